This is an optimization exercise on Yosys and OpenROAD, whose aim is small area, a short achievable clock period and few clock cycles per item, not a production implementation.
Function was checked by simulation only, so behaviour that the tests miss may differ from the original.
Order is by start time. A run may have started before the one above it ended, and the first run may already hold edits.
Not every run is shown, and edits may drop behaviour that the tests do not exercise.

===== flow/constraint.sdc =====
create_clock -name core_clock -period 22.0 [get_ports {clk}]
set_input_delay 4.4000 -clock core_clock [delete_from_list [all_inputs] [get_ports {clk}]]
set_output_delay 4.4000 -clock core_clock [all_outputs]
set_load 0.01 [all_outputs]

===== flow/design.v =====
module biquad_stage (
    input  wire               clk,
    input  wire               rst,
    input  wire               en,
    input  wire signed [15:0] x,
    input  wire        [35:0] bx0,
    input  wire signed [17:0] b1,
    input  wire signed [17:0] b2,
    input  wire signed [17:0] a1,
    input  wire signed [17:0] a2,
    output wire signed [15:0] y
);
    reg [35:0] z1s, z1c, z2s, z2c;
    wire s_0 = z1s[0] ^ z1c[0] ^ bx0[0];
    wire c_1 = (z1s[0] & z1c[0]) | (z1s[0] & bx0[0]) | (z1c[0] & bx0[0]);
    wire s_2 = z1s[1] ^ z1c[1] ^ bx0[1];
    wire c_3 = (z1s[1] & z1c[1]) | (z1s[1] & bx0[1]) | (z1c[1] & bx0[1]);
    wire s_4 = z1s[2] ^ z1c[2] ^ bx0[2];
    wire c_5 = (z1s[2] & z1c[2]) | (z1s[2] & bx0[2]) | (z1c[2] & bx0[2]);
    wire s_6 = z1s[3] ^ z1c[3] ^ bx0[3];
    wire c_7 = (z1s[3] & z1c[3]) | (z1s[3] & bx0[3]) | (z1c[3] & bx0[3]);
    wire s_8 = z1s[4] ^ z1c[4] ^ bx0[4];
    wire c_9 = (z1s[4] & z1c[4]) | (z1s[4] & bx0[4]) | (z1c[4] & bx0[4]);
    wire s_10 = z1s[5] ^ z1c[5] ^ bx0[5];
    wire c_11 = (z1s[5] & z1c[5]) | (z1s[5] & bx0[5]) | (z1c[5] & bx0[5]);
    wire s_12 = z1s[6] ^ z1c[6] ^ bx0[6];
    wire c_13 = (z1s[6] & z1c[6]) | (z1s[6] & bx0[6]) | (z1c[6] & bx0[6]);
    wire s_14 = z1s[7] ^ z1c[7] ^ bx0[7];
    wire c_15 = (z1s[7] & z1c[7]) | (z1s[7] & bx0[7]) | (z1c[7] & bx0[7]);
    wire s_16 = z1s[8] ^ z1c[8] ^ bx0[8];
    wire c_17 = (z1s[8] & z1c[8]) | (z1s[8] & bx0[8]) | (z1c[8] & bx0[8]);
    wire s_18 = z1s[9] ^ z1c[9] ^ bx0[9];
    wire c_19 = (z1s[9] & z1c[9]) | (z1s[9] & bx0[9]) | (z1c[9] & bx0[9]);
    wire s_20 = z1s[10] ^ z1c[10] ^ bx0[10];
    wire c_21 = (z1s[10] & z1c[10]) | (z1s[10] & bx0[10]) | (z1c[10] & bx0[10]);
    wire s_22 = z1s[11] ^ z1c[11] ^ bx0[11];
    wire c_23 = (z1s[11] & z1c[11]) | (z1s[11] & bx0[11]) | (z1c[11] & bx0[11]);
    wire s_24 = z1s[12] ^ z1c[12] ^ bx0[12];
    wire c_25 = (z1s[12] & z1c[12]) | (z1s[12] & bx0[12]) | (z1c[12] & bx0[12]);
    wire s_26 = z1s[13] ^ z1c[13] ^ bx0[13];
    wire c_27 = (z1s[13] & z1c[13]) | (z1s[13] & bx0[13]) | (z1c[13] & bx0[13]);
    wire s_28 = z1s[14] ^ z1c[14] ^ bx0[14];
    wire c_29 = (z1s[14] & z1c[14]) | (z1s[14] & bx0[14]) | (z1c[14] & bx0[14]);
    wire s_30 = z1s[15] ^ z1c[15] ^ bx0[15];
    wire c_31 = (z1s[15] & z1c[15]) | (z1s[15] & bx0[15]) | (z1c[15] & bx0[15]);
    wire s_32 = z1s[16] ^ z1c[16] ^ bx0[16];
    wire c_33 = (z1s[16] & z1c[16]) | (z1s[16] & bx0[16]) | (z1c[16] & bx0[16]);
    wire s_34 = z1s[17] ^ z1c[17] ^ bx0[17];
    wire c_35 = (z1s[17] & z1c[17]) | (z1s[17] & bx0[17]) | (z1c[17] & bx0[17]);
    wire s_36 = z1s[18] ^ z1c[18] ^ bx0[18];
    wire c_37 = (z1s[18] & z1c[18]) | (z1s[18] & bx0[18]) | (z1c[18] & bx0[18]);
    wire s_38 = z1s[19] ^ z1c[19] ^ bx0[19];
    wire c_39 = (z1s[19] & z1c[19]) | (z1s[19] & bx0[19]) | (z1c[19] & bx0[19]);
    wire s_40 = z1s[20] ^ z1c[20] ^ bx0[20];
    wire c_41 = (z1s[20] & z1c[20]) | (z1s[20] & bx0[20]) | (z1c[20] & bx0[20]);
    wire s_42 = z1s[21] ^ z1c[21] ^ bx0[21];
    wire c_43 = (z1s[21] & z1c[21]) | (z1s[21] & bx0[21]) | (z1c[21] & bx0[21]);
    wire s_44 = z1s[22] ^ z1c[22] ^ bx0[22];
    wire c_45 = (z1s[22] & z1c[22]) | (z1s[22] & bx0[22]) | (z1c[22] & bx0[22]);
    wire s_46 = z1s[23] ^ z1c[23] ^ bx0[23];
    wire c_47 = (z1s[23] & z1c[23]) | (z1s[23] & bx0[23]) | (z1c[23] & bx0[23]);
    wire s_48 = z1s[24] ^ z1c[24] ^ bx0[24];
    wire c_49 = (z1s[24] & z1c[24]) | (z1s[24] & bx0[24]) | (z1c[24] & bx0[24]);
    wire s_50 = z1s[25] ^ z1c[25] ^ bx0[25];
    wire c_51 = (z1s[25] & z1c[25]) | (z1s[25] & bx0[25]) | (z1c[25] & bx0[25]);
    wire s_52 = z1s[26] ^ z1c[26] ^ bx0[26];
    wire c_53 = (z1s[26] & z1c[26]) | (z1s[26] & bx0[26]) | (z1c[26] & bx0[26]);
    wire s_54 = z1s[27] ^ z1c[27] ^ bx0[27];
    wire c_55 = (z1s[27] & z1c[27]) | (z1s[27] & bx0[27]) | (z1c[27] & bx0[27]);
    wire s_56 = z1s[28] ^ z1c[28] ^ bx0[28];
    wire c_57 = (z1s[28] & z1c[28]) | (z1s[28] & bx0[28]) | (z1c[28] & bx0[28]);
    wire s_58 = z1s[29] ^ z1c[29] ^ bx0[29];
    wire c_59 = (z1s[29] & z1c[29]) | (z1s[29] & bx0[29]) | (z1c[29] & bx0[29]);
    wire s_60 = z1s[30] ^ z1c[30] ^ bx0[30];
    wire c_61 = (z1s[30] & z1c[30]) | (z1s[30] & bx0[30]) | (z1c[30] & bx0[30]);
    wire s_62 = z1s[31] ^ z1c[31] ^ bx0[31];
    wire c_63 = (z1s[31] & z1c[31]) | (z1s[31] & bx0[31]) | (z1c[31] & bx0[31]);
    wire s_64 = z1s[32] ^ z1c[32] ^ bx0[32];
    wire c_65 = (z1s[32] & z1c[32]) | (z1s[32] & bx0[32]) | (z1c[32] & bx0[32]);
    wire s_66 = z1s[33] ^ z1c[33] ^ bx0[33];
    wire c_67 = (z1s[33] & z1c[33]) | (z1s[33] & bx0[33]) | (z1c[33] & bx0[33]);
    wire s_68 = z1s[34] ^ z1c[34] ^ bx0[34];
    wire c_69 = (z1s[34] & z1c[34]) | (z1s[34] & bx0[34]) | (z1c[34] & bx0[34]);
    wire s_70 = z1s[35] ^ z1c[35] ^ bx0[35];
    wire c_71 = (z1s[35] & z1c[35]) | (z1s[35] & bx0[35]) | (z1c[35] & bx0[35]);
    wire [35:0] acc_a = {c_69, c_67, c_65, c_63, c_61, c_59, c_57, c_55, c_53, c_51, c_49, c_47, c_45, c_43, c_41, c_39, c_37, c_35, c_33, c_31, c_29, c_27, c_25, c_23, c_21, c_19, c_17, c_15, c_13, c_11, c_9, c_7, c_5, c_3, c_1, s_0};
    wire [35:0] acc_b = {s_70, s_68, s_66, s_64, s_62, s_60, s_58, s_56, s_54, s_52, s_50, s_48, s_46, s_44, s_42, s_40, s_38, s_36, s_34, s_32, s_30, s_28, s_26, s_24, s_22, s_20, s_18, s_16, s_14, s_12, s_10, s_8, s_6, s_4, s_2, 1'b0};
    wire [35:0] acc = acc_a + acc_b;
    wire ovf = ~((&acc[35:29]) | ~(|acc[35:29]));
    assign y = ovf ? {acc[35], {15{~acc[35]}}} : acc[29:14];
    wire eb1o_72 = b1[0] ^ 1'b0;
    wire eb1t_73 = (b1[1] & ~b1[0] & ~1'b0) | (~b1[1] & b1[0] & 1'b0);
    wire eb1n_74 = b1[1];
    wire eb1o_75 = b1[2] ^ b1[1];
    wire eb1t_76 = (b1[3] & ~b1[2] & ~b1[1]) | (~b1[3] & b1[2] & b1[1]);
    wire eb1n_77 = b1[3];
    wire eb1o_78 = b1[4] ^ b1[3];
    wire eb1t_79 = (b1[5] & ~b1[4] & ~b1[3]) | (~b1[5] & b1[4] & b1[3]);
    wire eb1n_80 = b1[5];
    wire eb1o_81 = b1[6] ^ b1[5];
    wire eb1t_82 = (b1[7] & ~b1[6] & ~b1[5]) | (~b1[7] & b1[6] & b1[5]);
    wire eb1n_83 = b1[7];
    wire eb1o_84 = b1[8] ^ b1[7];
    wire eb1t_85 = (b1[9] & ~b1[8] & ~b1[7]) | (~b1[9] & b1[8] & b1[7]);
    wire eb1n_86 = b1[9];
    wire eb1o_87 = b1[10] ^ b1[9];
    wire eb1t_88 = (b1[11] & ~b1[10] & ~b1[9]) | (~b1[11] & b1[10] & b1[9]);
    wire eb1n_89 = b1[11];
    wire eb1o_90 = b1[12] ^ b1[11];
    wire eb1t_91 = (b1[13] & ~b1[12] & ~b1[11]) | (~b1[13] & b1[12] & b1[11]);
    wire eb1n_92 = b1[13];
    wire eb1o_93 = b1[14] ^ b1[13];
    wire eb1t_94 = (b1[15] & ~b1[14] & ~b1[13]) | (~b1[15] & b1[14] & b1[13]);
    wire eb1n_95 = b1[15];
    wire eb1o_96 = b1[16] ^ b1[15];
    wire eb1t_97 = (b1[17] & ~b1[16] & ~b1[15]) | (~b1[17] & b1[16] & b1[15]);
    wire eb1n_98 = b1[17];
    wire eb2o_99 = b2[0] ^ 1'b0;
    wire eb2t_100 = (b2[1] & ~b2[0] & ~1'b0) | (~b2[1] & b2[0] & 1'b0);
    wire eb2n_101 = b2[1];
    wire eb2o_102 = b2[2] ^ b2[1];
    wire eb2t_103 = (b2[3] & ~b2[2] & ~b2[1]) | (~b2[3] & b2[2] & b2[1]);
    wire eb2n_104 = b2[3];
    wire eb2o_105 = b2[4] ^ b2[3];
    wire eb2t_106 = (b2[5] & ~b2[4] & ~b2[3]) | (~b2[5] & b2[4] & b2[3]);
    wire eb2n_107 = b2[5];
    wire eb2o_108 = b2[6] ^ b2[5];
    wire eb2t_109 = (b2[7] & ~b2[6] & ~b2[5]) | (~b2[7] & b2[6] & b2[5]);
    wire eb2n_110 = b2[7];
    wire eb2o_111 = b2[8] ^ b2[7];
    wire eb2t_112 = (b2[9] & ~b2[8] & ~b2[7]) | (~b2[9] & b2[8] & b2[7]);
    wire eb2n_113 = b2[9];
    wire eb2o_114 = b2[10] ^ b2[9];
    wire eb2t_115 = (b2[11] & ~b2[10] & ~b2[9]) | (~b2[11] & b2[10] & b2[9]);
    wire eb2n_116 = b2[11];
    wire eb2o_117 = b2[12] ^ b2[11];
    wire eb2t_118 = (b2[13] & ~b2[12] & ~b2[11]) | (~b2[13] & b2[12] & b2[11]);
    wire eb2n_119 = b2[13];
    wire eb2o_120 = b2[14] ^ b2[13];
    wire eb2t_121 = (b2[15] & ~b2[14] & ~b2[13]) | (~b2[15] & b2[14] & b2[13]);
    wire eb2n_122 = b2[15];
    wire eb2o_123 = b2[16] ^ b2[15];
    wire eb2t_124 = (b2[17] & ~b2[16] & ~b2[15]) | (~b2[17] & b2[16] & b2[15]);
    wire eb2n_125 = b2[17];
    wire ea1o_126 = a1[0] ^ 1'b0;
    wire ea1t_127 = (a1[1] & ~a1[0] & ~1'b0) | (~a1[1] & a1[0] & 1'b0);
    wire ea1n_128 = ~a1[1];
    wire ea1o_129 = a1[2] ^ a1[1];
    wire ea1t_130 = (a1[3] & ~a1[2] & ~a1[1]) | (~a1[3] & a1[2] & a1[1]);
    wire ea1n_131 = ~a1[3];
    wire ea1o_132 = a1[4] ^ a1[3];
    wire ea1t_133 = (a1[5] & ~a1[4] & ~a1[3]) | (~a1[5] & a1[4] & a1[3]);
    wire ea1n_134 = ~a1[5];
    wire ea1o_135 = a1[6] ^ a1[5];
    wire ea1t_136 = (a1[7] & ~a1[6] & ~a1[5]) | (~a1[7] & a1[6] & a1[5]);
    wire ea1n_137 = ~a1[7];
    wire ea1o_138 = a1[8] ^ a1[7];
    wire ea1t_139 = (a1[9] & ~a1[8] & ~a1[7]) | (~a1[9] & a1[8] & a1[7]);
    wire ea1n_140 = ~a1[9];
    wire ea1o_141 = a1[10] ^ a1[9];
    wire ea1t_142 = (a1[11] & ~a1[10] & ~a1[9]) | (~a1[11] & a1[10] & a1[9]);
    wire ea1n_143 = ~a1[11];
    wire ea1o_144 = a1[12] ^ a1[11];
    wire ea1t_145 = (a1[13] & ~a1[12] & ~a1[11]) | (~a1[13] & a1[12] & a1[11]);
    wire ea1n_146 = ~a1[13];
    wire ea1o_147 = a1[14] ^ a1[13];
    wire ea1t_148 = (a1[15] & ~a1[14] & ~a1[13]) | (~a1[15] & a1[14] & a1[13]);
    wire ea1n_149 = ~a1[15];
    wire ea1o_150 = a1[16] ^ a1[15];
    wire ea1t_151 = (a1[17] & ~a1[16] & ~a1[15]) | (~a1[17] & a1[16] & a1[15]);
    wire ea1n_152 = ~a1[17];
    wire ea2o_153 = a2[0] ^ 1'b0;
    wire ea2t_154 = (a2[1] & ~a2[0] & ~1'b0) | (~a2[1] & a2[0] & 1'b0);
    wire ea2n_155 = ~a2[1];
    wire ea2o_156 = a2[2] ^ a2[1];
    wire ea2t_157 = (a2[3] & ~a2[2] & ~a2[1]) | (~a2[3] & a2[2] & a2[1]);
    wire ea2n_158 = ~a2[3];
    wire ea2o_159 = a2[4] ^ a2[3];
    wire ea2t_160 = (a2[5] & ~a2[4] & ~a2[3]) | (~a2[5] & a2[4] & a2[3]);
    wire ea2n_161 = ~a2[5];
    wire ea2o_162 = a2[6] ^ a2[5];
    wire ea2t_163 = (a2[7] & ~a2[6] & ~a2[5]) | (~a2[7] & a2[6] & a2[5]);
    wire ea2n_164 = ~a2[7];
    wire ea2o_165 = a2[8] ^ a2[7];
    wire ea2t_166 = (a2[9] & ~a2[8] & ~a2[7]) | (~a2[9] & a2[8] & a2[7]);
    wire ea2n_167 = ~a2[9];
    wire ea2o_168 = a2[10] ^ a2[9];
    wire ea2t_169 = (a2[11] & ~a2[10] & ~a2[9]) | (~a2[11] & a2[10] & a2[9]);
    wire ea2n_170 = ~a2[11];
    wire ea2o_171 = a2[12] ^ a2[11];
    wire ea2t_172 = (a2[13] & ~a2[12] & ~a2[11]) | (~a2[13] & a2[12] & a2[11]);
    wire ea2n_173 = ~a2[13];
    wire ea2o_174 = a2[14] ^ a2[13];
    wire ea2t_175 = (a2[15] & ~a2[14] & ~a2[13]) | (~a2[15] & a2[14] & a2[13]);
    wire ea2n_176 = ~a2[15];
    wire ea2o_177 = a2[16] ^ a2[15];
    wire ea2t_178 = (a2[17] & ~a2[16] & ~a2[15]) | (~a2[17] & a2[16] & a2[15]);
    wire ea2n_179 = ~a2[17];
    wire pp_180 = (eb1o_72 & x[0]) ^ eb1n_74;
    wire pp_181 = ((eb1o_72 & x[1]) | (eb1t_73 & x[0])) ^ eb1n_74;
    wire pp_182 = ((eb1o_72 & x[2]) | (eb1t_73 & x[1])) ^ eb1n_74;
    wire pp_183 = ((eb1o_72 & x[3]) | (eb1t_73 & x[2])) ^ eb1n_74;
    wire pp_184 = ((eb1o_72 & x[4]) | (eb1t_73 & x[3])) ^ eb1n_74;
    wire pp_185 = ((eb1o_72 & x[5]) | (eb1t_73 & x[4])) ^ eb1n_74;
    wire pp_186 = ((eb1o_72 & x[6]) | (eb1t_73 & x[5])) ^ eb1n_74;
    wire pp_187 = ((eb1o_72 & x[7]) | (eb1t_73 & x[6])) ^ eb1n_74;
    wire pp_188 = ((eb1o_72 & x[8]) | (eb1t_73 & x[7])) ^ eb1n_74;
    wire pp_189 = ((eb1o_72 & x[9]) | (eb1t_73 & x[8])) ^ eb1n_74;
    wire pp_190 = ((eb1o_72 & x[10]) | (eb1t_73 & x[9])) ^ eb1n_74;
    wire pp_191 = ((eb1o_72 & x[11]) | (eb1t_73 & x[10])) ^ eb1n_74;
    wire pp_192 = ((eb1o_72 & x[12]) | (eb1t_73 & x[11])) ^ eb1n_74;
    wire pp_193 = ((eb1o_72 & x[13]) | (eb1t_73 & x[12])) ^ eb1n_74;
    wire pp_194 = ((eb1o_72 & x[14]) | (eb1t_73 & x[13])) ^ eb1n_74;
    wire pp_195 = ((eb1o_72 & x[15]) | (eb1t_73 & x[14])) ^ eb1n_74;
    wire pp_196 = ~(((eb1o_72 & x[15]) | (eb1t_73 & x[15])) ^ eb1n_74);
    wire pp_197 = (eb1o_75 & x[0]) ^ eb1n_77;
    wire pp_198 = ((eb1o_75 & x[1]) | (eb1t_76 & x[0])) ^ eb1n_77;
    wire pp_199 = ((eb1o_75 & x[2]) | (eb1t_76 & x[1])) ^ eb1n_77;
    wire pp_200 = ((eb1o_75 & x[3]) | (eb1t_76 & x[2])) ^ eb1n_77;
    wire pp_201 = ((eb1o_75 & x[4]) | (eb1t_76 & x[3])) ^ eb1n_77;
    wire pp_202 = ((eb1o_75 & x[5]) | (eb1t_76 & x[4])) ^ eb1n_77;
    wire pp_203 = ((eb1o_75 & x[6]) | (eb1t_76 & x[5])) ^ eb1n_77;
    wire pp_204 = ((eb1o_75 & x[7]) | (eb1t_76 & x[6])) ^ eb1n_77;
    wire pp_205 = ((eb1o_75 & x[8]) | (eb1t_76 & x[7])) ^ eb1n_77;
    wire pp_206 = ((eb1o_75 & x[9]) | (eb1t_76 & x[8])) ^ eb1n_77;
    wire pp_207 = ((eb1o_75 & x[10]) | (eb1t_76 & x[9])) ^ eb1n_77;
    wire pp_208 = ((eb1o_75 & x[11]) | (eb1t_76 & x[10])) ^ eb1n_77;
    wire pp_209 = ((eb1o_75 & x[12]) | (eb1t_76 & x[11])) ^ eb1n_77;
    wire pp_210 = ((eb1o_75 & x[13]) | (eb1t_76 & x[12])) ^ eb1n_77;
    wire pp_211 = ((eb1o_75 & x[14]) | (eb1t_76 & x[13])) ^ eb1n_77;
    wire pp_212 = ((eb1o_75 & x[15]) | (eb1t_76 & x[14])) ^ eb1n_77;
    wire pp_213 = ~(((eb1o_75 & x[15]) | (eb1t_76 & x[15])) ^ eb1n_77);
    wire pp_214 = (eb1o_78 & x[0]) ^ eb1n_80;
    wire pp_215 = ((eb1o_78 & x[1]) | (eb1t_79 & x[0])) ^ eb1n_80;
    wire pp_216 = ((eb1o_78 & x[2]) | (eb1t_79 & x[1])) ^ eb1n_80;
    wire pp_217 = ((eb1o_78 & x[3]) | (eb1t_79 & x[2])) ^ eb1n_80;
    wire pp_218 = ((eb1o_78 & x[4]) | (eb1t_79 & x[3])) ^ eb1n_80;
    wire pp_219 = ((eb1o_78 & x[5]) | (eb1t_79 & x[4])) ^ eb1n_80;
    wire pp_220 = ((eb1o_78 & x[6]) | (eb1t_79 & x[5])) ^ eb1n_80;
    wire pp_221 = ((eb1o_78 & x[7]) | (eb1t_79 & x[6])) ^ eb1n_80;
    wire pp_222 = ((eb1o_78 & x[8]) | (eb1t_79 & x[7])) ^ eb1n_80;
    wire pp_223 = ((eb1o_78 & x[9]) | (eb1t_79 & x[8])) ^ eb1n_80;
    wire pp_224 = ((eb1o_78 & x[10]) | (eb1t_79 & x[9])) ^ eb1n_80;
    wire pp_225 = ((eb1o_78 & x[11]) | (eb1t_79 & x[10])) ^ eb1n_80;
    wire pp_226 = ((eb1o_78 & x[12]) | (eb1t_79 & x[11])) ^ eb1n_80;
    wire pp_227 = ((eb1o_78 & x[13]) | (eb1t_79 & x[12])) ^ eb1n_80;
    wire pp_228 = ((eb1o_78 & x[14]) | (eb1t_79 & x[13])) ^ eb1n_80;
    wire pp_229 = ((eb1o_78 & x[15]) | (eb1t_79 & x[14])) ^ eb1n_80;
    wire pp_230 = ~(((eb1o_78 & x[15]) | (eb1t_79 & x[15])) ^ eb1n_80);
    wire pp_231 = (eb1o_81 & x[0]) ^ eb1n_83;
    wire pp_232 = ((eb1o_81 & x[1]) | (eb1t_82 & x[0])) ^ eb1n_83;
    wire pp_233 = ((eb1o_81 & x[2]) | (eb1t_82 & x[1])) ^ eb1n_83;
    wire pp_234 = ((eb1o_81 & x[3]) | (eb1t_82 & x[2])) ^ eb1n_83;
    wire pp_235 = ((eb1o_81 & x[4]) | (eb1t_82 & x[3])) ^ eb1n_83;
    wire pp_236 = ((eb1o_81 & x[5]) | (eb1t_82 & x[4])) ^ eb1n_83;
    wire pp_237 = ((eb1o_81 & x[6]) | (eb1t_82 & x[5])) ^ eb1n_83;
    wire pp_238 = ((eb1o_81 & x[7]) | (eb1t_82 & x[6])) ^ eb1n_83;
    wire pp_239 = ((eb1o_81 & x[8]) | (eb1t_82 & x[7])) ^ eb1n_83;
    wire pp_240 = ((eb1o_81 & x[9]) | (eb1t_82 & x[8])) ^ eb1n_83;
    wire pp_241 = ((eb1o_81 & x[10]) | (eb1t_82 & x[9])) ^ eb1n_83;
    wire pp_242 = ((eb1o_81 & x[11]) | (eb1t_82 & x[10])) ^ eb1n_83;
    wire pp_243 = ((eb1o_81 & x[12]) | (eb1t_82 & x[11])) ^ eb1n_83;
    wire pp_244 = ((eb1o_81 & x[13]) | (eb1t_82 & x[12])) ^ eb1n_83;
    wire pp_245 = ((eb1o_81 & x[14]) | (eb1t_82 & x[13])) ^ eb1n_83;
    wire pp_246 = ((eb1o_81 & x[15]) | (eb1t_82 & x[14])) ^ eb1n_83;
    wire pp_247 = ~(((eb1o_81 & x[15]) | (eb1t_82 & x[15])) ^ eb1n_83);
    wire pp_248 = (eb1o_84 & x[0]) ^ eb1n_86;
    wire pp_249 = ((eb1o_84 & x[1]) | (eb1t_85 & x[0])) ^ eb1n_86;
    wire pp_250 = ((eb1o_84 & x[2]) | (eb1t_85 & x[1])) ^ eb1n_86;
    wire pp_251 = ((eb1o_84 & x[3]) | (eb1t_85 & x[2])) ^ eb1n_86;
    wire pp_252 = ((eb1o_84 & x[4]) | (eb1t_85 & x[3])) ^ eb1n_86;
    wire pp_253 = ((eb1o_84 & x[5]) | (eb1t_85 & x[4])) ^ eb1n_86;
    wire pp_254 = ((eb1o_84 & x[6]) | (eb1t_85 & x[5])) ^ eb1n_86;
    wire pp_255 = ((eb1o_84 & x[7]) | (eb1t_85 & x[6])) ^ eb1n_86;
    wire pp_256 = ((eb1o_84 & x[8]) | (eb1t_85 & x[7])) ^ eb1n_86;
    wire pp_257 = ((eb1o_84 & x[9]) | (eb1t_85 & x[8])) ^ eb1n_86;
    wire pp_258 = ((eb1o_84 & x[10]) | (eb1t_85 & x[9])) ^ eb1n_86;
    wire pp_259 = ((eb1o_84 & x[11]) | (eb1t_85 & x[10])) ^ eb1n_86;
    wire pp_260 = ((eb1o_84 & x[12]) | (eb1t_85 & x[11])) ^ eb1n_86;
    wire pp_261 = ((eb1o_84 & x[13]) | (eb1t_85 & x[12])) ^ eb1n_86;
    wire pp_262 = ((eb1o_84 & x[14]) | (eb1t_85 & x[13])) ^ eb1n_86;
    wire pp_263 = ((eb1o_84 & x[15]) | (eb1t_85 & x[14])) ^ eb1n_86;
    wire pp_264 = ~(((eb1o_84 & x[15]) | (eb1t_85 & x[15])) ^ eb1n_86);
    wire pp_265 = (eb1o_87 & x[0]) ^ eb1n_89;
    wire pp_266 = ((eb1o_87 & x[1]) | (eb1t_88 & x[0])) ^ eb1n_89;
    wire pp_267 = ((eb1o_87 & x[2]) | (eb1t_88 & x[1])) ^ eb1n_89;
    wire pp_268 = ((eb1o_87 & x[3]) | (eb1t_88 & x[2])) ^ eb1n_89;
    wire pp_269 = ((eb1o_87 & x[4]) | (eb1t_88 & x[3])) ^ eb1n_89;
    wire pp_270 = ((eb1o_87 & x[5]) | (eb1t_88 & x[4])) ^ eb1n_89;
    wire pp_271 = ((eb1o_87 & x[6]) | (eb1t_88 & x[5])) ^ eb1n_89;
    wire pp_272 = ((eb1o_87 & x[7]) | (eb1t_88 & x[6])) ^ eb1n_89;
    wire pp_273 = ((eb1o_87 & x[8]) | (eb1t_88 & x[7])) ^ eb1n_89;
    wire pp_274 = ((eb1o_87 & x[9]) | (eb1t_88 & x[8])) ^ eb1n_89;
    wire pp_275 = ((eb1o_87 & x[10]) | (eb1t_88 & x[9])) ^ eb1n_89;
    wire pp_276 = ((eb1o_87 & x[11]) | (eb1t_88 & x[10])) ^ eb1n_89;
    wire pp_277 = ((eb1o_87 & x[12]) | (eb1t_88 & x[11])) ^ eb1n_89;
    wire pp_278 = ((eb1o_87 & x[13]) | (eb1t_88 & x[12])) ^ eb1n_89;
    wire pp_279 = ((eb1o_87 & x[14]) | (eb1t_88 & x[13])) ^ eb1n_89;
    wire pp_280 = ((eb1o_87 & x[15]) | (eb1t_88 & x[14])) ^ eb1n_89;
    wire pp_281 = ~(((eb1o_87 & x[15]) | (eb1t_88 & x[15])) ^ eb1n_89);
    wire pp_282 = (eb1o_90 & x[0]) ^ eb1n_92;
    wire pp_283 = ((eb1o_90 & x[1]) | (eb1t_91 & x[0])) ^ eb1n_92;
    wire pp_284 = ((eb1o_90 & x[2]) | (eb1t_91 & x[1])) ^ eb1n_92;
    wire pp_285 = ((eb1o_90 & x[3]) | (eb1t_91 & x[2])) ^ eb1n_92;
    wire pp_286 = ((eb1o_90 & x[4]) | (eb1t_91 & x[3])) ^ eb1n_92;
    wire pp_287 = ((eb1o_90 & x[5]) | (eb1t_91 & x[4])) ^ eb1n_92;
    wire pp_288 = ((eb1o_90 & x[6]) | (eb1t_91 & x[5])) ^ eb1n_92;
    wire pp_289 = ((eb1o_90 & x[7]) | (eb1t_91 & x[6])) ^ eb1n_92;
    wire pp_290 = ((eb1o_90 & x[8]) | (eb1t_91 & x[7])) ^ eb1n_92;
    wire pp_291 = ((eb1o_90 & x[9]) | (eb1t_91 & x[8])) ^ eb1n_92;
    wire pp_292 = ((eb1o_90 & x[10]) | (eb1t_91 & x[9])) ^ eb1n_92;
    wire pp_293 = ((eb1o_90 & x[11]) | (eb1t_91 & x[10])) ^ eb1n_92;
    wire pp_294 = ((eb1o_90 & x[12]) | (eb1t_91 & x[11])) ^ eb1n_92;
    wire pp_295 = ((eb1o_90 & x[13]) | (eb1t_91 & x[12])) ^ eb1n_92;
    wire pp_296 = ((eb1o_90 & x[14]) | (eb1t_91 & x[13])) ^ eb1n_92;
    wire pp_297 = ((eb1o_90 & x[15]) | (eb1t_91 & x[14])) ^ eb1n_92;
    wire pp_298 = ~(((eb1o_90 & x[15]) | (eb1t_91 & x[15])) ^ eb1n_92);
    wire pp_299 = (eb1o_93 & x[0]) ^ eb1n_95;
    wire pp_300 = ((eb1o_93 & x[1]) | (eb1t_94 & x[0])) ^ eb1n_95;
    wire pp_301 = ((eb1o_93 & x[2]) | (eb1t_94 & x[1])) ^ eb1n_95;
    wire pp_302 = ((eb1o_93 & x[3]) | (eb1t_94 & x[2])) ^ eb1n_95;
    wire pp_303 = ((eb1o_93 & x[4]) | (eb1t_94 & x[3])) ^ eb1n_95;
    wire pp_304 = ((eb1o_93 & x[5]) | (eb1t_94 & x[4])) ^ eb1n_95;
    wire pp_305 = ((eb1o_93 & x[6]) | (eb1t_94 & x[5])) ^ eb1n_95;
    wire pp_306 = ((eb1o_93 & x[7]) | (eb1t_94 & x[6])) ^ eb1n_95;
    wire pp_307 = ((eb1o_93 & x[8]) | (eb1t_94 & x[7])) ^ eb1n_95;
    wire pp_308 = ((eb1o_93 & x[9]) | (eb1t_94 & x[8])) ^ eb1n_95;
    wire pp_309 = ((eb1o_93 & x[10]) | (eb1t_94 & x[9])) ^ eb1n_95;
    wire pp_310 = ((eb1o_93 & x[11]) | (eb1t_94 & x[10])) ^ eb1n_95;
    wire pp_311 = ((eb1o_93 & x[12]) | (eb1t_94 & x[11])) ^ eb1n_95;
    wire pp_312 = ((eb1o_93 & x[13]) | (eb1t_94 & x[12])) ^ eb1n_95;
    wire pp_313 = ((eb1o_93 & x[14]) | (eb1t_94 & x[13])) ^ eb1n_95;
    wire pp_314 = ((eb1o_93 & x[15]) | (eb1t_94 & x[14])) ^ eb1n_95;
    wire pp_315 = ~(((eb1o_93 & x[15]) | (eb1t_94 & x[15])) ^ eb1n_95);
    wire pp_316 = (eb1o_96 & x[0]) ^ eb1n_98;
    wire pp_317 = ((eb1o_96 & x[1]) | (eb1t_97 & x[0])) ^ eb1n_98;
    wire pp_318 = ((eb1o_96 & x[2]) | (eb1t_97 & x[1])) ^ eb1n_98;
    wire pp_319 = ((eb1o_96 & x[3]) | (eb1t_97 & x[2])) ^ eb1n_98;
    wire pp_320 = ((eb1o_96 & x[4]) | (eb1t_97 & x[3])) ^ eb1n_98;
    wire pp_321 = ((eb1o_96 & x[5]) | (eb1t_97 & x[4])) ^ eb1n_98;
    wire pp_322 = ((eb1o_96 & x[6]) | (eb1t_97 & x[5])) ^ eb1n_98;
    wire pp_323 = ((eb1o_96 & x[7]) | (eb1t_97 & x[6])) ^ eb1n_98;
    wire pp_324 = ((eb1o_96 & x[8]) | (eb1t_97 & x[7])) ^ eb1n_98;
    wire pp_325 = ((eb1o_96 & x[9]) | (eb1t_97 & x[8])) ^ eb1n_98;
    wire pp_326 = ((eb1o_96 & x[10]) | (eb1t_97 & x[9])) ^ eb1n_98;
    wire pp_327 = ((eb1o_96 & x[11]) | (eb1t_97 & x[10])) ^ eb1n_98;
    wire pp_328 = ((eb1o_96 & x[12]) | (eb1t_97 & x[11])) ^ eb1n_98;
    wire pp_329 = ((eb1o_96 & x[13]) | (eb1t_97 & x[12])) ^ eb1n_98;
    wire pp_330 = ((eb1o_96 & x[14]) | (eb1t_97 & x[13])) ^ eb1n_98;
    wire pp_331 = ((eb1o_96 & x[15]) | (eb1t_97 & x[14])) ^ eb1n_98;
    wire pp_332 = ~(((eb1o_96 & x[15]) | (eb1t_97 & x[15])) ^ eb1n_98);
    wire pp_333 = (ea1o_126 & y[0]) ^ ea1n_128;
    wire pp_334 = ((ea1o_126 & y[1]) | (ea1t_127 & y[0])) ^ ea1n_128;
    wire pp_335 = ((ea1o_126 & y[2]) | (ea1t_127 & y[1])) ^ ea1n_128;
    wire pp_336 = ((ea1o_126 & y[3]) | (ea1t_127 & y[2])) ^ ea1n_128;
    wire pp_337 = ((ea1o_126 & y[4]) | (ea1t_127 & y[3])) ^ ea1n_128;
    wire pp_338 = ((ea1o_126 & y[5]) | (ea1t_127 & y[4])) ^ ea1n_128;
    wire pp_339 = ((ea1o_126 & y[6]) | (ea1t_127 & y[5])) ^ ea1n_128;
    wire pp_340 = ((ea1o_126 & y[7]) | (ea1t_127 & y[6])) ^ ea1n_128;
    wire pp_341 = ((ea1o_126 & y[8]) | (ea1t_127 & y[7])) ^ ea1n_128;
    wire pp_342 = ((ea1o_126 & y[9]) | (ea1t_127 & y[8])) ^ ea1n_128;
    wire pp_343 = ((ea1o_126 & y[10]) | (ea1t_127 & y[9])) ^ ea1n_128;
    wire pp_344 = ((ea1o_126 & y[11]) | (ea1t_127 & y[10])) ^ ea1n_128;
    wire pp_345 = ((ea1o_126 & y[12]) | (ea1t_127 & y[11])) ^ ea1n_128;
    wire pp_346 = ((ea1o_126 & y[13]) | (ea1t_127 & y[12])) ^ ea1n_128;
    wire pp_347 = ((ea1o_126 & y[14]) | (ea1t_127 & y[13])) ^ ea1n_128;
    wire pp_348 = ((ea1o_126 & y[15]) | (ea1t_127 & y[14])) ^ ea1n_128;
    wire pp_349 = ~(((ea1o_126 & y[15]) | (ea1t_127 & y[15])) ^ ea1n_128);
    wire pp_350 = (ea1o_129 & y[0]) ^ ea1n_131;
    wire pp_351 = ((ea1o_129 & y[1]) | (ea1t_130 & y[0])) ^ ea1n_131;
    wire pp_352 = ((ea1o_129 & y[2]) | (ea1t_130 & y[1])) ^ ea1n_131;
    wire pp_353 = ((ea1o_129 & y[3]) | (ea1t_130 & y[2])) ^ ea1n_131;
    wire pp_354 = ((ea1o_129 & y[4]) | (ea1t_130 & y[3])) ^ ea1n_131;
    wire pp_355 = ((ea1o_129 & y[5]) | (ea1t_130 & y[4])) ^ ea1n_131;
    wire pp_356 = ((ea1o_129 & y[6]) | (ea1t_130 & y[5])) ^ ea1n_131;
    wire pp_357 = ((ea1o_129 & y[7]) | (ea1t_130 & y[6])) ^ ea1n_131;
    wire pp_358 = ((ea1o_129 & y[8]) | (ea1t_130 & y[7])) ^ ea1n_131;
    wire pp_359 = ((ea1o_129 & y[9]) | (ea1t_130 & y[8])) ^ ea1n_131;
    wire pp_360 = ((ea1o_129 & y[10]) | (ea1t_130 & y[9])) ^ ea1n_131;
    wire pp_361 = ((ea1o_129 & y[11]) | (ea1t_130 & y[10])) ^ ea1n_131;
    wire pp_362 = ((ea1o_129 & y[12]) | (ea1t_130 & y[11])) ^ ea1n_131;
    wire pp_363 = ((ea1o_129 & y[13]) | (ea1t_130 & y[12])) ^ ea1n_131;
    wire pp_364 = ((ea1o_129 & y[14]) | (ea1t_130 & y[13])) ^ ea1n_131;
    wire pp_365 = ((ea1o_129 & y[15]) | (ea1t_130 & y[14])) ^ ea1n_131;
    wire pp_366 = ~(((ea1o_129 & y[15]) | (ea1t_130 & y[15])) ^ ea1n_131);
    wire pp_367 = (ea1o_132 & y[0]) ^ ea1n_134;
    wire pp_368 = ((ea1o_132 & y[1]) | (ea1t_133 & y[0])) ^ ea1n_134;
    wire pp_369 = ((ea1o_132 & y[2]) | (ea1t_133 & y[1])) ^ ea1n_134;
    wire pp_370 = ((ea1o_132 & y[3]) | (ea1t_133 & y[2])) ^ ea1n_134;
    wire pp_371 = ((ea1o_132 & y[4]) | (ea1t_133 & y[3])) ^ ea1n_134;
    wire pp_372 = ((ea1o_132 & y[5]) | (ea1t_133 & y[4])) ^ ea1n_134;
    wire pp_373 = ((ea1o_132 & y[6]) | (ea1t_133 & y[5])) ^ ea1n_134;
    wire pp_374 = ((ea1o_132 & y[7]) | (ea1t_133 & y[6])) ^ ea1n_134;
    wire pp_375 = ((ea1o_132 & y[8]) | (ea1t_133 & y[7])) ^ ea1n_134;
    wire pp_376 = ((ea1o_132 & y[9]) | (ea1t_133 & y[8])) ^ ea1n_134;
    wire pp_377 = ((ea1o_132 & y[10]) | (ea1t_133 & y[9])) ^ ea1n_134;
    wire pp_378 = ((ea1o_132 & y[11]) | (ea1t_133 & y[10])) ^ ea1n_134;
    wire pp_379 = ((ea1o_132 & y[12]) | (ea1t_133 & y[11])) ^ ea1n_134;
    wire pp_380 = ((ea1o_132 & y[13]) | (ea1t_133 & y[12])) ^ ea1n_134;
    wire pp_381 = ((ea1o_132 & y[14]) | (ea1t_133 & y[13])) ^ ea1n_134;
    wire pp_382 = ((ea1o_132 & y[15]) | (ea1t_133 & y[14])) ^ ea1n_134;
    wire pp_383 = ~(((ea1o_132 & y[15]) | (ea1t_133 & y[15])) ^ ea1n_134);
    wire pp_384 = (ea1o_135 & y[0]) ^ ea1n_137;
    wire pp_385 = ((ea1o_135 & y[1]) | (ea1t_136 & y[0])) ^ ea1n_137;
    wire pp_386 = ((ea1o_135 & y[2]) | (ea1t_136 & y[1])) ^ ea1n_137;
    wire pp_387 = ((ea1o_135 & y[3]) | (ea1t_136 & y[2])) ^ ea1n_137;
    wire pp_388 = ((ea1o_135 & y[4]) | (ea1t_136 & y[3])) ^ ea1n_137;
    wire pp_389 = ((ea1o_135 & y[5]) | (ea1t_136 & y[4])) ^ ea1n_137;
    wire pp_390 = ((ea1o_135 & y[6]) | (ea1t_136 & y[5])) ^ ea1n_137;
    wire pp_391 = ((ea1o_135 & y[7]) | (ea1t_136 & y[6])) ^ ea1n_137;
    wire pp_392 = ((ea1o_135 & y[8]) | (ea1t_136 & y[7])) ^ ea1n_137;
    wire pp_393 = ((ea1o_135 & y[9]) | (ea1t_136 & y[8])) ^ ea1n_137;
    wire pp_394 = ((ea1o_135 & y[10]) | (ea1t_136 & y[9])) ^ ea1n_137;
    wire pp_395 = ((ea1o_135 & y[11]) | (ea1t_136 & y[10])) ^ ea1n_137;
    wire pp_396 = ((ea1o_135 & y[12]) | (ea1t_136 & y[11])) ^ ea1n_137;
    wire pp_397 = ((ea1o_135 & y[13]) | (ea1t_136 & y[12])) ^ ea1n_137;
    wire pp_398 = ((ea1o_135 & y[14]) | (ea1t_136 & y[13])) ^ ea1n_137;
    wire pp_399 = ((ea1o_135 & y[15]) | (ea1t_136 & y[14])) ^ ea1n_137;
    wire pp_400 = ~(((ea1o_135 & y[15]) | (ea1t_136 & y[15])) ^ ea1n_137);
    wire pp_401 = (ea1o_138 & y[0]) ^ ea1n_140;
    wire pp_402 = ((ea1o_138 & y[1]) | (ea1t_139 & y[0])) ^ ea1n_140;
    wire pp_403 = ((ea1o_138 & y[2]) | (ea1t_139 & y[1])) ^ ea1n_140;
    wire pp_404 = ((ea1o_138 & y[3]) | (ea1t_139 & y[2])) ^ ea1n_140;
    wire pp_405 = ((ea1o_138 & y[4]) | (ea1t_139 & y[3])) ^ ea1n_140;
    wire pp_406 = ((ea1o_138 & y[5]) | (ea1t_139 & y[4])) ^ ea1n_140;
    wire pp_407 = ((ea1o_138 & y[6]) | (ea1t_139 & y[5])) ^ ea1n_140;
    wire pp_408 = ((ea1o_138 & y[7]) | (ea1t_139 & y[6])) ^ ea1n_140;
    wire pp_409 = ((ea1o_138 & y[8]) | (ea1t_139 & y[7])) ^ ea1n_140;
    wire pp_410 = ((ea1o_138 & y[9]) | (ea1t_139 & y[8])) ^ ea1n_140;
    wire pp_411 = ((ea1o_138 & y[10]) | (ea1t_139 & y[9])) ^ ea1n_140;
    wire pp_412 = ((ea1o_138 & y[11]) | (ea1t_139 & y[10])) ^ ea1n_140;
    wire pp_413 = ((ea1o_138 & y[12]) | (ea1t_139 & y[11])) ^ ea1n_140;
    wire pp_414 = ((ea1o_138 & y[13]) | (ea1t_139 & y[12])) ^ ea1n_140;
    wire pp_415 = ((ea1o_138 & y[14]) | (ea1t_139 & y[13])) ^ ea1n_140;
    wire pp_416 = ((ea1o_138 & y[15]) | (ea1t_139 & y[14])) ^ ea1n_140;
    wire pp_417 = ~(((ea1o_138 & y[15]) | (ea1t_139 & y[15])) ^ ea1n_140);
    wire pp_418 = (ea1o_141 & y[0]) ^ ea1n_143;
    wire pp_419 = ((ea1o_141 & y[1]) | (ea1t_142 & y[0])) ^ ea1n_143;
    wire pp_420 = ((ea1o_141 & y[2]) | (ea1t_142 & y[1])) ^ ea1n_143;
    wire pp_421 = ((ea1o_141 & y[3]) | (ea1t_142 & y[2])) ^ ea1n_143;
    wire pp_422 = ((ea1o_141 & y[4]) | (ea1t_142 & y[3])) ^ ea1n_143;
    wire pp_423 = ((ea1o_141 & y[5]) | (ea1t_142 & y[4])) ^ ea1n_143;
    wire pp_424 = ((ea1o_141 & y[6]) | (ea1t_142 & y[5])) ^ ea1n_143;
    wire pp_425 = ((ea1o_141 & y[7]) | (ea1t_142 & y[6])) ^ ea1n_143;
    wire pp_426 = ((ea1o_141 & y[8]) | (ea1t_142 & y[7])) ^ ea1n_143;
    wire pp_427 = ((ea1o_141 & y[9]) | (ea1t_142 & y[8])) ^ ea1n_143;
    wire pp_428 = ((ea1o_141 & y[10]) | (ea1t_142 & y[9])) ^ ea1n_143;
    wire pp_429 = ((ea1o_141 & y[11]) | (ea1t_142 & y[10])) ^ ea1n_143;
    wire pp_430 = ((ea1o_141 & y[12]) | (ea1t_142 & y[11])) ^ ea1n_143;
    wire pp_431 = ((ea1o_141 & y[13]) | (ea1t_142 & y[12])) ^ ea1n_143;
    wire pp_432 = ((ea1o_141 & y[14]) | (ea1t_142 & y[13])) ^ ea1n_143;
    wire pp_433 = ((ea1o_141 & y[15]) | (ea1t_142 & y[14])) ^ ea1n_143;
    wire pp_434 = ~(((ea1o_141 & y[15]) | (ea1t_142 & y[15])) ^ ea1n_143);
    wire pp_435 = (ea1o_144 & y[0]) ^ ea1n_146;
    wire pp_436 = ((ea1o_144 & y[1]) | (ea1t_145 & y[0])) ^ ea1n_146;
    wire pp_437 = ((ea1o_144 & y[2]) | (ea1t_145 & y[1])) ^ ea1n_146;
    wire pp_438 = ((ea1o_144 & y[3]) | (ea1t_145 & y[2])) ^ ea1n_146;
    wire pp_439 = ((ea1o_144 & y[4]) | (ea1t_145 & y[3])) ^ ea1n_146;
    wire pp_440 = ((ea1o_144 & y[5]) | (ea1t_145 & y[4])) ^ ea1n_146;
    wire pp_441 = ((ea1o_144 & y[6]) | (ea1t_145 & y[5])) ^ ea1n_146;
    wire pp_442 = ((ea1o_144 & y[7]) | (ea1t_145 & y[6])) ^ ea1n_146;
    wire pp_443 = ((ea1o_144 & y[8]) | (ea1t_145 & y[7])) ^ ea1n_146;
    wire pp_444 = ((ea1o_144 & y[9]) | (ea1t_145 & y[8])) ^ ea1n_146;
    wire pp_445 = ((ea1o_144 & y[10]) | (ea1t_145 & y[9])) ^ ea1n_146;
    wire pp_446 = ((ea1o_144 & y[11]) | (ea1t_145 & y[10])) ^ ea1n_146;
    wire pp_447 = ((ea1o_144 & y[12]) | (ea1t_145 & y[11])) ^ ea1n_146;
    wire pp_448 = ((ea1o_144 & y[13]) | (ea1t_145 & y[12])) ^ ea1n_146;
    wire pp_449 = ((ea1o_144 & y[14]) | (ea1t_145 & y[13])) ^ ea1n_146;
    wire pp_450 = ((ea1o_144 & y[15]) | (ea1t_145 & y[14])) ^ ea1n_146;
    wire pp_451 = ~(((ea1o_144 & y[15]) | (ea1t_145 & y[15])) ^ ea1n_146);
    wire pp_452 = (ea1o_147 & y[0]) ^ ea1n_149;
    wire pp_453 = ((ea1o_147 & y[1]) | (ea1t_148 & y[0])) ^ ea1n_149;
    wire pp_454 = ((ea1o_147 & y[2]) | (ea1t_148 & y[1])) ^ ea1n_149;
    wire pp_455 = ((ea1o_147 & y[3]) | (ea1t_148 & y[2])) ^ ea1n_149;
    wire pp_456 = ((ea1o_147 & y[4]) | (ea1t_148 & y[3])) ^ ea1n_149;
    wire pp_457 = ((ea1o_147 & y[5]) | (ea1t_148 & y[4])) ^ ea1n_149;
    wire pp_458 = ((ea1o_147 & y[6]) | (ea1t_148 & y[5])) ^ ea1n_149;
    wire pp_459 = ((ea1o_147 & y[7]) | (ea1t_148 & y[6])) ^ ea1n_149;
    wire pp_460 = ((ea1o_147 & y[8]) | (ea1t_148 & y[7])) ^ ea1n_149;
    wire pp_461 = ((ea1o_147 & y[9]) | (ea1t_148 & y[8])) ^ ea1n_149;
    wire pp_462 = ((ea1o_147 & y[10]) | (ea1t_148 & y[9])) ^ ea1n_149;
    wire pp_463 = ((ea1o_147 & y[11]) | (ea1t_148 & y[10])) ^ ea1n_149;
    wire pp_464 = ((ea1o_147 & y[12]) | (ea1t_148 & y[11])) ^ ea1n_149;
    wire pp_465 = ((ea1o_147 & y[13]) | (ea1t_148 & y[12])) ^ ea1n_149;
    wire pp_466 = ((ea1o_147 & y[14]) | (ea1t_148 & y[13])) ^ ea1n_149;
    wire pp_467 = ((ea1o_147 & y[15]) | (ea1t_148 & y[14])) ^ ea1n_149;
    wire pp_468 = ~(((ea1o_147 & y[15]) | (ea1t_148 & y[15])) ^ ea1n_149);
    wire pp_469 = (ea1o_150 & y[0]) ^ ea1n_152;
    wire pp_470 = ((ea1o_150 & y[1]) | (ea1t_151 & y[0])) ^ ea1n_152;
    wire pp_471 = ((ea1o_150 & y[2]) | (ea1t_151 & y[1])) ^ ea1n_152;
    wire pp_472 = ((ea1o_150 & y[3]) | (ea1t_151 & y[2])) ^ ea1n_152;
    wire pp_473 = ((ea1o_150 & y[4]) | (ea1t_151 & y[3])) ^ ea1n_152;
    wire pp_474 = ((ea1o_150 & y[5]) | (ea1t_151 & y[4])) ^ ea1n_152;
    wire pp_475 = ((ea1o_150 & y[6]) | (ea1t_151 & y[5])) ^ ea1n_152;
    wire pp_476 = ((ea1o_150 & y[7]) | (ea1t_151 & y[6])) ^ ea1n_152;
    wire pp_477 = ((ea1o_150 & y[8]) | (ea1t_151 & y[7])) ^ ea1n_152;
    wire pp_478 = ((ea1o_150 & y[9]) | (ea1t_151 & y[8])) ^ ea1n_152;
    wire pp_479 = ((ea1o_150 & y[10]) | (ea1t_151 & y[9])) ^ ea1n_152;
    wire pp_480 = ((ea1o_150 & y[11]) | (ea1t_151 & y[10])) ^ ea1n_152;
    wire pp_481 = ((ea1o_150 & y[12]) | (ea1t_151 & y[11])) ^ ea1n_152;
    wire pp_482 = ((ea1o_150 & y[13]) | (ea1t_151 & y[12])) ^ ea1n_152;
    wire pp_483 = ((ea1o_150 & y[14]) | (ea1t_151 & y[13])) ^ ea1n_152;
    wire pp_484 = ((ea1o_150 & y[15]) | (ea1t_151 & y[14])) ^ ea1n_152;
    wire pp_485 = ~(((ea1o_150 & y[15]) | (ea1t_151 & y[15])) ^ ea1n_152);
    wire s_486 = z2s[0] ^ z2c[0] ^ eb1n_74;
    wire c_487 = (z2s[0] & z2c[0]) | (z2s[0] & eb1n_74) | (z2c[0] & eb1n_74);
    wire s_488 = ea1n_128 ^ pp_180 ^ s_486;
    wire c_489 = (ea1n_128 & pp_180) | (ea1n_128 & s_486) | (pp_180 & s_486);
    wire s_490 = z2s[1] ^ z2c[1] ^ pp_181;
    wire c_491 = (z2s[1] & z2c[1]) | (z2s[1] & pp_181) | (z2c[1] & pp_181);
    wire s_492 = c_487 ^ s_490 ^ c_489;
    wire c_493 = (c_487 & s_490) | (c_487 & c_489) | (s_490 & c_489);
    wire s_494 = z2s[2] ^ z2c[2] ^ eb1n_77;
    wire c_495 = (z2s[2] & z2c[2]) | (z2s[2] & eb1n_77) | (z2c[2] & eb1n_77);
    wire s_496 = ea1n_131 ^ pp_182 ^ pp_197;
    wire c_497 = (ea1n_131 & pp_182) | (ea1n_131 & pp_197) | (pp_182 & pp_197);
    wire s_498 = s_494 ^ c_491 ^ s_496;
    wire c_499 = (s_494 & c_491) | (s_494 & s_496) | (c_491 & s_496);
    wire s_500 = s_498 ^ c_493 ^ pp_335;
    wire c_501 = (s_498 & c_493) | (s_498 & pp_335) | (c_493 & pp_335);
    wire s_502 = z2s[3] ^ z2c[3] ^ pp_183;
    wire c_503 = (z2s[3] & z2c[3]) | (z2s[3] & pp_183) | (z2c[3] & pp_183);
    wire s_504 = pp_198 ^ c_495 ^ c_497;
    wire c_505 = (pp_198 & c_495) | (pp_198 & c_497) | (c_495 & c_497);
    wire s_506 = s_502 ^ c_499 ^ s_504;
    wire c_507 = (s_502 & c_499) | (s_502 & s_504) | (c_499 & s_504);
    wire s_508 = s_506 ^ pp_336 ^ pp_351;
    wire c_509 = (s_506 & pp_336) | (s_506 & pp_351) | (pp_336 & pp_351);
    wire s_510 = z2s[4] ^ z2c[4] ^ eb1n_80;
    wire c_511 = (z2s[4] & z2c[4]) | (z2s[4] & eb1n_80) | (z2c[4] & eb1n_80);
    wire s_512 = ea1n_134 ^ pp_184 ^ pp_199;
    wire c_513 = (ea1n_134 & pp_184) | (ea1n_134 & pp_199) | (pp_184 & pp_199);
    wire s_514 = pp_214 ^ s_510 ^ c_503;
    wire c_515 = (pp_214 & s_510) | (pp_214 & c_503) | (s_510 & c_503);
    wire s_516 = s_512 ^ c_505 ^ s_514;
    wire c_517 = (s_512 & c_505) | (s_512 & s_514) | (c_505 & s_514);
    wire s_518 = c_507 ^ s_516 ^ pp_337;
    wire c_519 = (c_507 & s_516) | (c_507 & pp_337) | (s_516 & pp_337);
    wire s_520 = pp_352 ^ pp_367 ^ c_509;
    wire c_521 = (pp_352 & pp_367) | (pp_352 & c_509) | (pp_367 & c_509);
    wire s_522 = z2s[5] ^ z2c[5] ^ pp_185;
    wire c_523 = (z2s[5] & z2c[5]) | (z2s[5] & pp_185) | (z2c[5] & pp_185);
    wire s_524 = pp_200 ^ pp_215 ^ c_511;
    wire c_525 = (pp_200 & pp_215) | (pp_200 & c_511) | (pp_215 & c_511);
    wire s_526 = c_513 ^ s_522 ^ s_524;
    wire c_527 = (c_513 & s_522) | (c_513 & s_524) | (s_522 & s_524);
    wire s_528 = c_515 ^ s_526 ^ c_517;
    wire c_529 = (c_515 & s_526) | (c_515 & c_517) | (s_526 & c_517);
    wire s_530 = s_528 ^ pp_338 ^ pp_353;
    wire c_531 = (s_528 & pp_338) | (s_528 & pp_353) | (pp_338 & pp_353);
    wire s_532 = pp_368 ^ c_519 ^ s_530;
    wire c_533 = (pp_368 & c_519) | (pp_368 & s_530) | (c_519 & s_530);
    wire s_534 = z2s[6] ^ z2c[6] ^ eb1n_83;
    wire c_535 = (z2s[6] & z2c[6]) | (z2s[6] & eb1n_83) | (z2c[6] & eb1n_83);
    wire s_536 = ea1n_137 ^ pp_186 ^ pp_201;
    wire c_537 = (ea1n_137 & pp_186) | (ea1n_137 & pp_201) | (pp_186 & pp_201);
    wire s_538 = pp_216 ^ pp_231 ^ s_534;
    wire c_539 = (pp_216 & pp_231) | (pp_216 & s_534) | (pp_231 & s_534);
    wire s_540 = c_523 ^ s_536 ^ c_525;
    wire c_541 = (c_523 & s_536) | (c_523 & c_525) | (s_536 & c_525);
    wire s_542 = s_538 ^ c_527 ^ s_540;
    wire c_543 = (s_538 & c_527) | (s_538 & s_540) | (c_527 & s_540);
    wire s_544 = s_542 ^ c_529 ^ pp_339;
    wire c_545 = (s_542 & c_529) | (s_542 & pp_339) | (c_529 & pp_339);
    wire s_546 = pp_354 ^ pp_369 ^ pp_384;
    wire c_547 = (pp_354 & pp_369) | (pp_354 & pp_384) | (pp_369 & pp_384);
    wire s_548 = c_531 ^ s_544 ^ s_546;
    wire c_549 = (c_531 & s_544) | (c_531 & s_546) | (s_544 & s_546);
    wire s_550 = z2s[7] ^ z2c[7] ^ pp_187;
    wire c_551 = (z2s[7] & z2c[7]) | (z2s[7] & pp_187) | (z2c[7] & pp_187);
    wire s_552 = pp_202 ^ pp_217 ^ pp_232;
    wire c_553 = (pp_202 & pp_217) | (pp_202 & pp_232) | (pp_217 & pp_232);
    wire s_554 = c_535 ^ c_537 ^ s_550;
    wire c_555 = (c_535 & c_537) | (c_535 & s_550) | (c_537 & s_550);
    wire s_556 = s_552 ^ c_539 ^ c_541;
    wire c_557 = (s_552 & c_539) | (s_552 & c_541) | (c_539 & c_541);
    wire s_558 = s_554 ^ c_543 ^ s_556;
    wire c_559 = (s_554 & c_543) | (s_554 & s_556) | (c_543 & s_556);
    wire s_560 = s_558 ^ pp_340 ^ pp_355;
    wire c_561 = (s_558 & pp_340) | (s_558 & pp_355) | (pp_340 & pp_355);
    wire s_562 = pp_370 ^ pp_385 ^ c_545;
    wire c_563 = (pp_370 & pp_385) | (pp_370 & c_545) | (pp_385 & c_545);
    wire s_564 = c_547 ^ s_560 ^ c_549;
    wire c_565 = (c_547 & s_560) | (c_547 & c_549) | (s_560 & c_549);
    wire s_566 = z2s[8] ^ z2c[8] ^ eb1n_86;
    wire c_567 = (z2s[8] & z2c[8]) | (z2s[8] & eb1n_86) | (z2c[8] & eb1n_86);
    wire s_568 = ea1n_140 ^ pp_188 ^ pp_203;
    wire c_569 = (ea1n_140 & pp_188) | (ea1n_140 & pp_203) | (pp_188 & pp_203);
    wire s_570 = pp_218 ^ pp_233 ^ pp_248;
    wire c_571 = (pp_218 & pp_233) | (pp_218 & pp_248) | (pp_233 & pp_248);
    wire s_572 = s_566 ^ c_551 ^ c_553;
    wire c_573 = (s_566 & c_551) | (s_566 & c_553) | (c_551 & c_553);
    wire s_574 = s_568 ^ s_570 ^ c_555;
    wire c_575 = (s_568 & s_570) | (s_568 & c_555) | (s_570 & c_555);
    wire s_576 = s_572 ^ c_557 ^ s_574;
    wire c_577 = (s_572 & c_557) | (s_572 & s_574) | (c_557 & s_574);
    wire s_578 = s_576 ^ c_559 ^ pp_341;
    wire c_579 = (s_576 & c_559) | (s_576 & pp_341) | (c_559 & pp_341);
    wire s_580 = pp_356 ^ pp_371 ^ pp_386;
    wire c_581 = (pp_356 & pp_371) | (pp_356 & pp_386) | (pp_371 & pp_386);
    wire s_582 = pp_401 ^ c_561 ^ s_578;
    wire c_583 = (pp_401 & c_561) | (pp_401 & s_578) | (c_561 & s_578);
    wire s_584 = s_580 ^ c_563 ^ s_582;
    wire c_585 = (s_580 & c_563) | (s_580 & s_582) | (c_563 & s_582);
    wire s_586 = z2s[9] ^ z2c[9] ^ pp_189;
    wire c_587 = (z2s[9] & z2c[9]) | (z2s[9] & pp_189) | (z2c[9] & pp_189);
    wire s_588 = pp_204 ^ pp_219 ^ pp_234;
    wire c_589 = (pp_204 & pp_219) | (pp_204 & pp_234) | (pp_219 & pp_234);
    wire s_590 = pp_249 ^ c_567 ^ c_569;
    wire c_591 = (pp_249 & c_567) | (pp_249 & c_569) | (c_567 & c_569);
    wire s_592 = c_571 ^ s_586 ^ s_588;
    wire c_593 = (c_571 & s_586) | (c_571 & s_588) | (s_586 & s_588);
    wire s_594 = c_573 ^ s_590 ^ s_592;
    wire c_595 = (c_573 & s_590) | (c_573 & s_592) | (s_590 & s_592);
    wire s_596 = c_575 ^ s_594 ^ c_577;
    wire c_597 = (c_575 & s_594) | (c_575 & c_577) | (s_594 & c_577);
    wire s_598 = s_596 ^ pp_342 ^ pp_357;
    wire c_599 = (s_596 & pp_342) | (s_596 & pp_357) | (pp_342 & pp_357);
    wire s_600 = pp_372 ^ pp_387 ^ pp_402;
    wire c_601 = (pp_372 & pp_387) | (pp_372 & pp_402) | (pp_387 & pp_402);
    wire s_602 = c_579 ^ c_581 ^ s_598;
    wire c_603 = (c_579 & c_581) | (c_579 & s_598) | (c_581 & s_598);
    wire s_604 = s_600 ^ c_583 ^ s_602;
    wire c_605 = (s_600 & c_583) | (s_600 & s_602) | (c_583 & s_602);
    wire s_606 = z2s[10] ^ z2c[10] ^ eb1n_89;
    wire c_607 = (z2s[10] & z2c[10]) | (z2s[10] & eb1n_89) | (z2c[10] & eb1n_89);
    wire s_608 = ea1n_143 ^ pp_190 ^ pp_205;
    wire c_609 = (ea1n_143 & pp_190) | (ea1n_143 & pp_205) | (pp_190 & pp_205);
    wire s_610 = pp_220 ^ pp_235 ^ pp_250;
    wire c_611 = (pp_220 & pp_235) | (pp_220 & pp_250) | (pp_235 & pp_250);
    wire s_612 = pp_265 ^ s_606 ^ c_587;
    wire c_613 = (pp_265 & s_606) | (pp_265 & c_587) | (s_606 & c_587);
    wire s_614 = c_589 ^ s_608 ^ s_610;
    wire c_615 = (c_589 & s_608) | (c_589 & s_610) | (s_608 & s_610);
    wire s_616 = c_591 ^ c_593 ^ s_612;
    wire c_617 = (c_591 & c_593) | (c_591 & s_612) | (c_593 & s_612);
    wire s_618 = s_614 ^ c_595 ^ s_616;
    wire c_619 = (s_614 & c_595) | (s_614 & s_616) | (c_595 & s_616);
    wire s_620 = s_618 ^ c_597 ^ pp_343;
    wire c_621 = (s_618 & c_597) | (s_618 & pp_343) | (c_597 & pp_343);
    wire s_622 = pp_358 ^ pp_373 ^ pp_388;
    wire c_623 = (pp_358 & pp_373) | (pp_358 & pp_388) | (pp_373 & pp_388);
    wire s_624 = pp_403 ^ pp_418 ^ c_599;
    wire c_625 = (pp_403 & pp_418) | (pp_403 & c_599) | (pp_418 & c_599);
    wire s_626 = c_601 ^ s_620 ^ s_622;
    wire c_627 = (c_601 & s_620) | (c_601 & s_622) | (s_620 & s_622);
    wire s_628 = c_603 ^ s_624 ^ s_626;
    wire c_629 = (c_603 & s_624) | (c_603 & s_626) | (s_624 & s_626);
    wire s_630 = z2s[11] ^ z2c[11] ^ pp_191;
    wire c_631 = (z2s[11] & z2c[11]) | (z2s[11] & pp_191) | (z2c[11] & pp_191);
    wire s_632 = pp_206 ^ pp_221 ^ pp_236;
    wire c_633 = (pp_206 & pp_221) | (pp_206 & pp_236) | (pp_221 & pp_236);
    wire s_634 = pp_251 ^ pp_266 ^ c_607;
    wire c_635 = (pp_251 & pp_266) | (pp_251 & c_607) | (pp_266 & c_607);
    wire s_636 = c_609 ^ c_611 ^ s_630;
    wire c_637 = (c_609 & c_611) | (c_609 & s_630) | (c_611 & s_630);
    wire s_638 = s_632 ^ s_634 ^ c_613;
    wire c_639 = (s_632 & s_634) | (s_632 & c_613) | (s_634 & c_613);
    wire s_640 = c_615 ^ s_636 ^ s_638;
    wire c_641 = (c_615 & s_636) | (c_615 & s_638) | (s_636 & s_638);
    wire s_642 = c_617 ^ s_640 ^ c_619;
    wire c_643 = (c_617 & s_640) | (c_617 & c_619) | (s_640 & c_619);
    wire s_644 = s_642 ^ pp_344 ^ pp_359;
    wire c_645 = (s_642 & pp_344) | (s_642 & pp_359) | (pp_344 & pp_359);
    wire s_646 = pp_374 ^ pp_389 ^ pp_404;
    wire c_647 = (pp_374 & pp_389) | (pp_374 & pp_404) | (pp_389 & pp_404);
    wire s_648 = pp_419 ^ c_621 ^ c_623;
    wire c_649 = (pp_419 & c_621) | (pp_419 & c_623) | (c_621 & c_623);
    wire s_650 = s_644 ^ s_646 ^ c_625;
    wire c_651 = (s_644 & s_646) | (s_644 & c_625) | (s_646 & c_625);
    wire s_652 = c_627 ^ s_648 ^ s_650;
    wire c_653 = (c_627 & s_648) | (c_627 & s_650) | (s_648 & s_650);
    wire s_654 = z2s[12] ^ z2c[12] ^ eb1n_92;
    wire c_655 = (z2s[12] & z2c[12]) | (z2s[12] & eb1n_92) | (z2c[12] & eb1n_92);
    wire s_656 = ea1n_146 ^ pp_192 ^ pp_207;
    wire c_657 = (ea1n_146 & pp_192) | (ea1n_146 & pp_207) | (pp_192 & pp_207);
    wire s_658 = pp_222 ^ pp_237 ^ pp_252;
    wire c_659 = (pp_222 & pp_237) | (pp_222 & pp_252) | (pp_237 & pp_252);
    wire s_660 = pp_267 ^ pp_282 ^ s_654;
    wire c_661 = (pp_267 & pp_282) | (pp_267 & s_654) | (pp_282 & s_654);
    wire s_662 = c_631 ^ c_633 ^ s_656;
    wire c_663 = (c_631 & c_633) | (c_631 & s_656) | (c_633 & s_656);
    wire s_664 = s_658 ^ c_635 ^ s_660;
    wire c_665 = (s_658 & c_635) | (s_658 & s_660) | (c_635 & s_660);
    wire s_666 = c_637 ^ s_662 ^ s_664;
    wire c_667 = (c_637 & s_662) | (c_637 & s_664) | (s_662 & s_664);
    wire s_668 = c_639 ^ s_666 ^ c_641;
    wire c_669 = (c_639 & s_666) | (c_639 & c_641) | (s_666 & c_641);
    wire s_670 = s_668 ^ c_643 ^ pp_345;
    wire c_671 = (s_668 & c_643) | (s_668 & pp_345) | (c_643 & pp_345);
    wire s_672 = pp_360 ^ pp_375 ^ pp_390;
    wire c_673 = (pp_360 & pp_375) | (pp_360 & pp_390) | (pp_375 & pp_390);
    wire s_674 = pp_405 ^ pp_420 ^ pp_435;
    wire c_675 = (pp_405 & pp_420) | (pp_405 & pp_435) | (pp_420 & pp_435);
    wire s_676 = c_645 ^ c_647 ^ s_670;
    wire c_677 = (c_645 & c_647) | (c_645 & s_670) | (c_647 & s_670);
    wire s_678 = s_672 ^ s_674 ^ c_649;
    wire c_679 = (s_672 & s_674) | (s_672 & c_649) | (s_674 & c_649);
    wire s_680 = s_676 ^ c_651 ^ s_678;
    wire c_681 = (s_676 & c_651) | (s_676 & s_678) | (c_651 & s_678);
    wire s_682 = z2s[13] ^ z2c[13] ^ pp_193;
    wire c_683 = (z2s[13] & z2c[13]) | (z2s[13] & pp_193) | (z2c[13] & pp_193);
    wire s_684 = pp_208 ^ pp_223 ^ pp_238;
    wire c_685 = (pp_208 & pp_223) | (pp_208 & pp_238) | (pp_223 & pp_238);
    wire s_686 = pp_253 ^ pp_268 ^ pp_283;
    wire c_687 = (pp_253 & pp_268) | (pp_253 & pp_283) | (pp_268 & pp_283);
    wire s_688 = c_655 ^ c_657 ^ c_659;
    wire c_689 = (c_655 & c_657) | (c_655 & c_659) | (c_657 & c_659);
    wire s_690 = s_682 ^ s_684 ^ s_686;
    wire c_691 = (s_682 & s_684) | (s_682 & s_686) | (s_684 & s_686);
    wire s_692 = c_661 ^ c_663 ^ s_688;
    wire c_693 = (c_661 & c_663) | (c_661 & s_688) | (c_663 & s_688);
    wire s_694 = s_690 ^ c_665 ^ s_692;
    wire c_695 = (s_690 & c_665) | (s_690 & s_692) | (c_665 & s_692);
    wire s_696 = c_667 ^ s_694 ^ c_669;
    wire c_697 = (c_667 & s_694) | (c_667 & c_669) | (s_694 & c_669);
    wire s_698 = s_696 ^ pp_346 ^ pp_361;
    wire c_699 = (s_696 & pp_346) | (s_696 & pp_361) | (pp_346 & pp_361);
    wire s_700 = pp_376 ^ pp_391 ^ pp_406;
    wire c_701 = (pp_376 & pp_391) | (pp_376 & pp_406) | (pp_391 & pp_406);
    wire s_702 = pp_421 ^ pp_436 ^ c_671;
    wire c_703 = (pp_421 & pp_436) | (pp_421 & c_671) | (pp_436 & c_671);
    wire s_704 = c_673 ^ c_675 ^ s_698;
    wire c_705 = (c_673 & c_675) | (c_673 & s_698) | (c_675 & s_698);
    wire s_706 = s_700 ^ c_677 ^ s_702;
    wire c_707 = (s_700 & c_677) | (s_700 & s_702) | (c_677 & s_702);
    wire s_708 = s_704 ^ c_679 ^ s_706;
    wire c_709 = (s_704 & c_679) | (s_704 & s_706) | (c_679 & s_706);
    wire s_710 = z2s[14] ^ z2c[14] ^ eb1n_95;
    wire c_711 = (z2s[14] & z2c[14]) | (z2s[14] & eb1n_95) | (z2c[14] & eb1n_95);
    wire s_712 = ea1n_149 ^ pp_194 ^ pp_209;
    wire c_713 = (ea1n_149 & pp_194) | (ea1n_149 & pp_209) | (pp_194 & pp_209);
    wire s_714 = pp_224 ^ pp_239 ^ pp_254;
    wire c_715 = (pp_224 & pp_239) | (pp_224 & pp_254) | (pp_239 & pp_254);
    wire s_716 = pp_269 ^ pp_284 ^ pp_299;
    wire c_717 = (pp_269 & pp_284) | (pp_269 & pp_299) | (pp_284 & pp_299);
    wire s_718 = s_710 ^ c_683 ^ c_685;
    wire c_719 = (s_710 & c_683) | (s_710 & c_685) | (c_683 & c_685);
    wire s_720 = c_687 ^ s_712 ^ s_714;
    wire c_721 = (c_687 & s_712) | (c_687 & s_714) | (s_712 & s_714);
    wire s_722 = s_716 ^ c_689 ^ c_691;
    wire c_723 = (s_716 & c_689) | (s_716 & c_691) | (c_689 & c_691);
    wire s_724 = s_718 ^ s_720 ^ c_693;
    wire c_725 = (s_718 & s_720) | (s_718 & c_693) | (s_720 & c_693);
    wire s_726 = s_722 ^ c_695 ^ s_724;
    wire c_727 = (s_722 & c_695) | (s_722 & s_724) | (c_695 & s_724);
    wire s_728 = s_726 ^ c_697 ^ pp_347;
    wire c_729 = (s_726 & c_697) | (s_726 & pp_347) | (c_697 & pp_347);
    wire s_730 = pp_362 ^ pp_377 ^ pp_392;
    wire c_731 = (pp_362 & pp_377) | (pp_362 & pp_392) | (pp_377 & pp_392);
    wire s_732 = pp_407 ^ pp_422 ^ pp_437;
    wire c_733 = (pp_407 & pp_422) | (pp_407 & pp_437) | (pp_422 & pp_437);
    wire s_734 = pp_452 ^ c_699 ^ c_701;
    wire c_735 = (pp_452 & c_699) | (pp_452 & c_701) | (c_699 & c_701);
    wire s_736 = s_728 ^ s_730 ^ s_732;
    wire c_737 = (s_728 & s_730) | (s_728 & s_732) | (s_730 & s_732);
    wire s_738 = c_703 ^ c_705 ^ s_734;
    wire c_739 = (c_703 & c_705) | (c_703 & s_734) | (c_705 & s_734);
    wire s_740 = s_736 ^ c_707 ^ s_738;
    wire c_741 = (s_736 & c_707) | (s_736 & s_738) | (c_707 & s_738);
    wire s_742 = z2s[15] ^ z2c[15] ^ pp_195;
    wire c_743 = (z2s[15] & z2c[15]) | (z2s[15] & pp_195) | (z2c[15] & pp_195);
    wire s_744 = pp_210 ^ pp_225 ^ pp_240;
    wire c_745 = (pp_210 & pp_225) | (pp_210 & pp_240) | (pp_225 & pp_240);
    wire s_746 = pp_255 ^ pp_270 ^ pp_285;
    wire c_747 = (pp_255 & pp_270) | (pp_255 & pp_285) | (pp_270 & pp_285);
    wire s_748 = pp_300 ^ c_711 ^ c_713;
    wire c_749 = (pp_300 & c_711) | (pp_300 & c_713) | (c_711 & c_713);
    wire s_750 = c_715 ^ c_717 ^ s_742;
    wire c_751 = (c_715 & c_717) | (c_715 & s_742) | (c_717 & s_742);
    wire s_752 = s_744 ^ s_746 ^ c_719;
    wire c_753 = (s_744 & s_746) | (s_744 & c_719) | (s_746 & c_719);
    wire s_754 = c_721 ^ s_748 ^ s_750;
    wire c_755 = (c_721 & s_748) | (c_721 & s_750) | (s_748 & s_750);
    wire s_756 = s_752 ^ c_723 ^ s_754;
    wire c_757 = (s_752 & c_723) | (s_752 & s_754) | (c_723 & s_754);
    wire s_758 = c_725 ^ s_756 ^ c_727;
    wire c_759 = (c_725 & s_756) | (c_725 & c_727) | (s_756 & c_727);
    wire s_760 = s_758 ^ pp_348 ^ pp_363;
    wire c_761 = (s_758 & pp_348) | (s_758 & pp_363) | (pp_348 & pp_363);
    wire s_762 = pp_378 ^ pp_393 ^ pp_408;
    wire c_763 = (pp_378 & pp_393) | (pp_378 & pp_408) | (pp_393 & pp_408);
    wire s_764 = pp_423 ^ pp_438 ^ pp_453;
    wire c_765 = (pp_423 & pp_438) | (pp_423 & pp_453) | (pp_438 & pp_453);
    wire s_766 = c_729 ^ c_731 ^ c_733;
    wire c_767 = (c_729 & c_731) | (c_729 & c_733) | (c_731 & c_733);
    wire s_768 = s_760 ^ s_762 ^ s_764;
    wire c_769 = (s_760 & s_762) | (s_760 & s_764) | (s_762 & s_764);
    wire s_770 = c_735 ^ c_737 ^ s_766;
    wire c_771 = (c_735 & c_737) | (c_735 & s_766) | (c_737 & s_766);
    wire s_772 = s_768 ^ c_739 ^ s_770;
    wire c_773 = (s_768 & c_739) | (s_768 & s_770) | (c_739 & s_770);
    wire s_774 = z2s[16] ^ z2c[16] ^ eb1n_98;
    wire c_775 = (z2s[16] & z2c[16]) | (z2s[16] & eb1n_98) | (z2c[16] & eb1n_98);
    wire s_776 = ea1n_152 ^ pp_196 ^ pp_211;
    wire c_777 = (ea1n_152 & pp_196) | (ea1n_152 & pp_211) | (pp_196 & pp_211);
    wire s_778 = pp_226 ^ pp_241 ^ pp_256;
    wire c_779 = (pp_226 & pp_241) | (pp_226 & pp_256) | (pp_241 & pp_256);
    wire s_780 = pp_271 ^ pp_286 ^ pp_301;
    wire c_781 = (pp_271 & pp_286) | (pp_271 & pp_301) | (pp_286 & pp_301);
    wire s_782 = pp_316 ^ s_774 ^ c_743;
    wire c_783 = (pp_316 & s_774) | (pp_316 & c_743) | (s_774 & c_743);
    wire s_784 = c_745 ^ c_747 ^ s_776;
    wire c_785 = (c_745 & c_747) | (c_745 & s_776) | (c_747 & s_776);
    wire s_786 = s_778 ^ s_780 ^ c_749;
    wire c_787 = (s_778 & s_780) | (s_778 & c_749) | (s_780 & c_749);
    wire s_788 = c_751 ^ s_782 ^ s_784;
    wire c_789 = (c_751 & s_782) | (c_751 & s_784) | (s_782 & s_784);
    wire s_790 = c_753 ^ s_786 ^ c_755;
    wire c_791 = (c_753 & s_786) | (c_753 & c_755) | (s_786 & c_755);
    wire s_792 = s_788 ^ s_790 ^ c_757;
    wire c_793 = (s_788 & s_790) | (s_788 & c_757) | (s_790 & c_757);
    wire s_794 = s_792 ^ c_759 ^ pp_349;
    wire c_795 = (s_792 & c_759) | (s_792 & pp_349) | (c_759 & pp_349);
    wire s_796 = pp_364 ^ pp_379 ^ pp_394;
    wire c_797 = (pp_364 & pp_379) | (pp_364 & pp_394) | (pp_379 & pp_394);
    wire s_798 = pp_409 ^ pp_424 ^ pp_439;
    wire c_799 = (pp_409 & pp_424) | (pp_409 & pp_439) | (pp_424 & pp_439);
    wire s_800 = pp_454 ^ pp_469 ^ c_761;
    wire c_801 = (pp_454 & pp_469) | (pp_454 & c_761) | (pp_469 & c_761);
    wire s_802 = c_763 ^ c_765 ^ s_794;
    wire c_803 = (c_763 & c_765) | (c_763 & s_794) | (c_765 & s_794);
    wire s_804 = s_796 ^ s_798 ^ c_767;
    wire c_805 = (s_796 & s_798) | (s_796 & c_767) | (s_798 & c_767);
    wire s_806 = c_769 ^ s_800 ^ s_802;
    wire c_807 = (c_769 & s_800) | (c_769 & s_802) | (s_800 & s_802);
    wire s_808 = c_771 ^ s_804 ^ s_806;
    wire c_809 = (c_771 & s_804) | (c_771 & s_806) | (s_804 & s_806);
    wire s_810 = ~(z2s[17] ^ z2c[17]);
    wire c_811 = z2s[17] | z2c[17];
    wire s_812 = s_810 ^ pp_212 ^ pp_227;
    wire c_813 = (s_810 & pp_212) | (s_810 & pp_227) | (pp_212 & pp_227);
    wire s_814 = pp_242 ^ pp_257 ^ pp_272;
    wire c_815 = (pp_242 & pp_257) | (pp_242 & pp_272) | (pp_257 & pp_272);
    wire s_816 = pp_287 ^ pp_302 ^ pp_317;
    wire c_817 = (pp_287 & pp_302) | (pp_287 & pp_317) | (pp_302 & pp_317);
    wire s_818 = c_775 ^ c_777 ^ c_779;
    wire c_819 = (c_775 & c_777) | (c_775 & c_779) | (c_777 & c_779);
    wire s_820 = c_781 ^ s_812 ^ s_814;
    wire c_821 = (c_781 & s_812) | (c_781 & s_814) | (s_812 & s_814);
    wire s_822 = s_816 ^ c_783 ^ c_785;
    wire c_823 = (s_816 & c_783) | (s_816 & c_785) | (c_783 & c_785);
    wire s_824 = s_818 ^ s_820 ^ c_787;
    wire c_825 = (s_818 & s_820) | (s_818 & c_787) | (s_820 & c_787);
    wire s_826 = c_789 ^ s_822 ^ s_824;
    wire c_827 = (c_789 & s_822) | (c_789 & s_824) | (s_822 & s_824);
    wire s_828 = c_791 ^ s_826 ^ c_793;
    wire c_829 = (c_791 & s_826) | (c_791 & c_793) | (s_826 & c_793);
    wire s_830 = pp_365 ^ pp_380 ^ pp_395;
    wire c_831 = (pp_365 & pp_380) | (pp_365 & pp_395) | (pp_380 & pp_395);
    wire s_832 = pp_410 ^ pp_425 ^ pp_440;
    wire c_833 = (pp_410 & pp_425) | (pp_410 & pp_440) | (pp_425 & pp_440);
    wire s_834 = pp_455 ^ pp_470 ^ s_828;
    wire c_835 = (pp_455 & pp_470) | (pp_455 & s_828) | (pp_470 & s_828);
    wire s_836 = c_795 ^ c_797 ^ c_799;
    wire c_837 = (c_795 & c_797) | (c_795 & c_799) | (c_797 & c_799);
    wire s_838 = s_830 ^ s_832 ^ s_834;
    wire c_839 = (s_830 & s_832) | (s_830 & s_834) | (s_832 & s_834);
    wire s_840 = c_801 ^ c_803 ^ s_836;
    wire c_841 = (c_801 & c_803) | (c_801 & s_836) | (c_803 & s_836);
    wire s_842 = s_838 ^ c_805 ^ c_807;
    wire c_843 = (s_838 & c_805) | (s_838 & c_807) | (c_805 & c_807);
    wire s_844 = s_840 ^ c_809 ^ s_842;
    wire c_845 = (s_840 & c_809) | (s_840 & s_842) | (c_809 & s_842);
    wire s_846 = ~(z2s[18] ^ z2c[18]);
    wire c_847 = z2s[18] | z2c[18];
    wire s_848 = c_811 ^ s_846 ^ pp_213;
    wire c_849 = (c_811 & s_846) | (c_811 & pp_213) | (s_846 & pp_213);
    wire s_850 = pp_228 ^ pp_243 ^ pp_258;
    wire c_851 = (pp_228 & pp_243) | (pp_228 & pp_258) | (pp_243 & pp_258);
    wire s_852 = pp_273 ^ pp_288 ^ pp_303;
    wire c_853 = (pp_273 & pp_288) | (pp_273 & pp_303) | (pp_288 & pp_303);
    wire s_854 = pp_318 ^ c_813 ^ c_815;
    wire c_855 = (pp_318 & c_813) | (pp_318 & c_815) | (c_813 & c_815);
    wire s_856 = c_817 ^ s_848 ^ s_850;
    wire c_857 = (c_817 & s_848) | (c_817 & s_850) | (s_848 & s_850);
    wire s_858 = s_852 ^ c_819 ^ c_821;
    wire c_859 = (s_852 & c_819) | (s_852 & c_821) | (c_819 & c_821);
    wire s_860 = s_854 ^ s_856 ^ c_823;
    wire c_861 = (s_854 & s_856) | (s_854 & c_823) | (s_856 & c_823);
    wire s_862 = s_858 ^ c_825 ^ s_860;
    wire c_863 = (s_858 & c_825) | (s_858 & s_860) | (c_825 & s_860);
    wire s_864 = c_827 ^ s_862 ^ c_829;
    wire c_865 = (c_827 & s_862) | (c_827 & c_829) | (s_862 & c_829);
    wire s_866 = pp_366 ^ pp_381 ^ pp_396;
    wire c_867 = (pp_366 & pp_381) | (pp_366 & pp_396) | (pp_381 & pp_396);
    wire s_868 = pp_411 ^ pp_426 ^ pp_441;
    wire c_869 = (pp_411 & pp_426) | (pp_411 & pp_441) | (pp_426 & pp_441);
    wire s_870 = pp_456 ^ pp_471 ^ c_831;
    wire c_871 = (pp_456 & pp_471) | (pp_456 & c_831) | (pp_471 & c_831);
    wire s_872 = c_833 ^ c_835 ^ s_864;
    wire c_873 = (c_833 & c_835) | (c_833 & s_864) | (c_835 & s_864);
    wire s_874 = s_866 ^ s_868 ^ c_837;
    wire c_875 = (s_866 & s_868) | (s_866 & c_837) | (s_868 & c_837);
    wire s_876 = s_870 ^ c_839 ^ s_872;
    wire c_877 = (s_870 & c_839) | (s_870 & s_872) | (c_839 & s_872);
    wire s_878 = c_841 ^ s_874 ^ s_876;
    wire c_879 = (c_841 & s_874) | (c_841 & s_876) | (s_874 & s_876);
    wire s_880 = c_843 ^ s_878;
    wire c_881 = c_843 & s_878;
    wire s_882 = z2s[19] ^ z2c[19] ^ c_847;
    wire c_883 = (z2s[19] & z2c[19]) | (z2s[19] & c_847) | (z2c[19] & c_847);
    wire s_884 = pp_229 ^ pp_244 ^ pp_259;
    wire c_885 = (pp_229 & pp_244) | (pp_229 & pp_259) | (pp_244 & pp_259);
    wire s_886 = pp_274 ^ pp_289 ^ pp_304;
    wire c_887 = (pp_274 & pp_289) | (pp_274 & pp_304) | (pp_289 & pp_304);
    wire s_888 = pp_319 ^ s_882 ^ c_849;
    wire c_889 = (pp_319 & s_882) | (pp_319 & c_849) | (s_882 & c_849);
    wire s_890 = c_851 ^ c_853 ^ s_884;
    wire c_891 = (c_851 & c_853) | (c_851 & s_884) | (c_853 & s_884);
    wire s_892 = s_886 ^ c_855 ^ c_857;
    wire c_893 = (s_886 & c_855) | (s_886 & c_857) | (c_855 & c_857);
    wire s_894 = s_888 ^ s_890 ^ c_859;
    wire c_895 = (s_888 & s_890) | (s_888 & c_859) | (s_890 & c_859);
    wire s_896 = s_892 ^ c_861 ^ s_894;
    wire c_897 = (s_892 & c_861) | (s_892 & s_894) | (c_861 & s_894);
    wire s_898 = c_863 ^ s_896 ^ pp_382;
    wire c_899 = (c_863 & s_896) | (c_863 & pp_382) | (s_896 & pp_382);
    wire s_900 = pp_397 ^ pp_412 ^ pp_427;
    wire c_901 = (pp_397 & pp_412) | (pp_397 & pp_427) | (pp_412 & pp_427);
    wire s_902 = pp_442 ^ pp_457 ^ pp_472;
    wire c_903 = (pp_442 & pp_457) | (pp_442 & pp_472) | (pp_457 & pp_472);
    wire s_904 = c_865 ^ c_867 ^ c_869;
    wire c_905 = (c_865 & c_867) | (c_865 & c_869) | (c_867 & c_869);
    wire s_906 = s_898 ^ s_900 ^ s_902;
    wire c_907 = (s_898 & s_900) | (s_898 & s_902) | (s_900 & s_902);
    wire s_908 = c_871 ^ c_873 ^ s_904;
    wire c_909 = (c_871 & c_873) | (c_871 & s_904) | (c_873 & s_904);
    wire s_910 = s_906 ^ c_875 ^ c_877;
    wire c_911 = (s_906 & c_875) | (s_906 & c_877) | (c_875 & c_877);
    wire s_912 = s_908 ^ c_879 ^ s_910;
    wire c_913 = (s_908 & c_879) | (s_908 & s_910) | (c_879 & s_910);
    wire s_914 = ~(z2s[20] ^ z2c[20]);
    wire c_915 = z2s[20] | z2c[20];
    wire s_916 = s_914 ^ pp_230 ^ pp_245;
    wire c_917 = (s_914 & pp_230) | (s_914 & pp_245) | (pp_230 & pp_245);
    wire s_918 = pp_260 ^ pp_275 ^ pp_290;
    wire c_919 = (pp_260 & pp_275) | (pp_260 & pp_290) | (pp_275 & pp_290);
    wire s_920 = pp_305 ^ pp_320 ^ c_883;
    wire c_921 = (pp_305 & pp_320) | (pp_305 & c_883) | (pp_320 & c_883);
    wire s_922 = c_885 ^ c_887 ^ s_916;
    wire c_923 = (c_885 & c_887) | (c_885 & s_916) | (c_887 & s_916);
    wire s_924 = s_918 ^ s_920 ^ c_889;
    wire c_925 = (s_918 & s_920) | (s_918 & c_889) | (s_920 & c_889);
    wire s_926 = c_891 ^ s_922 ^ s_924;
    wire c_927 = (c_891 & s_922) | (c_891 & s_924) | (s_922 & s_924);
    wire s_928 = c_893 ^ c_895 ^ s_926;
    wire c_929 = (c_893 & c_895) | (c_893 & s_926) | (c_895 & s_926);
    wire s_930 = c_897 ^ s_928 ^ pp_383;
    wire c_931 = (c_897 & s_928) | (c_897 & pp_383) | (s_928 & pp_383);
    wire s_932 = pp_398 ^ pp_413 ^ pp_428;
    wire c_933 = (pp_398 & pp_413) | (pp_398 & pp_428) | (pp_413 & pp_428);
    wire s_934 = pp_443 ^ pp_458 ^ pp_473;
    wire c_935 = (pp_443 & pp_458) | (pp_443 & pp_473) | (pp_458 & pp_473);
    wire s_936 = c_899 ^ c_901 ^ c_903;
    wire c_937 = (c_899 & c_901) | (c_899 & c_903) | (c_901 & c_903);
    wire s_938 = s_930 ^ s_932 ^ s_934;
    wire c_939 = (s_930 & s_932) | (s_930 & s_934) | (s_932 & s_934);
    wire s_940 = c_905 ^ c_907 ^ s_936;
    wire c_941 = (c_905 & c_907) | (c_905 & s_936) | (c_907 & s_936);
    wire s_942 = s_938 ^ c_909 ^ s_940;
    wire c_943 = (s_938 & c_909) | (s_938 & s_940) | (c_909 & s_940);
    wire s_944 = c_911 ^ s_942;
    wire c_945 = c_911 & s_942;
    wire s_946 = z2s[21] ^ z2c[21] ^ c_915;
    wire c_947 = (z2s[21] & z2c[21]) | (z2s[21] & c_915) | (z2c[21] & c_915);
    wire s_948 = pp_246 ^ pp_261 ^ pp_276;
    wire c_949 = (pp_246 & pp_261) | (pp_246 & pp_276) | (pp_261 & pp_276);
    wire s_950 = pp_291 ^ pp_306 ^ pp_321;
    wire c_951 = (pp_291 & pp_306) | (pp_291 & pp_321) | (pp_306 & pp_321);
    wire s_952 = s_946 ^ c_917 ^ c_919;
    wire c_953 = (s_946 & c_917) | (s_946 & c_919) | (c_917 & c_919);
    wire s_954 = s_948 ^ s_950 ^ c_921;
    wire c_955 = (s_948 & s_950) | (s_948 & c_921) | (s_950 & c_921);
    wire s_956 = c_923 ^ s_952 ^ s_954;
    wire c_957 = (c_923 & s_952) | (c_923 & s_954) | (s_952 & s_954);
    wire s_958 = c_925 ^ s_956 ^ c_927;
    wire c_959 = (c_925 & s_956) | (c_925 & c_927) | (s_956 & c_927);
    wire s_960 = c_929 ^ s_958 ^ pp_399;
    wire c_961 = (c_929 & s_958) | (c_929 & pp_399) | (s_958 & pp_399);
    wire s_962 = pp_414 ^ pp_429 ^ pp_444;
    wire c_963 = (pp_414 & pp_429) | (pp_414 & pp_444) | (pp_429 & pp_444);
    wire s_964 = pp_459 ^ pp_474 ^ c_931;
    wire c_965 = (pp_459 & pp_474) | (pp_459 & c_931) | (pp_474 & c_931);
    wire s_966 = c_933 ^ c_935 ^ s_960;
    wire c_967 = (c_933 & c_935) | (c_933 & s_960) | (c_935 & s_960);
    wire s_968 = s_962 ^ c_937 ^ c_939;
    wire c_969 = (s_962 & c_937) | (s_962 & c_939) | (c_937 & c_939);
    wire s_970 = s_964 ^ s_966 ^ c_941;
    wire c_971 = (s_964 & s_966) | (s_964 & c_941) | (s_966 & c_941);
    wire s_972 = s_968 ^ c_943 ^ s_970;
    wire c_973 = (s_968 & c_943) | (s_968 & s_970) | (c_943 & s_970);
    wire s_974 = ~(z2s[22] ^ z2c[22]);
    wire c_975 = z2s[22] | z2c[22];
    wire s_976 = s_974 ^ pp_247 ^ pp_262;
    wire c_977 = (s_974 & pp_247) | (s_974 & pp_262) | (pp_247 & pp_262);
    wire s_978 = pp_277 ^ pp_292 ^ pp_307;
    wire c_979 = (pp_277 & pp_292) | (pp_277 & pp_307) | (pp_292 & pp_307);
    wire s_980 = pp_322 ^ c_947 ^ c_949;
    wire c_981 = (pp_322 & c_947) | (pp_322 & c_949) | (c_947 & c_949);
    wire s_982 = c_951 ^ s_976 ^ s_978;
    wire c_983 = (c_951 & s_976) | (c_951 & s_978) | (s_976 & s_978);
    wire s_984 = c_953 ^ s_980 ^ s_982;
    wire c_985 = (c_953 & s_980) | (c_953 & s_982) | (s_980 & s_982);
    wire s_986 = c_955 ^ s_984 ^ c_957;
    wire c_987 = (c_955 & s_984) | (c_955 & c_957) | (s_984 & c_957);
    wire s_988 = s_986 ^ c_959 ^ pp_400;
    wire c_989 = (s_986 & c_959) | (s_986 & pp_400) | (c_959 & pp_400);
    wire s_990 = pp_415 ^ pp_430 ^ pp_445;
    wire c_991 = (pp_415 & pp_430) | (pp_415 & pp_445) | (pp_430 & pp_445);
    wire s_992 = pp_460 ^ pp_475 ^ c_961;
    wire c_993 = (pp_460 & pp_475) | (pp_460 & c_961) | (pp_475 & c_961);
    wire s_994 = c_963 ^ s_988 ^ s_990;
    wire c_995 = (c_963 & s_988) | (c_963 & s_990) | (s_988 & s_990);
    wire s_996 = c_965 ^ c_967 ^ s_992;
    wire c_997 = (c_965 & c_967) | (c_965 & s_992) | (c_967 & s_992);
    wire s_998 = s_994 ^ c_969 ^ s_996;
    wire c_999 = (s_994 & c_969) | (s_994 & s_996) | (c_969 & s_996);
    wire s_1000 = c_971 ^ s_998;
    wire c_1001 = c_971 & s_998;
    wire s_1002 = z2s[23] ^ z2c[23] ^ c_975;
    wire c_1003 = (z2s[23] & z2c[23]) | (z2s[23] & c_975) | (z2c[23] & c_975);
    wire s_1004 = pp_263 ^ pp_278 ^ pp_293;
    wire c_1005 = (pp_263 & pp_278) | (pp_263 & pp_293) | (pp_278 & pp_293);
    wire s_1006 = pp_308 ^ pp_323 ^ s_1002;
    wire c_1007 = (pp_308 & pp_323) | (pp_308 & s_1002) | (pp_323 & s_1002);
    wire s_1008 = c_977 ^ c_979 ^ s_1004;
    wire c_1009 = (c_977 & c_979) | (c_977 & s_1004) | (c_979 & s_1004);
    wire s_1010 = s_1006 ^ c_981 ^ c_983;
    wire c_1011 = (s_1006 & c_981) | (s_1006 & c_983) | (c_981 & c_983);
    wire s_1012 = s_1008 ^ c_985 ^ s_1010;
    wire c_1013 = (s_1008 & c_985) | (s_1008 & s_1010) | (c_985 & s_1010);
    wire s_1014 = s_1012 ^ c_987 ^ pp_416;
    wire c_1015 = (s_1012 & c_987) | (s_1012 & pp_416) | (c_987 & pp_416);
    wire s_1016 = pp_431 ^ pp_446 ^ pp_461;
    wire c_1017 = (pp_431 & pp_446) | (pp_431 & pp_461) | (pp_446 & pp_461);
    wire s_1018 = pp_476 ^ c_989 ^ c_991;
    wire c_1019 = (pp_476 & c_989) | (pp_476 & c_991) | (c_989 & c_991);
    wire s_1020 = s_1014 ^ s_1016 ^ c_993;
    wire c_1021 = (s_1014 & s_1016) | (s_1014 & c_993) | (s_1016 & c_993);
    wire s_1022 = c_995 ^ s_1018 ^ c_997;
    wire c_1023 = (c_995 & s_1018) | (c_995 & c_997) | (s_1018 & c_997);
    wire s_1024 = s_1020 ^ c_999 ^ s_1022;
    wire c_1025 = (s_1020 & c_999) | (s_1020 & s_1022) | (c_999 & s_1022);
    wire s_1026 = ~(z2s[24] ^ z2c[24]);
    wire c_1027 = z2s[24] | z2c[24];
    wire s_1028 = s_1026 ^ pp_264 ^ pp_279;
    wire c_1029 = (s_1026 & pp_264) | (s_1026 & pp_279) | (pp_264 & pp_279);
    wire s_1030 = pp_294 ^ pp_309 ^ pp_324;
    wire c_1031 = (pp_294 & pp_309) | (pp_294 & pp_324) | (pp_309 & pp_324);
    wire s_1032 = c_1003 ^ c_1005 ^ s_1028;
    wire c_1033 = (c_1003 & c_1005) | (c_1003 & s_1028) | (c_1005 & s_1028);
    wire s_1034 = s_1030 ^ c_1007 ^ c_1009;
    wire c_1035 = (s_1030 & c_1007) | (s_1030 & c_1009) | (c_1007 & c_1009);
    wire s_1036 = s_1032 ^ c_1011 ^ s_1034;
    wire c_1037 = (s_1032 & c_1011) | (s_1032 & s_1034) | (c_1011 & s_1034);
    wire s_1038 = c_1013 ^ s_1036 ^ pp_417;
    wire c_1039 = (c_1013 & s_1036) | (c_1013 & pp_417) | (s_1036 & pp_417);
    wire s_1040 = pp_432 ^ pp_447 ^ pp_462;
    wire c_1041 = (pp_432 & pp_447) | (pp_432 & pp_462) | (pp_447 & pp_462);
    wire s_1042 = pp_477 ^ c_1015 ^ c_1017;
    wire c_1043 = (pp_477 & c_1015) | (pp_477 & c_1017) | (c_1015 & c_1017);
    wire s_1044 = s_1038 ^ s_1040 ^ c_1019;
    wire c_1045 = (s_1038 & s_1040) | (s_1038 & c_1019) | (s_1040 & c_1019);
    wire s_1046 = s_1042 ^ c_1021 ^ s_1044;
    wire c_1047 = (s_1042 & c_1021) | (s_1042 & s_1044) | (c_1021 & s_1044);
    wire s_1048 = c_1023 ^ s_1046;
    wire c_1049 = c_1023 & s_1046;
    wire s_1050 = z2s[25] ^ z2c[25] ^ c_1027;
    wire c_1051 = (z2s[25] & z2c[25]) | (z2s[25] & c_1027) | (z2c[25] & c_1027);
    wire s_1052 = pp_280 ^ pp_295 ^ pp_310;
    wire c_1053 = (pp_280 & pp_295) | (pp_280 & pp_310) | (pp_295 & pp_310);
    wire s_1054 = pp_325 ^ s_1050 ^ c_1029;
    wire c_1055 = (pp_325 & s_1050) | (pp_325 & c_1029) | (s_1050 & c_1029);
    wire s_1056 = c_1031 ^ s_1052 ^ c_1033;
    wire c_1057 = (c_1031 & s_1052) | (c_1031 & c_1033) | (s_1052 & c_1033);
    wire s_1058 = s_1054 ^ c_1035 ^ s_1056;
    wire c_1059 = (s_1054 & c_1035) | (s_1054 & s_1056) | (c_1035 & s_1056);
    wire s_1060 = c_1037 ^ s_1058 ^ pp_433;
    wire c_1061 = (c_1037 & s_1058) | (c_1037 & pp_433) | (s_1058 & pp_433);
    wire s_1062 = pp_448 ^ pp_463 ^ pp_478;
    wire c_1063 = (pp_448 & pp_463) | (pp_448 & pp_478) | (pp_463 & pp_478);
    wire s_1064 = c_1039 ^ c_1041 ^ s_1060;
    wire c_1065 = (c_1039 & c_1041) | (c_1039 & s_1060) | (c_1041 & s_1060);
    wire s_1066 = s_1062 ^ c_1043 ^ s_1064;
    wire c_1067 = (s_1062 & c_1043) | (s_1062 & s_1064) | (c_1043 & s_1064);
    wire s_1068 = c_1045 ^ s_1066 ^ c_1047;
    wire c_1069 = (c_1045 & s_1066) | (c_1045 & c_1047) | (s_1066 & c_1047);
    wire s_1070 = ~(z2s[26] ^ z2c[26]);
    wire c_1071 = z2s[26] | z2c[26];
    wire s_1072 = s_1070 ^ pp_281 ^ pp_296;
    wire c_1073 = (s_1070 & pp_281) | (s_1070 & pp_296) | (pp_281 & pp_296);
    wire s_1074 = pp_311 ^ pp_326 ^ c_1051;
    wire c_1075 = (pp_311 & pp_326) | (pp_311 & c_1051) | (pp_326 & c_1051);
    wire s_1076 = c_1053 ^ s_1072 ^ s_1074;
    wire c_1077 = (c_1053 & s_1072) | (c_1053 & s_1074) | (s_1072 & s_1074);
    wire s_1078 = c_1055 ^ s_1076 ^ c_1057;
    wire c_1079 = (c_1055 & s_1076) | (c_1055 & c_1057) | (s_1076 & c_1057);
    wire s_1080 = c_1059 ^ s_1078 ^ pp_434;
    wire c_1081 = (c_1059 & s_1078) | (c_1059 & pp_434) | (s_1078 & pp_434);
    wire s_1082 = pp_449 ^ pp_464 ^ pp_479;
    wire c_1083 = (pp_449 & pp_464) | (pp_449 & pp_479) | (pp_464 & pp_479);
    wire s_1084 = c_1061 ^ c_1063 ^ s_1080;
    wire c_1085 = (c_1061 & c_1063) | (c_1061 & s_1080) | (c_1063 & s_1080);
    wire s_1086 = s_1082 ^ c_1065 ^ s_1084;
    wire c_1087 = (s_1082 & c_1065) | (s_1082 & s_1084) | (c_1065 & s_1084);
    wire s_1088 = c_1067 ^ s_1086;
    wire c_1089 = c_1067 & s_1086;
    wire s_1090 = z2s[27] ^ z2c[27] ^ c_1071;
    wire c_1091 = (z2s[27] & z2c[27]) | (z2s[27] & c_1071) | (z2c[27] & c_1071);
    wire s_1092 = pp_297 ^ pp_312 ^ pp_327;
    wire c_1093 = (pp_297 & pp_312) | (pp_297 & pp_327) | (pp_312 & pp_327);
    wire s_1094 = s_1090 ^ c_1073 ^ s_1092;
    wire c_1095 = (s_1090 & c_1073) | (s_1090 & s_1092) | (c_1073 & s_1092);
    wire s_1096 = c_1075 ^ s_1094 ^ c_1077;
    wire c_1097 = (c_1075 & s_1094) | (c_1075 & c_1077) | (s_1094 & c_1077);
    wire s_1098 = s_1096 ^ c_1079 ^ pp_450;
    wire c_1099 = (s_1096 & c_1079) | (s_1096 & pp_450) | (c_1079 & pp_450);
    wire s_1100 = pp_465 ^ pp_480 ^ c_1081;
    wire c_1101 = (pp_465 & pp_480) | (pp_465 & c_1081) | (pp_480 & c_1081);
    wire s_1102 = c_1083 ^ s_1098 ^ c_1085;
    wire c_1103 = (c_1083 & s_1098) | (c_1083 & c_1085) | (s_1098 & c_1085);
    wire s_1104 = s_1100 ^ c_1087 ^ s_1102;
    wire c_1105 = (s_1100 & c_1087) | (s_1100 & s_1102) | (c_1087 & s_1102);
    wire s_1106 = ~(z2s[28] ^ z2c[28]);
    wire c_1107 = z2s[28] | z2c[28];
    wire s_1108 = s_1106 ^ pp_298 ^ pp_313;
    wire c_1109 = (s_1106 & pp_298) | (s_1106 & pp_313) | (pp_298 & pp_313);
    wire s_1110 = pp_328 ^ c_1091 ^ c_1093;
    wire c_1111 = (pp_328 & c_1091) | (pp_328 & c_1093) | (c_1091 & c_1093);
    wire s_1112 = s_1108 ^ c_1095 ^ s_1110;
    wire c_1113 = (s_1108 & c_1095) | (s_1108 & s_1110) | (c_1095 & s_1110);
    wire s_1114 = s_1112 ^ c_1097 ^ pp_451;
    wire c_1115 = (s_1112 & c_1097) | (s_1112 & pp_451) | (c_1097 & pp_451);
    wire s_1116 = pp_466 ^ pp_481 ^ c_1099;
    wire c_1117 = (pp_466 & pp_481) | (pp_466 & c_1099) | (pp_481 & c_1099);
    wire s_1118 = s_1114 ^ c_1101 ^ s_1116;
    wire c_1119 = (s_1114 & c_1101) | (s_1114 & s_1116) | (c_1101 & s_1116);
    wire s_1120 = c_1103 ^ s_1118;
    wire c_1121 = c_1103 & s_1118;
    wire s_1122 = z2s[29] ^ z2c[29] ^ c_1107;
    wire c_1123 = (z2s[29] & z2c[29]) | (z2s[29] & c_1107) | (z2c[29] & c_1107);
    wire s_1124 = pp_314 ^ pp_329 ^ s_1122;
    wire c_1125 = (pp_314 & pp_329) | (pp_314 & s_1122) | (pp_329 & s_1122);
    wire s_1126 = c_1109 ^ s_1124 ^ c_1111;
    wire c_1127 = (c_1109 & s_1124) | (c_1109 & c_1111) | (s_1124 & c_1111);
    wire s_1128 = s_1126 ^ c_1113 ^ pp_467;
    wire c_1129 = (s_1126 & c_1113) | (s_1126 & pp_467) | (c_1113 & pp_467);
    wire s_1130 = pp_482 ^ c_1115 ^ s_1128;
    wire c_1131 = (pp_482 & c_1115) | (pp_482 & s_1128) | (c_1115 & s_1128);
    wire s_1132 = c_1117 ^ s_1130 ^ c_1119;
    wire c_1133 = (c_1117 & s_1130) | (c_1117 & c_1119) | (s_1130 & c_1119);
    wire s_1134 = ~(z2s[30] ^ z2c[30]);
    wire c_1135 = z2s[30] | z2c[30];
    wire s_1136 = s_1134 ^ pp_315 ^ pp_330;
    wire c_1137 = (s_1134 & pp_315) | (s_1134 & pp_330) | (pp_315 & pp_330);
    wire s_1138 = c_1123 ^ s_1136 ^ c_1125;
    wire c_1139 = (c_1123 & s_1136) | (c_1123 & c_1125) | (s_1136 & c_1125);
    wire s_1140 = s_1138 ^ c_1127 ^ pp_468;
    wire c_1141 = (s_1138 & c_1127) | (s_1138 & pp_468) | (c_1127 & pp_468);
    wire s_1142 = pp_483 ^ c_1129 ^ s_1140;
    wire c_1143 = (pp_483 & c_1129) | (pp_483 & s_1140) | (c_1129 & s_1140);
    wire s_1144 = c_1131 ^ s_1142;
    wire c_1145 = c_1131 & s_1142;
    wire s_1146 = z2s[31] ^ z2c[31] ^ c_1135;
    wire c_1147 = (z2s[31] & z2c[31]) | (z2s[31] & c_1135) | (z2c[31] & c_1135);
    wire s_1148 = pp_331 ^ s_1146 ^ c_1137;
    wire c_1149 = (pp_331 & s_1146) | (pp_331 & c_1137) | (s_1146 & c_1137);
    wire s_1150 = s_1148 ^ c_1139 ^ pp_484;
    wire c_1151 = (s_1148 & c_1139) | (s_1148 & pp_484) | (c_1139 & pp_484);
    wire s_1152 = c_1141 ^ s_1150 ^ c_1143;
    wire c_1153 = (c_1141 & s_1150) | (c_1141 & c_1143) | (s_1150 & c_1143);
    wire s_1154 = ~(z2s[32] ^ z2c[32]);
    wire c_1155 = z2s[32] | z2c[32];
    wire s_1156 = s_1154 ^ pp_332 ^ c_1147;
    wire c_1157 = (s_1154 & pp_332) | (s_1154 & c_1147) | (pp_332 & c_1147);
    wire s_1158 = s_1156 ^ c_1149 ^ pp_485;
    wire c_1159 = (s_1156 & c_1149) | (s_1156 & pp_485) | (c_1149 & pp_485);
    wire s_1160 = c_1151 ^ s_1158;
    wire c_1161 = c_1151 & s_1158;
    wire s_1162 = z2s[33] ^ z2c[33] ^ c_1155;
    wire c_1163 = (z2s[33] & z2c[33]) | (z2s[33] & c_1155) | (z2c[33] & c_1155);
    wire s_1164 = s_1162 ^ c_1157 ^ c_1159;
    wire c_1165 = (s_1162 & c_1157) | (s_1162 & c_1159) | (c_1157 & c_1159);
    wire s_1166 = ~(z2s[34] ^ z2c[34]);
    wire c_1167 = z2s[34] | z2c[34];
    wire s_1168 = s_1166 ^ c_1163;
    wire c_1169 = s_1166 & c_1163;
    wire s_1170 = ~(z2s[35] ^ z2c[35]);
    wire c_1171 = z2s[35] | z2c[35];
    wire s_1172 = c_1167 ^ s_1170;
    wire c_1173 = c_1167 & s_1170;
    wire pp_1174 = (eb2o_99 & x[0]) ^ eb2n_101;
    wire pp_1175 = ((eb2o_99 & x[1]) | (eb2t_100 & x[0])) ^ eb2n_101;
    wire pp_1176 = ((eb2o_99 & x[2]) | (eb2t_100 & x[1])) ^ eb2n_101;
    wire pp_1177 = ((eb2o_99 & x[3]) | (eb2t_100 & x[2])) ^ eb2n_101;
    wire pp_1178 = ((eb2o_99 & x[4]) | (eb2t_100 & x[3])) ^ eb2n_101;
    wire pp_1179 = ((eb2o_99 & x[5]) | (eb2t_100 & x[4])) ^ eb2n_101;
    wire pp_1180 = ((eb2o_99 & x[6]) | (eb2t_100 & x[5])) ^ eb2n_101;
    wire pp_1181 = ((eb2o_99 & x[7]) | (eb2t_100 & x[6])) ^ eb2n_101;
    wire pp_1182 = ((eb2o_99 & x[8]) | (eb2t_100 & x[7])) ^ eb2n_101;
    wire pp_1183 = ((eb2o_99 & x[9]) | (eb2t_100 & x[8])) ^ eb2n_101;
    wire pp_1184 = ((eb2o_99 & x[10]) | (eb2t_100 & x[9])) ^ eb2n_101;
    wire pp_1185 = ((eb2o_99 & x[11]) | (eb2t_100 & x[10])) ^ eb2n_101;
    wire pp_1186 = ((eb2o_99 & x[12]) | (eb2t_100 & x[11])) ^ eb2n_101;
    wire pp_1187 = ((eb2o_99 & x[13]) | (eb2t_100 & x[12])) ^ eb2n_101;
    wire pp_1188 = ((eb2o_99 & x[14]) | (eb2t_100 & x[13])) ^ eb2n_101;
    wire pp_1189 = ((eb2o_99 & x[15]) | (eb2t_100 & x[14])) ^ eb2n_101;
    wire pp_1190 = ~(((eb2o_99 & x[15]) | (eb2t_100 & x[15])) ^ eb2n_101);
    wire pp_1191 = (eb2o_102 & x[0]) ^ eb2n_104;
    wire pp_1192 = ((eb2o_102 & x[1]) | (eb2t_103 & x[0])) ^ eb2n_104;
    wire pp_1193 = ((eb2o_102 & x[2]) | (eb2t_103 & x[1])) ^ eb2n_104;
    wire pp_1194 = ((eb2o_102 & x[3]) | (eb2t_103 & x[2])) ^ eb2n_104;
    wire pp_1195 = ((eb2o_102 & x[4]) | (eb2t_103 & x[3])) ^ eb2n_104;
    wire pp_1196 = ((eb2o_102 & x[5]) | (eb2t_103 & x[4])) ^ eb2n_104;
    wire pp_1197 = ((eb2o_102 & x[6]) | (eb2t_103 & x[5])) ^ eb2n_104;
    wire pp_1198 = ((eb2o_102 & x[7]) | (eb2t_103 & x[6])) ^ eb2n_104;
    wire pp_1199 = ((eb2o_102 & x[8]) | (eb2t_103 & x[7])) ^ eb2n_104;
    wire pp_1200 = ((eb2o_102 & x[9]) | (eb2t_103 & x[8])) ^ eb2n_104;
    wire pp_1201 = ((eb2o_102 & x[10]) | (eb2t_103 & x[9])) ^ eb2n_104;
    wire pp_1202 = ((eb2o_102 & x[11]) | (eb2t_103 & x[10])) ^ eb2n_104;
    wire pp_1203 = ((eb2o_102 & x[12]) | (eb2t_103 & x[11])) ^ eb2n_104;
    wire pp_1204 = ((eb2o_102 & x[13]) | (eb2t_103 & x[12])) ^ eb2n_104;
    wire pp_1205 = ((eb2o_102 & x[14]) | (eb2t_103 & x[13])) ^ eb2n_104;
    wire pp_1206 = ((eb2o_102 & x[15]) | (eb2t_103 & x[14])) ^ eb2n_104;
    wire pp_1207 = ~(((eb2o_102 & x[15]) | (eb2t_103 & x[15])) ^ eb2n_104);
    wire pp_1208 = (eb2o_105 & x[0]) ^ eb2n_107;
    wire pp_1209 = ((eb2o_105 & x[1]) | (eb2t_106 & x[0])) ^ eb2n_107;
    wire pp_1210 = ((eb2o_105 & x[2]) | (eb2t_106 & x[1])) ^ eb2n_107;
    wire pp_1211 = ((eb2o_105 & x[3]) | (eb2t_106 & x[2])) ^ eb2n_107;
    wire pp_1212 = ((eb2o_105 & x[4]) | (eb2t_106 & x[3])) ^ eb2n_107;
    wire pp_1213 = ((eb2o_105 & x[5]) | (eb2t_106 & x[4])) ^ eb2n_107;
    wire pp_1214 = ((eb2o_105 & x[6]) | (eb2t_106 & x[5])) ^ eb2n_107;
    wire pp_1215 = ((eb2o_105 & x[7]) | (eb2t_106 & x[6])) ^ eb2n_107;
    wire pp_1216 = ((eb2o_105 & x[8]) | (eb2t_106 & x[7])) ^ eb2n_107;
    wire pp_1217 = ((eb2o_105 & x[9]) | (eb2t_106 & x[8])) ^ eb2n_107;
    wire pp_1218 = ((eb2o_105 & x[10]) | (eb2t_106 & x[9])) ^ eb2n_107;
    wire pp_1219 = ((eb2o_105 & x[11]) | (eb2t_106 & x[10])) ^ eb2n_107;
    wire pp_1220 = ((eb2o_105 & x[12]) | (eb2t_106 & x[11])) ^ eb2n_107;
    wire pp_1221 = ((eb2o_105 & x[13]) | (eb2t_106 & x[12])) ^ eb2n_107;
    wire pp_1222 = ((eb2o_105 & x[14]) | (eb2t_106 & x[13])) ^ eb2n_107;
    wire pp_1223 = ((eb2o_105 & x[15]) | (eb2t_106 & x[14])) ^ eb2n_107;
    wire pp_1224 = ~(((eb2o_105 & x[15]) | (eb2t_106 & x[15])) ^ eb2n_107);
    wire pp_1225 = (eb2o_108 & x[0]) ^ eb2n_110;
    wire pp_1226 = ((eb2o_108 & x[1]) | (eb2t_109 & x[0])) ^ eb2n_110;
    wire pp_1227 = ((eb2o_108 & x[2]) | (eb2t_109 & x[1])) ^ eb2n_110;
    wire pp_1228 = ((eb2o_108 & x[3]) | (eb2t_109 & x[2])) ^ eb2n_110;
    wire pp_1229 = ((eb2o_108 & x[4]) | (eb2t_109 & x[3])) ^ eb2n_110;
    wire pp_1230 = ((eb2o_108 & x[5]) | (eb2t_109 & x[4])) ^ eb2n_110;
    wire pp_1231 = ((eb2o_108 & x[6]) | (eb2t_109 & x[5])) ^ eb2n_110;
    wire pp_1232 = ((eb2o_108 & x[7]) | (eb2t_109 & x[6])) ^ eb2n_110;
    wire pp_1233 = ((eb2o_108 & x[8]) | (eb2t_109 & x[7])) ^ eb2n_110;
    wire pp_1234 = ((eb2o_108 & x[9]) | (eb2t_109 & x[8])) ^ eb2n_110;
    wire pp_1235 = ((eb2o_108 & x[10]) | (eb2t_109 & x[9])) ^ eb2n_110;
    wire pp_1236 = ((eb2o_108 & x[11]) | (eb2t_109 & x[10])) ^ eb2n_110;
    wire pp_1237 = ((eb2o_108 & x[12]) | (eb2t_109 & x[11])) ^ eb2n_110;
    wire pp_1238 = ((eb2o_108 & x[13]) | (eb2t_109 & x[12])) ^ eb2n_110;
    wire pp_1239 = ((eb2o_108 & x[14]) | (eb2t_109 & x[13])) ^ eb2n_110;
    wire pp_1240 = ((eb2o_108 & x[15]) | (eb2t_109 & x[14])) ^ eb2n_110;
    wire pp_1241 = ~(((eb2o_108 & x[15]) | (eb2t_109 & x[15])) ^ eb2n_110);
    wire pp_1242 = (eb2o_111 & x[0]) ^ eb2n_113;
    wire pp_1243 = ((eb2o_111 & x[1]) | (eb2t_112 & x[0])) ^ eb2n_113;
    wire pp_1244 = ((eb2o_111 & x[2]) | (eb2t_112 & x[1])) ^ eb2n_113;
    wire pp_1245 = ((eb2o_111 & x[3]) | (eb2t_112 & x[2])) ^ eb2n_113;
    wire pp_1246 = ((eb2o_111 & x[4]) | (eb2t_112 & x[3])) ^ eb2n_113;
    wire pp_1247 = ((eb2o_111 & x[5]) | (eb2t_112 & x[4])) ^ eb2n_113;
    wire pp_1248 = ((eb2o_111 & x[6]) | (eb2t_112 & x[5])) ^ eb2n_113;
    wire pp_1249 = ((eb2o_111 & x[7]) | (eb2t_112 & x[6])) ^ eb2n_113;
    wire pp_1250 = ((eb2o_111 & x[8]) | (eb2t_112 & x[7])) ^ eb2n_113;
    wire pp_1251 = ((eb2o_111 & x[9]) | (eb2t_112 & x[8])) ^ eb2n_113;
    wire pp_1252 = ((eb2o_111 & x[10]) | (eb2t_112 & x[9])) ^ eb2n_113;
    wire pp_1253 = ((eb2o_111 & x[11]) | (eb2t_112 & x[10])) ^ eb2n_113;
    wire pp_1254 = ((eb2o_111 & x[12]) | (eb2t_112 & x[11])) ^ eb2n_113;
    wire pp_1255 = ((eb2o_111 & x[13]) | (eb2t_112 & x[12])) ^ eb2n_113;
    wire pp_1256 = ((eb2o_111 & x[14]) | (eb2t_112 & x[13])) ^ eb2n_113;
    wire pp_1257 = ((eb2o_111 & x[15]) | (eb2t_112 & x[14])) ^ eb2n_113;
    wire pp_1258 = ~(((eb2o_111 & x[15]) | (eb2t_112 & x[15])) ^ eb2n_113);
    wire pp_1259 = (eb2o_114 & x[0]) ^ eb2n_116;
    wire pp_1260 = ((eb2o_114 & x[1]) | (eb2t_115 & x[0])) ^ eb2n_116;
    wire pp_1261 = ((eb2o_114 & x[2]) | (eb2t_115 & x[1])) ^ eb2n_116;
    wire pp_1262 = ((eb2o_114 & x[3]) | (eb2t_115 & x[2])) ^ eb2n_116;
    wire pp_1263 = ((eb2o_114 & x[4]) | (eb2t_115 & x[3])) ^ eb2n_116;
    wire pp_1264 = ((eb2o_114 & x[5]) | (eb2t_115 & x[4])) ^ eb2n_116;
    wire pp_1265 = ((eb2o_114 & x[6]) | (eb2t_115 & x[5])) ^ eb2n_116;
    wire pp_1266 = ((eb2o_114 & x[7]) | (eb2t_115 & x[6])) ^ eb2n_116;
    wire pp_1267 = ((eb2o_114 & x[8]) | (eb2t_115 & x[7])) ^ eb2n_116;
    wire pp_1268 = ((eb2o_114 & x[9]) | (eb2t_115 & x[8])) ^ eb2n_116;
    wire pp_1269 = ((eb2o_114 & x[10]) | (eb2t_115 & x[9])) ^ eb2n_116;
    wire pp_1270 = ((eb2o_114 & x[11]) | (eb2t_115 & x[10])) ^ eb2n_116;
    wire pp_1271 = ((eb2o_114 & x[12]) | (eb2t_115 & x[11])) ^ eb2n_116;
    wire pp_1272 = ((eb2o_114 & x[13]) | (eb2t_115 & x[12])) ^ eb2n_116;
    wire pp_1273 = ((eb2o_114 & x[14]) | (eb2t_115 & x[13])) ^ eb2n_116;
    wire pp_1274 = ((eb2o_114 & x[15]) | (eb2t_115 & x[14])) ^ eb2n_116;
    wire pp_1275 = ~(((eb2o_114 & x[15]) | (eb2t_115 & x[15])) ^ eb2n_116);
    wire pp_1276 = (eb2o_117 & x[0]) ^ eb2n_119;
    wire pp_1277 = ((eb2o_117 & x[1]) | (eb2t_118 & x[0])) ^ eb2n_119;
    wire pp_1278 = ((eb2o_117 & x[2]) | (eb2t_118 & x[1])) ^ eb2n_119;
    wire pp_1279 = ((eb2o_117 & x[3]) | (eb2t_118 & x[2])) ^ eb2n_119;
    wire pp_1280 = ((eb2o_117 & x[4]) | (eb2t_118 & x[3])) ^ eb2n_119;
    wire pp_1281 = ((eb2o_117 & x[5]) | (eb2t_118 & x[4])) ^ eb2n_119;
    wire pp_1282 = ((eb2o_117 & x[6]) | (eb2t_118 & x[5])) ^ eb2n_119;
    wire pp_1283 = ((eb2o_117 & x[7]) | (eb2t_118 & x[6])) ^ eb2n_119;
    wire pp_1284 = ((eb2o_117 & x[8]) | (eb2t_118 & x[7])) ^ eb2n_119;
    wire pp_1285 = ((eb2o_117 & x[9]) | (eb2t_118 & x[8])) ^ eb2n_119;
    wire pp_1286 = ((eb2o_117 & x[10]) | (eb2t_118 & x[9])) ^ eb2n_119;
    wire pp_1287 = ((eb2o_117 & x[11]) | (eb2t_118 & x[10])) ^ eb2n_119;
    wire pp_1288 = ((eb2o_117 & x[12]) | (eb2t_118 & x[11])) ^ eb2n_119;
    wire pp_1289 = ((eb2o_117 & x[13]) | (eb2t_118 & x[12])) ^ eb2n_119;
    wire pp_1290 = ((eb2o_117 & x[14]) | (eb2t_118 & x[13])) ^ eb2n_119;
    wire pp_1291 = ((eb2o_117 & x[15]) | (eb2t_118 & x[14])) ^ eb2n_119;
    wire pp_1292 = ~(((eb2o_117 & x[15]) | (eb2t_118 & x[15])) ^ eb2n_119);
    wire pp_1293 = (eb2o_120 & x[0]) ^ eb2n_122;
    wire pp_1294 = ((eb2o_120 & x[1]) | (eb2t_121 & x[0])) ^ eb2n_122;
    wire pp_1295 = ((eb2o_120 & x[2]) | (eb2t_121 & x[1])) ^ eb2n_122;
    wire pp_1296 = ((eb2o_120 & x[3]) | (eb2t_121 & x[2])) ^ eb2n_122;
    wire pp_1297 = ((eb2o_120 & x[4]) | (eb2t_121 & x[3])) ^ eb2n_122;
    wire pp_1298 = ((eb2o_120 & x[5]) | (eb2t_121 & x[4])) ^ eb2n_122;
    wire pp_1299 = ((eb2o_120 & x[6]) | (eb2t_121 & x[5])) ^ eb2n_122;
    wire pp_1300 = ((eb2o_120 & x[7]) | (eb2t_121 & x[6])) ^ eb2n_122;
    wire pp_1301 = ((eb2o_120 & x[8]) | (eb2t_121 & x[7])) ^ eb2n_122;
    wire pp_1302 = ((eb2o_120 & x[9]) | (eb2t_121 & x[8])) ^ eb2n_122;
    wire pp_1303 = ((eb2o_120 & x[10]) | (eb2t_121 & x[9])) ^ eb2n_122;
    wire pp_1304 = ((eb2o_120 & x[11]) | (eb2t_121 & x[10])) ^ eb2n_122;
    wire pp_1305 = ((eb2o_120 & x[12]) | (eb2t_121 & x[11])) ^ eb2n_122;
    wire pp_1306 = ((eb2o_120 & x[13]) | (eb2t_121 & x[12])) ^ eb2n_122;
    wire pp_1307 = ((eb2o_120 & x[14]) | (eb2t_121 & x[13])) ^ eb2n_122;
    wire pp_1308 = ((eb2o_120 & x[15]) | (eb2t_121 & x[14])) ^ eb2n_122;
    wire pp_1309 = ~(((eb2o_120 & x[15]) | (eb2t_121 & x[15])) ^ eb2n_122);
    wire pp_1310 = (eb2o_123 & x[0]) ^ eb2n_125;
    wire pp_1311 = ((eb2o_123 & x[1]) | (eb2t_124 & x[0])) ^ eb2n_125;
    wire pp_1312 = ((eb2o_123 & x[2]) | (eb2t_124 & x[1])) ^ eb2n_125;
    wire pp_1313 = ((eb2o_123 & x[3]) | (eb2t_124 & x[2])) ^ eb2n_125;
    wire pp_1314 = ((eb2o_123 & x[4]) | (eb2t_124 & x[3])) ^ eb2n_125;
    wire pp_1315 = ((eb2o_123 & x[5]) | (eb2t_124 & x[4])) ^ eb2n_125;
    wire pp_1316 = ((eb2o_123 & x[6]) | (eb2t_124 & x[5])) ^ eb2n_125;
    wire pp_1317 = ((eb2o_123 & x[7]) | (eb2t_124 & x[6])) ^ eb2n_125;
    wire pp_1318 = ((eb2o_123 & x[8]) | (eb2t_124 & x[7])) ^ eb2n_125;
    wire pp_1319 = ((eb2o_123 & x[9]) | (eb2t_124 & x[8])) ^ eb2n_125;
    wire pp_1320 = ((eb2o_123 & x[10]) | (eb2t_124 & x[9])) ^ eb2n_125;
    wire pp_1321 = ((eb2o_123 & x[11]) | (eb2t_124 & x[10])) ^ eb2n_125;
    wire pp_1322 = ((eb2o_123 & x[12]) | (eb2t_124 & x[11])) ^ eb2n_125;
    wire pp_1323 = ((eb2o_123 & x[13]) | (eb2t_124 & x[12])) ^ eb2n_125;
    wire pp_1324 = ((eb2o_123 & x[14]) | (eb2t_124 & x[13])) ^ eb2n_125;
    wire pp_1325 = ((eb2o_123 & x[15]) | (eb2t_124 & x[14])) ^ eb2n_125;
    wire pp_1326 = ~(((eb2o_123 & x[15]) | (eb2t_124 & x[15])) ^ eb2n_125);
    wire pp_1327 = (ea2o_153 & y[0]) ^ ea2n_155;
    wire pp_1328 = ((ea2o_153 & y[1]) | (ea2t_154 & y[0])) ^ ea2n_155;
    wire pp_1329 = ((ea2o_153 & y[2]) | (ea2t_154 & y[1])) ^ ea2n_155;
    wire pp_1330 = ((ea2o_153 & y[3]) | (ea2t_154 & y[2])) ^ ea2n_155;
    wire pp_1331 = ((ea2o_153 & y[4]) | (ea2t_154 & y[3])) ^ ea2n_155;
    wire pp_1332 = ((ea2o_153 & y[5]) | (ea2t_154 & y[4])) ^ ea2n_155;
    wire pp_1333 = ((ea2o_153 & y[6]) | (ea2t_154 & y[5])) ^ ea2n_155;
    wire pp_1334 = ((ea2o_153 & y[7]) | (ea2t_154 & y[6])) ^ ea2n_155;
    wire pp_1335 = ((ea2o_153 & y[8]) | (ea2t_154 & y[7])) ^ ea2n_155;
    wire pp_1336 = ((ea2o_153 & y[9]) | (ea2t_154 & y[8])) ^ ea2n_155;
    wire pp_1337 = ((ea2o_153 & y[10]) | (ea2t_154 & y[9])) ^ ea2n_155;
    wire pp_1338 = ((ea2o_153 & y[11]) | (ea2t_154 & y[10])) ^ ea2n_155;
    wire pp_1339 = ((ea2o_153 & y[12]) | (ea2t_154 & y[11])) ^ ea2n_155;
    wire pp_1340 = ((ea2o_153 & y[13]) | (ea2t_154 & y[12])) ^ ea2n_155;
    wire pp_1341 = ((ea2o_153 & y[14]) | (ea2t_154 & y[13])) ^ ea2n_155;
    wire pp_1342 = ((ea2o_153 & y[15]) | (ea2t_154 & y[14])) ^ ea2n_155;
    wire pp_1343 = ~(((ea2o_153 & y[15]) | (ea2t_154 & y[15])) ^ ea2n_155);
    wire pp_1344 = (ea2o_156 & y[0]) ^ ea2n_158;
    wire pp_1345 = ((ea2o_156 & y[1]) | (ea2t_157 & y[0])) ^ ea2n_158;
    wire pp_1346 = ((ea2o_156 & y[2]) | (ea2t_157 & y[1])) ^ ea2n_158;
    wire pp_1347 = ((ea2o_156 & y[3]) | (ea2t_157 & y[2])) ^ ea2n_158;
    wire pp_1348 = ((ea2o_156 & y[4]) | (ea2t_157 & y[3])) ^ ea2n_158;
    wire pp_1349 = ((ea2o_156 & y[5]) | (ea2t_157 & y[4])) ^ ea2n_158;
    wire pp_1350 = ((ea2o_156 & y[6]) | (ea2t_157 & y[5])) ^ ea2n_158;
    wire pp_1351 = ((ea2o_156 & y[7]) | (ea2t_157 & y[6])) ^ ea2n_158;
    wire pp_1352 = ((ea2o_156 & y[8]) | (ea2t_157 & y[7])) ^ ea2n_158;
    wire pp_1353 = ((ea2o_156 & y[9]) | (ea2t_157 & y[8])) ^ ea2n_158;
    wire pp_1354 = ((ea2o_156 & y[10]) | (ea2t_157 & y[9])) ^ ea2n_158;
    wire pp_1355 = ((ea2o_156 & y[11]) | (ea2t_157 & y[10])) ^ ea2n_158;
    wire pp_1356 = ((ea2o_156 & y[12]) | (ea2t_157 & y[11])) ^ ea2n_158;
    wire pp_1357 = ((ea2o_156 & y[13]) | (ea2t_157 & y[12])) ^ ea2n_158;
    wire pp_1358 = ((ea2o_156 & y[14]) | (ea2t_157 & y[13])) ^ ea2n_158;
    wire pp_1359 = ((ea2o_156 & y[15]) | (ea2t_157 & y[14])) ^ ea2n_158;
    wire pp_1360 = ~(((ea2o_156 & y[15]) | (ea2t_157 & y[15])) ^ ea2n_158);
    wire pp_1361 = (ea2o_159 & y[0]) ^ ea2n_161;
    wire pp_1362 = ((ea2o_159 & y[1]) | (ea2t_160 & y[0])) ^ ea2n_161;
    wire pp_1363 = ((ea2o_159 & y[2]) | (ea2t_160 & y[1])) ^ ea2n_161;
    wire pp_1364 = ((ea2o_159 & y[3]) | (ea2t_160 & y[2])) ^ ea2n_161;
    wire pp_1365 = ((ea2o_159 & y[4]) | (ea2t_160 & y[3])) ^ ea2n_161;
    wire pp_1366 = ((ea2o_159 & y[5]) | (ea2t_160 & y[4])) ^ ea2n_161;
    wire pp_1367 = ((ea2o_159 & y[6]) | (ea2t_160 & y[5])) ^ ea2n_161;
    wire pp_1368 = ((ea2o_159 & y[7]) | (ea2t_160 & y[6])) ^ ea2n_161;
    wire pp_1369 = ((ea2o_159 & y[8]) | (ea2t_160 & y[7])) ^ ea2n_161;
    wire pp_1370 = ((ea2o_159 & y[9]) | (ea2t_160 & y[8])) ^ ea2n_161;
    wire pp_1371 = ((ea2o_159 & y[10]) | (ea2t_160 & y[9])) ^ ea2n_161;
    wire pp_1372 = ((ea2o_159 & y[11]) | (ea2t_160 & y[10])) ^ ea2n_161;
    wire pp_1373 = ((ea2o_159 & y[12]) | (ea2t_160 & y[11])) ^ ea2n_161;
    wire pp_1374 = ((ea2o_159 & y[13]) | (ea2t_160 & y[12])) ^ ea2n_161;
    wire pp_1375 = ((ea2o_159 & y[14]) | (ea2t_160 & y[13])) ^ ea2n_161;
    wire pp_1376 = ((ea2o_159 & y[15]) | (ea2t_160 & y[14])) ^ ea2n_161;
    wire pp_1377 = ~(((ea2o_159 & y[15]) | (ea2t_160 & y[15])) ^ ea2n_161);
    wire pp_1378 = (ea2o_162 & y[0]) ^ ea2n_164;
    wire pp_1379 = ((ea2o_162 & y[1]) | (ea2t_163 & y[0])) ^ ea2n_164;
    wire pp_1380 = ((ea2o_162 & y[2]) | (ea2t_163 & y[1])) ^ ea2n_164;
    wire pp_1381 = ((ea2o_162 & y[3]) | (ea2t_163 & y[2])) ^ ea2n_164;
    wire pp_1382 = ((ea2o_162 & y[4]) | (ea2t_163 & y[3])) ^ ea2n_164;
    wire pp_1383 = ((ea2o_162 & y[5]) | (ea2t_163 & y[4])) ^ ea2n_164;
    wire pp_1384 = ((ea2o_162 & y[6]) | (ea2t_163 & y[5])) ^ ea2n_164;
    wire pp_1385 = ((ea2o_162 & y[7]) | (ea2t_163 & y[6])) ^ ea2n_164;
    wire pp_1386 = ((ea2o_162 & y[8]) | (ea2t_163 & y[7])) ^ ea2n_164;
    wire pp_1387 = ((ea2o_162 & y[9]) | (ea2t_163 & y[8])) ^ ea2n_164;
    wire pp_1388 = ((ea2o_162 & y[10]) | (ea2t_163 & y[9])) ^ ea2n_164;
    wire pp_1389 = ((ea2o_162 & y[11]) | (ea2t_163 & y[10])) ^ ea2n_164;
    wire pp_1390 = ((ea2o_162 & y[12]) | (ea2t_163 & y[11])) ^ ea2n_164;
    wire pp_1391 = ((ea2o_162 & y[13]) | (ea2t_163 & y[12])) ^ ea2n_164;
    wire pp_1392 = ((ea2o_162 & y[14]) | (ea2t_163 & y[13])) ^ ea2n_164;
    wire pp_1393 = ((ea2o_162 & y[15]) | (ea2t_163 & y[14])) ^ ea2n_164;
    wire pp_1394 = ~(((ea2o_162 & y[15]) | (ea2t_163 & y[15])) ^ ea2n_164);
    wire pp_1395 = (ea2o_165 & y[0]) ^ ea2n_167;
    wire pp_1396 = ((ea2o_165 & y[1]) | (ea2t_166 & y[0])) ^ ea2n_167;
    wire pp_1397 = ((ea2o_165 & y[2]) | (ea2t_166 & y[1])) ^ ea2n_167;
    wire pp_1398 = ((ea2o_165 & y[3]) | (ea2t_166 & y[2])) ^ ea2n_167;
    wire pp_1399 = ((ea2o_165 & y[4]) | (ea2t_166 & y[3])) ^ ea2n_167;
    wire pp_1400 = ((ea2o_165 & y[5]) | (ea2t_166 & y[4])) ^ ea2n_167;
    wire pp_1401 = ((ea2o_165 & y[6]) | (ea2t_166 & y[5])) ^ ea2n_167;
    wire pp_1402 = ((ea2o_165 & y[7]) | (ea2t_166 & y[6])) ^ ea2n_167;
    wire pp_1403 = ((ea2o_165 & y[8]) | (ea2t_166 & y[7])) ^ ea2n_167;
    wire pp_1404 = ((ea2o_165 & y[9]) | (ea2t_166 & y[8])) ^ ea2n_167;
    wire pp_1405 = ((ea2o_165 & y[10]) | (ea2t_166 & y[9])) ^ ea2n_167;
    wire pp_1406 = ((ea2o_165 & y[11]) | (ea2t_166 & y[10])) ^ ea2n_167;
    wire pp_1407 = ((ea2o_165 & y[12]) | (ea2t_166 & y[11])) ^ ea2n_167;
    wire pp_1408 = ((ea2o_165 & y[13]) | (ea2t_166 & y[12])) ^ ea2n_167;
    wire pp_1409 = ((ea2o_165 & y[14]) | (ea2t_166 & y[13])) ^ ea2n_167;
    wire pp_1410 = ((ea2o_165 & y[15]) | (ea2t_166 & y[14])) ^ ea2n_167;
    wire pp_1411 = ~(((ea2o_165 & y[15]) | (ea2t_166 & y[15])) ^ ea2n_167);
    wire pp_1412 = (ea2o_168 & y[0]) ^ ea2n_170;
    wire pp_1413 = ((ea2o_168 & y[1]) | (ea2t_169 & y[0])) ^ ea2n_170;
    wire pp_1414 = ((ea2o_168 & y[2]) | (ea2t_169 & y[1])) ^ ea2n_170;
    wire pp_1415 = ((ea2o_168 & y[3]) | (ea2t_169 & y[2])) ^ ea2n_170;
    wire pp_1416 = ((ea2o_168 & y[4]) | (ea2t_169 & y[3])) ^ ea2n_170;
    wire pp_1417 = ((ea2o_168 & y[5]) | (ea2t_169 & y[4])) ^ ea2n_170;
    wire pp_1418 = ((ea2o_168 & y[6]) | (ea2t_169 & y[5])) ^ ea2n_170;
    wire pp_1419 = ((ea2o_168 & y[7]) | (ea2t_169 & y[6])) ^ ea2n_170;
    wire pp_1420 = ((ea2o_168 & y[8]) | (ea2t_169 & y[7])) ^ ea2n_170;
    wire pp_1421 = ((ea2o_168 & y[9]) | (ea2t_169 & y[8])) ^ ea2n_170;
    wire pp_1422 = ((ea2o_168 & y[10]) | (ea2t_169 & y[9])) ^ ea2n_170;
    wire pp_1423 = ((ea2o_168 & y[11]) | (ea2t_169 & y[10])) ^ ea2n_170;
    wire pp_1424 = ((ea2o_168 & y[12]) | (ea2t_169 & y[11])) ^ ea2n_170;
    wire pp_1425 = ((ea2o_168 & y[13]) | (ea2t_169 & y[12])) ^ ea2n_170;
    wire pp_1426 = ((ea2o_168 & y[14]) | (ea2t_169 & y[13])) ^ ea2n_170;
    wire pp_1427 = ((ea2o_168 & y[15]) | (ea2t_169 & y[14])) ^ ea2n_170;
    wire pp_1428 = ~(((ea2o_168 & y[15]) | (ea2t_169 & y[15])) ^ ea2n_170);
    wire pp_1429 = (ea2o_171 & y[0]) ^ ea2n_173;
    wire pp_1430 = ((ea2o_171 & y[1]) | (ea2t_172 & y[0])) ^ ea2n_173;
    wire pp_1431 = ((ea2o_171 & y[2]) | (ea2t_172 & y[1])) ^ ea2n_173;
    wire pp_1432 = ((ea2o_171 & y[3]) | (ea2t_172 & y[2])) ^ ea2n_173;
    wire pp_1433 = ((ea2o_171 & y[4]) | (ea2t_172 & y[3])) ^ ea2n_173;
    wire pp_1434 = ((ea2o_171 & y[5]) | (ea2t_172 & y[4])) ^ ea2n_173;
    wire pp_1435 = ((ea2o_171 & y[6]) | (ea2t_172 & y[5])) ^ ea2n_173;
    wire pp_1436 = ((ea2o_171 & y[7]) | (ea2t_172 & y[6])) ^ ea2n_173;
    wire pp_1437 = ((ea2o_171 & y[8]) | (ea2t_172 & y[7])) ^ ea2n_173;
    wire pp_1438 = ((ea2o_171 & y[9]) | (ea2t_172 & y[8])) ^ ea2n_173;
    wire pp_1439 = ((ea2o_171 & y[10]) | (ea2t_172 & y[9])) ^ ea2n_173;
    wire pp_1440 = ((ea2o_171 & y[11]) | (ea2t_172 & y[10])) ^ ea2n_173;
    wire pp_1441 = ((ea2o_171 & y[12]) | (ea2t_172 & y[11])) ^ ea2n_173;
    wire pp_1442 = ((ea2o_171 & y[13]) | (ea2t_172 & y[12])) ^ ea2n_173;
    wire pp_1443 = ((ea2o_171 & y[14]) | (ea2t_172 & y[13])) ^ ea2n_173;
    wire pp_1444 = ((ea2o_171 & y[15]) | (ea2t_172 & y[14])) ^ ea2n_173;
    wire pp_1445 = ~(((ea2o_171 & y[15]) | (ea2t_172 & y[15])) ^ ea2n_173);
    wire pp_1446 = (ea2o_174 & y[0]) ^ ea2n_176;
    wire pp_1447 = ((ea2o_174 & y[1]) | (ea2t_175 & y[0])) ^ ea2n_176;
    wire pp_1448 = ((ea2o_174 & y[2]) | (ea2t_175 & y[1])) ^ ea2n_176;
    wire pp_1449 = ((ea2o_174 & y[3]) | (ea2t_175 & y[2])) ^ ea2n_176;
    wire pp_1450 = ((ea2o_174 & y[4]) | (ea2t_175 & y[3])) ^ ea2n_176;
    wire pp_1451 = ((ea2o_174 & y[5]) | (ea2t_175 & y[4])) ^ ea2n_176;
    wire pp_1452 = ((ea2o_174 & y[6]) | (ea2t_175 & y[5])) ^ ea2n_176;
    wire pp_1453 = ((ea2o_174 & y[7]) | (ea2t_175 & y[6])) ^ ea2n_176;
    wire pp_1454 = ((ea2o_174 & y[8]) | (ea2t_175 & y[7])) ^ ea2n_176;
    wire pp_1455 = ((ea2o_174 & y[9]) | (ea2t_175 & y[8])) ^ ea2n_176;
    wire pp_1456 = ((ea2o_174 & y[10]) | (ea2t_175 & y[9])) ^ ea2n_176;
    wire pp_1457 = ((ea2o_174 & y[11]) | (ea2t_175 & y[10])) ^ ea2n_176;
    wire pp_1458 = ((ea2o_174 & y[12]) | (ea2t_175 & y[11])) ^ ea2n_176;
    wire pp_1459 = ((ea2o_174 & y[13]) | (ea2t_175 & y[12])) ^ ea2n_176;
    wire pp_1460 = ((ea2o_174 & y[14]) | (ea2t_175 & y[13])) ^ ea2n_176;
    wire pp_1461 = ((ea2o_174 & y[15]) | (ea2t_175 & y[14])) ^ ea2n_176;
    wire pp_1462 = ~(((ea2o_174 & y[15]) | (ea2t_175 & y[15])) ^ ea2n_176);
    wire pp_1463 = (ea2o_177 & y[0]) ^ ea2n_179;
    wire pp_1464 = ((ea2o_177 & y[1]) | (ea2t_178 & y[0])) ^ ea2n_179;
    wire pp_1465 = ((ea2o_177 & y[2]) | (ea2t_178 & y[1])) ^ ea2n_179;
    wire pp_1466 = ((ea2o_177 & y[3]) | (ea2t_178 & y[2])) ^ ea2n_179;
    wire pp_1467 = ((ea2o_177 & y[4]) | (ea2t_178 & y[3])) ^ ea2n_179;
    wire pp_1468 = ((ea2o_177 & y[5]) | (ea2t_178 & y[4])) ^ ea2n_179;
    wire pp_1469 = ((ea2o_177 & y[6]) | (ea2t_178 & y[5])) ^ ea2n_179;
    wire pp_1470 = ((ea2o_177 & y[7]) | (ea2t_178 & y[6])) ^ ea2n_179;
    wire pp_1471 = ((ea2o_177 & y[8]) | (ea2t_178 & y[7])) ^ ea2n_179;
    wire pp_1472 = ((ea2o_177 & y[9]) | (ea2t_178 & y[8])) ^ ea2n_179;
    wire pp_1473 = ((ea2o_177 & y[10]) | (ea2t_178 & y[9])) ^ ea2n_179;
    wire pp_1474 = ((ea2o_177 & y[11]) | (ea2t_178 & y[10])) ^ ea2n_179;
    wire pp_1475 = ((ea2o_177 & y[12]) | (ea2t_178 & y[11])) ^ ea2n_179;
    wire pp_1476 = ((ea2o_177 & y[13]) | (ea2t_178 & y[12])) ^ ea2n_179;
    wire pp_1477 = ((ea2o_177 & y[14]) | (ea2t_178 & y[13])) ^ ea2n_179;
    wire pp_1478 = ((ea2o_177 & y[15]) | (ea2t_178 & y[14])) ^ ea2n_179;
    wire pp_1479 = ~(((ea2o_177 & y[15]) | (ea2t_178 & y[15])) ^ ea2n_179);
    wire s_1480 = eb2n_101 ^ ea2n_155 ^ pp_1174;
    wire c_1481 = (eb2n_101 & ea2n_155) | (eb2n_101 & pp_1174) | (ea2n_155 & pp_1174);
    wire s_1482 = pp_1175 ^ c_1481;
    wire c_1483 = pp_1175 & c_1481;
    wire s_1484 = eb2n_104 ^ ea2n_158 ^ pp_1176;
    wire c_1485 = (eb2n_104 & ea2n_158) | (eb2n_104 & pp_1176) | (ea2n_158 & pp_1176);
    wire s_1486 = pp_1191 ^ s_1484 ^ c_1483;
    wire c_1487 = (pp_1191 & s_1484) | (pp_1191 & c_1483) | (s_1484 & c_1483);
    wire s_1488 = s_1486 ^ pp_1329 ^ pp_1344;
    wire c_1489 = (s_1486 & pp_1329) | (s_1486 & pp_1344) | (pp_1329 & pp_1344);
    wire s_1490 = pp_1177 ^ pp_1192 ^ c_1485;
    wire c_1491 = (pp_1177 & pp_1192) | (pp_1177 & c_1485) | (pp_1192 & c_1485);
    wire s_1492 = s_1490 ^ c_1487 ^ pp_1330;
    wire c_1493 = (s_1490 & c_1487) | (s_1490 & pp_1330) | (c_1487 & pp_1330);
    wire s_1494 = pp_1345 ^ c_1489 ^ s_1492;
    wire c_1495 = (pp_1345 & c_1489) | (pp_1345 & s_1492) | (c_1489 & s_1492);
    wire s_1496 = eb2n_107 ^ ea2n_161 ^ pp_1178;
    wire c_1497 = (eb2n_107 & ea2n_161) | (eb2n_107 & pp_1178) | (ea2n_161 & pp_1178);
    wire s_1498 = pp_1193 ^ pp_1208 ^ s_1496;
    wire c_1499 = (pp_1193 & pp_1208) | (pp_1193 & s_1496) | (pp_1208 & s_1496);
    wire s_1500 = c_1491 ^ s_1498 ^ pp_1331;
    wire c_1501 = (c_1491 & s_1498) | (c_1491 & pp_1331) | (s_1498 & pp_1331);
    wire s_1502 = pp_1346 ^ pp_1361 ^ c_1493;
    wire c_1503 = (pp_1346 & pp_1361) | (pp_1346 & c_1493) | (pp_1361 & c_1493);
    wire s_1504 = s_1500 ^ c_1495 ^ s_1502;
    wire c_1505 = (s_1500 & c_1495) | (s_1500 & s_1502) | (c_1495 & s_1502);
    wire s_1506 = pp_1179 ^ pp_1194 ^ pp_1209;
    wire c_1507 = (pp_1179 & pp_1194) | (pp_1179 & pp_1209) | (pp_1194 & pp_1209);
    wire s_1508 = c_1497 ^ s_1506 ^ c_1499;
    wire c_1509 = (c_1497 & s_1506) | (c_1497 & c_1499) | (s_1506 & c_1499);
    wire s_1510 = s_1508 ^ pp_1332 ^ pp_1347;
    wire c_1511 = (s_1508 & pp_1332) | (s_1508 & pp_1347) | (pp_1332 & pp_1347);
    wire s_1512 = pp_1362 ^ c_1501 ^ s_1510;
    wire c_1513 = (pp_1362 & c_1501) | (pp_1362 & s_1510) | (c_1501 & s_1510);
    wire s_1514 = c_1503 ^ s_1512;
    wire c_1515 = c_1503 & s_1512;
    wire s_1516 = eb2n_110 ^ ea2n_164 ^ pp_1180;
    wire c_1517 = (eb2n_110 & ea2n_164) | (eb2n_110 & pp_1180) | (ea2n_164 & pp_1180);
    wire s_1518 = pp_1195 ^ pp_1210 ^ pp_1225;
    wire c_1519 = (pp_1195 & pp_1210) | (pp_1195 & pp_1225) | (pp_1210 & pp_1225);
    wire s_1520 = c_1507 ^ s_1516 ^ s_1518;
    wire c_1521 = (c_1507 & s_1516) | (c_1507 & s_1518) | (s_1516 & s_1518);
    wire s_1522 = s_1520 ^ c_1509 ^ pp_1333;
    wire c_1523 = (s_1520 & c_1509) | (s_1520 & pp_1333) | (c_1509 & pp_1333);
    wire s_1524 = pp_1348 ^ pp_1363 ^ pp_1378;
    wire c_1525 = (pp_1348 & pp_1363) | (pp_1348 & pp_1378) | (pp_1363 & pp_1378);
    wire s_1526 = c_1511 ^ s_1522 ^ s_1524;
    wire c_1527 = (c_1511 & s_1522) | (c_1511 & s_1524) | (s_1522 & s_1524);
    wire s_1528 = c_1513 ^ s_1526 ^ c_1515;
    wire c_1529 = (c_1513 & s_1526) | (c_1513 & c_1515) | (s_1526 & c_1515);
    wire s_1530 = pp_1181 ^ pp_1196 ^ pp_1211;
    wire c_1531 = (pp_1181 & pp_1196) | (pp_1181 & pp_1211) | (pp_1196 & pp_1211);
    wire s_1532 = pp_1226 ^ c_1517 ^ c_1519;
    wire c_1533 = (pp_1226 & c_1517) | (pp_1226 & c_1519) | (c_1517 & c_1519);
    wire s_1534 = s_1530 ^ c_1521 ^ s_1532;
    wire c_1535 = (s_1530 & c_1521) | (s_1530 & s_1532) | (c_1521 & s_1532);
    wire s_1536 = s_1534 ^ pp_1334 ^ pp_1349;
    wire c_1537 = (s_1534 & pp_1334) | (s_1534 & pp_1349) | (pp_1334 & pp_1349);
    wire s_1538 = pp_1364 ^ pp_1379 ^ c_1523;
    wire c_1539 = (pp_1364 & pp_1379) | (pp_1364 & c_1523) | (pp_1379 & c_1523);
    wire s_1540 = c_1525 ^ s_1536 ^ c_1527;
    wire c_1541 = (c_1525 & s_1536) | (c_1525 & c_1527) | (s_1536 & c_1527);
    wire s_1542 = s_1538 ^ s_1540 ^ c_1529;
    wire c_1543 = (s_1538 & s_1540) | (s_1538 & c_1529) | (s_1540 & c_1529);
    wire s_1544 = eb2n_113 ^ ea2n_167 ^ pp_1182;
    wire c_1545 = (eb2n_113 & ea2n_167) | (eb2n_113 & pp_1182) | (ea2n_167 & pp_1182);
    wire s_1546 = pp_1197 ^ pp_1212 ^ pp_1227;
    wire c_1547 = (pp_1197 & pp_1212) | (pp_1197 & pp_1227) | (pp_1212 & pp_1227);
    wire s_1548 = pp_1242 ^ c_1531 ^ s_1544;
    wire c_1549 = (pp_1242 & c_1531) | (pp_1242 & s_1544) | (c_1531 & s_1544);
    wire s_1550 = s_1546 ^ c_1533 ^ s_1548;
    wire c_1551 = (s_1546 & c_1533) | (s_1546 & s_1548) | (c_1533 & s_1548);
    wire s_1552 = c_1535 ^ s_1550 ^ pp_1335;
    wire c_1553 = (c_1535 & s_1550) | (c_1535 & pp_1335) | (s_1550 & pp_1335);
    wire s_1554 = pp_1350 ^ pp_1365 ^ pp_1380;
    wire c_1555 = (pp_1350 & pp_1365) | (pp_1350 & pp_1380) | (pp_1365 & pp_1380);
    wire s_1556 = pp_1395 ^ c_1537 ^ s_1552;
    wire c_1557 = (pp_1395 & c_1537) | (pp_1395 & s_1552) | (c_1537 & s_1552);
    wire s_1558 = s_1554 ^ c_1539 ^ s_1556;
    wire c_1559 = (s_1554 & c_1539) | (s_1554 & s_1556) | (c_1539 & s_1556);
    wire s_1560 = c_1541 ^ s_1558;
    wire c_1561 = c_1541 & s_1558;
    wire s_1562 = pp_1183 ^ pp_1198 ^ pp_1213;
    wire c_1563 = (pp_1183 & pp_1198) | (pp_1183 & pp_1213) | (pp_1198 & pp_1213);
    wire s_1564 = pp_1228 ^ pp_1243 ^ c_1545;
    wire c_1565 = (pp_1228 & pp_1243) | (pp_1228 & c_1545) | (pp_1243 & c_1545);
    wire s_1566 = c_1547 ^ s_1562 ^ c_1549;
    wire c_1567 = (c_1547 & s_1562) | (c_1547 & c_1549) | (s_1562 & c_1549);
    wire s_1568 = s_1564 ^ c_1551 ^ s_1566;
    wire c_1569 = (s_1564 & c_1551) | (s_1564 & s_1566) | (c_1551 & s_1566);
    wire s_1570 = s_1568 ^ pp_1336 ^ pp_1351;
    wire c_1571 = (s_1568 & pp_1336) | (s_1568 & pp_1351) | (pp_1336 & pp_1351);
    wire s_1572 = pp_1366 ^ pp_1381 ^ pp_1396;
    wire c_1573 = (pp_1366 & pp_1381) | (pp_1366 & pp_1396) | (pp_1381 & pp_1396);
    wire s_1574 = c_1553 ^ c_1555 ^ s_1570;
    wire c_1575 = (c_1553 & c_1555) | (c_1553 & s_1570) | (c_1555 & s_1570);
    wire s_1576 = s_1572 ^ c_1557 ^ s_1574;
    wire c_1577 = (s_1572 & c_1557) | (s_1572 & s_1574) | (c_1557 & s_1574);
    wire s_1578 = c_1559 ^ s_1576 ^ c_1561;
    wire c_1579 = (c_1559 & s_1576) | (c_1559 & c_1561) | (s_1576 & c_1561);
    wire s_1580 = eb2n_116 ^ ea2n_170 ^ pp_1184;
    wire c_1581 = (eb2n_116 & ea2n_170) | (eb2n_116 & pp_1184) | (ea2n_170 & pp_1184);
    wire s_1582 = pp_1199 ^ pp_1214 ^ pp_1229;
    wire c_1583 = (pp_1199 & pp_1214) | (pp_1199 & pp_1229) | (pp_1214 & pp_1229);
    wire s_1584 = pp_1244 ^ pp_1259 ^ c_1563;
    wire c_1585 = (pp_1244 & pp_1259) | (pp_1244 & c_1563) | (pp_1259 & c_1563);
    wire s_1586 = s_1580 ^ s_1582 ^ c_1565;
    wire c_1587 = (s_1580 & s_1582) | (s_1580 & c_1565) | (s_1582 & c_1565);
    wire s_1588 = s_1584 ^ s_1586 ^ c_1567;
    wire c_1589 = (s_1584 & s_1586) | (s_1584 & c_1567) | (s_1586 & c_1567);
    wire s_1590 = c_1569 ^ s_1588 ^ pp_1337;
    wire c_1591 = (c_1569 & s_1588) | (c_1569 & pp_1337) | (s_1588 & pp_1337);
    wire s_1592 = pp_1352 ^ pp_1367 ^ pp_1382;
    wire c_1593 = (pp_1352 & pp_1367) | (pp_1352 & pp_1382) | (pp_1367 & pp_1382);
    wire s_1594 = pp_1397 ^ pp_1412 ^ c_1571;
    wire c_1595 = (pp_1397 & pp_1412) | (pp_1397 & c_1571) | (pp_1412 & c_1571);
    wire s_1596 = c_1573 ^ s_1590 ^ s_1592;
    wire c_1597 = (c_1573 & s_1590) | (c_1573 & s_1592) | (s_1590 & s_1592);
    wire s_1598 = c_1575 ^ s_1594 ^ s_1596;
    wire c_1599 = (c_1575 & s_1594) | (c_1575 & s_1596) | (s_1594 & s_1596);
    wire s_1600 = c_1577 ^ s_1598;
    wire c_1601 = c_1577 & s_1598;
    wire s_1602 = pp_1185 ^ pp_1200 ^ pp_1215;
    wire c_1603 = (pp_1185 & pp_1200) | (pp_1185 & pp_1215) | (pp_1200 & pp_1215);
    wire s_1604 = pp_1230 ^ pp_1245 ^ pp_1260;
    wire c_1605 = (pp_1230 & pp_1245) | (pp_1230 & pp_1260) | (pp_1245 & pp_1260);
    wire s_1606 = c_1581 ^ c_1583 ^ s_1602;
    wire c_1607 = (c_1581 & c_1583) | (c_1581 & s_1602) | (c_1583 & s_1602);
    wire s_1608 = s_1604 ^ c_1585 ^ s_1606;
    wire c_1609 = (s_1604 & c_1585) | (s_1604 & s_1606) | (c_1585 & s_1606);
    wire s_1610 = c_1587 ^ s_1608 ^ c_1589;
    wire c_1611 = (c_1587 & s_1608) | (c_1587 & c_1589) | (s_1608 & c_1589);
    wire s_1612 = s_1610 ^ pp_1338 ^ pp_1353;
    wire c_1613 = (s_1610 & pp_1338) | (s_1610 & pp_1353) | (pp_1338 & pp_1353);
    wire s_1614 = pp_1368 ^ pp_1383 ^ pp_1398;
    wire c_1615 = (pp_1368 & pp_1383) | (pp_1368 & pp_1398) | (pp_1383 & pp_1398);
    wire s_1616 = pp_1413 ^ c_1591 ^ c_1593;
    wire c_1617 = (pp_1413 & c_1591) | (pp_1413 & c_1593) | (c_1591 & c_1593);
    wire s_1618 = s_1612 ^ s_1614 ^ c_1595;
    wire c_1619 = (s_1612 & s_1614) | (s_1612 & c_1595) | (s_1614 & c_1595);
    wire s_1620 = c_1597 ^ s_1616 ^ s_1618;
    wire c_1621 = (c_1597 & s_1616) | (c_1597 & s_1618) | (s_1616 & s_1618);
    wire s_1622 = c_1599 ^ c_1601 ^ s_1620;
    wire c_1623 = (c_1599 & c_1601) | (c_1599 & s_1620) | (c_1601 & s_1620);
    wire s_1624 = eb2n_119 ^ ea2n_173 ^ pp_1186;
    wire c_1625 = (eb2n_119 & ea2n_173) | (eb2n_119 & pp_1186) | (ea2n_173 & pp_1186);
    wire s_1626 = pp_1201 ^ pp_1216 ^ pp_1231;
    wire c_1627 = (pp_1201 & pp_1216) | (pp_1201 & pp_1231) | (pp_1216 & pp_1231);
    wire s_1628 = pp_1246 ^ pp_1261 ^ pp_1276;
    wire c_1629 = (pp_1246 & pp_1261) | (pp_1246 & pp_1276) | (pp_1261 & pp_1276);
    wire s_1630 = c_1603 ^ c_1605 ^ s_1624;
    wire c_1631 = (c_1603 & c_1605) | (c_1603 & s_1624) | (c_1605 & s_1624);
    wire s_1632 = s_1626 ^ s_1628 ^ c_1607;
    wire c_1633 = (s_1626 & s_1628) | (s_1626 & c_1607) | (s_1628 & c_1607);
    wire s_1634 = s_1630 ^ c_1609 ^ s_1632;
    wire c_1635 = (s_1630 & c_1609) | (s_1630 & s_1632) | (c_1609 & s_1632);
    wire s_1636 = s_1634 ^ c_1611 ^ pp_1339;
    wire c_1637 = (s_1634 & c_1611) | (s_1634 & pp_1339) | (c_1611 & pp_1339);
    wire s_1638 = pp_1354 ^ pp_1369 ^ pp_1384;
    wire c_1639 = (pp_1354 & pp_1369) | (pp_1354 & pp_1384) | (pp_1369 & pp_1384);
    wire s_1640 = pp_1399 ^ pp_1414 ^ pp_1429;
    wire c_1641 = (pp_1399 & pp_1414) | (pp_1399 & pp_1429) | (pp_1414 & pp_1429);
    wire s_1642 = c_1613 ^ c_1615 ^ s_1636;
    wire c_1643 = (c_1613 & c_1615) | (c_1613 & s_1636) | (c_1615 & s_1636);
    wire s_1644 = s_1638 ^ s_1640 ^ c_1617;
    wire c_1645 = (s_1638 & s_1640) | (s_1638 & c_1617) | (s_1640 & c_1617);
    wire s_1646 = s_1642 ^ c_1619 ^ s_1644;
    wire c_1647 = (s_1642 & c_1619) | (s_1642 & s_1644) | (c_1619 & s_1644);
    wire s_1648 = c_1621 ^ s_1646;
    wire c_1649 = c_1621 & s_1646;
    wire s_1650 = pp_1187 ^ pp_1202 ^ pp_1217;
    wire c_1651 = (pp_1187 & pp_1202) | (pp_1187 & pp_1217) | (pp_1202 & pp_1217);
    wire s_1652 = pp_1232 ^ pp_1247 ^ pp_1262;
    wire c_1653 = (pp_1232 & pp_1247) | (pp_1232 & pp_1262) | (pp_1247 & pp_1262);
    wire s_1654 = pp_1277 ^ c_1625 ^ c_1627;
    wire c_1655 = (pp_1277 & c_1625) | (pp_1277 & c_1627) | (c_1625 & c_1627);
    wire s_1656 = c_1629 ^ s_1650 ^ s_1652;
    wire c_1657 = (c_1629 & s_1650) | (c_1629 & s_1652) | (s_1650 & s_1652);
    wire s_1658 = c_1631 ^ s_1654 ^ s_1656;
    wire c_1659 = (c_1631 & s_1654) | (c_1631 & s_1656) | (s_1654 & s_1656);
    wire s_1660 = c_1633 ^ s_1658 ^ c_1635;
    wire c_1661 = (c_1633 & s_1658) | (c_1633 & c_1635) | (s_1658 & c_1635);
    wire s_1662 = s_1660 ^ pp_1340 ^ pp_1355;
    wire c_1663 = (s_1660 & pp_1340) | (s_1660 & pp_1355) | (pp_1340 & pp_1355);
    wire s_1664 = pp_1370 ^ pp_1385 ^ pp_1400;
    wire c_1665 = (pp_1370 & pp_1385) | (pp_1370 & pp_1400) | (pp_1385 & pp_1400);
    wire s_1666 = pp_1415 ^ pp_1430 ^ c_1637;
    wire c_1667 = (pp_1415 & pp_1430) | (pp_1415 & c_1637) | (pp_1430 & c_1637);
    wire s_1668 = c_1639 ^ c_1641 ^ s_1662;
    wire c_1669 = (c_1639 & c_1641) | (c_1639 & s_1662) | (c_1641 & s_1662);
    wire s_1670 = s_1664 ^ c_1643 ^ s_1666;
    wire c_1671 = (s_1664 & c_1643) | (s_1664 & s_1666) | (c_1643 & s_1666);
    wire s_1672 = s_1668 ^ c_1645 ^ s_1670;
    wire c_1673 = (s_1668 & c_1645) | (s_1668 & s_1670) | (c_1645 & s_1670);
    wire s_1674 = c_1647 ^ s_1672 ^ c_1649;
    wire c_1675 = (c_1647 & s_1672) | (c_1647 & c_1649) | (s_1672 & c_1649);
    wire s_1676 = eb2n_122 ^ ea2n_176 ^ pp_1188;
    wire c_1677 = (eb2n_122 & ea2n_176) | (eb2n_122 & pp_1188) | (ea2n_176 & pp_1188);
    wire s_1678 = pp_1203 ^ pp_1218 ^ pp_1233;
    wire c_1679 = (pp_1203 & pp_1218) | (pp_1203 & pp_1233) | (pp_1218 & pp_1233);
    wire s_1680 = pp_1248 ^ pp_1263 ^ pp_1278;
    wire c_1681 = (pp_1248 & pp_1263) | (pp_1248 & pp_1278) | (pp_1263 & pp_1278);
    wire s_1682 = pp_1293 ^ c_1651 ^ c_1653;
    wire c_1683 = (pp_1293 & c_1651) | (pp_1293 & c_1653) | (c_1651 & c_1653);
    wire s_1684 = s_1676 ^ s_1678 ^ s_1680;
    wire c_1685 = (s_1676 & s_1678) | (s_1676 & s_1680) | (s_1678 & s_1680);
    wire s_1686 = c_1655 ^ c_1657 ^ s_1682;
    wire c_1687 = (c_1655 & c_1657) | (c_1655 & s_1682) | (c_1657 & s_1682);
    wire s_1688 = s_1684 ^ c_1659 ^ s_1686;
    wire c_1689 = (s_1684 & c_1659) | (s_1684 & s_1686) | (c_1659 & s_1686);
    wire s_1690 = s_1688 ^ c_1661 ^ pp_1341;
    wire c_1691 = (s_1688 & c_1661) | (s_1688 & pp_1341) | (c_1661 & pp_1341);
    wire s_1692 = pp_1356 ^ pp_1371 ^ pp_1386;
    wire c_1693 = (pp_1356 & pp_1371) | (pp_1356 & pp_1386) | (pp_1371 & pp_1386);
    wire s_1694 = pp_1401 ^ pp_1416 ^ pp_1431;
    wire c_1695 = (pp_1401 & pp_1416) | (pp_1401 & pp_1431) | (pp_1416 & pp_1431);
    wire s_1696 = pp_1446 ^ c_1663 ^ c_1665;
    wire c_1697 = (pp_1446 & c_1663) | (pp_1446 & c_1665) | (c_1663 & c_1665);
    wire s_1698 = s_1690 ^ s_1692 ^ s_1694;
    wire c_1699 = (s_1690 & s_1692) | (s_1690 & s_1694) | (s_1692 & s_1694);
    wire s_1700 = c_1667 ^ c_1669 ^ s_1696;
    wire c_1701 = (c_1667 & c_1669) | (c_1667 & s_1696) | (c_1669 & s_1696);
    wire s_1702 = s_1698 ^ c_1671 ^ s_1700;
    wire c_1703 = (s_1698 & c_1671) | (s_1698 & s_1700) | (c_1671 & s_1700);
    wire s_1704 = c_1673 ^ s_1702;
    wire c_1705 = c_1673 & s_1702;
    wire s_1706 = pp_1189 ^ pp_1204 ^ pp_1219;
    wire c_1707 = (pp_1189 & pp_1204) | (pp_1189 & pp_1219) | (pp_1204 & pp_1219);
    wire s_1708 = pp_1234 ^ pp_1249 ^ pp_1264;
    wire c_1709 = (pp_1234 & pp_1249) | (pp_1234 & pp_1264) | (pp_1249 & pp_1264);
    wire s_1710 = pp_1279 ^ pp_1294 ^ c_1677;
    wire c_1711 = (pp_1279 & pp_1294) | (pp_1279 & c_1677) | (pp_1294 & c_1677);
    wire s_1712 = c_1679 ^ c_1681 ^ s_1706;
    wire c_1713 = (c_1679 & c_1681) | (c_1679 & s_1706) | (c_1681 & s_1706);
    wire s_1714 = s_1708 ^ c_1683 ^ c_1685;
    wire c_1715 = (s_1708 & c_1683) | (s_1708 & c_1685) | (c_1683 & c_1685);
    wire s_1716 = s_1710 ^ s_1712 ^ c_1687;
    wire c_1717 = (s_1710 & s_1712) | (s_1710 & c_1687) | (s_1712 & c_1687);
    wire s_1718 = s_1714 ^ c_1689 ^ s_1716;
    wire c_1719 = (s_1714 & c_1689) | (s_1714 & s_1716) | (c_1689 & s_1716);
    wire s_1720 = s_1718 ^ pp_1342 ^ pp_1357;
    wire c_1721 = (s_1718 & pp_1342) | (s_1718 & pp_1357) | (pp_1342 & pp_1357);
    wire s_1722 = pp_1372 ^ pp_1387 ^ pp_1402;
    wire c_1723 = (pp_1372 & pp_1387) | (pp_1372 & pp_1402) | (pp_1387 & pp_1402);
    wire s_1724 = pp_1417 ^ pp_1432 ^ pp_1447;
    wire c_1725 = (pp_1417 & pp_1432) | (pp_1417 & pp_1447) | (pp_1432 & pp_1447);
    wire s_1726 = c_1691 ^ c_1693 ^ c_1695;
    wire c_1727 = (c_1691 & c_1693) | (c_1691 & c_1695) | (c_1693 & c_1695);
    wire s_1728 = s_1720 ^ s_1722 ^ s_1724;
    wire c_1729 = (s_1720 & s_1722) | (s_1720 & s_1724) | (s_1722 & s_1724);
    wire s_1730 = c_1697 ^ c_1699 ^ s_1726;
    wire c_1731 = (c_1697 & c_1699) | (c_1697 & s_1726) | (c_1699 & s_1726);
    wire s_1732 = s_1728 ^ c_1701 ^ s_1730;
    wire c_1733 = (s_1728 & c_1701) | (s_1728 & s_1730) | (c_1701 & s_1730);
    wire s_1734 = c_1703 ^ s_1732 ^ c_1705;
    wire c_1735 = (c_1703 & s_1732) | (c_1703 & c_1705) | (s_1732 & c_1705);
    wire s_1736 = eb2n_125 ^ ea2n_179 ^ pp_1190;
    wire c_1737 = (eb2n_125 & ea2n_179) | (eb2n_125 & pp_1190) | (ea2n_179 & pp_1190);
    wire s_1738 = pp_1205 ^ pp_1220 ^ pp_1235;
    wire c_1739 = (pp_1205 & pp_1220) | (pp_1205 & pp_1235) | (pp_1220 & pp_1235);
    wire s_1740 = pp_1250 ^ pp_1265 ^ pp_1280;
    wire c_1741 = (pp_1250 & pp_1265) | (pp_1250 & pp_1280) | (pp_1265 & pp_1280);
    wire s_1742 = pp_1295 ^ pp_1310 ^ c_1707;
    wire c_1743 = (pp_1295 & pp_1310) | (pp_1295 & c_1707) | (pp_1310 & c_1707);
    wire s_1744 = c_1709 ^ s_1736 ^ s_1738;
    wire c_1745 = (c_1709 & s_1736) | (c_1709 & s_1738) | (s_1736 & s_1738);
    wire s_1746 = s_1740 ^ c_1711 ^ c_1713;
    wire c_1747 = (s_1740 & c_1711) | (s_1740 & c_1713) | (c_1711 & c_1713);
    wire s_1748 = s_1742 ^ s_1744 ^ c_1715;
    wire c_1749 = (s_1742 & s_1744) | (s_1742 & c_1715) | (s_1744 & c_1715);
    wire s_1750 = s_1746 ^ c_1717 ^ s_1748;
    wire c_1751 = (s_1746 & c_1717) | (s_1746 & s_1748) | (c_1717 & s_1748);
    wire s_1752 = c_1719 ^ s_1750 ^ pp_1343;
    wire c_1753 = (c_1719 & s_1750) | (c_1719 & pp_1343) | (s_1750 & pp_1343);
    wire s_1754 = pp_1358 ^ pp_1373 ^ pp_1388;
    wire c_1755 = (pp_1358 & pp_1373) | (pp_1358 & pp_1388) | (pp_1373 & pp_1388);
    wire s_1756 = pp_1403 ^ pp_1418 ^ pp_1433;
    wire c_1757 = (pp_1403 & pp_1418) | (pp_1403 & pp_1433) | (pp_1418 & pp_1433);
    wire s_1758 = pp_1448 ^ pp_1463 ^ c_1721;
    wire c_1759 = (pp_1448 & pp_1463) | (pp_1448 & c_1721) | (pp_1463 & c_1721);
    wire s_1760 = c_1723 ^ c_1725 ^ s_1752;
    wire c_1761 = (c_1723 & c_1725) | (c_1723 & s_1752) | (c_1725 & s_1752);
    wire s_1762 = s_1754 ^ s_1756 ^ c_1727;
    wire c_1763 = (s_1754 & s_1756) | (s_1754 & c_1727) | (s_1756 & c_1727);
    wire s_1764 = c_1729 ^ s_1758 ^ s_1760;
    wire c_1765 = (c_1729 & s_1758) | (c_1729 & s_1760) | (s_1758 & s_1760);
    wire s_1766 = c_1731 ^ s_1762 ^ s_1764;
    wire c_1767 = (c_1731 & s_1762) | (c_1731 & s_1764) | (s_1762 & s_1764);
    wire s_1768 = c_1733 ^ s_1766;
    wire c_1769 = c_1733 & s_1766;
    wire s_1770 = ~(pp_1206 ^ pp_1221);
    wire c_1771 = pp_1206 | pp_1221;
    wire s_1772 = pp_1236 ^ pp_1251 ^ pp_1266;
    wire c_1773 = (pp_1236 & pp_1251) | (pp_1236 & pp_1266) | (pp_1251 & pp_1266);
    wire s_1774 = pp_1281 ^ pp_1296 ^ pp_1311;
    wire c_1775 = (pp_1281 & pp_1296) | (pp_1281 & pp_1311) | (pp_1296 & pp_1311);
    wire s_1776 = s_1770 ^ c_1737 ^ c_1739;
    wire c_1777 = (s_1770 & c_1737) | (s_1770 & c_1739) | (c_1737 & c_1739);
    wire s_1778 = c_1741 ^ s_1772 ^ s_1774;
    wire c_1779 = (c_1741 & s_1772) | (c_1741 & s_1774) | (s_1772 & s_1774);
    wire s_1780 = c_1743 ^ c_1745 ^ s_1776;
    wire c_1781 = (c_1743 & c_1745) | (c_1743 & s_1776) | (c_1745 & s_1776);
    wire s_1782 = s_1778 ^ c_1747 ^ s_1780;
    wire c_1783 = (s_1778 & c_1747) | (s_1778 & s_1780) | (c_1747 & s_1780);
    wire s_1784 = c_1749 ^ s_1782 ^ c_1751;
    wire c_1785 = (c_1749 & s_1782) | (c_1749 & c_1751) | (s_1782 & c_1751);
    wire s_1786 = s_1784 ^ pp_1359 ^ pp_1374;
    wire c_1787 = (s_1784 & pp_1359) | (s_1784 & pp_1374) | (pp_1359 & pp_1374);
    wire s_1788 = pp_1389 ^ pp_1404 ^ pp_1419;
    wire c_1789 = (pp_1389 & pp_1404) | (pp_1389 & pp_1419) | (pp_1404 & pp_1419);
    wire s_1790 = pp_1434 ^ pp_1449 ^ pp_1464;
    wire c_1791 = (pp_1434 & pp_1449) | (pp_1434 & pp_1464) | (pp_1449 & pp_1464);
    wire s_1792 = c_1753 ^ c_1755 ^ c_1757;
    wire c_1793 = (c_1753 & c_1755) | (c_1753 & c_1757) | (c_1755 & c_1757);
    wire s_1794 = s_1786 ^ s_1788 ^ s_1790;
    wire c_1795 = (s_1786 & s_1788) | (s_1786 & s_1790) | (s_1788 & s_1790);
    wire s_1796 = c_1759 ^ c_1761 ^ s_1792;
    wire c_1797 = (c_1759 & c_1761) | (c_1759 & s_1792) | (c_1761 & s_1792);
    wire s_1798 = s_1794 ^ c_1763 ^ c_1765;
    wire c_1799 = (s_1794 & c_1763) | (s_1794 & c_1765) | (c_1763 & c_1765);
    wire s_1800 = s_1796 ^ c_1767 ^ s_1798;
    wire c_1801 = (s_1796 & c_1767) | (s_1796 & s_1798) | (c_1767 & s_1798);
    wire s_1802 = ~(pp_1207 ^ pp_1222);
    wire c_1803 = pp_1207 | pp_1222;
    wire s_1804 = pp_1237 ^ pp_1252 ^ pp_1267;
    wire c_1805 = (pp_1237 & pp_1252) | (pp_1237 & pp_1267) | (pp_1252 & pp_1267);
    wire s_1806 = pp_1282 ^ pp_1297 ^ pp_1312;
    wire c_1807 = (pp_1282 & pp_1297) | (pp_1282 & pp_1312) | (pp_1297 & pp_1312);
    wire s_1808 = c_1771 ^ s_1802 ^ c_1773;
    wire c_1809 = (c_1771 & s_1802) | (c_1771 & c_1773) | (s_1802 & c_1773);
    wire s_1810 = c_1775 ^ s_1804 ^ s_1806;
    wire c_1811 = (c_1775 & s_1804) | (c_1775 & s_1806) | (s_1804 & s_1806);
    wire s_1812 = c_1777 ^ c_1779 ^ s_1808;
    wire c_1813 = (c_1777 & c_1779) | (c_1777 & s_1808) | (c_1779 & s_1808);
    wire s_1814 = s_1810 ^ c_1781 ^ s_1812;
    wire c_1815 = (s_1810 & c_1781) | (s_1810 & s_1812) | (c_1781 & s_1812);
    wire s_1816 = c_1783 ^ s_1814 ^ c_1785;
    wire c_1817 = (c_1783 & s_1814) | (c_1783 & c_1785) | (s_1814 & c_1785);
    wire s_1818 = pp_1360 ^ pp_1375 ^ pp_1390;
    wire c_1819 = (pp_1360 & pp_1375) | (pp_1360 & pp_1390) | (pp_1375 & pp_1390);
    wire s_1820 = pp_1405 ^ pp_1420 ^ pp_1435;
    wire c_1821 = (pp_1405 & pp_1420) | (pp_1405 & pp_1435) | (pp_1420 & pp_1435);
    wire s_1822 = pp_1450 ^ pp_1465 ^ s_1816;
    wire c_1823 = (pp_1450 & pp_1465) | (pp_1450 & s_1816) | (pp_1465 & s_1816);
    wire s_1824 = c_1787 ^ c_1789 ^ c_1791;
    wire c_1825 = (c_1787 & c_1789) | (c_1787 & c_1791) | (c_1789 & c_1791);
    wire s_1826 = s_1818 ^ s_1820 ^ c_1793;
    wire c_1827 = (s_1818 & s_1820) | (s_1818 & c_1793) | (s_1820 & c_1793);
    wire s_1828 = s_1822 ^ c_1795 ^ s_1824;
    wire c_1829 = (s_1822 & c_1795) | (s_1822 & s_1824) | (c_1795 & s_1824);
    wire s_1830 = c_1797 ^ s_1826 ^ s_1828;
    wire c_1831 = (c_1797 & s_1826) | (c_1797 & s_1828) | (s_1826 & s_1828);
    wire s_1832 = c_1799 ^ s_1830;
    wire c_1833 = c_1799 & s_1830;
    wire s_1834 = pp_1223 ^ pp_1238 ^ pp_1253;
    wire c_1835 = (pp_1223 & pp_1238) | (pp_1223 & pp_1253) | (pp_1238 & pp_1253);
    wire s_1836 = pp_1268 ^ pp_1283 ^ pp_1298;
    wire c_1837 = (pp_1268 & pp_1283) | (pp_1268 & pp_1298) | (pp_1283 & pp_1298);
    wire s_1838 = pp_1313 ^ c_1803 ^ c_1805;
    wire c_1839 = (pp_1313 & c_1803) | (pp_1313 & c_1805) | (c_1803 & c_1805);
    wire s_1840 = c_1807 ^ s_1834 ^ s_1836;
    wire c_1841 = (c_1807 & s_1834) | (c_1807 & s_1836) | (s_1834 & s_1836);
    wire s_1842 = c_1809 ^ c_1811 ^ s_1838;
    wire c_1843 = (c_1809 & c_1811) | (c_1809 & s_1838) | (c_1811 & s_1838);
    wire s_1844 = s_1840 ^ c_1813 ^ s_1842;
    wire c_1845 = (s_1840 & c_1813) | (s_1840 & s_1842) | (c_1813 & s_1842);
    wire s_1846 = c_1815 ^ s_1844 ^ pp_1376;
    wire c_1847 = (c_1815 & s_1844) | (c_1815 & pp_1376) | (s_1844 & pp_1376);
    wire s_1848 = pp_1391 ^ pp_1406 ^ pp_1421;
    wire c_1849 = (pp_1391 & pp_1406) | (pp_1391 & pp_1421) | (pp_1406 & pp_1421);
    wire s_1850 = pp_1436 ^ pp_1451 ^ pp_1466;
    wire c_1851 = (pp_1436 & pp_1451) | (pp_1436 & pp_1466) | (pp_1451 & pp_1466);
    wire s_1852 = c_1817 ^ c_1819 ^ c_1821;
    wire c_1853 = (c_1817 & c_1819) | (c_1817 & c_1821) | (c_1819 & c_1821);
    wire s_1854 = s_1846 ^ s_1848 ^ s_1850;
    wire c_1855 = (s_1846 & s_1848) | (s_1846 & s_1850) | (s_1848 & s_1850);
    wire s_1856 = c_1823 ^ c_1825 ^ s_1852;
    wire c_1857 = (c_1823 & c_1825) | (c_1823 & s_1852) | (c_1825 & s_1852);
    wire s_1858 = s_1854 ^ c_1827 ^ c_1829;
    wire c_1859 = (s_1854 & c_1827) | (s_1854 & c_1829) | (c_1827 & c_1829);
    wire s_1860 = s_1856 ^ c_1831 ^ s_1858;
    wire c_1861 = (s_1856 & c_1831) | (s_1856 & s_1858) | (c_1831 & s_1858);
    wire s_1862 = ~(pp_1224 ^ pp_1239);
    wire c_1863 = pp_1224 | pp_1239;
    wire s_1864 = pp_1254 ^ pp_1269 ^ pp_1284;
    wire c_1865 = (pp_1254 & pp_1269) | (pp_1254 & pp_1284) | (pp_1269 & pp_1284);
    wire s_1866 = pp_1299 ^ pp_1314 ^ s_1862;
    wire c_1867 = (pp_1299 & pp_1314) | (pp_1299 & s_1862) | (pp_1314 & s_1862);
    wire s_1868 = c_1835 ^ c_1837 ^ s_1864;
    wire c_1869 = (c_1835 & c_1837) | (c_1835 & s_1864) | (c_1837 & s_1864);
    wire s_1870 = s_1866 ^ c_1839 ^ c_1841;
    wire c_1871 = (s_1866 & c_1839) | (s_1866 & c_1841) | (c_1839 & c_1841);
    wire s_1872 = s_1868 ^ c_1843 ^ s_1870;
    wire c_1873 = (s_1868 & c_1843) | (s_1868 & s_1870) | (c_1843 & s_1870);
    wire s_1874 = c_1845 ^ s_1872 ^ pp_1377;
    wire c_1875 = (c_1845 & s_1872) | (c_1845 & pp_1377) | (s_1872 & pp_1377);
    wire s_1876 = pp_1392 ^ pp_1407 ^ pp_1422;
    wire c_1877 = (pp_1392 & pp_1407) | (pp_1392 & pp_1422) | (pp_1407 & pp_1422);
    wire s_1878 = pp_1437 ^ pp_1452 ^ pp_1467;
    wire c_1879 = (pp_1437 & pp_1452) | (pp_1437 & pp_1467) | (pp_1452 & pp_1467);
    wire s_1880 = c_1847 ^ c_1849 ^ c_1851;
    wire c_1881 = (c_1847 & c_1849) | (c_1847 & c_1851) | (c_1849 & c_1851);
    wire s_1882 = s_1874 ^ s_1876 ^ s_1878;
    wire c_1883 = (s_1874 & s_1876) | (s_1874 & s_1878) | (s_1876 & s_1878);
    wire s_1884 = c_1853 ^ c_1855 ^ s_1880;
    wire c_1885 = (c_1853 & c_1855) | (c_1853 & s_1880) | (c_1855 & s_1880);
    wire s_1886 = s_1882 ^ c_1857 ^ s_1884;
    wire c_1887 = (s_1882 & c_1857) | (s_1882 & s_1884) | (c_1857 & s_1884);
    wire s_1888 = c_1859 ^ s_1886;
    wire c_1889 = c_1859 & s_1886;
    wire s_1890 = pp_1240 ^ pp_1255 ^ pp_1270;
    wire c_1891 = (pp_1240 & pp_1255) | (pp_1240 & pp_1270) | (pp_1255 & pp_1270);
    wire s_1892 = pp_1285 ^ pp_1300 ^ pp_1315;
    wire c_1893 = (pp_1285 & pp_1300) | (pp_1285 & pp_1315) | (pp_1300 & pp_1315);
    wire s_1894 = c_1863 ^ c_1865 ^ s_1890;
    wire c_1895 = (c_1863 & c_1865) | (c_1863 & s_1890) | (c_1865 & s_1890);
    wire s_1896 = s_1892 ^ c_1867 ^ c_1869;
    wire c_1897 = (s_1892 & c_1867) | (s_1892 & c_1869) | (c_1867 & c_1869);
    wire s_1898 = s_1894 ^ c_1871 ^ s_1896;
    wire c_1899 = (s_1894 & c_1871) | (s_1894 & s_1896) | (c_1871 & s_1896);
    wire s_1900 = c_1873 ^ s_1898 ^ pp_1393;
    wire c_1901 = (c_1873 & s_1898) | (c_1873 & pp_1393) | (s_1898 & pp_1393);
    wire s_1902 = pp_1408 ^ pp_1423 ^ pp_1438;
    wire c_1903 = (pp_1408 & pp_1423) | (pp_1408 & pp_1438) | (pp_1423 & pp_1438);
    wire s_1904 = pp_1453 ^ pp_1468 ^ c_1875;
    wire c_1905 = (pp_1453 & pp_1468) | (pp_1453 & c_1875) | (pp_1468 & c_1875);
    wire s_1906 = c_1877 ^ c_1879 ^ s_1900;
    wire c_1907 = (c_1877 & c_1879) | (c_1877 & s_1900) | (c_1879 & s_1900);
    wire s_1908 = s_1902 ^ c_1881 ^ c_1883;
    wire c_1909 = (s_1902 & c_1881) | (s_1902 & c_1883) | (c_1881 & c_1883);
    wire s_1910 = s_1904 ^ s_1906 ^ c_1885;
    wire c_1911 = (s_1904 & s_1906) | (s_1904 & c_1885) | (s_1906 & c_1885);
    wire s_1912 = s_1908 ^ c_1887 ^ s_1910;
    wire c_1913 = (s_1908 & c_1887) | (s_1908 & s_1910) | (c_1887 & s_1910);
    wire s_1914 = ~(pp_1241 ^ pp_1256);
    wire c_1915 = pp_1241 | pp_1256;
    wire s_1916 = pp_1271 ^ pp_1286 ^ pp_1301;
    wire c_1917 = (pp_1271 & pp_1286) | (pp_1271 & pp_1301) | (pp_1286 & pp_1301);
    wire s_1918 = pp_1316 ^ s_1914 ^ c_1891;
    wire c_1919 = (pp_1316 & s_1914) | (pp_1316 & c_1891) | (s_1914 & c_1891);
    wire s_1920 = c_1893 ^ s_1916 ^ c_1895;
    wire c_1921 = (c_1893 & s_1916) | (c_1893 & c_1895) | (s_1916 & c_1895);
    wire s_1922 = s_1918 ^ c_1897 ^ s_1920;
    wire c_1923 = (s_1918 & c_1897) | (s_1918 & s_1920) | (c_1897 & s_1920);
    wire s_1924 = c_1899 ^ s_1922 ^ pp_1394;
    wire c_1925 = (c_1899 & s_1922) | (c_1899 & pp_1394) | (s_1922 & pp_1394);
    wire s_1926 = pp_1409 ^ pp_1424 ^ pp_1439;
    wire c_1927 = (pp_1409 & pp_1424) | (pp_1409 & pp_1439) | (pp_1424 & pp_1439);
    wire s_1928 = pp_1454 ^ pp_1469 ^ c_1901;
    wire c_1929 = (pp_1454 & pp_1469) | (pp_1454 & c_1901) | (pp_1469 & c_1901);
    wire s_1930 = c_1903 ^ s_1924 ^ s_1926;
    wire c_1931 = (c_1903 & s_1924) | (c_1903 & s_1926) | (s_1924 & s_1926);
    wire s_1932 = c_1905 ^ c_1907 ^ s_1928;
    wire c_1933 = (c_1905 & c_1907) | (c_1905 & s_1928) | (c_1907 & s_1928);
    wire s_1934 = s_1930 ^ c_1909 ^ s_1932;
    wire c_1935 = (s_1930 & c_1909) | (s_1930 & s_1932) | (c_1909 & s_1932);
    wire s_1936 = c_1911 ^ s_1934;
    wire c_1937 = c_1911 & s_1934;
    wire s_1938 = pp_1257 ^ pp_1272 ^ pp_1287;
    wire c_1939 = (pp_1257 & pp_1272) | (pp_1257 & pp_1287) | (pp_1272 & pp_1287);
    wire s_1940 = pp_1302 ^ pp_1317 ^ c_1915;
    wire c_1941 = (pp_1302 & pp_1317) | (pp_1302 & c_1915) | (pp_1317 & c_1915);
    wire s_1942 = c_1917 ^ s_1938 ^ s_1940;
    wire c_1943 = (c_1917 & s_1938) | (c_1917 & s_1940) | (s_1938 & s_1940);
    wire s_1944 = c_1919 ^ s_1942 ^ c_1921;
    wire c_1945 = (c_1919 & s_1942) | (c_1919 & c_1921) | (s_1942 & c_1921);
    wire s_1946 = c_1923 ^ s_1944 ^ pp_1410;
    wire c_1947 = (c_1923 & s_1944) | (c_1923 & pp_1410) | (s_1944 & pp_1410);
    wire s_1948 = pp_1425 ^ pp_1440 ^ pp_1455;
    wire c_1949 = (pp_1425 & pp_1440) | (pp_1425 & pp_1455) | (pp_1440 & pp_1455);
    wire s_1950 = pp_1470 ^ c_1925 ^ c_1927;
    wire c_1951 = (pp_1470 & c_1925) | (pp_1470 & c_1927) | (c_1925 & c_1927);
    wire s_1952 = s_1946 ^ s_1948 ^ c_1929;
    wire c_1953 = (s_1946 & s_1948) | (s_1946 & c_1929) | (s_1948 & c_1929);
    wire s_1954 = c_1931 ^ s_1950 ^ c_1933;
    wire c_1955 = (c_1931 & s_1950) | (c_1931 & c_1933) | (s_1950 & c_1933);
    wire s_1956 = s_1952 ^ c_1935 ^ s_1954;
    wire c_1957 = (s_1952 & c_1935) | (s_1952 & s_1954) | (c_1935 & s_1954);
    wire s_1958 = ~(pp_1258 ^ pp_1273);
    wire c_1959 = pp_1258 | pp_1273;
    wire s_1960 = pp_1288 ^ pp_1303 ^ pp_1318;
    wire c_1961 = (pp_1288 & pp_1303) | (pp_1288 & pp_1318) | (pp_1303 & pp_1318);
    wire s_1962 = s_1958 ^ c_1939 ^ s_1960;
    wire c_1963 = (s_1958 & c_1939) | (s_1958 & s_1960) | (c_1939 & s_1960);
    wire s_1964 = c_1941 ^ s_1962 ^ c_1943;
    wire c_1965 = (c_1941 & s_1962) | (c_1941 & c_1943) | (s_1962 & c_1943);
    wire s_1966 = s_1964 ^ c_1945 ^ pp_1411;
    wire c_1967 = (s_1964 & c_1945) | (s_1964 & pp_1411) | (c_1945 & pp_1411);
    wire s_1968 = pp_1426 ^ pp_1441 ^ pp_1456;
    wire c_1969 = (pp_1426 & pp_1441) | (pp_1426 & pp_1456) | (pp_1441 & pp_1456);
    wire s_1970 = pp_1471 ^ c_1947 ^ c_1949;
    wire c_1971 = (pp_1471 & c_1947) | (pp_1471 & c_1949) | (c_1947 & c_1949);
    wire s_1972 = s_1966 ^ s_1968 ^ c_1951;
    wire c_1973 = (s_1966 & s_1968) | (s_1966 & c_1951) | (s_1968 & c_1951);
    wire s_1974 = s_1970 ^ c_1953 ^ s_1972;
    wire c_1975 = (s_1970 & c_1953) | (s_1970 & s_1972) | (c_1953 & s_1972);
    wire s_1976 = c_1955 ^ s_1974;
    wire c_1977 = c_1955 & s_1974;
    wire s_1978 = pp_1274 ^ pp_1289 ^ pp_1304;
    wire c_1979 = (pp_1274 & pp_1289) | (pp_1274 & pp_1304) | (pp_1289 & pp_1304);
    wire s_1980 = pp_1319 ^ c_1959 ^ c_1961;
    wire c_1981 = (pp_1319 & c_1959) | (pp_1319 & c_1961) | (c_1959 & c_1961);
    wire s_1982 = s_1978 ^ c_1963 ^ s_1980;
    wire c_1983 = (s_1978 & c_1963) | (s_1978 & s_1980) | (c_1963 & s_1980);
    wire s_1984 = s_1982 ^ c_1965 ^ pp_1427;
    wire c_1985 = (s_1982 & c_1965) | (s_1982 & pp_1427) | (c_1965 & pp_1427);
    wire s_1986 = pp_1442 ^ pp_1457 ^ pp_1472;
    wire c_1987 = (pp_1442 & pp_1457) | (pp_1442 & pp_1472) | (pp_1457 & pp_1472);
    wire s_1988 = c_1967 ^ c_1969 ^ s_1984;
    wire c_1989 = (c_1967 & c_1969) | (c_1967 & s_1984) | (c_1969 & s_1984);
    wire s_1990 = s_1986 ^ c_1971 ^ s_1988;
    wire c_1991 = (s_1986 & c_1971) | (s_1986 & s_1988) | (c_1971 & s_1988);
    wire s_1992 = c_1973 ^ s_1990 ^ c_1975;
    wire c_1993 = (c_1973 & s_1990) | (c_1973 & c_1975) | (s_1990 & c_1975);
    wire s_1994 = ~(pp_1275 ^ pp_1290);
    wire c_1995 = pp_1275 | pp_1290;
    wire s_1996 = pp_1305 ^ pp_1320 ^ s_1994;
    wire c_1997 = (pp_1305 & pp_1320) | (pp_1305 & s_1994) | (pp_1320 & s_1994);
    wire s_1998 = c_1979 ^ s_1996 ^ c_1981;
    wire c_1999 = (c_1979 & s_1996) | (c_1979 & c_1981) | (s_1996 & c_1981);
    wire s_2000 = s_1998 ^ c_1983 ^ pp_1428;
    wire c_2001 = (s_1998 & c_1983) | (s_1998 & pp_1428) | (c_1983 & pp_1428);
    wire s_2002 = pp_1443 ^ pp_1458 ^ pp_1473;
    wire c_2003 = (pp_1443 & pp_1458) | (pp_1443 & pp_1473) | (pp_1458 & pp_1473);
    wire s_2004 = c_1985 ^ c_1987 ^ s_2000;
    wire c_2005 = (c_1985 & c_1987) | (c_1985 & s_2000) | (c_1987 & s_2000);
    wire s_2006 = s_2002 ^ c_1989 ^ s_2004;
    wire c_2007 = (s_2002 & c_1989) | (s_2002 & s_2004) | (c_1989 & s_2004);
    wire s_2008 = c_1991 ^ s_2006;
    wire c_2009 = c_1991 & s_2006;
    wire s_2010 = pp_1291 ^ pp_1306 ^ pp_1321;
    wire c_2011 = (pp_1291 & pp_1306) | (pp_1291 & pp_1321) | (pp_1306 & pp_1321);
    wire s_2012 = c_1995 ^ s_2010 ^ c_1997;
    wire c_2013 = (c_1995 & s_2010) | (c_1995 & c_1997) | (s_2010 & c_1997);
    wire s_2014 = s_2012 ^ c_1999 ^ pp_1444;
    wire c_2015 = (s_2012 & c_1999) | (s_2012 & pp_1444) | (c_1999 & pp_1444);
    wire s_2016 = pp_1459 ^ pp_1474 ^ c_2001;
    wire c_2017 = (pp_1459 & pp_1474) | (pp_1459 & c_2001) | (pp_1474 & c_2001);
    wire s_2018 = c_2003 ^ s_2014 ^ c_2005;
    wire c_2019 = (c_2003 & s_2014) | (c_2003 & c_2005) | (s_2014 & c_2005);
    wire s_2020 = s_2016 ^ c_2007 ^ s_2018;
    wire c_2021 = (s_2016 & c_2007) | (s_2016 & s_2018) | (c_2007 & s_2018);
    wire s_2022 = ~(pp_1292 ^ pp_1307);
    wire c_2023 = pp_1292 | pp_1307;
    wire s_2024 = pp_1322 ^ s_2022 ^ c_2011;
    wire c_2025 = (pp_1322 & s_2022) | (pp_1322 & c_2011) | (s_2022 & c_2011);
    wire s_2026 = s_2024 ^ c_2013 ^ pp_1445;
    wire c_2027 = (s_2024 & c_2013) | (s_2024 & pp_1445) | (c_2013 & pp_1445);
    wire s_2028 = pp_1460 ^ pp_1475 ^ c_2015;
    wire c_2029 = (pp_1460 & pp_1475) | (pp_1460 & c_2015) | (pp_1475 & c_2015);
    wire s_2030 = s_2026 ^ c_2017 ^ s_2028;
    wire c_2031 = (s_2026 & c_2017) | (s_2026 & s_2028) | (c_2017 & s_2028);
    wire s_2032 = c_2019 ^ s_2030;
    wire c_2033 = c_2019 & s_2030;
    wire s_2034 = pp_1308 ^ pp_1323 ^ c_2023;
    wire c_2035 = (pp_1308 & pp_1323) | (pp_1308 & c_2023) | (pp_1323 & c_2023);
    wire s_2036 = s_2034 ^ c_2025 ^ pp_1461;
    wire c_2037 = (s_2034 & c_2025) | (s_2034 & pp_1461) | (c_2025 & pp_1461);
    wire s_2038 = pp_1476 ^ c_2027 ^ s_2036;
    wire c_2039 = (pp_1476 & c_2027) | (pp_1476 & s_2036) | (c_2027 & s_2036);
    wire s_2040 = c_2029 ^ s_2038 ^ c_2031;
    wire c_2041 = (c_2029 & s_2038) | (c_2029 & c_2031) | (s_2038 & c_2031);
    wire s_2042 = ~(pp_1309 ^ pp_1324);
    wire c_2043 = pp_1309 | pp_1324;
    wire s_2044 = s_2042 ^ c_2035 ^ pp_1462;
    wire c_2045 = (s_2042 & c_2035) | (s_2042 & pp_1462) | (c_2035 & pp_1462);
    wire s_2046 = pp_1477 ^ c_2037 ^ s_2044;
    wire c_2047 = (pp_1477 & c_2037) | (pp_1477 & s_2044) | (c_2037 & s_2044);
    wire s_2048 = c_2039 ^ s_2046;
    wire c_2049 = c_2039 & s_2046;
    wire s_2050 = pp_1325 ^ c_2043 ^ pp_1478;
    wire c_2051 = (pp_1325 & c_2043) | (pp_1325 & pp_1478) | (c_2043 & pp_1478);
    wire s_2052 = c_2045 ^ s_2050 ^ c_2047;
    wire c_2053 = (c_2045 & s_2050) | (c_2045 & c_2047) | (s_2050 & c_2047);
    wire s_2054 = ~(pp_1326 ^ pp_1479);
    wire c_2055 = pp_1326 | pp_1479;
    wire s_2056 = s_2054 ^ c_2051;
    wire c_2057 = s_2054 & c_2051;
    wire [35:0] z1n_s = {c_1169, c_1165, c_1161, c_1153, c_1145, c_1133, c_1121, c_1105, c_1089, c_1069, c_1049, c_1025, c_1001, c_973, c_945, c_913, c_881, c_845, s_844, c_773, c_741, c_709, c_681, c_653, c_629, c_605, c_585, c_565, s_562, c_533, c_521, s_518, c_501, pp_350, pp_334, pp_333};
    wire [35:0] z1n_c = {s_1172, s_1168, s_1164, s_1160, s_1152, s_1144, s_1132, s_1120, s_1104, s_1088, s_1068, s_1048, s_1024, s_1000, s_972, s_944, s_912, s_880, 1'b0, s_808, s_772, s_740, s_708, s_680, s_652, s_628, s_604, s_584, s_564, s_548, s_532, s_520, s_508, s_500, s_492, s_488};
    wire [35:0] z2n_s = {1'b1, 1'b1, c_2055, c_2053, c_2049, c_2041, c_2033, c_2021, c_2009, c_1993, c_1977, c_1957, c_1937, c_1913, c_1889, c_1861, c_1833, c_1801, c_1769, c_1735, s_1734, c_1675, s_1674, c_1623, s_1622, c_1579, s_1578, c_1543, s_1542, s_1528, c_1505, s_1504, s_1494, s_1488, pp_1328, pp_1327};
    wire [35:0] z2n_c = {1'b0, 1'b0, c_2057, s_2056, s_2052, s_2048, s_2040, s_2032, s_2020, s_2008, s_1992, s_1976, s_1956, s_1936, s_1912, s_1888, s_1860, s_1832, s_1800, s_1768, 1'b0, s_1704, 1'b0, s_1648, 1'b0, s_1600, 1'b0, s_1560, 1'b0, 1'b0, s_1514, 1'b0, 1'b0, 1'b0, s_1482, s_1480};
    always @(posedge clk) begin
        if (rst) begin
            z1s <= 36'd0;
            z1c <= 36'd0;
            z2s <= 36'd0;
            z2c <= 36'd0;
        end else if (en) begin
            z1s <= z1n_s;
            z1c <= z1n_c;
            z2s <= z2n_s;
            z2c <= z2n_c;
        end
    end
endmodule
module bq_mul16 (
    input  wire signed [17:0] c,
    input  wire signed [15:0] x,
    output wire        [35:0] p
);
    wire eo_0 = c[0] ^ 1'b0;
    wire et_1 = (c[1] & ~c[0] & ~1'b0) | (~c[1] & c[0] & 1'b0);
    wire en_2 = c[1];
    wire eo_3 = c[2] ^ c[1];
    wire et_4 = (c[3] & ~c[2] & ~c[1]) | (~c[3] & c[2] & c[1]);
    wire en_5 = c[3];
    wire eo_6 = c[4] ^ c[3];
    wire et_7 = (c[5] & ~c[4] & ~c[3]) | (~c[5] & c[4] & c[3]);
    wire en_8 = c[5];
    wire eo_9 = c[6] ^ c[5];
    wire et_10 = (c[7] & ~c[6] & ~c[5]) | (~c[7] & c[6] & c[5]);
    wire en_11 = c[7];
    wire eo_12 = c[8] ^ c[7];
    wire et_13 = (c[9] & ~c[8] & ~c[7]) | (~c[9] & c[8] & c[7]);
    wire en_14 = c[9];
    wire eo_15 = c[10] ^ c[9];
    wire et_16 = (c[11] & ~c[10] & ~c[9]) | (~c[11] & c[10] & c[9]);
    wire en_17 = c[11];
    wire eo_18 = c[12] ^ c[11];
    wire et_19 = (c[13] & ~c[12] & ~c[11]) | (~c[13] & c[12] & c[11]);
    wire en_20 = c[13];
    wire eo_21 = c[14] ^ c[13];
    wire et_22 = (c[15] & ~c[14] & ~c[13]) | (~c[15] & c[14] & c[13]);
    wire en_23 = c[15];
    wire eo_24 = c[16] ^ c[15];
    wire et_25 = (c[17] & ~c[16] & ~c[15]) | (~c[17] & c[16] & c[15]);
    wire en_26 = c[17];
    wire pp_27 = (eo_0 & x[0]) ^ en_2;
    wire pp_28 = ((eo_0 & x[1]) | (et_1 & x[0])) ^ en_2;
    wire pp_29 = ((eo_0 & x[2]) | (et_1 & x[1])) ^ en_2;
    wire pp_30 = ((eo_0 & x[3]) | (et_1 & x[2])) ^ en_2;
    wire pp_31 = ((eo_0 & x[4]) | (et_1 & x[3])) ^ en_2;
    wire pp_32 = ((eo_0 & x[5]) | (et_1 & x[4])) ^ en_2;
    wire pp_33 = ((eo_0 & x[6]) | (et_1 & x[5])) ^ en_2;
    wire pp_34 = ((eo_0 & x[7]) | (et_1 & x[6])) ^ en_2;
    wire pp_35 = ((eo_0 & x[8]) | (et_1 & x[7])) ^ en_2;
    wire pp_36 = ((eo_0 & x[9]) | (et_1 & x[8])) ^ en_2;
    wire pp_37 = ((eo_0 & x[10]) | (et_1 & x[9])) ^ en_2;
    wire pp_38 = ((eo_0 & x[11]) | (et_1 & x[10])) ^ en_2;
    wire pp_39 = ((eo_0 & x[12]) | (et_1 & x[11])) ^ en_2;
    wire pp_40 = ((eo_0 & x[13]) | (et_1 & x[12])) ^ en_2;
    wire pp_41 = ((eo_0 & x[14]) | (et_1 & x[13])) ^ en_2;
    wire pp_42 = ((eo_0 & x[15]) | (et_1 & x[14])) ^ en_2;
    wire pp_43 = ~(((eo_0 & x[15]) | (et_1 & x[15])) ^ en_2);
    wire pp_44 = (eo_3 & x[0]) ^ en_5;
    wire pp_45 = ((eo_3 & x[1]) | (et_4 & x[0])) ^ en_5;
    wire pp_46 = ((eo_3 & x[2]) | (et_4 & x[1])) ^ en_5;
    wire pp_47 = ((eo_3 & x[3]) | (et_4 & x[2])) ^ en_5;
    wire pp_48 = ((eo_3 & x[4]) | (et_4 & x[3])) ^ en_5;
    wire pp_49 = ((eo_3 & x[5]) | (et_4 & x[4])) ^ en_5;
    wire pp_50 = ((eo_3 & x[6]) | (et_4 & x[5])) ^ en_5;
    wire pp_51 = ((eo_3 & x[7]) | (et_4 & x[6])) ^ en_5;
    wire pp_52 = ((eo_3 & x[8]) | (et_4 & x[7])) ^ en_5;
    wire pp_53 = ((eo_3 & x[9]) | (et_4 & x[8])) ^ en_5;
    wire pp_54 = ((eo_3 & x[10]) | (et_4 & x[9])) ^ en_5;
    wire pp_55 = ((eo_3 & x[11]) | (et_4 & x[10])) ^ en_5;
    wire pp_56 = ((eo_3 & x[12]) | (et_4 & x[11])) ^ en_5;
    wire pp_57 = ((eo_3 & x[13]) | (et_4 & x[12])) ^ en_5;
    wire pp_58 = ((eo_3 & x[14]) | (et_4 & x[13])) ^ en_5;
    wire pp_59 = ((eo_3 & x[15]) | (et_4 & x[14])) ^ en_5;
    wire pp_60 = ~(((eo_3 & x[15]) | (et_4 & x[15])) ^ en_5);
    wire pp_61 = (eo_6 & x[0]) ^ en_8;
    wire pp_62 = ((eo_6 & x[1]) | (et_7 & x[0])) ^ en_8;
    wire pp_63 = ((eo_6 & x[2]) | (et_7 & x[1])) ^ en_8;
    wire pp_64 = ((eo_6 & x[3]) | (et_7 & x[2])) ^ en_8;
    wire pp_65 = ((eo_6 & x[4]) | (et_7 & x[3])) ^ en_8;
    wire pp_66 = ((eo_6 & x[5]) | (et_7 & x[4])) ^ en_8;
    wire pp_67 = ((eo_6 & x[6]) | (et_7 & x[5])) ^ en_8;
    wire pp_68 = ((eo_6 & x[7]) | (et_7 & x[6])) ^ en_8;
    wire pp_69 = ((eo_6 & x[8]) | (et_7 & x[7])) ^ en_8;
    wire pp_70 = ((eo_6 & x[9]) | (et_7 & x[8])) ^ en_8;
    wire pp_71 = ((eo_6 & x[10]) | (et_7 & x[9])) ^ en_8;
    wire pp_72 = ((eo_6 & x[11]) | (et_7 & x[10])) ^ en_8;
    wire pp_73 = ((eo_6 & x[12]) | (et_7 & x[11])) ^ en_8;
    wire pp_74 = ((eo_6 & x[13]) | (et_7 & x[12])) ^ en_8;
    wire pp_75 = ((eo_6 & x[14]) | (et_7 & x[13])) ^ en_8;
    wire pp_76 = ((eo_6 & x[15]) | (et_7 & x[14])) ^ en_8;
    wire pp_77 = ~(((eo_6 & x[15]) | (et_7 & x[15])) ^ en_8);
    wire pp_78 = (eo_9 & x[0]) ^ en_11;
    wire pp_79 = ((eo_9 & x[1]) | (et_10 & x[0])) ^ en_11;
    wire pp_80 = ((eo_9 & x[2]) | (et_10 & x[1])) ^ en_11;
    wire pp_81 = ((eo_9 & x[3]) | (et_10 & x[2])) ^ en_11;
    wire pp_82 = ((eo_9 & x[4]) | (et_10 & x[3])) ^ en_11;
    wire pp_83 = ((eo_9 & x[5]) | (et_10 & x[4])) ^ en_11;
    wire pp_84 = ((eo_9 & x[6]) | (et_10 & x[5])) ^ en_11;
    wire pp_85 = ((eo_9 & x[7]) | (et_10 & x[6])) ^ en_11;
    wire pp_86 = ((eo_9 & x[8]) | (et_10 & x[7])) ^ en_11;
    wire pp_87 = ((eo_9 & x[9]) | (et_10 & x[8])) ^ en_11;
    wire pp_88 = ((eo_9 & x[10]) | (et_10 & x[9])) ^ en_11;
    wire pp_89 = ((eo_9 & x[11]) | (et_10 & x[10])) ^ en_11;
    wire pp_90 = ((eo_9 & x[12]) | (et_10 & x[11])) ^ en_11;
    wire pp_91 = ((eo_9 & x[13]) | (et_10 & x[12])) ^ en_11;
    wire pp_92 = ((eo_9 & x[14]) | (et_10 & x[13])) ^ en_11;
    wire pp_93 = ((eo_9 & x[15]) | (et_10 & x[14])) ^ en_11;
    wire pp_94 = ~(((eo_9 & x[15]) | (et_10 & x[15])) ^ en_11);
    wire pp_95 = (eo_12 & x[0]) ^ en_14;
    wire pp_96 = ((eo_12 & x[1]) | (et_13 & x[0])) ^ en_14;
    wire pp_97 = ((eo_12 & x[2]) | (et_13 & x[1])) ^ en_14;
    wire pp_98 = ((eo_12 & x[3]) | (et_13 & x[2])) ^ en_14;
    wire pp_99 = ((eo_12 & x[4]) | (et_13 & x[3])) ^ en_14;
    wire pp_100 = ((eo_12 & x[5]) | (et_13 & x[4])) ^ en_14;
    wire pp_101 = ((eo_12 & x[6]) | (et_13 & x[5])) ^ en_14;
    wire pp_102 = ((eo_12 & x[7]) | (et_13 & x[6])) ^ en_14;
    wire pp_103 = ((eo_12 & x[8]) | (et_13 & x[7])) ^ en_14;
    wire pp_104 = ((eo_12 & x[9]) | (et_13 & x[8])) ^ en_14;
    wire pp_105 = ((eo_12 & x[10]) | (et_13 & x[9])) ^ en_14;
    wire pp_106 = ((eo_12 & x[11]) | (et_13 & x[10])) ^ en_14;
    wire pp_107 = ((eo_12 & x[12]) | (et_13 & x[11])) ^ en_14;
    wire pp_108 = ((eo_12 & x[13]) | (et_13 & x[12])) ^ en_14;
    wire pp_109 = ((eo_12 & x[14]) | (et_13 & x[13])) ^ en_14;
    wire pp_110 = ((eo_12 & x[15]) | (et_13 & x[14])) ^ en_14;
    wire pp_111 = ~(((eo_12 & x[15]) | (et_13 & x[15])) ^ en_14);
    wire pp_112 = (eo_15 & x[0]) ^ en_17;
    wire pp_113 = ((eo_15 & x[1]) | (et_16 & x[0])) ^ en_17;
    wire pp_114 = ((eo_15 & x[2]) | (et_16 & x[1])) ^ en_17;
    wire pp_115 = ((eo_15 & x[3]) | (et_16 & x[2])) ^ en_17;
    wire pp_116 = ((eo_15 & x[4]) | (et_16 & x[3])) ^ en_17;
    wire pp_117 = ((eo_15 & x[5]) | (et_16 & x[4])) ^ en_17;
    wire pp_118 = ((eo_15 & x[6]) | (et_16 & x[5])) ^ en_17;
    wire pp_119 = ((eo_15 & x[7]) | (et_16 & x[6])) ^ en_17;
    wire pp_120 = ((eo_15 & x[8]) | (et_16 & x[7])) ^ en_17;
    wire pp_121 = ((eo_15 & x[9]) | (et_16 & x[8])) ^ en_17;
    wire pp_122 = ((eo_15 & x[10]) | (et_16 & x[9])) ^ en_17;
    wire pp_123 = ((eo_15 & x[11]) | (et_16 & x[10])) ^ en_17;
    wire pp_124 = ((eo_15 & x[12]) | (et_16 & x[11])) ^ en_17;
    wire pp_125 = ((eo_15 & x[13]) | (et_16 & x[12])) ^ en_17;
    wire pp_126 = ((eo_15 & x[14]) | (et_16 & x[13])) ^ en_17;
    wire pp_127 = ((eo_15 & x[15]) | (et_16 & x[14])) ^ en_17;
    wire pp_128 = ~(((eo_15 & x[15]) | (et_16 & x[15])) ^ en_17);
    wire pp_129 = (eo_18 & x[0]) ^ en_20;
    wire pp_130 = ((eo_18 & x[1]) | (et_19 & x[0])) ^ en_20;
    wire pp_131 = ((eo_18 & x[2]) | (et_19 & x[1])) ^ en_20;
    wire pp_132 = ((eo_18 & x[3]) | (et_19 & x[2])) ^ en_20;
    wire pp_133 = ((eo_18 & x[4]) | (et_19 & x[3])) ^ en_20;
    wire pp_134 = ((eo_18 & x[5]) | (et_19 & x[4])) ^ en_20;
    wire pp_135 = ((eo_18 & x[6]) | (et_19 & x[5])) ^ en_20;
    wire pp_136 = ((eo_18 & x[7]) | (et_19 & x[6])) ^ en_20;
    wire pp_137 = ((eo_18 & x[8]) | (et_19 & x[7])) ^ en_20;
    wire pp_138 = ((eo_18 & x[9]) | (et_19 & x[8])) ^ en_20;
    wire pp_139 = ((eo_18 & x[10]) | (et_19 & x[9])) ^ en_20;
    wire pp_140 = ((eo_18 & x[11]) | (et_19 & x[10])) ^ en_20;
    wire pp_141 = ((eo_18 & x[12]) | (et_19 & x[11])) ^ en_20;
    wire pp_142 = ((eo_18 & x[13]) | (et_19 & x[12])) ^ en_20;
    wire pp_143 = ((eo_18 & x[14]) | (et_19 & x[13])) ^ en_20;
    wire pp_144 = ((eo_18 & x[15]) | (et_19 & x[14])) ^ en_20;
    wire pp_145 = ~(((eo_18 & x[15]) | (et_19 & x[15])) ^ en_20);
    wire pp_146 = (eo_21 & x[0]) ^ en_23;
    wire pp_147 = ((eo_21 & x[1]) | (et_22 & x[0])) ^ en_23;
    wire pp_148 = ((eo_21 & x[2]) | (et_22 & x[1])) ^ en_23;
    wire pp_149 = ((eo_21 & x[3]) | (et_22 & x[2])) ^ en_23;
    wire pp_150 = ((eo_21 & x[4]) | (et_22 & x[3])) ^ en_23;
    wire pp_151 = ((eo_21 & x[5]) | (et_22 & x[4])) ^ en_23;
    wire pp_152 = ((eo_21 & x[6]) | (et_22 & x[5])) ^ en_23;
    wire pp_153 = ((eo_21 & x[7]) | (et_22 & x[6])) ^ en_23;
    wire pp_154 = ((eo_21 & x[8]) | (et_22 & x[7])) ^ en_23;
    wire pp_155 = ((eo_21 & x[9]) | (et_22 & x[8])) ^ en_23;
    wire pp_156 = ((eo_21 & x[10]) | (et_22 & x[9])) ^ en_23;
    wire pp_157 = ((eo_21 & x[11]) | (et_22 & x[10])) ^ en_23;
    wire pp_158 = ((eo_21 & x[12]) | (et_22 & x[11])) ^ en_23;
    wire pp_159 = ((eo_21 & x[13]) | (et_22 & x[12])) ^ en_23;
    wire pp_160 = ((eo_21 & x[14]) | (et_22 & x[13])) ^ en_23;
    wire pp_161 = ((eo_21 & x[15]) | (et_22 & x[14])) ^ en_23;
    wire pp_162 = ~(((eo_21 & x[15]) | (et_22 & x[15])) ^ en_23);
    wire pp_163 = (eo_24 & x[0]) ^ en_26;
    wire pp_164 = ((eo_24 & x[1]) | (et_25 & x[0])) ^ en_26;
    wire pp_165 = ((eo_24 & x[2]) | (et_25 & x[1])) ^ en_26;
    wire pp_166 = ((eo_24 & x[3]) | (et_25 & x[2])) ^ en_26;
    wire pp_167 = ((eo_24 & x[4]) | (et_25 & x[3])) ^ en_26;
    wire pp_168 = ((eo_24 & x[5]) | (et_25 & x[4])) ^ en_26;
    wire pp_169 = ((eo_24 & x[6]) | (et_25 & x[5])) ^ en_26;
    wire pp_170 = ((eo_24 & x[7]) | (et_25 & x[6])) ^ en_26;
    wire pp_171 = ((eo_24 & x[8]) | (et_25 & x[7])) ^ en_26;
    wire pp_172 = ((eo_24 & x[9]) | (et_25 & x[8])) ^ en_26;
    wire pp_173 = ((eo_24 & x[10]) | (et_25 & x[9])) ^ en_26;
    wire pp_174 = ((eo_24 & x[11]) | (et_25 & x[10])) ^ en_26;
    wire pp_175 = ((eo_24 & x[12]) | (et_25 & x[11])) ^ en_26;
    wire pp_176 = ((eo_24 & x[13]) | (et_25 & x[12])) ^ en_26;
    wire pp_177 = ((eo_24 & x[14]) | (et_25 & x[13])) ^ en_26;
    wire pp_178 = ((eo_24 & x[15]) | (et_25 & x[14])) ^ en_26;
    wire pp_179 = ~(((eo_24 & x[15]) | (et_25 & x[15])) ^ en_26);
    wire s_180 = en_5 ^ pp_29 ^ pp_44;
    wire c_181 = (en_5 & pp_29) | (en_5 & pp_44) | (pp_29 & pp_44);
    wire s_182 = pp_30 ^ pp_45;
    wire c_183 = pp_30 & pp_45;
    wire s_184 = en_8 ^ pp_31 ^ pp_46;
    wire c_185 = (en_8 & pp_31) | (en_8 & pp_46) | (pp_31 & pp_46);
    wire s_186 = pp_61 ^ c_183 ^ s_184;
    wire c_187 = (pp_61 & c_183) | (pp_61 & s_184) | (c_183 & s_184);
    wire s_188 = pp_32 ^ pp_47 ^ pp_62;
    wire c_189 = (pp_32 & pp_47) | (pp_32 & pp_62) | (pp_47 & pp_62);
    wire s_190 = c_185 ^ s_188;
    wire c_191 = c_185 & s_188;
    wire s_192 = en_11 ^ pp_33 ^ pp_48;
    wire c_193 = (en_11 & pp_33) | (en_11 & pp_48) | (pp_33 & pp_48);
    wire s_194 = pp_63 ^ pp_78 ^ c_189;
    wire c_195 = (pp_63 & pp_78) | (pp_63 & c_189) | (pp_78 & c_189);
    wire s_196 = s_192 ^ c_191 ^ s_194;
    wire c_197 = (s_192 & c_191) | (s_192 & s_194) | (c_191 & s_194);
    wire s_198 = pp_34 ^ pp_49 ^ pp_64;
    wire c_199 = (pp_34 & pp_49) | (pp_34 & pp_64) | (pp_49 & pp_64);
    wire s_200 = pp_79 ^ c_193 ^ s_198;
    wire c_201 = (pp_79 & c_193) | (pp_79 & s_198) | (c_193 & s_198);
    wire s_202 = c_195 ^ s_200;
    wire c_203 = c_195 & s_200;
    wire s_204 = en_14 ^ pp_35 ^ pp_50;
    wire c_205 = (en_14 & pp_35) | (en_14 & pp_50) | (pp_35 & pp_50);
    wire s_206 = pp_65 ^ pp_80 ^ pp_95;
    wire c_207 = (pp_65 & pp_80) | (pp_65 & pp_95) | (pp_80 & pp_95);
    wire s_208 = c_199 ^ s_204 ^ s_206;
    wire c_209 = (c_199 & s_204) | (c_199 & s_206) | (s_204 & s_206);
    wire s_210 = c_201 ^ s_208 ^ c_203;
    wire c_211 = (c_201 & s_208) | (c_201 & c_203) | (s_208 & c_203);
    wire s_212 = pp_36 ^ pp_51 ^ pp_66;
    wire c_213 = (pp_36 & pp_51) | (pp_36 & pp_66) | (pp_51 & pp_66);
    wire s_214 = pp_81 ^ pp_96 ^ c_205;
    wire c_215 = (pp_81 & pp_96) | (pp_81 & c_205) | (pp_96 & c_205);
    wire s_216 = c_207 ^ s_212 ^ s_214;
    wire c_217 = (c_207 & s_212) | (c_207 & s_214) | (s_212 & s_214);
    wire s_218 = c_209 ^ s_216 ^ c_211;
    wire c_219 = (c_209 & s_216) | (c_209 & c_211) | (s_216 & c_211);
    wire s_220 = en_17 ^ pp_37 ^ pp_52;
    wire c_221 = (en_17 & pp_37) | (en_17 & pp_52) | (pp_37 & pp_52);
    wire s_222 = pp_67 ^ pp_82 ^ pp_97;
    wire c_223 = (pp_67 & pp_82) | (pp_67 & pp_97) | (pp_82 & pp_97);
    wire s_224 = pp_112 ^ c_213 ^ s_220;
    wire c_225 = (pp_112 & c_213) | (pp_112 & s_220) | (c_213 & s_220);
    wire s_226 = s_222 ^ c_215 ^ s_224;
    wire c_227 = (s_222 & c_215) | (s_222 & s_224) | (c_215 & s_224);
    wire s_228 = c_217 ^ s_226;
    wire c_229 = c_217 & s_226;
    wire s_230 = pp_38 ^ pp_53 ^ pp_68;
    wire c_231 = (pp_38 & pp_53) | (pp_38 & pp_68) | (pp_53 & pp_68);
    wire s_232 = pp_83 ^ pp_98 ^ pp_113;
    wire c_233 = (pp_83 & pp_98) | (pp_83 & pp_113) | (pp_98 & pp_113);
    wire s_234 = c_221 ^ c_223 ^ s_230;
    wire c_235 = (c_221 & c_223) | (c_221 & s_230) | (c_223 & s_230);
    wire s_236 = s_232 ^ c_225 ^ s_234;
    wire c_237 = (s_232 & c_225) | (s_232 & s_234) | (c_225 & s_234);
    wire s_238 = c_227 ^ s_236 ^ c_229;
    wire c_239 = (c_227 & s_236) | (c_227 & c_229) | (s_236 & c_229);
    wire s_240 = en_20 ^ pp_39 ^ pp_54;
    wire c_241 = (en_20 & pp_39) | (en_20 & pp_54) | (pp_39 & pp_54);
    wire s_242 = pp_69 ^ pp_84 ^ pp_99;
    wire c_243 = (pp_69 & pp_84) | (pp_69 & pp_99) | (pp_84 & pp_99);
    wire s_244 = pp_114 ^ pp_129 ^ c_231;
    wire c_245 = (pp_114 & pp_129) | (pp_114 & c_231) | (pp_129 & c_231);
    wire s_246 = c_233 ^ s_240 ^ s_242;
    wire c_247 = (c_233 & s_240) | (c_233 & s_242) | (s_240 & s_242);
    wire s_248 = s_244 ^ c_235 ^ s_246;
    wire c_249 = (s_244 & c_235) | (s_244 & s_246) | (c_235 & s_246);
    wire s_250 = c_237 ^ s_248;
    wire c_251 = c_237 & s_248;
    wire s_252 = ~(pp_40 ^ pp_55);
    wire c_253 = pp_40 | pp_55;
    wire s_254 = pp_70 ^ pp_85 ^ pp_100;
    wire c_255 = (pp_70 & pp_85) | (pp_70 & pp_100) | (pp_85 & pp_100);
    wire s_256 = pp_115 ^ pp_130 ^ s_252;
    wire c_257 = (pp_115 & pp_130) | (pp_115 & s_252) | (pp_130 & s_252);
    wire s_258 = c_241 ^ c_243 ^ s_254;
    wire c_259 = (c_241 & c_243) | (c_241 & s_254) | (c_243 & s_254);
    wire s_260 = s_256 ^ c_245 ^ c_247;
    wire c_261 = (s_256 & c_245) | (s_256 & c_247) | (c_245 & c_247);
    wire s_262 = s_258 ^ c_249 ^ s_260;
    wire c_263 = (s_258 & c_249) | (s_258 & s_260) | (c_249 & s_260);
    wire s_264 = en_23 ^ pp_41 ^ pp_56;
    wire c_265 = (en_23 & pp_41) | (en_23 & pp_56) | (pp_41 & pp_56);
    wire s_266 = pp_71 ^ pp_86 ^ pp_101;
    wire c_267 = (pp_71 & pp_86) | (pp_71 & pp_101) | (pp_86 & pp_101);
    wire s_268 = pp_116 ^ pp_131 ^ pp_146;
    wire c_269 = (pp_116 & pp_131) | (pp_116 & pp_146) | (pp_131 & pp_146);
    wire s_270 = c_253 ^ c_255 ^ s_264;
    wire c_271 = (c_253 & c_255) | (c_253 & s_264) | (c_255 & s_264);
    wire s_272 = s_266 ^ s_268 ^ c_257;
    wire c_273 = (s_266 & s_268) | (s_266 & c_257) | (s_268 & c_257);
    wire s_274 = c_259 ^ s_270 ^ s_272;
    wire c_275 = (c_259 & s_270) | (c_259 & s_272) | (s_270 & s_272);
    wire s_276 = c_261 ^ s_274 ^ c_263;
    wire c_277 = (c_261 & s_274) | (c_261 & c_263) | (s_274 & c_263);
    wire s_278 = pp_42 ^ pp_57 ^ pp_72;
    wire c_279 = (pp_42 & pp_57) | (pp_42 & pp_72) | (pp_57 & pp_72);
    wire s_280 = pp_87 ^ pp_102 ^ pp_117;
    wire c_281 = (pp_87 & pp_102) | (pp_87 & pp_117) | (pp_102 & pp_117);
    wire s_282 = pp_132 ^ pp_147 ^ c_265;
    wire c_283 = (pp_132 & pp_147) | (pp_132 & c_265) | (pp_147 & c_265);
    wire s_284 = c_267 ^ c_269 ^ s_278;
    wire c_285 = (c_267 & c_269) | (c_267 & s_278) | (c_269 & s_278);
    wire s_286 = s_280 ^ s_282 ^ c_271;
    wire c_287 = (s_280 & s_282) | (s_280 & c_271) | (s_282 & c_271);
    wire s_288 = s_284 ^ c_273 ^ s_286;
    wire c_289 = (s_284 & c_273) | (s_284 & s_286) | (c_273 & s_286);
    wire s_290 = c_275 ^ s_288;
    wire c_291 = c_275 & s_288;
    wire s_292 = ~(en_26 ^ pp_43);
    wire c_293 = en_26 | pp_43;
    wire s_294 = pp_58 ^ pp_73 ^ pp_88;
    wire c_295 = (pp_58 & pp_73) | (pp_58 & pp_88) | (pp_73 & pp_88);
    wire s_296 = pp_103 ^ pp_118 ^ pp_133;
    wire c_297 = (pp_103 & pp_118) | (pp_103 & pp_133) | (pp_118 & pp_133);
    wire s_298 = pp_148 ^ pp_163 ^ s_292;
    wire c_299 = (pp_148 & pp_163) | (pp_148 & s_292) | (pp_163 & s_292);
    wire s_300 = c_279 ^ c_281 ^ s_294;
    wire c_301 = (c_279 & c_281) | (c_279 & s_294) | (c_281 & s_294);
    wire s_302 = s_296 ^ s_298 ^ c_283;
    wire c_303 = (s_296 & s_298) | (s_296 & c_283) | (s_298 & c_283);
    wire s_304 = c_285 ^ s_300 ^ s_302;
    wire c_305 = (c_285 & s_300) | (c_285 & s_302) | (s_300 & s_302);
    wire s_306 = c_287 ^ s_304 ^ c_289;
    wire c_307 = (c_287 & s_304) | (c_287 & c_289) | (s_304 & c_289);
    wire s_308 = ~(pp_59 ^ pp_74);
    wire c_309 = pp_59 | pp_74;
    wire s_310 = pp_89 ^ pp_104 ^ pp_119;
    wire c_311 = (pp_89 & pp_104) | (pp_89 & pp_119) | (pp_104 & pp_119);
    wire s_312 = pp_134 ^ pp_149 ^ pp_164;
    wire c_313 = (pp_134 & pp_149) | (pp_134 & pp_164) | (pp_149 & pp_164);
    wire s_314 = c_293 ^ s_308 ^ c_295;
    wire c_315 = (c_293 & s_308) | (c_293 & c_295) | (s_308 & c_295);
    wire s_316 = c_297 ^ s_310 ^ s_312;
    wire c_317 = (c_297 & s_310) | (c_297 & s_312) | (s_310 & s_312);
    wire s_318 = c_299 ^ s_314 ^ c_301;
    wire c_319 = (c_299 & s_314) | (c_299 & c_301) | (s_314 & c_301);
    wire s_320 = s_316 ^ c_303 ^ s_318;
    wire c_321 = (s_316 & c_303) | (s_316 & s_318) | (c_303 & s_318);
    wire s_322 = c_305 ^ s_320;
    wire c_323 = c_305 & s_320;
    wire s_324 = pp_60 ^ pp_75 ^ pp_90;
    wire c_325 = (pp_60 & pp_75) | (pp_60 & pp_90) | (pp_75 & pp_90);
    wire s_326 = pp_105 ^ pp_120 ^ pp_135;
    wire c_327 = (pp_105 & pp_120) | (pp_105 & pp_135) | (pp_120 & pp_135);
    wire s_328 = pp_150 ^ pp_165 ^ c_309;
    wire c_329 = (pp_150 & pp_165) | (pp_150 & c_309) | (pp_165 & c_309);
    wire s_330 = c_311 ^ c_313 ^ s_324;
    wire c_331 = (c_311 & c_313) | (c_311 & s_324) | (c_313 & s_324);
    wire s_332 = s_326 ^ s_328 ^ c_315;
    wire c_333 = (s_326 & s_328) | (s_326 & c_315) | (s_328 & c_315);
    wire s_334 = c_317 ^ s_330 ^ s_332;
    wire c_335 = (c_317 & s_330) | (c_317 & s_332) | (s_330 & s_332);
    wire s_336 = c_319 ^ s_334 ^ c_321;
    wire c_337 = (c_319 & s_334) | (c_319 & c_321) | (s_334 & c_321);
    wire s_338 = ~(pp_76 ^ pp_91);
    wire c_339 = pp_76 | pp_91;
    wire s_340 = pp_106 ^ pp_121 ^ pp_136;
    wire c_341 = (pp_106 & pp_121) | (pp_106 & pp_136) | (pp_121 & pp_136);
    wire s_342 = pp_151 ^ pp_166 ^ s_338;
    wire c_343 = (pp_151 & pp_166) | (pp_151 & s_338) | (pp_166 & s_338);
    wire s_344 = c_325 ^ c_327 ^ s_340;
    wire c_345 = (c_325 & c_327) | (c_325 & s_340) | (c_327 & s_340);
    wire s_346 = c_329 ^ s_342 ^ c_331;
    wire c_347 = (c_329 & s_342) | (c_329 & c_331) | (s_342 & c_331);
    wire s_348 = s_344 ^ c_333 ^ s_346;
    wire c_349 = (s_344 & c_333) | (s_344 & s_346) | (c_333 & s_346);
    wire s_350 = c_335 ^ s_348;
    wire c_351 = c_335 & s_348;
    wire s_352 = pp_77 ^ pp_92 ^ pp_107;
    wire c_353 = (pp_77 & pp_92) | (pp_77 & pp_107) | (pp_92 & pp_107);
    wire s_354 = pp_122 ^ pp_137 ^ pp_152;
    wire c_355 = (pp_122 & pp_137) | (pp_122 & pp_152) | (pp_137 & pp_152);
    wire s_356 = pp_167 ^ c_339 ^ c_341;
    wire c_357 = (pp_167 & c_339) | (pp_167 & c_341) | (c_339 & c_341);
    wire s_358 = s_352 ^ s_354 ^ c_343;
    wire c_359 = (s_352 & s_354) | (s_352 & c_343) | (s_354 & c_343);
    wire s_360 = s_356 ^ c_345 ^ s_358;
    wire c_361 = (s_356 & c_345) | (s_356 & s_358) | (c_345 & s_358);
    wire s_362 = c_347 ^ s_360 ^ c_349;
    wire c_363 = (c_347 & s_360) | (c_347 & c_349) | (s_360 & c_349);
    wire s_364 = ~(pp_93 ^ pp_108);
    wire c_365 = pp_93 | pp_108;
    wire s_366 = pp_123 ^ pp_138 ^ pp_153;
    wire c_367 = (pp_123 & pp_138) | (pp_123 & pp_153) | (pp_138 & pp_153);
    wire s_368 = pp_168 ^ s_364 ^ c_353;
    wire c_369 = (pp_168 & s_364) | (pp_168 & c_353) | (s_364 & c_353);
    wire s_370 = c_355 ^ s_366 ^ c_357;
    wire c_371 = (c_355 & s_366) | (c_355 & c_357) | (s_366 & c_357);
    wire s_372 = s_368 ^ c_359 ^ s_370;
    wire c_373 = (s_368 & c_359) | (s_368 & s_370) | (c_359 & s_370);
    wire s_374 = c_361 ^ s_372;
    wire c_375 = c_361 & s_372;
    wire s_376 = pp_94 ^ pp_109 ^ pp_124;
    wire c_377 = (pp_94 & pp_109) | (pp_94 & pp_124) | (pp_109 & pp_124);
    wire s_378 = pp_139 ^ pp_154 ^ pp_169;
    wire c_379 = (pp_139 & pp_154) | (pp_139 & pp_169) | (pp_154 & pp_169);
    wire s_380 = c_365 ^ c_367 ^ s_376;
    wire c_381 = (c_365 & c_367) | (c_365 & s_376) | (c_367 & s_376);
    wire s_382 = s_378 ^ c_369 ^ s_380;
    wire c_383 = (s_378 & c_369) | (s_378 & s_380) | (c_369 & s_380);
    wire s_384 = c_371 ^ s_382 ^ c_373;
    wire c_385 = (c_371 & s_382) | (c_371 & c_373) | (s_382 & c_373);
    wire s_386 = ~(pp_110 ^ pp_125);
    wire c_387 = pp_110 | pp_125;
    wire s_388 = pp_140 ^ pp_155 ^ pp_170;
    wire c_389 = (pp_140 & pp_155) | (pp_140 & pp_170) | (pp_155 & pp_170);
    wire s_390 = s_386 ^ c_377 ^ c_379;
    wire c_391 = (s_386 & c_377) | (s_386 & c_379) | (c_377 & c_379);
    wire s_392 = s_388 ^ s_390 ^ c_381;
    wire c_393 = (s_388 & s_390) | (s_388 & c_381) | (s_390 & c_381);
    wire s_394 = c_383 ^ s_392;
    wire c_395 = c_383 & s_392;
    wire s_396 = pp_111 ^ pp_126 ^ pp_141;
    wire c_397 = (pp_111 & pp_126) | (pp_111 & pp_141) | (pp_126 & pp_141);
    wire s_398 = pp_156 ^ pp_171 ^ c_387;
    wire c_399 = (pp_156 & pp_171) | (pp_156 & c_387) | (pp_171 & c_387);
    wire s_400 = c_389 ^ s_396 ^ s_398;
    wire c_401 = (c_389 & s_396) | (c_389 & s_398) | (s_396 & s_398);
    wire s_402 = c_391 ^ s_400 ^ c_393;
    wire c_403 = (c_391 & s_400) | (c_391 & c_393) | (s_400 & c_393);
    wire s_404 = ~(pp_127 ^ pp_142);
    wire c_405 = pp_127 | pp_142;
    wire s_406 = pp_157 ^ pp_172 ^ s_404;
    wire c_407 = (pp_157 & pp_172) | (pp_157 & s_404) | (pp_172 & s_404);
    wire s_408 = c_397 ^ c_399 ^ s_406;
    wire c_409 = (c_397 & c_399) | (c_397 & s_406) | (c_399 & s_406);
    wire s_410 = c_401 ^ s_408;
    wire c_411 = c_401 & s_408;
    wire s_412 = pp_128 ^ pp_143 ^ pp_158;
    wire c_413 = (pp_128 & pp_143) | (pp_128 & pp_158) | (pp_143 & pp_158);
    wire s_414 = pp_173 ^ c_405 ^ s_412;
    wire c_415 = (pp_173 & c_405) | (pp_173 & s_412) | (c_405 & s_412);
    wire s_416 = c_407 ^ s_414 ^ c_409;
    wire c_417 = (c_407 & s_414) | (c_407 & c_409) | (s_414 & c_409);
    wire s_418 = ~(pp_144 ^ pp_159);
    wire c_419 = pp_144 | pp_159;
    wire s_420 = pp_174 ^ s_418 ^ c_413;
    wire c_421 = (pp_174 & s_418) | (pp_174 & c_413) | (s_418 & c_413);
    wire s_422 = s_420 ^ c_415;
    wire c_423 = s_420 & c_415;
    wire s_424 = pp_145 ^ pp_160 ^ pp_175;
    wire c_425 = (pp_145 & pp_160) | (pp_145 & pp_175) | (pp_160 & pp_175);
    wire s_426 = c_419 ^ s_424 ^ c_421;
    wire c_427 = (c_419 & s_424) | (c_419 & c_421) | (s_424 & c_421);
    wire s_428 = ~(pp_161 ^ pp_176);
    wire c_429 = pp_161 | pp_176;
    wire s_430 = s_428 ^ c_425;
    wire c_431 = s_428 & c_425;
    wire s_432 = pp_162 ^ pp_177 ^ c_429;
    wire c_433 = (pp_162 & pp_177) | (pp_162 & c_429) | (pp_177 & c_429);
    wire s_434 = ~(pp_178 ^ c_433);
    wire c_435 = pp_178 | c_433;
    wire [35:0] pa = {1'b1, 1'b1, 1'b1, pp_179, s_434, c_431, c_427, c_423, c_417, c_411, c_403, c_395, c_385, c_375, c_363, c_351, c_337, c_323, c_307, c_291, c_277, s_276, c_251, c_239, s_238, c_219, s_218, s_210, c_197, s_196, c_187, s_186, c_181, s_180, pp_28, pp_27};
    wire [35:0] pb = {1'b0, 1'b0, 1'b0, c_435, 1'b0, s_432, s_430, s_426, s_422, s_416, s_410, s_402, s_394, s_384, s_374, s_362, s_350, s_336, s_322, s_306, s_290, 1'b0, s_262, s_250, 1'b0, s_228, 1'b0, 1'b0, s_202, 1'b0, s_190, 1'b0, s_182, 1'b0, 1'b0, en_2};
    assign p = pa + pb;
endmodule
module bq_mul17 (
    input  wire signed [17:0] c,
    input  wire signed [16:0] x,
    output wire        [35:0] p
);
    wire eo_0 = c[0] ^ 1'b0;
    wire et_1 = (c[1] & ~c[0] & ~1'b0) | (~c[1] & c[0] & 1'b0);
    wire en_2 = c[1];
    wire eo_3 = c[2] ^ c[1];
    wire et_4 = (c[3] & ~c[2] & ~c[1]) | (~c[3] & c[2] & c[1]);
    wire en_5 = c[3];
    wire eo_6 = c[4] ^ c[3];
    wire et_7 = (c[5] & ~c[4] & ~c[3]) | (~c[5] & c[4] & c[3]);
    wire en_8 = c[5];
    wire eo_9 = c[6] ^ c[5];
    wire et_10 = (c[7] & ~c[6] & ~c[5]) | (~c[7] & c[6] & c[5]);
    wire en_11 = c[7];
    wire eo_12 = c[8] ^ c[7];
    wire et_13 = (c[9] & ~c[8] & ~c[7]) | (~c[9] & c[8] & c[7]);
    wire en_14 = c[9];
    wire eo_15 = c[10] ^ c[9];
    wire et_16 = (c[11] & ~c[10] & ~c[9]) | (~c[11] & c[10] & c[9]);
    wire en_17 = c[11];
    wire eo_18 = c[12] ^ c[11];
    wire et_19 = (c[13] & ~c[12] & ~c[11]) | (~c[13] & c[12] & c[11]);
    wire en_20 = c[13];
    wire eo_21 = c[14] ^ c[13];
    wire et_22 = (c[15] & ~c[14] & ~c[13]) | (~c[15] & c[14] & c[13]);
    wire en_23 = c[15];
    wire eo_24 = c[16] ^ c[15];
    wire et_25 = (c[17] & ~c[16] & ~c[15]) | (~c[17] & c[16] & c[15]);
    wire en_26 = c[17];
    wire pp_27 = (eo_0 & x[0]) ^ en_2;
    wire pp_28 = ((eo_0 & x[1]) | (et_1 & x[0])) ^ en_2;
    wire pp_29 = ((eo_0 & x[2]) | (et_1 & x[1])) ^ en_2;
    wire pp_30 = ((eo_0 & x[3]) | (et_1 & x[2])) ^ en_2;
    wire pp_31 = ((eo_0 & x[4]) | (et_1 & x[3])) ^ en_2;
    wire pp_32 = ((eo_0 & x[5]) | (et_1 & x[4])) ^ en_2;
    wire pp_33 = ((eo_0 & x[6]) | (et_1 & x[5])) ^ en_2;
    wire pp_34 = ((eo_0 & x[7]) | (et_1 & x[6])) ^ en_2;
    wire pp_35 = ((eo_0 & x[8]) | (et_1 & x[7])) ^ en_2;
    wire pp_36 = ((eo_0 & x[9]) | (et_1 & x[8])) ^ en_2;
    wire pp_37 = ((eo_0 & x[10]) | (et_1 & x[9])) ^ en_2;
    wire pp_38 = ((eo_0 & x[11]) | (et_1 & x[10])) ^ en_2;
    wire pp_39 = ((eo_0 & x[12]) | (et_1 & x[11])) ^ en_2;
    wire pp_40 = ((eo_0 & x[13]) | (et_1 & x[12])) ^ en_2;
    wire pp_41 = ((eo_0 & x[14]) | (et_1 & x[13])) ^ en_2;
    wire pp_42 = ((eo_0 & x[15]) | (et_1 & x[14])) ^ en_2;
    wire pp_43 = ((eo_0 & x[16]) | (et_1 & x[15])) ^ en_2;
    wire pp_44 = ~(((eo_0 & x[16]) | (et_1 & x[16])) ^ en_2);
    wire pp_45 = (eo_3 & x[0]) ^ en_5;
    wire pp_46 = ((eo_3 & x[1]) | (et_4 & x[0])) ^ en_5;
    wire pp_47 = ((eo_3 & x[2]) | (et_4 & x[1])) ^ en_5;
    wire pp_48 = ((eo_3 & x[3]) | (et_4 & x[2])) ^ en_5;
    wire pp_49 = ((eo_3 & x[4]) | (et_4 & x[3])) ^ en_5;
    wire pp_50 = ((eo_3 & x[5]) | (et_4 & x[4])) ^ en_5;
    wire pp_51 = ((eo_3 & x[6]) | (et_4 & x[5])) ^ en_5;
    wire pp_52 = ((eo_3 & x[7]) | (et_4 & x[6])) ^ en_5;
    wire pp_53 = ((eo_3 & x[8]) | (et_4 & x[7])) ^ en_5;
    wire pp_54 = ((eo_3 & x[9]) | (et_4 & x[8])) ^ en_5;
    wire pp_55 = ((eo_3 & x[10]) | (et_4 & x[9])) ^ en_5;
    wire pp_56 = ((eo_3 & x[11]) | (et_4 & x[10])) ^ en_5;
    wire pp_57 = ((eo_3 & x[12]) | (et_4 & x[11])) ^ en_5;
    wire pp_58 = ((eo_3 & x[13]) | (et_4 & x[12])) ^ en_5;
    wire pp_59 = ((eo_3 & x[14]) | (et_4 & x[13])) ^ en_5;
    wire pp_60 = ((eo_3 & x[15]) | (et_4 & x[14])) ^ en_5;
    wire pp_61 = ((eo_3 & x[16]) | (et_4 & x[15])) ^ en_5;
    wire pp_62 = ~(((eo_3 & x[16]) | (et_4 & x[16])) ^ en_5);
    wire pp_63 = (eo_6 & x[0]) ^ en_8;
    wire pp_64 = ((eo_6 & x[1]) | (et_7 & x[0])) ^ en_8;
    wire pp_65 = ((eo_6 & x[2]) | (et_7 & x[1])) ^ en_8;
    wire pp_66 = ((eo_6 & x[3]) | (et_7 & x[2])) ^ en_8;
    wire pp_67 = ((eo_6 & x[4]) | (et_7 & x[3])) ^ en_8;
    wire pp_68 = ((eo_6 & x[5]) | (et_7 & x[4])) ^ en_8;
    wire pp_69 = ((eo_6 & x[6]) | (et_7 & x[5])) ^ en_8;
    wire pp_70 = ((eo_6 & x[7]) | (et_7 & x[6])) ^ en_8;
    wire pp_71 = ((eo_6 & x[8]) | (et_7 & x[7])) ^ en_8;
    wire pp_72 = ((eo_6 & x[9]) | (et_7 & x[8])) ^ en_8;
    wire pp_73 = ((eo_6 & x[10]) | (et_7 & x[9])) ^ en_8;
    wire pp_74 = ((eo_6 & x[11]) | (et_7 & x[10])) ^ en_8;
    wire pp_75 = ((eo_6 & x[12]) | (et_7 & x[11])) ^ en_8;
    wire pp_76 = ((eo_6 & x[13]) | (et_7 & x[12])) ^ en_8;
    wire pp_77 = ((eo_6 & x[14]) | (et_7 & x[13])) ^ en_8;
    wire pp_78 = ((eo_6 & x[15]) | (et_7 & x[14])) ^ en_8;
    wire pp_79 = ((eo_6 & x[16]) | (et_7 & x[15])) ^ en_8;
    wire pp_80 = ~(((eo_6 & x[16]) | (et_7 & x[16])) ^ en_8);
    wire pp_81 = (eo_9 & x[0]) ^ en_11;
    wire pp_82 = ((eo_9 & x[1]) | (et_10 & x[0])) ^ en_11;
    wire pp_83 = ((eo_9 & x[2]) | (et_10 & x[1])) ^ en_11;
    wire pp_84 = ((eo_9 & x[3]) | (et_10 & x[2])) ^ en_11;
    wire pp_85 = ((eo_9 & x[4]) | (et_10 & x[3])) ^ en_11;
    wire pp_86 = ((eo_9 & x[5]) | (et_10 & x[4])) ^ en_11;
    wire pp_87 = ((eo_9 & x[6]) | (et_10 & x[5])) ^ en_11;
    wire pp_88 = ((eo_9 & x[7]) | (et_10 & x[6])) ^ en_11;
    wire pp_89 = ((eo_9 & x[8]) | (et_10 & x[7])) ^ en_11;
    wire pp_90 = ((eo_9 & x[9]) | (et_10 & x[8])) ^ en_11;
    wire pp_91 = ((eo_9 & x[10]) | (et_10 & x[9])) ^ en_11;
    wire pp_92 = ((eo_9 & x[11]) | (et_10 & x[10])) ^ en_11;
    wire pp_93 = ((eo_9 & x[12]) | (et_10 & x[11])) ^ en_11;
    wire pp_94 = ((eo_9 & x[13]) | (et_10 & x[12])) ^ en_11;
    wire pp_95 = ((eo_9 & x[14]) | (et_10 & x[13])) ^ en_11;
    wire pp_96 = ((eo_9 & x[15]) | (et_10 & x[14])) ^ en_11;
    wire pp_97 = ((eo_9 & x[16]) | (et_10 & x[15])) ^ en_11;
    wire pp_98 = ~(((eo_9 & x[16]) | (et_10 & x[16])) ^ en_11);
    wire pp_99 = (eo_12 & x[0]) ^ en_14;
    wire pp_100 = ((eo_12 & x[1]) | (et_13 & x[0])) ^ en_14;
    wire pp_101 = ((eo_12 & x[2]) | (et_13 & x[1])) ^ en_14;
    wire pp_102 = ((eo_12 & x[3]) | (et_13 & x[2])) ^ en_14;
    wire pp_103 = ((eo_12 & x[4]) | (et_13 & x[3])) ^ en_14;
    wire pp_104 = ((eo_12 & x[5]) | (et_13 & x[4])) ^ en_14;
    wire pp_105 = ((eo_12 & x[6]) | (et_13 & x[5])) ^ en_14;
    wire pp_106 = ((eo_12 & x[7]) | (et_13 & x[6])) ^ en_14;
    wire pp_107 = ((eo_12 & x[8]) | (et_13 & x[7])) ^ en_14;
    wire pp_108 = ((eo_12 & x[9]) | (et_13 & x[8])) ^ en_14;
    wire pp_109 = ((eo_12 & x[10]) | (et_13 & x[9])) ^ en_14;
    wire pp_110 = ((eo_12 & x[11]) | (et_13 & x[10])) ^ en_14;
    wire pp_111 = ((eo_12 & x[12]) | (et_13 & x[11])) ^ en_14;
    wire pp_112 = ((eo_12 & x[13]) | (et_13 & x[12])) ^ en_14;
    wire pp_113 = ((eo_12 & x[14]) | (et_13 & x[13])) ^ en_14;
    wire pp_114 = ((eo_12 & x[15]) | (et_13 & x[14])) ^ en_14;
    wire pp_115 = ((eo_12 & x[16]) | (et_13 & x[15])) ^ en_14;
    wire pp_116 = ~(((eo_12 & x[16]) | (et_13 & x[16])) ^ en_14);
    wire pp_117 = (eo_15 & x[0]) ^ en_17;
    wire pp_118 = ((eo_15 & x[1]) | (et_16 & x[0])) ^ en_17;
    wire pp_119 = ((eo_15 & x[2]) | (et_16 & x[1])) ^ en_17;
    wire pp_120 = ((eo_15 & x[3]) | (et_16 & x[2])) ^ en_17;
    wire pp_121 = ((eo_15 & x[4]) | (et_16 & x[3])) ^ en_17;
    wire pp_122 = ((eo_15 & x[5]) | (et_16 & x[4])) ^ en_17;
    wire pp_123 = ((eo_15 & x[6]) | (et_16 & x[5])) ^ en_17;
    wire pp_124 = ((eo_15 & x[7]) | (et_16 & x[6])) ^ en_17;
    wire pp_125 = ((eo_15 & x[8]) | (et_16 & x[7])) ^ en_17;
    wire pp_126 = ((eo_15 & x[9]) | (et_16 & x[8])) ^ en_17;
    wire pp_127 = ((eo_15 & x[10]) | (et_16 & x[9])) ^ en_17;
    wire pp_128 = ((eo_15 & x[11]) | (et_16 & x[10])) ^ en_17;
    wire pp_129 = ((eo_15 & x[12]) | (et_16 & x[11])) ^ en_17;
    wire pp_130 = ((eo_15 & x[13]) | (et_16 & x[12])) ^ en_17;
    wire pp_131 = ((eo_15 & x[14]) | (et_16 & x[13])) ^ en_17;
    wire pp_132 = ((eo_15 & x[15]) | (et_16 & x[14])) ^ en_17;
    wire pp_133 = ((eo_15 & x[16]) | (et_16 & x[15])) ^ en_17;
    wire pp_134 = ~(((eo_15 & x[16]) | (et_16 & x[16])) ^ en_17);
    wire pp_135 = (eo_18 & x[0]) ^ en_20;
    wire pp_136 = ((eo_18 & x[1]) | (et_19 & x[0])) ^ en_20;
    wire pp_137 = ((eo_18 & x[2]) | (et_19 & x[1])) ^ en_20;
    wire pp_138 = ((eo_18 & x[3]) | (et_19 & x[2])) ^ en_20;
    wire pp_139 = ((eo_18 & x[4]) | (et_19 & x[3])) ^ en_20;
    wire pp_140 = ((eo_18 & x[5]) | (et_19 & x[4])) ^ en_20;
    wire pp_141 = ((eo_18 & x[6]) | (et_19 & x[5])) ^ en_20;
    wire pp_142 = ((eo_18 & x[7]) | (et_19 & x[6])) ^ en_20;
    wire pp_143 = ((eo_18 & x[8]) | (et_19 & x[7])) ^ en_20;
    wire pp_144 = ((eo_18 & x[9]) | (et_19 & x[8])) ^ en_20;
    wire pp_145 = ((eo_18 & x[10]) | (et_19 & x[9])) ^ en_20;
    wire pp_146 = ((eo_18 & x[11]) | (et_19 & x[10])) ^ en_20;
    wire pp_147 = ((eo_18 & x[12]) | (et_19 & x[11])) ^ en_20;
    wire pp_148 = ((eo_18 & x[13]) | (et_19 & x[12])) ^ en_20;
    wire pp_149 = ((eo_18 & x[14]) | (et_19 & x[13])) ^ en_20;
    wire pp_150 = ((eo_18 & x[15]) | (et_19 & x[14])) ^ en_20;
    wire pp_151 = ((eo_18 & x[16]) | (et_19 & x[15])) ^ en_20;
    wire pp_152 = ~(((eo_18 & x[16]) | (et_19 & x[16])) ^ en_20);
    wire pp_153 = (eo_21 & x[0]) ^ en_23;
    wire pp_154 = ((eo_21 & x[1]) | (et_22 & x[0])) ^ en_23;
    wire pp_155 = ((eo_21 & x[2]) | (et_22 & x[1])) ^ en_23;
    wire pp_156 = ((eo_21 & x[3]) | (et_22 & x[2])) ^ en_23;
    wire pp_157 = ((eo_21 & x[4]) | (et_22 & x[3])) ^ en_23;
    wire pp_158 = ((eo_21 & x[5]) | (et_22 & x[4])) ^ en_23;
    wire pp_159 = ((eo_21 & x[6]) | (et_22 & x[5])) ^ en_23;
    wire pp_160 = ((eo_21 & x[7]) | (et_22 & x[6])) ^ en_23;
    wire pp_161 = ((eo_21 & x[8]) | (et_22 & x[7])) ^ en_23;
    wire pp_162 = ((eo_21 & x[9]) | (et_22 & x[8])) ^ en_23;
    wire pp_163 = ((eo_21 & x[10]) | (et_22 & x[9])) ^ en_23;
    wire pp_164 = ((eo_21 & x[11]) | (et_22 & x[10])) ^ en_23;
    wire pp_165 = ((eo_21 & x[12]) | (et_22 & x[11])) ^ en_23;
    wire pp_166 = ((eo_21 & x[13]) | (et_22 & x[12])) ^ en_23;
    wire pp_167 = ((eo_21 & x[14]) | (et_22 & x[13])) ^ en_23;
    wire pp_168 = ((eo_21 & x[15]) | (et_22 & x[14])) ^ en_23;
    wire pp_169 = ((eo_21 & x[16]) | (et_22 & x[15])) ^ en_23;
    wire pp_170 = ~(((eo_21 & x[16]) | (et_22 & x[16])) ^ en_23);
    wire pp_171 = (eo_24 & x[0]) ^ en_26;
    wire pp_172 = ((eo_24 & x[1]) | (et_25 & x[0])) ^ en_26;
    wire pp_173 = ((eo_24 & x[2]) | (et_25 & x[1])) ^ en_26;
    wire pp_174 = ((eo_24 & x[3]) | (et_25 & x[2])) ^ en_26;
    wire pp_175 = ((eo_24 & x[4]) | (et_25 & x[3])) ^ en_26;
    wire pp_176 = ((eo_24 & x[5]) | (et_25 & x[4])) ^ en_26;
    wire pp_177 = ((eo_24 & x[6]) | (et_25 & x[5])) ^ en_26;
    wire pp_178 = ((eo_24 & x[7]) | (et_25 & x[6])) ^ en_26;
    wire pp_179 = ((eo_24 & x[8]) | (et_25 & x[7])) ^ en_26;
    wire pp_180 = ((eo_24 & x[9]) | (et_25 & x[8])) ^ en_26;
    wire pp_181 = ((eo_24 & x[10]) | (et_25 & x[9])) ^ en_26;
    wire pp_182 = ((eo_24 & x[11]) | (et_25 & x[10])) ^ en_26;
    wire pp_183 = ((eo_24 & x[12]) | (et_25 & x[11])) ^ en_26;
    wire pp_184 = ((eo_24 & x[13]) | (et_25 & x[12])) ^ en_26;
    wire pp_185 = ((eo_24 & x[14]) | (et_25 & x[13])) ^ en_26;
    wire pp_186 = ((eo_24 & x[15]) | (et_25 & x[14])) ^ en_26;
    wire pp_187 = ((eo_24 & x[16]) | (et_25 & x[15])) ^ en_26;
    wire pp_188 = ~(((eo_24 & x[16]) | (et_25 & x[16])) ^ en_26);
    wire s_189 = en_5 ^ pp_29 ^ pp_45;
    wire c_190 = (en_5 & pp_29) | (en_5 & pp_45) | (pp_29 & pp_45);
    wire s_191 = pp_30 ^ pp_46;
    wire c_192 = pp_30 & pp_46;
    wire s_193 = en_8 ^ pp_31 ^ pp_47;
    wire c_194 = (en_8 & pp_31) | (en_8 & pp_47) | (pp_31 & pp_47);
    wire s_195 = pp_63 ^ c_192 ^ s_193;
    wire c_196 = (pp_63 & c_192) | (pp_63 & s_193) | (c_192 & s_193);
    wire s_197 = pp_32 ^ pp_48 ^ pp_64;
    wire c_198 = (pp_32 & pp_48) | (pp_32 & pp_64) | (pp_48 & pp_64);
    wire s_199 = c_194 ^ s_197;
    wire c_200 = c_194 & s_197;
    wire s_201 = en_11 ^ pp_33 ^ pp_49;
    wire c_202 = (en_11 & pp_33) | (en_11 & pp_49) | (pp_33 & pp_49);
    wire s_203 = pp_65 ^ pp_81 ^ c_198;
    wire c_204 = (pp_65 & pp_81) | (pp_65 & c_198) | (pp_81 & c_198);
    wire s_205 = s_201 ^ c_200 ^ s_203;
    wire c_206 = (s_201 & c_200) | (s_201 & s_203) | (c_200 & s_203);
    wire s_207 = pp_34 ^ pp_50 ^ pp_66;
    wire c_208 = (pp_34 & pp_50) | (pp_34 & pp_66) | (pp_50 & pp_66);
    wire s_209 = pp_82 ^ c_202 ^ s_207;
    wire c_210 = (pp_82 & c_202) | (pp_82 & s_207) | (c_202 & s_207);
    wire s_211 = c_204 ^ s_209;
    wire c_212 = c_204 & s_209;
    wire s_213 = en_14 ^ pp_35 ^ pp_51;
    wire c_214 = (en_14 & pp_35) | (en_14 & pp_51) | (pp_35 & pp_51);
    wire s_215 = pp_67 ^ pp_83 ^ pp_99;
    wire c_216 = (pp_67 & pp_83) | (pp_67 & pp_99) | (pp_83 & pp_99);
    wire s_217 = c_208 ^ s_213 ^ s_215;
    wire c_218 = (c_208 & s_213) | (c_208 & s_215) | (s_213 & s_215);
    wire s_219 = c_210 ^ s_217 ^ c_212;
    wire c_220 = (c_210 & s_217) | (c_210 & c_212) | (s_217 & c_212);
    wire s_221 = pp_36 ^ pp_52 ^ pp_68;
    wire c_222 = (pp_36 & pp_52) | (pp_36 & pp_68) | (pp_52 & pp_68);
    wire s_223 = pp_84 ^ pp_100 ^ c_214;
    wire c_224 = (pp_84 & pp_100) | (pp_84 & c_214) | (pp_100 & c_214);
    wire s_225 = c_216 ^ s_221 ^ s_223;
    wire c_226 = (c_216 & s_221) | (c_216 & s_223) | (s_221 & s_223);
    wire s_227 = c_218 ^ s_225 ^ c_220;
    wire c_228 = (c_218 & s_225) | (c_218 & c_220) | (s_225 & c_220);
    wire s_229 = en_17 ^ pp_37 ^ pp_53;
    wire c_230 = (en_17 & pp_37) | (en_17 & pp_53) | (pp_37 & pp_53);
    wire s_231 = pp_69 ^ pp_85 ^ pp_101;
    wire c_232 = (pp_69 & pp_85) | (pp_69 & pp_101) | (pp_85 & pp_101);
    wire s_233 = pp_117 ^ c_222 ^ s_229;
    wire c_234 = (pp_117 & c_222) | (pp_117 & s_229) | (c_222 & s_229);
    wire s_235 = s_231 ^ c_224 ^ s_233;
    wire c_236 = (s_231 & c_224) | (s_231 & s_233) | (c_224 & s_233);
    wire s_237 = c_226 ^ s_235;
    wire c_238 = c_226 & s_235;
    wire s_239 = pp_38 ^ pp_54 ^ pp_70;
    wire c_240 = (pp_38 & pp_54) | (pp_38 & pp_70) | (pp_54 & pp_70);
    wire s_241 = pp_86 ^ pp_102 ^ pp_118;
    wire c_242 = (pp_86 & pp_102) | (pp_86 & pp_118) | (pp_102 & pp_118);
    wire s_243 = c_230 ^ c_232 ^ s_239;
    wire c_244 = (c_230 & c_232) | (c_230 & s_239) | (c_232 & s_239);
    wire s_245 = s_241 ^ c_234 ^ s_243;
    wire c_246 = (s_241 & c_234) | (s_241 & s_243) | (c_234 & s_243);
    wire s_247 = c_236 ^ s_245 ^ c_238;
    wire c_248 = (c_236 & s_245) | (c_236 & c_238) | (s_245 & c_238);
    wire s_249 = en_20 ^ pp_39 ^ pp_55;
    wire c_250 = (en_20 & pp_39) | (en_20 & pp_55) | (pp_39 & pp_55);
    wire s_251 = pp_71 ^ pp_87 ^ pp_103;
    wire c_252 = (pp_71 & pp_87) | (pp_71 & pp_103) | (pp_87 & pp_103);
    wire s_253 = pp_119 ^ pp_135 ^ c_240;
    wire c_254 = (pp_119 & pp_135) | (pp_119 & c_240) | (pp_135 & c_240);
    wire s_255 = c_242 ^ s_249 ^ s_251;
    wire c_256 = (c_242 & s_249) | (c_242 & s_251) | (s_249 & s_251);
    wire s_257 = s_253 ^ c_244 ^ s_255;
    wire c_258 = (s_253 & c_244) | (s_253 & s_255) | (c_244 & s_255);
    wire s_259 = c_246 ^ s_257;
    wire c_260 = c_246 & s_257;
    wire s_261 = ~(pp_40 ^ pp_56);
    wire c_262 = pp_40 | pp_56;
    wire s_263 = pp_72 ^ pp_88 ^ pp_104;
    wire c_264 = (pp_72 & pp_88) | (pp_72 & pp_104) | (pp_88 & pp_104);
    wire s_265 = pp_120 ^ pp_136 ^ s_261;
    wire c_266 = (pp_120 & pp_136) | (pp_120 & s_261) | (pp_136 & s_261);
    wire s_267 = c_250 ^ c_252 ^ s_263;
    wire c_268 = (c_250 & c_252) | (c_250 & s_263) | (c_252 & s_263);
    wire s_269 = s_265 ^ c_254 ^ c_256;
    wire c_270 = (s_265 & c_254) | (s_265 & c_256) | (c_254 & c_256);
    wire s_271 = s_267 ^ c_258 ^ s_269;
    wire c_272 = (s_267 & c_258) | (s_267 & s_269) | (c_258 & s_269);
    wire s_273 = en_23 ^ pp_41 ^ pp_57;
    wire c_274 = (en_23 & pp_41) | (en_23 & pp_57) | (pp_41 & pp_57);
    wire s_275 = pp_73 ^ pp_89 ^ pp_105;
    wire c_276 = (pp_73 & pp_89) | (pp_73 & pp_105) | (pp_89 & pp_105);
    wire s_277 = pp_121 ^ pp_137 ^ pp_153;
    wire c_278 = (pp_121 & pp_137) | (pp_121 & pp_153) | (pp_137 & pp_153);
    wire s_279 = c_262 ^ c_264 ^ s_273;
    wire c_280 = (c_262 & c_264) | (c_262 & s_273) | (c_264 & s_273);
    wire s_281 = s_275 ^ s_277 ^ c_266;
    wire c_282 = (s_275 & s_277) | (s_275 & c_266) | (s_277 & c_266);
    wire s_283 = c_268 ^ s_279 ^ s_281;
    wire c_284 = (c_268 & s_279) | (c_268 & s_281) | (s_279 & s_281);
    wire s_285 = c_270 ^ s_283 ^ c_272;
    wire c_286 = (c_270 & s_283) | (c_270 & c_272) | (s_283 & c_272);
    wire s_287 = pp_42 ^ pp_58 ^ pp_74;
    wire c_288 = (pp_42 & pp_58) | (pp_42 & pp_74) | (pp_58 & pp_74);
    wire s_289 = pp_90 ^ pp_106 ^ pp_122;
    wire c_290 = (pp_90 & pp_106) | (pp_90 & pp_122) | (pp_106 & pp_122);
    wire s_291 = pp_138 ^ pp_154 ^ c_274;
    wire c_292 = (pp_138 & pp_154) | (pp_138 & c_274) | (pp_154 & c_274);
    wire s_293 = c_276 ^ c_278 ^ s_287;
    wire c_294 = (c_276 & c_278) | (c_276 & s_287) | (c_278 & s_287);
    wire s_295 = s_289 ^ s_291 ^ c_280;
    wire c_296 = (s_289 & s_291) | (s_289 & c_280) | (s_291 & c_280);
    wire s_297 = s_293 ^ c_282 ^ s_295;
    wire c_298 = (s_293 & c_282) | (s_293 & s_295) | (c_282 & s_295);
    wire s_299 = c_284 ^ s_297;
    wire c_300 = c_284 & s_297;
    wire s_301 = en_26 ^ pp_43 ^ pp_59;
    wire c_302 = (en_26 & pp_43) | (en_26 & pp_59) | (pp_43 & pp_59);
    wire s_303 = pp_75 ^ pp_91 ^ pp_107;
    wire c_304 = (pp_75 & pp_91) | (pp_75 & pp_107) | (pp_91 & pp_107);
    wire s_305 = pp_123 ^ pp_139 ^ pp_155;
    wire c_306 = (pp_123 & pp_139) | (pp_123 & pp_155) | (pp_139 & pp_155);
    wire s_307 = pp_171 ^ c_288 ^ c_290;
    wire c_308 = (pp_171 & c_288) | (pp_171 & c_290) | (c_288 & c_290);
    wire s_309 = s_301 ^ s_303 ^ s_305;
    wire c_310 = (s_301 & s_303) | (s_301 & s_305) | (s_303 & s_305);
    wire s_311 = c_292 ^ s_307 ^ c_294;
    wire c_312 = (c_292 & s_307) | (c_292 & c_294) | (s_307 & c_294);
    wire s_313 = s_309 ^ c_296 ^ s_311;
    wire c_314 = (s_309 & c_296) | (s_309 & s_311) | (c_296 & s_311);
    wire s_315 = c_298 ^ s_313 ^ c_300;
    wire c_316 = (c_298 & s_313) | (c_298 & c_300) | (s_313 & c_300);
    wire s_317 = ~(pp_44 ^ pp_60);
    wire c_318 = pp_44 | pp_60;
    wire s_319 = pp_76 ^ pp_92 ^ pp_108;
    wire c_320 = (pp_76 & pp_92) | (pp_76 & pp_108) | (pp_92 & pp_108);
    wire s_321 = pp_124 ^ pp_140 ^ pp_156;
    wire c_322 = (pp_124 & pp_140) | (pp_124 & pp_156) | (pp_140 & pp_156);
    wire s_323 = pp_172 ^ s_317 ^ c_302;
    wire c_324 = (pp_172 & s_317) | (pp_172 & c_302) | (s_317 & c_302);
    wire s_325 = c_304 ^ c_306 ^ s_319;
    wire c_326 = (c_304 & c_306) | (c_304 & s_319) | (c_306 & s_319);
    wire s_327 = s_321 ^ c_308 ^ s_323;
    wire c_328 = (s_321 & c_308) | (s_321 & s_323) | (c_308 & s_323);
    wire s_329 = c_310 ^ s_325 ^ c_312;
    wire c_330 = (c_310 & s_325) | (c_310 & c_312) | (s_325 & c_312);
    wire s_331 = s_327 ^ c_314 ^ s_329;
    wire c_332 = (s_327 & c_314) | (s_327 & s_329) | (c_314 & s_329);
    wire s_333 = ~(pp_61 ^ pp_77);
    wire c_334 = pp_61 | pp_77;
    wire s_335 = pp_93 ^ pp_109 ^ pp_125;
    wire c_336 = (pp_93 & pp_109) | (pp_93 & pp_125) | (pp_109 & pp_125);
    wire s_337 = pp_141 ^ pp_157 ^ pp_173;
    wire c_338 = (pp_141 & pp_157) | (pp_141 & pp_173) | (pp_157 & pp_173);
    wire s_339 = c_318 ^ s_333 ^ c_320;
    wire c_340 = (c_318 & s_333) | (c_318 & c_320) | (s_333 & c_320);
    wire s_341 = c_322 ^ s_335 ^ s_337;
    wire c_342 = (c_322 & s_335) | (c_322 & s_337) | (s_335 & s_337);
    wire s_343 = c_324 ^ s_339 ^ c_326;
    wire c_344 = (c_324 & s_339) | (c_324 & c_326) | (s_339 & c_326);
    wire s_345 = s_341 ^ c_328 ^ s_343;
    wire c_346 = (s_341 & c_328) | (s_341 & s_343) | (c_328 & s_343);
    wire s_347 = c_330 ^ s_345;
    wire c_348 = c_330 & s_345;
    wire s_349 = pp_62 ^ pp_78 ^ pp_94;
    wire c_350 = (pp_62 & pp_78) | (pp_62 & pp_94) | (pp_78 & pp_94);
    wire s_351 = pp_110 ^ pp_126 ^ pp_142;
    wire c_352 = (pp_110 & pp_126) | (pp_110 & pp_142) | (pp_126 & pp_142);
    wire s_353 = pp_158 ^ pp_174 ^ c_334;
    wire c_354 = (pp_158 & pp_174) | (pp_158 & c_334) | (pp_174 & c_334);
    wire s_355 = c_336 ^ c_338 ^ s_349;
    wire c_356 = (c_336 & c_338) | (c_336 & s_349) | (c_338 & s_349);
    wire s_357 = s_351 ^ s_353 ^ c_340;
    wire c_358 = (s_351 & s_353) | (s_351 & c_340) | (s_353 & c_340);
    wire s_359 = c_342 ^ s_355 ^ s_357;
    wire c_360 = (c_342 & s_355) | (c_342 & s_357) | (s_355 & s_357);
    wire s_361 = c_344 ^ s_359 ^ c_346;
    wire c_362 = (c_344 & s_359) | (c_344 & c_346) | (s_359 & c_346);
    wire s_363 = ~(pp_79 ^ pp_95);
    wire c_364 = pp_79 | pp_95;
    wire s_365 = pp_111 ^ pp_127 ^ pp_143;
    wire c_366 = (pp_111 & pp_127) | (pp_111 & pp_143) | (pp_127 & pp_143);
    wire s_367 = pp_159 ^ pp_175 ^ s_363;
    wire c_368 = (pp_159 & pp_175) | (pp_159 & s_363) | (pp_175 & s_363);
    wire s_369 = c_350 ^ c_352 ^ s_365;
    wire c_370 = (c_350 & c_352) | (c_350 & s_365) | (c_352 & s_365);
    wire s_371 = c_354 ^ s_367 ^ c_356;
    wire c_372 = (c_354 & s_367) | (c_354 & c_356) | (s_367 & c_356);
    wire s_373 = s_369 ^ c_358 ^ s_371;
    wire c_374 = (s_369 & c_358) | (s_369 & s_371) | (c_358 & s_371);
    wire s_375 = c_360 ^ s_373;
    wire c_376 = c_360 & s_373;
    wire s_377 = pp_80 ^ pp_96 ^ pp_112;
    wire c_378 = (pp_80 & pp_96) | (pp_80 & pp_112) | (pp_96 & pp_112);
    wire s_379 = pp_128 ^ pp_144 ^ pp_160;
    wire c_380 = (pp_128 & pp_144) | (pp_128 & pp_160) | (pp_144 & pp_160);
    wire s_381 = pp_176 ^ c_364 ^ c_366;
    wire c_382 = (pp_176 & c_364) | (pp_176 & c_366) | (c_364 & c_366);
    wire s_383 = s_377 ^ s_379 ^ c_368;
    wire c_384 = (s_377 & s_379) | (s_377 & c_368) | (s_379 & c_368);
    wire s_385 = s_381 ^ c_370 ^ s_383;
    wire c_386 = (s_381 & c_370) | (s_381 & s_383) | (c_370 & s_383);
    wire s_387 = c_372 ^ s_385 ^ c_374;
    wire c_388 = (c_372 & s_385) | (c_372 & c_374) | (s_385 & c_374);
    wire s_389 = ~(pp_97 ^ pp_113);
    wire c_390 = pp_97 | pp_113;
    wire s_391 = pp_129 ^ pp_145 ^ pp_161;
    wire c_392 = (pp_129 & pp_145) | (pp_129 & pp_161) | (pp_145 & pp_161);
    wire s_393 = pp_177 ^ s_389 ^ c_378;
    wire c_394 = (pp_177 & s_389) | (pp_177 & c_378) | (s_389 & c_378);
    wire s_395 = c_380 ^ s_391 ^ c_382;
    wire c_396 = (c_380 & s_391) | (c_380 & c_382) | (s_391 & c_382);
    wire s_397 = s_393 ^ c_384 ^ s_395;
    wire c_398 = (s_393 & c_384) | (s_393 & s_395) | (c_384 & s_395);
    wire s_399 = c_386 ^ s_397;
    wire c_400 = c_386 & s_397;
    wire s_401 = pp_98 ^ pp_114 ^ pp_130;
    wire c_402 = (pp_98 & pp_114) | (pp_98 & pp_130) | (pp_114 & pp_130);
    wire s_403 = pp_146 ^ pp_162 ^ pp_178;
    wire c_404 = (pp_146 & pp_162) | (pp_146 & pp_178) | (pp_162 & pp_178);
    wire s_405 = c_390 ^ c_392 ^ s_401;
    wire c_406 = (c_390 & c_392) | (c_390 & s_401) | (c_392 & s_401);
    wire s_407 = s_403 ^ c_394 ^ s_405;
    wire c_408 = (s_403 & c_394) | (s_403 & s_405) | (c_394 & s_405);
    wire s_409 = c_396 ^ s_407 ^ c_398;
    wire c_410 = (c_396 & s_407) | (c_396 & c_398) | (s_407 & c_398);
    wire s_411 = ~(pp_115 ^ pp_131);
    wire c_412 = pp_115 | pp_131;
    wire s_413 = pp_147 ^ pp_163 ^ pp_179;
    wire c_414 = (pp_147 & pp_163) | (pp_147 & pp_179) | (pp_163 & pp_179);
    wire s_415 = s_411 ^ c_402 ^ c_404;
    wire c_416 = (s_411 & c_402) | (s_411 & c_404) | (c_402 & c_404);
    wire s_417 = s_413 ^ s_415 ^ c_406;
    wire c_418 = (s_413 & s_415) | (s_413 & c_406) | (s_415 & c_406);
    wire s_419 = c_408 ^ s_417;
    wire c_420 = c_408 & s_417;
    wire s_421 = pp_116 ^ pp_132 ^ pp_148;
    wire c_422 = (pp_116 & pp_132) | (pp_116 & pp_148) | (pp_132 & pp_148);
    wire s_423 = pp_164 ^ pp_180 ^ c_412;
    wire c_424 = (pp_164 & pp_180) | (pp_164 & c_412) | (pp_180 & c_412);
    wire s_425 = c_414 ^ s_421 ^ s_423;
    wire c_426 = (c_414 & s_421) | (c_414 & s_423) | (s_421 & s_423);
    wire s_427 = c_416 ^ s_425 ^ c_418;
    wire c_428 = (c_416 & s_425) | (c_416 & c_418) | (s_425 & c_418);
    wire s_429 = ~(pp_133 ^ pp_149);
    wire c_430 = pp_133 | pp_149;
    wire s_431 = pp_165 ^ pp_181 ^ s_429;
    wire c_432 = (pp_165 & pp_181) | (pp_165 & s_429) | (pp_181 & s_429);
    wire s_433 = c_422 ^ c_424 ^ s_431;
    wire c_434 = (c_422 & c_424) | (c_422 & s_431) | (c_424 & s_431);
    wire s_435 = c_426 ^ s_433;
    wire c_436 = c_426 & s_433;
    wire s_437 = pp_134 ^ pp_150 ^ pp_166;
    wire c_438 = (pp_134 & pp_150) | (pp_134 & pp_166) | (pp_150 & pp_166);
    wire s_439 = pp_182 ^ c_430 ^ s_437;
    wire c_440 = (pp_182 & c_430) | (pp_182 & s_437) | (c_430 & s_437);
    wire s_441 = c_432 ^ s_439 ^ c_434;
    wire c_442 = (c_432 & s_439) | (c_432 & c_434) | (s_439 & c_434);
    wire s_443 = ~(pp_151 ^ pp_167);
    wire c_444 = pp_151 | pp_167;
    wire s_445 = pp_183 ^ s_443 ^ c_438;
    wire c_446 = (pp_183 & s_443) | (pp_183 & c_438) | (s_443 & c_438);
    wire s_447 = s_445 ^ c_440;
    wire c_448 = s_445 & c_440;
    wire s_449 = pp_152 ^ pp_168 ^ pp_184;
    wire c_450 = (pp_152 & pp_168) | (pp_152 & pp_184) | (pp_168 & pp_184);
    wire s_451 = c_444 ^ s_449 ^ c_446;
    wire c_452 = (c_444 & s_449) | (c_444 & c_446) | (s_449 & c_446);
    wire s_453 = ~(pp_169 ^ pp_185);
    wire c_454 = pp_169 | pp_185;
    wire s_455 = s_453 ^ c_450;
    wire c_456 = s_453 & c_450;
    wire s_457 = pp_170 ^ pp_186 ^ c_454;
    wire c_458 = (pp_170 & pp_186) | (pp_170 & c_454) | (pp_186 & c_454);
    wire s_459 = ~(pp_187 ^ c_458);
    wire c_460 = pp_187 | c_458;
    wire [35:0] pa = {1'b1, 1'b1, pp_188, s_459, c_456, c_452, c_448, c_442, c_436, c_428, c_420, c_410, c_400, c_388, c_376, c_362, c_348, c_332, c_316, s_315, c_286, s_285, c_260, c_248, s_247, c_228, s_227, s_219, c_206, s_205, c_196, s_195, c_190, s_189, pp_28, pp_27};
    wire [35:0] pb = {1'b0, 1'b0, c_460, 1'b0, s_457, s_455, s_451, s_447, s_441, s_435, s_427, s_419, s_409, s_399, s_387, s_375, s_361, s_347, s_331, 1'b0, s_299, 1'b0, s_271, s_259, 1'b0, s_237, 1'b0, 1'b0, s_211, 1'b0, s_199, 1'b0, s_191, 1'b0, 1'b0, en_2};
    assign p = pa + pb;
endmodule
module biquad_chain (
    input  wire        clk,
    input  wire        rst,
    input  wire        cfg_we,
    input  wire [3:0]  cfg_addr,
    input  wire [17:0] cfg_data,
    input  wire        in_valid,
    output wire        in_ready,
    input  wire [15:0] in_l,
    input  wire [15:0] in_r,
    output wire        out_valid,
    input  wire        out_ready,
    output wire [15:0] out_l,
    output wire [15:0] out_r
);
    wire signed [17:0] coef [0:15];
    genvar gi;
    generate
        for (gi = 0; gi < 16; gi = gi + 1) begin : g_coef
            localparam [17:0] RESET_VAL = ((gi % 5 == 0) || (gi == 15)) ? 18'd16384 : 18'd0;
            reg [17:0] r;
            always @(posedge clk) begin
                if (rst)
                    r <= RESET_VAL;
                else if (cfg_we && cfg_addr == gi)
                    r <= cfg_data;
            end
            assign coef[gi] = r;
        end
    endgenerate
    reg v0, v1, v2, v3, v4, v5;
    reg sk_v;
    reg [15:0] sk_l, sk_r;
    wire adv = !v5 || out_ready;
    wire take = in_valid && !sk_v;
    assign in_ready  = !sk_v;
    assign out_valid = v5;
    always @(posedge clk) begin
        if (rst) begin
            v0 <= 1'b0;
            v1 <= 1'b0;
            v2 <= 1'b0;
            v3 <= 1'b0;
            v4 <= 1'b0;
            v5 <= 1'b0;
            sk_v <= 1'b0;
        end else begin
            if (adv) begin
                v0 <= sk_v || take;
                v1 <= v0;
                v2 <= v1;
                v3 <= v2;
                v4 <= v3;
                v5 <= v4;
                sk_v <= 1'b0;
            end else if (take) begin
                sk_v <= 1'b1;
            end
        end
    end
    always @(posedge clk) begin
        if (!adv && take) begin
            sk_l <= in_l;
            sk_r <= in_r;
        end
    end
    reg [15:0] l0, r0;
    always @(posedge clk) begin
        if (adv) begin
            l0 <= sk_v ? sk_l : in_l;
            r0 <= sk_v ? sk_r : in_r;
        end
    end
    wire signed [16:0] sum_lr  = $signed({l0[15], l0}) + $signed({r0[15], r0});
    wire signed [16:0] diff_lr = $signed({l0[15], l0}) - $signed({r0[15], r0});
    wire signed [15:0] m0 = sum_lr[16:1];
    wire signed [15:0] s0 = diff_lr[16:1];
    wire [35:0] bx_m0, bx_s0;
    bq_mul16 u_mb0 (.c(coef[0]), .x(m0), .p(bx_m0));
    bq_mul16 u_mb1 (.c(coef[5]), .x(s0), .p(bx_s0));
    reg signed [15:0] m1, s1;
    reg [35:0] bxm1, bxs1;
    always @(posedge clk) begin
        if (adv) begin
            m1 <= m0;
            s1 <= s0;
            bxm1 <= bx_m0;
            bxs1 <= bx_s0;
        end
    end
    wire signed [15:0] y0, y1, y2;
    biquad_stage u_bq0 (
        .clk(clk), .rst(rst), .en(adv && v1), .x(m1), .bx0(bxm1),
        .b1(coef[1]), .b2(coef[2]), .a1(coef[3]), .a2(coef[4]),
        .y(y0)
    );
    biquad_stage u_bq1 (
        .clk(clk), .rst(rst), .en(adv && v1), .x(s1), .bx0(bxs1),
        .b1(coef[6]), .b2(coef[7]), .a1(coef[8]), .a2(coef[9]),
        .y(y1)
    );
    reg signed [15:0] m2, s2;
    always @(posedge clk) begin
        if (adv) begin
            m2 <= y0;
            s2 <= y1;
        end
    end
    wire [35:0] bx_s2;
    bq_mul16 u_mb2 (.c(coef[10]), .x(s2), .p(bx_s2));
    reg signed [15:0] m3, s3;
    reg [35:0] bxs3;
    always @(posedge clk) begin
        if (adv) begin
            m3 <= m2;
            s3 <= s2;
            bxs3 <= bx_s2;
        end
    end
    biquad_stage u_bq2 (
        .clk(clk), .rst(rst), .en(adv && v3), .x(s3), .bx0(bxs3),
        .b1(coef[11]), .b2(coef[12]), .a1(coef[13]), .a2(coef[14]),
        .y(y2)
    );
    reg signed [15:0] m4, s4;
    always @(posedge clk) begin
        if (adv) begin
            m4 <= m3;
            s4 <= y2;
        end
    end
    wire signed [16:0] dsum  = $signed({m4[15], m4}) + $signed({s4[15], s4});
    wire signed [16:0] ddiff = $signed({m4[15], m4}) - $signed({s4[15], s4});
    wire [35:0] pl, pr;
    bq_mul17 u_gl (.c(coef[15]), .x(dsum), .p(pl));
    bq_mul17 u_gr (.c(coef[15]), .x(ddiff), .p(pr));
    wire ovl = ~((&pl[35:29]) | ~(|pl[35:29]));
    wire ovr = ~((&pr[35:29]) | ~(|pr[35:29]));
    wire [15:0] sl = ovl ? {pl[35], {15{~pl[35]}}} : pl[29:14];
    wire [15:0] sr = ovr ? {pr[35], {15{~pr[35]}}} : pr[29:14];
    reg [15:0] ol, orr;
    always @(posedge clk) begin
        if (adv) begin
            ol  <= sl;
            orr <= sr;
        end
    end
    assign out_l = ol;
    assign out_r = orr;
endmodule

===== flow/config.mk =====
export PLATFORM = sky130hd
export DESIGN_NAME = biquad_chain
export DESIGN_NICKNAME = biquad_chain
export VERILOG_FILES = /design/flow/design.v
export SDC_FILE = /design/flow/constraint.sdc
export NUM_CORES = 4
export LEC_CHECK = 0
export ABC_AREA = 1
export CAP_MARGIN = 20
export CORE_MARGIN = 2
export CORE_UTILIZATION = 50
export SLEW_MARGIN = 20

===== flow/run.sh =====
#!/bin/bash
# synth_recipe.tcl (not shown) runs the flow's synth.tcl, then flattens the netlist and writes it again
# the make line also repeats each setting of config.mk as NAME=value (left out here)
make -C /OpenROAD-flow-scripts/flow DESIGN_CONFIG=/design/flow/config.mk WORK_HOME=/design/flow/orfs CLKGATE_MAP_FILE= SYNTH_SCRIPT=/design/flow/synth_recipe.tcl finish

==> flow_summary.json, run 1 <==
{
  "status": "finished clean",
  "grt-ovfl-total": 0,
  "cts_repair_resize_count": 0,
  "critical-path-top-delay-family": "adder cells",
  "worst_setup_hold_path_clk_slew_ns": 0.07,
  "finalWorstSetupSlack_ns": 13.36,
  "cell_chosen_for_the_clock_root": "clkbuf_16",
  "drt_drc_violations_left": 0,
  "synthesis.area_per_instance_um2": 7.935,
  "finalHoldViolations": 0,
  "timing.critical_path.mode_cell": "fa_1",
  "port_buffers": 92,
  "detailedPlacementHpwl_mm": 432.2,
  "post_synth_main_area_contributors": "fa_1, xor2_1, dfxtp_1",
  "grt_first_pass_wirelength_mm": 889.3,
  "htree_num_levels": 4,
  "layout.cells.most_common": "inv_1",
  "timing.critical_path.from": "bxm1[27]",
  "total_neg_setup_slack_ns": 0,
  "cp-end-kind": "flop",
  "synth_seq_area_share_pct": 14.57,
  "rr_worst_depth": 27,
  "number_of_instances_in_the_placed_design": 23898,
  "rsz0062_at_grt": "false",
  "placement.setup.worst_slack_ns": 13.52,
  "dr_total_vias": 140899,
  "critPathArrivalTime_ns": 9.38,
  "cts_tree": "built",
  "timing.final.crit_period_ns": 8.638,
  "syn-cell-area_um2": 161800,
  "timing.critical_path.buf_inv": 4,
  "firstDrtPassIters": 7,
  "drt-vias-per-instance": 5.820,
  "grt_usage_pct": 35.54,
  "multi_input_area_um2": 119900,
  "synth_top_cell_by_area": "fa_1",
  "floorplan.die.width_um": 572.8,
  "finalWeightedCongestion": 0.9834,
  "layout_common_cells": "inv_1, nand2_1, xor2_1",
  "hold_path.class": "flop to flop",
  "max-cap-violations": 0,
  "worst_hold_path.num_cells": 0,
  "min_from": "m3[15]",
  "synth_top_flop_cell": "dfxtp_1",
  "cp.required_ns": 22.74,
  "clock_insertion_delay_worst_skew_ns": 0.91,
  "number_of_buffers_on_the_longest_clock_path": 4,
  "min_period_over_period_pct": 39.26,
  "total_setup_buffers_inserted_after_cts": 0,
  "final-instance-count-excl-fill": 24208,
  "setup.worst_path.class": "flop to flop",
  "fin_nets": 22723,
  "ys_seq_elements": 1013,
  "area_delta_synth_final_pct": 5.462,
  "layout.area.seq_um2": 23570,
  "clock_sink_count": 1013,
  "cp-start-kind": "flop",
  "pin_count": 93,
  "largest_net_degree_at_the_start_of_global_routing": 221,
  "max_freq_mhz": 115.8,
  "report.final.slew_viol_count": 0,
  "final.fill_count": 31011,
  "synth_largest_type_area_fraction_pct": 29.37,
  "die-area_um2": 328100,
  "synthesis.instances": 20386,
  "floorplan.core_area_um2": 321400,
  "cts.hold.buffers_added": 0,
  "floorplan.initialDensity_pct": 50.33,
  "synth-edff-count": 329,
  "tritoncts_buffers": 143,
  "worst_reg_to_reg_setup_slack_ns": 13.36,
  "wirelength_mm": 593.7,
  "async_flop_share_pct": 0,
  "cp_slowest_cell": "nand2_2",
  "critical_register_to_register_path_startpoint": "bxm1[27]",
  "via_count_of_the_first_global_routing_pass": 137498,
  "antenna_found_initial": 23,
  "path_depth": 27,
  "cpPeakStageDelay_ns": 0.76,
  "timing.final.setup_violations": 0,
  "synth_cell_type_count": 60,
  "ys.warnings.count": 2,
  "share_of_final_layout_standard_cells_stronger_than_drive_strength_1_pct": 4.409,
  "drt_iter0_markers": 16352,
  "worst_clock_skew_ns": 0.07972,
  "placement_rows": 208,
  "detail_route.wl_per_cell_um": 24.53,
  "final_antenna_net_count": 0,
  "die_height_um": 572.8,
  "tightest_slew_ns": 1.272,
  "critPathMaxFanout": 35,
  "slew_headroom_pct": 14.32
}
metrics by stage:
| step | hold slack, ns | util (%) | area [um2] |
|---|---|---|---|
| after floorplan | 0.4003 | - | 161800 |
| after global placement | 0.4003 | 51.54 | 165600 |
| after detailed placement | 0.4052 | 51.54 | 165700 |
| after CTS | 0.4089 | 53.03 | 170400 |
| after global routing | 0.4146 | 53.04 | 170500 |
| final | 0.4056 | 53.08 | 170600 |
logic make-up (layout without fill, tap and decap cells):
kind of cell	after synthesis	in the layout	share of synthesized area (%)
AOI/OAI and AO/OA	4009	4009	13.93
xor gates and xnor gates	2582	2582	13.99
adders and majority gates	2926	2926	33.65
buffers and inverters	4734	4195	11.34
DFF	1013	1013	14.57
other	0	56	0
and+or+nand+nor	5122	5122	12.53
routing by layer:
metal  vias to the layer above  wire length, um  part of all wire (%)  track usage (%)
li1                      62732                -                     -                -
met1                     68547           234300                    39            47.58
met2                      8133           266800                    45            54.96
met3                      1481            60570                    10            6.956
met4                         6            32000                   5.4            17.58
met5                         -               77                 0.013                0
worst paths after layout:
kind / to
min: m4[15]
max reg2reg: u_bq0.z2s[15]
max: u_bq0.z2s[15]
min reg2reg: m4[15]
Yosys cell counts (115+ instances only):
library cell	instances
xor2_1	2544
o21ai_1	280
nor2_1	1422
clkinv_1	115
inv_1	3253
edfxtp_1	329
clkbuf_1	1000
o22ai_1	1422
a21oi_1	690
dfxtp_1	684
ha_1	553
nand3_1	298
o21ai_0	1344
nand2_1	3176
fa_1	2373
sequential cells by signal, indices dropped and copies added, names as in the netlist, 25 cells and up:
name       flops
u_bq2.z2s     35
u_bq0.z1s     36
bxs1          35
u_bq0.z1c     34
u_bq1.z2c     25
bxm1          35
u_bq2.z1c     34
u_bq2.z2c     25
u_bq0.z2s     35
g_coef.r     288
u_bq1.z1s     36
bxs3          35
u_bq1.z2s     34
u_bq2.z1s     36
u_bq1.z1c     34
u_bq0.z2c     25
area by class of cell:
| class | instances | share of cell area (%) |
|---|---|---|
| multi-input combinational | 14639 | 70.31 |
| antenna | 56 | 0.08215 |
| tap | 4305 | 3.158 |
| clock inverter | 76 | 0.5156 |
| inverter | 3460 | 7.626 |
| timing repair buffer | 481 | 2.205 |
| sequential | 1013 | 13.82 |
| clock buffer | 178 | 2.289 |
Testbench counts, summed over its fixed seeds: cycles 16,480, items 16,384.
Power of run 1 is not shown: the default activity estimate is doubtful for this run.
==> run 2: too many edits to list; what changed since run 1 <==
flow/design.v: 3159 -> 3185 lines; modules unchanged: 0
  biquad_stage: edited, 2094 -> 2094 lines, shown in part
  bq_mul16: edited, 445 -> 445 lines
  bq_mul17: edited, 470 -> 470 lines, not shown
  bq_fa: new, 10 lines
  bq_ha: new, 9 lines
  biquad_chain: edited, 150 -> 157 lines
==> module biquad_stage as of run 2, first 42 of 2094 lines <==
module biquad_stage (
    input  wire               clk,
    input  wire               rst,
    input  wire               en,
    input  wire signed [15:0] x,
    input  wire        [35:0] bx0,
    input  wire signed [17:0] b1,
    input  wire signed [17:0] b2,
    input  wire signed [17:0] a1,
    input  wire signed [17:0] a2,
    output wire signed [15:0] y
);
    reg [35:0] z1s, z1c, z2s, z2c;
    wire s_0, c_0;
    bq_fa u_fa_0 (.a(z1s[0]), .b(z1c[0]), .c(bx0[0]), .s(s_0), .co(c_0));
    wire s_1, c_1;
    bq_fa u_fa_1 (.a(z1s[1]), .b(z1c[1]), .c(bx0[1]), .s(s_1), .co(c_1));
    wire s_2, c_2;
    bq_fa u_fa_2 (.a(z1s[2]), .b(z1c[2]), .c(bx0[2]), .s(s_2), .co(c_2));
    wire s_3, c_3;
    bq_fa u_fa_3 (.a(z1s[3]), .b(z1c[3]), .c(bx0[3]), .s(s_3), .co(c_3));
    wire s_4, c_4;
    bq_fa u_fa_4 (.a(z1s[4]), .b(z1c[4]), .c(bx0[4]), .s(s_4), .co(c_4));
    wire s_5, c_5;
    bq_fa u_fa_5 (.a(z1s[5]), .b(z1c[5]), .c(bx0[5]), .s(s_5), .co(c_5));
    wire s_6, c_6;
    bq_fa u_fa_6 (.a(z1s[6]), .b(z1c[6]), .c(bx0[6]), .s(s_6), .co(c_6));
    wire s_7, c_7;
    bq_fa u_fa_7 (.a(z1s[7]), .b(z1c[7]), .c(bx0[7]), .s(s_7), .co(c_7));
    wire s_8, c_8;
    bq_fa u_fa_8 (.a(z1s[8]), .b(z1c[8]), .c(bx0[8]), .s(s_8), .co(c_8));
    wire s_9, c_9;
    bq_fa u_fa_9 (.a(z1s[9]), .b(z1c[9]), .c(bx0[9]), .s(s_9), .co(c_9));
    wire s_10, c_10;
    bq_fa u_fa_10 (.a(z1s[10]), .b(z1c[10]), .c(bx0[10]), .s(s_10), .co(c_10));
    wire s_11, c_11;
    bq_fa u_fa_11 (.a(z1s[11]), .b(z1c[11]), .c(bx0[11]), .s(s_11), .co(c_11));
    wire s_12, c_12;
    bq_fa u_fa_12 (.a(z1s[12]), .b(z1c[12]), .c(bx0[12]), .s(s_12), .co(c_12));
    wire s_13, c_13;
    bq_fa u_fa_13 (.a(z1s[13]), .b(z1c[13]), .c(bx0[13]), .s(s_13), .co(c_13));
    wire s_14, c_14;
==> module bq_mul16 as of run 2 <==
module bq_mul16 (
    input  wire signed [17:0] c,
    input  wire signed [15:0] x,
    output wire        [35:0] p
);
    wire eo_0 = c[0] ^ 1'b0;
    wire et_1 = (c[1] & ~c[0] & ~1'b0) | (~c[1] & c[0] & 1'b0);
    wire en_2 = c[1];
    wire eo_3 = c[2] ^ c[1];
    wire et_4 = (c[3] & ~c[2] & ~c[1]) | (~c[3] & c[2] & c[1]);
    wire en_5 = c[3];
    wire eo_6 = c[4] ^ c[3];
    wire et_7 = (c[5] & ~c[4] & ~c[3]) | (~c[5] & c[4] & c[3]);
    wire en_8 = c[5];
    wire eo_9 = c[6] ^ c[5];
    wire et_10 = (c[7] & ~c[6] & ~c[5]) | (~c[7] & c[6] & c[5]);
    wire en_11 = c[7];
    wire eo_12 = c[8] ^ c[7];
    wire et_13 = (c[9] & ~c[8] & ~c[7]) | (~c[9] & c[8] & c[7]);
    wire en_14 = c[9];
    wire eo_15 = c[10] ^ c[9];
    wire et_16 = (c[11] & ~c[10] & ~c[9]) | (~c[11] & c[10] & c[9]);
    wire en_17 = c[11];
    wire eo_18 = c[12] ^ c[11];
    wire et_19 = (c[13] & ~c[12] & ~c[11]) | (~c[13] & c[12] & c[11]);
    wire en_20 = c[13];
    wire eo_21 = c[14] ^ c[13];
    wire et_22 = (c[15] & ~c[14] & ~c[13]) | (~c[15] & c[14] & c[13]);
    wire en_23 = c[15];
    wire eo_24 = c[16] ^ c[15];
    wire et_25 = (c[17] & ~c[16] & ~c[15]) | (~c[17] & c[16] & c[15]);
    wire en_26 = c[17];
    wire pp_27 = (eo_0 & x[0]) ^ en_2;
    wire pp_28 = ((eo_0 & x[1]) | (et_1 & x[0])) ^ en_2;
    wire pp_29 = ((eo_0 & x[2]) | (et_1 & x[1])) ^ en_2;
    wire pp_30 = ((eo_0 & x[3]) | (et_1 & x[2])) ^ en_2;
    wire pp_31 = ((eo_0 & x[4]) | (et_1 & x[3])) ^ en_2;
    wire pp_32 = ((eo_0 & x[5]) | (et_1 & x[4])) ^ en_2;
    wire pp_33 = ((eo_0 & x[6]) | (et_1 & x[5])) ^ en_2;
    wire pp_34 = ((eo_0 & x[7]) | (et_1 & x[6])) ^ en_2;
    wire pp_35 = ((eo_0 & x[8]) | (et_1 & x[7])) ^ en_2;
    wire pp_36 = ((eo_0 & x[9]) | (et_1 & x[8])) ^ en_2;
    wire pp_37 = ((eo_0 & x[10]) | (et_1 & x[9])) ^ en_2;
    wire pp_38 = ((eo_0 & x[11]) | (et_1 & x[10])) ^ en_2;
    wire pp_39 = ((eo_0 & x[12]) | (et_1 & x[11])) ^ en_2;
    wire pp_40 = ((eo_0 & x[13]) | (et_1 & x[12])) ^ en_2;
    wire pp_41 = ((eo_0 & x[14]) | (et_1 & x[13])) ^ en_2;
    wire pp_42 = ((eo_0 & x[15]) | (et_1 & x[14])) ^ en_2;
    wire pp_43 = ~(((eo_0 & x[15]) | (et_1 & x[15])) ^ en_2);
    wire pp_44 = (eo_3 & x[0]) ^ en_5;
    wire pp_45 = ((eo_3 & x[1]) | (et_4 & x[0])) ^ en_5;
    wire pp_46 = ((eo_3 & x[2]) | (et_4 & x[1])) ^ en_5;
    wire pp_47 = ((eo_3 & x[3]) | (et_4 & x[2])) ^ en_5;
    wire pp_48 = ((eo_3 & x[4]) | (et_4 & x[3])) ^ en_5;
    wire pp_49 = ((eo_3 & x[5]) | (et_4 & x[4])) ^ en_5;
    wire pp_50 = ((eo_3 & x[6]) | (et_4 & x[5])) ^ en_5;
    wire pp_51 = ((eo_3 & x[7]) | (et_4 & x[6])) ^ en_5;
    wire pp_52 = ((eo_3 & x[8]) | (et_4 & x[7])) ^ en_5;
    wire pp_53 = ((eo_3 & x[9]) | (et_4 & x[8])) ^ en_5;
    wire pp_54 = ((eo_3 & x[10]) | (et_4 & x[9])) ^ en_5;
    wire pp_55 = ((eo_3 & x[11]) | (et_4 & x[10])) ^ en_5;
    wire pp_56 = ((eo_3 & x[12]) | (et_4 & x[11])) ^ en_5;
    wire pp_57 = ((eo_3 & x[13]) | (et_4 & x[12])) ^ en_5;
    wire pp_58 = ((eo_3 & x[14]) | (et_4 & x[13])) ^ en_5;
    wire pp_59 = ((eo_3 & x[15]) | (et_4 & x[14])) ^ en_5;
    wire pp_60 = ~(((eo_3 & x[15]) | (et_4 & x[15])) ^ en_5);
    wire pp_61 = (eo_6 & x[0]) ^ en_8;
    wire pp_62 = ((eo_6 & x[1]) | (et_7 & x[0])) ^ en_8;
    wire pp_63 = ((eo_6 & x[2]) | (et_7 & x[1])) ^ en_8;
    wire pp_64 = ((eo_6 & x[3]) | (et_7 & x[2])) ^ en_8;
    wire pp_65 = ((eo_6 & x[4]) | (et_7 & x[3])) ^ en_8;
    wire pp_66 = ((eo_6 & x[5]) | (et_7 & x[4])) ^ en_8;
    wire pp_67 = ((eo_6 & x[6]) | (et_7 & x[5])) ^ en_8;
    wire pp_68 = ((eo_6 & x[7]) | (et_7 & x[6])) ^ en_8;
    wire pp_69 = ((eo_6 & x[8]) | (et_7 & x[7])) ^ en_8;
    wire pp_70 = ((eo_6 & x[9]) | (et_7 & x[8])) ^ en_8;
    wire pp_71 = ((eo_6 & x[10]) | (et_7 & x[9])) ^ en_8;
    wire pp_72 = ((eo_6 & x[11]) | (et_7 & x[10])) ^ en_8;
    wire pp_73 = ((eo_6 & x[12]) | (et_7 & x[11])) ^ en_8;
    wire pp_74 = ((eo_6 & x[13]) | (et_7 & x[12])) ^ en_8;
    wire pp_75 = ((eo_6 & x[14]) | (et_7 & x[13])) ^ en_8;
    wire pp_76 = ((eo_6 & x[15]) | (et_7 & x[14])) ^ en_8;
    wire pp_77 = ~(((eo_6 & x[15]) | (et_7 & x[15])) ^ en_8);
    wire pp_78 = (eo_9 & x[0]) ^ en_11;
    wire pp_79 = ((eo_9 & x[1]) | (et_10 & x[0])) ^ en_11;
    wire pp_80 = ((eo_9 & x[2]) | (et_10 & x[1])) ^ en_11;
    wire pp_81 = ((eo_9 & x[3]) | (et_10 & x[2])) ^ en_11;
    wire pp_82 = ((eo_9 & x[4]) | (et_10 & x[3])) ^ en_11;
    wire pp_83 = ((eo_9 & x[5]) | (et_10 & x[4])) ^ en_11;
    wire pp_84 = ((eo_9 & x[6]) | (et_10 & x[5])) ^ en_11;
    wire pp_85 = ((eo_9 & x[7]) | (et_10 & x[6])) ^ en_11;
    wire pp_86 = ((eo_9 & x[8]) | (et_10 & x[7])) ^ en_11;
    wire pp_87 = ((eo_9 & x[9]) | (et_10 & x[8])) ^ en_11;
    wire pp_88 = ((eo_9 & x[10]) | (et_10 & x[9])) ^ en_11;
    wire pp_89 = ((eo_9 & x[11]) | (et_10 & x[10])) ^ en_11;
    wire pp_90 = ((eo_9 & x[12]) | (et_10 & x[11])) ^ en_11;
    wire pp_91 = ((eo_9 & x[13]) | (et_10 & x[12])) ^ en_11;
    wire pp_92 = ((eo_9 & x[14]) | (et_10 & x[13])) ^ en_11;
    wire pp_93 = ((eo_9 & x[15]) | (et_10 & x[14])) ^ en_11;
    wire pp_94 = ~(((eo_9 & x[15]) | (et_10 & x[15])) ^ en_11);
    wire pp_95 = (eo_12 & x[0]) ^ en_14;
    wire pp_96 = ((eo_12 & x[1]) | (et_13 & x[0])) ^ en_14;
    wire pp_97 = ((eo_12 & x[2]) | (et_13 & x[1])) ^ en_14;
    wire pp_98 = ((eo_12 & x[3]) | (et_13 & x[2])) ^ en_14;
    wire pp_99 = ((eo_12 & x[4]) | (et_13 & x[3])) ^ en_14;
    wire pp_100 = ((eo_12 & x[5]) | (et_13 & x[4])) ^ en_14;
    wire pp_101 = ((eo_12 & x[6]) | (et_13 & x[5])) ^ en_14;
    wire pp_102 = ((eo_12 & x[7]) | (et_13 & x[6])) ^ en_14;
    wire pp_103 = ((eo_12 & x[8]) | (et_13 & x[7])) ^ en_14;
    wire pp_104 = ((eo_12 & x[9]) | (et_13 & x[8])) ^ en_14;
    wire pp_105 = ((eo_12 & x[10]) | (et_13 & x[9])) ^ en_14;
    wire pp_106 = ((eo_12 & x[11]) | (et_13 & x[10])) ^ en_14;
    wire pp_107 = ((eo_12 & x[12]) | (et_13 & x[11])) ^ en_14;
    wire pp_108 = ((eo_12 & x[13]) | (et_13 & x[12])) ^ en_14;
    wire pp_109 = ((eo_12 & x[14]) | (et_13 & x[13])) ^ en_14;
    wire pp_110 = ((eo_12 & x[15]) | (et_13 & x[14])) ^ en_14;
    wire pp_111 = ~(((eo_12 & x[15]) | (et_13 & x[15])) ^ en_14);
    wire pp_112 = (eo_15 & x[0]) ^ en_17;
    wire pp_113 = ((eo_15 & x[1]) | (et_16 & x[0])) ^ en_17;
    wire pp_114 = ((eo_15 & x[2]) | (et_16 & x[1])) ^ en_17;
    wire pp_115 = ((eo_15 & x[3]) | (et_16 & x[2])) ^ en_17;
    wire pp_116 = ((eo_15 & x[4]) | (et_16 & x[3])) ^ en_17;
    wire pp_117 = ((eo_15 & x[5]) | (et_16 & x[4])) ^ en_17;
    wire pp_118 = ((eo_15 & x[6]) | (et_16 & x[5])) ^ en_17;
    wire pp_119 = ((eo_15 & x[7]) | (et_16 & x[6])) ^ en_17;
    wire pp_120 = ((eo_15 & x[8]) | (et_16 & x[7])) ^ en_17;
    wire pp_121 = ((eo_15 & x[9]) | (et_16 & x[8])) ^ en_17;
    wire pp_122 = ((eo_15 & x[10]) | (et_16 & x[9])) ^ en_17;
    wire pp_123 = ((eo_15 & x[11]) | (et_16 & x[10])) ^ en_17;
    wire pp_124 = ((eo_15 & x[12]) | (et_16 & x[11])) ^ en_17;
    wire pp_125 = ((eo_15 & x[13]) | (et_16 & x[12])) ^ en_17;
    wire pp_126 = ((eo_15 & x[14]) | (et_16 & x[13])) ^ en_17;
    wire pp_127 = ((eo_15 & x[15]) | (et_16 & x[14])) ^ en_17;
    wire pp_128 = ~(((eo_15 & x[15]) | (et_16 & x[15])) ^ en_17);
    wire pp_129 = (eo_18 & x[0]) ^ en_20;
    wire pp_130 = ((eo_18 & x[1]) | (et_19 & x[0])) ^ en_20;
    wire pp_131 = ((eo_18 & x[2]) | (et_19 & x[1])) ^ en_20;
    wire pp_132 = ((eo_18 & x[3]) | (et_19 & x[2])) ^ en_20;
    wire pp_133 = ((eo_18 & x[4]) | (et_19 & x[3])) ^ en_20;
    wire pp_134 = ((eo_18 & x[5]) | (et_19 & x[4])) ^ en_20;
    wire pp_135 = ((eo_18 & x[6]) | (et_19 & x[5])) ^ en_20;
    wire pp_136 = ((eo_18 & x[7]) | (et_19 & x[6])) ^ en_20;
    wire pp_137 = ((eo_18 & x[8]) | (et_19 & x[7])) ^ en_20;
    wire pp_138 = ((eo_18 & x[9]) | (et_19 & x[8])) ^ en_20;
    wire pp_139 = ((eo_18 & x[10]) | (et_19 & x[9])) ^ en_20;
    wire pp_140 = ((eo_18 & x[11]) | (et_19 & x[10])) ^ en_20;
    wire pp_141 = ((eo_18 & x[12]) | (et_19 & x[11])) ^ en_20;
    wire pp_142 = ((eo_18 & x[13]) | (et_19 & x[12])) ^ en_20;
    wire pp_143 = ((eo_18 & x[14]) | (et_19 & x[13])) ^ en_20;
    wire pp_144 = ((eo_18 & x[15]) | (et_19 & x[14])) ^ en_20;
    wire pp_145 = ~(((eo_18 & x[15]) | (et_19 & x[15])) ^ en_20);
    wire pp_146 = (eo_21 & x[0]) ^ en_23;
    wire pp_147 = ((eo_21 & x[1]) | (et_22 & x[0])) ^ en_23;
    wire pp_148 = ((eo_21 & x[2]) | (et_22 & x[1])) ^ en_23;
    wire pp_149 = ((eo_21 & x[3]) | (et_22 & x[2])) ^ en_23;
    wire pp_150 = ((eo_21 & x[4]) | (et_22 & x[3])) ^ en_23;
    wire pp_151 = ((eo_21 & x[5]) | (et_22 & x[4])) ^ en_23;
    wire pp_152 = ((eo_21 & x[6]) | (et_22 & x[5])) ^ en_23;
    wire pp_153 = ((eo_21 & x[7]) | (et_22 & x[6])) ^ en_23;
    wire pp_154 = ((eo_21 & x[8]) | (et_22 & x[7])) ^ en_23;
    wire pp_155 = ((eo_21 & x[9]) | (et_22 & x[8])) ^ en_23;
    wire pp_156 = ((eo_21 & x[10]) | (et_22 & x[9])) ^ en_23;
    wire pp_157 = ((eo_21 & x[11]) | (et_22 & x[10])) ^ en_23;
    wire pp_158 = ((eo_21 & x[12]) | (et_22 & x[11])) ^ en_23;
    wire pp_159 = ((eo_21 & x[13]) | (et_22 & x[12])) ^ en_23;
    wire pp_160 = ((eo_21 & x[14]) | (et_22 & x[13])) ^ en_23;
    wire pp_161 = ((eo_21 & x[15]) | (et_22 & x[14])) ^ en_23;
    wire pp_162 = ~(((eo_21 & x[15]) | (et_22 & x[15])) ^ en_23);
    wire pp_163 = (eo_24 & x[0]) ^ en_26;
    wire pp_164 = ((eo_24 & x[1]) | (et_25 & x[0])) ^ en_26;
    wire pp_165 = ((eo_24 & x[2]) | (et_25 & x[1])) ^ en_26;
    wire pp_166 = ((eo_24 & x[3]) | (et_25 & x[2])) ^ en_26;
    wire pp_167 = ((eo_24 & x[4]) | (et_25 & x[3])) ^ en_26;
    wire pp_168 = ((eo_24 & x[5]) | (et_25 & x[4])) ^ en_26;
    wire pp_169 = ((eo_24 & x[6]) | (et_25 & x[5])) ^ en_26;
    wire pp_170 = ((eo_24 & x[7]) | (et_25 & x[6])) ^ en_26;
    wire pp_171 = ((eo_24 & x[8]) | (et_25 & x[7])) ^ en_26;
    wire pp_172 = ((eo_24 & x[9]) | (et_25 & x[8])) ^ en_26;
    wire pp_173 = ((eo_24 & x[10]) | (et_25 & x[9])) ^ en_26;
    wire pp_174 = ((eo_24 & x[11]) | (et_25 & x[10])) ^ en_26;
    wire pp_175 = ((eo_24 & x[12]) | (et_25 & x[11])) ^ en_26;
    wire pp_176 = ((eo_24 & x[13]) | (et_25 & x[12])) ^ en_26;
    wire pp_177 = ((eo_24 & x[14]) | (et_25 & x[13])) ^ en_26;
    wire pp_178 = ((eo_24 & x[15]) | (et_25 & x[14])) ^ en_26;
    wire pp_179 = ~(((eo_24 & x[15]) | (et_25 & x[15])) ^ en_26);
    wire s_180, c_180;
    bq_fa u_fa_180 (.a(en_5), .b(pp_29), .c(pp_44), .s(s_180), .co(c_180));
    wire s_181, c_181;
    bq_ha u_ha_181 (.a(pp_30), .b(pp_45), .s(s_181), .co(c_181));
    wire s_182, c_182;
    bq_fa u_fa_182 (.a(en_8), .b(pp_31), .c(pp_46), .s(s_182), .co(c_182));
    wire s_183, c_183;
    bq_fa u_fa_183 (.a(pp_61), .b(c_181), .c(s_182), .s(s_183), .co(c_183));
    wire s_184, c_184;
    bq_fa u_fa_184 (.a(pp_32), .b(pp_47), .c(pp_62), .s(s_184), .co(c_184));
    wire s_185, c_185;
    bq_ha u_ha_185 (.a(c_182), .b(s_184), .s(s_185), .co(c_185));
    wire s_186, c_186;
    bq_fa u_fa_186 (.a(en_11), .b(pp_33), .c(pp_48), .s(s_186), .co(c_186));
    wire s_187, c_187;
    bq_fa u_fa_187 (.a(pp_63), .b(pp_78), .c(c_184), .s(s_187), .co(c_187));
    wire s_188, c_188;
    bq_fa u_fa_188 (.a(s_186), .b(c_185), .c(s_187), .s(s_188), .co(c_188));
    wire s_189, c_189;
    bq_fa u_fa_189 (.a(pp_34), .b(pp_49), .c(pp_64), .s(s_189), .co(c_189));
    wire s_190, c_190;
    bq_fa u_fa_190 (.a(pp_79), .b(c_186), .c(s_189), .s(s_190), .co(c_190));
    wire s_191, c_191;
    bq_ha u_ha_191 (.a(c_187), .b(s_190), .s(s_191), .co(c_191));
    wire s_192, c_192;
    bq_fa u_fa_192 (.a(en_14), .b(pp_35), .c(pp_50), .s(s_192), .co(c_192));
    wire s_193, c_193;
    bq_fa u_fa_193 (.a(pp_65), .b(pp_80), .c(pp_95), .s(s_193), .co(c_193));
    wire s_194, c_194;
    bq_fa u_fa_194 (.a(c_189), .b(s_192), .c(s_193), .s(s_194), .co(c_194));
    wire s_195, c_195;
    bq_fa u_fa_195 (.a(c_190), .b(s_194), .c(c_191), .s(s_195), .co(c_195));
    wire s_196, c_196;
    bq_fa u_fa_196 (.a(pp_36), .b(pp_51), .c(pp_66), .s(s_196), .co(c_196));
    wire s_197, c_197;
    bq_fa u_fa_197 (.a(pp_81), .b(pp_96), .c(c_192), .s(s_197), .co(c_197));
    wire s_198, c_198;
    bq_fa u_fa_198 (.a(c_193), .b(s_196), .c(s_197), .s(s_198), .co(c_198));
    wire s_199, c_199;
    bq_fa u_fa_199 (.a(c_194), .b(s_198), .c(c_195), .s(s_199), .co(c_199));
    wire s_200, c_200;
    bq_fa u_fa_200 (.a(en_17), .b(pp_37), .c(pp_52), .s(s_200), .co(c_200));
    wire s_201, c_201;
    bq_fa u_fa_201 (.a(pp_67), .b(pp_82), .c(pp_97), .s(s_201), .co(c_201));
    wire s_202, c_202;
    bq_fa u_fa_202 (.a(pp_112), .b(c_196), .c(s_200), .s(s_202), .co(c_202));
    wire s_203, c_203;
    bq_fa u_fa_203 (.a(s_201), .b(c_197), .c(s_202), .s(s_203), .co(c_203));
    wire s_204, c_204;
    bq_ha u_ha_204 (.a(c_198), .b(s_203), .s(s_204), .co(c_204));
    wire s_205, c_205;
    bq_fa u_fa_205 (.a(pp_38), .b(pp_53), .c(pp_68), .s(s_205), .co(c_205));
    wire s_206, c_206;
    bq_fa u_fa_206 (.a(pp_83), .b(pp_98), .c(pp_113), .s(s_206), .co(c_206));
    wire s_207, c_207;
    bq_fa u_fa_207 (.a(c_200), .b(c_201), .c(s_205), .s(s_207), .co(c_207));
    wire s_208, c_208;
    bq_fa u_fa_208 (.a(s_206), .b(c_202), .c(s_207), .s(s_208), .co(c_208));
    wire s_209, c_209;
    bq_fa u_fa_209 (.a(c_203), .b(s_208), .c(c_204), .s(s_209), .co(c_209));
    wire s_210, c_210;
    bq_fa u_fa_210 (.a(en_20), .b(pp_39), .c(pp_54), .s(s_210), .co(c_210));
    wire s_211, c_211;
    bq_fa u_fa_211 (.a(pp_69), .b(pp_84), .c(pp_99), .s(s_211), .co(c_211));
    wire s_212, c_212;
    bq_fa u_fa_212 (.a(pp_114), .b(pp_129), .c(c_205), .s(s_212), .co(c_212));
    wire s_213, c_213;
    bq_fa u_fa_213 (.a(c_206), .b(s_210), .c(s_211), .s(s_213), .co(c_213));
    wire s_214, c_214;
    bq_fa u_fa_214 (.a(s_212), .b(c_207), .c(s_213), .s(s_214), .co(c_214));
    wire s_215, c_215;
    bq_ha u_ha_215 (.a(c_208), .b(s_214), .s(s_215), .co(c_215));
    wire s_216 = ~(pp_40 ^ pp_55);
    wire c_217 = pp_40 | pp_55;
    wire s_218, c_218;
    bq_fa u_fa_218 (.a(pp_70), .b(pp_85), .c(pp_100), .s(s_218), .co(c_218));
    wire s_219, c_219;
    bq_fa u_fa_219 (.a(pp_115), .b(pp_130), .c(s_216), .s(s_219), .co(c_219));
    wire s_220, c_220;
    bq_fa u_fa_220 (.a(c_210), .b(c_211), .c(s_218), .s(s_220), .co(c_220));
    wire s_221, c_221;
    bq_fa u_fa_221 (.a(s_219), .b(c_212), .c(c_213), .s(s_221), .co(c_221));
    wire s_222, c_222;
    bq_fa u_fa_222 (.a(s_220), .b(c_214), .c(s_221), .s(s_222), .co(c_222));
    wire s_223, c_223;
    bq_fa u_fa_223 (.a(en_23), .b(pp_41), .c(pp_56), .s(s_223), .co(c_223));
    wire s_224, c_224;
    bq_fa u_fa_224 (.a(pp_71), .b(pp_86), .c(pp_101), .s(s_224), .co(c_224));
    wire s_225, c_225;
    bq_fa u_fa_225 (.a(pp_116), .b(pp_131), .c(pp_146), .s(s_225), .co(c_225));
    wire s_226, c_226;
    bq_fa u_fa_226 (.a(c_217), .b(c_218), .c(s_223), .s(s_226), .co(c_226));
    wire s_227, c_227;
    bq_fa u_fa_227 (.a(s_224), .b(s_225), .c(c_219), .s(s_227), .co(c_227));
    wire s_228, c_228;
    bq_fa u_fa_228 (.a(c_220), .b(s_226), .c(s_227), .s(s_228), .co(c_228));
    wire s_229, c_229;
    bq_fa u_fa_229 (.a(c_221), .b(s_228), .c(c_222), .s(s_229), .co(c_229));
    wire s_230, c_230;
    bq_fa u_fa_230 (.a(pp_42), .b(pp_57), .c(pp_72), .s(s_230), .co(c_230));
    wire s_231, c_231;
    bq_fa u_fa_231 (.a(pp_87), .b(pp_102), .c(pp_117), .s(s_231), .co(c_231));
    wire s_232, c_232;
    bq_fa u_fa_232 (.a(pp_132), .b(pp_147), .c(c_223), .s(s_232), .co(c_232));
    wire s_233, c_233;
    bq_fa u_fa_233 (.a(c_224), .b(c_225), .c(s_230), .s(s_233), .co(c_233));
    wire s_234, c_234;
    bq_fa u_fa_234 (.a(s_231), .b(s_232), .c(c_226), .s(s_234), .co(c_234));
    wire s_235, c_235;
    bq_fa u_fa_235 (.a(s_233), .b(c_227), .c(s_234), .s(s_235), .co(c_235));
    wire s_236, c_236;
    bq_ha u_ha_236 (.a(c_228), .b(s_235), .s(s_236), .co(c_236));
    wire s_237 = ~(en_26 ^ pp_43);
    wire c_238 = en_26 | pp_43;
    wire s_239, c_239;
    bq_fa u_fa_239 (.a(pp_58), .b(pp_73), .c(pp_88), .s(s_239), .co(c_239));
    wire s_240, c_240;
    bq_fa u_fa_240 (.a(pp_103), .b(pp_118), .c(pp_133), .s(s_240), .co(c_240));
    wire s_241, c_241;
    bq_fa u_fa_241 (.a(pp_148), .b(pp_163), .c(s_237), .s(s_241), .co(c_241));
    wire s_242, c_242;
    bq_fa u_fa_242 (.a(c_230), .b(c_231), .c(s_239), .s(s_242), .co(c_242));
    wire s_243, c_243;
    bq_fa u_fa_243 (.a(s_240), .b(s_241), .c(c_232), .s(s_243), .co(c_243));
    wire s_244, c_244;
    bq_fa u_fa_244 (.a(c_233), .b(s_242), .c(s_243), .s(s_244), .co(c_244));
    wire s_245, c_245;
    bq_fa u_fa_245 (.a(c_234), .b(s_244), .c(c_235), .s(s_245), .co(c_245));
    wire s_246 = ~(pp_59 ^ pp_74);
    wire c_247 = pp_59 | pp_74;
    wire s_248, c_248;
    bq_fa u_fa_248 (.a(pp_89), .b(pp_104), .c(pp_119), .s(s_248), .co(c_248));
    wire s_249, c_249;
    bq_fa u_fa_249 (.a(pp_134), .b(pp_149), .c(pp_164), .s(s_249), .co(c_249));
    wire s_250, c_250;
    bq_fa u_fa_250 (.a(c_238), .b(s_246), .c(c_239), .s(s_250), .co(c_250));
    wire s_251, c_251;
    bq_fa u_fa_251 (.a(c_240), .b(s_248), .c(s_249), .s(s_251), .co(c_251));
    wire s_252, c_252;
    bq_fa u_fa_252 (.a(c_241), .b(s_250), .c(c_242), .s(s_252), .co(c_252));
    wire s_253, c_253;
    bq_fa u_fa_253 (.a(s_251), .b(c_243), .c(s_252), .s(s_253), .co(c_253));
    wire s_254, c_254;
    bq_ha u_ha_254 (.a(c_244), .b(s_253), .s(s_254), .co(c_254));
    wire s_255, c_255;
    bq_fa u_fa_255 (.a(pp_60), .b(pp_75), .c(pp_90), .s(s_255), .co(c_255));
    wire s_256, c_256;
    bq_fa u_fa_256 (.a(pp_105), .b(pp_120), .c(pp_135), .s(s_256), .co(c_256));
    wire s_257, c_257;
    bq_fa u_fa_257 (.a(pp_150), .b(pp_165), .c(c_247), .s(s_257), .co(c_257));
    wire s_258, c_258;
    bq_fa u_fa_258 (.a(c_248), .b(c_249), .c(s_255), .s(s_258), .co(c_258));
    wire s_259, c_259;
    bq_fa u_fa_259 (.a(s_256), .b(s_257), .c(c_250), .s(s_259), .co(c_259));
    wire s_260, c_260;
    bq_fa u_fa_260 (.a(c_251), .b(s_258), .c(s_259), .s(s_260), .co(c_260));
    wire s_261, c_261;
    bq_fa u_fa_261 (.a(c_252), .b(s_260), .c(c_253), .s(s_261), .co(c_261));
    wire s_262 = ~(pp_76 ^ pp_91);
    wire c_263 = pp_76 | pp_91;
    wire s_264, c_264;
    bq_fa u_fa_264 (.a(pp_106), .b(pp_121), .c(pp_136), .s(s_264), .co(c_264));
    wire s_265, c_265;
    bq_fa u_fa_265 (.a(pp_151), .b(pp_166), .c(s_262), .s(s_265), .co(c_265));
    wire s_266, c_266;
    bq_fa u_fa_266 (.a(c_255), .b(c_256), .c(s_264), .s(s_266), .co(c_266));
    wire s_267, c_267;
    bq_fa u_fa_267 (.a(c_257), .b(s_265), .c(c_258), .s(s_267), .co(c_267));
    wire s_268, c_268;
    bq_fa u_fa_268 (.a(s_266), .b(c_259), .c(s_267), .s(s_268), .co(c_268));
    wire s_269, c_269;
    bq_ha u_ha_269 (.a(c_260), .b(s_268), .s(s_269), .co(c_269));
    wire s_270, c_270;
    bq_fa u_fa_270 (.a(pp_77), .b(pp_92), .c(pp_107), .s(s_270), .co(c_270));
    wire s_271, c_271;
    bq_fa u_fa_271 (.a(pp_122), .b(pp_137), .c(pp_152), .s(s_271), .co(c_271));
    wire s_272, c_272;
    bq_fa u_fa_272 (.a(pp_167), .b(c_263), .c(c_264), .s(s_272), .co(c_272));
    wire s_273, c_273;
    bq_fa u_fa_273 (.a(s_270), .b(s_271), .c(c_265), .s(s_273), .co(c_273));
    wire s_274, c_274;
    bq_fa u_fa_274 (.a(s_272), .b(c_266), .c(s_273), .s(s_274), .co(c_274));
    wire s_275, c_275;
    bq_fa u_fa_275 (.a(c_267), .b(s_274), .c(c_268), .s(s_275), .co(c_275));
    wire s_276 = ~(pp_93 ^ pp_108);
    wire c_277 = pp_93 | pp_108;
    wire s_278, c_278;
    bq_fa u_fa_278 (.a(pp_123), .b(pp_138), .c(pp_153), .s(s_278), .co(c_278));
    wire s_279, c_279;
    bq_fa u_fa_279 (.a(pp_168), .b(s_276), .c(c_270), .s(s_279), .co(c_279));
    wire s_280, c_280;
    bq_fa u_fa_280 (.a(c_271), .b(s_278), .c(c_272), .s(s_280), .co(c_280));
    wire s_281, c_281;
    bq_fa u_fa_281 (.a(s_279), .b(c_273), .c(s_280), .s(s_281), .co(c_281));
    wire s_282, c_282;
    bq_ha u_ha_282 (.a(c_274), .b(s_281), .s(s_282), .co(c_282));
    wire s_283, c_283;
    bq_fa u_fa_283 (.a(pp_94), .b(pp_109), .c(pp_124), .s(s_283), .co(c_283));
    wire s_284, c_284;
    bq_fa u_fa_284 (.a(pp_139), .b(pp_154), .c(pp_169), .s(s_284), .co(c_284));
    wire s_285, c_285;
    bq_fa u_fa_285 (.a(c_277), .b(c_278), .c(s_283), .s(s_285), .co(c_285));
    wire s_286, c_286;
    bq_fa u_fa_286 (.a(s_284), .b(c_279), .c(s_285), .s(s_286), .co(c_286));
    wire s_287, c_287;
    bq_fa u_fa_287 (.a(c_280), .b(s_286), .c(c_281), .s(s_287), .co(c_287));
    wire s_288 = ~(pp_110 ^ pp_125);
    wire c_289 = pp_110 | pp_125;
    wire s_290, c_290;
    bq_fa u_fa_290 (.a(pp_140), .b(pp_155), .c(pp_170), .s(s_290), .co(c_290));
    wire s_291, c_291;
    bq_fa u_fa_291 (.a(s_288), .b(c_283), .c(c_284), .s(s_291), .co(c_291));
    wire s_292, c_292;
    bq_fa u_fa_292 (.a(s_290), .b(s_291), .c(c_285), .s(s_292), .co(c_292));
    wire s_293, c_293;
    bq_ha u_ha_293 (.a(c_286), .b(s_292), .s(s_293), .co(c_293));
    wire s_294, c_294;
    bq_fa u_fa_294 (.a(pp_111), .b(pp_126), .c(pp_141), .s(s_294), .co(c_294));
    wire s_295, c_295;
    bq_fa u_fa_295 (.a(pp_156), .b(pp_171), .c(c_289), .s(s_295), .co(c_295));
    wire s_296, c_296;
    bq_fa u_fa_296 (.a(c_290), .b(s_294), .c(s_295), .s(s_296), .co(c_296));
    wire s_297, c_297;
    bq_fa u_fa_297 (.a(c_291), .b(s_296), .c(c_292), .s(s_297), .co(c_297));
    wire s_298 = ~(pp_127 ^ pp_142);
    wire c_299 = pp_127 | pp_142;
    wire s_300, c_300;
    bq_fa u_fa_300 (.a(pp_157), .b(pp_172), .c(s_298), .s(s_300), .co(c_300));
    wire s_301, c_301;
    bq_fa u_fa_301 (.a(c_294), .b(c_295), .c(s_300), .s(s_301), .co(c_301));
    wire s_302, c_302;
    bq_ha u_ha_302 (.a(c_296), .b(s_301), .s(s_302), .co(c_302));
    wire s_303, c_303;
    bq_fa u_fa_303 (.a(pp_128), .b(pp_143), .c(pp_158), .s(s_303), .co(c_303));
    wire s_304, c_304;
    bq_fa u_fa_304 (.a(pp_173), .b(c_299), .c(s_303), .s(s_304), .co(c_304));
    wire s_305, c_305;
    bq_fa u_fa_305 (.a(c_300), .b(s_304), .c(c_301), .s(s_305), .co(c_305));
    wire s_306 = ~(pp_144 ^ pp_159);
    wire c_307 = pp_144 | pp_159;
    wire s_308, c_308;
    bq_fa u_fa_308 (.a(pp_174), .b(s_306), .c(c_303), .s(s_308), .co(c_308));
    wire s_309, c_309;
    bq_ha u_ha_309 (.a(s_308), .b(c_304), .s(s_309), .co(c_309));
    wire s_310, c_310;
    bq_fa u_fa_310 (.a(pp_145), .b(pp_160), .c(pp_175), .s(s_310), .co(c_310));
    wire s_311, c_311;
    bq_fa u_fa_311 (.a(c_307), .b(s_310), .c(c_308), .s(s_311), .co(c_311));
    wire s_312 = ~(pp_161 ^ pp_176);
    wire c_313 = pp_161 | pp_176;
    wire s_314, c_314;
    bq_ha u_ha_314 (.a(s_312), .b(c_310), .s(s_314), .co(c_314));
    wire s_315, c_315;
    bq_fa u_fa_315 (.a(pp_162), .b(pp_177), .c(c_313), .s(s_315), .co(c_315));
    wire s_316 = ~(pp_178 ^ c_315);
    wire c_317 = pp_178 | c_315;
    wire [35:0] pa = {1'b1, 1'b1, 1'b1, pp_179, s_316, c_314, c_311, c_309, c_305, c_302, c_297, c_293, c_287, c_282, c_275, c_269, c_261, c_254, c_245, c_236, c_229, s_229, c_215, c_209, s_209, c_199, s_199, s_195, c_188, s_188, c_183, s_183, c_180, s_180, pp_28, pp_27};
    wire [35:0] pb = {1'b0, 1'b0, 1'b0, c_317, 1'b0, s_315, s_314, s_311, s_309, s_305, s_302, s_297, s_293, s_287, s_282, s_275, s_269, s_261, s_254, s_245, s_236, 1'b0, s_222, s_215, 1'b0, s_204, 1'b0, 1'b0, s_191, 1'b0, s_185, 1'b0, s_181, 1'b0, 1'b0, en_2};
    assign p = pa + pb;
endmodule
==> module bq_fa as of run 2 <==
module bq_fa (
    input  wire a,
    input  wire b,
    input  wire c,
    output wire s,
    output wire co
);
    assign s  = a ^ b ^ c;
    assign co = (a & b) | (a & c) | (b & c);
endmodule
==> module bq_ha as of run 2 <==
module bq_ha (
    input  wire a,
    input  wire b,
    output wire s,
    output wire co
);
    assign s  = a ^ b;
    assign co = a & b;
endmodule
==> module biquad_chain, changes in run 2 <==
@@ -28,13 +28,13 @@
             assign coef[gi] = r;
         end
     endgenerate
-    reg v0, v1, v2, v3, v4, v5;
+    reg v0, v1, v2, v3, v4, v5, v6;
     reg sk_v;
     reg [15:0] sk_l, sk_r;
-    wire adv = !v5 || out_ready;
+    wire adv = !v6 || out_ready;
     wire take = in_valid && !sk_v;
     assign in_ready  = !sk_v;
-    assign out_valid = v5;
+    assign out_valid = v6;
     always @(posedge clk) begin
         if (rst) begin
             v0 <= 1'b0;
@@ -43,6 +43,7 @@
             v3 <= 1'b0;
             v4 <= 1'b0;
             v5 <= 1'b0;
+            v6 <= 1'b0;
             sk_v <= 1'b0;
         end else begin
             if (adv) begin
@@ -52,6 +53,7 @@
                 v3 <= v2;
                 v4 <= v3;
                 v5 <= v4;
+                v6 <= v5;
                 sk_v <= 1'b0;
             end else if (take) begin
                 sk_v <= 1'b1;
@@ -129,8 +131,13 @@
             s4 <= y2;
         end
     end
-    wire signed [16:0] dsum  = $signed({m4[15], m4}) + $signed({s4[15], s4});
-    wire signed [16:0] ddiff = $signed({m4[15], m4}) - $signed({s4[15], s4});
+    reg signed [16:0] dsum, ddiff;
+    always @(posedge clk) begin
+        if (adv) begin
+            dsum  <= $signed({m4[15], m4}) + $signed({s4[15], s4});
+            ddiff <= $signed({m4[15], m4}) - $signed({s4[15], s4});
+        end
+    end
     wire [35:0] pl, pr;
     bq_mul17 u_gl (.c(coef[15]), .x(dsum), .p(pl));
     bq_mul17 u_gr (.c(coef[15]), .x(ddiff), .p(pr));
--- a/flow/config.mk
+++ b/flow/config.mk
@@ -10,3 +10,4 @@
 export CORE_MARGIN = 2
 export CORE_UTILIZATION = 50
 export SLEW_MARGIN = 20
+export SYNTH_HIERARCHICAL = 1
==> run 2 against run 1 <==
  * Still clean on timing, DRC and antenna
  * Maximum frequency grew 7.1%
  * Largest cell class unchanged
  * Sequential share of layout area grew 0.87 points
  * Setup slack gained 0.57 ns
==> flow_summary.json, run 2 <==
{
  "status": "finished clean",
  "clock_insertion_delay_worst_skew_ns": 0.91,
  "total_setup_buffers_inserted_after_cts": 0,
  "antenna_found_initial": 19,
  "grt_first_pass_wirelength_mm": 858.8,
  "cts_repair_resize_count": 0,
  "share_of_final_layout_standard_cells_stronger_than_drive_strength_1_pct": 6.786,
  "ys.warnings.count": 8,
  "cp-end-kind": "flop",
  "hold_path.class": "flop to flop",
  "cp-start-kind": "flop",
  "synthesis.instances": 19194,
  "groute.layer.met3.usage_pct": 7.919,
  "drt-vias-per-instance": 5.930,
  "die_height_um": 571.1,
  "worst_setup_hold_path_clk_slew_ns": 0.06,
  "detail_route.wl_per_cell_um": 24.52,
  "final.fill_count": 30769,
  "slew_headroom_pct": 18.50,
  "floorplan.initialDensity_pct": 50.16,
  "drt_drc_violations_left": 0,
  "rsz0062_at_grt": "false",
  "firstDrtPassIters": 9,
  "cts.hold.buffers_added": 0,
  "floorplan.core_area_um2": 320600,
  "largest_net_degree_at_the_start_of_global_routing": 176,
  "number_of_buffers_on_the_longest_clock_path": 4,
  "cp.required_ns": 22.80,
  "wirelength_mm": 563.4,
  "timing.critical_path.buf_inv": 3,
  "pin_count": 93,
  "finalWeightedCongestion": 0.9646,
  "setup.worst_path.class": "flop to flop",
  "timing.final.crit_period_ns": 8.067,
  "port_buffers": 92,
  "cp_slowest_cell": "inv_2",
  "dr_total_vias": 136272,
  "grt_usage_pct": 34.52,
  "cpPeakStageDelay_ns": 0.69,
  "detailedPlacementHpwl_mm": 411.9,
  "finalHoldViolations": 0,
  "max-cap-violations": 0,
  "grt-ovfl-total": 0,
  "floorplan.die.width_um": 571.1,
  "critPathMaxFanout": 36,
  "total_neg_setup_slack_ns": 0,
  "via_count_of_the_first_global_routing_pass": 133489,
  "largest_register_ff_count": 288,
  "grt.met2_usage_pct": 51.17,
  "cts_tree": "built",
  "min_period_over_period_pct": 36.67,
  "placement_rows": 208,
  "layout.cells.most_common": "nand2_1",
  "timing.final.setup_violations": 0,
  "report.final.slew_viol_count": 0,
  "registers.top_by_ff_count": "g_coef.r",
  "critPathArrivalTime_ns": 8.87,
  "tritoncts_buffers": 142,
  "final_antenna_net_count": 0,
  "worst_clock_skew_ns": 0.07384,
  "cell_chosen_for_the_clock_root": "clkbuf_16",
  "grtUsageMet1_pct": 47.86,
  "drt_iter0_markers": 14921,
  "critical-path-top-delay-family": "adder cells",
  "max_freq_mhz": 124.0,
  "clock_sink_count": 1051,
  "grt.busiest_layer": "met2",
  "htree_num_levels": 4,
  "die-area_um2": 326200,
  "syn-cell-area_um2": 160800,
  "tightest_slew_ns": 1.222,
  "fin_nets": 21537,
  "layout_common_cells": "nand2_1, xor2_1, fa_1",
  "synthesis.area_per_instance_um2": 8.379,
  "area_delta_synth_final_pct": 4.599
}
==> run 2: worst paths after layout <==
path | startpoint | to | slack [ns] | cells after the start
worst min register to register | m3[3] | m4[3] | 0.40 | 0
worst min-delay path | m3[3] | m4[3] | 0.40 | 0
worst max-delay path | bxs1[5] | u_bq1.z2s[16] | 13.93 | 28
worst max register to register | bxs1[5] | u_bq1.z2s[16] | 13.93 | 28
==> run 2: layout make-up <==
class / instances / area [um2] / area share [%]
multi-input cells: 15323 / 123900 / 73.68
flip-flops and latches: 1051 / 24700 / 14.69
inverters: 1585 / 5987 / 3.559
well taps: 4305 / 5386 / 3.202
clock buffers: 180 / 3859 / 2.294
repair buffers: 428 / 3361 / 1.998
clock inverters: 74 / 893.4 / 0.5311
diodes: 33 / 82.58 / 0.04909
==> run 2: worst reg2reg max path: cells and delay by family (launching register included) <==
family | cells | cell delay [ns]
AOI/OAI and AO/OA | 2 | 0.30
xor gates and xnor gates | 1 | 0.18
adders and majority gates | 9 | 3.76
buffers and inverters | 3 | 1.42
DFF | 1 | 0.38
and+or+nand+nor | 13 | 1.97
==> run 2: layer usage <==
metal | wire length, um | part of all wire, % | vias up
met4 | 29480 | 5.2 | 6
met3 | 59090 | 10 | 1311
met2 | 243100 | 43 | 7309
li1 | - | - | 60897
met1 | 231600 | 41 | 66749
met5 | 119 | 0.021 | -
==> run 2: metrics by stage <==
| stage | hold WS [ns] | area, um2 | std cells | worst slack (ns) | utilization [%] |
|---|---|---|---|---|---|
| finish | 0.4050 | 168200 | 22979 | 13.93 | 52.46 |
| floorplan | 0.4003 | 160900 | 19224 | 5.416 | - |
| detailed placement | 0.4045 | 163400 | 22692 | 13.74 | 50.96 |
| global route | 0.4099 | 168200 | 22954 | 13.65 | 52.44 |
| global placement | 0.4019 | 163400 | 22692 | 13.76 | 50.96 |
| CTS | 0.4044 | 168100 | 22946 | 14.08 | 52.44 |
Testbench counts for the RTL of run 2, summed over its fixed seeds: cycles 16,496, items 16,384.
Power of run 2 is not shown: the default activity estimate is doubtful for this run.
==> run 3: changes to the inputs <==
--- a/flow/design.v
+++ b/flow/design.v
@@ -521,9 +521,9 @@
     wire s_458, c_458;
     bq_fa u_fa_458 (.a(z2s[3]), .b(z2c[3]), .c(c_454), .s(s_458), .co(c_458));
     wire s_459, c_459;
-    bq_fa u_fa_459 (.a(s_458), .b(c_455), .c(pp_147), .s(s_459), .co(c_459));
+    bq_fa u_fa_459 (.a(s_458), .b(pp_147), .c(pp_162), .s(s_459), .co(c_459));
     wire s_460, c_460;
-    bq_fa u_fa_460 (.a(pp_162), .b(c_456), .c(s_459), .s(s_460), .co(c_460));
+    bq_fa u_fa_460 (.a(c_455), .b(s_459), .c(c_456), .s(s_460), .co(c_460));
     wire s_461, c_461;
     bq_fa u_fa_461 (.a(s_460), .b(pp_300), .c(pp_315), .s(s_461), .co(c_461));
     wire s_462, c_462;
@@ -541,9 +541,9 @@
     wire s_468, c_468;
     bq_fa u_fa_468 (.a(z2s[5]), .b(z2c[5]), .c(c_462), .s(s_468), .co(c_468));
     wire s_469, c_469;
-    bq_fa u_fa_469 (.a(s_468), .b(c_463), .c(pp_149), .s(s_469), .co(c_469));
+    bq_fa u_fa_469 (.a(s_468), .b(pp_149), .c(pp_164), .s(s_469), .co(c_469));
     wire s_470, c_470;
-    bq_fa u_fa_470 (.a(pp_164), .b(pp_179), .c(c_464), .s(s_470), .co(c_470));
+    bq_fa u_fa_470 (.a(pp_179), .b(c_463), .c(c_464), .s(s_470), .co(c_470));
     wire s_471, c_471;
     bq_fa u_fa_471 (.a(s_469), .b(c_465), .c(s_470), .s(s_471), .co(c_471));
     wire s_472, c_472;
@@ -569,9 +569,9 @@
     wire s_482, c_482;
     bq_fa u_fa_482 (.a(z2s[7]), .b(z2c[7]), .c(c_474), .s(s_482), .co(c_482));
     wire s_483, c_483;
-    bq_fa u_fa_483 (.a(s_482), .b(c_475), .c(pp_151), .s(s_483), .co(c_483));
+    bq_fa u_fa_483 (.a(s_482), .b(pp_151), .c(pp_166), .s(s_483), .co(c_483));
     wire s_484, c_484;
-    bq_fa u_fa_484 (.a(pp_166), .b(pp_181), .c(pp_196), .s(s_484), .co(c_484));
+    bq_fa u_fa_484 (.a(pp_181), .b(pp_196), .c(c_475), .s(s_484), .co(c_484));
     wire s_485, c_485;
     bq_fa u_fa_485 (.a(c_476), .b(s_483), .c(s_484), .s(s_485), .co(c_485));
     wire s_486, c_486;
@@ -595,23 +595,23 @@
     wire s_495, c_495;
     bq_fa u_fa_495 (.a(s_493), .b(c_485), .c(s_494), .s(s_495), .co(c_495));
     wire s_496, c_496;
-    bq_fa u_fa_496 (.a(s_495), .b(c_486), .c(pp_305), .s(s_496), .co(c_496));
+    bq_fa u_fa_496 (.a(s_495), .b(pp_305), .c(pp_320), .s(s_496), .co(c_496));
     wire s_497, c_497;
-    bq_fa u_fa_497 (.a(pp_320), .b(pp_335), .c(pp_350), .s(s_497), .co(c_497));
+    bq_fa u_fa_497 (.a(pp_335), .b(pp_350), .c(pp_365), .s(s_497), .co(c_497));
     wire s_498, c_498;
-    bq_fa u_fa_498 (.a(pp_365), .b(c_487), .c(s_496), .s(s_498), .co(c_498));
+    bq_fa u_fa_498 (.a(c_486), .b(c_487), .c(s_496), .s(s_498), .co(c_498));
     wire s_499, c_499;
     bq_fa u_fa_499 (.a(s_497), .b(c_488), .c(s_498), .s(s_499), .co(c_499));
     wire s_500, c_500;
     bq_fa u_fa_500 (.a(z2s[9]), .b(z2c[9]), .c(c_490), .s(s_500), .co(c_500));
     wire s_501, c_501;
-    bq_fa u_fa_501 (.a(s_500), .b(c_491), .c(pp_153), .s(s_501), .co(c_501));
+    bq_fa u_fa_501 (.a(s_500), .b(pp_153), .c(pp_168), .s(s_501), .co(c_501));
     wire s_502, c_502;
-    bq_fa u_fa_502 (.a(pp_168), .b(pp_183), .c(pp_198), .s(s_502), .co(c_502));
+    bq_fa u_fa_502 (.a(pp_183), .b(pp_198), .c(pp_213), .s(s_502), .co(c_502));
     wire s_503, c_503;
-    bq_fa u_fa_503 (.a(pp_213), .b(c_492), .c(c_493), .s(s_503), .co(c_503));
+    bq_fa u_fa_503 (.a(c_491), .b(c_492), .c(s_501), .s(s_503), .co(c_503));
     wire s_504, c_504;
-    bq_fa u_fa_504 (.a(s_501), .b(s_502), .c(c_494), .s(s_504), .co(c_504));
+    bq_fa u_fa_504 (.a(s_502), .b(c_493), .c(c_494), .s(s_504), .co(c_504));
     wire s_505, c_505;
     bq_fa u_fa_505 (.a(s_503), .b(c_495), .c(s_504), .s(s_505), .co(c_505));
     wire s_506, c_506;
@@ -649,11 +649,11 @@
     wire s_522, c_522;
     bq_fa u_fa_522 (.a(z2s[11]), .b(z2c[11]), .c(c_510), .s(s_522), .co(c_522));
     wire s_523, c_523;
-    bq_fa u_fa_523 (.a(s_522), .b(c_511), .c(pp_155), .s(s_523), .co(c_523));
+    bq_fa u_fa_523 (.a(s_522), .b(pp_155), .c(pp_170), .s(s_523), .co(c_523));
     wire s_524, c_524;
-    bq_fa u_fa_524 (.a(pp_170), .b(pp_185), .c(pp_200), .s(s_524), .co(c_524));
+    bq_fa u_fa_524 (.a(pp_185), .b(pp_200), .c(pp_215), .s(s_524), .co(c_524));
     wire s_525, c_525;
-    bq_fa u_fa_525 (.a(pp_215), .b(pp_230), .c(c_512), .s(s_525), .co(c_525));
+    bq_fa u_fa_525 (.a(pp_230), .b(c_511), .c(c_512), .s(s_525), .co(c_525));
     wire s_526, c_526;
     bq_fa u_fa_526 (.a(c_513), .b(s_523), .c(s_524), .s(s_526), .co(c_526));
     wire s_527, c_527;
@@ -669,7 +669,7 @@
     wire s_532, c_532;
     bq_fa u_fa_532 (.a(s_529), .b(s_530), .c(c_519), .s(s_532), .co(c_532));
     wire s_533, c_533;
-    bq_fa u_fa_533 (.a(c_520), .b(s_531), .c(s_532), .s(s_533), .co(c_533));
+    bq_fa u_fa_533 (.a(s_531), .b(c_520), .c(s_532), .s(s_533), .co(c_533));
     wire s_534, c_534;
     bq_fa u_fa_534 (.a(z2s[12]), .b(z2c[12]), .c(eb1n_56), .s(s_534), .co(c_534));
     wire s_535, c_535;
@@ -693,19 +693,19 @@
     wire s_544, c_544;
     bq_fa u_fa_544 (.a(pp_399), .b(s_541), .c(c_528), .s(s_544), .co(c_544));
     wire s_545, c_545;
-    bq_fa u_fa_545 (.a(c_529), .b(c_530), .c(s_542), .s(s_545), .co(c_545));
+    bq_fa u_fa_545 (.a(c_529), .b(s_542), .c(s_543), .s(s_545), .co(c_545));
     wire s_546, c_546;
-    bq_fa u_fa_546 (.a(s_543), .b(c_531), .c(s_544), .s(s_546), .co(c_546));
+    bq_fa u_fa_546 (.a(c_530), .b(c_531), .c(s_544), .s(s_546), .co(c_546));
     wire s_547, c_547;
     bq_fa u_fa_547 (.a(s_545), .b(c_532), .c(s_546), .s(s_547), .co(c_547));
     wire s_548, c_548;
     bq_fa u_fa_548 (.a(z2s[13]), .b(z2c[13]), .c(c_534), .s(s_548), .co(c_548));
     wire s_549, c_549;
-    bq_fa u_fa_549 (.a(s_548), .b(c_535), .c(pp_157), .s(s_549), .co(c_549));
+    bq_fa u_fa_549 (.a(s_548), .b(pp_157), .c(pp_172), .s(s_549), .co(c_549));
     wire s_550, c_550;
-    bq_fa u_fa_550 (.a(pp_172), .b(pp_187), .c(pp_202), .s(s_550), .co(c_550));
+    bq_fa u_fa_550 (.a(pp_187), .b(pp_202), .c(pp_217), .s(s_550), .co(c_550));
     wire s_551, c_551;
-    bq_fa u_fa_551 (.a(pp_217), .b(pp_232), .c(pp_247), .s(s_551), .co(c_551));
+    bq_fa u_fa_551 (.a(pp_232), .b(pp_247), .c(c_535), .s(s_551), .co(c_551));
     wire s_552, c_552;
     bq_fa u_fa_552 (.a(c_536), .b(c_537), .c(s_549), .s(s_552), .co(c_552));
     wire s_553, c_553;
@@ -743,43 +743,43 @@
     wire s_569, c_569;
     bq_fa u_fa_569 (.a(c_552), .b(s_567), .c(s_568), .s(s_569), .co(c_569));
     wire s_570, c_570;
-    bq_fa u_fa_570 (.a(c_553), .b(s_569), .c(c_554), .s(s_570), .co(c_570));
+    bq_fa u_fa_570 (.a(c_553), .b(pp_311), .c(pp_326), .s(s_570), .co(c_570));
     wire s_571, c_571;
-    bq_fa u_fa_571 (.a(pp_311), .b(pp_326), .c(pp_341), .s(s_571), .co(c_571));
+    bq_fa u_fa_571 (.a(pp_341), .b(pp_356), .c(pp_371), .s(s_571), .co(c_571));
     wire s_572, c_572;
-    bq_fa u_fa_572 (.a(pp_356), .b(pp_371), .c(pp_386), .s(s_572), .co(c_572));
+    bq_fa u_fa_572 (.a(pp_386), .b(pp_401), .c(pp_416), .s(s_572), .co(c_572));
     wire s_573, c_573;
-    bq_fa u_fa_573 (.a(pp_401), .b(pp_416), .c(c_555), .s(s_573), .co(c_573));
+    bq_fa u_fa_573 (.a(s_569), .b(c_554), .c(c_555), .s(s_573), .co(c_573));
     wire s_574, c_574;
-    bq_fa u_fa_574 (.a(c_556), .b(c_557), .c(s_570), .s(s_574), .co(c_574));
+    bq_fa u_fa_574 (.a(c_556), .b(s_570), .c(s_571), .s(s_574), .co(c_574));
     wire s_575, c_575;
-    bq_fa u_fa_575 (.a(s_571), .b(s_572), .c(c_558), .s(s_575), .co(c_575));
+    bq_fa u_fa_575 (.a(s_572), .b(c_557), .c(c_558), .s(s_575), .co(c_575));
     wire s_576, c_576;
-    bq_fa u_fa_576 (.a(s_573), .b(c_559), .c(s_574), .s(s_576), .co(c_576));
+    bq_fa u_fa_576 (.a(s_573), .b(s_574), .c(c_559), .s(s_576), .co(c_576));
     wire s_577, c_577;
-    bq_fa u_fa_577 (.a(c_560), .b(s_575), .c(s_576), .s(s_577), .co(c_577));
+    bq_fa u_fa_577 (.a(s_575), .b(c_560), .c(s_576), .s(s_577), .co(c_577));
     wire s_578, c_578;
     bq_fa u_fa_578 (.a(z2s[15]), .b(z2c[15]), .c(c_562), .s(s_578), .co(c_578));
     wire s_579, c_579;
-    bq_fa u_fa_579 (.a(s_578), .b(c_563), .c(pp_159), .s(s_579), .co(c_579));
+    bq_fa u_fa_579 (.a(s_578), .b(pp_159), .c(pp_174), .s(s_579), .co(c_579));
     wire s_580, c_580;
-    bq_fa u_fa_580 (.a(pp_174), .b(pp_189), .c(pp_204), .s(s_580), .co(c_580));
+    bq_fa u_fa_580 (.a(pp_189), .b(pp_204), .c(pp_219), .s(s_580), .co(c_580));
     wire s_581, c_581;
-    bq_fa u_fa_581 (.a(pp_219), .b(pp_234), .c(pp_249), .s(s_581), .co(c_581));
+    bq_fa u_fa_581 (.a(pp_234), .b(pp_249), .c(pp_264), .s(s_581), .co(c_581));
     wire s_582, c_582;
-    bq_fa u_fa_582 (.a(pp_264), .b(c_564), .c(c_565), .s(s_582), .co(c_582));
+    bq_fa u_fa_582 (.a(c_563), .b(c_564), .c(c_565), .s(s_582), .co(c_582));
     wire s_583, c_583;
-    bq_fa u_fa_583 (.a(c_566), .b(s_579), .c(s_580), .s(s_583), .co(c_583));
+    bq_fa u_fa_583 (.a(s_579), .b(s_580), .c(s_581), .s(s_583), .co(c_583));
     wire s_584, c_584;
-    bq_fa u_fa_584 (.a(s_581), .b(c_567), .c(s_582), .s(s_584), .co(c_584));
+    bq_fa u_fa_584 (.a(c_566), .b(c_567), .c(s_582), .s(s_584), .co(c_584));
     wire s_585, c_585;
-    bq_fa u_fa_585 (.a(c_568), .b(s_583), .c(s_584), .s(s_585), .co(c_585));
+    bq_fa u_fa_585 (.a(s_583), .b(c_568), .c(s_584), .s(s_585), .co(c_585));
     wire s_586, c_586;
-    bq_fa u_fa_586 (.a(c_569), .b(pp_312), .c(pp_327), .s(s_586), .co(c_586));
+    bq_fa u_fa_586 (.a(pp_312), .b(pp_327), .c(pp_342), .s(s_586), .co(c_586));
     wire s_587, c_587;
-    bq_fa u_fa_587 (.a(pp_342), .b(pp_357), .c(pp_372), .s(s_587), .co(c_587));
+    bq_fa u_fa_587 (.a(pp_357), .b(pp_372), .c(pp_387), .s(s_587), .co(c_587));
     wire s_588, c_588;
-    bq_fa u_fa_588 (.a(pp_387), .b(pp_402), .c(pp_417), .s(s_588), .co(c_588));
+    bq_fa u_fa_588 (.a(pp_402), .b(pp_417), .c(c_569), .s(s_588), .co(c_588));
     wire s_589, c_589;
     bq_fa u_fa_589 (.a(s_585), .b(c_570), .c(c_571), .s(s_589), .co(c_589));
     wire s_590, c_590;
@@ -789,7 +789,7 @@
     wire s_592, c_592;
     bq_fa u_fa_592 (.a(s_589), .b(s_590), .c(c_575), .s(s_592), .co(c_592));
     wire s_593, c_593;
-    bq_fa u_fa_593 (.a(c_576), .b(s_591), .c(s_592), .s(s_593), .co(c_593));
+    bq_fa u_fa_593 (.a(s_591), .b(c_576), .c(s_592), .s(s_593), .co(c_593));
     wire s_594, c_594;
     bq_fa u_fa_594 (.a(z2s[16]), .b(z2c[16]), .c(eb1n_62), .s(s_594), .co(c_594));
     wire s_595, c_595;
@@ -829,13 +829,13 @@
     wire s_612 = ~(z2s[17] ^ z2c[17]);
     wire c_613 = z2s[17] | z2c[17];
     wire s_614, c_614;
-    bq_fa u_fa_614 (.a(s_612), .b(c_594), .c(c_595), .s(s_614), .co(c_614));
+    bq_fa u_fa_614 (.a(s_612), .b(c_594), .c(pp_176), .s(s_614), .co(c_614));
     wire s_615, c_615;
-    bq_fa u_fa_615 (.a(pp_176), .b(pp_191), .c(pp_206), .s(s_615), .co(c_615));
+    bq_fa u_fa_615 (.a(pp_191), .b(pp_206), .c(pp_221), .s(s_615), .co(c_615));
     wire s_616, c_616;
-    bq_fa u_fa_616 (.a(pp_221), .b(pp_236), .c(pp_251), .s(s_616), .co(c_616));
+    bq_fa u_fa_616 (.a(pp_236), .b(pp_251), .c(pp_266), .s(s_616), .co(c_616));
     wire s_617, c_617;
-    bq_fa u_fa_617 (.a(pp_266), .b(pp_281), .c(c_596), .s(s_617), .co(c_617));
+    bq_fa u_fa_617 (.a(pp_281), .b(c_595), .c(c_596), .s(s_617), .co(c_617));
     wire s_618, c_618;
     bq_fa u_fa_618 (.a(c_597), .b(c_598), .c(s_614), .s(s_618), .co(c_618));
     wire s_619, c_619;
@@ -845,21 +845,21 @@
     wire s_621, c_621;
     bq_fa u_fa_621 (.a(c_601), .b(s_619), .c(s_620), .s(s_621), .co(c_621));
     wire s_622, c_622;
-    bq_fa u_fa_622 (.a(c_602), .b(pp_329), .c(pp_344), .s(s_622), .co(c_622));
+    bq_fa u_fa_622 (.a(pp_329), .b(pp_344), .c(pp_359), .s(s_622), .co(c_622));
     wire s_623, c_623;
-    bq_fa u_fa_623 (.a(pp_359), .b(pp_374), .c(pp_389), .s(s_623), .co(c_623));
+    bq_fa u_fa_623 (.a(pp_374), .b(pp_389), .c(pp_404), .s(s_623), .co(c_623));
     wire s_624, c_624;
-    bq_fa u_fa_624 (.a(pp_404), .b(pp_419), .c(pp_434), .s(s_624), .co(c_624));
+    bq_fa u_fa_624 (.a(pp_419), .b(pp_434), .c(c_602), .s(s_624), .co(c_624));
     wire s_625, c_625;
-    bq_fa u_fa_625 (.a(s_621), .b(c_603), .c(c_604), .s(s_625), .co(c_625));
+    bq_fa u_fa_625 (.a(c_603), .b(c_604), .c(c_605), .s(s_625), .co(c_625));
     wire s_626, c_626;
-    bq_fa u_fa_626 (.a(c_605), .b(c_606), .c(s_622), .s(s_626), .co(c_626));
+    bq_fa u_fa_626 (.a(s_621), .b(s_622), .c(s_623), .s(s_626), .co(c_626));
     wire s_627, c_627;
-    bq_fa u_fa_627 (.a(s_623), .b(s_624), .c(c_607), .s(s_627), .co(c_627));
+    bq_fa u_fa_627 (.a(c_606), .b(s_624), .c(c_607), .s(s_627), .co(c_627));
     wire s_628, c_628;
     bq_fa u_fa_628 (.a(c_608), .b(s_625), .c(s_626), .s(s_628), .co(c_628));
     wire s_629, c_629;
-    bq_fa u_fa_629 (.a(c_609), .b(s_627), .c(s_628), .s(s_629), .co(c_629));
+    bq_fa u_fa_629 (.a(s_627), .b(c_609), .c(s_628), .s(s_629), .co(c_629));
     wire s_630, c_630;
     bq_ha u_ha_630 (.a(c_610), .b(s_629), .s(s_630), .co(c_630));
     wire s_631 = ~(z2s[18] ^ z2c[18]);
@@ -879,19 +879,19 @@
     wire s_639, c_639;
     bq_fa u_fa_639 (.a(s_636), .b(s_637), .c(c_619), .s(s_639), .co(c_639));
     wire s_640, c_640;
-    bq_fa u_fa_640 (.a(c_620), .b(s_638), .c(s_639), .s(s_640), .co(c_640));
+    bq_fa u_fa_640 (.a(c_620), .b(s_638), .c(pp_330), .s(s_640), .co(c_640));
     wire s_641, c_641;
-    bq_fa u_fa_641 (.a(pp_330), .b(pp_345), .c(pp_360), .s(s_641), .co(c_641));
+    bq_fa u_fa_641 (.a(pp_345), .b(pp_360), .c(pp_375), .s(s_641), .co(c_641));
     wire s_642, c_642;
-    bq_fa u_fa_642 (.a(pp_375), .b(pp_390), .c(pp_405), .s(s_642), .co(c_642));
+    bq_fa u_fa_642 (.a(pp_390), .b(pp_405), .c(pp_420), .s(s_642), .co(c_642));
     wire s_643, c_643;
-    bq_fa u_fa_643 (.a(pp_420), .b(pp_435), .c(c_621), .s(s_643), .co(c_643));
+    bq_fa u_fa_643 (.a(pp_435), .b(s_639), .c(c_621), .s(s_643), .co(c_643));
     wire s_644, c_644;
-    bq_fa u_fa_644 (.a(c_622), .b(c_623), .c(c_624), .s(s_644), .co(c_644));
+    bq_fa u_fa_644 (.a(c_622), .b(c_623), .c(s_640), .s(s_644), .co(c_644));
     wire s_645, c_645;
-    bq_fa u_fa_645 (.a(s_640), .b(s_641), .c(s_642), .s(s_645), .co(c_645));
+    bq_fa u_fa_645 (.a(s_641), .b(s_642), .c(c_624), .s(s_645), .co(c_645));
     wire s_646, c_646;
-    bq_fa u_fa_646 (.a(s_643), .b(c_625), .c(c_626), .s(s_646), .co(c_646));
+    bq_fa u_fa_646 (.a(c_625), .b(s_643), .c(c_626), .s(s_646), .co(c_646));
     wire s_647, c_647;
     bq_fa u_fa_647 (.a(s_644), .b(s_645), .c(c_627), .s(s_647), .co(c_647));
     wire s_648, c_648;
@@ -913,11 +913,11 @@
     wire s_656, c_656;
     bq_fa u_fa_656 (.a(s_653), .b(s_654), .c(c_638), .s(s_656), .co(c_656));
     wire s_657, c_657;
-    bq_fa u_fa_657 (.a(s_655), .b(c_639), .c(pp_346), .s(s_657), .co(c_657));
+    bq_fa u_fa_657 (.a(s_655), .b(pp_346), .c(pp_361), .s(s_657), .co(c_657));
     wire s_658, c_658;
-    bq_fa u_fa_658 (.a(pp_361), .b(pp_376), .c(pp_391), .s(s_658), .co(c_658));
+    bq_fa u_fa_658 (.a(pp_376), .b(pp_391), .c(pp_406), .s(s_658), .co(c_658));
     wire s_659, c_659;
-    bq_fa u_fa_659 (.a(pp_406), .b(pp_421), .c(pp_436), .s(s_659), .co(c_659));
+    bq_fa u_fa_659 (.a(pp_421), .b(pp_436), .c(c_639), .s(s_659), .co(c_659));
     wire s_660, c_660;
     bq_fa u_fa_660 (.a(s_656), .b(c_640), .c(c_641), .s(s_660), .co(c_660));
     wire s_661, c_661;
@@ -925,7 +925,7 @@
     wire s_662, c_662;
     bq_fa u_fa_662 (.a(s_659), .b(c_643), .c(c_644), .s(s_662), .co(c_662));
     wire s_663, c_663;
-    bq_fa u_fa_663 (.a(c_645), .b(s_660), .c(s_661), .s(s_663), .co(c_663));
+    bq_fa u_fa_663 (.a(s_660), .b(s_661), .c(c_645), .s(s_663), .co(c_663));
     wire s_664, c_664;
     bq_fa u_fa_664 (.a(c_646), .b(s_662), .c(s_663), .s(s_664), .co(c_664));
     wire s_665, c_665;
@@ -945,23 +945,23 @@
     wire s_673, c_673;
     bq_fa u_fa_673 (.a(c_654), .b(s_671), .c(c_655), .s(s_673), .co(c_673));
     wire s_674, c_674;
-    bq_fa u_fa_674 (.a(s_672), .b(c_656), .c(pp_347), .s(s_674), .co(c_674));
+    bq_fa u_fa_674 (.a(s_672), .b(pp_347), .c(pp_362), .s(s_674), .co(c_674));
     wire s_675, c_675;
-    bq_fa u_fa_675 (.a(pp_362), .b(pp_377), .c(pp_392), .s(s_675), .co(c_675));
+    bq_fa u_fa_675 (.a(pp_377), .b(pp_392), .c(pp_407), .s(s_675), .co(c_675));
     wire s_676, c_676;
-    bq_fa u_fa_676 (.a(pp_407), .b(pp_422), .c(pp_437), .s(s_676), .co(c_676));
+    bq_fa u_fa_676 (.a(pp_422), .b(pp_437), .c(c_656), .s(s_676), .co(c_676));
     wire s_677, c_677;
     bq_fa u_fa_677 (.a(s_673), .b(c_657), .c(c_658), .s(s_677), .co(c_677));
     wire s_678, c_678;
-    bq_fa u_fa_678 (.a(c_659), .b(s_674), .c(s_675), .s(s_678), .co(c_678));
+    bq_fa u_fa_678 (.a(s_674), .b(s_675), .c(c_659), .s(s_678), .co(c_678));
     wire s_679, c_679;
     bq_fa u_fa_679 (.a(s_676), .b(c_660), .c(c_661), .s(s_679), .co(c_679));
     wire s_680, c_680;
     bq_fa u_fa_680 (.a(s_677), .b(s_678), .c(c_662), .s(s_680), .co(c_680));
     wire s_681, c_681;
-    bq_fa u_fa_681 (.a(c_663), .b(s_679), .c(s_680), .s(s_681), .co(c_681));
+    bq_fa u_fa_681 (.a(s_679), .b(c_663), .c(s_680), .s(s_681), .co(c_681));
     wire s_682, c_682;
-    bq_ha u_ha_682 (.a(c_664), .b(s_681), .s(s_682), .co(c_682));
+    bq_fa u_fa_682 (.a(c_664), .b(s_681), .c(c_665), .s(s_682), .co(c_682));
     wire s_683, c_683;
     bq_fa u_fa_683 (.a(z2s[21]), .b(z2c[21]), .c(c_667), .s(s_683), .co(c_683));
     wire s_684, c_684;
@@ -975,17 +975,17 @@
     wire s_688, c_688;
     bq_fa u_fa_688 (.a(c_671), .b(s_686), .c(s_687), .s(s_688), .co(c_688));
     wire s_689, c_689;
-    bq_fa u_fa_689 (.a(c_672), .b(s_688), .c(c_673), .s(s_689), .co(c_689));
+    bq_fa u_fa_689 (.a(c_672), .b(s_688), .c(pp_363), .s(s_689), .co(c_689));
     wire s_690, c_690;
-    bq_fa u_fa_690 (.a(pp_363), .b(pp_378), .c(pp_393), .s(s_690), .co(c_690));
+    bq_fa u_fa_690 (.a(pp_378), .b(pp_393), .c(pp_408), .s(s_690), .co(c_690));
     wire s_691, c_691;
-    bq_fa u_fa_691 (.a(pp_408), .b(pp_423), .c(pp_438), .s(s_691), .co(c_691));
+    bq_fa u_fa_691 (.a(pp_423), .b(pp_438), .c(c_673), .s(s_691), .co(c_691));
     wire s_692, c_692;
-    bq_fa u_fa_692 (.a(c_674), .b(c_675), .c(c_676), .s(s_692), .co(c_692));
+    bq_fa u_fa_692 (.a(c_674), .b(c_675), .c(s_689), .s(s_692), .co(c_692));
     wire s_693, c_693;
-    bq_fa u_fa_693 (.a(s_689), .b(s_690), .c(s_691), .s(s_693), .co(c_693));
+    bq_fa u_fa_693 (.a(s_690), .b(c_676), .c(s_691), .s(s_693), .co(c_693));
     wire s_694, c_694;
-    bq_fa u_fa_694 (.a(c_677), .b(c_678), .c(s_692), .s(s_694), .co(c_694));
+    bq_fa u_fa_694 (.a(c_677), .b(s_692), .c(c_678), .s(s_694), .co(c_694));
     wire s_695, c_695;
     bq_fa u_fa_695 (.a(s_693), .b(c_679), .c(s_694), .s(s_695), .co(c_695));
     wire s_696, c_696;
@@ -1011,9 +1011,9 @@
     wire s_707, c_707;
     bq_fa u_fa_707 (.a(s_704), .b(c_689), .c(c_690), .s(s_707), .co(c_707));
     wire s_708, c_708;
-    bq_fa u_fa_708 (.a(c_691), .b(s_705), .c(s_706), .s(s_708), .co(c_708));
+    bq_fa u_fa_708 (.a(s_705), .b(s_706), .c(c_691), .s(s_708), .co(c_708));
     wire s_709, c_709;
-    bq_fa u_fa_709 (.a(c_692), .b(c_693), .c(s_707), .s(s_709), .co(c_709));
+    bq_fa u_fa_709 (.a(c_692), .b(s_707), .c(c_693), .s(s_709), .co(c_709));
     wire s_710, c_710;
     bq_fa u_fa_710 (.a(s_708), .b(c_694), .c(s_709), .s(s_710), .co(c_710));
     wire s_711, c_711;
@@ -1039,9 +1039,9 @@
     wire s_721, c_721;
     bq_fa u_fa_721 (.a(s_718), .b(s_719), .c(c_707), .s(s_721), .co(c_721));
     wire s_722, c_722;
-    bq_fa u_fa_722 (.a(c_708), .b(s_720), .c(c_709), .s(s_722), .co(c_722));
+    bq_fa u_fa_722 (.a(s_720), .b(c_708), .c(s_721), .s(s_722), .co(c_722));
     wire s_723, c_723;
-    bq_fa u_fa_723 (.a(s_721), .b(c_710), .c(s_722), .s(s_723), .co(c_723));
+    bq_fa u_fa_723 (.a(c_709), .b(s_722), .c(c_710), .s(s_723), .co(c_723));
     wire s_724 = ~(z2s[24] ^ z2c[24]);
     wire c_725 = z2s[24] | z2c[24];
     wire s_726, c_726;
@@ -1059,9 +1059,9 @@
     wire s_732, c_732;
     bq_fa u_fa_732 (.a(pp_426), .b(pp_441), .c(c_717), .s(s_732), .co(c_732));
     wire s_733, c_733;
-    bq_fa u_fa_733 (.a(s_730), .b(c_718), .c(c_719), .s(s_733), .co(c_733));
+    bq_fa u_fa_733 (.a(s_730), .b(c_718), .c(s_731), .s(s_733), .co(c_733));
     wire s_734, c_734;
-    bq_fa u_fa_734 (.a(s_731), .b(s_732), .c(c_720), .s(s_734), .co(c_734));
+    bq_fa u_fa_734 (.a(c_719), .b(s_732), .c(c_720), .s(s_734), .co(c_734));
     wire s_735, c_735;
     bq_fa u_fa_735 (.a(s_733), .b(c_721), .c(s_734), .s(s_735), .co(c_735));
     wire s_736, c_736;
@@ -1081,7 +1081,7 @@
     wire s_743, c_743;
     bq_fa u_fa_743 (.a(pp_442), .b(c_730), .c(s_741), .s(s_743), .co(c_743));
     wire s_744, c_744;
-    bq_fa u_fa_744 (.a(c_731), .b(c_732), .c(s_742), .s(s_744), .co(c_744));
+    bq_fa u_fa_744 (.a(c_731), .b(s_742), .c(c_732), .s(s_744), .co(c_744));
     wire s_745, c_745;
     bq_fa u_fa_745 (.a(s_743), .b(c_733), .c(s_744), .s(s_745), .co(c_745));
     wire s_746, c_746;
@@ -1097,11 +1097,11 @@
     wire s_752, c_752;
     bq_fa u_fa_752 (.a(c_739), .b(s_751), .c(c_740), .s(s_752), .co(c_752));
     wire s_753, c_753;
-    bq_fa u_fa_753 (.a(c_741), .b(s_752), .c(pp_398), .s(s_753), .co(c_753));
+    bq_fa u_fa_753 (.a(pp_398), .b(pp_413), .c(pp_428), .s(s_753), .co(c_753));
     wire s_754, c_754;
-    bq_fa u_fa_754 (.a(pp_413), .b(pp_428), .c(pp_443), .s(s_754), .co(c_754));
+    bq_fa u_fa_754 (.a(pp_443), .b(c_741), .c(s_752), .s(s_754), .co(c_754));
     wire s_755, c_755;
-    bq_fa u_fa_755 (.a(c_742), .b(c_743), .c(s_753), .s(s_755), .co(c_755));
+    bq_fa u_fa_755 (.a(c_742), .b(s_753), .c(c_743), .s(s_755), .co(c_755));
     wire s_756, c_756;
     bq_fa u_fa_756 (.a(s_754), .b(c_744), .c(s_755), .s(s_756), .co(c_756));
     wire s_757, c_757;
@@ -1115,13 +1115,13 @@
     wire s_761, c_761;
     bq_fa u_fa_761 (.a(s_759), .b(c_751), .c(s_760), .s(s_761), .co(c_761));
     wire s_762, c_762;
-    bq_fa u_fa_762 (.a(s_761), .b(c_752), .c(pp_414), .s(s_762), .co(c_762));
+    bq_fa u_fa_762 (.a(s_761), .b(pp_414), .c(pp_429), .s(s_762), .co(c_762));
     wire s_763, c_763;
-    bq_fa u_fa_763 (.a(pp_429), .b(pp_444), .c(c_753), .s(s_763), .co(c_763));
+    bq_fa u_fa_763 (.a(pp_444), .b(c_752), .c(c_753), .s(s_763), .co(c_763));
     wire s_764, c_764;
-    bq_fa u_fa_764 (.a(c_754), .b(s_762), .c(c_755), .s(s_764), .co(c_764));
+    bq_fa u_fa_764 (.a(s_762), .b(c_754), .c(s_763), .s(s_764), .co(c_764));
     wire s_765, c_765;
-    bq_fa u_fa_765 (.a(s_763), .b(c_756), .c(s_764), .s(s_765), .co(c_765));
+    bq_fa u_fa_765 (.a(c_755), .b(s_764), .c(c_756), .s(s_765), .co(c_765));
     wire s_766 = ~(z2s[28] ^ z2c[28]);
     wire c_767 = z2s[28] | z2c[28];
     wire s_768, c_768;
@@ -1627,19 +1627,19 @@
     wire s_1175, c_1175;
     bq_fa u_fa_1175 (.a(s_1173), .b(c_1163), .c(s_1174), .s(s_1175), .co(c_1175));
     wire s_1176, c_1176;
-    bq_fa u_fa_1176 (.a(c_1164), .b(s_1175), .c(c_1165), .s(s_1176), .co(c_1176));
+    bq_fa u_fa_1176 (.a(c_1164), .b(s_1175), .c(pp_969), .s(s_1176), .co(c_1176));
     wire s_1177, c_1177;
-    bq_fa u_fa_1177 (.a(pp_969), .b(pp_984), .c(pp_999), .s(s_1177), .co(c_1177));
+    bq_fa u_fa_1177 (.a(pp_984), .b(pp_999), .c(pp_1014), .s(s_1177), .co(c_1177));
     wire s_1178, c_1178;
-    bq_fa u_fa_1178 (.a(pp_1014), .b(pp_1029), .c(pp_1044), .s(s_1178), .co(c_1178));
+    bq_fa u_fa_1178 (.a(pp_1029), .b(pp_1044), .c(c_1165), .s(s_1178), .co(c_1178));
     wire s_1179, c_1179;
     bq_fa u_fa_1179 (.a(c_1166), .b(c_1167), .c(s_1176), .s(s_1179), .co(c_1179));
     wire s_1180, c_1180;
     bq_fa u_fa_1180 (.a(s_1177), .b(s_1178), .c(c_1168), .s(s_1180), .co(c_1180));
     wire s_1181, c_1181;
-    bq_fa u_fa_1181 (.a(c_1169), .b(s_1179), .c(s_1180), .s(s_1181), .co(c_1181));
+    bq_fa u_fa_1181 (.a(s_1179), .b(c_1169), .c(s_1180), .s(s_1181), .co(c_1181));
     wire s_1182, c_1182;
-    bq_fa u_fa_1182 (.a(c_1170), .b(c_1171), .c(s_1181), .s(s_1182), .co(c_1182));
+    bq_fa u_fa_1182 (.a(c_1170), .b(s_1181), .c(c_1171), .s(s_1182), .co(c_1182));
     wire s_1183, c_1183;
     bq_fa u_fa_1183 (.a(eb2n_83), .b(ea2n_137), .c(pp_817), .s(s_1183), .co(c_1183));
     wire s_1184, c_1184;
@@ -1659,9 +1659,9 @@
     wire s_1191, c_1191;
     bq_fa u_fa_1191 (.a(pp_1060), .b(s_1188), .c(c_1176), .s(s_1191), .co(c_1191));
     wire s_1192, c_1192;
-    bq_fa u_fa_1192 (.a(c_1177), .b(c_1178), .c(s_1189), .s(s_1192), .co(c_1192));
+    bq_fa u_fa_1192 (.a(c_1177), .b(s_1189), .c(s_1190), .s(s_1192), .co(c_1192));
     wire s_1193, c_1193;
-    bq_fa u_fa_1193 (.a(s_1190), .b(c_1179), .c(s_1191), .s(s_1193), .co(c_1193));
+    bq_fa u_fa_1193 (.a(c_1178), .b(c_1179), .c(s_1191), .s(s_1193), .co(c_1193));
     wire s_1194, c_1194;
     bq_fa u_fa_1194 (.a(s_1192), .b(c_1180), .c(s_1193), .s(s_1194), .co(c_1194));
     wire s_1195, c_1195;
@@ -1715,9 +1715,9 @@
     wire s_1219, c_1219;
     bq_fa u_fa_1219 (.a(c_1201), .b(c_1202), .c(c_1203), .s(s_1219), .co(c_1219));
     wire s_1220, c_1220;
-    bq_fa u_fa_1220 (.a(s_1216), .b(s_1217), .c(s_1218), .s(s_1220), .co(c_1220));
+    bq_fa u_fa_1220 (.a(s_1216), .b(s_1217), .c(c_1204), .s(s_1220), .co(c_1220));
     wire s_1221, c_1221;
-    bq_fa u_fa_1221 (.a(c_1204), .b(c_1205), .c(s_1219), .s(s_1221), .co(c_1221));
+    bq_fa u_fa_1221 (.a(s_1218), .b(c_1205), .c(s_1219), .s(s_1221), .co(c_1221));
     wire s_1222, c_1222;
     bq_fa u_fa_1222 (.a(s_1220), .b(c_1206), .c(s_1221), .s(s_1222), .co(c_1222));
     wire s_1223, c_1223;
@@ -1749,9 +1749,9 @@
     wire s_1236, c_1236;
     bq_fa u_fa_1236 (.a(s_1233), .b(s_1234), .c(c_1220), .s(s_1236), .co(c_1236));
     wire s_1237, c_1237;
-    bq_fa u_fa_1237 (.a(c_1221), .b(s_1235), .c(s_1236), .s(s_1237), .co(c_1237));
+    bq_fa u_fa_1237 (.a(s_1235), .b(c_1221), .c(s_1236), .s(s_1237), .co(c_1237));
     wire s_1238, c_1238;
-    bq_fa u_fa_1238 (.a(c_1222), .b(s_1237), .c(c_1223), .s(s_1238), .co(c_1238));
+    bq_fa u_fa_1238 (.a(c_1222), .b(c_1223), .c(s_1237), .s(s_1238), .co(c_1238));
     wire s_1239, c_1239;
     bq_fa u_fa_1239 (.a(eb2n_89), .b(ea2n_143), .c(pp_821), .s(s_1239), .co(c_1239));
     wire s_1240, c_1240;
@@ -1767,13 +1767,13 @@
     wire s_1245, c_1245;
     bq_fa u_fa_1245 (.a(s_1242), .b(s_1243), .c(c_1228), .s(s_1245), .co(c_1245));
     wire s_1246, c_1246;
-    bq_fa u_fa_1246 (.a(s_1244), .b(c_1229), .c(pp_974), .s(s_1246), .co(c_1246));
+    bq_fa u_fa_1246 (.a(s_1244), .b(pp_974), .c(pp_989), .s(s_1246), .co(c_1246));
     wire s_1247, c_1247;
-    bq_fa u_fa_1247 (.a(pp_989), .b(pp_1004), .c(pp_1019), .s(s_1247), .co(c_1247));
+    bq_fa u_fa_1247 (.a(pp_1004), .b(pp_1019), .c(pp_1034), .s(s_1247), .co(c_1247));
     wire s_1248, c_1248;
-    bq_fa u_fa_1248 (.a(pp_1034), .b(pp_1049), .c(pp_1064), .s(s_1248), .co(c_1248));
+    bq_fa u_fa_1248 (.a(pp_1049), .b(pp_1064), .c(pp_1079), .s(s_1248), .co(c_1248));
     wire s_1249, c_1249;
-    bq_fa u_fa_1249 (.a(pp_1079), .b(pp_1094), .c(s_1245), .s(s_1249), .co(c_1249));
+    bq_fa u_fa_1249 (.a(pp_1094), .b(c_1229), .c(s_1245), .s(s_1249), .co(c_1249));
     wire s_1250, c_1250;
     bq_fa u_fa_1250 (.a(c_1230), .b(c_1231), .c(c_1232), .s(s_1250), .co(c_1250));
     wire s_1251, c_1251;
@@ -1785,7 +1785,7 @@
     wire s_1254, c_1254;
     bq_fa u_fa_1254 (.a(s_1252), .b(c_1236), .c(s_1253), .s(s_1254), .co(c_1254));
     wire s_1255, c_1255;
-    bq_fa u_fa_1255 (.a(c_1237), .b(s_1254), .c(c_1238), .s(s_1255), .co(c_1255));
+    bq_ha u_ha_1255 (.a(c_1237), .b(s_1254), .s(s_1255), .co(c_1255));
     wire s_1256 = ~(pp_837 ^ pp_852);
     wire c_1257 = pp_837 | pp_852;
     wire s_1258, c_1258;
@@ -1801,21 +1801,21 @@
     wire s_1263, c_1263;
     bq_fa u_fa_1263 (.a(s_1261), .b(c_1244), .c(s_1262), .s(s_1263), .co(c_1263));
     wire s_1264, c_1264;
-    bq_fa u_fa_1264 (.a(c_1245), .b(pp_990), .c(pp_1005), .s(s_1264), .co(c_1264));
+    bq_fa u_fa_1264 (.a(pp_990), .b(pp_1005), .c(pp_1020), .s(s_1264), .co(c_1264));
     wire s_1265, c_1265;
-    bq_fa u_fa_1265 (.a(pp_1020), .b(pp_1035), .c(pp_1050), .s(s_1265), .co(c_1265));
+    bq_fa u_fa_1265 (.a(pp_1035), .b(pp_1050), .c(pp_1065), .s(s_1265), .co(c_1265));
     wire s_1266, c_1266;
-    bq_fa u_fa_1266 (.a(pp_1065), .b(pp_1080), .c(pp_1095), .s(s_1266), .co(c_1266));
+    bq_fa u_fa_1266 (.a(pp_1080), .b(pp_1095), .c(c_1245), .s(s_1266), .co(c_1266));
     wire s_1267, c_1267;
     bq_fa u_fa_1267 (.a(s_1263), .b(c_1246), .c(c_1247), .s(s_1267), .co(c_1267));
     wire s_1268, c_1268;
-    bq_fa u_fa_1268 (.a(c_1248), .b(c_1249), .c(s_1264), .s(s_1268), .co(c_1268));
+    bq_fa u_fa_1268 (.a(c_1248), .b(s_1264), .c(s_1265), .s(s_1268), .co(c_1268));
     wire s_1269, c_1269;
-    bq_fa u_fa_1269 (.a(s_1265), .b(s_1266), .c(c_1250), .s(s_1269), .co(c_1269));
+    bq_fa u_fa_1269 (.a(c_1249), .b(s_1266), .c(c_1250), .s(s_1269), .co(c_1269));
     wire s_1270, c_1270;
     bq_fa u_fa_1270 (.a(c_1251), .b(s_1267), .c(s_1268), .s(s_1270), .co(c_1270));
     wire s_1271, c_1271;
-    bq_fa u_fa_1271 (.a(c_1252), .b(s_1269), .c(s_1270), .s(s_1271), .co(c_1271));
+    bq_fa u_fa_1271 (.a(s_1269), .b(c_1252), .c(s_1270), .s(s_1271), .co(c_1271));
     wire s_1272, c_1272;
     bq_fa u_fa_1272 (.a(c_1253), .b(s_1271), .c(c_1254), .s(s_1272), .co(c_1272));
     wire s_1273 = ~(pp_838 ^ pp_853);
@@ -1841,7 +1841,7 @@
     wire s_1284, c_1284;
     bq_fa u_fa_1284 (.a(s_1280), .b(c_1264), .c(c_1265), .s(s_1284), .co(c_1284));
     wire s_1285, c_1285;
-    bq_fa u_fa_1285 (.a(c_1266), .b(s_1281), .c(s_1282), .s(s_1285), .co(c_1285));
+    bq_fa u_fa_1285 (.a(s_1281), .b(s_1282), .c(c_1266), .s(s_1285), .co(c_1285));
     wire s_1286, c_1286;
     bq_fa u_fa_1286 (.a(s_1283), .b(c_1267), .c(c_1268), .s(s_1286), .co(c_1286));
     wire s_1287, c_1287;
@@ -1869,11 +1869,11 @@
     wire s_1298, c_1298;
     bq_fa u_fa_1298 (.a(pp_1097), .b(c_1280), .c(s_1295), .s(s_1298), .co(c_1298));
     wire s_1299, c_1299;
-    bq_fa u_fa_1299 (.a(c_1281), .b(c_1282), .c(c_1283), .s(s_1299), .co(c_1299));
+    bq_fa u_fa_1299 (.a(c_1281), .b(c_1282), .c(s_1296), .s(s_1299), .co(c_1299));
     wire s_1300, c_1300;
-    bq_fa u_fa_1300 (.a(s_1296), .b(s_1297), .c(s_1298), .s(s_1300), .co(c_1300));
+    bq_fa u_fa_1300 (.a(s_1297), .b(c_1283), .c(c_1284), .s(s_1300), .co(c_1300));
     wire s_1301, c_1301;
-    bq_fa u_fa_1301 (.a(c_1284), .b(c_1285), .c(s_1299), .s(s_1301), .co(c_1301));
+    bq_fa u_fa_1301 (.a(s_1298), .b(s_1299), .c(c_1285), .s(s_1301), .co(c_1301));
     wire s_1302, c_1302;
     bq_fa u_fa_1302 (.a(s_1300), .b(c_1286), .c(s_1301), .s(s_1302), .co(c_1302));
     wire s_1303, c_1303;
@@ -1971,9 +1971,9 @@
     wire s_1351, c_1351;
     bq_fa u_fa_1351 (.a(s_1348), .b(s_1349), .c(c_1339), .s(s_1351), .co(c_1351));
     wire s_1352, c_1352;
-    bq_fa u_fa_1352 (.a(c_1340), .b(s_1350), .c(c_1341), .s(s_1352), .co(c_1352));
+    bq_fa u_fa_1352 (.a(c_1340), .b(s_1350), .c(s_1351), .s(s_1352), .co(c_1352));
     wire s_1353, c_1353;
-    bq_fa u_fa_1353 (.a(s_1351), .b(c_1342), .c(s_1352), .s(s_1353), .co(c_1353));
+    bq_fa u_fa_1353 (.a(c_1341), .b(s_1352), .c(c_1342), .s(s_1353), .co(c_1353));
     wire s_1354 = ~(pp_889 ^ pp_904);
     wire c_1355 = pp_889 | pp_904;
     wire s_1356, c_1356;
@@ -1983,13 +1983,13 @@
     wire s_1358, c_1358;
     bq_fa u_fa_1358 (.a(c_1345), .b(s_1357), .c(c_1346), .s(s_1358), .co(c_1358));
     wire s_1359, c_1359;
-    bq_fa u_fa_1359 (.a(s_1358), .b(c_1347), .c(pp_1042), .s(s_1359), .co(c_1359));
+    bq_fa u_fa_1359 (.a(pp_1042), .b(pp_1057), .c(pp_1072), .s(s_1359), .co(c_1359));
     wire s_1360, c_1360;
-    bq_fa u_fa_1360 (.a(pp_1057), .b(pp_1072), .c(pp_1087), .s(s_1360), .co(c_1360));
+    bq_fa u_fa_1360 (.a(pp_1087), .b(pp_1102), .c(s_1358), .s(s_1360), .co(c_1360));
     wire s_1361, c_1361;
-    bq_fa u_fa_1361 (.a(pp_1102), .b(c_1348), .c(c_1349), .s(s_1361), .co(c_1361));
+    bq_fa u_fa_1361 (.a(c_1347), .b(c_1348), .c(s_1359), .s(s_1361), .co(c_1361));
     wire s_1362, c_1362;
-    bq_fa u_fa_1362 (.a(s_1359), .b(s_1360), .c(c_1350), .s(s_1362), .co(c_1362));
+    bq_fa u_fa_1362 (.a(s_1360), .b(c_1349), .c(c_1350), .s(s_1362), .co(c_1362));
     wire s_1363, c_1363;
     bq_fa u_fa_1363 (.a(s_1361), .b(c_1351), .c(s_1362), .s(s_1363), .co(c_1363));
     wire s_1364, c_1364;
@@ -2001,11 +2001,11 @@
     wire s_1367, c_1367;
     bq_fa u_fa_1367 (.a(s_1365), .b(c_1357), .c(s_1366), .s(s_1367), .co(c_1367));
     wire s_1368, c_1368;
-    bq_fa u_fa_1368 (.a(s_1367), .b(c_1358), .c(pp_1058), .s(s_1368), .co(c_1368));
+    bq_fa u_fa_1368 (.a(s_1367), .b(pp_1058), .c(pp_1073), .s(s_1368), .co(c_1368));
     wire s_1369, c_1369;
-    bq_fa u_fa_1369 (.a(pp_1073), .b(pp_1088), .c(pp_1103), .s(s_1369), .co(c_1369));
+    bq_fa u_fa_1369 (.a(pp_1088), .b(pp_1103), .c(c_1358), .s(s_1369), .co(c_1369));
     wire s_1370, c_1370;
-    bq_fa u_fa_1370 (.a(c_1359), .b(c_1360), .c(s_1368), .s(s_1370), .co(c_1370));
+    bq_fa u_fa_1370 (.a(c_1359), .b(s_1368), .c(c_1360), .s(s_1370), .co(c_1370));
     wire s_1371, c_1371;
     bq_fa u_fa_1371 (.a(s_1369), .b(c_1361), .c(s_1370), .s(s_1371), .co(c_1371));
     wire s_1372, c_1372;
@@ -2021,9 +2021,9 @@
     wire s_1378, c_1378;
     bq_fa u_fa_1378 (.a(pp_1074), .b(pp_1089), .c(pp_1104), .s(s_1378), .co(c_1378));
     wire s_1379, c_1379;
-    bq_fa u_fa_1379 (.a(c_1368), .b(c_1369), .c(s_1377), .s(s_1379), .co(c_1379));
+    bq_fa u_fa_1379 (.a(c_1368), .b(s_1377), .c(s_1378), .s(s_1379), .co(c_1379));
     wire s_1380, c_1380;
-    bq_fa u_fa_1380 (.a(s_1378), .b(c_1370), .c(s_1379), .s(s_1380), .co(c_1380));
+    bq_fa u_fa_1380 (.a(c_1369), .b(s_1379), .c(c_1370), .s(s_1380), .co(c_1380));
     wire s_1381, c_1381;
     bq_ha u_ha_1381 (.a(c_1371), .b(s_1380), .s(s_1381), .co(c_1381));
     wire s_1382, c_1382;
@@ -2037,7 +2037,7 @@
     wire s_1386, c_1386;
     bq_fa u_fa_1386 (.a(c_1378), .b(s_1384), .c(c_1379), .s(s_1386), .co(c_1386));
     wire s_1387, c_1387;
-    bq_fa u_fa_1387 (.a(s_1385), .b(c_1380), .c(s_1386), .s(s_1387), .co(c_1387));
+    bq_fa u_fa_1387 (.a(s_1385), .b(s_1386), .c(c_1380), .s(s_1387), .co(c_1387));
     wire s_1388 = ~(pp_923 ^ pp_938);
     wire c_1389 = pp_923 | pp_938;
     wire s_1390, c_1390;
@@ -2074,10 +2074,10 @@
     wire c_1407 = pp_957 | pp_1110;
     wire s_1408, c_1408;
     bq_ha u_ha_1408 (.a(s_1406), .b(c_1404), .s(s_1408), .co(c_1408));
-    wire [35:0] z1n_s = {c_801, c_798, c_796, c_791, c_787, c_780, c_774, c_765, c_757, c_746, c_736, c_723, c_711, c_696, c_682, c_665, c_649, s_649, c_611, c_593, c_577, c_561, c_547, c_533, c_521, c_509, c_499, c_489, s_488, c_473, c_467, s_466, c_457, pp_314, pp_298, pp_297};
-    wire [35:0] z1n_c = {s_804, s_801, s_798, s_796, s_791, s_787, s_780, s_774, s_765, s_757, s_746, s_736, s_723, s_711, s_696, s_682, s_665, 1'b0, s_630, s_611, s_593, s_577, s_561, s_547, s_533, s_521, s_509, s_499, s_489, s_481, s_473, s_467, s_461, s_457, s_453, s_451};
-    wire [35:0] z2n_s = {1'b1, 1'b1, c_1407, c_1405, c_1403, c_1398, c_1394, c_1387, c_1381, c_1372, c_1364, c_1353, c_1343, c_1330, c_1318, c_1303, c_1289, c_1272, c_1255, s_1255, s_1238, c_1208, s_1208, c_1182, s_1182, c_1160, s_1160, c_1142, s_1142, s_1135, c_1123, s_1123, s_1118, s_1115, pp_959, pp_958};
-    wire [35:0] z2n_c = {1'b0, 1'b0, c_1408, s_1408, s_1405, s_1403, s_1398, s_1394, s_1387, s_1381, s_1372, s_1364, s_1353, s_1343, s_1330, s_1318, s_1303, s_1289, s_1272, 1'b0, 1'b0, s_1223, 1'b0, s_1195, 1'b0, s_1171, 1'b0, s_1151, 1'b0, 1'b0, s_1128, 1'b0, 1'b0, 1'b0, s_1112, s_1111};
+    wire [35:0] z1n_s = {c_801, c_798, c_796, c_791, c_787, c_780, c_774, c_765, c_757, c_746, c_736, c_723, c_711, c_696, c_682, s_682, c_649, s_649, c_611, c_593, c_577, c_561, c_547, c_533, c_521, c_509, c_499, c_489, s_488, c_473, c_467, s_466, c_457, pp_314, pp_298, pp_297};
+    wire [35:0] z1n_c = {s_804, s_801, s_798, s_796, s_791, s_787, s_780, s_774, s_765, s_757, s_746, s_736, s_723, s_711, s_696, 1'b0, s_665, 1'b0, s_630, s_611, s_593, s_577, s_561, s_547, s_533, s_521, s_509, s_499, s_489, s_481, s_473, s_467, s_461, s_457, s_453, s_451};
+    wire [35:0] z2n_s = {1'b1, 1'b1, c_1407, c_1405, c_1403, c_1398, c_1394, c_1387, c_1381, c_1372, c_1364, c_1353, c_1343, c_1330, c_1318, c_1303, c_1289, c_1272, c_1255, c_1238, s_1238, c_1208, s_1208, c_1182, s_1182, c_1160, s_1160, c_1142, s_1142, s_1135, c_1123, s_1123, s_1118, s_1115, pp_959, pp_958};
+    wire [35:0] z2n_c = {1'b0, 1'b0, c_1408, s_1408, s_1405, s_1403, s_1398, s_1394, s_1387, s_1381, s_1372, s_1364, s_1353, s_1343, s_1330, s_1318, s_1303, s_1289, s_1272, s_1255, 1'b0, s_1223, 1'b0, s_1195, 1'b0, s_1171, 1'b0, s_1151, 1'b0, 1'b0, s_1128, 1'b0, 1'b0, 1'b0, s_1112, s_1111};
     always @(posedge clk) begin
         if (rst) begin
             z1s <= 36'd0;
@@ -2314,9 +2314,9 @@
     wire s_197, c_197;
     bq_fa u_fa_197 (.a(pp_81), .b(pp_96), .c(c_192), .s(s_197), .co(c_197));
     wire s_198, c_198;
-    bq_fa u_fa_198 (.a(c_193), .b(s_196), .c(s_197), .s(s_198), .co(c_198));
+    bq_fa u_fa_198 (.a(c_193), .b(s_196), .c(c_194), .s(s_198), .co(c_198));
     wire s_199, c_199;
-    bq_fa u_fa_199 (.a(c_194), .b(s_198), .c(c_195), .s(s_199), .co(c_199));
+    bq_fa u_fa_199 (.a(s_197), .b(s_198), .c(c_195), .s(s_199), .co(c_199));
     wire s_200, c_200;
     bq_fa u_fa_200 (.a(en_17), .b(pp_37), .c(pp_52), .s(s_200), .co(c_200));
     wire s_201, c_201;
@@ -2346,7 +2346,7 @@
     wire s_213, c_213;
     bq_fa u_fa_213 (.a(c_206), .b(s_210), .c(s_211), .s(s_213), .co(c_213));
     wire s_214, c_214;
-    bq_fa u_fa_214 (.a(s_212), .b(c_207), .c(s_213), .s(s_214), .co(c_214));
+    bq_fa u_fa_214 (.a(c_207), .b(s_212), .c(s_213), .s(s_214), .co(c_214));
     wire s_215, c_215;
     bq_ha u_ha_215 (.a(c_208), .b(s_214), .s(s_215), .co(c_215));
     wire s_216 = ~(pp_40 ^ pp_55);
@@ -2384,7 +2384,7 @@
     wire s_233, c_233;
     bq_fa u_fa_233 (.a(c_224), .b(c_225), .c(s_230), .s(s_233), .co(c_233));
     wire s_234, c_234;
-    bq_fa u_fa_234 (.a(s_231), .b(s_232), .c(c_226), .s(s_234), .co(c_234));
+    bq_fa u_fa_234 (.a(s_231), .b(c_226), .c(s_232), .s(s_234), .co(c_234));
     wire s_235, c_235;
     bq_fa u_fa_235 (.a(s_233), .b(c_227), .c(s_234), .s(s_235), .co(c_235));
     wire s_236, c_236;
@@ -2402,9 +2402,9 @@
     wire s_243, c_243;
     bq_fa u_fa_243 (.a(s_240), .b(s_241), .c(c_232), .s(s_243), .co(c_243));
     wire s_244, c_244;
-    bq_fa u_fa_244 (.a(c_233), .b(s_242), .c(s_243), .s(s_244), .co(c_244));
+    bq_fa u_fa_244 (.a(c_233), .b(s_242), .c(c_234), .s(s_244), .co(c_244));
     wire s_245, c_245;
-    bq_fa u_fa_245 (.a(c_234), .b(s_244), .c(c_235), .s(s_245), .co(c_245));
+    bq_fa u_fa_245 (.a(s_243), .b(c_235), .c(s_244), .s(s_245), .co(c_245));
     wire s_246 = ~(pp_59 ^ pp_74);
     wire c_247 = pp_59 | pp_74;
     wire s_248, c_248;
@@ -2416,7 +2416,7 @@
     wire s_251, c_251;
     bq_fa u_fa_251 (.a(c_240), .b(s_248), .c(s_249), .s(s_251), .co(c_251));
     wire s_252, c_252;
-    bq_fa u_fa_252 (.a(c_241), .b(s_250), .c(c_242), .s(s_252), .co(c_252));
+    bq_fa u_fa_252 (.a(c_241), .b(c_242), .c(s_250), .s(s_252), .co(c_252));
     wire s_253, c_253;
     bq_fa u_fa_253 (.a(s_251), .b(c_243), .c(s_252), .s(s_253), .co(c_253));
     wire s_254, c_254;
@@ -2432,9 +2432,9 @@
     wire s_259, c_259;
     bq_fa u_fa_259 (.a(s_256), .b(s_257), .c(c_250), .s(s_259), .co(c_259));
     wire s_260, c_260;
-    bq_fa u_fa_260 (.a(c_251), .b(s_258), .c(s_259), .s(s_260), .co(c_260));
+    bq_fa u_fa_260 (.a(c_251), .b(s_258), .c(c_252), .s(s_260), .co(c_260));
     wire s_261, c_261;
-    bq_fa u_fa_261 (.a(c_252), .b(s_260), .c(c_253), .s(s_261), .co(c_261));
+    bq_fa u_fa_261 (.a(s_259), .b(c_253), .c(s_260), .s(s_261), .co(c_261));
     wire s_262 = ~(pp_76 ^ pp_91);
     wire c_263 = pp_76 | pp_91;
     wire s_264, c_264;
@@ -2458,7 +2458,7 @@
     wire s_273, c_273;
     bq_fa u_fa_273 (.a(s_270), .b(s_271), .c(c_265), .s(s_273), .co(c_273));
     wire s_274, c_274;
-    bq_fa u_fa_274 (.a(s_272), .b(c_266), .c(s_273), .s(s_274), .co(c_274));
+    bq_fa u_fa_274 (.a(c_266), .b(s_272), .c(s_273), .s(s_274), .co(c_274));
     wire s_275, c_275;
     bq_fa u_fa_275 (.a(c_267), .b(s_274), .c(c_268), .s(s_275), .co(c_275));
     wire s_276 = ~(pp_93 ^ pp_108);
@@ -2490,7 +2490,7 @@
     wire s_291, c_291;
     bq_fa u_fa_291 (.a(s_288), .b(c_283), .c(c_284), .s(s_291), .co(c_291));
     wire s_292, c_292;
-    bq_fa u_fa_292 (.a(s_290), .b(s_291), .c(c_285), .s(s_292), .co(c_292));
+    bq_fa u_fa_292 (.a(s_290), .b(c_285), .c(s_291), .s(s_292), .co(c_292));
     wire s_293, c_293;
     bq_ha u_ha_293 (.a(c_286), .b(s_292), .s(s_293), .co(c_293));
     wire s_294, c_294;
@@ -2520,7 +2520,7 @@
     wire s_308, c_308;
     bq_fa u_fa_308 (.a(pp_174), .b(s_306), .c(c_303), .s(s_308), .co(c_308));
     wire s_309, c_309;
-    bq_ha u_ha_309 (.a(s_308), .b(c_304), .s(s_309), .co(c_309));
+    bq_ha u_ha_309 (.a(c_304), .b(s_308), .s(s_309), .co(c_309));
     wire s_310, c_310;
     bq_fa u_fa_310 (.a(pp_145), .b(pp_160), .c(pp_175), .s(s_310), .co(c_310));
     wire s_311, c_311;
@@ -2768,9 +2768,9 @@
     wire s_206, c_206;
     bq_fa u_fa_206 (.a(pp_84), .b(pp_100), .c(c_201), .s(s_206), .co(c_206));
     wire s_207, c_207;
-    bq_fa u_fa_207 (.a(c_202), .b(s_205), .c(s_206), .s(s_207), .co(c_207));
+    bq_fa u_fa_207 (.a(c_202), .b(s_205), .c(c_203), .s(s_207), .co(c_207));
     wire s_208, c_208;
-    bq_fa u_fa_208 (.a(c_203), .b(s_207), .c(c_204), .s(s_208), .co(c_208));
+    bq_fa u_fa_208 (.a(s_206), .b(s_207), .c(c_204), .s(s_208), .co(c_208));
     wire s_209, c_209;
     bq_fa u_fa_209 (.a(en_17), .b(pp_37), .c(pp_53), .s(s_209), .co(c_209));
     wire s_210, c_210;
@@ -2800,7 +2800,7 @@
     wire s_222, c_222;
     bq_fa u_fa_222 (.a(c_215), .b(s_219), .c(s_220), .s(s_222), .co(c_222));
     wire s_223, c_223;
-    bq_fa u_fa_223 (.a(s_221), .b(c_216), .c(s_222), .s(s_223), .co(c_223));
+    bq_fa u_fa_223 (.a(c_216), .b(s_221), .c(s_222), .s(s_223), .co(c_223));
     wire s_224, c_224;
     bq_ha u_ha_224 (.a(c_217), .b(s_223), .s(s_224), .co(c_224));
     wire s_225 = ~(pp_40 ^ pp_56);
@@ -2838,7 +2838,7 @@
     wire s_242, c_242;
     bq_fa u_fa_242 (.a(c_233), .b(c_234), .c(s_239), .s(s_242), .co(c_242));
     wire s_243, c_243;
-    bq_fa u_fa_243 (.a(s_240), .b(s_241), .c(c_235), .s(s_243), .co(c_243));
+    bq_fa u_fa_243 (.a(s_240), .b(c_235), .c(s_241), .s(s_243), .co(c_243));
     wire s_244, c_244;
     bq_fa u_fa_244 (.a(s_242), .b(c_236), .c(s_243), .s(s_244), .co(c_244));
     wire s_245, c_245;
@@ -2854,7 +2854,7 @@
     wire s_250, c_250;
     bq_fa u_fa_250 (.a(s_246), .b(s_247), .c(s_248), .s(s_250), .co(c_250));
     wire s_251, c_251;
-    bq_fa u_fa_251 (.a(c_241), .b(s_249), .c(c_242), .s(s_251), .co(c_251));
+    bq_fa u_fa_251 (.a(c_241), .b(c_242), .c(s_249), .s(s_251), .co(c_251));
     wire s_252, c_252;
     bq_fa u_fa_252 (.a(s_250), .b(c_243), .c(s_251), .s(s_252), .co(c_252));
     wire s_253, c_253;
@@ -2870,9 +2870,9 @@
     wire s_259, c_259;
     bq_fa u_fa_259 (.a(c_247), .b(c_248), .c(s_256), .s(s_259), .co(c_259));
     wire s_260, c_260;
-    bq_fa u_fa_260 (.a(s_257), .b(c_249), .c(s_258), .s(s_260), .co(c_260));
+    bq_fa u_fa_260 (.a(s_257), .b(c_249), .c(c_250), .s(s_260), .co(c_260));
     wire s_261, c_261;
-    bq_fa u_fa_261 (.a(c_250), .b(s_259), .c(c_251), .s(s_261), .co(c_261));
+    bq_fa u_fa_261 (.a(s_258), .b(s_259), .c(c_251), .s(s_261), .co(c_261));
     wire s_262, c_262;
     bq_fa u_fa_262 (.a(s_260), .b(c_252), .c(s_261), .s(s_262), .co(c_262));
     wire s_263 = ~(pp_61 ^ pp_77);
@@ -2886,7 +2886,7 @@
     wire s_268, c_268;
     bq_fa u_fa_268 (.a(c_257), .b(s_265), .c(s_266), .s(s_268), .co(c_268));
     wire s_269, c_269;
-    bq_fa u_fa_269 (.a(c_258), .b(s_267), .c(c_259), .s(s_269), .co(c_269));
+    bq_fa u_fa_269 (.a(c_258), .b(c_259), .c(s_267), .s(s_269), .co(c_269));
     wire s_270, c_270;
     bq_fa u_fa_270 (.a(s_268), .b(c_260), .c(s_269), .s(s_270), .co(c_270));
     wire s_271, c_271;
@@ -2902,9 +2902,9 @@
     wire s_276, c_276;
     bq_fa u_fa_276 (.a(s_273), .b(s_274), .c(c_267), .s(s_276), .co(c_276));
     wire s_277, c_277;
-    bq_fa u_fa_277 (.a(c_268), .b(s_275), .c(s_276), .s(s_277), .co(c_277));
+    bq_fa u_fa_277 (.a(c_268), .b(s_275), .c(c_269), .s(s_277), .co(c_277));
     wire s_278, c_278;
-    bq_fa u_fa_278 (.a(c_269), .b(s_277), .c(c_270), .s(s_278), .co(c_278));
+    bq_fa u_fa_278 (.a(s_276), .b(c_270), .c(s_277), .s(s_278), .co(c_278));
     wire s_279 = ~(pp_79 ^ pp_95);
     wire c_280 = pp_79 | pp_95;
     wire s_281, c_281;
@@ -2928,7 +2928,7 @@
     wire s_290, c_290;
     bq_fa u_fa_290 (.a(s_287), .b(s_288), .c(c_282), .s(s_290), .co(c_290));
     wire s_291, c_291;
-    bq_fa u_fa_291 (.a(s_289), .b(c_283), .c(s_290), .s(s_291), .co(c_291));
+    bq_fa u_fa_291 (.a(c_283), .b(s_289), .c(s_290), .s(s_291), .co(c_291));
     wire s_292, c_292;
     bq_fa u_fa_292 (.a(c_284), .b(s_291), .c(c_285), .s(s_292), .co(c_292));
     wire s_293 = ~(pp_97 ^ pp_113);
@@ -2960,7 +2960,7 @@
     wire s_308, c_308;
     bq_fa u_fa_308 (.a(s_305), .b(c_300), .c(c_301), .s(s_308), .co(c_308));
     wire s_309, c_309;
-    bq_fa u_fa_309 (.a(s_307), .b(s_308), .c(c_302), .s(s_309), .co(c_309));
+    bq_fa u_fa_309 (.a(s_307), .b(c_302), .c(s_308), .s(s_309), .co(c_309));
     wire s_310, c_310;
     bq_ha u_ha_310 (.a(c_303), .b(s_309), .s(s_310), .co(c_310));
     wire s_311, c_311;
@@ -2990,7 +2990,7 @@
     wire s_325, c_325;
     bq_fa u_fa_325 (.a(pp_183), .b(s_323), .c(c_320), .s(s_325), .co(c_325));
     wire s_326, c_326;
-    bq_ha u_ha_326 (.a(s_325), .b(c_321), .s(s_326), .co(c_326));
+    bq_ha u_ha_326 (.a(c_321), .b(s_325), .s(s_326), .co(c_326));
     wire s_327, c_327;
     bq_fa u_fa_327 (.a(pp_152), .b(pp_168), .c(pp_184), .s(s_327), .co(c_327));
     wire s_328, c_328;
@@ -3057,11 +3057,11 @@
         end
     endgenerate
     reg v0, v1, v2, v3, v4, v5, v6;
-    reg sk_v;
+    reg sk_v, ir;       
     reg [15:0] sk_l, sk_r;
     wire adv = !v6 || out_ready;
     wire take = in_valid && !sk_v;
-    assign in_ready  = !sk_v;
+    assign in_ready  = ir;
     assign out_valid = v6;
     always @(posedge clk) begin
         if (rst) begin
@@ -3073,6 +3073,7 @@
             v5 <= 1'b0;
             v6 <= 1'b0;
             sk_v <= 1'b0;
+            ir   <= 1'b1;
         end else begin
             if (adv) begin
                 v0 <= sk_v || take;
@@ -3083,8 +3084,10 @@
                 v5 <= v4;
                 v6 <= v5;
                 sk_v <= 1'b0;
+                ir   <= 1'b1;
             end else if (take) begin
                 sk_v <= 1'b1;
+                ir   <= 1'b0;
             end
         end
     end
==> flow/flow/run.sh (new file) <==
#!/bin/bash
# The standard layout (standard.sh, unchanged synthesis), with ORFS's
# timing repair after CTS and global routing aiming for 15 ns of setup slack
# at the design's 22 ns clock, i.e. paths of at most about 7 ns. The clock
# period and the constraints are the design's own.
set -euo pipefail
bash standard.sh SETUP_SLACK_MARGIN=15 finish > standard_flow.log 2>&1
==> flow/standard.sh (new file) <==
#!/bin/bash
# synth_recipe.tcl (not shown) runs the flow's synth.tcl, then flattens the netlist and writes it again
# the make line also repeats each setting of config.mk as NAME=value (left out here)
make -C /OpenROAD-flow-scripts/flow DESIGN_CONFIG=/design/flow/config.mk WORK_HOME=/design/flow/orfs CLKGATE_MAP_FILE= SYNTH_SCRIPT=/design/flow/synth_recipe.tcl "${@:-finish}"
--- a/flow/config.mk
+++ b/flow/config.mk
@@ -8,6 +8,6 @@
 export ABC_AREA = 1
 export CAP_MARGIN = 20
 export CORE_MARGIN = 2
-export CORE_UTILIZATION = 50
+export CORE_UTILIZATION = 40
 export SLEW_MARGIN = 20
 export SYNTH_HIERARCHICAL = 1
removed: flow/run.sh
==> run 3 against run 2 <==
  * Still clean
  * Utilization down 8.6 points
  * Worst hold slack better by 0.0071 ns
  * Clock skew down 0.016 ns
  * Critical path type unchanged
  * Largest cell class unchanged
==> flow_summary.json, run 3 <==
{
  "grt_usage_pct": 27.95,
  "max_freq_mhz": 144.5,
  "die_height_um": 638.2,
  "critPathMaxFanout": 20,
  "registers.top_by_ff_count": "g_coef.r",
  "finalWorstSetupSlack_ns": 15.08,
  "total_neg_setup_slack_ns": 0,
  "cts_tree": "built",
  "floorplan.core_area_um2": 399700,
  "final.fill_count": 39390,
  "antenna_found_initial": 34,
  "syn-cell-area_um2": 160900,
  "status": "finished clean",
  "min_period_over_period_pct": 31.45,
  "via_count_of_the_first_global_routing_pass": 136752,
  "layout_common_cells": "nand2_1, xor2_1, fa_1",
  "drt-vias-per-instance": 5.725,
  "ys.warnings.count": 8,
  "fin_nets": 21747,
  "rsz0062_at_grt": "true",
  "synthesis.instances": 19197,
  "largest_net_degree_at_the_start_of_global_routing": 141,
  "max-cap-violations": 0,
  "worst_setup_hold_path_clk_slew_ns": 0.06,
  "slew_headroom_pct": 14.17,
  "report.final.slew_viol_count": 0,
  "htree_num_levels": 4,
  "cp-end-kind": "flop",
  "timing.final.setup_violations": 0,
  "drt_iter0_markers": 14890,
  "synthesis.area_per_instance_um2": 8.380,
  "clock_sink_count": 1052,
  "wirelength_mm": 588.0,
  "drt_drc_violations_left": 0,
  "timing.final.crit_period_ns": 6.919,
  "grt-ovfl-total": 0,
  "pin_count": 93,
  "detail_route.wl_per_cell_um": 24.37,
  "detailedPlacementHpwl_mm": 419.6,
  "placement.setup.worst_slack_ns": 13.58,
  "finalWeightedCongestion": 0.9517,
  "finalHoldViolations": 0,
  "cell_chosen_for_the_clock_root": "clkbuf_16",
  "final_antenna_net_count": 0,
  "critPathArrivalTime_ns": 7.76,
  "dr_total_vias": 138156,
  "cp.required_ns": 22.84,
  "die-area_um2": 407200,
  "cp-start-kind": "flop",
  "layout.cells.most_common": "nand2_1",
  "tritoncts_buffers": 147,
  "placement_rows": 232,
  "tightest_slew_ns": 1.287,
  "port_buffers": 92,
  "share_of_final_layout_standard_cells_stronger_than_drive_strength_1_pct": 10.02,
  "firstDrtPassIters": 9,
  "hold_path.class": "flop to flop",
  "number_of_buffers_on_the_longest_clock_path": 4,
  "floorplan.die.width_um": 638.2,
  "floorplan.initialDensity_pct": 40.24,
  "grt_first_pass_wirelength_mm": 874.3,
  "setup.worst_path.class": "flop to flop",
  "clock_insertion_delay_worst_skew_ns": 0.91,
  "area_delta_synth_final_pct": 8.960,
  "largest_register_ff_count": 288,
  "worst_clock_skew_ns": 0.05792
}
-- run 3: what timing repair did --
action                     CTS  global route
gates cloned                 7            26
setup buffers               53           132
gates resized for setup    267           641
pin swaps                   17           105
hold buffers                 0             0
setup endpoints to repair  348           308
-- run 3: metrics by stage --
stage                     utilization (%)  hold WS [ns]  cell area (um2)  cells
final                               43.85        0.4121           175300  24134
after global placement              41.16        0.4032           164500  23639
after detailed placement            41.16        0.4052           164500  23639
after CTS                           42.80        0.4138           171100  23965
after global routing                43.85        0.4171           175300  24128
after floorplan                         -        0.4003           161000  19227
-- run 3: final timing paths --
kind                   from            end  slack (ns)  cells past startpoint
min reg2reg           m3[1]          m4[1]        0.41                      0
max reg2reg  g_coef[1].r[1]  u_bq0.z1s[18]       15.08                     14
min                   m3[1]          m4[1]        0.41                      0
max          g_coef[1].r[1]  u_bq0.z1s[18]       15.08                     14
-- run 3: critical path, cell delays in order (launching register included) --
cell and delay, ns:
dfxtp_1 0.76, clkinvlp_4 0.53, nand2_1 0.19, a21boi_0 0.72, fa_1 0.59, fa_1 0.48
fa_1 0.58, fa_1 0.56, fa_1 0.47, fa_1 0.59, fa_1 0.43, ha_1 0.21
fa_1 0.51, nand2_1 0.07, a21oi_2 0.15
-- run 3: final cells by class --
| type | instances | area (um2) | area share [%] |
|---|---|---|---|
| Clock inverter | 63 | 655.6 | 0.3741 |
| Multi-Input combinational cell | 15339 | 126500 | 72.16 |
| Sequential cell | 1052 | 24740 | 14.11 |
| Timing Repair Buffer | 617 | 5984 | 3.414 |
| Antenna cell | 11 | 27.53 | 0.01570 |
| Inverter | 1584 | 6494 | 3.705 |
| Clock buffer | 203 | 4313 | 2.461 |
| Tap cell | 5265 | 6588 | 3.758 |
-- run 3: layer usage --
metal  track usage, %  vias to the layer above  share of wire (%)
met5                0                        -              0.020
met1            37.06                    67993                 40
met4            12.87                       20                5.4
li1                 -                    61358                  -
met2            43.45                     7302                 44
met3            6.202                     1483                 10
Testbench counts for the RTL of run 3, summed over its fixed seeds: cycles 16,496, items 16,384.
Power of run 3 is not shown: the default activity estimate is doubtful for this run.
==> run 4: changes to the inputs <==
==> flow/flow/run.sh (replaced) <==
#!/bin/bash
# The standard layout (standard.sh, unchanged synthesis), with ORFS's
# timing repair after CTS and global routing aiming for 15.5 ns of setup slack
# at the design's 22 ns clock, i.e. paths of at most about 6.5 ns. The clock
# period and the constraints are the design's own.
set -euo pipefail
bash standard.sh SETUP_SLACK_MARGIN=15.5 finish > standard_flow.log 2>&1
--- a/flow/config.mk
+++ b/flow/config.mk
@@ -8,6 +8,6 @@
 export ABC_AREA = 1
 export CAP_MARGIN = 20
 export CORE_MARGIN = 2
-export CORE_UTILIZATION = 40
+export CORE_UTILIZATION = 50
 export SLEW_MARGIN = 20
 export SYNTH_HIERARCHICAL = 1
==> run 4 against run 3 <==
  * Now fails the layout checks on antenna violations
  * Die area is 20% lower
  * Critical path depth is 15 higher
  * Synthesized cell count stayed put
  * Maximum frequency is 1.3% higher
  * Synthesized area stayed put
  * Via count is 2.7% higher
  * Clock-buffer cell count is 18 lower
  * Sequential cell count stayed put
  * Global-route usage is 8.2 points higher
  * Wire length is 2.4% higher
==> flow_summary.json, run 4 <==
{
  "status": "finished with violations",
  "checkFailReasons": "antenna violations",
  "area_delta_synth_final_pct": 13.12,
  "via_count_of_the_first_global_routing_pass": 137248,
  "cp-start-kind": "flop",
  "largest_register_ff_count": 288,
  "port_buffers": 92,
  "fin_worst_hold_slack_ns": 0.4168,
  "floorplan.die.width_um": 571.2,
  "clock_sink_count": 1052,
  "ys.warnings.count": 8,
  "firstDrtPassIters": 8,
  "cts_tree": "built",
  "tightest_slew_ns": 1.145,
  "final_antenna_net_count": 2,
  "setup.worst_path.class": "flop to flop",
  "dr_total_vias": 141844,
  "cpPeakStageDelay_ns": 0.62,
  "grt_usage_pct": 36.11,
  "detailedPlacementHpwl_mm": 408.4,
  "total_neg_setup_slack_ns": 0,
  "critPathArrivalTime_ns": 7.61,
  "detail_route.wl_per_cell_um": 25.59,
  "synthesis.instances": 19197,
  "timing.final.crit_period_ns": 6.832,
  "hold_path.class": "flop to flop",
  "slew_headroom_pct": 23.63,
  "floorplan.initialDensity_pct": 50.17,
  "registers.top_by_ff_count": "g_coef.r",
  "worst_setup_hold_path_clk_slew_ns": 0.06,
  "syn-cell-area_um2": 160900,
  "grt-ovfl-total": 0,
  "max-cap-violations": 0,
  "share_of_final_layout_standard_cells_stronger_than_drive_strength_1_pct": 15.33,
  "drt-vias-per-instance": 6.027,
  "floorplan.core_area_um2": 320600,
  "antenna_found_initial": 32,
  "finalHoldViolations": 0,
  "tritoncts_buffers": 145,
  "layout_common_cells": "nand2_1, xor2_1, fa_1",
  "number_of_buffers_on_the_longest_clock_path": 4,
  "cell_chosen_for_the_clock_root": "clkbuf_16",
  "synthesis.area_per_instance_um2": 8.380,
  "report.final.slew_viol_count": 0,
  "clock_insertion_delay_worst_skew_ns": 0.87,
  "die_height_um": 571.2,
  "cp_slowest_cell": "fa_2",
  "timing.critical_path.mode_cell": "nand2_4",
  "htree_num_levels": 4,
  "timing.final.setup_violations": 0,
  "layout.cells.most_common": "nand2_1",
  "largest_net_degree_at_the_start_of_global_routing": 101,
  "critPathMaxFanout": 18,
  "wirelength_mm": 602.3,
  "drt_iter0_markers": 15628,
  "pin_count": 93,
  "die-area_um2": 326300,
  "rsz0062_at_grt": "true",
  "drt_drc_violations_left": 0,
  "cp.required_ns": 22.78,
  "worst_clock_skew_ns": 0.04424,
  "placement_rows": 208,
  "finalWeightedCongestion": 0.9431,
  "max_freq_mhz": 146.4,
  "worst_reg_to_reg_setup_slack_ns": 15.17,
  "cp-end-kind": "flop",
  "grt_first_pass_wirelength_mm": 892.1,
  "fin_nets": 22070,
  "min_period_over_period_pct": 31.05
}
-- run 4: worst max-delay path, delay by kind of cell, from the launching register on --
kind / cells / cell delay (ns)
fa+ha+maj: 8 / 3.70
flops: 1 / 0.41
simple gates: 16 / 1.75
compound gates: 2 / 0.40
buf+inv: 2 / 0.16
xor+xnor: 1 / 0.29
-- run 4: layout make-up --
cell class	instances	area, um2
fill	29035	138700
multi-input combinational	15346	130400
sequential	1052	24750
timing repair buffer	933	9683
inverter	1584	6728
tap	4305	5386
clock buffer	185	4043
clock inverter	77	803.3
antenna	51	127.6
timing repair inverter	2	20.02
-- run 4: layer usage --
layer	global-route usage, %	part of all wire [%]
met2	54.11	44
met3	8.473	11
met5	0	0.0043
met1	48.58	39
met4	18.80	6.0
-- run 4: what timing repair did --
item                                     CTS  global route
endpoints found under the setup margin   499           385
setup buffers                            310           195
pin swaps                                206           407
hold buffers                               0             0
gates cloned                              41            15
resized for setup                       1014          1062
-- run 4: path summary, 6_finish.rpt --
kind,start,endpoint,depth (start not counted)
hold reg to reg,m3[3],m4[3],0
setup reg to reg,bxs1[12],u_bq1.z1s[20],29
hold / removal,m3[3],m4[3],0
setup / recovery,bxs1[12],u_bq1.z1s[20],29
-- run 4: per-stage QoR --
| step | utilization (%) | setup slack, ns | cells | instance area [um2] |
|---|---|---|---|---|
| after floorplan | - | 15.51 | 19227 | 161100 |
| after global placement | 50.91 | 13.35 | 22660 | 163200 |
| after detailed placement | 50.91 | 13.36 | 22661 | 163200 |
| after CTS | 54.83 | 15.30 | 23274 | 175800 |
| after global routing | 56.72 | 14.99 | 23489 | 181900 |
| final | 56.76 | 15.17 | 23535 | 182000 |
Power of run 4 is not shown: the default activity estimate is doubtful for this run.

==> afterwards: timing with drivers on the ports <==
The results above use ideal ports. As a check the final layouts listed here were re-extracted and re-timed, cells and wires unchanged.
Step 1 sets driving cells, clkbuf_16 on the clock port and buf_2 on the other inputs (assumed; they add their load-dependent delay and slew).
Step 2 moves the port delays by t, midway between the first and last clock arrival at a register: inputs arrive t later, outputs are due t later. That takes back most of the time a late clock gives input paths.
a / b / c = no drivers / after step 1 / after step 2; a / b = the first two.
run | t, ns | setup WS [ns] | worst setup path at the end
run 1 | 0.979 | 13.362 / 13.362 / 13.362 | register to register
run 2 | 0.991 | 13.933 / 13.933 / 13.758 | input to register
run 3 | 1.014 | 15.081 / 15.081 / 14.237 | input to register
run 4 | 0.965 | 15.168 / 15.168 / 14.785 | input to register
For run 3, which loses most, drivers alone change the setup slack by 0.000 ns; drivers and shift together by -0.844 ns.
